This design comes from an exercise in tuning for small area on the open sky130 flow, not from production work. Where RTL was checked, it was by simulation tests only, not by an equivalence proof against the original. The runs stand in the order in which they began. Some may have run side by side, so a run need not build on the results above it, and the first need not be the original design. Not every run is shown, and edits may drop behaviour that the tests do not exercise. For runs 1 to 6, 11 to 13 and 20 to 22, only the layout was checked, not whether the RTL still works. Power figures rest on the tool's default switching activity, not on a simulated workload.

**flow/design.v**
```verilog
module pipe_core (
    input  wire        clk,
    input  wire        rst,
    output wire [31:0] imem_addr,
    input  wire [31:0] imem_rdata,
    output wire [4:0]  rf_raddr1,
    output wire [4:0]  rf_raddr2,
    input  wire [31:0] rf_rdata1,
    input  wire [31:0] rf_rdata2,
    output wire        rf_we,
    output wire [4:0]  rf_waddr,
    output wire [31:0] rf_wdata,
    output wire [31:0] dmem_addr,
    output wire        dmem_re,
    output wire        dmem_we,
    output wire [31:0] dmem_wdata,
    input  wire [31:0] dmem_rdata,
    output wire [31:0] pc,
    output wire [31:0] ifid_instr,
    output wire [31:0] idex_instr,
    output wire [31:0] exmem_instr,
    output wire [31:0] memwb_instr
);
    localparam [5:0] OP_RTYPE = 6'h00;
    localparam [5:0] OP_J     = 6'h02;
    localparam [5:0] OP_BEQ   = 6'h04;
    localparam [5:0] OP_LW    = 6'h23;
    localparam [5:0] OP_SW    = 6'h2B;
    localparam [3:0] ALU_AND     = 4'h0;
    localparam [3:0] ALU_OR      = 4'h1;
    localparam [3:0] ALU_ADD     = 4'h2;
    localparam [3:0] ALU_SUB     = 4'h6;
    localparam [3:0] ALU_SLT     = 4'h7;
    localparam [3:0] ALU_NOR     = 4'hC;
    localparam [3:0] ALU_INVALID = 4'hF;
    reg [31:0] pc_q;
    reg [31:0] ifid_instr_q;
    reg [31:0] idex_next_pc;
    reg        idex_regWrite;
    reg        idex_memRead;
    reg        idex_memWrite;
    reg        idex_memToReg;
    reg [3:0]  idex_aluCtl;
    reg        idex_aluSrc;
    reg        idex_regDest;
    reg        idex_isBranch;
    reg        idex_isJump;
    reg [4:0]  idex_rsIdx;
    reg [4:0]  idex_rtIdx;
    reg [4:0]  idex_rdIdx;
    reg [31:0] idex_rsVal;
    reg [31:0] idex_rtVal;
    reg [31:0] idex_imm;
    reg [31:0] idex_instr_q;
    reg        exmem_regWrite;
    reg        exmem_memRead;
    reg        exmem_memWrite;
    reg        exmem_memToReg;
    reg [31:0] exmem_aluResult;
    reg [31:0] exmem_writeData;
    reg [4:0]  exmem_registerNum;
    reg [31:0] exmem_instr_q;
    reg        memwb_regWrite;
    reg [4:0]  memwb_registerNum;
    reg [31:0] memwb_regWrData;
    reg [31:0] memwb_instr_q;
    assign imem_addr = idex_next_pc;
    wire [31:0] if_instr = imem_rdata;
    wire [31:0] id_instr  = ifid_instr_q;
    wire [5:0]  id_opcode = id_instr[31:26];
    wire [4:0]  id_rs     = id_instr[25:21];
    wire [4:0]  id_rt     = id_instr[20:16];
    wire [4:0]  id_rd     = id_instr[15:11];
    wire [5:0]  id_funct  = id_instr[5:0];
    wire [31:0] id_imm    = {{16{id_instr[15]}}, id_instr[15:0]};
    wire [25:0] id_target = id_instr[25:0];
    reg [3:0] id_aluCtl;
    always @(*) begin
        case (id_opcode)
            OP_LW, OP_SW: id_aluCtl = ALU_ADD;
            OP_BEQ:       id_aluCtl = ALU_SUB;
            OP_RTYPE: begin
                case (id_funct)
                    6'h20:   id_aluCtl = ALU_ADD;
                    6'h22:   id_aluCtl = ALU_SUB;
                    6'h24:   id_aluCtl = ALU_AND;
                    6'h25:   id_aluCtl = ALU_OR;
                    6'h2A:   id_aluCtl = ALU_SLT;
                    default: id_aluCtl = ALU_INVALID;
                endcase
            end
            default:      id_aluCtl = ALU_INVALID;
        endcase
    end
    reg id_aluSrc, id_regDest, id_isBranch, id_isJump;
    reg id_memRead, id_memWrite, id_memToReg, id_regWrite;
    always @(*) begin
        id_aluSrc   = 1'b0;
        id_regDest  = 1'b0;
        id_isBranch = 1'b0;
        id_isJump   = 1'b0;
        id_memRead  = 1'b0;
        id_memWrite = 1'b0;
        id_memToReg = 1'b0;
        id_regWrite = 1'b0;
        case (id_opcode)
            OP_RTYPE: begin
                id_regDest  = 1'b1;
                id_regWrite = 1'b1;
            end
            OP_LW: begin
                id_aluSrc   = 1'b1;
                id_memRead  = 1'b1;
                id_memToReg = 1'b1;
                id_regWrite = 1'b1;
            end
            OP_SW: begin
                id_aluSrc   = 1'b1;
                id_memWrite = 1'b1;
            end
            OP_BEQ: id_isBranch = 1'b1;
            OP_J:   id_isJump   = 1'b1;
            default: ;
        endcase
    end
    assign rf_raddr1 = id_rs;
    assign rf_raddr2 = id_rt;
    wire [31:0] id_rsVal = rf_rdata1;
    wire [31:0] id_rtVal = rf_rdata2;
    wire [31:0] id_eqA = (exmem_regWrite && exmem_registerNum == id_rs && id_rs != 5'd0)
                         ? exmem_aluResult : id_rsVal;
    wire [31:0] id_eqB = (exmem_regWrite && exmem_registerNum == id_rt && id_rt != 5'd0)
                         ? exmem_aluResult : id_rtVal;
    wire        id_equal = (id_eqA == id_eqB);
    wire [31:0] id_pc         = idex_next_pc;
    wire [31:0] id_pcPlus4    = id_pc + 32'd4;
    wire [31:0] id_branchAddr = id_pcPlus4 + (id_imm << 2);
    wire [31:0] id_jumpAddr   = (id_pcPlus4 & 32'hF0000000) | ({6'd0, id_target} << 2);
    wire [31:0] id_np         = (id_isBranch && id_equal) ? id_branchAddr : id_pcPlus4;
    wire [31:0] id_next_pc    = id_isJump ? id_jumpAddr : id_np;
    wire [31:0] ex_opA =
        (exmem_regWrite && exmem_registerNum == idex_rsIdx && idex_rsIdx != 5'd0) ? exmem_aluResult :
        (memwb_regWrite && memwb_registerNum == idex_rsIdx && idex_rsIdx != 5'd0) ? memwb_regWrData :
        idex_rsVal;
    wire [31:0] ex_fwdB =
        (exmem_regWrite && exmem_registerNum == idex_rtIdx && idex_rtIdx != 5'd0) ? exmem_aluResult :
        (memwb_regWrite && memwb_registerNum == idex_rtIdx && idex_rtIdx != 5'd0) ? memwb_regWrData :
        idex_rtVal;
    wire [31:0] ex_opB = idex_aluSrc ? idex_imm : ex_fwdB;
    reg [31:0] ex_aluResult;
    always @(*) begin
        case (idex_aluCtl)
            ALU_AND: ex_aluResult = ex_opA & ex_opB;
            ALU_OR:  ex_aluResult = ex_opA | ex_opB;
            ALU_ADD: ex_aluResult = ex_opA + ex_opB;
            ALU_SUB: ex_aluResult = ex_opA - ex_opB;
            ALU_SLT: ex_aluResult = (ex_opA < ex_opB) ? 32'd1 : 32'd0;
            ALU_NOR: ex_aluResult = ~(ex_opA | ex_opB);
            default: ex_aluResult = 32'd0;
        endcase
    end
    wire [4:0] ex_dest = idex_regDest ? idex_rdIdx : idex_rtIdx;
    assign dmem_addr  = exmem_aluResult;
    assign dmem_re    = exmem_memRead;
    assign dmem_we    = exmem_memWrite;
    assign dmem_wdata = exmem_writeData;
    wire [31:0] mem_wbValue = exmem_memToReg ? dmem_rdata : exmem_aluResult;
    assign rf_we    = memwb_regWrite;
    assign rf_waddr = memwb_registerNum;
    assign rf_wdata = memwb_regWrData;
    assign pc          = pc_q;
    assign ifid_instr  = ifid_instr_q;
    assign idex_instr  = idex_instr_q;
    assign exmem_instr = exmem_instr_q;
    assign memwb_instr = memwb_instr_q;
    always @(posedge clk) begin
        if (rst) begin
            pc_q              <= 32'd0;
            ifid_instr_q      <= 32'd0;
            idex_next_pc      <= 32'd0;
            idex_regWrite     <= 1'b0;
            idex_memRead      <= 1'b0;
            idex_memWrite     <= 1'b0;
            idex_memToReg     <= 1'b0;
            idex_aluCtl       <= 4'd0;
            idex_aluSrc       <= 1'b0;
            idex_regDest      <= 1'b0;
            idex_isBranch     <= 1'b0;
            idex_isJump       <= 1'b0;
            idex_rsIdx        <= 5'd0;
            idex_rtIdx        <= 5'd0;
            idex_rdIdx        <= 5'd0;
            idex_rsVal        <= 32'd0;
            idex_rtVal        <= 32'd0;
            idex_imm          <= 32'd0;
            idex_instr_q      <= 32'd0;
            exmem_regWrite    <= 1'b0;
            exmem_memRead     <= 1'b0;
            exmem_memWrite    <= 1'b0;
            exmem_memToReg    <= 1'b0;
            exmem_aluResult   <= 32'd0;
            exmem_writeData   <= 32'd0;
            exmem_registerNum <= 5'd0;
            exmem_instr_q     <= 32'd0;
            memwb_regWrite    <= 1'b0;
            memwb_registerNum <= 5'd0;
            memwb_regWrData   <= 32'd0;
            memwb_instr_q     <= 32'd0;
        end else begin
            pc_q              <= id_next_pc;
            ifid_instr_q      <= if_instr;
            idex_next_pc      <= id_next_pc;
            idex_regWrite     <= id_regWrite;
            idex_memRead      <= id_memRead;
            idex_memWrite     <= id_memWrite;
            idex_memToReg     <= id_memToReg;
            idex_aluCtl       <= id_aluCtl;
            idex_aluSrc       <= id_aluSrc;
            idex_regDest      <= id_regDest;
            idex_isBranch     <= id_isBranch;
            idex_isJump       <= id_isJump;
            idex_rsIdx        <= id_rs;
            idex_rtIdx        <= id_rt;
            idex_rdIdx        <= id_rd;
            idex_rsVal        <= id_rsVal;
            idex_rtVal        <= id_rtVal;
            idex_imm          <= id_imm;
            idex_instr_q      <= id_instr;
            exmem_regWrite    <= idex_regWrite;
            exmem_memRead     <= idex_memRead;
            exmem_memWrite    <= idex_memWrite;
            exmem_memToReg    <= idex_memToReg;
            exmem_aluResult   <= ex_aluResult;
            exmem_writeData   <= ex_fwdB;
            exmem_registerNum <= ex_dest;
            exmem_instr_q     <= idex_instr_q;
            memwb_regWrite    <= exmem_regWrite;
            memwb_registerNum <= exmem_registerNum;
            memwb_regWrData   <= mem_wbValue;
            memwb_instr_q     <= exmem_instr_q;
        end
    end
endmodule
```
**flow/run.sh**
```bash
#!/bin/bash
# synth_recipe.tcl (not shown) runs the flow's synth.tcl, then flattens the netlist and writes it again
# the make line also repeats each setting of config.mk as NAME=value (left out here)
make -C /OpenROAD-flow-scripts/flow DESIGN_CONFIG=/design/flow/config.mk WORK_HOME=/design/flow/orfs CLKGATE_MAP_FILE= SYNTH_SCRIPT=/design/flow/synth_recipe.tcl finish
```
**flow/config.mk**
```make
export PLATFORM = sky130hd
export DESIGN_NAME = pipe_core
export DESIGN_NICKNAME = pipe_core
export VERILOG_FILES = /design/flow/design.v
export SDC_FILE = /design/flow/constraint.sdc
export NUM_CORES = 4
export LEC_CHECK = 0
export CAP_MARGIN = 20
export CORE_MARGIN = 2
export CORE_UTILIZATION = 40
export SLEW_MARGIN = 20
```
**flow/constraint.sdc**
```tcl
create_clock -name core_clock -period 5.5 [get_ports {clk}]
set_input_delay 1.1000 -clock core_clock [delete_from_list [all_inputs] [get_ports {clk}]]
set_output_delay 1.1000 -clock core_clock [all_outputs]
set_load 0.01 [all_outputs]
```
==> results list, run 1 <==
* Result of the run: complete, no violations
- For this run, the top clock speed supported by timing is around 190 MHz.
* Launch instance of the worst min-delay path: idex_memToReg$_SDFF_PP0_
- Share of Yosys cell area claimed by the top area cell type: roughly a third
- The number of max-slew violations in the final report was 0.
* Number of clock buffers inserted by TritonCTS: 41
- Ys flop type: dfxtp_1
* Top-Level Pins: roughly 440
* Cell type with the largest total area after synthesis: dfxtp_1
- Entering global routing, the biggest net connects roughly 170 pins.
- Compared with the post-synthesis result, the final layout area differs by 31.9%.
- Number of setup violations in the final report: 0
* DR pass1 iterations: 6
* Unique masters post-synth: 86
- Number of antenna violations at the first check in global routing: 6
* Rel. slew slack: approximately 30%
* Portion of the clock cycle consumed by the worst path in the final layout: 94.9%
* Routability congestion estimate from global placement: slightly below 1
* DRT antenna net count: 0
- Worst hold margin: approximately 0.44 ns
- In this run the worst hold path is classified as reg -> reg.
- Max incr delay on CP: roughly 0.59 ns
- H-tree depth: 2
* Fraction of the mapped netlist area in compound gates: 20.2%
- The clock drives between 300 and 400 sinks.
- At the worst endpoint, the required time is about 6.0 ns.
- Arrival time worst endpoint: approximately 5.7 ns
- The net count of the finished layout is 3064.
* P per Cell Area: around 260 mW/mm^2
* Die height: 229 microns
* Overall overflow remaining after global route: 0
- After clock tree synthesis, the clock-pin slew on the worst setup and hold paths is ~0.060 ns.
- Summing all multi-input logic gate instances after layout gives about 0.012 sq mm.
- Overall die width: 229 microns
* Avg Inst Size Synth: roughly 8.4 sq um
- Launch point of the worst reg-to-reg path: idex_rtIdx[1]$_SDFF_PP0_
- Together, buffers and inverters on the worst path number 2.
* Vias post-DR: 19700
- The finished layout holds around 3500 standard cells, fillers aside.
- Count of endpoints failing hold in the final timing report: 0
* Worst hold endpoint: exmem_memToReg$_SDFF_PP0_
- After detailed routing, the total wire length is around 85000 microns.
* Register bit count reported by yosys: roughly 340
- Number of standard cells after synthesis: around 2400
- GR Util All Layers: a little under a third
- Fraction of layout cells with a size suffix above 1: a little under 8%
* First-pass GRT wire length: 124000 microns
- Detailed placement finished with a half-perimeter wire length of between 60000 and 70000 microns.
* Leakage power summed over all cells: 10.7 nW
- Maximum fanout count along the critical path: 7
* Worst-Margin Slew: ~1.1 ns
* Fin area: roughly 0.027 sq mm
- Clock tree from TritonCTS: done
* Via count of the first global-routing pass: 19000
- The filler cells instantiated in the layout total 4698.
- Reported max-cap violation count: 0
- After synthesis, the cell types taking the most area are dfxtp_1, ha_1, nor2b_1.
* Core occupancy in the finished layout: a little over half
* Top post-synthesis cells by count: dfxtp_1, nor2_1, nor2b_1
* Peak supply drop: ~0.21 mV
- Instance count along the most critical hold path: 1
- For this design, the slowest cell found on the critical path is or4_4.
* Average detailed-routed wire length per instance: about 24 microns
- List of cells traversed by the critical path: or4_4 -> nand2b_4 -> nand3_2 -> buf_4 -> mux2i_1 -> nor2_1 -> a21oi_1 -> o21ai_0 -> inv_1 -> ha_1 -> o22ai_1 -> nor3b_1 -> a211oi_1 -> o22ai_1 -> a211o_1 -> o31a_1 -> a41o_1 -> o21a_1 -> a211oi_2 -> nor2_1 -> nor4b_1 -> nor3_1
* Aggregate negative setup slack: 0 ns
- Top Family by Delay on Critical Path: compound AO/OA/AOI/OAI gates
- Overall power consumption after layout is estimated at about 6.9 mW.
- For this run, the number of Yosys warnings is 1.
- After detailed placement, the design holds a cell count of about 3400.
- The tree is rooted in a clkbuf_16.
* Mean number of vias per cell: ~5.6
- In this run the cell area measured after placement is around 0.025 sq mm.
- Summing the areas of all xor and xnor instances in the mapped netlist gives 6.29% of the synthesized area.
- Count of cells along the worst register-to-register path: 22
- The clock reaches the later pin of the worst-skew pair after roughly 0.59 ns.
- Register-to-Register Setup Slack: roughly 0.28 ns
- Iter 0 DRT Violations: 2202
* Fraction of the mapped netlist area in adder cells: ~7.5%
* Critical path endpoint category: flop
* Register area share after synthesis: about a third
* Placeable core area: about 0.050 sq mm
- RSZ-0062 raised after global routing: no
* Number of diodes added for antenna fixing: 0
- Synthesized-area fraction occupied by and/or/nand/nor cells: between 20% and 30%
- Of all flip-flops after synthesis, the portion carrying an async set or reset was 0%.
- STA classifies the critical path startpoint as a flop.
- Remaining design rule violation count: 0
- Class of the most critical setup path: reg -> reg
- Summing every instance area after synthesis gives a little over 0.02 sq mm.
- Buffer depth of the longest clock path: 3
- Yosys instantiated no cell more often than dfxtp_1.
* Minimum clock period: approximately 5.2 ns
- Die footprint: 0.0526 sq mm
- Before CTS, the worst setup slack after placement is -0.0563 ns.
- Across the whole layout, storage elements account for 0.00683 sq mm.
- For this configuration, the core starts out at a cell density of 40.5%.
- Row Count: between 80 and 90
* Largest family of logic cells by synthesized area: simple AND/OR/NAND/NOR gates
* Buffers added on ports: approximately 430
* EDFF count, synth: 0
- Portion of netlist area occupied by mux cells: under 10%
- Clock skew on the completed layout was measured at between 0.015 and 0.02 ns.
- FF-to-FF End: exmem_aluResult[29]$_SDFF_PP0_
- Setup WS post-layout: 0.279 ns
==> cell usage in the layout (no fill, tap or decap), types with 14 or more instances in the layout <==
master           count
buf_4               90
nand4_1             21
a21o_1              22
xnor2_1             85
o21ai_0             92
a22o_1              23
mux2i_1            107
xor2_1              61
nor2_1             231
o21a_1              37
clkdlybuf4s50_1    430
ha_1               117
a31oi_1             23
nor2b_1            221
o221ai_1            25
inv_1              103
a211oi_1            24
a221oi_1            31
nand2b_1            25
o22ai_1             18
and3_1              14
nand2_1            143
nor3_1              36
a22oi_1             15
dfxtp_1            339
a21oi_1            155
clkbuf_16           42
nand3_1             36
o22a_1              24
==> metal layers <==
layer	GRT usage, %	share of wire, %
met1	43.7	45
met5	0	0.016
met3	7.58	9.3
met4	9.21	2.8
met2	47.1	43
==> flip-flops by register name, indices dropped and copies added (netlist names), 5 cells and up <==
register,count
exmem_instr_q,32
idex_next_pc,30
exmem_registerNum,5
idex_imm,11
ifid_instr_q,32
memwb_registerNum,5
memwb_instr_q,32
memwb_regWrData,32
exmem_aluResult,32
exmem_writeData,32
idex_rsVal,32
idex_instr_q,9
idex_rtVal,32
==> power breakdown <==
group	total (mW)	switching, mW	internal [mW]
sequential	2.71	0.145	2.57
clock	2.81	1.15	1.66
combinational	1.34	0.730	0.613
total	6.86	2.02	4.84
==> area by class of cell <==
class                      count  share of cell area, %
clock buffer                  55                   4.29
clock inverter                16                  0.807
inverter                     103                   1.44
multi-input combinational   1805                   46.2
sequential                   341                   25.5
tap                          672                   3.14
timing repair buffer         522                   18.7
==> timing repair <==
action | CTS | global route
hold buffers | 0 | 0
setup endpoints to repair | 5 | 12
setup buffers | 0 | 1
resized for setup | 2 | 20
pin swaps | 0 | 3
==> logic make-up after synthesis <==
kind of cell,after synthesis
AND/OR/NAND/NOR,814
AO/OA/AOI/OAI,604
flip-flops,341
buffers and inverters,275
XOR/XNOR,146
adder cells (fa/ha/maj),120
multiplexers,117
other,1
==> how the worst max path moves through the flow <==
stage	startpoint	cells after the start	endpoint	slack (ns)
2_1_floorplan	idex_rtIdx[1]$_SDFF_PP0_	23	exmem_aluResult[26]$_SDFF_PP0_	0.33
3_3_place_gp	idex_rtIdx[1]$_SDFF_PP0_	21	exmem_aluResult[23]$_SDFF_PP0_	-0.15
3_5_place_dp	idex_rtIdx[1]$_SDFF_PP0_	21	exmem_aluResult[23]$_SDFF_PP0_	-0.06
4_1_cts	idex_rtIdx[1]$_SDFF_PP0_	21	exmem_aluResult[0]$_SDFF_PP0_	0.08
5_1_grt	idex_rtIdx[1]$_SDFF_PP0_	21	exmem_aluResult[26]$_SDFF_PP0_	0.009
6_report	idex_rtIdx[1]$_SDFF_PP0_	22	exmem_aluResult[29]$_SDFF_PP0_	0.28
==> inputs of run 2 (changes only) <==
==> flow/design.v (replaced) <==
module pipe_core (
    input  wire        clk,
    input  wire        rst,
    output wire [31:0] imem_addr,
    input  wire [31:0] imem_rdata,
    output wire [4:0]  rf_raddr1,
    output wire [4:0]  rf_raddr2,
    input  wire [31:0] rf_rdata1,
    input  wire [31:0] rf_rdata2,
    output wire        rf_we,
    output wire [4:0]  rf_waddr,
    output wire [31:0] rf_wdata,
    output wire [31:0] dmem_addr,
    output wire        dmem_re,
    output wire        dmem_we,
    output wire [31:0] dmem_wdata,
    input  wire [31:0] dmem_rdata,
    output wire [31:0] pc,
    output wire [31:0] ifid_instr,
    output wire [31:0] idex_instr,
    output wire [31:0] exmem_instr,
    output wire [31:0] memwb_instr
);
    reg [31:2] pc_q;         
    reg [31:0] ifid_q;
    reg [31:0] idex_q;
    reg [31:0] exmem_q;
    reg [31:0] memwb_q;
    reg [31:0] ex_a_q;       
    reg [31:0] ex_b_q;       
    reg [31:0] mem_alu_q;    
    reg [31:0] mem_wd_q;     
    reg [31:0] wb_q;         
    wire [5:0] d_op = ifid_q[31:26];
    wire [4:0] d_rs = ifid_q[25:21];
    wire [4:0] d_rt = ifid_q[20:16];
    wire [5:0] e_op = idex_q[31:26];
    wire       e_rtype = (e_op == 6'h00);
    wire       e_lw    = (e_op == 6'h23);
    wire       e_wr    = e_rtype | e_lw;
    wire [4:0] e_dst   = e_op[0] ? idex_q[20:16] : idex_q[15:11];
    wire [5:0] m_op = exmem_q[31:26];
    wire       m_lw = (m_op == 6'h23);
    wire       m_sw = (m_op == 6'h2B);
    wire       m_wr = (m_op == 6'h00) | m_lw;
    wire [4:0] m_dst = m_op[0] ? exmem_q[20:16] : exmem_q[15:11];
    wire [5:0] w_op = memwb_q[31:26];
    wire       w_wr = (w_op == 6'h00) | (w_op == 6'h23);
    wire [4:0] w_dst = w_op[0] ? memwb_q[20:16] : memwb_q[15:11];
    wire [5:0]  e_fn  = idex_q[5:0];
    wire        e_imm = e_op[5];
    wire [31:0] e_b   = e_imm ? {{16{idex_q[15]}}, idex_q[15:0]} : ex_b_q;
    wire        e_sub = ~e_imm & e_fn[1];
    wire [32:0] e_sum = {1'b0, ex_a_q} + {1'b0, e_b ^ {32{e_sub}}} + {32'd0, e_sub};
    wire        e_lt  = ~e_sum[32];
    wire        e_fok   = e_fn[5] & ~e_fn[4];
    wire        e_addsub = e_imm | (e_fok & e_fn[3:0] == 4'h0) | (e_fok & e_fn[3:0] == 4'h2);
    wire        e_and   = ~e_imm & e_fok & (e_fn[3:0] == 4'h4);
    wire        e_or    = ~e_imm & e_fok & (e_fn[3:0] == 4'h5);
    wire        e_slt   = ~e_imm & e_fok & (e_fn[3:0] == 4'hA);
    wire [31:0] e_res = ({32{e_addsub}} & e_sum[31:0])
                      | ({32{e_and}} & (ex_a_q & ex_b_q))
                      | ({32{e_or}}  & (ex_a_q | ex_b_q))
                      | {31'd0, e_slt & e_lt};
    wire [31:0] m_wb = m_lw ? dmem_rdata : mem_alu_q;
    wire d_rs_nz = |d_rs;
    wire d_rt_nz = |d_rt;
    wire m_hit_rs = m_wr & (m_dst == d_rs) & d_rs_nz;
    wire m_hit_rt = m_wr & (m_dst == d_rt) & d_rt_nz;
    wire e_hit_rs = e_wr & (e_dst == d_rs) & d_rs_nz;
    wire e_hit_rt = e_wr & (e_dst == d_rt) & d_rt_nz;
    wire [31:0] d_eq_a = m_hit_rs ? mem_alu_q : rf_rdata1;
    wire [31:0] d_eq_b = m_hit_rt ? mem_alu_q : rf_rdata2;
    wire        d_equal = (d_eq_a == d_eq_b);
    wire [31:0] d_fa = e_hit_rs ? e_res : (m_hit_rs & m_lw) ? dmem_rdata : d_eq_a;
    wire [31:0] d_fb = e_hit_rt ? e_res : (m_hit_rt & m_lw) ? dmem_rdata : d_eq_b;
    wire        d_beq   = (d_op == 6'h04);
    wire        d_j     = (d_op == 6'h02);
    wire        d_taken = d_beq & d_equal;
    wire [29:0] d_off   = d_taken ? {{14{ifid_q[15]}}, ifid_q[15:0]} : 30'd0;
    wire [29:0] d_seq   = pc_q + d_off + 30'd1;
    wire [31:2] d_next  = d_j ? {d_seq[29:26], ifid_q[25:0]} : d_seq;
    assign imem_addr   = {pc_q, 2'b00};
    assign pc          = {pc_q, 2'b00};
    assign rf_raddr1   = d_rs;
    assign rf_raddr2   = d_rt;
    assign rf_we       = w_wr;
    assign rf_waddr    = w_dst;
    assign rf_wdata    = wb_q;
    assign dmem_addr   = mem_alu_q;
    assign dmem_re     = m_lw;
    assign dmem_we     = m_sw;
    assign dmem_wdata  = mem_wd_q;
    assign ifid_instr  = ifid_q;
    assign idex_instr  = idex_q;
    assign exmem_instr = exmem_q;
    assign memwb_instr = memwb_q;
    always @(posedge clk) begin
        if (rst) begin
            pc_q    <= 30'd0;
            ifid_q  <= 32'd0;
            idex_q  <= 32'd0;
            exmem_q <= 32'd0;
            memwb_q <= 32'd0;
        end else begin
            pc_q    <= d_next;
            ifid_q  <= imem_rdata;
            idex_q  <= ifid_q;
            exmem_q <= idex_q;
            memwb_q <= exmem_q;
        end
    end
    always @(posedge clk) begin
        ex_a_q    <= d_fa;
        ex_b_q    <= d_fb;
        mem_alu_q <= e_res;
        mem_wd_q  <= ex_b_q;
        wb_q      <= m_wb;
    end
endmodule
==> run 2 against run 1 <==
Now fails the layout checks on negative setup slack. Global-route usage fell by 3.2 points. Via count shrank 19%. First-iteration DRC count fell by 59%. Largest power group is now sequential cells. Critical endpoint is now pc_q[30]$_SDFF_PP0_. Hold slack worse by 0.061 ns. Setup slack got worse by 0.53 ns. Sequential power is essentially flat. Combinational power grew 63%. Largest cell class unchanged. Register-to-register slack got worse by 0.53 ns. Sequential share of layout area hardly changed. Power increased by 8.3%. Maximum frequency is 9.2% lower. Cell count shrank 16%. Critical path type unchanged.
==> results list, run 2 <==
- VDD sags by at most 0.244 mV.
- Fraction of the mapped netlist area in compound gates: approximately a fifth
- DRT antenna net count: 0
- Most common cell after layout, fill and taps aside: clkdlybuf4s50_1
- In this run the tightest slew margin relative to its limit is about a quarter.
- Setup violations remaining at the end of the flow were counted as 10.
* Clock root buffer: clkbuf_16
* Clock tree from TritonCTS: done
* Largest family of logic cells by synthesized area: compound AO/OA/AOI/OAI gates
- Reported max-cap violation count: 0
- A synthesized cell averages about 9 sq um.
* Die height: 205 microns
- For this run, the number of Yosys warnings is 1.
- Once layout is complete, the utilization of the core stands at between 60% and 70%.
- In this run the deepest clock path goes through 3 buffers.
- Counting I/O delays and the setup requirement, the final critical path takes ~5.7 ns.
- In the final layout, the share of cells above drive strength 1 is between 20 and 25%.
* Fin area: between 0.02 and 0.03 sq mm
- Arrival time worst endpoint: 6.22 ns
* Number of diodes added for antenna fixing: 0
- Placement Cell Area: between 0.02 and 0.025 sq mm
- After Yosys synthesis, XOR and XNOR cells account for under 10% of the synthesized area.
- TritonCTS created 37 clock buffers.
- Total wire length after detailed routing: 62100 microns
* GR Util All Layers: between 20 and 30%
- STA classifies the critical path endpoint as a flop.
- In the post-route analysis, the smallest setup slack over all paths is -0.248 ns.
- Before antenna repair, the detailed router went through 5 iterations.
- Synthesized-area fraction occupied by and/or/nand/nor cells: 15.2%
- In the post-synthesis netlist, the cell with the most instances is dfxtp_1.
* Insertion delay of the later-clocked pin in the worst-skew pair: 0.57 ns
- A clean result was blocked by negative setup slack.
- Class of the most critical setup path: reg -> reg
- The final layout contains about 2600 nets.
- In the synthesized netlist the async set-or-reset flop fraction comes to 0%.
* H-tree depth: 2
- For the final database, setup skew stands at 0.0316 ns.
- Measured against the total synthesized area, the mux share comes to under 10%.
- CTS Sinks: roughly 320
- Detailed placement ended at an HPWL of between 40000 and 50000 microns.
- In this run the worst path has a maximum fanout of 6.
- Register bit count reported by yosys: between 300 and 400
- The commonest cells after synthesis are dfxtp_1, nand2_1, nor2b_1.
- The via count of the first global-routing pass came to 15800.
* Effective utilization at floorplan: about two fifths
- In the final layout, the multi-input gates occupy a little under 0.01 sq mm.
- The path class of the tightest hold or removal check is reg -> reg.
- The floorplan has 73 rows.
* Vias post-DR: between 15000 and 20000
* Area taken by flip-flops and latches: between 0.006 and 0.007 sq mm
* Count of endpoints failing hold in the final timing report: 0
- Port buffering added 431 buffers.
* Iter 0 DRT Violations: 897
- By area the synthesized netlist is led by dfxtp_1, nor2b_1, ha_1.
- The floorplan step defined a die boundary enclosing between 0.04 and 0.05 sq mm.
- The region available for standard cell placement spans roughly 0.04 sq mm.
- Register clock-pin slew on the reported worst setup and hold paths: approximately 0.06 ns
- In the routed layout, each cell is associated on average with a via count of about 5.4.
- At the pin with the least slew margin, the transition time is between 1 and 1.5 ns.
* Unique masters post-synth: 72
- After synthesis the cells add up to 0.0162 sq mm.
- The initial antenna violation count came to 0.
- Portion of the clock cycle consumed by the worst path in the final layout: 105%
- Final number of max-transition violations: 0
- Fill cells in the final layout number ~3400.
- Remaining design rule violation count: 0
- First-pass GRT wire length: between 90000 and 100000 microns
* Worst hold margin: about 0.38 ns
* Data required time of the critical path: a little under 6 ns
- The flow ran to the end, but the layout failed its checks.
- In this run the horizontal extent of the chip is about 210 microns.
- Cell type with the largest total area after synthesis: dfxtp_1
- EDFF count, synth: 0
- The synthesized design devotes to its leading area cell type about two fifths of total area.
- Static timing analysis puts the maximum clock frequency at 174 MHz.
- Largest net degree at the start of global routing: 76
- Area growth from synthesis to layout: 54.5%
- Kind of start point of the critical path: flop
* Leakage power summed over all cells: 10.3 nW
- The most used flip-flop cell after synthesis is dfxtp_1.
- Overall overflow remaining after global route: 0
- Fraction of the mapped netlist area in adder cells: roughly 7%
- At the end of routability-driven placement, the weighted congestion stood at between 0.9 and 1.
- RSZ-0062 raised after global routing: yes
- Average detailed-routed wire length per instance: approximately 21 microns
- P per Cell Area: approximately 300 mW/mm^2
- For this design the top-level I/O count stands at 436.
- Register area share after synthesis: between 30% and 40%
- Number of standard cells after synthesis: about 1800
- Highest-count cells in the layout ignoring fill and taps: clkdlybuf4s50_1, dfxtp_1, buf_4
[run 2: kinds of logic (layout without fill, tap and decap cells)]
| group | after synthesis | count (layout) |
|---|---|---|
| fa+ha+maj | 94 | 94 |
| simple gates | 475 | 475 |
| buf+inv | 230 | 851 |
| flops | 318 | 318 |
| xor+xnor | 144 | 144 |
| mux | 77 | 77 |
| other cells | 1 | 4 |
| compound gates | 476 | 476 |
[run 2: metal layers]
metal / vias up / GRT usage (%) / part of all wire (%)
met5: - / 0 / 0
met4: 0 / 15.1 / 5.6
met3: 203 / 5.85 / 6.6
met2: 624 / 47.8 / 48
met1: 7549 / 32.8 / 40
li1: 7544 / - / -
[run 2: final cells by class]
cell class                 count  area share [%]
clock buffer                  50            4.31
clock inverter                13           0.645
inverter                      92            1.38
multi-input combinational   1270            38.6
sequential                   318            25.5
tap                          525            2.63
timing repair buffer         696            27.0
[run 2: report_power, final]
| group | internal (mW) | switching, mW | leakage [nW] |
|---|---|---|---|
| Combinational | 1.08 | 1.10 | 7.10 |
| Sequential | 2.53 | 0.200 | 2.63 |
| Clock | 1.52 | 1.01 | 0.598 |
| Total | 5.12 | 2.31 | 10.3 |
[run 2: what timing repair did]
action	in CTS	in global routing
hold buffers	0	0
setup buffers	30	28
cloned	6	4
resized for setup	121	67
endpoints found under the setup margin	15	21
pin swaps	27	57
[run 2: critical path, cell delays in order (launching register included)]
cell and delay, ns:
dfxtp_2 0.31, or3_1 0.36, a2111o_1 0.47, or4_4 0.58
nor4_4 0.22, buf_4 0.21, clkbuf_16 0.15, buf_6 0.09
o31ai_2 0.05, a21oi_2 0.22, nor4_2 0.09, nand4_1 0.11
buf_6 0.13, nor2_4 0.05, buf_6 0.13, buf_12 0.13
and2_4 0.16, ha_4 0.16, buf_6 0.11, or3_4 0.38
o21ai_4 0.18, a31oi_4 0.12, o211ai_1 0.37, a31oi_2 0.18
o31ai_2 0.29, a21boi_2 0.12, o21a_1 0.21, nor3_2 0.09
[run 2: through the flow]
stage | power [mW] | setup TNS (ns) | setup slack (ns) | instances
after detailed placement | 4.78 | -4.31 | -0.588 | 2847
after global placement | 4.76 | -2.95 | -0.471 | 2847
final | 7.44 | -1.44 | -0.248 | 2964
after global routing | 7.74 | -3.80 | -0.484 | 2964
after floorplan | 3.84 | 0 | 0.00340 | 1818
after CTS | 7.39 | -1.51 | -0.332 | 2941
[run 2: worst paths after layout]
kind	startpoint	end	slack, ns	cells after the start
setup / recovery	exmem_q[27]$_SDFF_PP0_	pc_q[30]$_SDFF_PP0_	-0.25	27
hold / removal	ex_b_q[1]$_DFF_P_	mem_wd_q[1]$_DFF_P_	0.38	0
setup reg to reg	exmem_q[27]$_SDFF_PP0_	pc_q[30]$_SDFF_PP0_	-0.25	27
hold reg to reg	ex_b_q[1]$_DFF_P_	mem_wd_q[1]$_DFF_P_	0.38	0
==> inputs of run 3 (changes only) <==
--- a/flow/design.v
+++ b/flow/design.v
@@ -63,12 +63,25 @@
                       | ({32{e_or}}  & (ex_a_q | ex_b_q))
                       | {31'd0, e_slt & e_lt};
     wire [31:0] m_wb = m_lw ? dmem_rdata : mem_alu_q;
-    wire d_rs_nz = |d_rs;
-    wire d_rt_nz = |d_rt;
-    wire m_hit_rs = m_wr & (m_dst == d_rs) & d_rs_nz;
-    wire m_hit_rt = m_wr & (m_dst == d_rt) & d_rt_nz;
-    wire e_hit_rs = e_wr & (e_dst == d_rs) & d_rs_nz;
-    wire e_hit_rt = e_wr & (e_dst == d_rt) & d_rt_nz;
+    wire [4:0] f_rs = imem_rdata[25:21];
+    wire [4:0] f_rt = imem_rdata[20:16];
+    wire [5:0] d_opx = ifid_q[31:26];
+    wire       d_wr  = (d_opx == 6'h00) | (d_opx == 6'h23);
+    wire [4:0] d_dst = d_opx[0] ? ifid_q[20:16] : ifid_q[15:11];
+    reg m_hit_rs, m_hit_rt, e_hit_rs, e_hit_rt;
+    always @(posedge clk) begin
+        if (rst) begin
+            m_hit_rs <= 1'b0;
+            m_hit_rt <= 1'b0;
+            e_hit_rs <= 1'b0;
+            e_hit_rt <= 1'b0;
+        end else begin
+            m_hit_rs <= e_wr & (e_dst == f_rs) & (|f_rs);
+            m_hit_rt <= e_wr & (e_dst == f_rt) & (|f_rt);
+            e_hit_rs <= d_wr & (d_dst == f_rs) & (|f_rs);
+            e_hit_rt <= d_wr & (d_dst == f_rt) & (|f_rt);
+        end
+    end
     wire [31:0] d_eq_a = m_hit_rs ? mem_alu_q : rf_rdata1;
     wire [31:0] d_eq_b = m_hit_rt ? mem_alu_q : rf_rdata2;
     wire        d_equal = (d_eq_a == d_eq_b);
@@ -77,9 +90,10 @@
     wire        d_beq   = (d_op == 6'h04);
     wire        d_j     = (d_op == 6'h02);
     wire        d_taken = d_beq & d_equal;
-    wire [29:0] d_off   = d_taken ? {{14{ifid_q[15]}}, ifid_q[15:0]} : 30'd0;
-    wire [29:0] d_seq   = pc_q + d_off + 30'd1;
-    wire [31:2] d_next  = d_j ? {d_seq[29:26], ifid_q[25:0]} : d_seq;
+    wire [29:0] d_pc4   = pc_q + 30'd1;
+    wire [29:0] d_br    = pc_q + {{14{ifid_q[15]}}, ifid_q[15:0]} + 30'd1;
+    wire [29:0] d_seq   = d_taken ? d_br : d_pc4;
+    wire [31:2] d_next  = d_j ? {d_pc4[29:26], ifid_q[25:0]} : d_seq;
     assign imem_addr   = {pc_q, 2'b00};
     assign pc          = {pc_q, 2'b00};
     assign rf_raddr1   = d_rs;
==> flow/flow/run.sh (new file) <==
#!/bin/bash
set -euo pipefail
bash standard.sh "BUFFER_PORTS_ARGS=-buffer_cell sky130_fd_sc_hd__buf_1" finish > standard.log 2>&1
==> flow/standard.sh (new file) <==
#!/bin/bash
# synth_recipe.tcl (not shown) runs the flow's synth.tcl, then flattens the netlist and writes it again
# the make line also repeats each setting of config.mk as NAME=value (left out here)
make -C /OpenROAD-flow-scripts/flow DESIGN_CONFIG=/design/flow/config.mk WORK_HOME=/design/flow/orfs CLKGATE_MAP_FILE= SYNTH_SCRIPT=/design/flow/synth_recipe.tcl "${@:-finish}"
--- a/flow/config.mk
+++ b/flow/config.mk
@@ -8,4 +8,5 @@
 export CAP_MARGIN = 20
 export CORE_MARGIN = 2
 export CORE_UTILIZATION = 40
+export CTS_BUF_LIST = sky130_fd_sc_hd__clkbuf_4
 export SLEW_MARGIN = 20
removed: flow/run.sh
==> run 3 against run 2 <==
Now clean on timing, DRC and antenna. Sequential cell count rose by 4. Sequential power fell by 3%. Largest power group unchanged. Clock skew is 0.015 ns higher. Die area up 5.2%. Non-clock buffer count is 246 lower. Clock power decreased by 16%.
==> results list, run 3 <==
* Overall die width: between 200 and 250 microns
- The hold violation total from the final report is 0.
- By startpoint and endpoint, the worst setup path is classified as reg -> reg.
- Rel. slew slack: 24.1%
* Total wire length after detailed routing: 61100 microns
- Cell type with the largest total area after synthesis: dfxtp_1
- Critical path endpoint category: flop
* Maximum fanout count along the critical path: 11
* Vias post-DR: between 15000 and 20000
- Cell with the most instances after synthesis: dfxtp_1
* Fin area: 0.0199 sq mm
* Die height: 210 microns
* Die footprint: approximately 0.044 sq mm
* Average detailed-routed wire length per instance: 20.8 microns
- After technology mapping, the gate count stands at roughly 1900.
- Iter 0 DRT Violations: around 1300
- Dividing the final minimum period by the clock period gives ~74%.
- Switching part of the total: approximately a third
* Number of antenna violations at the first check in global routing: 2
* Register clock-pin slew on the reported worst setup and hold paths: approximately 0.060 ns
- The clock network accounts for between 30% and 40% of the total power.
- Routability congestion estimate from global placement: between 0.9 and 1
- On the final layout, the worst hold slack is about 0.38 ns.
- Dividing total power by cell area gives a power density of slightly below 300 mW/mm^2.
- Effective utilization at floorplan: 40.6%
* Filler cells: between 4000 and 5000
- Fmax achieved: 247 MHz
- Count of synthesis-stage warnings from yosys: 1
* Register area share after synthesis: between 30 and 40%
- VDD sags by at most 0.171 mV.
- Ys flop type: dfxtp_1
* Remaining design rule violation count: 0
- After synthesis, the most frequently instantiated cells are dfxtp_1, nor2b_1, xnor2_1.
- around 440 I/O pins were placed.
- EDFF count, synth: 0
- Combinational cells account for about a fifth of the total power.
* Gates resized, CTS repair: 0
- The via count of the first global-routing pass was ~15000.
- Counting I/O delays and the setup requirement, the final critical path takes just over 4 ns.
- First-pass GRT wire length: slightly above 90000 microns
* Row Count: 75
- Maximum clock skew at final layout: 0.0469 ns
- DR pass1 iterations: 5
- Clock tree synthesis selected as its root buffer the cell clkbuf_4.
* Mean number of vias per cell: between 5 and 6
- Post-Synthesis Cell Area: between 0.015 and 0.02 sq mm
* Result of the run: complete, no violations
* GR Util All Layers: roughly 27%
- Post-synthesis async set-or-reset flop share: 0%
- Post-CTS repair timing setup buffer count: 0
* Unique masters post-synth: between 70 and 80
* Switching power total: 1.87 mW
- For this design the static power due to leakage is around 8 nW.
- Once detail routing completed, the nets flagged for antenna violations numbered 0.
* Worst-Margin Slew: 1.14 ns
- Data required time of the critical path: around 6.3 ns
* Buffers added on ports: roughly 430
- Global routing finished with a remaining overflow of 0.
- Fraction of layout cells with a size suffix above 1: under 10%
* Most area-consuming cells after synthesis: dfxtp_1, xnor2_1, nor2b_1
- Once placement finished, the instance area stood at 0.0188 sq mm.
- In the final design database the tool counted 2531 nets.
- No sink is reached through more buffers than the 3 on the longest clock path.
- Final number of max-transition violations: 0
- Setup repair after global routing left no endpoint under its margin.
- Entering global routing, the biggest net connects 79 pins.
- The clock reaches the later pin of the worst-skew pair after roughly 0.84 ns.
* Cell Int Power: about 4 mW
- CTS saw 322 sinks.
- In the final timing run, aggregate negative setup slack is 0 ns.
- The library cell used most frequently in the layout, excluding fill and tap cells, is buf_1.
* Register bit count reported by yosys: 322
* Kind of start point of the critical path: flop
* Number of clock buffers inserted by TritonCTS: 90
* Share of Yosys cell area claimed by the top area cell type: between 30% and 40%
- The number of hold buffers added after CTS was 0.
- Core occupancy in the finished layout: 47.4%
* Avg Inst Size Synth: between 8 and 9 sq um
- TritonCTS built the clock tree.
- Placeable core area: around 0.042 sq mm
- Hpwl dp: 46700 microns
- Per report_power, the sequential group accounts for around 45% of the total.
- The area growth from synthesis to layout is 16.6%.
- The H-tree was split into 3 levels.
- Leaving out fill and tap cells, the most frequent cells in the layout are buf_1, dfxtp_1, nor2b_1.
* Path category of the worst min-delay check: reg -> reg
- Reported max-cap violation count: 0
- At the worst endpoint, the arrival time is between 4 and 5 ns.
* Number of setup violations in the final report: 0
==> run 3: cell types whose count changed after synthesis, sizes merged, moves of 30 or more <==
cell    delta
xnor2     +50
nand3     +30
o211ai    -34
nor2      +73
a211oi    +53
nand2     -40
==> run 3: worst paths after layout <==
check / from / to / slack (ns) / cells after the start
min reg2reg: ex_b_q[1]$_DFF_P_ / mem_wd_q[1]$_DFF_P_ / 0.38 / 0
min: ex_b_q[1]$_DFF_P_ / mem_wd_q[1]$_DFF_P_ / 0.38 / 0
max: idex_q[31]$_SDFF_PP0_ / ex_a_q[29]$_DFF_P_ / 1.45 / 13
max reg2reg: idex_q[31]$_SDFF_PP0_ / ex_a_q[29]$_DFF_P_ / 1.45 / 13
==> run 3: per-stage QoR <==
step                      instances  power (mW)  setup slack (ns)
after floorplan                1938        3.38              1.94
after global placement         2777        3.79              1.02
after detailed placement       2777        3.79              1.06
after CTS                      2925        5.93              1.47
after global routing           2933        6.18              1.13
final                          2933        5.87              1.45
==> run 3: final cells by class <==
| type | instances | area [sq um] | area share, % |
|---|---|---|---|
| diodes | 8 | 20.0 | 0.101 |
| multi-input cells | 1401 | 9630 | 48.5 |
| inverters | 65 | 244 | 1.23 |
| flip-flops and latches | 322 | 6450 | 32.5 |
| well taps | 539 | 674 | 3.40 |
| repair buffers | 450 | 1780 | 8.94 |
| clock inverters | 22 | 121 | 0.611 |
| clock buffers | 126 | 946 | 4.76 |
==> run 3: logic make-up after synthesis <==
logic type | Yosys count | share of synthesized area [%]
adders and majority gates | 94 | 6.65
xor gates and xnor gates | 197 | 10.1
buffers and inverters | 215 | 5.86
DFF | 322 | 37.8
and+or+nand+nor | 562 | 16.9
other | 1 | 0.0220
muxes | 77 | 4.60
AOI/OAI and AO/OA | 467 | 18.0
==> run 3: power by group through the flow <==
stage	registers [mW]	clock network [mW]	logic [mW]
finish	2.64	2.11	1.12
detailed placement	2.69	0	1.11
floorplan	2.67	0	0.714
global route	2.65	2.30	1.23
CTS	2.64	2.18	1.11
global placement	2.69	0	1.10
==> run 3: layer usage <==
metal	part of all wire, %	global-route usage [%]	vias up
met2	48	45.6	617
met4	3.8	10.6	0
li1	-	-	7633
met5	0	0	-
met3	6.1	4.83	139
met1	42	33.8	7615
==> run 3: critical path, cell delays in order (launching register included) <==
cell and delay [ns]:
dfxtp_1 0.33, clkinv_1 0.08, nor2_1 0.81, buf_4 0.30, a21oi_1 0.07, ha_1 0.38
nand2_1 0.11, nor2b_1 0.19, o221ai_1 0.14, a31oi_1 0.46, o21a_1 0.25, o41ai_2 0.14
or4b_2 0.64, nand3_1 0.08
==> inputs of run 4 (changes only) <==
--- a/flow/design.v
+++ b/flow/design.v
@@ -51,7 +51,8 @@
     wire        e_imm = e_op[5];
     wire [31:0] e_b   = e_imm ? {{16{idex_q[15]}}, idex_q[15:0]} : ex_b_q;
     wire        e_sub = ~e_imm & e_fn[1];
-    wire [32:0] e_sum = {1'b0, ex_a_q} + {1'b0, e_b ^ {32{e_sub}}} + {32'd0, e_sub};
+    wire [32:0] e_sum;
+    pc_bk_add #(.N(32)) u_alu_add (.a(ex_a_q), .b(e_b ^ {32{e_sub}}), .cin(e_sub), .s(e_sum[31:0]), .cout(e_sum[32]));
     wire        e_lt  = ~e_sum[32];
     wire        e_fok   = e_fn[5] & ~e_fn[4];
     wire        e_addsub = e_imm | (e_fok & e_fn[3:0] == 4'h0) | (e_fok & e_fn[3:0] == 4'h2);
@@ -90,8 +91,10 @@
     wire        d_beq   = (d_op == 6'h04);
     wire        d_j     = (d_op == 6'h02);
     wire        d_taken = d_beq & d_equal;
-    wire [29:0] d_pc4   = pc_q + 30'd1;
-    wire [29:0] d_br    = pc_q + {{14{ifid_q[15]}}, ifid_q[15:0]} + 30'd1;
+    wire [29:0] d_pc4, d_br;
+    wire        d_pc4_co, d_br_co;
+    pc_bk_add #(.N(30)) u_pc_inc (.a(pc_q), .b(30'd0), .cin(1'b1), .s(d_pc4), .cout(d_pc4_co));
+    pc_bk_add #(.N(30)) u_pc_br (.a(pc_q), .b({{14{ifid_q[15]}}, ifid_q[15:0]}), .cin(1'b1), .s(d_br), .cout(d_br_co));
     wire [29:0] d_seq   = d_taken ? d_br : d_pc4;
     wire [31:2] d_next  = d_j ? {d_pc4[29:26], ifid_q[25:0]} : d_seq;
     assign imem_addr   = {pc_q, 2'b00};
@@ -132,3 +135,35 @@
         wb_q      <= m_wb;
     end
 endmodule
+module pc_bk_add #(parameter N = 32) (
+    input  wire [N-1:0] a,
+    input  wire [N-1:0] b,
+    input  wire         cin,
+    output wire [N-1:0] s,
+    output wire         cout
+);
+    localparam integer TOPD = 1 << ($clog2(N) - 1);
+    reg [N-1:0] g, p;
+    reg [N:0]   c;
+    integer i, d;
+    always @(*) begin
+        g = a & b;
+        p = a ^ b;
+        g[0] = g[0] | (p[0] & cin);
+        for (d = 1; d < N; d = d * 2)
+            for (i = 2 * d - 1; i < N; i = i + 2 * d) begin
+                g[i] = g[i] | (p[i] & g[i-d]);
+                p[i] = p[i] & p[i-d];
+            end
+        for (d = TOPD; d >= 1; d = d / 2)
+            for (i = 3 * d - 1; i < N; i = i + 2 * d) begin
+                g[i] = g[i] | (p[i] & g[i-d]);
+                p[i] = p[i] & p[i-d];
+            end
+        c[0] = cin;
+        for (i = 0; i < N; i = i + 1)
+            c[i+1] = g[i];
+    end
+    assign s    = a ^ b ^ c[N-1:0];
+    assign cout = c[N];
+endmodule
==> flow/flow/run.sh (replaced) <==
#!/bin/bash
set -euo pipefail
bash standard.sh \
  "BUFFER_PORTS_ARGS=-buffer_cell sky130_fd_sc_hd__buf_1" \
  "CTS_ARGS=-sink_clustering_enable -repair_clock_nets -buf_list sky130_fd_sc_hd__clkbuf_8 -sink_clustering_size 12 -sink_clustering_max_diameter 60 -dont_use_dummy_load" \
  finish > standard.log 2>&1
--- a/flow/config.mk
+++ b/flow/config.mk
@@ -8,5 +8,4 @@
 export CAP_MARGIN = 20
 export CORE_MARGIN = 2
 export CORE_UTILIZATION = 40
-export CTS_BUF_LIST = sky130_fd_sc_hd__clkbuf_4
 export SLEW_MARGIN = 20
==> run 4 against run 3 <==
Still clean. Synthesized cell count down 11%. Sequential power about the same. Die area fell by 4.1%. Clock skew increased by 0.016 ns. Global-route usage down 2.1 points. Combinational power shrank 22%. Critical endpoint unchanged. Largest cell class unchanged.
==> results list, run 4 <==
- Result of the run: complete, no violations
- Fmax achieved: 219 MHz
- P per Cell Area: 266 mW/mm^2
* Clock root buffer: clkbuf_8
- Register clock-pin slew on the reported worst setup and hold paths: 0.08 ns
- Count of endpoints failing hold in the final timing report: 0
- Leakage power summed over all cells: around 7.5 nW
- The clock tree synthesis step divided the H-tree into 2 levels.
- Final number of max-transition violations: 0
- The congestion estimate from routability-driven global placement came to around 0.90.
* Top-Level Pins: about 440
- Switching power total: 1.50 mW
* Cell Int Power: 3.44 mW
- Maximum clock skew at final layout: 0.0633 ns
* Count of synthesis-stage warnings from yosys: 3
- Setup crit start: idex_q[1]$_SDFF_PP0_
* Reported max-cap violation count: 0
* Number of nets in the layout: ~2300
- Port buffering added 431 buffers.
* Overall overflow remaining after global route: 0
- Dividing the synthesized area by the synthesized cell count gives between 9 and 10 sq um.
- Critical path endpoint category: flop
- Top post-synthesis cells by count: dfxtp_1, nand2_1, nor2b_1
- In this run, post-CTS repair resized a total of 0 instances.
* Area growth from synthesis to layout: 13.9%
- Clock tree from TritonCTS: done
* Total wire length after detailed routing: 54100 microns
- The startpoint identified for the worst hold timing path is ex_b_q[2]$_DFF_P_.
* Remaining design rule violation count: 0
- Post-synthesis async set-or-reset flop share: 0%
* Rel. slew slack: 27.8%
- For this run, the slowest stage of the critical path takes just over 0.7 ns.
- Share of Yosys cell area claimed by the top area cell type: between 30 and 40%
* Iter 0 DRT Violations: between 700 and 800
* RSZ-0062 raised after global routing: no
* Minimum clock period: between 4 and 5 ns
- For the worst setup path, the data required time is roughly 6.0 ns.
- The biggest area contributor in the post-synthesis netlist is dfxtp_1.
- The die is roughly 210 microns wide.
- Path category of the worst min-delay check: reg -> reg
- Combinational logic is responsible for around 18% of the overall power.
* Cell with the most instances after synthesis: dfxtp_1
- Buf/Inv on CP: 1
- Count of cells along the worst register-to-register path: 16
* EDFF count, synth: 0
- Largest net degree at the start of global routing: between 70 and 80
* Portion of the clock cycle consumed by the worst path in the final layout: a little over 80%
* DR pass1 iterations: 5
- Counting instances, the worst hold path has a depth of 0.
* Number of clock buffers inserted by TritonCTS: 38
- The initial utilization of the core area, before any placement, comes to just over 40%.
- Vias post-DR: roughly 14000
- The share of the Yosys chip area taken by registers is roughly two fifths.
- By area the synthesized netlist is led by dfxtp_1, ha_1, nor2b_1.
- Clock latency on the worst-skew pair, taken at its later pin, is approximately 0.61 ns.
- In the routed layout, each cell is associated on average with a via count of around 5.2.
- The longest clock path from root to sink contains 3 buffers.
- Maximum fanout count along the critical path: 19
- Register bit count reported by yosys: 322
- Highest-count cells in the layout ignoring fill and taps: buf_1, dfxtp_1, nand2_1
* Number of setup violations in the final report: 0
- Most common cell after layout, fill and taps aside: buf_1
- Net switching is approximately 30% of the power.
- First-pass GRT wire length: slightly below 80000 microns
- Hpwl dp: between 40000 and 50000 microns
- Number of antenna violations at the first check in global routing: 4
* Cell with the largest stage delay on the worst path: dfxtp_2
* Die footprint: approximately 0.042 sq mm
* CTS Sinks: 322
- Fraction of layout cells with a size suffix above 1: under 10%
- The core region is just over 0.04 sq mm.
- The worst register-to-register path begins at idex_q[1]$_SDFF_PP0_.
* Clk pwr share: 29.2%
* Via count of the first global-routing pass: between 10000 and 15000
* Number of standard cells after synthesis: 1721
- The worst-case IR drop observed on VDD is between 0.15 and 0.2 mV.
* Worst-Margin Slew: roughly 1.1 ns
- The signal on the critical path passes through buf_4 -> xnor2_1 -> o21ai_0 -> ha_1 -> a21o_1 -> or3_1 -> o2111ai_1 -> nor3_1 -> nor3b_1 -> nor3_1 -> a21oi_1 -> fa_1 -> xor2_1 -> o21ai_0 -> nand2_1 -> o21ai_1.
- The detail route stage leaves a number of antenna-violating nets equal to 0.
- Die height: around 200 microns
- Unique masters post-synth: 69
* Power consumption: 4.94 mW
- At the worst endpoint, the arrival time is 5.09 ns.
- Average detailed-routed wire length per instance: ~21 microns
- In the global route stage, overall resource usage came out at 24.8%.
- In this run, post-CTS hold repair placed 0 buffers.
* Number of cells on the critical path: 16
* Post-CTS repair timing setup buffer count: 0
* Aggregate negative setup slack: 0 ns
- Broken down by cell family, the worst path's largest delay share belongs to simple AND/OR/NAND/NOR gates.
- Kind of start point of the critical path: flop
* Sequential group share of total power: 53.1%
* Post-Synthesis Cell Area: 0.0163 sq mm
- Class of the most critical setup path: reg -> reg
- Ys flop type: dfxtp_1
- The floorplan has 74 rows.
run 4: cell types whose count changed after synthesis, moves of 20 or more:
cell and change:
mux2_2 +27, a21oi_1 -77, xnor2_1 -66, a211oi_1 -54, inv_1 -36, a21o_1 -25
nand2_1 +47, xor2_1 +23, o21ai_0 +28, fa_1 +29, clkbuf_1 -22, nand3_1 -20
nor2_1 -32
run 4: final cells by class:
cell class / instances / area (sq um)
Fill cell: 4019 / 22000
Multi-Input combinational cell: 1233 / 9040
Sequential cell: 322 / 6460
Timing Repair Buffer: 451 / 1790
Tap cell: 532 / 666
Clock buffer: 38 / 523
Inverter: 29 / 109
Antenna cell: 3 / 7.51
run 4: power groups by stage:
stage	Clock [mW]	Combinational, mW	Sequential, mW
floorplan	0	0.541	2.66
global placement	0	0.852	2.67
detailed placement	0	0.864	2.67
CTS	1.50	0.870	2.62
global route	1.58	0.970	2.64
finish	1.44	0.872	2.62
run 4: worst reg2reg max path, stage by stage, from the launching register on:
cell,delay (ns)
dfxtp_2,0.71
buf_4,0.44
xnor2_1,0.16
o21ai_0,0.10
ha_1,0.39
a21o_1,0.16
or3_1,0.10
o2111ai_1,0.14
nor3_1,0.55
nor3b_1,0.15
nor3_1,0.35
a21oi_1,0.16
fa_1,0.43
xor2_1,0.16
o21ai_0,0.32
nand2_1,0.10
o21ai_1,0.10
run 4: worst paths after layout:
kind,endpoint,slack [ns]
worst max-delay path,ex_a_q[29]$_DFF_P_,0.93
worst min-delay path,mem_wd_q[2]$_DFF_P_,0.39
worst max register to register,ex_a_q[29]$_DFF_P_,0.93
worst min register to register,mem_wd_q[2]$_DFF_P_,0.39
run 4: cells by family after synthesis:
kind of cell    count (synthesis)  share of synthesized area (%)
fa+ha+maj                     135                           11.3
simple gates                  532                           16.7
flops                         322                           39.5
xor+xnor                      154                           8.26
buf+inv                       169                           5.28
compound gates                294                           11.7
mux                           114                           7.28
other cells                     1                         0.0230
run 4: layer usage:
layer  vias up  track usage (%)  share of wire [%]
li1       6554                -                  -
met1      6522             32.4                 43
met2       468             39.6                 46
met3        95             5.66                7.4
met4         0             9.57                3.4
met5         -                0                  0
run 4: through the flow:
| step | hold WS, ns | instances | utilization (%) | area [sq um] | setup WS (ns) |
|---|---|---|---|---|---|
| finish | 0.388 | 2608 | 45.8 | 18600 | 0.934 |
| global route | 0.402 | 2606 | 45.8 | 18600 | 0.504 |
| CTS | 0.391 | 2605 | 45.8 | 18600 | 0.916 |
| detailed placement | 0.379 | 2567 | 44.5 | 18100 | 0.906 |
| global placement | 0.382 | 2566 | 44.5 | 18000 | 1.01 |
| floorplan | 0.353 | 1724 | - | 16300 | 1.14 |
==> inputs of run 5 (changes only) <==
==> flow/flow/run.sh (replaced) <==
#!/bin/bash
set -euo pipefail
bash standard.sh \
  "BUFFER_PORTS_ARGS=-buffer_cell sky130_fd_sc_hd__buf_1" \
  "CTS_ARGS=-sink_clustering_enable -repair_clock_nets -buf_list sky130_fd_sc_hd__clkbuf_16 -sink_clustering_size 24 -sink_clustering_max_diameter 80 -dont_use_dummy_load" \
  finish > standard.log 2>&1
==> run 5 against run 4 <==
Wire length fell by 0.20%. Synthesized area did not move. Hold slack got worse by 0.025 ns. Utilization rose by 0.080 points. Global-route usage fell by 0.39 points. Synthesized cell count did not move. Via count fell by 0.12%. Clock power rose by 6%. Clock-buffer cell count fell by 16. Sequential cell count did not move. Maximum frequency rose by 0.35%. Sequential share of layout area fell by 0.061 points. Largest cell class unchanged. Largest power group unchanged.
==> results list, run 5 <==
* Data required time of the critical path: roughly 6.0 ns
- Portion of the clock cycle consumed by the worst path in the final layout: around 83%
* Register clock-pin slew on the reported worst setup and hold paths: around 0.09 ns
- For the pin with the worst max-slew slack, the measured transition is between 1 and 1.5 ns.
- Gates resized, CTS repair: 0
* Cell type with the largest total area after synthesis: dfxtp_1
- The first routing iteration left between 800 and 900 violations.
* Mean number of vias per cell: between 5 and 6
- Register bit count reported by yosys: 322
- The net count of the finished layout is 2292.
* Buffers added on ports: around 430
- IR analysis of the VDD net gives a maximum drop of 0.204 mV.
- STA classifies the critical path endpoint as a flop.
- Counting every instance in the synthesized netlist gives approximately 1700.
- The number of clock buffers added by TritonCTS is 22.
- Max incr delay on CP: around 0.70 ns
- Most area-consuming cells after synthesis: dfxtp_1, ha_1, nor2b_1
- Clock tree from TritonCTS: done
* Minimum clock period: 4.55 ns
- Effective utilization at floorplan: between 40 and 50%
* Post-Synthesis Cell Area: 0.0163 sq mm
- Fmax achieved: roughly 220 MHz
- Filler cells: 4005
- Leakage power summed over all cells: about 7.4 nW
- On the final layout, the worst hold slack is between 0.3 and 0.4 ns.
* Row Count: between 70 and 80
* Share of Yosys cell area claimed by the top area cell type: approximately 40%
* Top post-synthesis cells by count: dfxtp_1, nand2_1, nor2b_1
* Via count of the first global-routing pass: approximately 13000
- In this run the standard cell core region covers about 0.041 sq mm.
- Arrival time worst endpoint: ~5.0 ns
- Detailed placement finished with a half-perimeter wire length of 40800 microns.
- Counting every sink on the clock net gives around 320.
- Launch point of the worst reg-to-reg path: idex_q[1]$_SDFF_PP0_
- Cell with the largest stage delay on the worst path: dfxtp_2
* GR Util All Layers: 24.4%
* Kind of start point of the critical path: flop
- Worst hold endpoint: mem_wd_q[15]$_DFF_P_
- Power consumption: roughly 5.0 mW
- Ys flop type: dfxtp_1
* Count of cells along the worst register-to-register path: 16
- The die covers about 0.042 sq mm.
- Remaining design rule violation count: 0
* Register area share after synthesis: 39.5%
- First-pass GRT wire length: slightly below 80000 microns
* Insertion delay of the later-clocked pin in the worst-skew pair: 0.56 ns
- The synthesized design contains 0 enable-type register cells.
- Register-to-Register Setup Slack: around 0.95 ns
- For this design the ratio of total power to cell area is around 270 mW/mm^2.
- Number of antenna violations at the first check in global routing: 4
- Number of setup violations in the final report: 0
* Unique masters post-synth: 69
* Total wire length after detailed routing: 54000 microns
* Buffer depth of the longest clock path: 3
- Largest net degree at the start of global routing: 77
* Cell with the most instances after synthesis: dfxtp_1
- Traced cell by cell, the critical path runs through buf_4 -> xnor2_1 -> o21ai_0 -> ha_1 -> a21o_1 -> or3_1 -> o2111ai_1 -> nor3_1 -> nor3b_1 -> nor3_1 -> a21oi_1 -> fa_1 -> xor2_1 -> o21ai_0 -> nand2_1 -> o21ai_1.
- Core occupancy in the finished layout: between 40 and 50%
- In this run the clock root is driven by a clkbuf_16.
* Top-Level Pins: roughly 440
- Setup WS post-layout: around 0.95 ns
* Buf/Inv on CP: 1
* FF-to-FF End: ex_a_q[29]$_DFF_P_
- Highest-count cells in the layout ignoring fill and taps: buf_1, dfxtp_1, nand2_1
- In this run the number of H-tree levels came out at 1.
* Path category of the worst min-delay check: reg -> reg
- Dividing the detail-routed wire length by the instance count gives between 20 and 25 microns.
* DR pass1 iterations: 5
* Post-placement setup slack: 0.906 ns
- Final number of max-transition violations: 0
* Result of the run: complete, no violations
- The critical path in this run is classified as reg -> reg.
- Fraction of layout cells with a size suffix above 1: 5.20%
- Summed over all failing endpoints, the final setup total negative slack is 0 ns.
* Top Family by Delay on Critical Path: simple AND/OR/NAND/NOR gates
* Instance count along the most critical hold path: 0
- The worst hold path begins at ex_b_q[15]$_DFF_P_.
- On the final layout, the worst clock skew is ~0.063 ns.
* Vias post-DR: between 10000 and 15000
- Number of hold-repair buffers added at the cts stage: 0
* Routability congestion estimate from global placement: between 0.9 and 1
- Post-synthesis async set-or-reset flop share: 0%
* Rel. slew slack: 27.8%
- The number of setup buffers added after CTS is 0.
- Avg Inst Size Synth: approximately 9.5 sq um
- Overall die width: around 210 microns
* DRT antenna net count: 0
- Relative to the synthesized area, the layout overhead comes to 14.1%.
- RSZ-0062 raised after global routing: no
* Maximum fanout count along the critical path: 19
* Most common cell after layout, fill and taps aside: buf_1
- Die height: 206 microns
* Count of synthesis-stage warnings from yosys: 3
* Count of endpoints failing hold in the final timing report: 0
- Max-cap violations in this run came to 0.
- Global routing finished with a remaining overflow of 0.
run 5: area by class of cell:
cell class	instances	area, sq um	share of cell area [%]
multi-input combinational	1233	9040	48.5
sequential	322	6460	34.7
timing repair buffer	451	1790	9.62
tap	532	666	3.57
clock buffer	22	551	2.96
inverter	29	109	0.584
antenna	5	12.5	0.0672
run 5: cell families (layout without fill, tap and decap cells):
group                      after synthesis  after routing  share of synthesized area, %
AOI/OAI and AO/OA                      294            294                          11.7
adders and majority gates              135            135                          11.3
buffers and inverters                  169            502                          5.28
DFF                                    322            322                          39.5
xor gates and xnor gates               154            154                          8.26
and+or+nand+nor                        532            532                          16.7
muxes                                  114            114                          7.28
other                                    1              9                        0.0230
run 5: worst max-delay path by stage:
stage / slack (ns) / to / start / depth (start not counted)
5_1_grt: 0.51 / ex_b_q[29]$_DFF_P_ / idex_q[1]$_SDFF_PP0_ / 16
3_5_place_dp: 0.91 / ex_a_q[22]$_DFF_P_ / idex_q[1]$_SDFF_PP0_ / 14
2_1_floorplan: 1.14 / ex_b_q[15]$_DFF_P_ / idex_q[1]$_SDFF_PP0_ / 17
4_1_cts: 0.93 / ex_a_q[22]$_DFF_P_ / idex_q[1]$_SDFF_PP0_ / 14
6_report: 0.95 / ex_a_q[29]$_DFF_P_ / idex_q[1]$_SDFF_PP0_ / 16
3_3_place_gp: 1.01 / ex_a_q[22]$_DFF_P_ / idex_q[1]$_SDFF_PP0_ / 14
run 5: where the power goes:
group	switching [mW]	internal (mW)
sequential	0.157	2.46
combinational	0.512	0.361
clock	0.807	0.709
total	1.48	3.53
run 5: metrics by stage:
stage | instance area [sq um] | instances
global placement | 18000 | 2566
CTS | 18600 | 2589
floorplan | 16300 | 1724
finish | 18600 | 2594
global route | 18600 | 2590
detailed placement | 18100 | 2567
run 5: metal layers:
layer | part of all wire [%] | global-route usage, % | vias up
li1 | - | - | 6524
met1 | 44 | 32.4 | 6533
met2 | 46 | 39.6 | 473
met3 | 7.2 | 5.16 | 92
met4 | 3.1 | 7.68 | 0
met5 | 0 | 0 | -
run 5: worst register-to-register path, stage by stage (launching register included):
cell and delay [ns]:
dfxtp_2 0.70, buf_4 0.43, xnor2_1 0.16, o21ai_0 0.10, ha_1 0.39, a21o_1 0.16, or3_1 0.10, o2111ai_1 0.14
nor3_1 0.55, nor3b_1 0.15, nor3_1 0.34, a21oi_1 0.16, fa_1 0.42, xor2_1 0.16, o21ai_0 0.33, nand2_1 0.10
o21ai_1 0.09
==> inputs of run 6 (changes only) <==
--- a/flow/design.v
+++ b/flow/design.v
@@ -86,15 +86,44 @@
     wire [31:0] d_eq_a = m_hit_rs ? mem_alu_q : rf_rdata1;
     wire [31:0] d_eq_b = m_hit_rt ? mem_alu_q : rf_rdata2;
     wire        d_equal = (d_eq_a == d_eq_b);
-    wire [31:0] d_fa = e_hit_rs ? e_res : (m_hit_rs & m_lw) ? dmem_rdata : d_eq_a;
-    wire [31:0] d_fb = e_hit_rt ? e_res : (m_hit_rt & m_lw) ? dmem_rdata : d_eq_b;
+    wire a_se = e_hit_rs;
+    wire a_sl = ~e_hit_rs & m_hit_rs & m_lw;
+    wire a_sc = ~e_hit_rs & m_hit_rs & ~m_lw;
+    wire a_sr = ~e_hit_rs & ~m_hit_rs;
+    wire b_se = e_hit_rt;
+    wire b_sl = ~e_hit_rt & m_hit_rt & m_lw;
+    wire b_sc = ~e_hit_rt & m_hit_rt & ~m_lw;
+    wire b_sr = ~e_hit_rt & ~m_hit_rt;
+    wire [31:0] d_fa = ({32{a_se}} & e_res) | ({32{a_sl}} & dmem_rdata)
+                     | ({32{a_sc}} & mem_alu_q) | ({32{a_sr}} & rf_rdata1);
+    wire [31:0] d_fb = ({32{b_se}} & e_res) | ({32{b_sl}} & dmem_rdata)
+                     | ({32{b_sc}} & mem_alu_q) | ({32{b_sr}} & rf_rdata2);
     wire        d_beq   = (d_op == 6'h04);
     wire        d_j     = (d_op == 6'h02);
     wire        d_taken = d_beq & d_equal;
-    wire [29:0] d_pc4, d_br;
-    wire        d_pc4_co, d_br_co;
-    pc_bk_add #(.N(30)) u_pc_inc (.a(pc_q), .b(30'd0), .cin(1'b1), .s(d_pc4), .cout(d_pc4_co));
-    pc_bk_add #(.N(30)) u_pc_br (.a(pc_q), .b({{14{ifid_q[15]}}, ifid_q[15:0]}), .cin(1'b1), .s(d_br), .cout(d_br_co));
+    wire [15:0] pc_lo = pc_q[17:2];
+    wire [13:0] pc_hi = pc_q[31:18];
+    wire [15:0] br_lo;
+    wire        br_c16;
+    pc_bk_add #(.N(16)) u_pc_br (.a(pc_lo), .b(ifid_q[15:0]), .cin(1'b1), .s(br_lo), .cout(br_c16));
+    reg  [16:0] lo_run;      
+    reg  [13:0] hi_inc;      
+    reg  [13:0] hi_dec;      
+    integer k;
+    always @(*) begin
+        lo_run[0] = 1'b1;
+        for (k = 0; k < 16; k = k + 1) lo_run[k+1] = lo_run[k] & pc_lo[k];
+        hi_inc[0] = 1'b1;
+        hi_dec[0] = 1'b1;
+        for (k = 0; k < 13; k = k + 1) begin
+            hi_inc[k+1] = hi_inc[k] & pc_hi[k];
+            hi_dec[k+1] = hi_dec[k] & ~pc_hi[k];
+        end
+    end
+    wire        br_up   = ~ifid_q[15] & br_c16;
+    wire        br_down = ifid_q[15] & ~br_c16;
+    wire [29:0] d_pc4 = {pc_hi ^ ({14{lo_run[16]}} & hi_inc), pc_lo ^ lo_run[15:0]};
+    wire [29:0] d_br  = {pc_hi ^ (({14{br_up}} & hi_inc) | ({14{br_down}} & hi_dec)), br_lo};
     wire [29:0] d_seq   = d_taken ? d_br : d_pc4;
     wire [31:2] d_next  = d_j ? {d_pc4[29:26], ifid_q[25:0]} : d_seq;
     assign imem_addr   = {pc_q, 2'b00};
==> flow/flow/run.sh (replaced) <==
#!/bin/bash
set -euo pipefail
bash standard.sh \
  "BUFFER_PORTS_ARGS=-buffer_cell sky130_fd_sc_hd__buf_1" \
  "CTS_ARGS=-sink_clustering_enable -repair_clock_nets -buf_list sky130_fd_sc_hd__clkbuf_8 -sink_clustering_size 12 -sink_clustering_max_diameter 60 -dont_use_dummy_load" \
  finish > standard.log 2>&1
--- a/flow/config.mk
+++ b/flow/config.mk
@@ -7,5 +7,5 @@
 export LEC_CHECK = 0
 export CAP_MARGIN = 20
 export CORE_MARGIN = 2
-export CORE_UTILIZATION = 40
+export CORE_UTILIZATION = 60
 export SLEW_MARGIN = 20
==> run 6 against run 5 <==
Synthesized area decreased by 5.2%. Synthesized cell count decreased by 2.0%. Clock skew increased by 0.0043 ns. Via count decreased by 0.92%. Critical path type unchanged. Critical endpoint is now pc_q[31]$_SDFF_PP0_.
==> results list, run 6 <==
* Peak supply drop: 0.238 mV
- Including well taps, the total number of placed cells is between 2000 and 2500.
* EDFF count, synth: 0
- For this run, the number of Yosys warnings is 3.
- Together, buffers and inverters on the worst path number 2.
- Post-CTS repair timing setup buffer count: 0
- The number of hold buffers added after CTS was 0.
* Rel. slew slack: 30.2%
- The die is between 150 and 200 microns wide.
- Detailed routing inserted a total of 13500 vias.
- In this run the number of H-tree levels came out at 2.
* Aggregate negative setup slack: 0 ns
* Top-Level Pins: about 440
* Hpwl dp: around 36000 microns
- Worst-Margin Slew: around 1.0 ns
- The via count of the first global-routing pass came to approximately 13000.
- After detailed routing, the number of remaining DRC violations is 0.
- Top Family by Delay on Critical Path: compound AO/OA/AOI/OAI gates
- Non-Filler Instances: between 2000 and 2500
* Maximum fanout count along the critical path: 6
* Register area share after synthesis: 41.6%
- Summed over all layers, the global routing overflow is 0.
- For this run, the top clock speed supported by timing is slightly above 200 MHz.
- Buffers placed on the I/O ports in this run total between 400 and 500.
- Unique masters post-synth: 66
- Once the floorplan was initialized, standard cells occupied approximately 61% of the core.
- At the worst endpoint, the arrival time is approximately 5.4 ns.
- Register-to-Register Setup Slack: approximately 0.57 ns
- Instance count along the most critical hold path: 0
* Clock tree from TritonCTS: done
- Setup crit start: pc_q[2]$_SDFF_PP0_
- Setup violations remaining at the end of the flow were counted as 0.
- The slowest stage of the critical path belongs to the cell or4_1.
* Count of endpoints failing hold in the final timing report: 0
- The clock net in this run drives a total of 322 sinks.
- Number of nets in the layout: roughly 2300
* Total wire length after detailed routing: ~48000 microns
- Die height: 165 microns
- STA classifies the critical path endpoint as a flop.
- Final number of max-transition violations: 0
- Fraction of layout cells with a size suffix above 1: under 10%
- Share of Yosys cell area claimed by the top area cell type: a little over two fifths
- The floorplan has 58 rows.
- Class of the most critical setup path: reg -> reg
- Post-placement setup slack: ~0.57 ns
- Setup slack closes at about 0.57 ns.
* Filler cells: roughly 2100
* Worst hold margin: 0.330 ns
- Post-Synthesis Cell Area: 0.0155 sq mm
- Counting flops and latches in the post-synthesis netlist gives roughly 320.
* Launch instance of the worst min-delay path: ex_b_q[17]$_DFF_P_
- Reported max-cap violation count: 0
- Ys flop type: dfxtp_1
- Kind of start point of the critical path: flop
- DRT antenna net count: 0
* Portion of the clock cycle consumed by the worst path in the final layout: 89.6%
* Most area-consuming cells after synthesis: dfxtp_1, nor2b_1, ha_1
- In this run the critical register-to-register path is launched from pc_q[2]$_SDFF_PP0_.
- In this run, the number of DRC markers left after iteration 0 of detailed routing was ~1000.
- Critical path's most frequent cell: a21o_1
- Largest net degree at the start of global routing: 85
- Post-synthesis async set-or-reset flop share: 0%
* FF-to-FF End: pc_q[31]$_SDFF_PP0_
* Clock root buffer: clkbuf_8
* Result of the run: complete, no violations
* Number of antenna violations at the first check in global routing: 0
- Clock skew on the completed layout was measured at roughly 0.067 ns.
* Avg Inst Size Synth: slightly above 9 sq um
- The clock passes through at most 3 buffers.
* DR pass1 iterations: 5
- At the later pin of the worst-skew pair, clock insertion delay measures 0.55 ns.
- GR Util All Layers: 34.1%
- In the layout the commonest cells are buf_1, dfxtp_1, nor2_1.
- Data required time of the critical path: slightly below 6 ns
- The core region is between 0.02 and 0.03 sq mm.
- Max incr delay on CP: 0.43 ns
- Dividing the detail-routed via count by the number of cells gives ~5.7.
- For hold timing, the worst endpoint is mem_wd_q[17]$_DFF_P_.
- Minimum clock period: a little under 5 ns
- Average detailed-routed wire length per instance: around 20 microns
* Leakage power summed over all cells: around 7.0 nW
* Number of standard cells after synthesis: roughly 1700
* Die footprint: 0.0271 sq mm
* Path category of the worst min-delay check: reg -> reg
* Routability congestion estimate from global placement: 1.00
- Area growth from synthesis to layout: 12.9%
- After clock tree synthesis, the clock-pin slew on the worst setup and hold paths is about 0.09 ns.
* Number of clock buffers inserted by TritonCTS: 35
* Gates resized, CTS repair: 0
- List of cells traversed by the critical path: inv_1 -> ha_1 -> inv_1 -> fa_1 -> a21o_1 -> a21o_1 -> a21o_1 -> a21o_1 -> a21o_1 -> a41oi_1 -> a21oi_1 -> a31o_2 -> a31oi_1 -> ha_1 -> nand2_1 -> nor4_1 -> nand2_1 -> or3_1 -> or4_1 -> o32ai_1 -> mux2_2
- Cell with the most instances after synthesis: dfxtp_1
- The library cell used most frequently in the layout, excluding fill and tap cells, is buf_1.
* First-pass GRT wire length: 71100 microns
* Top post-synthesis cells by count: dfxtp_1, nor2_1, nor2b_1
* RSZ-0062 raised after global routing: no
- The repair_antennas step left the layout with diodes totalling 0.
- The worst register-to-register path has a depth of 21.
* Cell type with the largest total area after synthesis: dfxtp_1
- Core occupancy in the finished layout: between 60% and 70%
- P per Cell Area: about 280 mW/mm^2
## run 6: changes by cell type in the layout (fill, tap and decap cells not counted), moves of 32 or more
cell	delta
a21oi_1	+73
nor2_1	+53
nand2_1	-51
inv_1	+49
clkbuf_8	+35
xor2_1	-32
## run 6: how the worst max path moves through the flow
stage	cells past startpoint	endpoint	slack (ns)
2_1_floorplan	21	pc_q[31]$_SDFF_PP0_	0.97
4_1_cts	21	pc_q[31]$_SDFF_PP0_	0.58
6_report	21	pc_q[31]$_SDFF_PP0_	0.57
3_3_place_gp	21	pc_q[31]$_SDFF_PP0_	0.70
5_1_grt	21	pc_q[31]$_SDFF_PP0_	0.31
3_5_place_dp	21	pc_q[31]$_SDFF_PP0_	0.57
## run 6: logic make-up after synthesis
kind of cell    synth area share [%]
simple gates                    15.6
compound gates                  14.7
flops                           41.6
buf+inv                         6.39
xor+xnor                        6.96
fa+ha+maj                       9.04
mux                             5.65
other cells                   0.0242
## run 6: area by class of cell
class                   count  area [sq um]  share of cell area, %
well taps                 330           413                   2.36
flip-flops and latches    322          6450                   36.9
repair buffers            451          1770                   10.1
clock buffers              35           482                   2.76
inverters                  79           297                   1.70
multi-input cells        1158          8070                   46.1
## run 6: through the flow
stage,cell area (sq um),power (mW)
2_1_floorplan,15500,3.22
3_3_place_gp,17000,3.52
3_5_place_dp,17000,3.54
4_1_cts,17500,4.86
5_1_grt,17500,5.05
6_report,17500,4.85
## run 6: worst register-to-register path: stages, from the launching register on
cell     delay, ns
dfxtp_1       0.34
inv_1         0.07
ha_1          0.13
inv_1         0.05
fa_1          0.41
a21o_1        0.18
a21o_1        0.20
a21o_1        0.18
a21o_1        0.19
a21o_1        0.19
a41oi_1       0.27
a21oi_1       0.17
a31o_2        0.30
a31oi_1       0.17
ha_1          0.20
nand2_1       0.15
nor4_1        0.20
nand2_1       0.15
or3_1         0.33
or4_1         0.43
o32ai_1       0.17
mux2_2        0.37
## run 6: per-layer routing
layer | global-route usage [%] | vias up | wire length (microns)
met1 | 41.5 | 6360 | 18600
met5 | 0 | - | 0
met2 | 59.5 | 579 | 23400
met3 | 5.80 | 128 | 3540
met4 | 14.5 | 0 | 2110
li1 | - | 6429 | -
## run 6: power breakdown
group | total [mW] | switching (mW) | leakage, nW | internal, mW
logic | 0.886 | 0.525 | 4.14 | 0.361
registers | 2.62 | 0.150 | 2.66 | 2.47
clock network | 1.34 | 0.775 | 0.252 | 0.568
total | 4.85 | 1.45 | 7.05 | 3.40
==> inputs of run 7 (changes only) <==
--- a/flow/design.v
+++ b/flow/design.v
@@ -86,44 +86,15 @@
     wire [31:0] d_eq_a = m_hit_rs ? mem_alu_q : rf_rdata1;
     wire [31:0] d_eq_b = m_hit_rt ? mem_alu_q : rf_rdata2;
     wire        d_equal = (d_eq_a == d_eq_b);
-    wire a_se = e_hit_rs;
-    wire a_sl = ~e_hit_rs & m_hit_rs & m_lw;
-    wire a_sc = ~e_hit_rs & m_hit_rs & ~m_lw;
-    wire a_sr = ~e_hit_rs & ~m_hit_rs;
-    wire b_se = e_hit_rt;
-    wire b_sl = ~e_hit_rt & m_hit_rt & m_lw;
-    wire b_sc = ~e_hit_rt & m_hit_rt & ~m_lw;
-    wire b_sr = ~e_hit_rt & ~m_hit_rt;
-    wire [31:0] d_fa = ({32{a_se}} & e_res) | ({32{a_sl}} & dmem_rdata)
-                     | ({32{a_sc}} & mem_alu_q) | ({32{a_sr}} & rf_rdata1);
-    wire [31:0] d_fb = ({32{b_se}} & e_res) | ({32{b_sl}} & dmem_rdata)
-                     | ({32{b_sc}} & mem_alu_q) | ({32{b_sr}} & rf_rdata2);
+    wire [31:0] d_fa = e_hit_rs ? e_res : (m_hit_rs & m_lw) ? dmem_rdata : d_eq_a;
+    wire [31:0] d_fb = e_hit_rt ? e_res : (m_hit_rt & m_lw) ? dmem_rdata : d_eq_b;
     wire        d_beq   = (d_op == 6'h04);
     wire        d_j     = (d_op == 6'h02);
     wire        d_taken = d_beq & d_equal;
-    wire [15:0] pc_lo = pc_q[17:2];
-    wire [13:0] pc_hi = pc_q[31:18];
-    wire [15:0] br_lo;
-    wire        br_c16;
-    pc_bk_add #(.N(16)) u_pc_br (.a(pc_lo), .b(ifid_q[15:0]), .cin(1'b1), .s(br_lo), .cout(br_c16));
-    reg  [16:0] lo_run;      
-    reg  [13:0] hi_inc;      
-    reg  [13:0] hi_dec;      
-    integer k;
-    always @(*) begin
-        lo_run[0] = 1'b1;
-        for (k = 0; k < 16; k = k + 1) lo_run[k+1] = lo_run[k] & pc_lo[k];
-        hi_inc[0] = 1'b1;
-        hi_dec[0] = 1'b1;
-        for (k = 0; k < 13; k = k + 1) begin
-            hi_inc[k+1] = hi_inc[k] & pc_hi[k];
-            hi_dec[k+1] = hi_dec[k] & ~pc_hi[k];
-        end
-    end
-    wire        br_up   = ~ifid_q[15] & br_c16;
-    wire        br_down = ifid_q[15] & ~br_c16;
-    wire [29:0] d_pc4 = {pc_hi ^ ({14{lo_run[16]}} & hi_inc), pc_lo ^ lo_run[15:0]};
-    wire [29:0] d_br  = {pc_hi ^ (({14{br_up}} & hi_inc) | ({14{br_down}} & hi_dec)), br_lo};
+    wire [29:0] d_pc4, d_br;
+    wire        d_pc4_co, d_br_co;
+    pc_bk_add #(.N(30)) u_pc_inc (.a(pc_q), .b(30'd0), .cin(1'b1), .s(d_pc4), .cout(d_pc4_co));
+    pc_bk_add #(.N(30)) u_pc_br (.a(pc_q), .b({{14{ifid_q[15]}}, ifid_q[15:0]}), .cin(1'b1), .s(d_br), .cout(d_br_co));
     wire [29:0] d_seq   = d_taken ? d_br : d_pc4;
     wire [31:2] d_next  = d_j ? {d_pc4[29:26], ifid_q[25:0]} : d_seq;
     assign imem_addr   = {pc_q, 2'b00};
@@ -171,7 +142,7 @@
     output wire [N-1:0] s,
     output wire         cout
 );
-    localparam integer TOPD = 1 << ($clog2(N) - 1);
+    localparam integer TOPD = (N > 32) ? 32 : (N > 16) ? 16 : (N > 8) ? 8 : (N > 4) ? 4 : (N > 2) ? 2 : 1;
     reg [N-1:0] g, p;
     reg [N:0]   c;
     integer i, d;
--- a/flow/config.mk
+++ b/flow/config.mk
@@ -7,5 +7,5 @@
 export LEC_CHECK = 0
 export CAP_MARGIN = 20
 export CORE_MARGIN = 2
-export CORE_UTILIZATION = 60
+export CORE_UTILIZATION = 40
 export SLEW_MARGIN = 20
==> run 7 against run 6 <==
Critical endpoint is now ex_a_q[29]$_DFF_P_. Hold slack better by 0.058 ns. Largest cell class unchanged. Power is 1.9% higher. Utilization is 23 points lower. Wire length is 14% higher. Still clean. Maximum frequency is 7.9% higher. Clock skew is 0.0038 ns lower.
==> results list, run 7 <==
- Count of cells along the worst register-to-register path: 16
* Overall die width: about 210 microns
* Largest net degree at the start of global routing: between 70 and 80
- Setup violations remaining at the end of the flow were counted as 0.
- Total wire length after detailed routing: 54100 microns
- RSZ-0062 raised after global routing: no
* Insertion delay of the later-clocked pin in the worst-skew pair: around 0.6 ns
- Count of endpoints failing hold in the final timing report: 0
* Critical path endpoint category: flop
* Maximum clock skew at final layout: around 0.063 ns
* Maximum fanout count along the critical path: 19
* FF-to-FF End: ex_a_q[29]$_DFF_P_
- Buffers inserted during clock tree synthesis total 38.
- Instance count along the most critical hold path: 0
* Kind of start point of the critical path: flop
- The worst hold path begins at ex_b_q[2]$_DFF_P_.
- DR pass1 iterations: 5
- Timing analysis after detailed placement gives a worst setup slack of just over 0.9 ns.
- Cell with the largest stage delay on the worst path: dfxtp_2
- Routability congestion estimate from global placement: approximately 0.9
- Buf/Inv on CP: 1
- The placed instances occupy a cell area of 0.0181 sq mm.
- The worst hold path terminates at mem_wd_q[2]$_DFF_P_.
- The core region is 0.0406 sq mm.
* Aggregate negative setup slack: 0 ns
- The smallest clock period supported by the final layout is computed as 4.57 ns.
- The worst setup path is of the reg -> reg kind.
- Area growth from synthesis to layout: 13.9%
- Max incr delay on CP: 0.71 ns
- Leakage power summed over all cells: between 7 and 8 nW
- Ranked by instance count, the synthesized netlist is headed by dfxtp_1, nand2_1, nor2b_1.
- The number of max-slew violations in the final report is 0.
- Summing the sequential cell areas from Yosys gives slightly below 40% of the chip area.
* Non-Filler Instances: approximately 2600
- Once detail routing completed, the nets flagged for antenna violations numbered 0.
- Of all flip-flops after synthesis, the portion carrying an async set or reset was 0%.
- Result of the run: complete, no violations
- The die is around 200 microns tall.
* Rel. slew slack: around 28%
* Effective utilization at floorplan: roughly two fifths
- VDD sags by at most ~0.20 mV.
- CTS Sinks: about 320
* Highest-count cells in the layout ignoring fill and taps: buf_1, dfxtp_1, nand2_1
* Arrival time worst endpoint: roughly 5 ns
- Register bit count reported by yosys: 322
- Count of synthesis-stage warnings from yosys: 3
* Number of standard cells after synthesis: approximately 1700
* Remaining design rule violation count: 0
- The synthesized design contains 0 enable-type register cells.
- STA puts the critical path data required time at 6.03 ns.
- Launch point of the worst reg-to-reg path: idex_q[1]$_SDFF_PP0_
- In this run the mean area of a mapped cell was between 9 and 10 sq um.
* Instance count after placement with tap cells included: approximately 2600
- P per Cell Area: between 200 and 300 mW/mm^2
- Setup WS post-layout: about 0.93 ns
- Yosys mapped the design onto roughly 70 distinct sky130hd cell types.
- Ys flop type: dfxtp_1
- Most common cell after layout, fill and taps aside: buf_1
- Path category of the worst min-delay check: reg -> reg
- After clock tree synthesis, the clock-pin slew on the worst setup and hold paths is around 0.08 ns.
- The via count of the first global-routing pass came to 13100.
* Fmax achieved: ~220 MHz
- Register-to-Register Setup Slack: slightly above 0.9 ns
- After detailed routing, the average wire length per cell comes to roughly 21 microns.
- The critical path goes through buf_4 -> xnor2_1 -> o21ai_0 -> ha_1 -> a21o_1 -> or3_1 -> o2111ai_1 -> nor3_1 -> nor3b_1 -> nor3_1 -> a21oi_1 -> fa_1 -> xor2_1 -> o21ai_0 -> nand2_1 -> o21ai_1.
- Overall overflow remaining after global route: 0
- Number of hold-repair buffers added at the cts stage: 0
- Vias post-DR: roughly 14000
- After synthesis, the cell types taking the most area are dfxtp_1, ha_1, nor2b_1.
- Post-CTS repair timing setup buffer count: 0
* Portion of the clock cycle consumed by the worst path in the final layout: ~83%
- The initial antenna violation count came to 4.
- The largest total area in the synthesized netlist belongs to dfxtp_1.
* First-pass GRT wire length: 79100 microns
* Clock root buffer: clkbuf_8
* Gates resized, CTS repair: 0
- Post-Synthesis Cell Area: 0.0163 sq mm
- Final hold analysis gives a worst-case slack of between 0.3 and 0.4 ns.
- Row Count: 74
- Across the run, the number of max-cap violations was 0.
- GR Util All Layers: about a quarter
- Worst-Margin Slew: approximately 1.1 ns
* Number of nets in the layout: between 2000 and 2500
* Fin area: around 0.019 sq mm
- Buffers added on ports: 431
- The die covers around 0.042 sq mm.
* Hpwl dp: 40800 microns
* H-tree depth: 2
* Mean number of vias per cell: between 5 and 6
- Iter 0 DRT Violations: approximately 800
- Buffer depth of the longest clock path: 3
* Clock tree from TritonCTS: done
* Share of Yosys cell area claimed by the top area cell type: around 40%
- The post-route netlist has 5.93% of its cells at a drive strength greater than 1.
- around 440 I/O pins were placed.
- Cell with the most instances after synthesis: dfxtp_1
- On the critical path the largest part of the delay comes from simple AND/OR/NAND/NOR gates.
run 7: metrics by stage:
step / power, mW / utilization (%)
after floorplan: 3.20 / -
after global placement: 3.52 / 44.5
after detailed placement: 3.54 / 44.5
after CTS: 4.99 / 45.8
after global routing: 5.19 / 45.8
final: 4.94 / 45.8
run 7: power breakdown:
part           internal, mW  switching (mW)  leakage [nW]  total, mW
Combinational         0.361           0.511          4.52      0.872
Sequential             2.46           0.156          2.66       2.62
Clock                 0.615           0.829         0.273       1.44
run 7: worst max-delay path by stage:
stage                               from            endpoint  slack (ns)  cells after the start
finish              idex_q[1]$_SDFF_PP0_  ex_a_q[29]$_DFF_P_        0.93                     16
detailed placement  idex_q[1]$_SDFF_PP0_  ex_a_q[22]$_DFF_P_        0.91                     14
global route        idex_q[1]$_SDFF_PP0_  ex_b_q[29]$_DFF_P_        0.50                     16
floorplan           idex_q[1]$_SDFF_PP0_  ex_b_q[15]$_DFF_P_        1.14                     17
global placement    idex_q[1]$_SDFF_PP0_  ex_a_q[22]$_DFF_P_        1.01                     14
CTS                 idex_q[1]$_SDFF_PP0_  ex_a_q[22]$_DFF_P_        0.92                     14
run 7: layout make-up:
type                            count  area, sq um
Clock buffer                       38          523
Inverter                           29          109
Tap cell                          532          666
Fill cell                        4019        22000
Timing Repair Buffer              451         1790
Antenna cell                        3         7.51
Sequential cell                   322         6460
Multi-Input combinational cell   1233         9040
run 7: cells by family (layout without fill, tap and decap cells):
family,count (synthesis),count (layout),synth area share (%)
AO/OA/AOI/OAI,294,294,11.7
XOR/XNOR,154,154,8.26
adder cells (fa/ha/maj),135,135,11.3
buffers and inverters,169,518,5.28
flip-flops,322,322,39.5
multiplexers,114,114,7.28
other,1,7,0.0230
AND/OR/NAND/NOR,532,532,16.7
run 7: metal layers:
layer	vias to the layer above	GRT usage, %	wire length (microns)
met5	-	0	0
met4	0	9.57	1820
met1	6522	32.4	23400
met3	95	5.66	4000
met2	468	39.6	24800
li1	6554	-	-
run 7: worst register-to-register path, cell delays in order (launching register included):
cell and delay [ns]:
dfxtp_2 0.71, buf_4 0.44, xnor2_1 0.16, o21ai_0 0.10, ha_1 0.39, a21o_1 0.16
or3_1 0.10, o2111ai_1 0.14, nor3_1 0.55, nor3b_1 0.15, nor3_1 0.35, a21oi_1 0.16
fa_1 0.43, xor2_1 0.16, o21ai_0 0.32, nand2_1 0.10, o21ai_1 0.10
==> inputs of run 8 (changes only) <==
--- a/flow/design.v
+++ b/flow/design.v
@@ -86,15 +86,44 @@
     wire [31:0] d_eq_a = m_hit_rs ? mem_alu_q : rf_rdata1;
     wire [31:0] d_eq_b = m_hit_rt ? mem_alu_q : rf_rdata2;
     wire        d_equal = (d_eq_a == d_eq_b);
-    wire [31:0] d_fa = e_hit_rs ? e_res : (m_hit_rs & m_lw) ? dmem_rdata : d_eq_a;
-    wire [31:0] d_fb = e_hit_rt ? e_res : (m_hit_rt & m_lw) ? dmem_rdata : d_eq_b;
+    wire a_se = e_hit_rs;
+    wire a_sl = ~e_hit_rs & m_hit_rs & m_lw;
+    wire a_sc = ~e_hit_rs & m_hit_rs & ~m_lw;
+    wire a_sr = ~e_hit_rs & ~m_hit_rs;
+    wire b_se = e_hit_rt;
+    wire b_sl = ~e_hit_rt & m_hit_rt & m_lw;
+    wire b_sc = ~e_hit_rt & m_hit_rt & ~m_lw;
+    wire b_sr = ~e_hit_rt & ~m_hit_rt;
+    wire [31:0] d_fa = ({32{a_se}} & e_res) | ({32{a_sl}} & dmem_rdata)
+                     | ({32{a_sc}} & mem_alu_q) | ({32{a_sr}} & rf_rdata1);
+    wire [31:0] d_fb = ({32{b_se}} & e_res) | ({32{b_sl}} & dmem_rdata)
+                     | ({32{b_sc}} & mem_alu_q) | ({32{b_sr}} & rf_rdata2);
     wire        d_beq   = (d_op == 6'h04);
     wire        d_j     = (d_op == 6'h02);
     wire        d_taken = d_beq & d_equal;
-    wire [29:0] d_pc4, d_br;
-    wire        d_pc4_co, d_br_co;
-    pc_bk_add #(.N(30)) u_pc_inc (.a(pc_q), .b(30'd0), .cin(1'b1), .s(d_pc4), .cout(d_pc4_co));
-    pc_bk_add #(.N(30)) u_pc_br (.a(pc_q), .b({{14{ifid_q[15]}}, ifid_q[15:0]}), .cin(1'b1), .s(d_br), .cout(d_br_co));
+    wire [15:0] pc_lo = pc_q[17:2];
+    wire [13:0] pc_hi = pc_q[31:18];
+    wire [15:0] br_lo;
+    wire        br_c16;
+    pc_bk_add #(.N(16)) u_pc_br (.a(pc_lo), .b(ifid_q[15:0]), .cin(1'b1), .s(br_lo), .cout(br_c16));
+    reg  [16:0] lo_run;      
+    reg  [13:0] hi_inc;      
+    reg  [13:0] hi_dec;      
+    integer k;
+    always @(*) begin
+        lo_run[0] = 1'b1;
+        for (k = 0; k < 16; k = k + 1) lo_run[k+1] = lo_run[k] & pc_lo[k];
+        hi_inc[0] = 1'b1;
+        hi_dec[0] = 1'b1;
+        for (k = 0; k < 13; k = k + 1) begin
+            hi_inc[k+1] = hi_inc[k] & pc_hi[k];
+            hi_dec[k+1] = hi_dec[k] & ~pc_hi[k];
+        end
+    end
+    wire        br_up   = ~ifid_q[15] & br_c16;
+    wire        br_down = ifid_q[15] & ~br_c16;
+    wire [29:0] d_pc4 = {pc_hi ^ ({14{lo_run[16]}} & hi_inc), pc_lo ^ lo_run[15:0]};
+    wire [29:0] d_br  = {pc_hi ^ (({14{br_up}} & hi_inc) | ({14{br_down}} & hi_dec)), br_lo};
     wire [29:0] d_seq   = d_taken ? d_br : d_pc4;
     wire [31:2] d_next  = d_j ? {d_pc4[29:26], ifid_q[25:0]} : d_seq;
     assign imem_addr   = {pc_q, 2'b00};
--- a/flow/config.mk
+++ b/flow/config.mk
@@ -7,5 +7,5 @@
 export LEC_CHECK = 0
 export CAP_MARGIN = 20
 export CORE_MARGIN = 2
-export CORE_UTILIZATION = 40
+export CORE_UTILIZATION = 70
 export SLEW_MARGIN = 20
==> run 8 against run 7 <==
Still clean. Die area down 45%. Clock-buffer cell count down 4. Cell area down 6.5%. Power down 2.1%. Via count up 2.7%. Synthesized cell count down 2.0%. Utilization up 34 points. Register-to-register slack worse by 0.51 ns. Cell count down 11%. Maximum frequency down 10%. Critical path type unchanged. Largest power group unchanged.
==> results list, run 8 <==
- Internal power comes to roughly 3.4 mW.
- Synthesis instantiated 66 different standard cells from the library.
- DR pass1 iterations: 5
- Register clock-pin slew on the reported worst setup and hold paths: 0.09 ns
* RSZ-0062 raised after global routing: no
- Once the floorplan was initialized, standard cells occupied 71.2% of the core.
* Post-Synthesis Cell Area: 0.0155 sq mm
- Placement Cell Area: 0.0169 sq mm
- At the worst endpoint, the required time is between 5 and 6 ns.
- Post-CTS repair changed the size of 0 cells.
- The most used flip-flop cell after synthesis is dfxtp_1.
- DRT antenna net count: 0
* Filler cells: between 1000 and 1500
* Highest-count cells in the layout ignoring fill and taps: buf_1, dfxtp_1, nor2_1
- The flow ran to the end and the layout has no timing, DRC or antenna violations.
- List of cells traversed by the critical path: inv_1 -> ha_1 -> inv_1 -> fa_1 -> a21o_1 -> a21o_1 -> a21o_1 -> a21o_1 -> a21o_1 -> a41oi_1 -> a21oi_1 -> a31o_2 -> a31oi_1 -> ha_1 -> nand2_1 -> nor4_1 -> nand2_1 -> or3_1 -> or4_1 -> o32ai_1 -> mux2_2
- Kind of start point of the critical path: flop
- Most area-consuming cells after synthesis: dfxtp_1, nor2b_1, ha_1
* Via count of the first global-routing pass: 13700
- Die height: about 150 microns
* CTS Sinks: 322
* Critical path's most frequent cell: a21o_1
- GR Util All Layers: between 30% and 40%
- The core region is 0.0218 sq mm.
* Worst hold margin: approximately 0.37 ns
- The floorplan step set the die width to between 150 and 200 microns.
- Top post-synthesis cells by count: dfxtp_1, nor2_1, nor2b_1
- Number of clock buffers inserted by TritonCTS: 34
- Summed over all cells, the static leakage comes to 7.02 nW.
- Number of setup violations in the final report: 0
* Combinational Power Share: 18.7%
- Register bit count reported by yosys: 322
* Avg Inst Size Synth: ~9.2 sq um
- After routing, the total negative slack on setup checks comes to 0 ns.
* Average detailed-routed wire length per instance: 20.7 microns
- Maximum clock skew at final layout: around 0.038 ns
- Summed over all instances, the cell type with the most area after synthesis is dfxtp_1.
- Register area share after synthesis: between 40% and 50%
* Reported max-cap violation count: 0
- Portion of the clock cycle consumed by the worst path in the final layout: roughly 92%
- Entering global routing, the biggest net connects 74 pins.
* First-pass GRT wire length: 73100 microns
* Fmax achieved: a little under 200 MHz
- Summed over all layers, the global routing overflow is 0.
- Arrival time worst endpoint: roughly 5.5 ns
* Critical path endpoint category: flop
- Switching part of the total: 30.0%
* Fin area: between 0.015 and 0.02 sq mm
- Clock tree from TritonCTS: done
- Remaining design rule violation count: 0
* Non-Filler Instances: between 2000 and 2500
- Routability congestion estimate from global placement: 1.00
- Insertion delay of the later-clocked pin in the worst-skew pair: approximately 0.54 ns
- The final route contains between 10000 and 15000 vias.
* Number of nets in the layout: about 2300
* Max incr delay on CP: 0.45 ns
- Buffers placed on the I/O ports in this run total about 430.
- Path category of the worst min-delay check: reg -> reg
- The most common cell in the synthesized netlist is dfxtp_1.
* Fraction of layout cells with a size suffix above 1: slightly above 4%
- Yosys mapped a number of flops with a built-in enable equal to 0.
- Top-Level Pins: approximately 440
* Most common cell after layout, fill and taps aside: buf_1
* Instance count after placement with tap cells included: roughly 2300
- Count of endpoints failing hold in the final timing report: 0
- For this run, the number of Yosys warnings is 3.
- Number of diodes added for antenna fixing: 0
* Buffer depth of the longest clock path: 3
* Register-to-Register Setup Slack: 0.42 ns
* Class of the most critical setup path: reg -> reg
- Cells fill about four fifths of the core in the end.
* Peak supply drop: between 0.2 and 0.3 mV
- Number of antenna violations at the first check in global routing: 0
- Summed over all nets, the switching power comes to around 1.4 mW.
- Post-synthesis async set-or-reset flop share: 0%
* P per Cell Area: ~280 mW/mm^2
- Post-CTS repair timing setup buffer count: 0
- The share of synthesized area in the top cell type comes to 41.6%.
- For this design, the slowest cell found on the critical path is or4_1.
- Number of hold-repair buffers added at the cts stage: 0
- The die covers 0.0233 sq mm.
- Total wire length after detailed routing: between 40000 and 50000 microns
- Compared with the post-synthesis result, the final layout area differs by 12.3%.
* Iter 0 DRT Violations: roughly 1200
- The clock network accounts for a little over a quarter of the total power.
* Maximum fanout count along the critical path: 6
- The number of max-slew violations in the final report was 0.
- Using the TritonRoute via totals, the vias-per-cell ratio works out to around 6.
- Row Count: 54
- Hpwl dp: between 30000 and 40000 microns
* H-tree depth: 2
* Sequential group share of total power: 54.1%
- The tree is rooted in a clkbuf_8.
* Rel. slew slack: 29.1%
- After layout, the minimum clock period comes to 5.08 ns.
- Number of standard cells after synthesis: 1686
- Worst-Margin Slew: between 1 and 1.5 ns
run 8: changes by cell type after synthesis, sizes merged, moves of 12 or more:
cell / previous run / this run
maj3: 32 / 13
a21oi: 30 / 103
buf: 74 / 56
xor2: 90 / 58
nand3b: 12 / 0
o32ai: 0 / 18
nor2: 91 / 144
mux2: 35 / 11
nand3: 28 / 14
o21ai: 143 / 101
inv: 29 / 79
nand2: 164 / 111
run 8: area by class of cell:
| cell class | instances | area, sq um | area share [%] |
|---|---|---|---|
| Tap cell | 280 | 350 | 2.02 |
| Sequential cell | 322 | 6460 | 37.1 |
| Multi-Input combinational cell | 1158 | 8070 | 46.4 |
| Inverter | 79 | 297 | 1.71 |
| Timing Repair Buffer | 448 | 1750 | 10.1 |
| Clock buffer | 34 | 468 | 2.69 |
run 8: per-layer routing:
metal / share of wire, % / routed length [microns] / global-route usage (%)
met3: 8.5 / 4090 / 7.28
met4: 5.7 / 2740 / 20.8
met2: 49 / 23700 / 68.7
met5: 0 / 0 / 0
met1: 36 / 17500 / 46.0
run 8: path summary, 6_finish.rpt:
check                         end                from  cells past startpoint
min          mem_wd_q[30]$_DFF_P_  ex_b_q[30]$_DFF_P_                      0
max reg2reg   pc_q[31]$_SDFF_PP0_  pc_q[2]$_SDFF_PP0_                     21
max           pc_q[31]$_SDFF_PP0_  pc_q[2]$_SDFF_PP0_                     21
min reg2reg  mem_wd_q[30]$_DFF_P_  ex_b_q[30]$_DFF_P_                      0
run 8: cells by family (layout without fill, tap and decap cells):
kind of cell / count (synthesis) / count (layout) / share of synthesized area, %
adder cells (fa/ha/maj): 100 / 100 / 9.04
flip-flops: 322 / 322 / 41.6
other: 1 / 4 / 0.0242
AO/OA/AOI/OAI: 356 / 356 / 14.7
XOR/XNOR: 123 / 123 / 6.96
AND/OR/NAND/NOR: 489 / 489 / 15.6
multiplexers: 86 / 86 / 5.65
buffers and inverters: 209 / 561 / 6.39
run 8: power groups by stage:
| stage | logic (mW) | clock network [mW] | registers [mW] |
|---|---|---|---|
| after global placement | 0.852 | 0 | 2.66 |
| after CTS | 0.892 | 1.32 | 2.61 |
| after detailed placement | 0.882 | 0 | 2.66 |
| final | 0.904 | 1.31 | 2.62 |
| after floorplan | 0.551 | 0 | 2.67 |
| after global routing | 0.986 | 1.39 | 2.63 |
run 8: worst max-delay path: cells and delay by family (launching register included):
kind            cells  cell delay, ns
mux                 1            0.37
buf+inv             2            0.13
simple gates        5            1.33
compound gates     10            2.03
fa+ha+maj           3            0.76
flops               1            0.36
run 8: stage by stage:
stage	worst slack, ns	power (mW)
after CTS	0.533	4.82
after floorplan	0.967	3.22
after global routing	0.223	5.00
final	0.424	4.83
after global placement	0.713	3.51
after detailed placement	0.557	3.54
==> inputs of run 9 (changes only) <==
==> flow/flow/run.sh (replaced) <==
#!/bin/bash
set -euo pipefail
bash standard.sh \
  "BUFFER_PORTS_ARGS=-buffer_cell sky130_fd_sc_hd__buf_1" \
  "CTS_ARGS=-sink_clustering_enable -repair_clock_nets -buf_list sky130_fd_sc_hd__clkbuf_8 -sink_clustering_size 16 -sink_clustering_max_diameter 70 -dont_use_dummy_load" \
  finish > standard.log 2>&1
--- a/flow/config.mk
+++ b/flow/config.mk
@@ -7,5 +7,5 @@
 export LEC_CHECK = 0
 export CAP_MARGIN = 20
 export CORE_MARGIN = 2
-export CORE_UTILIZATION = 70
+export CORE_UTILIZATION = 60
 export SLEW_MARGIN = 20
==> run 9 against run 8 <==
Maximum frequency up 2.3%. Largest cell class unchanged. Clock-buffer cell count decreased by 10. Still clean. Utilization is 11 points lower. Sequential power about the same. Clock power fell by 15%. Hold slack better by 0.014 ns. Non-clock buffer count increased by 3. Synthesized area unchanged.
==> results list, run 9 <==
- Signal routing reaches up to met4.
* Number of standard cells after synthesis: about 1700
- In this run the remaining antenna-violating nets after routing total 0.
* H-tree depth: 1
- Cell with the largest stage delay on the worst path: or4_1
- Die footprint: about 0.027 sq mm
- Kind of start point of the critical path: flop
- The kind of cell with the highest combined delay along the critical path is compound AO/OA/AOI/OAI gates.
* Avg Inst Size Synth: around 9 sq um
- Leaving out fill and tap cells, the most frequent cell in the layout is buf_1.
* Aggregate negative setup slack: 0 ns
* Met3 layer wire length in the routed design: 3420 microns
- Post-Synthesis Cell Area: 0.0155 sq mm
- Buf/Inv on CP: 2
- Launch point of the worst reg-to-reg path: pc_q[2]$_SDFF_PP0_
* Count of cells along the worst register-to-register path: 21
- The first TritonRoute pass finished after 6 iterations.
- In this run, synthesis produced a sequential element count of around 320.
* Ys flop type: dfxtp_1
- Routability congestion estimate from global placement: 1.00
- The worst path uses approximately nine tenths of the clock period.
* Top post-synthesis cells by count: dfxtp_1, nor2_1, nor2b_1
- dfxtp_1 takes more of the synthesized area than any other cell.
* Post-placement setup slack: 0.574 ns
- TritonCTS built the clock tree.
* Rel. slew slack: between 20% and 30%
* Top-Level Pins: 436
- Launch instance of the worst min-delay path: ex_b_q[19]$_DFF_P_
* Arrival time worst endpoint: roughly 5.4 ns
* Class of the most critical setup path: reg -> reg
- Hpwl dp: approximately 36000 microns
- Number of nets in the layout: 2253
- Critical path's most frequent cell: a21o_1
- The first global-routing pass estimated ~70000 microns of wire.
- Of all flip-flops after synthesis, the portion carrying an async set or reset was 0%.
- The flow ran to the end and the layout has no timing, DRC or antenna violations.
* Total wire length after detailed routing: between 40000 and 50000 microns
- Walking the worst path, the cells encountered are inv_1 -> ha_1 -> inv_1 -> fa_1 -> a21o_1 -> a21o_1 -> a21o_1 -> a21o_1 -> a21o_1 -> a41oi_1 -> a21oi_1 -> a31o_2 -> a31oi_1 -> ha_1 -> nand2_1 -> nor4_1 -> nand2_1 -> or3_1 -> or4_1 -> o32ai_1 -> mux2_2.
- Count of synthesis-stage warnings from yosys: 3
- In this run, post-CTS repair resized a total of 0 instances.
- STA classifies the critical path endpoint as a flop.
* Unique masters post-synth: 66
- Cell with the most instances after synthesis: dfxtp_1
* Worst-Margin Slew: approximately 1.1 ns
- Filler cells: between 2000 and 2500
* Max incr delay on CP: about 0.43 ns
- Register area share after synthesis: between 40% and 50%
* RSZ-0062 raised after global routing: no
- The tree is rooted in a clkbuf_8.
* Share of Yosys cell area claimed by the top area cell type: 41.6%
* Overall die width: roughly 160 microns
* CTS Sinks: approximately 320
* Row Count: 58
- Insertion delay of the later-clocked pin in the worst-skew pair: 0.59 ns
* Average detailed-routed wire length per instance: approximately 20 microns
* Largest net degree at the start of global routing: 85
* EDFF count, synth: 0
- Across the run, the number of max-cap violations was 0.
- Data required time of the critical path: 5.98 ns
- In the routed design, unresolved DRC markers number 0.
* Number of diodes added for antenna fixing: 0
- Iter 0 DRT Violations: around 950
- Across all setup checks in the final design, the least slack found is between 0.5 and 0.6 ns.
* Number of antenna violations at the first check in global routing: 0
* Area growth from synthesis to layout: 11.9%
- Fraction of layout cells with a size suffix above 1: roughly 3.8%
- The total area inside the core boundary comes to about 0.025 sq mm.
* FF-to-FF End: pc_q[31]$_SDFF_PP0_
- Post-CTS repair timing setup buffer count: 0
- Detailed-routing wirelength on met1: roughly 19000 microns
* Mean number of vias per cell: 5.68
- The die is between 150 and 200 microns tall.
- After global routing the overflow that remains totals 0.
- Worst hold endpoint: mem_wd_q[19]$_DFF_P_
* Met2 WL: roughly 23000 microns
- The number of max-slew violations in the final report is 0.
* Highest-count cells in the layout ignoring fill and taps: buf_1, dfxtp_1, nor2_1
* Maximum fanout count along the critical path: 6
- Clock-pin slew was measured on the worst setup and hold paths at around 0.11 ns.
* Buffers added on ports: roughly 430
- For this design the static power due to leakage is 6.97 nW.
- For this run, the total global-route usage over all layers was measured as about a third.
- Timing would allow up to 202 MHz.
* Count of endpoints failing hold in the final timing report: 0
* Number of hold-repair buffers added at the cts stage: 0
- The clock passes through at most 3 buffers.
- Setup violations remaining at the end of the flow were counted as 0.
- Peak supply drop: approximately 0.22 mV
- Register-to-Register Setup Slack: ~0.54 ns
- The initial utilization of the core area, before any placement, comes to between 60% and 70%.
- Maximum clock skew at final layout: roughly 0.062 ns
- The smallest clock period supported by the final layout is computed as approximately 5.0 ns.
* Vias post-DR: 13400
* P per Cell Area: approximately 270 mW/mm^2
- Instance count along the most critical hold path: 0
- After synthesis, the cell types taking the most area are dfxtp_1, nor2b_1, ha_1.
- The via count of the first global-routing pass was about 13000.
- Path category of the worst min-delay check: reg -> reg
* Number of clock buffers inserted by TritonCTS: 24
## run 9: cells by family (layout without fill, tap and decap cells)
group | count (synthesis) | in the layout | share of synthesized area, %
buffers and inverters | 209 | 554 | 6.39
AOI/OAI and AO/OA | 356 | 356 | 14.7
and+or+nand+nor | 489 | 489 | 15.6
adders and majority gates | 100 | 100 | 9.04
other | 1 | 4 | 0.0242
DFF | 322 | 322 | 41.6
xor gates and xnor gates | 123 | 123 | 6.96
muxes | 86 | 86 | 5.65
## run 9: metal layers
| metal | vias to the layer above | GRT usage (%) |
|---|---|---|
| met5 | - | 0 |
| met4 | 0 | 14.9 |
| met3 | 124 | 5.12 |
| met2 | 547 | 58.3 |
| met1 | 6355 | 41.2 |
| li1 | 6398 | - |
## run 9: how the worst max path moves through the flow
| stage | slack, ns | startpoint | endpoint | cells past startpoint |
|---|---|---|---|---|
| after floorplan | 0.97 | pc_q[2]$_SDFF_PP0_ | pc_q[31]$_SDFF_PP0_ | 21 |
| after global placement | 0.70 | pc_q[2]$_SDFF_PP0_ | pc_q[31]$_SDFF_PP0_ | 21 |
| after detailed placement | 0.57 | pc_q[2]$_SDFF_PP0_ | pc_q[31]$_SDFF_PP0_ | 21 |
| after CTS | 0.56 | pc_q[2]$_SDFF_PP0_ | pc_q[31]$_SDFF_PP0_ | 21 |
| after global routing | 0.30 | pc_q[2]$_SDFF_PP0_ | pc_q[31]$_SDFF_PP0_ | 21 |
| final | 0.54 | pc_q[2]$_SDFF_PP0_ | pc_q[31]$_SDFF_PP0_ | 21 |
## run 9: cell type report
class | instances | area (sq um) | share of cell area [%]
timing repair buffer | 451 | 1770 | 10.2
tap | 330 | 413 | 2.38
inverter | 79 | 297 | 1.71
sequential | 322 | 6450 | 37.2
clock buffer | 24 | 330 | 1.91
multi-input combinational | 1158 | 8070 | 46.5
## run 9: stage by stage
stage | util [%] | hold slack [ns] | cell area (sq um) | power [mW] | std cells
global placement | 67.3 | 0.372 | 17000 | 3.52 | 2340
finish | 68.6 | 0.383 | 17300 | 4.62 | 2364
detailed placement | 67.3 | 0.376 | 17000 | 3.54 | 2340
CTS | 68.6 | 0.381 | 17300 | 4.63 | 2364
global route | 68.6 | 0.392 | 17300 | 4.82 | 2364
floorplan | - | 0.353 | 15500 | 3.22 | 1689
## run 9: where the power goes
group	switching [mW]	internal (mW)
Clock	0.728	0.392
Sequential	0.150	2.47
Combinational	0.524	0.362
==> inputs of run 10 (changes only) <==
==> flow/flow/run.sh (replaced) <==
#!/bin/bash
set -euo pipefail
bash standard.sh \
  "BUFFER_PORTS_ARGS=-buffer_cell sky130_fd_sc_hd__buf_1" \
  "CTS_ARGS=-sink_clustering_enable -repair_clock_nets -buf_list sky130_fd_sc_hd__clkbuf_16 -sink_clustering_size 32 -sink_clustering_max_diameter 90 -dont_use_dummy_load" \
  finish > standard.log 2>&1
==> run 10 against run 9 <==
Still clean on timing, DRC and antenna. Sequential power hardly changed. Setup slack got worse by 0.0067 ns. Global-route usage shrank 0.050 points.
==> results list, run 10 <==
- Mean number of vias per cell: between 5 and 6
* Leakage power summed over all cells: roughly 7 nW
- The die is 165 microns tall.
- In this run, the number of DRC markers left after iteration 0 of detailed routing was 971.
* Ys flop type: dfxtp_1
- The clock network accounts for around a quarter of the total power.
- Among all stages on the critical path, the largest delay is contributed by or4_1.
- At the later pin of the worst-skew pair, clock insertion delay measures 0.52 ns.
- STA classifies the critical path endpoint as a flop.
- Share of Yosys cell area claimed by the top area cell type: 41.6%
- Clock root buffer: clkbuf_16
- After detailed routing, the average wire length per cell comes to approximately 20 microns.
* List of cells traversed by the critical path: inv_1 -> ha_1 -> inv_1 -> fa_1 -> a21o_1 -> a21o_1 -> a21o_1 -> a21o_1 -> a21o_1 -> a41oi_1 -> a21oi_1 -> a31o_2 -> a31oi_1 -> ha_1 -> nand2_1 -> nor4_1 -> nand2_1 -> or3_1 -> or4_1 -> o32ai_1 -> mux2_2
- Top-Level Pins: around 440
* Combinational Power Share: a little under a fifth
* Buf/Inv on CP: 2
- The finished cells cover 0.0174 sq mm.
- Count of synthesis-stage warnings from yosys: 3
- Number of hold-repair buffers added at the cts stage: 0
* Class of the most critical setup path: reg -> reg
- Peak supply drop: ~0.30 mV
* Register bit count reported by yosys: 322
- Setup repair after global routing left no endpoint under its margin.
- Path category of the worst min-delay check: reg -> reg
* Register area share after synthesis: 41.6%
- Unique masters post-synth: 66
- Cell Int Power: approximately 3.3 mW
- Buffers added on ports: roughly 430
- Rel. slew slack: 28.5%
- For the pin with the worst max-slew slack, the measured transition is approximately 1.1 ns.
- The synthesized design contains 0 enable-type register cells.
- The worst path uses roughly nine tenths of the clock period.
- Cell with the most instances after synthesis: dfxtp_1
- Top post-synthesis cells by count: dfxtp_1, nor2_1, nor2b_1
- Number of clock buffers inserted by TritonCTS: 15
- Of all flip-flops after synthesis, the portion carrying an async set or reset was 0%.
- In this run the core area contains between 50 and 60 standard-cell rows.
- Clock tree synthesis found a total of about 320 sinks.
- Overall overflow remaining after global route: 0
- Maximum fanout count along the critical path: 6
* Number of diodes added for antenna fixing: 0
- For the worst setup path, the data arrival time is around 5.4 ns.
- Dividing total power by cell area gives a power density of between 200 and 300 mW/mm^2.
* Die footprint: 0.0271 sq mm
- GR Util All Layers: between 30% and 40%
* Worst hold margin: roughly 0.34 ns
* Count of endpoints failing hold in the final timing report: 0
- Largest net degree at the start of global routing: 85
- Avg Inst Size Synth: just over 9 sq um
* Post-Synthesis Cell Area: approximately 0.015 sq mm
* Kind of start point of the critical path: flop
- The region available for standard cell placement spans between 0.02 and 0.03 sq mm.
- Summed over all layers, the routed wires come to approximately 47000 microns.
* Fmax achieved: ~200 MHz
- Overall die width: roughly 160 microns
* Register clock-pin slew on the reported worst setup and hold paths: approximately 0.12 ns
- Result of the run: complete, no violations
- The count of nets left with antenna violations once routing finished came out at 0.
- Summing all placed instances gives a cell area of roughly 0.017 sq mm.
- Buffer depth of the longest clock path: 3
- The largest total area in the synthesized netlist belongs to dfxtp_1.
- For this design the total switching power over the nets is 1.39 mW.
* Vias post-DR: around 13000
* Hpwl dp: about 36000 microns
* Final number of max-transition violations: 0
* Top Family by Delay on Critical Path: compound AO/OA/AOI/OAI gates
- First-pass GRT wire length: 70100 microns
* Clock tree from TritonCTS: done
* Maximum clock skew at final layout: approximately 0.06 ns
- Highest-count cells in the layout ignoring fill and taps: buf_1, dfxtp_1, nor2_1
- Setup total negative slack on the finished layout was measured at 0 ns.
- Max incr delay on CP: between 0.4 and 0.5 ns
- Power consumption: ~4.7 mW
- The initial antenna violation count is 0.
- Post-CTS repair timing setup buffer count: 0
- H-tree depth: 1
- The final layout contains between 2000 and 2500 nets.
- Number of setup violations in the final report: 0
* Effective utilization at floorplan: roughly three fifths
- Gates resized, CTS repair: 0
* Reported max-cap violation count: 0
* Most common cell after layout, fill and taps aside: buf_1
- For the finished layout, the period the worst path requires is 4.97 ns.
* Fraction of layout cells with a size suffix above 1: 3.36%
* Data required time of the critical path: roughly 5.9 ns
- The via count of the first global-routing pass is 12700.
* Remaining design rule violation count: 0
- Sequential group share of total power: a little under three fifths
- The area growth from synthesis to layout is 12.2%.
- In this run switching power makes up approximately 30% of total power.
- Critical path's most frequent cell: a21o_1
* Number of standard cells after synthesis: approximately 1700
- Most area-consuming cells after synthesis: dfxtp_1, nor2b_1, ha_1
- DR pass1 iterations: 6
- The congestion estimate from routability-driven global placement came to 1.00.
[run 10: power groups by stage]
stage                     Sequential, mW  Combinational (mW)  Clock (mW)
final                               2.62               0.886        1.21
after CTS                           2.62               0.881        1.23
after detailed placement            2.67               0.873           0
after floorplan                     2.67               0.551           0
after global routing                2.63               0.978        1.30
after global placement              2.67               0.858           0
[run 10: cell families after synthesis]
family                   synth area share [%]
adder cells (fa/ha/maj)                  9.04
flip-flops                               41.6
buffers and inverters                    6.39
AO/OA/AOI/OAI                            14.7
multiplexers                             5.65
XOR/XNOR                                 6.96
other                                  0.0242
AND/OR/NAND/NOR                          15.6
[run 10: cell type report]
| cell class | count | area, sq um |
|---|---|---|
| Timing Repair Buffer | 451 | 1770 |
| Fill cell | 2132 | 7880 |
| Inverter | 79 | 297 |
| Clock buffer | 15 | 375 |
| Sequential cell | 322 | 6450 |
| Multi-Input combinational cell | 1158 | 8070 |
| Tap cell | 330 | 413 |
[run 10: final timing paths]
check                           cells past startpoint                from                   end  slack [ns]
worst max-delay path                               21  pc_q[2]$_SDFF_PP0_   pc_q[31]$_SDFF_PP0_        0.53
worst min-delay path                                0  ex_b_q[17]$_DFF_P_  mem_wd_q[17]$_DFF_P_        0.34
worst max register to register                     21  pc_q[2]$_SDFF_PP0_   pc_q[31]$_SDFF_PP0_        0.53
worst min register to register                      0  ex_b_q[17]$_DFF_P_  mem_wd_q[17]$_DFF_P_        0.34
[run 10: metrics by stage]
stage	setup slack (ns)	utilization, %	std cells
after floorplan	0.967	-	1689
after global placement	0.705	67.3	2340
after detailed placement	0.574	67.3	2340
after CTS	0.547	68.8	2355
after global routing	0.277	68.8	2355
final	0.533	68.8	2355
[run 10: worst reg2reg max path, delay by kind of cell, from the launching register on]
family	cells	cell delay (ns)
muxes	1	0.37
adders and majority gates	3	0.74
AOI/OAI and AO/OA	10	2.01
and+or+nand+nor	5	1.27
DFF	1	0.37
buffers and inverters	2	0.12
[run 10: metal layers]
metal	GRT usage (%)	routed length (microns)	vias to the layer above
li1	-	-	6385
met1	40.8	18600	6338
met2	58.3	23000	586
met3	5.55	3550	113
met4	15.1	2110	0
met5	0	0	-
==> inputs of run 11 (changes only) <==
--- a/flow/design.v
+++ b/flow/design.v
@@ -88,16 +88,12 @@
     wire        d_equal = (d_eq_a == d_eq_b);
     wire a_se = e_hit_rs;
     wire a_sl = ~e_hit_rs & m_hit_rs & m_lw;
-    wire a_sc = ~e_hit_rs & m_hit_rs & ~m_lw;
-    wire a_sr = ~e_hit_rs & ~m_hit_rs;
+    wire a_sq = ~e_hit_rs & ~(m_hit_rs & m_lw);
     wire b_se = e_hit_rt;
     wire b_sl = ~e_hit_rt & m_hit_rt & m_lw;
-    wire b_sc = ~e_hit_rt & m_hit_rt & ~m_lw;
-    wire b_sr = ~e_hit_rt & ~m_hit_rt;
-    wire [31:0] d_fa = ({32{a_se}} & e_res) | ({32{a_sl}} & dmem_rdata)
-                     | ({32{a_sc}} & mem_alu_q) | ({32{a_sr}} & rf_rdata1);
-    wire [31:0] d_fb = ({32{b_se}} & e_res) | ({32{b_sl}} & dmem_rdata)
-                     | ({32{b_sc}} & mem_alu_q) | ({32{b_sr}} & rf_rdata2);
+    wire b_sq = ~e_hit_rt & ~(m_hit_rt & m_lw);
+    wire [31:0] d_fa = ({32{a_se}} & e_res) | ({32{a_sl}} & dmem_rdata) | ({32{a_sq}} & d_eq_a);
+    wire [31:0] d_fb = ({32{b_se}} & e_res) | ({32{b_sl}} & dmem_rdata) | ({32{b_sq}} & d_eq_b);
     wire        d_beq   = (d_op == 6'h04);
     wire        d_j     = (d_op == 6'h02);
     wire        d_taken = d_beq & d_equal;
==> flow/flow/run.sh (replaced) <==
#!/bin/bash
set -euo pipefail
bash standard.sh \
  "BUFFER_PORTS_ARGS=-buffer_cell sky130_fd_sc_hd__buf_1" \
  "CTS_ARGS=-sink_clustering_enable -repair_clock_nets -buf_list sky130_fd_sc_hd__clkbuf_8 -sink_clustering_size 16 -sink_clustering_max_diameter 70 -dont_use_dummy_load" \
  finish > standard.log 2>&1
==> run 11 against run 10 <==
Maximum frequency grew 6.7%. Clock-buffer cell count grew 10. Clock power shrank 5%. Utilization shrank 0.87 points. Cell area grew 1.0%. Sequential cell count is the same. Cell count grew 1.6%. First-iteration DRC count grew 38%.
==> results list, run 11 <==
- Result of the run: complete, no violations
- For this block, the routed nets add up to about 48000 microns of wire.
* Most area-consuming cells after synthesis: dfxtp_1, nor2b_1, ha_1
- The worst pin sits at a relative slew slack of about 42%.
- Mean number of vias per cell: roughly 5.7
- Global routing consumed, on the met2 layer, around 54% of the routing resources.
* Vias post-DR: 13600
- The first global-routing pass estimated 73000 microns of wire.
- Leakage power summed over all cells: between 7 and 8 nW
- Once placement completed, the tool counted placed cells totaling about 2400.
* Peak supply drop: around 0.22 mV
* Overall overflow remaining after global route: 0
- Once the floorplan was initialized, standard cells occupied between 60 and 70% of the core.
* Arrival time worst endpoint: about 5.2 ns
- In the global route stage, met3 resource usage came out at under 10%.
- Hold repair after CTS inserted 0 buffers.
- EDFF count, synth: 0
* Die footprint: 0.0275 sq mm
- In this run the power density over the cells is between 200 and 300 mW/mm^2.
- The synthesized netlist contains 70 unique library cells.
- Clock-pin slew was measured on the worst setup and hold paths at ~0.1 ns.
- Critical path endpoint category: flop
- Net switching is a little under a third of the power.
- The cell that appears most often on the critical path is o21ai_0.
* Fmax achieved: between 200 and 250 MHz
- Cell with the largest stage delay on the worst path: dfxtp_2
- Most common cell after layout, fill and taps aside: buf_1
- The number of buffers and inverters on the critical path is 1.
- TritonCTS built the clock tree.
- Portion of the clock cycle consumed by the worst path in the final layout: between 80 and 90%
* Buffers added on ports: between 400 and 500
* Avg Inst Size Synth: ~9 sq um
- For the worst setup path, the data required time is ~6.0 ns.
- Once layout is complete, the cells apart from fillers number about 2400.
- Number of nets in the layout: approximately 2300
* Launch point of the worst reg-to-reg path: idex_q[1]$_SDFF_PP0_
- Register bit count reported by yosys: roughly 320
* Gates resized, CTS repair: 0
* Kind of start point of the critical path: flop
- Traced cell by cell, the critical path runs through buf_4 -> xnor2_1 -> o21ai_0 -> ha_1 -> a21o_1 -> a21oi_1 -> nor3b_1 -> nand2_1 -> a31oi_1 -> o21ai_0 -> or2_2 -> a31oi_1 -> fa_1 -> o21ai_0 -> nand2_1 -> o21ai_0.
- Across the routed clock network, the largest skew measured is 0.0583 ns.
- In this run the horizontal extent of the chip is about 170 microns.
- For this run, the leading register cell type out of synthesis is dfxtp_1.
- Entering global routing, the biggest net connects between 70 and 80 pins.
- Highest-count cells in the layout ignoring fill and taps: buf_1, dfxtp_1, nand2_1
- Number of standard cells after synthesis: between 1500 and 2000
* Number of setup violations in the final report: 0
- In this run the most used layer during global routing was met2.
- The share of total power dissipated in the clock network is around a quarter.
- In this design, the largest share of critical-path delay is due to compound AO/OA/AOI/OAI gates.
- Max incr delay on CP: 0.65 ns
- Cell type with the largest total area after synthesis: dfxtp_1
* Setup crit start: idex_q[1]$_SDFF_PP0_
* Switching power total: 1.40 mW
- Buffer depth of the longest clock path: 3
- DR pass1 iterations: 5
* Class of the most critical setup path: reg -> reg
* Number of clock buffers inserted by TritonCTS: 25
- Launch instance of the worst min-delay path: ex_b_q[4]$_DFF_P_
* Insertion delay of the later-clocked pin in the worst-skew pair: ~0.6 ns
- The cell sitting at the root of the clock tree is a clkbuf_8.
- Area growth from synthesis to layout: 11.8%
* Post-Synthesis Cell Area: between 0.015 and 0.02 sq mm
- For this run, the total global-route usage over all layers was measured as 33.5%.
- The initial antenna violation count came to 1.
* Sequential group share of total power: 56.6%
- After synthesis, flip-flops and latches occupy between 40% and 50% of the total area.
* Cell with the most instances after synthesis: dfxtp_1
* Worst-Margin Slew: 0.877 ns
- Met1 Resource Use GR: 44.8%
* Count of synthesis-stage warnings from yosys: 3
- Maximum fanout count along the critical path: 16
- Remaining design rule violation count: 0
* Hpwl dp: 36800 microns
* RSZ-0062 raised after global routing: no
* Minimum clock period: around 4.7 ns
* Setup WS post-layout: between 0.8 and 0.9 ns
- Top-Level Pins: between 400 and 500
- Post-placement setup slack: between 0.9 and 1 ns
* Die height: around 170 microns
- Post-CTS timing repair inserted 0 buffers for setup.
* Filler cells: about 2200
- DRT antenna net count: 0
- H-tree depth: 1
- Routability-driven placement finished with a final weighted congestion of approximately 0.96.
- Combinational cells account for approximately 18% of the total power.
- After floorplanning, the core was divided into 59 placement rows.
- Iter 0 DRT Violations: between 1000 and 1500
- CTS Sinks: approximately 320
* Path category of the worst min-delay check: reg -> reg
- Cells with a size suffix above 1 make up under 10% of the layout.
* Top post-synthesis cells by count: dfxtp_1, nand2_1, o21ai_0
- Count of endpoints failing hold in the final timing report: 0
- The tool flagged a number of max-cap violations equal to 0.
- Aggregate negative setup slack: 0 ns
- The floorplan step defined a core boundary enclosing 0.0258 sq mm.
- The internal power of the cells totals approximately 3.2 mW.
- The via count of the first global-routing pass is approximately 13000.
- Summed over its instances, the top area cell type makes up about two fifths of the synthesized netlist area.
- Dividing the detail-routed wire length by the instance count gives approximately 20 microns.
* Final number of max-transition violations: 0
- Post-synthesis async set-or-reset flop share: 0%
==> run 11: per-layer routing <==
metal  wire length [microns]  vias up  part of all wire [%]
li1                        -     6441                     -
met1                   20300     6334                    42
met2                   21500      679                    45
met3                    3900      135                   8.1
met4                    2250        0                   4.7
met5                       0        -                     0
==> run 11: power by group through the flow <==
stage          logic (mW)  clock network [mW]  registers [mW]
4_1_cts             0.841                1.17            2.62
3_5_place_dp        0.834                   0            2.67
2_1_floorplan       0.522                   0            2.66
5_1_grt             0.936                1.25            2.63
3_3_place_gp        0.822                   0            2.67
6_report            0.850                1.15            2.62
==> run 11: worst paths after layout <==
| check | endpoint | slack, ns | depth (start not counted) |
|---|---|---|---|
| setup / recovery | ex_a_q[30]$_DFF_P_ | 0.85 | 16 |
| hold / removal | mem_wd_q[4]$_DFF_P_ | 0.37 | 0 |
| hold reg to reg | mem_wd_q[4]$_DFF_P_ | 0.37 | 0 |
| setup reg to reg | ex_a_q[30]$_DFF_P_ | 0.85 | 16 |
==> run 11: logic make-up (layout without fill, tap and decap cells) <==
| family | after synthesis | count (layout) | share of synthesized area (%) |
|---|---|---|---|
| flip-flops | 322 | 322 | 41.1 |
| buffers and inverters | 208 | 547 | 6.38 |
| other | 1 | 5 | 0.0239 |
| multiplexers | 95 | 95 | 6.22 |
| XOR/XNOR | 132 | 132 | 7.36 |
| AO/OA/AOI/OAI | 320 | 320 | 12.5 |
| adder cells (fa/ha/maj) | 119 | 119 | 10.1 |
| AND/OR/NAND/NOR | 518 | 518 | 16.3 |
==> run 11: per-stage QoR <==
stage	util [%]	hold slack, ns	cell area [sq um]	power [mW]
finish	67.9	0.368	17600	4.62
floorplan	-	0.353	15700	3.18
global route	67.9	0.383	17500	4.82
global placement	66.5	0.375	17200	3.49
detailed placement	66.5	0.375	17200	3.50
CTS	67.9	0.374	17500	4.63
==> run 11: layout make-up <==
class | count | area, sq um | share of cell area, %
clock buffer | 25 | 344 | 1.96
tap | 335 | 419 | 2.39
antenna | 1 | 2.50 | 0.0143
sequential | 322 | 6460 | 36.8
multi-input combinational | 1188 | 8280 | 47.2
timing repair buffer | 453 | 1790 | 10.2
inverter | 69 | 259 | 1.48
==> inputs of run 12 (changes only) <==
--- a/flow/design.v
+++ b/flow/design.v
@@ -28,6 +28,8 @@
     reg [31:0] memwb_q;
     reg [31:0] ex_a_q;       
     reg [31:0] ex_b_q;       
+    reg        x_e_rs, x_e_rt;   
+    reg        x_l_rs, x_l_rt;   
     reg [31:0] mem_alu_q;    
     reg [31:0] mem_wd_q;     
     reg [31:0] wb_q;         
@@ -49,10 +51,14 @@
     wire [4:0] w_dst = w_op[0] ? memwb_q[20:16] : memwb_q[15:11];
     wire [5:0]  e_fn  = idex_q[5:0];
     wire        e_imm = e_op[5];
-    wire [31:0] e_b   = e_imm ? {{16{idex_q[15]}}, idex_q[15:0]} : ex_b_q;
+    wire [31:0] e_fa = ({32{x_e_rs}} & mem_alu_q) | ({32{~x_e_rs & x_l_rs}} & wb_q)
+                     | ({32{~x_e_rs & ~x_l_rs}} & ex_a_q);
+    wire [31:0] e_fb = ({32{x_e_rt}} & mem_alu_q) | ({32{~x_e_rt & x_l_rt}} & wb_q)
+                     | ({32{~x_e_rt & ~x_l_rt}} & ex_b_q);
+    wire [31:0] e_b   = e_imm ? {{16{idex_q[15]}}, idex_q[15:0]} : e_fb;
     wire        e_sub = ~e_imm & e_fn[1];
     wire [32:0] e_sum;
-    pc_bk_add #(.N(32)) u_alu_add (.a(ex_a_q), .b(e_b ^ {32{e_sub}}), .cin(e_sub), .s(e_sum[31:0]), .cout(e_sum[32]));
+    pc_bk_add #(.N(32)) u_alu_add (.a(e_fa), .b(e_b ^ {32{e_sub}}), .cin(e_sub), .s(e_sum[31:0]), .cout(e_sum[32]));
     wire        e_lt  = ~e_sum[32];
     wire        e_fok   = e_fn[5] & ~e_fn[4];
     wire        e_addsub = e_imm | (e_fok & e_fn[3:0] == 4'h0) | (e_fok & e_fn[3:0] == 4'h2);
@@ -60,8 +66,8 @@
     wire        e_or    = ~e_imm & e_fok & (e_fn[3:0] == 4'h5);
     wire        e_slt   = ~e_imm & e_fok & (e_fn[3:0] == 4'hA);
     wire [31:0] e_res = ({32{e_addsub}} & e_sum[31:0])
-                      | ({32{e_and}} & (ex_a_q & ex_b_q))
-                      | ({32{e_or}}  & (ex_a_q | ex_b_q))
+                      | ({32{e_and}} & (e_fa & e_fb))
+                      | ({32{e_or}}  & (e_fa | e_fb))
                       | {31'd0, e_slt & e_lt};
     wire [31:0] m_wb = m_lw ? dmem_rdata : mem_alu_q;
     wire [4:0] f_rs = imem_rdata[25:21];
@@ -86,14 +92,6 @@
     wire [31:0] d_eq_a = m_hit_rs ? mem_alu_q : rf_rdata1;
     wire [31:0] d_eq_b = m_hit_rt ? mem_alu_q : rf_rdata2;
     wire        d_equal = (d_eq_a == d_eq_b);
-    wire a_se = e_hit_rs;
-    wire a_sl = ~e_hit_rs & m_hit_rs & m_lw;
-    wire a_sq = ~e_hit_rs & ~(m_hit_rs & m_lw);
-    wire b_se = e_hit_rt;
-    wire b_sl = ~e_hit_rt & m_hit_rt & m_lw;
-    wire b_sq = ~e_hit_rt & ~(m_hit_rt & m_lw);
-    wire [31:0] d_fa = ({32{a_se}} & e_res) | ({32{a_sl}} & dmem_rdata) | ({32{a_sq}} & d_eq_a);
-    wire [31:0] d_fb = ({32{b_se}} & e_res) | ({32{b_sl}} & dmem_rdata) | ({32{b_sq}} & d_eq_b);
     wire        d_beq   = (d_op == 6'h04);
     wire        d_j     = (d_op == 6'h02);
     wire        d_taken = d_beq & d_equal;
@@ -153,10 +151,14 @@
         end
     end
     always @(posedge clk) begin
-        ex_a_q    <= d_fa;
-        ex_b_q    <= d_fb;
+        ex_a_q    <= d_eq_a;
+        ex_b_q    <= d_eq_b;
+        x_e_rs    <= e_hit_rs;
+        x_e_rt    <= e_hit_rt;
+        x_l_rs    <= m_hit_rs & m_lw;
+        x_l_rt    <= m_hit_rt & m_lw;
         mem_alu_q <= e_res;
-        mem_wd_q  <= ex_b_q;
+        mem_wd_q  <= e_fb;
         wb_q      <= m_wb;
     end
 endmodule
==> run 12 against run 11 <==
Wire length grew 2.4%. Clock power is essentially flat. Power grew 2.1%. Largest cell class unchanged. Still clean on timing, DRC and antenna. Clock skew shrank 0.012 ns. Non-clock buffer count grew 4. Highest routed layer unchanged.
==> results list, run 12 <==
- The number of max-slew violations in the final report came to 0.
- The die covers 0.0284 sq mm.
* Number of setup violations in the final report: 0
* Instance count after placement with tap cells included: between 2000 and 2500
* Ys flop type: dfxtp_1
- The via count of the first global-routing pass came to between 10000 and 15000.
* Setup WS post-layout: around 0.32 ns
- Synthesized-area fraction occupied by and/or/nand/nor cells: between 10% and 20%
- Launch point of the worst reg-to-reg path: pc_q[2]$_SDFF_PP0_
- In the global route stage, overall resource usage came out at between 30 and 40%.
* P per Cell Area: 260 mW/mm^2
- The multi-input combinational cells in the finished layout cover a total of roughly 0.0088 sq mm.
- Post-Synthesis Cell Area: approximately 0.016 sq mm
* Most area-consuming cells after synthesis: dfxtp_1, mux2i_1, mux2_2
- Filler cells: 2307
- Worst-Margin Slew: 1.06 ns
* Synthesized-area fraction occupied by xor and xnor cells: 6.63%
- Iter 0 DRT Violations: between 1000 and 1500
* Placeable core area: roughly 0.027 sq mm
- After detailed routing, the number of vias per cell comes to 5.68.
* CTS Sinks: around 330
- Cell with the most instances after synthesis: dfxtp_1
- Die height: around 170 microns
- Count of cells along the worst register-to-register path: 22
- Data required time of the critical path: around 6 ns
* Path category of the worst min-delay check: reg -> reg
* Portion of netlist area occupied by mux cells: between 10% and 20%
* Average detailed-routed wire length per instance: around 21 microns
* Largest net degree at the start of global routing: 82
- Met2 WL: between 20000 and 25000 microns
* Row Count: 60
- Overall overflow remaining after global route: 0
- Total wire length after detailed routing: between 40000 and 50000 microns
- Worst hold margin: about 0.34 ns
* Launch instance of the worst min-delay path: e_hit_rs$_SDFF_PP0_
- The number of hold buffers added after CTS was 0.
- Portion of the clock cycle consumed by the worst path in the final layout: a little over nine tenths
- Worst hold endpoint: x_e_rs$_DFF_P_
- The worst pin sits at a relative slew slack of 28.8%.
* Buffer depth of the longest clock path: 3
* Cell type with the largest total area after synthesis: dfxtp_1
* Core occupancy in the finished layout: 67.8%
- The count of nets left with antenna violations once routing finished came out at 0.
* Reported max-cap violation count: 0
* Register-to-Register Setup Slack: 0.32 ns
* Effective utilization at floorplan: roughly 61%
- The library cells used most frequently in the layout, excluding fill and tap cells, are buf_1, dfxtp_1, nor2b_1.
- Instance count along the most critical hold path: 0
- For this design the static power due to leakage is about 7.2 nW.
- Buffers added on ports: 431
* Register clock-pin slew on the reported worst setup and hold paths: 0.10 ns
- Setup repair after global routing left no endpoint under its margin.
- The endpoint identified for the worst register-to-register timing path is pc_q[29]$_SDFF_PP0_.
- Met3 layer wire length in the routed design: 3210 microns
- Overall die width: between 150 and 200 microns
- Yosys printed 3 warnings.
- Non-Filler Instances: 2358
- The worst setup path is launched from a flop.
* Vias post-DR: about 13000
- Highest routed layer: met4
- Routability congestion estimate from global placement: 0.927
- Unique masters post-synth: 73
* Maximum fanout count along the critical path: 7
- STA puts the critical path data arrival time at around 5.6 ns.
- Number of nets in the layout: 2236
- Avg Inst Size Synth: about 9.7 sq um
- The library cell used most frequently in the layout, excluding fill and tap cells, is buf_1.
* Largest family of logic cells by synthesized area: simple AND/OR/NAND/NOR gates
- Remaining design rule violation count: 0
* Fraction of layout cells with a size suffix above 1: 7.24%
- The clock reaches the later pin of the worst-skew pair after 0.59 ns.
- Before antenna repair, the detailed router went through 5 iterations.
* Critical path endpoint category: flop
- Detailed-routing wirelength on met1: approximately 22000 microns
* Maximum clock skew at final layout: 0.0466 ns
* Share of Yosys cell area claimed by the top area cell type: around 40%
- Sequential elements use 40.2% of the synthesized area.
* Post-placement setup slack: 0.337 ns
- The initial antenna violation count is 1.
* Area growth from synthesis to layout: 11.8%
* First-pass GRT wire length: 73000 microns
- Fraction of the mapped netlist area in adder cells: 9.78%
- Fraction of the mapped netlist area in compound gates: a little over a tenth
- Summed over all failing endpoints, the final setup total negative slack is 0 ns.
* Hpwl dp: about 38000 microns
* H-tree depth: 1
- The run finished with no timing, DRC or antenna violations.
- The setup path with the least slack is of type reg -> reg.
- Count of endpoints failing hold in the final timing report: 0
* Clock root buffer: clkbuf_8
- After synthesis the netlist holds a flip-flop and latch count of between 300 and 400.
- Post-synthesis async set-or-reset flop share: 0%
* Minimum clock period: between 5 and 6 ns
* Area taken by flip-flops and latches: about 0.0065 sq mm
* Number of standard cells after synthesis: approximately 1700
- Number of diodes added for antenna fixing: 0
- Fmax achieved: 193 MHz
- TritonCTS built the clock tree.
- Buffers inserted during clock tree synthesis total 25.
* EDFF count, synth: 0
- The worst-case IR drop observed on VDD is between 0.2 and 0.3 mV.
- Top-Level Pins: 436
* Top post-synthesis cells by count: dfxtp_1, nor2b_1, mux2i_1
==> run 12: worst max-delay path by stage <==
| stage | cells past startpoint | to | start |
|---|---|---|---|
| final | 22 | pc_q[29]$_SDFF_PP0_ | pc_q[2]$_SDFF_PP0_ |
| after global routing | 19 | mem_alu_q[31]$_DFF_P_ | x_l_rt$_DFF_P_ |
| after CTS | 18 | mem_alu_q[30]$_DFF_P_ | x_l_rt$_DFF_P_ |
| after detailed placement | 18 | mem_alu_q[30]$_DFF_P_ | x_l_rt$_DFF_P_ |
| after global placement | 18 | mem_alu_q[30]$_DFF_P_ | x_l_rt$_DFF_P_ |
| after floorplan | 19 | mem_alu_q[30]$_DFF_P_ | x_l_rt$_DFF_P_ |
==> run 12: area by class of cell <==
class | count | area share [%]
multi-input cells | 1136 | 48.2
well taps | 341 | 2.35
repair buffers | 457 | 10.1
flip-flops and latches | 326 | 36.0
inverters | 73 | 1.51
clock buffers | 25 | 1.89
==> run 12: per-layer routing <==
metal,GRT usage [%],vias to the layer above
met5,0,-
met4,9.33,0
met3,4.56,88
met2,54.7,581
met1,45.3,6354
li1,-,6377
==> run 12: kinds of logic after synthesis <==
family	Yosys count
buf+inv	211
mux	194
xor+xnor	123
fa+ha+maj	119
simple gates	425
other cells	1
flops	326
compound gates	271
==> run 12: power breakdown <==
group | leakage, nW | total (mW) | internal, mW | switching (mW)
Sequential | 2.70 | 2.67 | 2.50 | 0.173
Combinational | 4.35 | 0.893 | 0.379 | 0.514
Clock | 0.180 | 1.16 | 0.407 | 0.751
Total | 7.23 | 4.72 | 3.28 | 1.44
==> run 12: timing repair <==
action	in CTS	in global routing
resized for setup	0	1
setup buffers	0	0
endpoints found under the setup margin	0	2
==> run 12: through the flow <==
stage	power [mW]	cell area (sq um)
floorplan	3.25	16300
global placement	3.58	17800
detailed placement	3.60	17800
CTS	4.73	18200
global route	4.92	18200
finish	4.72	18200
==> run 12: worst max-delay path, stage by stage, from the launching register on <==
cell and delay [ns]:
dfxtp_1 0.37, inv_1 0.07, ha_1 0.14, inv_1 0.05
fa_1 0.40, a21o_1 0.17, a21o_1 0.20, a21o_1 0.18
a21o_1 0.19, a21o_1 0.22, a211oi_1 0.32, o31ai_1 0.19
a21oi_1 0.23, o21ba_2 0.15, ha_1 0.18, nand3b_1 0.18
or3_1 0.47, or4_1 0.45, nor3_1 0.32, mux2i_1 0.13
mux2i_1 0.22, xnor2_1 0.15, nor2_1 0.05
==> inputs of run 13 (changes only) <==
--- a/flow/design.v
+++ b/flow/design.v
@@ -28,8 +28,6 @@
     reg [31:0] memwb_q;
     reg [31:0] ex_a_q;       
     reg [31:0] ex_b_q;       
-    reg        x_e_rs, x_e_rt;   
-    reg        x_l_rs, x_l_rt;   
     reg [31:0] mem_alu_q;    
     reg [31:0] mem_wd_q;     
     reg [31:0] wb_q;         
@@ -51,14 +49,10 @@
     wire [4:0] w_dst = w_op[0] ? memwb_q[20:16] : memwb_q[15:11];
     wire [5:0]  e_fn  = idex_q[5:0];
     wire        e_imm = e_op[5];
-    wire [31:0] e_fa = ({32{x_e_rs}} & mem_alu_q) | ({32{~x_e_rs & x_l_rs}} & wb_q)
-                     | ({32{~x_e_rs & ~x_l_rs}} & ex_a_q);
-    wire [31:0] e_fb = ({32{x_e_rt}} & mem_alu_q) | ({32{~x_e_rt & x_l_rt}} & wb_q)
-                     | ({32{~x_e_rt & ~x_l_rt}} & ex_b_q);
-    wire [31:0] e_b   = e_imm ? {{16{idex_q[15]}}, idex_q[15:0]} : e_fb;
+    wire [31:0] e_b   = e_imm ? {{16{idex_q[15]}}, idex_q[15:0]} : ex_b_q;
     wire        e_sub = ~e_imm & e_fn[1];
     wire [32:0] e_sum;
-    pc_bk_add #(.N(32)) u_alu_add (.a(e_fa), .b(e_b ^ {32{e_sub}}), .cin(e_sub), .s(e_sum[31:0]), .cout(e_sum[32]));
+    pc_bk_add #(.N(32)) u_alu_add (.a(ex_a_q), .b(e_b ^ {32{e_sub}}), .cin(e_sub), .s(e_sum[31:0]), .cout(e_sum[32]));
     wire        e_lt  = ~e_sum[32];
     wire        e_fok   = e_fn[5] & ~e_fn[4];
     wire        e_addsub = e_imm | (e_fok & e_fn[3:0] == 4'h0) | (e_fok & e_fn[3:0] == 4'h2);
@@ -66,8 +60,8 @@
     wire        e_or    = ~e_imm & e_fok & (e_fn[3:0] == 4'h5);
     wire        e_slt   = ~e_imm & e_fok & (e_fn[3:0] == 4'hA);
     wire [31:0] e_res = ({32{e_addsub}} & e_sum[31:0])
-                      | ({32{e_and}} & (e_fa & e_fb))
-                      | ({32{e_or}}  & (e_fa | e_fb))
+                      | ({32{e_and}} & (ex_a_q & ex_b_q))
+                      | ({32{e_or}}  & (ex_a_q | ex_b_q))
                       | {31'd0, e_slt & e_lt};
     wire [31:0] m_wb = m_lw ? dmem_rdata : mem_alu_q;
     wire [4:0] f_rs = imem_rdata[25:21];
@@ -92,21 +86,30 @@
     wire [31:0] d_eq_a = m_hit_rs ? mem_alu_q : rf_rdata1;
     wire [31:0] d_eq_b = m_hit_rt ? mem_alu_q : rf_rdata2;
     wire        d_equal = (d_eq_a == d_eq_b);
+    wire a_se = e_hit_rs;
+    wire a_sl = ~e_hit_rs & m_hit_rs & m_lw;
+    wire a_sc = ~e_hit_rs & m_hit_rs & ~m_lw;
+    wire a_sr = ~e_hit_rs & ~m_hit_rs;
+    wire b_se = e_hit_rt;
+    wire b_sl = ~e_hit_rt & m_hit_rt & m_lw;
+    wire b_sc = ~e_hit_rt & m_hit_rt & ~m_lw;
+    wire b_sr = ~e_hit_rt & ~m_hit_rt;
+    wire [31:0] d_fa = ({32{a_se}} & e_res) | ({32{a_sl}} & dmem_rdata)
+                     | ({32{a_sc}} & mem_alu_q) | ({32{a_sr}} & rf_rdata1);
+    wire [31:0] d_fb = ({32{b_se}} & e_res) | ({32{b_sl}} & dmem_rdata)
+                     | ({32{b_sc}} & mem_alu_q) | ({32{b_sr}} & rf_rdata2);
     wire        d_beq   = (d_op == 6'h04);
     wire        d_j     = (d_op == 6'h02);
     wire        d_taken = d_beq & d_equal;
     wire [15:0] pc_lo = pc_q[17:2];
     wire [13:0] pc_hi = pc_q[31:18];
-    wire [15:0] br_lo;
-    wire        br_c16;
-    pc_bk_add #(.N(16)) u_pc_br (.a(pc_lo), .b(ifid_q[15:0]), .cin(1'b1), .s(br_lo), .cout(br_c16));
-    reg  [16:0] lo_run;      
+    wire [15:0] nx_lo;
+    wire        nx_c16;
+    pc_bk_add #(.N(16)) u_pc_add (.a(pc_lo), .b(ifid_q[15:0] & {16{d_taken}}), .cin(1'b1), .s(nx_lo), .cout(nx_c16));
     reg  [13:0] hi_inc;      
     reg  [13:0] hi_dec;      
     integer k;
     always @(*) begin
-        lo_run[0] = 1'b1;
-        for (k = 0; k < 16; k = k + 1) lo_run[k+1] = lo_run[k] & pc_lo[k];
         hi_inc[0] = 1'b1;
         hi_dec[0] = 1'b1;
         for (k = 0; k < 13; k = k + 1) begin
@@ -114,12 +117,11 @@
             hi_dec[k+1] = hi_dec[k] & ~pc_hi[k];
         end
     end
-    wire        br_up   = ~ifid_q[15] & br_c16;
-    wire        br_down = ifid_q[15] & ~br_c16;
-    wire [29:0] d_pc4 = {pc_hi ^ ({14{lo_run[16]}} & hi_inc), pc_lo ^ lo_run[15:0]};
-    wire [29:0] d_br  = {pc_hi ^ (({14{br_up}} & hi_inc) | ({14{br_down}} & hi_dec)), br_lo};
-    wire [29:0] d_seq   = d_taken ? d_br : d_pc4;
-    wire [31:2] d_next  = d_j ? {d_pc4[29:26], ifid_q[25:0]} : d_seq;
+    wire        nx_neg  = d_taken & ifid_q[15];
+    wire        nx_up   = ~nx_neg & nx_c16;
+    wire        nx_down = nx_neg & ~nx_c16;
+    wire [29:0] d_seq = {pc_hi ^ (({14{nx_up}} & hi_inc) | ({14{nx_down}} & hi_dec)), nx_lo};
+    wire [31:2] d_next  = d_j ? {d_seq[29:26], ifid_q[25:0]} : d_seq;
     assign imem_addr   = {pc_q, 2'b00};
     assign pc          = {pc_q, 2'b00};
     assign rf_raddr1   = d_rs;
@@ -151,14 +153,10 @@
         end
     end
     always @(posedge clk) begin
-        ex_a_q    <= d_eq_a;
-        ex_b_q    <= d_eq_b;
-        x_e_rs    <= e_hit_rs;
-        x_e_rt    <= e_hit_rt;
-        x_l_rs    <= m_hit_rs & m_lw;
-        x_l_rt    <= m_hit_rt & m_lw;
+        ex_a_q    <= d_fa;
+        ex_b_q    <= d_fb;
         mem_alu_q <= e_res;
-        mem_wd_q  <= e_fb;
+        mem_wd_q  <= ex_b_q;
         wb_q      <= m_wb;
     end
 endmodule
==> run 13 against run 12 <==
Now fails the layout checks on negative setup slack. Cell count up 6.0%. Highest routed layer unchanged. Maximum frequency fell by 8.9%. Non-clock buffer count increased by 114. Combinational power up 2%. Sequential share of layout area down 1.0 points. Critical endpoint is now pc_q[26]$_SDFF_PP0_. Register-to-register slack worse by 0.51 ns. Sequential cell count shrank 4. First-iteration DRC count grew 12%. Largest power group unchanged. Synthesized cell count increased by 2.1%. Largest cell class unchanged. Cell area is 1.8% higher. Power is 1.2% lower.
==> results list, run 13 <==
- CTS Sinks: approximately 320
* First-pass GRT wire length: just over 70000 microns
* Filler cells: approximately 2000
- In this run the tool buffered the top-level ports with about 430 buffer cells.
* Cell with the most instances after synthesis: dfxtp_1
* Result of the run: failed layout checks
* Worst-Margin Slew: 1.07 ns
- Counting I/O delays and the setup requirement, the final critical path takes roughly 5.7 ns.
- Fraction of layout cells with a size suffix above 1: about a tenth
- Overall overflow remaining after global route: 0
- Number of clock buffers inserted by TritonCTS: 25
* Setup WS post-layout: -0.184 ns
- From synthesis to final layout, the design area changed by 19.6%.
* Die footprint: between 0.02 and 0.03 sq mm
* Count of synthesis-stage warnings from yosys: 3
- The checks that failed: negative setup slack.
- The worst register-to-register path begins at m_hit_rt$_SDFF_PP0_.
* Fin area: about 0.018 sq mm
- Share of Yosys cell area claimed by the top area cell type: a little over two fifths
- Highest-count cells in the layout ignoring fill and taps: buf_1, dfxtp_1, nand2_1
- The synthesized netlist contains 70 unique library cells.
* Cell type with the largest total area after synthesis: dfxtp_1
* Post-placement setup slack: -0.852 ns
- After clock tree synthesis, the clock-pin slew on the worst setup and hold paths is 0.10 ns.
- Iter 0 DRT Violations: ~1200
- Number of standard cells after synthesis: ~1700
- Across the VDD grid, the largest voltage drop is about 0.25 mV.
- Across the routed clock network, the largest skew measured is approximately 0.082 ns.
- Register area share after synthesis: approximately two fifths
- Detailed placement finished with a half-perimeter wire length of ~37000 microns.
- For hold timing, the worst endpoint is mem_wd_q[8]$_DFF_P_.
- STA classifies the critical path endpoint as a flop.
- Summing all flip-flop and latch instances after layout gives 0.00646 sq mm.
* Instance count along the most critical hold path: 0
* Largest net degree at the start of global routing: 65
- Placement Cell Area: between 0.015 and 0.02 sq mm
* Number of hold-repair buffers added at the cts stage: 0
* Die height: between 150 and 200 microns
- Count of endpoints failing hold in the final timing report: 0
* Class of the most critical setup path: reg -> reg
- EDFF count, synth: 0
- Summed over all cells, the static leakage comes to about 7.2 nW.
* Via count of the first global-routing pass: between 10000 and 15000
- Mean number of vias per cell: ~5.5
* Final number of max-transition violations: 0
* Clock tree from TritonCTS: done
- Multi-input combinational cell area: between 0.008 and 0.009 sq mm
* Placeable core area: between 0.02 and 0.03 sq mm
* Top post-synthesis cells by count: dfxtp_1, nand2_1, o21ai_0
- Overall die width: 165 microns
- Post-synthesis async set-or-reset flop share: 0%
* Row Count: 58
- Maximum fanout count along the critical path: 11
- Data required time of the critical path: ~6 ns
- The pre-antenna-repair detailed-routing pass consisted of 7 iterations.
- P per Cell Area: roughly 250 mW/mm^2
- Derived from the worst setup path, the maximum achievable clock frequency is 176 MHz.
* Average detailed-routed wire length per instance: between 15 and 20 microns
* DRT antenna net count: 0
- Vias post-DR: 13900
- Register bit count reported by yosys: approximately 320
- The initial antenna violation count came to 1.
- Setup repair after global routing could not meet its margin everywhere.
- In this run the number of H-tree levels came out at 1.
- The library cell used most frequently in the layout, excluding fill and tap cells, is buf_1.
- After detailed routing, the total wire length is between 40000 and 50000 microns.
- GR Util All Layers: around a third
- Reported max-cap violation count: 0
- Power consumption: approximately 4.7 mW
- Ranked by total cell area, the synthesized netlist is headed by dfxtp_1, nor2b_1, o21ai_0.
- In this run the mean area of a mapped cell was 9.07 sq um.
- The worst path uses 103% of the clock period.
- Rel. slew slack: between 20% and 30%
- Effective utilization at floorplan: 61.2%
- ~440 I/O pins were placed.
- Remaining design rule violation count: 0
* Register-to-Register Setup Slack: -0.18 ns
- Insertion delay of the later-clocked pin in the worst-skew pair: between 0.6 and 0.7 ns
- The number of cells on the worst reg-to-reg path is 23.
* Path category of the worst min-delay check: reg -> reg
* Clock root buffer: clkbuf_8
* Kind of start point of the critical path: flop
* Post-Synthesis Cell Area: between 0.015 and 0.02 sq mm
- The clock passes through at most 3 buffers.
- For the worst setup path, the data arrival time is between 6 and 7 ns.
- In this run the critical register-to-register path is captured at pc_q[26]$_SDFF_PP0_.
- Number of nets in the layout: ~2400
- Routability congestion estimate from global placement: around 1
* Number of setup violations in the final report: 6
- The most used flip-flop cell after synthesis is dfxtp_1.
* Launch instance of the worst min-delay path: ex_b_q[8]$_DFF_P_
[run 13: changes by cell type after synthesis, sizes merged, moves of 30 or more]
cell,change
mux2,-73
mux2i,-46
nand2,+76
nor2,+30
o21ai,+62
xnor2,+30
[run 13: critical path: stages, from the launching register on]
cell,delay [ns]
dfxtp_4,0.40
buf_4,0.13
buf_12,0.12
mux2i_1,0.22
xnor2_1,0.17
nor4_2,0.30
nand4_1,0.15
o41a_1,0.50
buf_6,0.18
buf_4,0.15
nor3_2,0.17
ha_1,0.27
or3_1,0.39
o21ai_0,0.13
a21oi_2,0.07
a41oi_2,0.18
a211o_1,0.17
ha_2,0.18
or4b_4,0.47
or4b_4,0.63
nor2_4,0.13
a21oi_2,0.05
xor2_1,0.18
o31ai_1,0.25
[run 13: per-layer routing]
metal / share of wire (%) / global-route usage [%] / up-vias
li1: - / - / 6632
met1: 41 / 44.5 / 6518
met2: 48 / 58.3 / 592
met3: 6.4 / 3.49 / 124
met4: 3.9 / 12.3 / 0
met5: 0 / 0 / -
[run 13: cells by family (layout without fill, tap and decap cells)]
group | count (synthesis) | after routing | share of synthesized area (%)
buffers and inverters | 206 | 665 | 6.44
adders and majority gates | 103 | 103 | 8.98
DFF | 322 | 322 | 41.7
xor gates and xnor gates | 138 | 138 | 7.81
muxes | 75 | 75 | 4.89
AOI/OAI and AO/OA | 317 | 317 | 12.2
other | 1 | 6 | 0.0242
and+or+nand+nor | 543 | 543 | 18.0
[run 13: worst max-delay path by stage]
stage	cells after the start	slack (ns)	end	from
floorplan	23	-0.1	pc_q[27]$_SDFF_PP0_	rf_rdata2[30]
global placement	22	-0.69	pc_q[28]$_SDFF_PP0_	rf_rdata1[16]
detailed placement	22	-0.85	pc_q[28]$_SDFF_PP0_	rf_rdata1[16]
CTS	23	-0.02	pc_q[27]$_SDFF_PP0_	m_hit_rt$_SDFF_PP0_
global route	27	-0.32	pc_q[28]$_SDFF_PP0_	m_hit_rt$_SDFF_PP0_
finish	23	-0.18	pc_q[26]$_SDFF_PP0_	m_hit_rt$_SDFF_PP0_
[run 13: what timing repair did]
| action | CTS | global route |
|---|---|---|
| setup buffers | 9 | 9 |
| setup endpoints to repair | 7 | 10 |
| pin swaps | 21 | 23 |
| cloned | 1 | 0 |
| gates resized for setup | 12 | 27 |
[run 13: layout make-up]
type,instances,area share [%]
Multi-Input combinational cell,1180,44.7
Timing Repair Buffer,571,14.9
Tap cell,330,2.23
Inverter,69,1.40
Antenna cell,2,0.0271
Sequential cell,322,34.9
Clock buffer,25,1.86
[run 13: power by group]
group / switching [mW] / total, mW / internal [mW]
sequential: 0.136 / 2.60 / 2.46
clock: 0.744 / 1.15 / 0.407
combinational: 0.532 / 0.911 / 0.379
[run 13: stage by stage]
step	cells	TNS (ns)	hold slack, ns	utilization [%]
floorplan	1708	-0.415	0.353	-
global placement	2453	-5.11	0.368	70.4
detailed placement	2454	-6.66	0.370	70.4
CTS	2488	-0.0249	0.349	72.4
global route	2498	-2.03	0.342	73.2
finish	2499	-0.721	0.340	73.2
==> inputs of run 14 (changes only) <==
--- a/flow/design.v
+++ b/flow/design.v
@@ -103,13 +103,16 @@
     wire        d_taken = d_beq & d_equal;
     wire [15:0] pc_lo = pc_q[17:2];
     wire [13:0] pc_hi = pc_q[31:18];
-    wire [15:0] nx_lo;
-    wire        nx_c16;
-    pc_bk_add #(.N(16)) u_pc_add (.a(pc_lo), .b(ifid_q[15:0] & {16{d_taken}}), .cin(1'b1), .s(nx_lo), .cout(nx_c16));
+    wire [15:0] br_lo;
+    wire        br_c16;
+    pc_bk_add #(.N(16)) u_pc_br (.a(pc_lo), .b(ifid_q[15:0]), .cin(1'b1), .s(br_lo), .cout(br_c16));
+    reg  [16:0] lo_run;      
     reg  [13:0] hi_inc;      
     reg  [13:0] hi_dec;      
     integer k;
     always @(*) begin
+        lo_run[0] = 1'b1;
+        for (k = 0; k < 16; k = k + 1) lo_run[k+1] = lo_run[k] & pc_lo[k];
         hi_inc[0] = 1'b1;
         hi_dec[0] = 1'b1;
         for (k = 0; k < 13; k = k + 1) begin
@@ -117,11 +120,12 @@
             hi_dec[k+1] = hi_dec[k] & ~pc_hi[k];
         end
     end
-    wire        nx_neg  = d_taken & ifid_q[15];
-    wire        nx_up   = ~nx_neg & nx_c16;
-    wire        nx_down = nx_neg & ~nx_c16;
-    wire [29:0] d_seq = {pc_hi ^ (({14{nx_up}} & hi_inc) | ({14{nx_down}} & hi_dec)), nx_lo};
-    wire [31:2] d_next  = d_j ? {d_seq[29:26], ifid_q[25:0]} : d_seq;
+    wire        br_up   = ~ifid_q[15] & br_c16;
+    wire        br_down = ifid_q[15] & ~br_c16;
+    wire [29:0] d_pc4 = {pc_hi ^ ({14{lo_run[16]}} & hi_inc), pc_lo ^ lo_run[15:0]};
+    wire [29:0] d_br  = {pc_hi ^ (({14{br_up}} & hi_inc) | ({14{br_down}} & hi_dec)), br_lo};
+    wire [29:0] d_seq   = d_taken ? d_br : d_pc4;
+    wire [31:2] d_next  = d_j ? {d_pc4[29:26], ifid_q[25:0]} : d_seq;
     assign imem_addr   = {pc_q, 2'b00};
     assign pc          = {pc_q, 2'b00};
     assign rf_raddr1   = d_rs;
==> flow/flow/run.sh (replaced) <==
#!/bin/bash
set -euo pipefail
bash standard.sh \
  "BUFFER_PORTS_ARGS=-buffer_cell sky130_fd_sc_hd__buf_1" \
  "CTS_ARGS=-sink_clustering_enable -repair_clock_nets -buf_list sky130_fd_sc_hd__clkbuf_4 -sink_clustering_size 8 -sink_clustering_max_diameter 40 -dont_use_dummy_load" \
  finish > standard.log 2>&1
==> run 14 against run 13 <==
The run now finishes clean. Synthesized area grew 0.11%. Sequential power about the same. Utilization decreased by 4.4 points. Via count shrank 2.0%. Clock power is essentially flat. Combinational power down 2.7%. Global-route usage is essentially flat. Die area grew 0.10%. Register-to-register slack better by 0.75 ns. Critical endpoint is now pc_q[31]$_SDFF_PP0_. Largest cell class unchanged. Highest routed layer unchanged.
==> results list, run 14 <==
- TritonCTS created 49 clock buffers.
- For the pin with the worst max-slew slack, the measured transition is roughly 1.1 ns.
* Reported max-cap violation count: 0
- At the worst endpoint, the arrival time is 5.53 ns.
* EDFF count, synth: 0
- Kind of start point of the critical path: flop
* Highest-count cells in the layout ignoring fill and taps: buf_1, dfxtp_1, nor2_1
* Iter 0 DRT Violations: about 1100
* Register area share after synthesis: between 40% and 50%
- The clock arrives with around 0.050 ns of skew.
- After synthesis, the cell types taking the most area are dfxtp_1, nor2b_1, ha_1.
- After clock tree synthesis, the clock-pin slew on the worst setup and hold paths is about 0.10 ns.
* Fraction of layout cells with a size suffix above 1: under 10%
* Filler cells: roughly 2200
- In this run the cell area of the synthesized design comes to around 0.015 sq mm.
- Clock root buffer: clkbuf_4
- The first global-routing pass estimated between 70000 and 80000 microns of wire.
- Measured against its own limit, the worst slew margin works out to between 20% and 30%.
- Each instance of the synthesized netlist takes up on average slightly above 9 sq um.
- Most common cell after layout, fill and taps aside: buf_1
- Critical path endpoint category: flop
- Highest routed layer: met4
* Mean number of vias per cell: about 5.7
* Launch point of the worst reg-to-reg path: pc_q[2]$_SDFF_PP0_
* DR pass1 iterations: 5
- Hpwl dp: roughly 36000 microns
- Register-to-Register Setup Slack: about 0.57 ns
- Cell type with the largest total area after synthesis: dfxtp_1
- During synthesis, Yosys emitted a total of 3 warnings.
- Path category of the worst min-delay check: reg -> reg
- Overall overflow remaining after global route: 0
- Die footprint: about 0.027 sq mm
- IR analysis of the VDD net gives a maximum drop of about 0.2 mV.
- Number of setup violations in the final report: 0
- At the end of the flow, the number of nets in the layout was between 2000 and 2500.
* Cell with the most instances after synthesis: dfxtp_1
* DRT antenna net count: 0
- Average detailed-routed wire length per instance: just under 20 microns
* Met2 WL: ~23000 microns
- Maximum fanout count along the critical path: 6
- Routability congestion estimate from global placement: roughly 1
- The completed layout was analyzed and its total power is approximately 4.7 mW.
- The final layout contains routed wiring with a total length of 47600 microns.
- Buffers added on ports: roughly 430
- Before CTS, the worst setup slack after placement is between 0.5 and 0.6 ns.
- Detailed-routing wirelength on met1: between 15000 and 20000 microns
* Buffer depth of the longest clock path: 3
- Post-synthesis async set-or-reset flop share: 0%
- In this run the static leakage power is ~7.0 nW.
- Relative to the synthesized area, the layout overhead comes to 12.3%.
- H-tree depth: 2
- The via count of the first global-routing pass was 12900.
- Setup WS post-layout: roughly 0.57 ns
- Ys flop type: dfxtp_1
* Minimum clock period: between 4 and 5 ns
* Register bit count reported by yosys: between 300 and 400
- Clock tree synthesis found a total of between 300 and 400 sinks.
* Number of hold-repair buffers added at the cts stage: 0
* Count of cells along the worst register-to-register path: 21
- Aggregate negative setup slack: 0 ns
- The core region is between 0.02 and 0.03 sq mm.
- Final number of max-transition violations: 0
- The worst register-to-register path ends at pc_q[31]$_SDFF_PP0_.
- Vias post-DR: around 14000
- Count of endpoints failing hold in the final timing report: 0
- Data required time of the critical path: between 6 and 7 ns
* Top-Level Pins: between 400 and 500
* Effective utilization at floorplan: about three fifths
- Die height: between 150 and 200 microns
* GR Util All Layers: 34.0%
- Number of antenna violations at the first check in global routing: 1
- Class of the most critical setup path: reg -> reg
* Remaining design rule violation count: 0
* Timing endpoint of the critical path: pc_q[31]$_SDFF_PP0_
* Fmax achieved: around 200 MHz
- The routed design uses about 3400 microns of met3 wire.
- Setup crit start: pc_q[2]$_SDFF_PP0_
- P per Cell Area: about 270 mW/mm^2
- The later pin in the worst-skew pair is clocked with a latency of just under 0.7 ns.
* Number of standard cells after synthesis: ~1700
* Overall die width: around 160 microns
* Share of Yosys cell area claimed by the top area cell type: 41.6%
- Largest net degree at the start of global routing: between 80 and 90
- In this run, distinct cell masters in the synthesized netlist total 66.
- Post-CTS repair timing setup buffer count: 0
- Portion of the clock cycle consumed by the worst path in the final layout: 89.7%
- Top post-synthesis cells by count: dfxtp_1, nor2_1, nor2b_1
- Clock tree from TritonCTS: done
- Result of the run: complete, no violations
- The floorplan has between 50 and 60 rows.
- RSZ-0062 raised after global routing: no
- Gates resized during post-CTS repair numbered 0.
-- run 14: layout make-up --
type / count / area (sq um) / share of cell area [%]
antenna: 4 / 10.0 / 0.0576
clock buffer: 49 / 368 / 2.12
inverter: 79 / 297 / 1.71
multi-input combinational: 1158 / 8070 / 46.4
sequential: 322 / 6450 / 37.1
tap: 330 / 413 / 2.38
timing repair buffer: 451 / 1770 / 10.2
-- run 14: how the worst min path moves through the flow --
| stage | startpoint | to | slack [ns] | cells past startpoint |
|---|---|---|---|---|
| 3_5_place_dp | ex_b_q[12]$_DFF_P_ | mem_wd_q[12]$_DFF_P_ | 0.38 | 0 |
| 4_1_cts | ex_b_q[7]$_DFF_P_ | mem_wd_q[7]$_DFF_P_ | 0.38 | 0 |
| 3_3_place_gp | ex_b_q[30]$_DFF_P_ | mem_wd_q[30]$_DFF_P_ | 0.37 | 0 |
| 6_report | ex_b_q[7]$_DFF_P_ | mem_wd_q[7]$_DFF_P_ | 0.39 | 0 |
| 2_1_floorplan | ex_b_q[1]$_DFF_P_ | mem_wd_q[1]$_DFF_P_ | 0.35 | 0 |
| 5_1_grt | ex_b_q[16]$_DFF_P_ | mem_wd_q[16]$_DFF_P_ | 0.39 | 0 |
-- run 14: routing by layer --
layer,vias to the layer above,track usage (%)
met5,-,0
met4,0,15.1
met3,124,6.53
met2,568,58.7
met1,6424,41.0
li1,6470,-
-- run 14: cell families (layout without fill, tap and decap cells) --
| logic type | after synthesis | in the layout | share of synthesized area (%) |
|---|---|---|---|
| AO/OA/AOI/OAI | 356 | 356 | 14.7 |
| XOR/XNOR | 123 | 123 | 6.96 |
| adder cells (fa/ha/maj) | 100 | 100 | 9.04 |
| buffers and inverters | 209 | 579 | 6.39 |
| flip-flops | 322 | 322 | 41.6 |
| multiplexers | 86 | 86 | 5.65 |
| other | 1 | 8 | 0.0242 |
| AND/OR/NAND/NOR | 489 | 489 | 15.6 |
-- run 14: stage by stage --
step / utilization, % / instances / hold WS [ns] / instance area [sq um]
2_1_floorplan: - / 1689 / 0.353 / 15500
3_3_place_gp: 67.3 / 2340 / 0.372 / 17000
3_5_place_dp: 67.3 / 2340 / 0.376 / 17000
4_1_cts: 68.8 / 2389 / 0.383 / 17400
5_1_grt: 68.8 / 2393 / 0.392 / 17400
6_report: 68.8 / 2393 / 0.394 / 17400
-- run 14: worst max-delay path, stage by stage, from the launching register on --
cell and delay [ns]:
dfxtp_1 0.35, inv_1 0.07, ha_1 0.13, inv_1 0.05, fa_1 0.41, a21o_1 0.18, a21o_1 0.20, a21o_1 0.18
a21o_1 0.19, a21o_1 0.19, a41oi_1 0.27, a21oi_1 0.17, a31o_2 0.30, a31oi_1 0.17, ha_1 0.20, nand2_1 0.14
nor4_1 0.20, nand2_1 0.14, or3_1 0.33, or4_1 0.43, o32ai_1 0.17, mux2_2 0.37
-- run 14: report_power, final --
part / internal, mW / total [mW] / switching (mW)
clock: 0.408 / 1.17 / 0.757
sequential: 2.47 / 2.62 / 0.150
combinational: 0.361 / 0.886 / 0.525
total: 3.24 / 4.67 / 1.43
==> inputs of run 15 (changes only) <==
==> flow/flow/run.sh (replaced) <==
#!/bin/bash
set -euo pipefail
bash standard.sh \
  "BUFFER_PORTS_ARGS=-buffer_cell sky130_fd_sc_hd__buf_1" \
  "CTS_ARGS=-sink_clustering_enable -repair_clock_nets -buf_list sky130_fd_sc_hd__clkbuf_8 -sink_clustering_size 16 -sink_clustering_max_diameter 70 -dont_use_dummy_load" \
  finish > standard.log 2>&1
--- a/flow/config.mk
+++ b/flow/config.mk
@@ -7,5 +7,5 @@
 export LEC_CHECK = 0
 export CAP_MARGIN = 20
 export CORE_MARGIN = 2
-export CORE_UTILIZATION = 60
+export CORE_UTILIZATION = 75
 export SLEW_MARGIN = 20
==> run 15 against run 14 <==
Via count grew 7.9%. Synthesized area unchanged. Non-clock buffer count fell by 6. Critical endpoint unchanged. Sequential share of layout area increased by 0.33 points. Die area shrank 20%. Synthesized cell count stayed put. First-iteration DRC count grew 26%. Still clean. Largest power group unchanged. Global-route usage rose by 11 points.
==> results list, run 15 <==
- Effective utilization at floorplan: around three quarters
- Switching part of the total: between 30% and 40%
* Die footprint: ~0.022 sq mm
- The core region is ~0.02 sq mm.
- Fin area: between 0.015 and 0.02 sq mm
- DRT antenna net count: 0
* Register bit count reported by yosys: 322
- At the worst endpoint, the arrival time is roughly 5.6 ns.
- Rel. slew slack: about 28%
- The clock period could shrink to around 5.1 ns.
- At the end of routability-driven placement, the weighted congestion stood at ~1.0.
- In the layout the commonest cells are buf_1, dfxtp_1, nor2_1.
- Walking the worst path, the cells encountered are inv_1 -> ha_1 -> inv_1 -> fa_1 -> a21o_1 -> a21o_1 -> a21o_1 -> a21o_1 -> a21o_1 -> a41oi_1 -> a21oi_1 -> a31o_2 -> a31oi_1 -> ha_1 -> nand2_1 -> nor4_1 -> nand2_1 -> or3_1 -> or4_1 -> o32ai_1 -> mux2_2.
* Switching power total: between 1 and 1.5 mW
* Register clock-pin slew on the reported worst setup and hold paths: roughly 0.11 ns
- Count of endpoints failing hold in the final timing report: 0
- Cell Int Power: 3.22 mW
- The via count of the first global-routing pass came to about 14000.
- Result of the run: complete, no violations
* Core occupancy in the finished layout: between 80% and 90%
- The net count of the finished layout is around 2200.
- Aggregate negative setup slack: 0 ns
* Combinational Power Share: between 10% and 20%
- The filler cells instantiated in the layout total 1118.
- Total power for the finished layout comes to about 4.7 mW.
* Clock root buffer: clkbuf_8
* Final number of max-transition violations: 0
- Row Count: between 50 and 60
- Peak supply drop: about 0.26 mV
- Top post-synthesis cells by count: dfxtp_1, nor2_1, nor2b_1
- Post-CTS repair changed the size of 0 cells.
- Post-Synthesis Cell Area: approximately 0.015 sq mm
- In the post-synthesis netlist, the biggest area contributors are dfxtp_1, nor2b_1, ha_1.
- Maximum clock skew at final layout: between 0.04 and 0.05 ns
- In this run the most used layer during global routing was met2.
- In this run the cell area measured after placement is between 0.015 and 0.02 sq mm.
- Mean number of vias per cell: 6.37
- The critical path crosses 21 cells after its start point.
- For this block, the initial DRC count from the detailed router was 1373.
- Among all flip-flop cells after synthesis, the most frequent one is dfxtp_1.
* Number of clock buffers inserted by TritonCTS: 24
- Global routing consumed, on the met2 layer, roughly four fifths of the routing resources.
- The initial antenna violation count was 2.
* Count of cells along the worst register-to-register path: 21
- Summed over all layers, the global routing overflow is 0.
- Hpwl dp: about 38000 microns
- H-tree depth: 1
- The routed layout has around 15000 vias.
- Largest net degree at the start of global routing: 76
- Remaining design rule violation count: 0
* Top Family by Delay on Critical Path: compound AO/OA/AOI/OAI gates
- At the pin with the least slew margin, the transition time is around 1.1 ns.
- Of the available clock period, the critical path in the final layout requires slightly above 90%.
- Buf/Inv on CP: 2
- The worst setup path is launched from a flop.
- Input and output buffers added on the ports amount to 431.
- For this design, the sink count on the clock tree is around 320.
* Clk pwr share: 24.0%
- Area growth from synthesis to layout: 11.3%
* RSZ-0062 raised after global routing: no
- Post-CTS repair timing setup buffer count: 0
- Yosys instantiated no cell more often than dfxtp_1.
- Path category of the worst min-delay check: reg -> reg
- Cell type with the largest total area after synthesis: dfxtp_1
- Derived from the worst setup path, the maximum achievable clock frequency is 196 MHz.
- Fraction of layout cells with a size suffix above 1: 3.45%
* Die height: ~150 microns
- Class of the most critical setup path: reg -> reg
- Data required time of the critical path: approximately 6.0 ns
* Number of setup violations in the final report: 0
- For this run, asynchronously set or reset flops after synthesis account for 0%.
- Average detailed-routed wire length per instance: 22.5 microns
* Met1 Resource Use GR: 51.2%
* Sequential group share of total power: roughly 56%
- Along the worst hold path, the cell count comes to 0.
- Most common cell after layout, fill and taps aside: buf_1
- A synthesized cell averages 9.18 sq um.
- Maximum fanout count along the critical path: 6
- Clock latency on the worst-skew pair, taken at its later pin, is approximately 0.57 ns.
* Cell with the largest stage delay on the worst path: or4_1
* P per Cell Area: approximately 270 mW/mm^2
- Leakage power summed over all cells: between 6 and 7 nW
- In the global route stage, met3 resource usage came out at ~9.8%.
* Number of hold-repair buffers added at the cts stage: 0
- Yosys printed 3 warnings.
* GR Util All Layers: about 45%
- Register area share after synthesis: between 40% and 50%
- EDFF count, synth: 0
- 436 I/O pins were placed.
* DR pass1 iterations: 5
* Max incr delay on CP: approximately 0.46 ns
* Total wire length after detailed routing: between 50000 and 60000 microns
- In this run the biggest area consumer among cell types represents around two fifths of the synthesized area.
* Unique masters post-synth: 66
- Clock tree from TritonCTS: done
- The clock passes through at most 3 buffers.
- Critical path's most frequent cell: a21o_1
- After technology mapping, the gate count stands at between 1500 and 2000.
- Critical path endpoint category: flop
* Overall die width: ~150 microns
- First-pass GRT wire length: about 77000 microns
- Reported max-cap violation count: 0
run 15: cell counts after synthesis:
Identical to the previous run, type by type.
run 15: final timing paths:
kind / endpoint / slack, ns / from
worst max-delay path: pc_q[31]$_SDFF_PP0_ / 0.41 / pc_q[2]$_SDFF_PP0_
worst min-delay path: mem_wd_q[14]$_DFF_P_ / 0.39 / ex_b_q[14]$_DFF_P_
worst max register to register: pc_q[31]$_SDFF_PP0_ / 0.41 / pc_q[2]$_SDFF_PP0_
worst min register to register: mem_wd_q[14]$_DFF_P_ / 0.39 / ex_b_q[14]$_DFF_P_
run 15: power groups by stage:
| stage | clock network (mW) | registers, mW | logic, mW |
|---|---|---|---|
| 5_1_grt | 1.19 | 2.63 | 0.994 |
| 2_1_floorplan | 0 | 2.67 | 0.551 |
| 3_5_place_dp | 0 | 2.67 | 0.891 |
| 3_3_place_gp | 0 | 2.66 | 0.843 |
| 6_report | 1.12 | 2.63 | 0.925 |
| 4_1_cts | 1.11 | 2.62 | 0.902 |
run 15: final cells by class:
cell class,instances,area [sq um],area share [%]
Timing Repair Buffer,445,1740,10.1
Antenna cell,1,2.50,0.0145
Clock buffer,24,330,1.92
Inverter,79,297,1.72
Multi-Input combinational cell,1158,8070,46.8
Tap cell,270,338,1.96
Sequential cell,322,6460,37.5
run 15: kinds of logic after synthesis:
family          count (synthesis)  share of synthesized area (%)
mux                            86                           5.65
other cells                     1                         0.0242
xor+xnor                      123                           6.96
fa+ha+maj                     100                           9.04
flops                         322                           41.6
buf+inv                       209                           6.39
simple gates                  489                           15.6
compound gates                356                           14.7
run 15: per-stage QoR:
| step | worst slack, ns | hold slack (ns) | std cells |
|---|---|---|---|
| 5_1_grt | 0.211 | 0.405 | 2298 |
| 3_5_place_dp | 0.592 | 0.375 | 2274 |
| 6_report | 0.410 | 0.393 | 2299 |
| 2_1_floorplan | 0.967 | 0.353 | 1689 |
| 4_1_cts | 0.491 | 0.387 | 2298 |
| 3_3_place_gp | 0.747 | 0.372 | 2274 |
run 15: routing by layer:
layer	vias up	part of all wire, %
li1	6392	-
met1	6850	34
met2	1090	48
met3	319	9.8
met4	4	7.5
met5	-	0.052
==> inputs of run 16 (changes only) <==
==> flow/flow/run.sh (replaced) <==
#!/bin/bash
set -euo pipefail
bash standard.sh \
  "BUFFER_PORTS_ARGS=-buffer_cell sky130_fd_sc_hd__buf_1" \
  "CTS_ARGS=-sink_clustering_enable -repair_clock_nets -buf_list sky130_fd_sc_hd__clkbuf_8 -sink_clustering_size 16 -sink_clustering_max_diameter 70 -dont_use_dummy_load" \
  "RECOVER_POWER=100" \
  finish > standard.log 2>&1
--- a/flow/config.mk
+++ b/flow/config.mk
@@ -7,5 +7,5 @@
 export LEC_CHECK = 0
 export CAP_MARGIN = 20
 export CORE_MARGIN = 2
-export CORE_UTILIZATION = 75
+export CORE_UTILIZATION = 60
 export SLEW_MARGIN = 20
==> run 16 against run 15 <==
Now fails the layout checks on max-capacitance violations, max-slew violations. Die area grew 24%. Sequential share of layout area down 0.17 points. Sequential cell count is the same. Setup slack improved by 0.14 ns. Clock skew grew 0.013 ns. Sequential power hardly changed. Hold slack lost 0.0085 ns. Combinational power is 4.3% lower. Synthesized area did not move. Synthesized cell count stayed put. Critical endpoint unchanged.
==> results list, run 16 <==
* Highest-count cells in the layout ignoring fill and taps: buf_1, dfxtp_1, nor2_1
* Number of nets in the layout: between 2000 and 2500
- Register clock-pin slew on the reported worst setup and hold paths: 0.11 ns
- Count of endpoints failing hold in the final timing report: 0
* Post-placement setup slack: between 0.5 and 0.6 ns
- GR Util All Layers: about a third
* Aggregate negative setup slack: 0 ns
* Layout check faults: max-capacitance violations, max-slew violations
- The min-delay analysis places its worst path in the category reg -> reg.
* Maximum clock skew at final layout: ~0.06 ns
* Peak supply drop: 0.224 mV
* Post-CTS repair timing setup buffer count: 0
- The core region is 0.0253 sq mm.
- The synthesized design contains 322 register bits.
- Measured against its own limit, the worst slew margin works out to -135%.
- Kind of start point of the critical path: flop
* Top-Level Pins: 436
- Minimum clock period: between 4 and 5 ns
- Non-Filler Instances: ~2400
- Counting flops with an async set or reset pin after synthesis yields a share of 0%.
- Switching part of the total: 30.3%
* Buf/Inv on CP: 2
* Row Count: 58
- The floorplan step defined a die boundary enclosing ~0.027 sq mm.
* Register area share after synthesis: a little over two fifths
* Vias post-DR: 13400
* Arrival time worst endpoint: around 5.4 ns
- Across the run, the number of max-cap violations was 3.
* Average detailed-routed wire length per instance: approximately 20 microns
* Share of Yosys cell area claimed by the top area cell type: roughly two fifths
- Sequential group share of total power: 56.6%
- Cell with the largest stage delay on the worst path: or4_1
- Insertion delay of the later-clocked pin in the worst-skew pair: between 0.5 and 0.6 ns
- The post-route netlist has under 10% of its cells at a drive strength greater than 1.
- List of cells traversed by the critical path: inv_1 -> ha_1 -> inv_1 -> fa_1 -> a21o_1 -> a21o_1 -> a21o_1 -> a21o_1 -> a21o_1 -> a41oi_1 -> a21oi_1 -> a31o_2 -> a31oi_1 -> ha_1 -> nand2_1 -> nor4_1 -> nand2_1 -> or3_1 -> or4_1 -> o32ai_1 -> mux2_2
* Largest net degree at the start of global routing: 85
* Top Family by Delay on Critical Path: compound AO/OA/AOI/OAI gates
- Number of clock buffers inserted by TritonCTS: 24
- Routability congestion estimate from global placement: between 1 and 1.5
- Before antenna repair, the detailed router went through 8 iterations.
* Filler cells: around 2200
* Final number of max-transition violations: between 150 and 200
* P per Cell Area: roughly 270 mW/mm^2
* DRT antenna net count: 0
- Avg Inst Size Synth: between 9 and 10 sq um
- In this run, placement finished with an instance count of 2340.
- Maximum fanout count along the critical path: 6
* Class of the most critical setup path: reg -> reg
* Number of standard cells after synthesis: ~1700
* Number of diodes added for antenna fixing: 0
* CTS Sinks: between 300 and 400
- Yosys printed 3 warnings.
* Buffer depth of the longest clock path: 3
* Switching power total: 1.40 mW
- Worst-Margin Slew: 3.52 ns
- Number of antenna violations at the first check in global routing: 0
- Top post-synthesis cells by count: dfxtp_1, nor2_1, nor2b_1
* Number of hold-repair buffers added at the cts stage: 0
- Setup WS post-layout: about 0.55 ns
* Iter 0 DRT Violations: around 910
* Mean number of vias per cell: 5.67
- Worst hold margin: 0.384 ns
- Data required time of the critical path: 5.98 ns
* H-tree depth: 1
- Setup violations remaining at the end of the flow were counted as 0.
* Cell type with the largest total area after synthesis: dfxtp_1
- In the post-synthesis netlist, the cell with the most instances is dfxtp_1.
* Leakage power summed over all cells: 6.94 nW
- The most numerous cell type found on the critical path is a21o_1.
- The flow ran to the end, but the layout failed its checks.
- The die is ~160 microns wide.
* Most common cell after layout, fill and taps aside: buf_1
- Fmax achieved: a little over 200 MHz
- Gates resized, CTS repair: 0
- Ys flop type: dfxtp_1
* Effective utilization at floorplan: between 60 and 70%
- The routed design has between 40000 and 50000 microns of wire.
* EDFF count, synth: 0
- In this run, the combinational gates consume a little under a fifth of the power.
- The tree is rooted in a clkbuf_8.
- Summing every instance area after synthesis gives ~0.015 sq mm.
- Most area-consuming cells after synthesis: dfxtp_1, nor2b_1, ha_1
* Hpwl dp: 36200 microns
- RSZ-0062 raised after global routing: no
* First-pass GRT wire length: around 70000 microns
- Remaining design rule violation count: 0
- Portion of the clock cycle consumed by the worst path in the final layout: around nine tenths
- Summed over all layers, the global routing overflow is 0.
* Area growth from synthesis to layout: 11.7%
- The clock network is responsible for 24.2% of the overall power.
* Via count of the first global-routing pass: between 10000 and 15000
* Unique masters post-synth: between 60 and 70
- Clock tree from TritonCTS: done
* Max incr delay on CP: around 0.43 ns
- During placement, the flow inserted port buffers numbering approximately 430.
- The die is about 160 microns tall.
- Critical path endpoint category: flop
- Cell Int Power: 3.22 mW
run 16: cell counts after synthesis:
No cell type changed its count.
run 16: final timing paths:
| check | startpoint | end | slack (ns) | cells after the start |
|---|---|---|---|---|
| worst max-delay path | pc_q[2]$_SDFF_PP0_ | pc_q[31]$_SDFF_PP0_ | 0.55 | 21 |
| worst min register to register | ex_b_q[14]$_DFF_P_ | mem_wd_q[14]$_DFF_P_ | 0.38 | 0 |
| worst min-delay path | ex_b_q[14]$_DFF_P_ | mem_wd_q[14]$_DFF_P_ | 0.38 | 0 |
| worst max register to register | pc_q[2]$_SDFF_PP0_ | pc_q[31]$_SDFF_PP0_ | 0.55 | 21 |
run 16: per-layer routing:
metal	vias up	global-route usage [%]	wire length [microns]
met1	6340	41.2	19000
li1	6398	-	-
met5	-	0	0
met3	127	5.12	3270
met4	0	14.9	2220
met2	530	58.3	22900
run 16: cell families (layout without fill, tap and decap cells):
family	Yosys count	in the layout	synth area share, %
flip-flops	322	322	41.6
buffers and inverters	209	554	6.39
other	1	4	0.0242
AND/OR/NAND/NOR	489	489	15.6
AO/OA/AOI/OAI	356	356	14.7
adder cells (fa/ha/maj)	100	100	9.04
multiplexers	86	86	5.65
XOR/XNOR	123	123	6.96
run 16: cell type report:
class / instances / area (sq um) / share of cell area, %
Multi-Input combinational cell: 1158 / 8070 / 46.6
Sequential cell: 322 / 6450 / 37.3
Timing Repair Buffer: 451 / 1740 / 10.1
Tap cell: 330 / 413 / 2.39
Clock buffer: 24 / 330 / 1.91
Inverter: 79 / 297 / 1.71
run 16: power groups by stage:
stage / Clock [mW] / Combinational [mW] / Sequential (mW)
3_5_place_dp: 0 / 0.873 / 2.67
5_1_grt: 1.21 / 0.978 / 2.63
6_report: 1.12 / 0.885 / 2.62
4_1_cts: 1.13 / 0.880 / 2.61
3_3_place_gp: 0 / 0.858 / 2.67
2_1_floorplan: 0 / 0.551 / 2.67
run 16: stage by stage:
stage                     power [mW]  util, %  cell area, sq um
after floorplan                 3.22        -             15500
after global placement          3.52     67.3             17000
after detailed placement        3.54     67.3             17000
after CTS                       4.63     68.6             17300
after global routing            4.82     68.5             17300
final                           4.62     68.5             17300
==> inputs of run 17 (changes only) <==
==> flow/flow/run.sh (replaced) <==
#!/bin/bash
set -euo pipefail
bash standard.sh \
  "BUFFER_PORTS_ARGS=-buffer_cell sky130_fd_sc_hd__buf_1" \
  "CTS_ARGS=-sink_clustering_enable -repair_clock_nets -buf_list sky130_fd_sc_hd__clkbuf_8 -sink_clustering_size 20 -sink_clustering_max_diameter 60 -dont_use_dummy_load" \
  finish > standard.log 2>&1
==> run 17 against run 16 <==
Cell area increased by 0.43%. The run now finishes clean. Clock skew increased by 0.016 ns. First-iteration DRC count increased by 8.2%. Critical endpoint unchanged. Sequential power about the same. Critical path depth unchanged. Largest power group unchanged. Wire length increased by 0.21%. Non-clock buffer count unchanged.
==> results list, run 17 <==
- Summed over its instances, the top area cell type makes up 41.6% of the synthesized netlist area.
- During synthesis, Yosys emitted a total of 3 warnings.
* Die height: around 160 microns
- For this design the ratio of total power to cell area is 270 mW/mm^2.
- Setup repair after global routing left no endpoint under its margin.
- For met3 alone, demand over resource in global routing was under 10%.
- Minimum clock period: slightly above 5 ns
* Aggregate negative setup slack: 0 ns
- Buffer depth of the longest clock path: 3
* Peak supply drop: about 0.27 mV
* Top post-synthesis cells by count: dfxtp_1, nor2_1, nor2b_1
- After layout, the worst path uses 91.6% of the clock period.
- STA puts the critical path data required time at 5.97 ns.
* Fin area: around 0.017 sq mm
- Number of clock buffers inserted by TritonCTS: 27
- The wire-length estimate of the detail-placed layout is 36200 microns.
* Final number of max-transition violations: 0
* Average detailed-routed wire length per instance: ~20 microns
* Arrival time worst endpoint: around 5.5 ns
- Register clock-pin slew on the reported worst setup and hold paths: ~0.11 ns
* Area growth from synthesis to layout: 12.2%
* Global-route layer with the greatest usage: met2
- Fill cells in the final layout number 2142.
* Gates resized, CTS repair: 0
- Class of the most critical setup path: reg -> reg
* Setup WS post-layout: 0.463 ns
- Fraction of layout cells with a size suffix above 1: just under 4%
- The flow ran to the end and the layout has no timing, DRC or antenna violations.
- Overall overflow remaining after global route: 0
- Most common cell after layout, fill and taps aside: buf_1
- In this run the remaining antenna-violating nets after routing total 0.
- Iter 0 DRT Violations: between 900 and 1000
* Effective utilization at floorplan: between 60 and 70%
- Yosys instantiated no cell more often than dfxtp_1.
- The analysis attributes to cell leakage a power of approximately 7 nW.
* Rel. slew slack: ~27%
* Met2 Track Usage GR: between 50% and 60%
- In this run the mean area of a mapped cell was between 9 and 10 sq um.
- The cell that appears most often on the critical path is a21o_1.
* Critical path endpoint category: flop
- Overall power consumption after layout is estimated at around 4.7 mW.
- The worst setup path is launched from a flop.
- H-tree depth: 1
- Count of endpoints failing hold in the final timing report: 0
- Clock tree from TritonCTS: done
- Path category of the worst min-delay check: reg -> reg
- Placeable core area: between 0.02 and 0.03 sq mm
* Total wire length after detailed routing: approximately 47000 microns
- Non-Filler Instances: around 2400
- The worst register-to-register path has a depth of 21.
- Dividing the detail-routed via count by the number of cells gives 5.68.
* DR pass1 iterations: 5
- Along the worst hold path, the cell count comes to 0.
* List of cells traversed by the critical path: inv_1 -> ha_1 -> inv_1 -> fa_1 -> a21o_1 -> a21o_1 -> a21o_1 -> a21o_1 -> a21o_1 -> a41oi_1 -> a21oi_1 -> a31o_2 -> a31oi_1 -> ha_1 -> nand2_1 -> nor4_1 -> nand2_1 -> or3_1 -> or4_1 -> o32ai_1 -> mux2_2
* Reported max-cap violation count: 0
- Instance count after placement with tap cells included: roughly 2300
- Post-placement setup slack: 0.574 ns
- The library cells used most frequently in the layout, excluding fill and tap cells, are buf_1, dfxtp_1, nor2_1.
- Clock tree synthesis selected as its root buffer the cell clkbuf_8.
* Fmax achieved: approximately 200 MHz
- The final layout contains around 2300 nets.
- Number of diodes added for antenna fixing: 0
- Insertion delay of the later-clocked pin in the worst-skew pair: between 0.6 and 0.7 ns
* Post-Synthesis Cell Area: ~0.015 sq mm
- Of all nets on the critical path, the largest fanout is 6.
* Placement Cell Area: ~0.017 sq mm
* Buffers added on ports: ~430
- CTS Sinks: ~320
- For this run, the total global-route usage over all layers was measured as 33.8%.
- Via count of the first global-routing pass: around 13000
- Overall die width: about 160 microns
* Register area share after synthesis: a little over two fifths
* Ys flop type: dfxtp_1
- Multi-input combinational cell area: ~0.0081 sq mm
- Max incr delay on CP: approximately 0.43 ns
* Area taken by flip-flops and latches: 0.00645 sq mm
- Number of antenna violations at the first check in global routing: 0
* First-pass GRT wire length: a little over 70000 microns
- Vias post-DR: around 13000
- The clock arrives with 0.0756 ns of skew.
- Register bit count reported by yosys: 322
* Post-CTS repair timing setup buffer count: 0
* Remaining design rule violation count: 0
* Worst-Margin Slew: 1.08 ns
- Synthesis produced 1686 cells.
- Entering global routing, the biggest net connects 85 pins.
* Most area-consuming cells after synthesis: dfxtp_1, nor2b_1, ha_1
- Top-Level Pins: roughly 440
- Setup violations remaining at the end of the flow were counted as 0.
- Synthesis instantiated between 60 and 70 different standard cells from the library.
* Met1 Resource Use GR: 41.3%
* EDFF count, synth: 0
- For this design, the CTS-stage hold fixing added 0 buffers.
* Routability congestion estimate from global placement: roughly 1
* Die footprint: around 0.027 sq mm
- The floorplan has 58 rows.
- Summed over all instances, the cell type with the most area after synthesis is dfxtp_1.
- Counting flops with an async set or reset pin after synthesis yields a share of 0%.
* Cell with the largest stage delay on the worst path: or4_1
run 17: path summary, 6_finish.rpt:
kind	to	slack, ns	start
setup / recovery	pc_q[31]$_SDFF_PP0_	0.46	pc_q[2]$_SDFF_PP0_
hold / removal	mem_wd_q[17]$_DFF_P_	0.34	ex_b_q[17]$_DFF_P_
setup reg to reg	pc_q[31]$_SDFF_PP0_	0.46	pc_q[2]$_SDFF_PP0_
hold reg to reg	mem_wd_q[17]$_DFF_P_	0.34	ex_b_q[17]$_DFF_P_
run 17: where the power goes:
| part | internal, mW | total, mW | switching (mW) | leakage [nW] |
|---|---|---|---|---|
| clock network | 0.437 | 1.18 | 0.742 | 0.194 |
| registers | 2.47 | 2.62 | 0.150 | 2.66 |
| logic | 0.361 | 0.886 | 0.524 | 4.14 |
| total | 3.27 | 4.68 | 1.42 | 6.99 |
run 17: cells by family (layout without fill, tap and decap cells):
logic type	Yosys count	after routing	share of synthesized area [%]
simple gates	489	489	15.6
compound gates	356	356	14.7
flops	322	322	41.6
buf+inv	209	557	6.39
xor+xnor	123	123	6.96
fa+ha+maj	100	100	9.04
mux	86	86	5.65
other cells	1	4	0.0242
run 17: metrics by stage:
stage                     utilization [%]  hold slack [ns]
after floorplan                         -            0.353
after global placement               67.3            0.372
after detailed placement             67.3            0.376
after CTS                            68.8            0.334
after global routing                 68.8            0.320
final                                68.8            0.337
run 17: layout make-up:
cell class	instances	share of cell area, %
clock buffers	27	2.14
multi-input cells	1158	46.4
well taps	330	2.38
flip-flops and latches	322	37.2
repair buffers	451	10.2
inverters	79	1.71
run 17: metal layers:
layer  part of all wire [%]  up-vias
met3                    7.7      121
met1                     39     6352
met2                     49      570
met5                      0        -
met4                    4.5        0
li1                       -     6406
run 17: critical path, delay by kind of cell, from the launching register on:
| kind | cells | cell delay (ns) |
|---|---|---|
| flip-flops | 1 | 0.36 |
| adder cells (fa/ha/maj) | 3 | 0.74 |
| multiplexers | 1 | 0.37 |
| buffers and inverters | 2 | 0.12 |
| AO/OA/AOI/OAI | 10 | 2.01 |
| AND/OR/NAND/NOR | 5 | 1.31 |
==> inputs of run 18 (changes only) <==
--- a/flow/design.v
+++ b/flow/design.v
@@ -47,22 +47,8 @@
     wire [5:0] w_op = memwb_q[31:26];
     wire       w_wr = (w_op == 6'h00) | (w_op == 6'h23);
     wire [4:0] w_dst = w_op[0] ? memwb_q[20:16] : memwb_q[15:11];
-    wire [5:0]  e_fn  = idex_q[5:0];
-    wire        e_imm = e_op[5];
-    wire [31:0] e_b   = e_imm ? {{16{idex_q[15]}}, idex_q[15:0]} : ex_b_q;
-    wire        e_sub = ~e_imm & e_fn[1];
-    wire [32:0] e_sum;
-    pc_bk_add #(.N(32)) u_alu_add (.a(ex_a_q), .b(e_b ^ {32{e_sub}}), .cin(e_sub), .s(e_sum[31:0]), .cout(e_sum[32]));
-    wire        e_lt  = ~e_sum[32];
-    wire        e_fok   = e_fn[5] & ~e_fn[4];
-    wire        e_addsub = e_imm | (e_fok & e_fn[3:0] == 4'h0) | (e_fok & e_fn[3:0] == 4'h2);
-    wire        e_and   = ~e_imm & e_fok & (e_fn[3:0] == 4'h4);
-    wire        e_or    = ~e_imm & e_fok & (e_fn[3:0] == 4'h5);
-    wire        e_slt   = ~e_imm & e_fok & (e_fn[3:0] == 4'hA);
-    wire [31:0] e_res = ({32{e_addsub}} & e_sum[31:0])
-                      | ({32{e_and}} & (ex_a_q & ex_b_q))
-                      | ({32{e_or}}  & (ex_a_q | ex_b_q))
-                      | {31'd0, e_slt & e_lt};
+    wire [31:0] e_res;
+    pc_alu u_alu (.instr(idex_q), .a(ex_a_q), .b(ex_b_q), .res(e_res));
     wire [31:0] m_wb = m_lw ? dmem_rdata : mem_alu_q;
     wire [4:0] f_rs = imem_rdata[25:21];
     wire [4:0] f_rt = imem_rdata[20:16];
@@ -83,9 +69,8 @@
             e_hit_rt <= d_wr & (d_dst == f_rt) & (|f_rt);
         end
     end
-    wire [31:0] d_eq_a = m_hit_rs ? mem_alu_q : rf_rdata1;
-    wire [31:0] d_eq_b = m_hit_rt ? mem_alu_q : rf_rdata2;
-    wire        d_equal = (d_eq_a == d_eq_b);
+    wire        d_equal;
+    pc_equnit u_eq (.hs(m_hit_rs), .ht(m_hit_rt), .a(rf_rdata1), .b(rf_rdata2), .c(mem_alu_q), .equal(d_equal));
     wire a_se = e_hit_rs;
     wire a_sl = ~e_hit_rs & m_hit_rs & m_lw;
     wire a_sc = ~e_hit_rs & m_hit_rs & ~m_lw;
@@ -94,38 +79,14 @@
     wire b_sl = ~e_hit_rt & m_hit_rt & m_lw;
     wire b_sc = ~e_hit_rt & m_hit_rt & ~m_lw;
     wire b_sr = ~e_hit_rt & ~m_hit_rt;
-    wire [31:0] d_fa = ({32{a_se}} & e_res) | ({32{a_sl}} & dmem_rdata)
-                     | ({32{a_sc}} & mem_alu_q) | ({32{a_sr}} & rf_rdata1);
-    wire [31:0] d_fb = ({32{b_se}} & e_res) | ({32{b_sl}} & dmem_rdata)
-                     | ({32{b_sc}} & mem_alu_q) | ({32{b_sr}} & rf_rdata2);
+    wire [31:0] d_fa, d_fb;
+    pc_sel4 u_fa (.s0(a_se), .s1(a_sl), .s2(a_sc), .s3(a_sr), .d0(e_res), .d1(dmem_rdata), .d2(mem_alu_q), .d3(rf_rdata1), .y(d_fa));
+    pc_sel4 u_fb (.s0(b_se), .s1(b_sl), .s2(b_sc), .s3(b_sr), .d0(e_res), .d1(dmem_rdata), .d2(mem_alu_q), .d3(rf_rdata2), .y(d_fb));
     wire        d_beq   = (d_op == 6'h04);
     wire        d_j     = (d_op == 6'h02);
     wire        d_taken = d_beq & d_equal;
-    wire [15:0] pc_lo = pc_q[17:2];
-    wire [13:0] pc_hi = pc_q[31:18];
-    wire [15:0] br_lo;
-    wire        br_c16;
-    pc_bk_add #(.N(16)) u_pc_br (.a(pc_lo), .b(ifid_q[15:0]), .cin(1'b1), .s(br_lo), .cout(br_c16));
-    reg  [16:0] lo_run;      
-    reg  [13:0] hi_inc;      
-    reg  [13:0] hi_dec;      
-    integer k;
-    always @(*) begin
-        lo_run[0] = 1'b1;
-        for (k = 0; k < 16; k = k + 1) lo_run[k+1] = lo_run[k] & pc_lo[k];
-        hi_inc[0] = 1'b1;
-        hi_dec[0] = 1'b1;
-        for (k = 0; k < 13; k = k + 1) begin
-            hi_inc[k+1] = hi_inc[k] & pc_hi[k];
-            hi_dec[k+1] = hi_dec[k] & ~pc_hi[k];
-        end
-    end
-    wire        br_up   = ~ifid_q[15] & br_c16;
-    wire        br_down = ifid_q[15] & ~br_c16;
-    wire [29:0] d_pc4 = {pc_hi ^ ({14{lo_run[16]}} & hi_inc), pc_lo ^ lo_run[15:0]};
-    wire [29:0] d_br  = {pc_hi ^ (({14{br_up}} & hi_inc) | ({14{br_down}} & hi_dec)), br_lo};
-    wire [29:0] d_seq   = d_taken ? d_br : d_pc4;
-    wire [31:2] d_next  = d_j ? {d_pc4[29:26], ifid_q[25:0]} : d_seq;
+    wire [31:2] d_next;
+    pc_next u_next (.pc(pc_q), .instr(ifid_q[25:0]), .taken(d_taken), .jump(d_j), .next(d_next));
     assign imem_addr   = {pc_q, 2'b00};
     assign pc          = {pc_q, 2'b00};
     assign rf_raddr1   = d_rs;
@@ -196,3 +157,162 @@
     assign s    = a ^ b ^ c[N-1:0];
     assign cout = c[N];
 endmodule
+module pc_alu (input wire [31:0] instr, input wire [31:0] a, input wire [31:0] b, output wire [31:0] res);
+    wire [5:0] fn  = instr[5:0];
+    wire       imm = instr[31];
+    wire       fok = ~imm & fn[5] & ~fn[4];
+    wire       sub = ~imm & fn[1];
+    wire       f_add = imm | (fok & (fn[3:0] == 4'h0)) | (fok & (fn[3:0] == 4'h2));
+    wire       f_and = fok & (fn[3:0] == 4'h4);
+    wire       f_or  = fok & (fn[3:0] == 4'h5);
+    wire       f_slt = fok & (fn[3:0] == 4'hA);
+    wire       k_c = f_add;
+    wire       k_g = f_or | f_and;
+    wire       k_p = ~f_add & ~f_or;
+    wire       immn = ~imm;
+    wire [31:0] tn, bx, p, g, kn;
+    wire [32:0] c;
+    wire [15:0] ivn;
+    assign c[0] = sub;
+    genvar i;
+    generate
+        for (i = 0; i < 16; i = i + 1) begin : g_imm
+            c_inv u_i (.a(instr[i]), .y(ivn[i]));
+        end
+        for (i = 0; i < 32; i = i + 1) begin : g_bit
+            c_xnor2 u_t (.a(b[i]), .b(sub), .y(tn[i]));
+            c_o22ai u_b (.a1(immn), .a2(ivn[i < 16 ? i : 15]), .b1(imm), .b2(tn[i]), .y(bx[i]));
+            c_ha    u_h (.a(a[i]), .b(bx[i]), .s(p[i]), .co(g[i]));
+            c_a222oi u_k (.a1(k_c), .a2(c[i]), .b1(k_g), .b2(g[i]), .c1(k_p), .c2(p[i]), .y(kn[i]));
+        end
+        for (i = 1; i < 32; i = i + 1) begin : g_res
+            c_xnor2 u_r (.a(p[i]), .b(kn[i]), .y(res[i]));
+        end
+    endgenerate
+    wire r0;
+    c_xnor2 u_r0 (.a(p[0]), .b(kn[0]), .y(r0));
+    assign res[0] = r0 | (f_slt & ~c[32]);
+    pc_bk_carry u_cy (.g(g), .p(p), .cin(sub), .c(c[32:1]));
+endmodule
+module pc_bk_carry (input wire [31:0] g, input wire [31:0] p, input wire cin, output wire [31:0] c);
+    wire g0;
+    c_a21o u_g0 (.a1(p[0]), .a2(cin), .b1(g[0]), .y(g0));
+    wire [31:0] G1, P1, G2, P2, G3, P3, G4, P4, G5;
+    genvar i;
+    generate
+        for (i = 1; i < 32; i = i + 2) begin : u1
+            if (i == 1) begin : f
+                c_a21o u_g (.a1(p[1]), .a2(g0), .b1(g[1]), .y(G1[1]));
+            end else begin : n
+                c_a21o u_g (.a1(p[i]), .a2(g[i-1]), .b1(g[i]), .y(G1[i]));
+                c_and2 u_p (.a(p[i]), .b(p[i-1]), .y(P1[i]));
+            end
+        end
+        for (i = 3; i < 32; i = i + 4) begin : u2
+            c_a21o u_g (.a1(P1[i]), .a2(G1[i-2]), .b1(G1[i]), .y(G2[i]));
+            if (i > 3) begin : pp
+                c_and2 u_p (.a(P1[i]), .b(P1[i-2]), .y(P2[i]));
+            end
+        end
+        for (i = 7; i < 32; i = i + 8) begin : u3
+            c_a21o u_g (.a1(P2[i]), .a2(G2[i-4]), .b1(G2[i]), .y(G3[i]));
+            if (i > 7) begin : pp
+                c_and2 u_p (.a(P2[i]), .b(P2[i-4]), .y(P3[i]));
+            end
+        end
+        for (i = 15; i < 32; i = i + 16) begin : u4
+            c_a21o u_g (.a1(P3[i]), .a2(G3[i-8]), .b1(G3[i]), .y(G4[i]));
+            if (i > 15) begin : pp
+                c_and2 u_p (.a(P3[i]), .b(P3[i-8]), .y(P4[i]));
+            end
+        end
+    endgenerate
+    c_a21o u_g31 (.a1(P4[31]), .a2(G4[15]), .b1(G4[31]), .y(G5[31]));
+    wire [31:0] C;
+    assign C[0]  = g0;
+    assign C[1]  = G1[1];
+    assign C[3]  = G2[3];
+    assign C[7]  = G3[7];
+    assign C[15] = G4[15];
+    assign C[31] = G5[31];
+    c_a21o d23 (.a1(P3[23]), .a2(C[15]), .b1(G3[23]), .y(C[23]));
+    c_a21o d11 (.a1(P2[11]), .a2(C[7]),  .b1(G2[11]), .y(C[11]));
+    c_a21o d19 (.a1(P2[19]), .a2(C[15]), .b1(G2[19]), .y(C[19]));
+    c_a21o d27 (.a1(P2[27]), .a2(C[23]), .b1(G2[27]), .y(C[27]));
+    generate
+        for (i = 5; i < 32; i = i + 4) begin : d2
+            c_a21o u_g (.a1(P1[i]), .a2(C[i-2]), .b1(G1[i]), .y(C[i]));
+        end
+        for (i = 2; i < 31; i = i + 2) begin : d1
+            c_a21o u_g (.a1(p[i]), .a2(C[i-1]), .b1(g[i]), .y(C[i]));
+        end
+    endgenerate
+    assign c = C;
+endmodule
+module pc_equnit (input wire hs, input wire ht, input wire [31:0] a, input wire [31:0] b,
+                  input wire [31:0] c, output wire equal);
+    wire hsn, htn;
+    c_inv u_hsn (.a(hs), .y(hsn));
+    c_inv u_htn (.a(ht), .y(htn));
+    wire [31:0] xn, yn, eq;
+    wire [7:0]  ne4;
+    wire [1:0]  eq16;
+    genvar i;
+    generate
+        for (i = 0; i < 32; i = i + 1) begin : g_bit
+            c_o22ai u_x (.a1(hsn), .a2(c[i]), .b1(hs), .b2(a[i]), .y(xn[i]));
+            c_o22ai u_y (.a1(htn), .a2(c[i]), .b1(ht), .b2(b[i]), .y(yn[i]));
+            c_xnor2 u_e (.a(xn[i]), .b(yn[i]), .y(eq[i]));
+        end
+        for (i = 0; i < 8; i = i + 1) begin : g_grp
+            c_nand4 u_n (.a(eq[4*i]), .b(eq[4*i+1]), .c(eq[4*i+2]), .d(eq[4*i+3]), .y(ne4[i]));
+        end
+        for (i = 0; i < 2; i = i + 1) begin : g_half
+            c_nor4 u_h (.a(ne4[4*i]), .b(ne4[4*i+1]), .c(ne4[4*i+2]), .d(ne4[4*i+3]), .y(eq16[i]));
+        end
+    endgenerate
+    c_and2 u_eq (.a(eq16[0]), .b(eq16[1]), .y(equal));
+endmodule
+module pc_sel4 (input wire s0, input wire s1, input wire s2, input wire s3,
+                input wire [31:0] d0, input wire [31:0] d1, input wire [31:0] d2, input wire [31:0] d3,
+                output wire [31:0] y);
+    assign y = ({32{s0}} & d0) | ({32{s1}} & d1) | ({32{s2}} & d2) | ({32{s3}} & d3);
+endmodule
+module pc_next (input wire [31:2] pc, input wire [25:0] instr, input wire taken, input wire jump, output wire [31:2] next);
+    wire [15:0] pc_lo = pc[17:2];
+    wire [13:0] pc_hi = pc[31:18];
+    wire [15:0] br_lo;
+    wire        br_c16;
+    pc_bk_add #(.N(16)) u_pc_br (.a(pc_lo), .b(instr[15:0]), .cin(1'b1), .s(br_lo), .cout(br_c16));
+    reg  [16:0] lo_run;      
+    reg  [13:0] hi_inc;      
+    reg  [13:0] hi_dec;      
+    integer k;
+    always @(*) begin
+        lo_run[0] = 1'b1;
+        for (k = 0; k < 16; k = k + 1) lo_run[k+1] = lo_run[k] & pc_lo[k];
+        hi_inc[0] = 1'b1;
+        hi_dec[0] = 1'b1;
+        for (k = 0; k < 13; k = k + 1) begin
+            hi_inc[k+1] = hi_inc[k] & pc_hi[k];
+            hi_dec[k+1] = hi_dec[k] & ~pc_hi[k];
+        end
+    end
+    wire        br_up   = ~instr[15] & br_c16;
+    wire        br_down = instr[15] & ~br_c16;
+    wire [29:0] d_pc4 = {pc_hi ^ ({14{lo_run[16]}} & hi_inc), pc_lo ^ lo_run[15:0]};
+    wire [29:0] d_br  = {pc_hi ^ (({14{br_up}} & hi_inc) | ({14{br_down}} & hi_dec)), br_lo};
+    wire [29:0] d_seq   = taken ? d_br : d_pc4;
+    assign next = jump ? {d_pc4[29:26], instr[25:0]} : d_seq;
+endmodule
+module c_inv (input wire a, output wire y); assign y = ~a; endmodule
+module c_nand2 (input wire a, input wire b, output wire y); assign y = ~(a & b); endmodule
+module c_nor2 (input wire a, input wire b, output wire y); assign y = ~(a | b); endmodule
+module c_and2 (input wire a, input wire b, output wire y); assign y = a & b; endmodule
+module c_nand4 (input wire a, input wire b, input wire c, input wire d, output wire y); assign y = ~(a & b & c & d); endmodule
+module c_nor4 (input wire a, input wire b, input wire c, input wire d, output wire y); assign y = ~(a | b | c | d); endmodule
+module c_o22ai (input wire a1, input wire a2, input wire b1, input wire b2, output wire y); assign y = ~((a1 | a2) & (b1 | b2)); endmodule
+module c_xnor2 (input wire a, input wire b, output wire y); assign y = ~(a ^ b); endmodule
+module c_a21o (input wire a1, input wire a2, input wire b1, output wire y); assign y = (a1 & a2) | b1; endmodule
+module c_a222oi (input wire a1, input wire a2, input wire b1, input wire b2, input wire c1, input wire c2, output wire y); assign y = ~((a1 & a2) | (b1 & b2) | (c1 & c2)); endmodule
+module c_ha (input wire a, input wire b, output wire s, output wire co); assign s = a ^ b; assign co = a & b; endmodule
==> flow/flow/run.sh (replaced) <==
#!/bin/bash
set -euo pipefail
here=$(cd "$(dirname "$0")" && pwd)
bash standard.sh \
  "BUFFER_PORTS_ARGS=-buffer_cell sky130_fd_sc_hd__buf_1" \
  "PRE_FLOORPLAN_TCL=$here/downsize.tcl" \
  "CTS_ARGS=-sink_clustering_enable -repair_clock_nets -buf_list sky130_fd_sc_hd__clkbuf_8 -sink_clustering_size 16 -sink_clustering_max_diameter 70 -dont_use_dummy_load" \
  finish > standard.log 2>&1
==> flow/flow/downsize.tcl (new file) <==
# Before floorplanning: put every logic cell that synthesis sized up back to
# its smallest drive strength of the same function; repair_design and
# repair_timing later size up only the cells that timing needs. Registers,
# buffers and clock cells are left as they are.
set db [ord::get_db]
set n 0
foreach inst [[ord::get_db_block] getInsts] {
  set m [[$inst getMaster] getName]
  if {![regexp {^(sky130_fd_sc_hd__[a-z0-9]+)_([0-9]+)$} $m -> base sz]} { continue }
  if {$sz eq "0" || $sz eq "1"} { continue }
  if {[regexp {df|dl|buf|clk|conb|tap|fill|decap|diode} $base]} { continue }
  foreach k {1 0} {
    set nm [$db findMaster ${base}_$k]
    if {$nm ne "NULL"} {
      $inst swapMaster $nm
      incr n
      break
    }
  }
}
puts "downsize.tcl: $n cells set to their smallest drive strength"
--- a/flow/config.mk
+++ b/flow/config.mk
@@ -9,3 +9,4 @@
 export CORE_MARGIN = 2
 export CORE_UTILIZATION = 60
 export SLEW_MARGIN = 20
+export SYNTH_HIERARCHICAL = 1
==> run 18 against run 17 <==
Still clean on timing, DRC and antenna. Critical path type unchanged. Combinational power up 28%. Critical endpoint is now ex_b_q[31]$_DFF_P_. Sequential cell count unchanged. Sequential power up 9.2%. Via count down 2.8%. Critical path depth down 4. Global-route usage down 1.4 points. Largest power group unchanged. Die area down 3.9%. Register-to-register slack better by 0.40 ns. Maximum frequency up 8.5%.
==> results list, run 18 <==
* Aggregate negative setup slack: 0 ns
* Top post-synthesis cells by count: dfxtp_1, nor2b_1, xnor2_1
* Minimum clock period: between 4 and 5 ns
- Worst-Margin Slew: 0.914 ns
- The layout has about 2000 filler cells.
- Remaining design rule violation count: 0
- The worst path uses 84.4% of the clock period.
- Share of Yosys cell area claimed by the top area cell type: a little over two fifths
- Core occupancy in the finished layout: between 60 and 70%
- Most area-consuming cells after synthesis: dfxtp_1, xnor2_1, nor2b_1
- The biggest area contributor in the post-synthesis netlist is dfxtp_1.
- In the layout the commonest cells are buf_1, dfxtp_1, nor2b_1.
- Measured in cells, the most critical reg-to-reg path has a length of 17.
- Overall overflow remaining after global route: 0
- Register area share after synthesis: between 40% and 50%
- The critical path goes through buf_4 -> inv_1 -> o22ai_1 -> ha_1 -> a21o_1 -> a21o_1 -> a21o_1 -> a21o_1 -> a21o_1 -> a21o_1 -> a21o_1 -> a21o_1 -> a21o_1 -> a222oi_1 -> xnor2_1 -> a22oi_1 -> nand2_1.
* Rel. slew slack: roughly two fifths
- Counting tap cells, the placed design contains a total of roughly 2200 instances.
* Hpwl dp: 32200 microns
- Reported max-cap violation count: 0
* Die height: 161 microns
* Worst hold margin: around 0.37 ns
- Setup repair after global routing left no endpoint under its margin.
* Max incr delay on CP: ~0.48 ns
- In this run the critical register-to-register path is launched from idex_q[31]$_SDFF_PP0_.
* YS chip area: 0.0150 sq mm
* Number of nets in the layout: just over 2000
- Setup WS post-layout: 0.859 ns
* Critical path's most frequent cell: a21o_1
- The worst-case IR drop observed on VDD is roughly 0.28 mV.
* Largest net degree at the start of global routing: between 80 and 90
- The number of antenna diodes in the final layout is 0.
* Fin area: 0.0168 sq mm
- The worst setup path is captured at a flop.
- After detailed routing, the number of vias per cell comes to 5.99.
* Overall die width: ~160 microns
- Data required time of the critical path: 5.97 ns
* Count of synthesis-stage warnings from yosys: 9
* Post-synthesis async set-or-reset flop share: 0%
* Buffers added on ports: 431
- Register bit count reported by yosys: 322
- Tracing the worst setup path back leads to its startpoint at idex_q[31]$_SDFF_PP0_.
- The later pin in the worst-skew pair is clocked with a latency of between 0.5 and 0.6 ns.
* Leakage power summed over all cells: 6.74 nW
* EDFF count, synth: 0
- FF-to-FF End: ex_b_q[31]$_DFF_P_
* Effective utilization at floorplan: approximately three fifths
* Clock tree from TritonCTS: done
- Cell with the most instances after synthesis: dfxtp_1
* Post-CTS repair timing setup buffer count: 0
* Area taken by flip-flops and latches: around 0.0064 sq mm
- The flow ran to the end and the layout has no timing, DRC or antenna violations.
* Vias post-DR: around 13000
* Placeable core area: between 0.02 and 0.025 sq mm
- For this design the ratio of total power to cell area is between 300 and 400 mW/mm^2.
- In this run, post-CTS hold repair placed 0 buffers.
- The design draws around 5 mW.
- Final number of max-transition violations: 0
* H-tree depth: 1
- Iter 0 DRT Violations: approximately 1300
* Top Family by Delay on Critical Path: compound AO/OA/AOI/OAI gates
- In the final layout, the share of cells above drive strength 1 is 3.18%.
* Arrival time worst endpoint: slightly above 5 ns
- CTS placed an instance of clkbuf_8 at the clock tree root.
* CTS Sinks: roughly 320
* Number of clock buffers inserted by TritonCTS: 24
- The count of nets left with antenna violations once routing finished came out at 0.
- For this design the top-level I/O count stands at between 400 and 500.
- Number of antenna violations at the first check in global routing: 1
- Excluding fillers, the count of instances in the completed layout stands at about 2200.
* Maximum clock skew at final layout: about 0.033 ns
- By startpoint and endpoint, the worst setup path is classified as reg -> reg.
* Buf/Inv on CP: 2
- Gates resized, CTS repair: 0
- Fmax achieved: roughly 220 MHz
- Unique masters post-synth: 59
* DR pass1 iterations: 8
* Number of setup violations in the final report: 0
- The congestion estimate from routability-driven global placement came to about 0.89.
* Post-placement setup slack: slightly above 0.9 ns
* Cell with the largest stage delay on the worst path: dfxtp_2
* Average detailed-routed wire length per instance: between 20 and 25 microns
* Placement Cell Area: approximately 0.016 sq mm
- The floorplan has 57 rows.
- First-pass GRT wire length: about 67000 microns
- Clock-pin slew was measured on the worst setup and hold paths at around 0.1 ns.
- The die covers 0.0261 sq mm.
* Buffer depth of the longest clock path: 3
- The worst hold path belongs to the class reg -> reg.
- The library cell used most frequently in the layout, excluding fill and tap cells, is buf_1.
- The hold violation total from the final report was 0.
- Multi-input combinational cell area: between 0.007 and 0.008 sq mm
- Timing endpoint of the critical path: ex_b_q[31]$_DFF_P_
- For this run, the total global-route usage over all layers was measured as around 32%.
* Number of cells on the critical path: 17
- Via count of the first global-routing pass: 12100
- The routed design has 44400 microns of wire.
- The cell count after synthesis came out at 1483.
- In this run the worst path has a maximum fanout of 31.
- Kind of start point of the critical path: flop
* Register-to-Register Setup Slack: about 0.86 ns
- Ys flop type: dfxtp_1
-- run 18: worst min path at each step --
stage | startpoint | end | slack (ns) | cells after the start
2_1_floorplan | ex_b_q[0]$_DFF_P_ | mem_wd_q[0]$_DFF_P_ | 0.35 | 0
5_1_grt | ex_b_q[12]$_DFF_P_ | mem_wd_q[12]$_DFF_P_ | 0.38 | 0
3_3_place_gp | ex_b_q[3]$_DFF_P_ | mem_wd_q[3]$_DFF_P_ | 0.35 | 0
6_report | ex_b_q[30]$_DFF_P_ | mem_wd_q[30]$_DFF_P_ | 0.37 | 0
4_1_cts | ex_b_q[30]$_DFF_P_ | mem_wd_q[30]$_DFF_P_ | 0.37 | 0
3_5_place_dp | ex_b_q[30]$_DFF_P_ | mem_wd_q[30]$_DFF_P_ | 0.36 | 0
-- run 18: kinds of logic after synthesis --
group	share of synthesized area, %
simple gates	13.6
flops	43.0
fa+ha+maj	6.54
other cells	0.0501
mux	5.17
compound gates	18.2
xor+xnor	8.00
buf+inv	5.48
-- run 18: modules after synthesis (local to each module, per instance), excerpt --
module   area (sq um)  flops+latches  copies in the design
c_ha             12.5              0                    32
c_o22ai          6.26              0                    96
c_inv            3.75              0                    18
pc_sel4           679              0                     2
c_nand4          6.26              0                     8
pc_next          1060              0                     1
c_xnor2          8.76              0                    96
c_nor4           12.5              0                     2
-- run 18: report_power, final --
part	total (mW)	internal [mW]	switching, mW
logic	1.13	0.468	0.662
registers	2.86	2.60	0.260
clock network	1.11	0.392	0.723
total	5.11	3.46	1.64
-- run 18: routing by layer --
layer	track usage [%]	part of all wire, %
met1	42.5	40
met5	0	0.038
met2	54.4	47
met3	5.26	8.7
met4	11.3	3.5
-- run 18: cell type report --
type / count / share of cell area [%]
multi-input combinational: 1020 / 45.6
sequential: 322 / 38.4
timing repair buffer: 453 / 10.7
tap: 324 / 2.42
clock buffer: 24 / 1.97
inverter: 39 / 0.872
-- run 18: worst register-to-register path: stages, from the launching register on --
cell and delay [ns]:
dfxtp_2 0.48, buf_4 0.42, inv_1 0.41, o22ai_1 0.28
ha_1 0.29, a21o_1 0.20, a21o_1 0.18, a21o_1 0.20
a21o_1 0.22, a21o_1 0.28, a21o_1 0.26, a21o_1 0.21
a21o_1 0.18, a21o_1 0.15, a222oi_1 0.35, xnor2_1 0.17
a22oi_1 0.20, nand2_1 0.06
==> inputs of run 19 (changes only) <==
--- a/flow/design.v
+++ b/flow/design.v
@@ -49,7 +49,8 @@
     wire [4:0] w_dst = w_op[0] ? memwb_q[20:16] : memwb_q[15:11];
     wire [31:0] e_res;
     pc_alu u_alu (.instr(idex_q), .a(ex_a_q), .b(ex_b_q), .res(e_res));
-    wire [31:0] m_wb = m_lw ? dmem_rdata : mem_alu_q;
+    wire [31:0] m_wb;
+    pc_mux2 u_wb (.s(m_lw), .a1(dmem_rdata), .a0(mem_alu_q), .y(m_wb));
     wire [4:0] f_rs = imem_rdata[25:21];
     wire [4:0] f_rt = imem_rdata[20:16];
     wire [5:0] d_opx = ifid_q[31:26];
@@ -70,18 +71,18 @@
         end
     end
     wire        d_equal;
-    pc_equnit u_eq (.hs(m_hit_rs), .ht(m_hit_rt), .a(rf_rdata1), .b(rf_rdata2), .c(mem_alu_q), .equal(d_equal));
-    wire a_se = e_hit_rs;
-    wire a_sl = ~e_hit_rs & m_hit_rs & m_lw;
-    wire a_sc = ~e_hit_rs & m_hit_rs & ~m_lw;
-    wire a_sr = ~e_hit_rs & ~m_hit_rs;
-    wire b_se = e_hit_rt;
-    wire b_sl = ~e_hit_rt & m_hit_rt & m_lw;
-    wire b_sc = ~e_hit_rt & m_hit_rt & ~m_lw;
-    wire b_sr = ~e_hit_rt & ~m_hit_rt;
+    wire [31:0] d_xn, d_yn;      
+    pc_equnit u_eq (.hs(m_hit_rs), .ht(m_hit_rt), .a(rf_rdata1), .b(rf_rdata2), .c(mem_alu_q),
+                    .equal(d_equal), .xn(d_xn), .yn(d_yn));
+    wire a_se  = e_hit_rs;
+    wire a_sl  = ~e_hit_rs & m_hit_rs & m_lw;
+    wire a_sqn = e_hit_rs | (m_hit_rs & m_lw);
+    wire b_se  = e_hit_rt;
+    wire b_sl  = ~e_hit_rt & m_hit_rt & m_lw;
+    wire b_sqn = e_hit_rt | (m_hit_rt & m_lw);
     wire [31:0] d_fa, d_fb;
-    pc_sel4 u_fa (.s0(a_se), .s1(a_sl), .s2(a_sc), .s3(a_sr), .d0(e_res), .d1(dmem_rdata), .d2(mem_alu_q), .d3(rf_rdata1), .y(d_fa));
-    pc_sel4 u_fb (.s0(b_se), .s1(b_sl), .s2(b_sc), .s3(b_sr), .d0(e_res), .d1(dmem_rdata), .d2(mem_alu_q), .d3(rf_rdata2), .y(d_fb));
+    pc_fwd u_fa (.se(a_se), .sl(a_sl), .sqn(a_sqn), .e(e_res), .d(dmem_rdata), .qn(d_xn), .y(d_fa));
+    pc_fwd u_fb (.se(b_se), .sl(b_sl), .sqn(b_sqn), .e(e_res), .d(dmem_rdata), .qn(d_yn), .y(d_fb));
     wire        d_beq   = (d_op == 6'h04);
     wire        d_j     = (d_op == 6'h02);
     wire        d_taken = d_beq & d_equal;
@@ -250,11 +251,11 @@
     assign c = C;
 endmodule
 module pc_equnit (input wire hs, input wire ht, input wire [31:0] a, input wire [31:0] b,
-                  input wire [31:0] c, output wire equal);
+                  input wire [31:0] c, output wire equal, output wire [31:0] xn, output wire [31:0] yn);
     wire hsn, htn;
     c_inv u_hsn (.a(hs), .y(hsn));
     c_inv u_htn (.a(ht), .y(htn));
-    wire [31:0] xn, yn, eq;
+    wire [31:0] eq;
     wire [7:0]  ne4;
     wire [1:0]  eq16;
     genvar i;
@@ -273,10 +274,26 @@
     endgenerate
     c_and2 u_eq (.a(eq16[0]), .b(eq16[1]), .y(equal));
 endmodule
-module pc_sel4 (input wire s0, input wire s1, input wire s2, input wire s3,
-                input wire [31:0] d0, input wire [31:0] d1, input wire [31:0] d2, input wire [31:0] d3,
-                output wire [31:0] y);
-    assign y = ({32{s0}} & d0) | ({32{s1}} & d1) | ({32{s2}} & d2) | ({32{s3}} & d3);
+module pc_fwd (input wire se, input wire sl, input wire sqn, input wire [31:0] e, input wire [31:0] d,
+               input wire [31:0] qn, output wire [31:0] y);
+    wire [31:0] t;
+    genvar i;
+    generate
+        for (i = 0; i < 32; i = i + 1) begin : g_bit
+            c_a22oi u_t (.a1(se), .a2(e[i]), .b1(sl), .b2(d[i]), .y(t[i]));
+            c_o21ai u_y (.a1(sqn), .a2(qn[i]), .b1(t[i]), .y(y[i]));
+        end
+    endgenerate
+endmodule
+module pc_mux2 (input wire s, input wire [31:0] a1, input wire [31:0] a0, output wire [31:0] y);
+    wire sn;
+    c_inv u_sn (.a(s), .y(sn));
+    genvar i;
+    generate
+        for (i = 0; i < 32; i = i + 1) begin : g_bit
+            c_a22o u_y (.a1(s), .a2(a1[i]), .b1(sn), .b2(a0[i]), .y(y[i]));
+        end
+    endgenerate
 endmodule
 module pc_next (input wire [31:2] pc, input wire [25:0] instr, input wire taken, input wire jump, output wire [31:2] next);
     wire [15:0] pc_lo = pc[17:2];
@@ -316,3 +333,6 @@
 module c_a21o (input wire a1, input wire a2, input wire b1, output wire y); assign y = (a1 & a2) | b1; endmodule
 module c_a222oi (input wire a1, input wire a2, input wire b1, input wire b2, input wire c1, input wire c2, output wire y); assign y = ~((a1 & a2) | (b1 & b2) | (c1 & c2)); endmodule
 module c_ha (input wire a, input wire b, output wire s, output wire co); assign s = a ^ b; assign co = a & b; endmodule
+module c_a22oi (input wire a1, input wire a2, input wire b1, input wire b2, output wire y); assign y = ~((a1 & a2) | (b1 & b2)); endmodule
+module c_a22o (input wire a1, input wire a2, input wire b1, input wire b2, output wire y); assign y = (a1 & a2) | (b1 & b2); endmodule
+module c_o21ai (input wire a1, input wire a2, input wire b1, output wire y); assign y = ~((a1 | a2) & b1); endmodule
==> run 19 against run 18 <==
Clock skew rose by 0.0070 ns. Critical path depth is the same. Non-clock buffer count stayed put. Hold slack lost 0.0080 ns. Critical endpoint is now ex_a_q[31]$_DFF_P_.
==> results list, run 19 <==
* Result of the run: complete, no violations
* Instance count along the most critical hold path: 0
* Top Family by Delay on Critical Path: compound AO/OA/AOI/OAI gates
* Number of clock buffers inserted by TritonCTS: 24
- On the critical path, the stage with the largest delay is an instance of nor2b_4.
* Register clock-pin slew on the reported worst setup and hold paths: roughly 0.1 ns
- The number of buffers and inverters on the critical path is 1.
- Synthesis produced a netlist whose cell count is 1387.
- The number of antenna diodes in the final layout is 0.
* Non-Filler Instances: 2108
- The tool flagged a number of max-cap violations equal to 0.
- Prior to clock tree synthesis, the placed netlist has a worst setup slack of 0.844 ns.
- The library cell used most frequently in the layout, excluding fill and tap cells, is buf_1.
- The initial antenna violation count was 1.
* P per Cell Area: 310 mW/mm^2
- Before antenna repair, the detailed router went through 8 iterations.
- Leakage power summed over all cells: about 6.4 nW
- Highest-count cells in the layout ignoring fill and taps: buf_1, dfxtp_1, nor2b_1
- Number of setup violations in the final report: 0
- Data on the critical path is required at its endpoint by roughly 6 ns.
- The tree is rooted in a clkbuf_8.
- The design draws 5.05 mW.
- The number of max-slew violations in the final report is 0.
- The worst hold path begins at ex_b_q[8]$_DFF_P_.
- STA classifies the critical path endpoint as a flop.
- The first global-routing pass estimated approximately 63000 microns of wire.
* Mean number of vias per cell: 5.85
- List of cells traversed by the critical path: nor2b_4 -> buf_4 -> xnor2_1 -> o22ai_1 -> ha_1 -> a21o_1 -> a21o_1 -> a21o_1 -> a21o_1 -> a21o_1 -> a21o_1 -> a21o_1 -> a21o_1 -> a222oi_1 -> xnor2_1 -> a22oi_1 -> o21ai_1
- During placement, the flow inserted port buffers numbering between 400 and 500.
- FF-to-FF End: ex_a_q[31]$_DFF_P_
* Overall die width: around 160 microns
* Filler cells: 1990
* Arrival time worst endpoint: between 5 and 6 ns
- The critical path is of the reg -> reg type.
- Global routing finished with a remaining overflow of 0.
- The floorplan step defined a core boundary enclosing between 0.02 and 0.025 sq mm.
* Die height: between 150 and 200 microns
- Die footprint: about 0.025 sq mm
- The post-route netlist has 3.13% of its cells at a drive strength greater than 1.
* Kind of start point of the critical path: flop
- Aggregate negative setup slack: 0 ns
- Minimum clock period: 4.68 ns
- Hpwl dp: 30600 microns
- Yosys printed 9 warnings.
* Rel. slew slack: 42.2%
- Summed over all layers, the routed wires come to between 40000 and 50000 microns.
- GR Util All Layers: ~32%
* Average detailed-routed wire length per instance: about 20 microns
* Iter 0 DRT Violations: about 970
- TritonCTS built the clock tree.
- In this run the number of H-tree levels came out at 1.
- For this run, the slowest stage of the critical path takes 0.53 ns.
* Count of endpoints failing hold in the final timing report: 0
* Peak supply drop: 0.212 mV
- Row Count: 56
* Launch point of the worst reg-to-reg path: idex_q[1]$_SDFF_PP0_
* Count of cells along the worst register-to-register path: 17
* Worst-Margin Slew: roughly 0.87 ns
* Largest net degree at the start of global routing: around 90
- The clock reaches the later pin of the worst-skew pair after roughly 0.57 ns.
- Critical path's most frequent cell: a21o_1
- Post-CTS repair timing setup buffer count: 0
- Buffer depth of the longest clock path: 3
- Cells fill 69.8% of the core in the end.
- Summing over every cut layer, the via total after detailed routing is ~12000.
* Worst hold endpoint: mem_wd_q[8]$_DFF_P_
- Instance count after placement with tap cells included: 2082
- After clock tree synthesis, the repair step resized 0 gates.
- Placement Cell Area: between 0.015 and 0.02 sq mm
- Setup slack closes at between 0.8 and 0.9 ns.
- The via count of the first global-routing pass came to about 11000.
* Path category of the worst min-delay check: reg -> reg
- CTS Sinks: 322
- Across all register-to-register paths, the minimum setup slack is approximately 0.8 ns.
* Number of hold-repair buffers added at the cts stage: 0
- Number of nets in the layout: between 1500 and 2000
* RSZ-0062 raised after global routing: no
* Remaining design rule violation count: 0
- Fin area: approximately 0.016 sq mm
- Across the routed clock network, the largest skew measured is slightly below 0.04 ns.
- Effective utilization at floorplan: between 60% and 70%
- Worst hold margin: 0.362 ns
- Fmax achieved: 213 MHz
- After layout, the worst path uses between 80 and 90% of the clock period.
- At the end of routability-driven placement, the weighted congestion stood at just under 0.9.
- DRT antenna net count: 0
- Pin placement for this block handled between 400 and 500 I/O pins.
- In this run the worst path has a maximum fanout of 20.
==> run 19: power breakdown <==
part           leakage (nW)  total (mW)  switching, mW  internal, mW
clock                 0.173        1.10          0.710         0.392
sequential             2.67        2.81          0.212          2.60
combinational          3.52        1.13          0.653         0.479
==> run 19: layout make-up <==
cell class / count / area (sq um) / share of cell area [%]
clock buffer: 24 / 330 / 2.03
inverter: 39 / 146 / 0.899
multi-input combinational: 951 / 7140 / 43.8
sequential: 322 / 6450 / 39.6
tap: 319 / 399 / 2.45
timing repair buffer: 453 / 1830 / 11.2
==> run 19: metal layers <==
metal | track usage (%) | part of all wire, % | wire length [microns] | vias to the layer above
met5 | 0 | 0.031 | 13 | -
met4 | 12.5 | 3.3 | 1380 | 2
met3 | 6.21 | 9.0 | 3790 | 93
met2 | 53.8 | 47 | 20000 | 631
met1 | 41.6 | 40 | 17100 | 5827
li1 | - | - | - | 5785
==> run 19: how the worst max path moves through the flow <==
stage / from / endpoint / slack (ns) / cells past startpoint
after floorplan: idex_q[31]$_SDFF_PP0_ / ex_a_q[31]$_DFF_P_ / 0.35 / 17
after global placement: idex_q[1]$_SDFF_PP0_ / ex_a_q[31]$_DFF_P_ / 0.96 / 17
after detailed placement: idex_q[1]$_SDFF_PP0_ / ex_a_q[31]$_DFF_P_ / 0.84 / 17
after CTS: idex_q[1]$_SDFF_PP0_ / ex_a_q[31]$_DFF_P_ / 0.80 / 17
after global routing: idex_q[1]$_SDFF_PP0_ / ex_a_q[31]$_DFF_P_ / 0.57 / 17
final: idex_q[1]$_SDFF_PP0_ / ex_a_q[31]$_DFF_P_ / 0.82 / 17
==> inputs of run 20 (changes only) <==
--- a/flow/design.v
+++ b/flow/design.v
@@ -28,6 +28,7 @@
     reg [31:0] memwb_q;
     reg [31:0] ex_a_q;       
     reg [31:0] ex_b_q;       
+    reg        ex_sub_q;     
     reg [31:0] mem_alu_q;    
     reg [31:0] mem_wd_q;     
     reg [31:0] wb_q;         
@@ -48,28 +49,15 @@
     wire       w_wr = (w_op == 6'h00) | (w_op == 6'h23);
     wire [4:0] w_dst = w_op[0] ? memwb_q[20:16] : memwb_q[15:11];
     wire [31:0] e_res;
-    pc_alu u_alu (.instr(idex_q), .a(ex_a_q), .b(ex_b_q), .res(e_res));
+    pc_alu u_alu (.instr(idex_q), .sub(ex_sub_q), .a(ex_a_q), .b(ex_b_q), .res(e_res));
     wire [31:0] m_wb;
     pc_mux2 u_wb (.s(m_lw), .a1(dmem_rdata), .a0(mem_alu_q), .y(m_wb));
-    wire [4:0] f_rs = imem_rdata[25:21];
-    wire [4:0] f_rt = imem_rdata[20:16];
-    wire [5:0] d_opx = ifid_q[31:26];
-    wire       d_wr  = (d_opx == 6'h00) | (d_opx == 6'h23);
-    wire [4:0] d_dst = d_opx[0] ? ifid_q[20:16] : ifid_q[15:11];
-    reg m_hit_rs, m_hit_rt, e_hit_rs, e_hit_rt;
-    always @(posedge clk) begin
-        if (rst) begin
-            m_hit_rs <= 1'b0;
-            m_hit_rt <= 1'b0;
-            e_hit_rs <= 1'b0;
-            e_hit_rt <= 1'b0;
-        end else begin
-            m_hit_rs <= e_wr & (e_dst == f_rs) & (|f_rs);
-            m_hit_rt <= e_wr & (e_dst == f_rt) & (|f_rt);
-            e_hit_rs <= d_wr & (d_dst == f_rs) & (|f_rs);
-            e_hit_rt <= d_wr & (d_dst == f_rt) & (|f_rt);
-        end
-    end
+    wire d_rs_nz = |d_rs;
+    wire d_rt_nz = |d_rt;
+    wire m_hit_rs = m_wr & (m_dst == d_rs) & d_rs_nz;
+    wire m_hit_rt = m_wr & (m_dst == d_rt) & d_rt_nz;
+    wire e_hit_rs = e_wr & (e_dst == d_rs) & d_rs_nz;
+    wire e_hit_rt = e_wr & (e_dst == d_rt) & d_rt_nz;
     wire        d_equal;
     wire [31:0] d_xn, d_yn;      
     pc_equnit u_eq (.hs(m_hit_rs), .ht(m_hit_rt), .a(rf_rdata1), .b(rf_rdata2), .c(mem_alu_q),
@@ -119,6 +107,7 @@
         end
     end
     always @(posedge clk) begin
+        ex_sub_q  <= ~ifid_q[31] & ifid_q[1];
         ex_a_q    <= d_fa;
         ex_b_q    <= d_fb;
         mem_alu_q <= e_res;
@@ -158,11 +147,10 @@
     assign s    = a ^ b ^ c[N-1:0];
     assign cout = c[N];
 endmodule
-module pc_alu (input wire [31:0] instr, input wire [31:0] a, input wire [31:0] b, output wire [31:0] res);
+module pc_alu (input wire [31:0] instr, input wire sub, input wire [31:0] a, input wire [31:0] b, output wire [31:0] res);
     wire [5:0] fn  = instr[5:0];
     wire       imm = instr[31];
     wire       fok = ~imm & fn[5] & ~fn[4];
-    wire       sub = ~imm & fn[1];
     wire       f_add = imm | (fok & (fn[3:0] == 4'h0)) | (fok & (fn[3:0] == 4'h2));
     wire       f_and = fok & (fn[3:0] == 4'h4);
     wire       f_or  = fok & (fn[3:0] == 4'h5);
@@ -193,62 +181,26 @@
     wire r0;
     c_xnor2 u_r0 (.a(p[0]), .b(kn[0]), .y(r0));
     assign res[0] = r0 | (f_slt & ~c[32]);
-    pc_bk_carry u_cy (.g(g), .p(p), .cin(sub), .c(c[32:1]));
+    pc_gr_carry u_cy (.g(g), .p(p), .cin(sub), .c(c[32:1]));
 endmodule
-module pc_bk_carry (input wire [31:0] g, input wire [31:0] p, input wire cin, output wire [31:0] c);
-    wire g0;
-    c_a21o u_g0 (.a1(p[0]), .a2(cin), .b1(g[0]), .y(g0));
-    wire [31:0] G1, P1, G2, P2, G3, P3, G4, P4, G5;
-    genvar i;
+module pc_gr_carry (input wire [31:0] g, input wire [31:0] p, input wire cin, output wire [31:0] c);
+    wire [8:0] cg;           
+    assign cg[0] = cin;
+    genvar m;
     generate
-        for (i = 1; i < 32; i = i + 2) begin : u1
-            if (i == 1) begin : f
-                c_a21o u_g (.a1(p[1]), .a2(g0), .b1(g[1]), .y(G1[1]));
-            end else begin : n
-                c_a21o u_g (.a1(p[i]), .a2(g[i-1]), .b1(g[i]), .y(G1[i]));
-                c_and2 u_p (.a(p[i]), .b(p[i-1]), .y(P1[i]));
-            end
-        end
-        for (i = 3; i < 32; i = i + 4) begin : u2
-            c_a21o u_g (.a1(P1[i]), .a2(G1[i-2]), .b1(G1[i]), .y(G2[i]));
-            if (i > 3) begin : pp
-                c_and2 u_p (.a(P1[i]), .b(P1[i-2]), .y(P2[i]));
-            end
-        end
-        for (i = 7; i < 32; i = i + 8) begin : u3
-            c_a21o u_g (.a1(P2[i]), .a2(G2[i-4]), .b1(G2[i]), .y(G3[i]));
-            if (i > 7) begin : pp
-                c_and2 u_p (.a(P2[i]), .b(P2[i-4]), .y(P3[i]));
-            end
-        end
-        for (i = 15; i < 32; i = i + 16) begin : u4
-            c_a21o u_g (.a1(P3[i]), .a2(G3[i-8]), .b1(G3[i]), .y(G4[i]));
-            if (i > 15) begin : pp
-                c_and2 u_p (.a(P3[i]), .b(P3[i-8]), .y(P4[i]));
-            end
-        end
-    endgenerate
-    c_a21o u_g31 (.a1(P4[31]), .a2(G4[15]), .b1(G4[31]), .y(G5[31]));
-    wire [31:0] C;
-    assign C[0]  = g0;
-    assign C[1]  = G1[1];
-    assign C[3]  = G2[3];
-    assign C[7]  = G3[7];
-    assign C[15] = G4[15];
-    assign C[31] = G5[31];
-    c_a21o d23 (.a1(P3[23]), .a2(C[15]), .b1(G3[23]), .y(C[23]));
-    c_a21o d11 (.a1(P2[11]), .a2(C[7]),  .b1(G2[11]), .y(C[11]));
-    c_a21o d19 (.a1(P2[19]), .a2(C[15]), .b1(G2[19]), .y(C[19]));
-    c_a21o d27 (.a1(P2[27]), .a2(C[23]), .b1(G2[27]), .y(C[27]));
-    generate
-        for (i = 5; i < 32; i = i + 4) begin : d2
-            c_a21o u_g (.a1(P1[i]), .a2(C[i-2]), .b1(G1[i]), .y(C[i]));
-        end
-        for (i = 2; i < 31; i = i + 2) begin : d1
-            c_a21o u_g (.a1(p[i]), .a2(C[i-1]), .b1(g[i]), .y(C[i]));
+        for (m = 0; m < 8; m = m + 1) begin : grp
+            wire t1, t2, gg, pg;
+            c_a21o u_t1 (.a1(p[4*m+1]), .a2(g[4*m]),   .b1(g[4*m+1]), .y(t1));
+            c_a21o u_t2 (.a1(p[4*m+2]), .a2(t1),       .b1(g[4*m+2]), .y(t2));
+            c_a21o u_gg (.a1(p[4*m+3]), .a2(t2),       .b1(g[4*m+3]), .y(gg));
+            c_and4 u_pg (.a(p[4*m]), .b(p[4*m+1]), .c(p[4*m+2]), .d(p[4*m+3]), .y(pg));
+            c_a21o u_cg (.a1(pg), .a2(cg[m]), .b1(gg), .y(cg[m+1]));
+            c_a21o u_c0 (.a1(p[4*m]),   .a2(cg[m]),    .b1(g[4*m]),   .y(c[4*m]));
+            c_a21o u_c1 (.a1(p[4*m+1]), .a2(c[4*m]),   .b1(g[4*m+1]), .y(c[4*m+1]));
+            c_a21o u_c2 (.a1(p[4*m+2]), .a2(c[4*m+1]), .b1(g[4*m+2]), .y(c[4*m+2]));
+            assign c[4*m+3] = cg[m+1];
         end
     endgenerate
-    assign c = C;
 endmodule
 module pc_equnit (input wire hs, input wire ht, input wire [31:0] a, input wire [31:0] b,
                   input wire [31:0] c, output wire equal, output wire [31:0] xn, output wire [31:0] yn);
@@ -336,3 +288,4 @@
 module c_a22oi (input wire a1, input wire a2, input wire b1, input wire b2, output wire y); assign y = ~((a1 & a2) | (b1 & b2)); endmodule
 module c_a22o (input wire a1, input wire a2, input wire b1, input wire b2, output wire y); assign y = (a1 & a2) | (b1 & b2); endmodule
 module c_o21ai (input wire a1, input wire a2, input wire b1, output wire y); assign y = ~((a1 | a2) & b1); endmodule
+module c_and4 (input wire a, input wire b, input wire c, input wire d, output wire y); assign y = a & b & c & d; endmodule
==> run 20 against run 19 <==
Still clean on timing, DRC and antenna. Hold slack worse by 0.0046 ns. Cell count down 1.2%. Maximum frequency down 9.0%. Utilization up 0.80 points.
==> results list, run 20 <==
* Result of the run: complete, no violations
- Counting the buffers created by CTS gives 23.
- In this run the tightest slew margin relative to its limit is between 20% and 30%.
* Placeable core area: roughly 0.023 sq mm
* RSZ-0062 raised after global routing: no
* First-pass GRT wire length: 63900 microns
- In the final layout, the multi-input gates occupy roughly 0.0070 sq mm.
* Routability congestion estimate from global placement: a little under 0.9
* P per Cell Area: roughly 380 mW/mm^2
* Post-placement setup slack: ~0.25 ns
- For the worst setup path, the data arrival time is about 5.6 ns.
- Highest-count cells in the layout ignoring fill and taps: buf_1, dfxtp_1, nor2b_1
* Hpwl dp: between 30000 and 40000 microns
* Aggregate negative setup slack: 0 ns
- Power consumption: just over 6 mW
* Vias post-DR: about 12000
- The initial utilization of the core area, before any placement, comes to about three fifths.
- The worst-case IR drop observed on VDD is around 0.35 mV.
* Setup WS post-layout: between 0.3 and 0.4 ns
* CTS Sinks: ~320
- In this run the cell area measured after placement is between 0.015 and 0.02 sq mm.
* Area taken by flip-flops and latches: about 0.0064 sq mm
* Top-Level Pins: between 400 and 500
- Synthesis produced ~1400 cells.
- After detailed routing, the number of vias per cell comes to 5.90.
- The worst hold path belongs to the class reg -> reg.
* Class of the most critical setup path: reg -> reg
- The hold violation total from the final report was 0.
- Derived from the worst setup path, the maximum achievable clock frequency is between 150 and 200 MHz.
- Input and output buffers added on the ports amount to around 430.
- DR pass1 iterations: 6
* Count of synthesis-stage warnings from yosys: 9
- Buf/Inv on CP: 1
- Cells with a size suffix above 1 make up 3.34% of the layout.
- Cell with the largest stage delay on the worst path: nor4_1
- The tool flagged a number of max-cap violations equal to 0.
- After the last flow step, the layout net total stands at a little under 2000.
- Along the worst path, the maximum fanout reaches 32.
* Die footprint: roughly 0.025 sq mm
* Total wire length after detailed routing: around 42000 microns
- The via count of the first global-routing pass was between 10000 and 15000.
- Leaving out fill and tap cells, the most frequent cell in the layout is buf_1.
* GR Util All Layers: 33.1%
- TritonCTS built the clock tree.
- Clock tree synthesis selected as its root buffer the cell clkbuf_8.
- Number of antenna violations at the first check in global routing: 0
* Number of diodes added for antenna fixing: 0
* Row Count: 55
- The kind of cell with the highest combined delay along the critical path is simple AND/OR/NAND/NOR gates.
* Max incr delay on CP: between 0.5 and 0.6 ns
* Portion of the clock cycle consumed by the worst path in the final layout: between 90 and 100%
* Remaining design rule violation count: 0
* Register clock-pin slew on the reported worst setup and hold paths: roughly 0.10 ns
- Data required time of the critical path: ~5.9 ns
* Buffer depth of the longest clock path: 3
* Fin area: ~0.016 sq mm
- Global routing finished with a remaining overflow of 0.
* Leakage power summed over all cells: between 6 and 7 nW
- DRT antenna net count: 0
* Critical path endpoint category: flop
- The signal on the critical path passes through or3_1 -> a2111o_1 -> nor3_1 -> and2_1 -> buf_4 -> o22ai_1 -> xnor2_1 -> nand4_1 -> nor4_1 -> and2_1 -> nand2_1 -> nor3_2 -> and4bb_1 -> nand4b_1 -> nor4_1 -> a41oi_1 -> xnor2_1 -> nor2b_1.
- For the final database, setup skew stands at ~0.025 ns.
* H-tree depth: 1
* Iter 0 DRT Violations: between 1000 and 1500
- Dividing the detail-routed wire length by the instance count gives slightly above 20 microns.
* Largest net degree at the start of global routing: around 70
* Die height: 157 microns
* Number of setup violations in the final report: 0
* Core occupancy in the finished layout: between 70% and 80%
- The floorplan step set the die width to 157 microns.
* Final number of max-transition violations: 0
- Filler cells: about 1800
- Worst-Margin Slew: ~1.1 ns
- STA classifies the critical path startpoint as a flop.
- In this run the post-CTS setup repair buffer count came out at 0.
- Insertion delay of the later-clocked pin in the worst-skew pair: between 0.5 and 0.6 ns
- Minimum clock period: 5.15 ns
-- run 20: cell type report --
class | count | area share [%]
clock buffer | 23 | 1.97
inverter | 40 | 0.934
multi-input combinational | 933 | 43.8
sequential | 319 | 39.7
tap | 313 | 2.44
timing repair buffer | 454 | 11.2
-- run 20: where the power goes --
part | leakage (nW) | internal (mW) | switching, mW
clock network | 0.165 | 0.376 | 0.709
logic | 3.48 | 0.854 | 1.12
registers | 2.65 | 2.75 | 0.311
total | 6.30 | 3.98 | 2.14
-- run 20: final timing paths --
kind	from	endpoint	slack (ns)	depth (start not counted)
worst max register to register	exmem_q[26]$_SDFF_PP0_	pc_q[31]$_SDFF_PP0_	0.35	18
worst max-delay path	exmem_q[26]$_SDFF_PP0_	pc_q[31]$_SDFF_PP0_	0.35	18
worst min register to register	ex_b_q[0]$_DFF_P_	mem_wd_q[0]$_DFF_P_	0.36	0
worst min-delay path	ex_b_q[0]$_DFF_P_	mem_wd_q[0]$_DFF_P_	0.36	0
-- run 20: repair_timing --
action	in CTS	in global routing
hold buffers	0	0
setup endpoints to repair	0	10
resized for setup	0	2
-- run 20: through the flow --
step / hold slack [ns] / instances
floorplan: 0.350 / 1365
global route: 0.380 / 2082
global placement: 0.354 / 2059
finish: 0.358 / 2082
detailed placement: 0.356 / 2059
CTS: 0.369 / 2082
-- run 20: per-layer routing --
layer	wire length (microns)	global-route usage (%)	vias to the layer above	share of wire, %
met2	19700	53.9	691	47
met1	17200	44.0	5754	41
met4	1490	13.5	0	3.5
li1	-	-	5745	-
met5	0	0	-	0
met3	3740	5.21	104	8.9
==> inputs of run 21 (changes only) <==
--- a/flow/design.v
+++ b/flow/design.v
@@ -28,7 +28,6 @@
     reg [31:0] memwb_q;
     reg [31:0] ex_a_q;       
     reg [31:0] ex_b_q;       
-    reg        ex_sub_q;     
     reg [31:0] mem_alu_q;    
     reg [31:0] mem_wd_q;     
     reg [31:0] wb_q;         
@@ -49,7 +48,7 @@
     wire       w_wr = (w_op == 6'h00) | (w_op == 6'h23);
     wire [4:0] w_dst = w_op[0] ? memwb_q[20:16] : memwb_q[15:11];
     wire [31:0] e_res;
-    pc_alu u_alu (.instr(idex_q), .sub(ex_sub_q), .a(ex_a_q), .b(ex_b_q), .res(e_res));
+    pc_alu u_alu (.instr(idex_q), .a(ex_a_q), .b(ex_b_q), .res(e_res));
     wire [31:0] m_wb;
     pc_mux2 u_wb (.s(m_lw), .a1(dmem_rdata), .a0(mem_alu_q), .y(m_wb));
     wire d_rs_nz = |d_rs;
@@ -107,7 +106,6 @@
         end
     end
     always @(posedge clk) begin
-        ex_sub_q  <= ~ifid_q[31] & ifid_q[1];
         ex_a_q    <= d_fa;
         ex_b_q    <= d_fb;
         mem_alu_q <= e_res;
@@ -147,10 +145,11 @@
     assign s    = a ^ b ^ c[N-1:0];
     assign cout = c[N];
 endmodule
-module pc_alu (input wire [31:0] instr, input wire sub, input wire [31:0] a, input wire [31:0] b, output wire [31:0] res);
+module pc_alu (input wire [31:0] instr, input wire [31:0] a, input wire [31:0] b, output wire [31:0] res);
     wire [5:0] fn  = instr[5:0];
     wire       imm = instr[31];
     wire       fok = ~imm & fn[5] & ~fn[4];
+    wire       sub = ~imm & fn[1];
     wire       f_add = imm | (fok & (fn[3:0] == 4'h0)) | (fok & (fn[3:0] == 4'h2));
     wire       f_and = fok & (fn[3:0] == 4'h4);
     wire       f_or  = fok & (fn[3:0] == 4'h5);
@@ -181,26 +180,62 @@
     wire r0;
     c_xnor2 u_r0 (.a(p[0]), .b(kn[0]), .y(r0));
     assign res[0] = r0 | (f_slt & ~c[32]);
-    pc_gr_carry u_cy (.g(g), .p(p), .cin(sub), .c(c[32:1]));
+    pc_bk_carry u_cy (.g(g), .p(p), .cin(sub), .c(c[32:1]));
 endmodule
-module pc_gr_carry (input wire [31:0] g, input wire [31:0] p, input wire cin, output wire [31:0] c);
-    wire [8:0] cg;           
-    assign cg[0] = cin;
-    genvar m;
+module pc_bk_carry (input wire [31:0] g, input wire [31:0] p, input wire cin, output wire [31:0] c);
+    wire g0;
+    c_a21o u_g0 (.a1(p[0]), .a2(cin), .b1(g[0]), .y(g0));
+    wire [31:0] G1, P1, G2, P2, G3, P3, G4, P4, G5;
+    genvar i;
+    generate
+        for (i = 1; i < 32; i = i + 2) begin : u1
+            if (i == 1) begin : f
+                c_a21o u_g (.a1(p[1]), .a2(g0), .b1(g[1]), .y(G1[1]));
+            end else begin : n
+                c_a21o u_g (.a1(p[i]), .a2(g[i-1]), .b1(g[i]), .y(G1[i]));
+                c_and2 u_p (.a(p[i]), .b(p[i-1]), .y(P1[i]));
+            end
+        end
+        for (i = 3; i < 32; i = i + 4) begin : u2
+            c_a21o u_g (.a1(P1[i]), .a2(G1[i-2]), .b1(G1[i]), .y(G2[i]));
+            if (i > 3) begin : pp
+                c_and2 u_p (.a(P1[i]), .b(P1[i-2]), .y(P2[i]));
+            end
+        end
+        for (i = 7; i < 32; i = i + 8) begin : u3
+            c_a21o u_g (.a1(P2[i]), .a2(G2[i-4]), .b1(G2[i]), .y(G3[i]));
+            if (i > 7) begin : pp
+                c_and2 u_p (.a(P2[i]), .b(P2[i-4]), .y(P3[i]));
+            end
+        end
+        for (i = 15; i < 32; i = i + 16) begin : u4
+            c_a21o u_g (.a1(P3[i]), .a2(G3[i-8]), .b1(G3[i]), .y(G4[i]));
+            if (i > 15) begin : pp
+                c_and2 u_p (.a(P3[i]), .b(P3[i-8]), .y(P4[i]));
+            end
+        end
+    endgenerate
+    c_a21o u_g31 (.a1(P4[31]), .a2(G4[15]), .b1(G4[31]), .y(G5[31]));
+    wire [31:0] C;
+    assign C[0]  = g0;
+    assign C[1]  = G1[1];
+    assign C[3]  = G2[3];
+    assign C[7]  = G3[7];
+    assign C[15] = G4[15];
+    assign C[31] = G5[31];
+    c_a21o d23 (.a1(P3[23]), .a2(C[15]), .b1(G3[23]), .y(C[23]));
+    c_a21o d11 (.a1(P2[11]), .a2(C[7]),  .b1(G2[11]), .y(C[11]));
+    c_a21o d19 (.a1(P2[19]), .a2(C[15]), .b1(G2[19]), .y(C[19]));
+    c_a21o d27 (.a1(P2[27]), .a2(C[23]), .b1(G2[27]), .y(C[27]));
     generate
-        for (m = 0; m < 8; m = m + 1) begin : grp
-            wire t1, t2, gg, pg;
-            c_a21o u_t1 (.a1(p[4*m+1]), .a2(g[4*m]),   .b1(g[4*m+1]), .y(t1));
-            c_a21o u_t2 (.a1(p[4*m+2]), .a2(t1),       .b1(g[4*m+2]), .y(t2));
-            c_a21o u_gg (.a1(p[4*m+3]), .a2(t2),       .b1(g[4*m+3]), .y(gg));
-            c_and4 u_pg (.a(p[4*m]), .b(p[4*m+1]), .c(p[4*m+2]), .d(p[4*m+3]), .y(pg));
-            c_a21o u_cg (.a1(pg), .a2(cg[m]), .b1(gg), .y(cg[m+1]));
-            c_a21o u_c0 (.a1(p[4*m]),   .a2(cg[m]),    .b1(g[4*m]),   .y(c[4*m]));
-            c_a21o u_c1 (.a1(p[4*m+1]), .a2(c[4*m]),   .b1(g[4*m+1]), .y(c[4*m+1]));
-            c_a21o u_c2 (.a1(p[4*m+2]), .a2(c[4*m+1]), .b1(g[4*m+2]), .y(c[4*m+2]));
-            assign c[4*m+3] = cg[m+1];
+        for (i = 5; i < 32; i = i + 4) begin : d2
+            c_a21o u_g (.a1(P1[i]), .a2(C[i-2]), .b1(G1[i]), .y(C[i]));
+        end
+        for (i = 2; i < 31; i = i + 2) begin : d1
+            c_a21o u_g (.a1(p[i]), .a2(C[i-1]), .b1(g[i]), .y(C[i]));
         end
     endgenerate
+    assign c = C;
 endmodule
 module pc_equnit (input wire hs, input wire ht, input wire [31:0] a, input wire [31:0] b,
                   input wire [31:0] c, output wire equal, output wire [31:0] xn, output wire [31:0] yn);
@@ -288,4 +323,3 @@
 module c_a22oi (input wire a1, input wire a2, input wire b1, input wire b2, output wire y); assign y = ~((a1 & a2) | (b1 & b2)); endmodule
 module c_a22o (input wire a1, input wire a2, input wire b1, input wire b2, output wire y); assign y = (a1 & a2) | (b1 & b2); endmodule
 module c_o21ai (input wire a1, input wire a2, input wire b1, output wire y); assign y = ~((a1 | a2) & b1); endmodule
-module c_and4 (input wire a, input wire b, input wire c, input wire d, output wire y); assign y = a & b & c & d; endmodule
==> run 21 against run 20 <==
Still clean. Sequential power about the same. Via count increased by 2.1%. Sequential cell count decreased by 1. Critical path depth unchanged. Combinational power increased by 3%. Hold slack improved by 0.0080 ns. Largest power group unchanged.
==> results list, run 21 <==
* Clock tree from TritonCTS: done
- Final number of max-transition violations: 0
* Total wire length after detailed routing: around 44000 microns
- Synthesis produced 1385 cells.
- The die covers roughly 0.025 sq mm.
- Switching part of the total: 35.2%
- Post-placement setup slack: around 0.12 ns
- Overall die width: around 160 microns
* Effective utilization at floorplan: around three fifths
- Hpwl dp: between 30000 and 40000 microns
- Kind of start point of the critical path: flop
- Combinational Power Share: between 30% and 40%
- Number of antenna violations at the first check in global routing: 0
- The number of antenna diodes in the final layout is 0.
- Buf/Inv on CP: 1
* Iter 0 DRT Violations: about 1200
- Minimum clock period: just over 5 ns
* Most common cell after layout, fill and taps aside: buf_1
* Row Count: 56
- Data on the critical path is required at its endpoint by ~6 ns.
- The die is 157 microns tall.
* Reported max-cap violation count: 0
- Maximum fanout count along the critical path: 32
- In this run the static leakage power is 6.44 nW.
- Once routing completed, OpenROAD measured the worst setup slack at roughly 0.43 ns.
- Pin placement for this block handled 436 I/O pins.
- Via count of the first global-routing pass: 11800
* DR pass1 iterations: 7
- During synthesis, Yosys emitted a total of 9 warnings.
* Count of cells along the worst register-to-register path: 18
- Vias post-DR: ~13000
- For the pin with the worst max-slew slack, the measured transition is slightly above 1 ns.
* Number of clock buffers inserted by TritonCTS: 24
* H-tree depth: 1
- Counting stages on the worst path, the most repeated cell is xnor2_1.
- Switching power total: 2.18 mW
- On the critical path, the stage with the largest delay is an instance of a2111oi_1.
* Fraction of layout cells with a size suffix above 1: between 4 and 5%
* Buffer depth of the longest clock path: 3
- Portion of the clock cycle consumed by the worst path in the final layout: between 90% and 100%
- Across every metal layer, demand over resource in global routing totals roughly a third.
* Path category of the worst min-delay check: reg -> reg
- DRT antenna net count: 0
- Count of endpoints failing hold in the final timing report: 0
- The internal power of the cells totals about 4.0 mW.
- Sequential cells account for 49.4% of the total power.
- Of the total power, the clock network draws about 18%.
- Overall overflow remaining after global route: 0
* Number of hold-repair buffers added at the cts stage: 0
* Number of nets in the layout: about 2000
* Placeable core area: 0.0233 sq mm
* P per Cell Area: around 380 mW/mm^2
- Average detailed-routed wire length per instance: 20.6 microns
* Routability congestion estimate from global placement: between 0.9 and 1
- Clock tree synthesis selected as its root buffer the cell clkbuf_8.
* Register clock-pin slew on the reported worst setup and hold paths: approximately 0.10 ns
- Across the routed clock network, the largest skew measured is approximately 0.064 ns.
* CTS Sinks: 318
- Mean number of vias per cell: 5.92
- The worst setup path is captured at a flop.
- Setup violations remaining at the end of the flow were counted as 0.
- Number of cells on the critical path: 18
- Top Family by Delay on Critical Path: simple AND/OR/NAND/NOR gates
* List of cells traversed by the critical path: mux2i_2 -> xnor2_1 -> a2111oi_1 -> and2_2 -> buf_6 -> o22ai_1 -> xnor2_1 -> nand4_1 -> nor4_1 -> and2_1 -> nand2_1 -> nor3_2 -> and4bb_1 -> nand4b_1 -> nor4_1 -> a41oi_1 -> xnor2_1 -> nor2b_1
* Highest-count cells in the layout ignoring fill and taps: buf_1, dfxtp_1, nor2b_1
* Max incr delay on CP: 0.52 ns
* Largest net degree at the start of global routing: between 100 and 150
- The flow ran to the end and the layout has no timing, DRC or antenna violations.
- Peak supply drop: 0.256 mV
- Power consumption: between 6 and 7 mW
- Class of the most critical setup path: reg -> reg
* Buffers added on ports: 431
* Rel. slew slack: a little under a third
* Arrival time worst endpoint: about 5.5 ns
- The worst hold path passes through 0 cells.
- First-pass GRT wire length: approximately 65000 microns
- Insertion delay of the later-clocked pin in the worst-skew pair: between 0.5 and 0.6 ns
- Remaining design rule violation count: 0
* Fmax achieved: about 200 MHz
[run 21: repair_timing]
action / CTS / global route
setup endpoints to repair: 0 / 30
gates resized for setup: 0 / 11
setup buffers: 0 / 6
[run 21: area by class of cell]
type / instances / area (sq um)
Multi-Input combinational cell: 953 / 7170
Fill cell: 1945 / 6870
Sequential cell: 318 / 6370
Timing Repair Buffer: 467 / 1950
Tap cell: 319 / 399
Clock buffer: 24 / 330
Inverter: 39 / 154
Timing Repair inverter: 2 / 15.0
[run 21: power groups by stage]
| stage | Combinational (mW) | Clock (mW) | Sequential, mW |
|---|---|---|---|
| floorplan | 1.23 | 0 | 3.17 |
| global placement | 1.93 | 0 | 3.08 |
| detailed placement | 1.96 | 0 | 3.09 |
| CTS | 1.97 | 1.12 | 3.04 |
| global route | 2.20 | 1.20 | 3.09 |
| finish | 2.02 | 1.11 | 3.05 |
[run 21: per-layer routing]
layer	global-route usage [%]	part of all wire, %
met1	44.0	40
met2	54.6	46
met3	6.06	9.4
met4	13.9	4.0
met5	0	0
[run 21: stage by stage]
| stage | area [sq um] | cells | util [%] | TNS (ns) | hold WS (ns) |
|---|---|---|---|---|---|
| after floorplan | 14100 | 1388 | - | 0 | 0.350 |
| final | 16400 | 2122 | 70.4 | 0 | 0.366 |
| after detailed placement | 15900 | 2088 | 68.4 | 0 | 0.355 |
| after global placement | 15900 | 2088 | 68.4 | 0 | 0.354 |
| after CTS | 16200 | 2112 | 69.8 | 0 | 0.369 |
| after global routing | 16400 | 2122 | 70.4 | -0.0429 | 0.375 |
[run 21: path summary, 6_finish.rpt]
| check | start | end | slack, ns |
|---|---|---|---|
| worst max-delay path | exmem_q[26]$_SDFF_PP0_ | pc_q[31]$_SDFF_PP0_ | 0.43 |
| worst min-delay path | ex_b_q[30]$_DFF_P_ | mem_wd_q[30]$_DFF_P_ | 0.37 |
| worst max register to register | exmem_q[26]$_SDFF_PP0_ | pc_q[31]$_SDFF_PP0_ | 0.43 |
| worst min register to register | ex_b_q[30]$_DFF_P_ | mem_wd_q[30]$_DFF_P_ | 0.37 |
==> inputs of run 22 (changes only) <==
--- a/flow/design.v
+++ b/flow/design.v
@@ -28,6 +28,7 @@
     reg [31:0] memwb_q;
     reg [31:0] ex_a_q;       
     reg [31:0] ex_b_q;       
+    reg        ex_sub_q;     
     reg [31:0] mem_alu_q;    
     reg [31:0] mem_wd_q;     
     reg [31:0] wb_q;         
@@ -48,7 +49,7 @@
     wire       w_wr = (w_op == 6'h00) | (w_op == 6'h23);
     wire [4:0] w_dst = w_op[0] ? memwb_q[20:16] : memwb_q[15:11];
     wire [31:0] e_res;
-    pc_alu u_alu (.instr(idex_q), .a(ex_a_q), .b(ex_b_q), .res(e_res));
+    pc_alu u_alu (.instr(idex_q), .sub(ex_sub_q), .a(ex_a_q), .b(ex_b_q), .res(e_res));
     wire [31:0] m_wb;
     pc_mux2 u_wb (.s(m_lw), .a1(dmem_rdata), .a0(mem_alu_q), .y(m_wb));
     wire d_rs_nz = |d_rs;
@@ -74,7 +75,7 @@
     wire        d_j     = (d_op == 6'h02);
     wire        d_taken = d_beq & d_equal;
     wire [31:2] d_next;
-    pc_next u_next (.pc(pc_q), .instr(ifid_q[25:0]), .taken(d_taken), .jump(d_j), .next(d_next));
+    pc_next u_next (.pc(pc_q), .instr(ifid_q[25:0]), .taken(d_taken), .jump(d_j), .rst(rst), .next(d_next));
     assign imem_addr   = {pc_q, 2'b00};
     assign pc          = {pc_q, 2'b00};
     assign rf_raddr1   = d_rs;
@@ -92,13 +93,11 @@
     assign memwb_instr = memwb_q;
     always @(posedge clk) begin
         if (rst) begin
-            pc_q    <= 30'd0;
             ifid_q  <= 32'd0;
             idex_q  <= 32'd0;
             exmem_q <= 32'd0;
             memwb_q <= 32'd0;
         end else begin
-            pc_q    <= d_next;
             ifid_q  <= imem_rdata;
             idex_q  <= ifid_q;
             exmem_q <= idex_q;
@@ -106,8 +105,10 @@
         end
     end
     always @(posedge clk) begin
+        ex_sub_q  <= ~ifid_q[31] & ifid_q[1];
         ex_a_q    <= d_fa;
         ex_b_q    <= d_fb;
+        pc_q      <= d_next;      
         mem_alu_q <= e_res;
         mem_wd_q  <= ex_b_q;
         wb_q      <= m_wb;
@@ -145,11 +146,10 @@
     assign s    = a ^ b ^ c[N-1:0];
     assign cout = c[N];
 endmodule
-module pc_alu (input wire [31:0] instr, input wire [31:0] a, input wire [31:0] b, output wire [31:0] res);
+module pc_alu (input wire [31:0] instr, input wire sub, input wire [31:0] a, input wire [31:0] b, output wire [31:0] res);
     wire [5:0] fn  = instr[5:0];
     wire       imm = instr[31];
     wire       fok = ~imm & fn[5] & ~fn[4];
-    wire       sub = ~imm & fn[1];
     wire       f_add = imm | (fok & (fn[3:0] == 4'h0)) | (fok & (fn[3:0] == 4'h2));
     wire       f_and = fok & (fn[3:0] == 4'h4);
     wire       f_or  = fok & (fn[3:0] == 4'h5);
@@ -180,62 +180,26 @@
     wire r0;
     c_xnor2 u_r0 (.a(p[0]), .b(kn[0]), .y(r0));
     assign res[0] = r0 | (f_slt & ~c[32]);
-    pc_bk_carry u_cy (.g(g), .p(p), .cin(sub), .c(c[32:1]));
+    pc_gr_carry u_cy (.g(g), .p(p), .cin(sub), .c(c[32:1]));
 endmodule
-module pc_bk_carry (input wire [31:0] g, input wire [31:0] p, input wire cin, output wire [31:0] c);
-    wire g0;
-    c_a21o u_g0 (.a1(p[0]), .a2(cin), .b1(g[0]), .y(g0));
-    wire [31:0] G1, P1, G2, P2, G3, P3, G4, P4, G5;
-    genvar i;
+module pc_gr_carry (input wire [31:0] g, input wire [31:0] p, input wire cin, output wire [31:0] c);
+    wire [8:0] cg;           
+    assign cg[0] = cin;
+    genvar m;
     generate
-        for (i = 1; i < 32; i = i + 2) begin : u1
-            if (i == 1) begin : f
-                c_a21o u_g (.a1(p[1]), .a2(g0), .b1(g[1]), .y(G1[1]));
-            end else begin : n
-                c_a21o u_g (.a1(p[i]), .a2(g[i-1]), .b1(g[i]), .y(G1[i]));
-                c_and2 u_p (.a(p[i]), .b(p[i-1]), .y(P1[i]));
-            end
-        end
-        for (i = 3; i < 32; i = i + 4) begin : u2
-            c_a21o u_g (.a1(P1[i]), .a2(G1[i-2]), .b1(G1[i]), .y(G2[i]));
-            if (i > 3) begin : pp
-                c_and2 u_p (.a(P1[i]), .b(P1[i-2]), .y(P2[i]));
-            end
-        end
-        for (i = 7; i < 32; i = i + 8) begin : u3
-            c_a21o u_g (.a1(P2[i]), .a2(G2[i-4]), .b1(G2[i]), .y(G3[i]));
-            if (i > 7) begin : pp
-                c_and2 u_p (.a(P2[i]), .b(P2[i-4]), .y(P3[i]));
-            end
-        end
-        for (i = 15; i < 32; i = i + 16) begin : u4
-            c_a21o u_g (.a1(P3[i]), .a2(G3[i-8]), .b1(G3[i]), .y(G4[i]));
-            if (i > 15) begin : pp
-                c_and2 u_p (.a(P3[i]), .b(P3[i-8]), .y(P4[i]));
-            end
+        for (m = 0; m < 8; m = m + 1) begin : grp
+            wire t1, t2, gg, pg;
+            c_a21o u_t1 (.a1(p[4*m+1]), .a2(g[4*m]),   .b1(g[4*m+1]), .y(t1));
+            c_a21o u_t2 (.a1(p[4*m+2]), .a2(t1),       .b1(g[4*m+2]), .y(t2));
+            c_a21o u_gg (.a1(p[4*m+3]), .a2(t2),       .b1(g[4*m+3]), .y(gg));
+            c_and4 u_pg (.a(p[4*m]), .b(p[4*m+1]), .c(p[4*m+2]), .d(p[4*m+3]), .y(pg));
+            c_a21o u_cg (.a1(pg), .a2(cg[m]), .b1(gg), .y(cg[m+1]));
+            c_a21o u_c0 (.a1(p[4*m]),   .a2(cg[m]),    .b1(g[4*m]),   .y(c[4*m]));
+            c_a21o u_c1 (.a1(p[4*m+1]), .a2(c[4*m]),   .b1(g[4*m+1]), .y(c[4*m+1]));
+            c_a21o u_c2 (.a1(p[4*m+2]), .a2(c[4*m+1]), .b1(g[4*m+2]), .y(c[4*m+2]));
+            assign c[4*m+3] = cg[m+1];
         end
     endgenerate
-    c_a21o u_g31 (.a1(P4[31]), .a2(G4[15]), .b1(G4[31]), .y(G5[31]));
-    wire [31:0] C;
-    assign C[0]  = g0;
-    assign C[1]  = G1[1];
-    assign C[3]  = G2[3];
-    assign C[7]  = G3[7];
-    assign C[15] = G4[15];
-    assign C[31] = G5[31];
-    c_a21o d23 (.a1(P3[23]), .a2(C[15]), .b1(G3[23]), .y(C[23]));
-    c_a21o d11 (.a1(P2[11]), .a2(C[7]),  .b1(G2[11]), .y(C[11]));
-    c_a21o d19 (.a1(P2[19]), .a2(C[15]), .b1(G2[19]), .y(C[19]));
-    c_a21o d27 (.a1(P2[27]), .a2(C[23]), .b1(G2[27]), .y(C[27]));
-    generate
-        for (i = 5; i < 32; i = i + 4) begin : d2
-            c_a21o u_g (.a1(P1[i]), .a2(C[i-2]), .b1(G1[i]), .y(C[i]));
-        end
-        for (i = 2; i < 31; i = i + 2) begin : d1
-            c_a21o u_g (.a1(p[i]), .a2(C[i-1]), .b1(g[i]), .y(C[i]));
-        end
-    endgenerate
-    assign c = C;
 endmodule
 module pc_equnit (input wire hs, input wire ht, input wire [31:0] a, input wire [31:0] b,
                   input wire [31:0] c, output wire equal, output wire [31:0] xn, output wire [31:0] yn);
@@ -282,7 +246,8 @@
         end
     endgenerate
 endmodule
-module pc_next (input wire [31:2] pc, input wire [25:0] instr, input wire taken, input wire jump, output wire [31:2] next);
+module pc_next (input wire [31:2] pc, input wire [25:0] instr, input wire taken, input wire jump,
+                input wire rst, output wire [31:2] next);
     wire [15:0] pc_lo = pc[17:2];
     wire [13:0] pc_hi = pc[31:18];
     wire [15:0] br_lo;
@@ -302,12 +267,32 @@
             hi_dec[k+1] = hi_dec[k] & ~pc_hi[k];
         end
     end
-    wire        br_up   = ~instr[15] & br_c16;
-    wire        br_down = instr[15] & ~br_c16;
-    wire [29:0] d_pc4 = {pc_hi ^ ({14{lo_run[16]}} & hi_inc), pc_lo ^ lo_run[15:0]};
-    wire [29:0] d_br  = {pc_hi ^ (({14{br_up}} & hi_inc) | ({14{br_down}} & hi_dec)), br_lo};
-    wire [29:0] d_seq   = taken ? d_br : d_pc4;
-    assign next = jump ? {d_pc4[29:26], instr[25:0]} : d_seq;
+    wire [15:0] pc4_lo = pc_lo ^ lo_run[15:0];
+    wire up   = taken ? (~instr[15] & br_c16) : lo_run[16];
+    wire down = taken & instr[15] & ~br_c16;
+    wire s_j  = jump & ~rst;
+    wire s_nj = ~jump & ~rst;
+    wire s_b  = taken & ~jump & ~rst;
+    wire s_p  = ~taken & ~jump & ~rst;
+    wire [15:0] nn;
+    wire [13:0] x, y;
+    genvar i;
+    generate
+        for (i = 0; i < 16; i = i + 1) begin : g_lo
+            c_a222oi u_n (.a1(s_j), .a2(instr[i]), .b1(s_b), .b2(br_lo[i]), .c1(s_p), .c2(pc4_lo[i]), .y(nn[i]));
+            c_inv    u_y (.a(nn[i]), .y(next[i+2]));
+        end
+        for (i = 0; i < 14; i = i + 1) begin : g_hi
+            c_a22o u_x (.a1(up), .a2(hi_inc[i]), .b1(down), .b2(hi_dec[i]), .y(x[i]));
+            if (i < 10) begin : j
+                c_xor2 u_s (.a(pc_hi[i]), .b(x[i]), .y(y[i]));
+                c_a22o u_y (.a1(s_j), .a2(instr[16+i]), .b1(s_nj), .b2(y[i]), .y(next[18+i]));
+            end else begin : k
+                c_xnor2 u_s (.a(pc_hi[i]), .b(x[i]), .y(y[i]));
+                c_nor2  u_y (.a(rst), .b(y[i]), .y(next[18+i]));
+            end
+        end
+    endgenerate
 endmodule
 module c_inv (input wire a, output wire y); assign y = ~a; endmodule
 module c_nand2 (input wire a, input wire b, output wire y); assign y = ~(a & b); endmodule
@@ -323,3 +308,5 @@
 module c_a22oi (input wire a1, input wire a2, input wire b1, input wire b2, output wire y); assign y = ~((a1 & a2) | (b1 & b2)); endmodule
 module c_a22o (input wire a1, input wire a2, input wire b1, input wire b2, output wire y); assign y = (a1 & a2) | (b1 & b2); endmodule
 module c_o21ai (input wire a1, input wire a2, input wire b1, output wire y); assign y = ~((a1 | a2) & b1); endmodule
+module c_and4 (input wire a, input wire b, input wire c, input wire d, output wire y); assign y = a & b & c & d; endmodule
+module c_xor2 (input wire a, input wire b, output wire y); assign y = a ^ b; endmodule
==> run 22 against run 21 <==
Still clean on timing, DRC and antenna. First-iteration DRC count shrank 2.4%. Maximum frequency is 1.6% lower. Synthesized cell count down 5.0%. Sequential cell count rose by 1. Combinational power down 2%. Critical path type unchanged.
==> results list, run 22 <==
- Result of the run: complete, no violations
- Detailed placement ended at an HPWL of around 30000 microns.
- Minimum clock period: a little over 5 ns
- Aggregate negative setup slack: 0 ns
- Cell with the largest stage delay on the worst path: dfxtp_1
- Most common cell after layout, fill and taps aside: buf_1
- Path category of the worst min-delay check: reg -> reg
- Final number of max-transition violations: 0
- Core occupancy in the finished layout: between 70% and 80%
- Number of nets in the layout: ~1900
- Critical path endpoint category: flop
* Number of clock buffers inserted by TritonCTS: 23
- First-pass GRT wire length: ~64000 microns
- The number of hold buffers added after CTS was 0.
* Top-Level Pins: around 440
* Row Count: 55
- In the routed design, unresolved DRC markers number 0.
* Buffer depth of the longest clock path: 3
* Mean number of vias per cell: 6.11
- The detail route stage leaves a number of antenna-violating nets equal to 0.
- Fill cells in the final layout number approximately 1900.
- Launch point of the worst reg-to-reg path: exmem_q[26]$_SDFF_PP0_
- Register-to-Register Setup Slack: approximately 0.35 ns
- Kind of start point of the critical path: flop
* Overall die width: ~160 microns
* H-tree depth: 1
- The initial antenna violation count came to 0.
* Instance count after placement with tap cells included: between 1500 and 2000
* Top Family by Delay on Critical Path: simple AND/OR/NAND/NOR gates
- Worst-Margin Slew: 1.13 ns
- Instance count along the most critical hold path: 0
- The tool flagged a number of max-cap violations equal to 0.
- Together, buffers and inverters on the worst path number 3.
* RSZ-0062 raised after global routing: no
- In the final layout, the share of cells above drive strength 1 is under 10%.
- Register clock-pin slew on the reported worst setup and hold paths: approximately 0.1 ns
* Average detailed-routed wire length per instance: 21.2 microns
- Launch instance of the worst min-delay path: ex_b_q[31]$_DFF_P_
* P per Cell Area: around 390 mW/mm^2
- Measured against its own limit, the worst slew margin works out to between 20% and 30%.
* Count of cells along the worst register-to-register path: 19
- Summed over all layers, the global routing overflow is 0.
- Fmax achieved: 194 MHz
- The core region is 0.0226 sq mm.
- Non-Filler Instances: roughly 2000
- The cell count after synthesis came out at between 1000 and 1500.
- The number of antenna diodes in the final layout is 0.
* Clock root buffer: clkbuf_8
- Setup violations remaining at the end of the flow were counted as 0.
* Iter 0 DRT Violations: 1207
* Power consumption: 6.14 mW
- FF-to-FF End: pc_q[26]$_DFF_P_
* Highest-count cells in the layout ignoring fill and taps: buf_1, dfxtp_1, nor2b_1
- Data arrives at the worst endpoint at around 5.6 ns.
- The detailed router placed around 12000 vias in this run.
- Buffers placed on the I/O ports in this run total approximately 430.
* Count of endpoints failing hold in the final timing report: 0
* Data required time of the critical path: 5.96 ns
* Portion of the clock cycle consumed by the worst path in the final layout: a little over nine tenths
- Maximum clock skew at final layout: ~0.050 ns
- Summed over all layers, the routed wires come to about 43000 microns.
* List of cells traversed by the critical path: mux2i_1 -> xnor2_1 -> nor4_1 -> nand2_1 -> nor2_4 -> inv_1 -> buf_4 -> o22ai_1 -> xnor2_1 -> nand4_1 -> nor4_1 -> and2_1 -> nand2_1 -> nor3_2 -> o21ai_0 -> buf_4 -> a22o_1 -> xor2_1 -> a22o_1
- The pre-antenna-repair detailed-routing pass consisted of 9 iterations.
* Class of the most critical setup path: reg -> reg
* Maximum fanout count along the critical path: 21
* Worst hold endpoint: mem_wd_q[31]$_DFF_P_
- Across every metal layer, demand over resource in global routing totals between 30% and 40%.
- During synthesis, Yosys emitted a total of 9 warnings.
- The floorplan step defined a die boundary enclosing approximately 0.024 sq mm.
- Leakage power summed over all cells: around 6.5 nW
- The via count of the first global-routing pass was 11800.
- The die is ~160 microns tall.
- For this configuration, the core starts out at a cell density of about three fifths.
- Max incr delay on CP: 0.57 ns
* Peak supply drop: just over 0.3 mV
- The tree built by TritonCTS fans out to around 320 sinks.
* Insertion delay of the later-clocked pin in the worst-skew pair: approximately 0.6 ns
- Routability congestion estimate from global placement: slightly above 0.9
- Entering global routing, the biggest net connects 73 pins.
- Clock tree from TritonCTS: done
[run 22: final cells by class]
cell class | instances | area [sq um] | area share (%)
multi-input combinational | 879 | 6790 | 42.7
sequential | 319 | 6390 | 40.2
timing repair buffer | 455 | 1800 | 11.3
tap | 285 | 357 | 2.24
clock buffer | 23 | 317 | 1.99
inverter | 60 | 229 | 1.44
timing repair inverter | 1 | 7.51 | 0.0472
[run 22: report_power, final]
part	internal, mW	switching [mW]
registers	2.75	0.313
logic	0.854	1.12
clock network	0.377	0.724
[run 22: worst register-to-register path, cell delays in order (launching register included)]
cell     delay, ns
dfxtp_1       0.57
mux2i_1       0.42
xnor2_1       0.12
nor4_1        0.37
nand2_1       0.16
nor2_4        0.11
inv_1         0.43
buf_4         0.39
o22ai_1       0.27
xnor2_1       0.16
nand4_1       0.18
nor4_1        0.36
and2_1        0.22
nand2_1       0.07
nor3_2        0.25
o21ai_0       0.15
buf_4         0.21
a22o_1        0.26
xor2_1        0.16
a22o_1        0.19
[run 22: layer usage]
metal	up-vias	GRT usage, %	part of all wire (%)
met5	-	0	0
met4	0	12.4	3.2
met3	95	7.49	9.7
met2	677	55.5	47
met1	5891	43.4	40
li1	5688	-	-
[run 22: worst max path at each step]
stage                      startpoint                end  slack, ns  cells past startpoint
2_1_floorplan  exmem_q[26]$_SDFF_PP0_  ex_a_q[0]$_DFF_P_       0.09                      7
3_3_place_gp   exmem_q[26]$_SDFF_PP0_   pc_q[22]$_DFF_P_       0.48                     18
3_5_place_dp   exmem_q[26]$_SDFF_PP0_   pc_q[27]$_DFF_P_       0.16                     18
4_1_cts        exmem_q[26]$_SDFF_PP0_   pc_q[22]$_DFF_P_       0.11                     18
5_1_grt        exmem_q[26]$_SDFF_PP0_   pc_q[27]$_DFF_P_       0.04                     19
6_report       exmem_q[26]$_SDFF_PP0_   pc_q[26]$_DFF_P_       0.35                     19
[run 22: what timing repair did]
| action | 4_1_cts | 5_1_grt |
|---|---|---|
| endpoints found under the hold margin | 0 | 0 |
| setup endpoints to repair | 0 | 30 |
| gates resized for setup | 0 | 5 |
| setup buffers | 0 | 2 |
[run 22: through the flow]
step | hold WS [ns] | cell area (sq um) | setup slack, ns
3_3_place_gp | 0.354 | 15500 | 0.485
3_5_place_dp | 0.357 | 15500 | 0.157
5_1_grt | 0.373 | 15900 | 0.0375
6_report | 0.364 | 15900 | 0.351
4_1_cts | 0.356 | 15800 | 0.106
2_1_floorplan | 0.350 | 13800 | 0.0932
==> inputs of run 23 (changes only) <==
--- a/flow/design.v
+++ b/flow/design.v
@@ -52,12 +52,25 @@
     pc_alu u_alu (.instr(idex_q), .sub(ex_sub_q), .a(ex_a_q), .b(ex_b_q), .res(e_res));
     wire [31:0] m_wb;
     pc_mux2 u_wb (.s(m_lw), .a1(dmem_rdata), .a0(mem_alu_q), .y(m_wb));
-    wire d_rs_nz = |d_rs;
-    wire d_rt_nz = |d_rt;
-    wire m_hit_rs = m_wr & (m_dst == d_rs) & d_rs_nz;
-    wire m_hit_rt = m_wr & (m_dst == d_rt) & d_rt_nz;
-    wire e_hit_rs = e_wr & (e_dst == d_rs) & d_rs_nz;
-    wire e_hit_rt = e_wr & (e_dst == d_rt) & d_rt_nz;
+    wire [4:0] f_rs = imem_rdata[25:21];
+    wire [4:0] f_rt = imem_rdata[20:16];
+    wire [5:0] d_opx = ifid_q[31:26];
+    wire       d_wr  = (d_opx == 6'h00) | (d_opx == 6'h23);
+    wire [4:0] d_dst = d_opx[0] ? ifid_q[20:16] : ifid_q[15:11];
+    reg m_hit_rs, m_hit_rt, e_hit_rs, e_hit_rt;
+    always @(posedge clk) begin
+        if (rst) begin
+            m_hit_rs <= 1'b0;
+            m_hit_rt <= 1'b0;
+            e_hit_rs <= 1'b0;
+            e_hit_rt <= 1'b0;
+        end else begin
+            m_hit_rs <= e_wr & (e_dst == f_rs) & (|f_rs);
+            m_hit_rt <= e_wr & (e_dst == f_rt) & (|f_rt);
+            e_hit_rs <= d_wr & (d_dst == f_rs) & (|f_rs);
+            e_hit_rt <= d_wr & (d_dst == f_rt) & (|f_rt);
+        end
+    end
     wire        d_equal;
     wire [31:0] d_xn, d_yn;      
     pc_equnit u_eq (.hs(m_hit_rs), .ht(m_hit_rt), .a(rf_rdata1), .b(rf_rdata2), .c(mem_alu_q),
==> run 23 against run 22 <==
Hold slack better by 0.0099 ns. Sequential power down 7.2%. Largest cell class unchanged. Sequential cell count up 4. Maximum frequency up 12%. Still clean. Register-to-register slack better by 0.57 ns. Combinational power down 41%. Cell count down 0.20%. Cell area about the same. Clock-buffer cell count up 1. Non-clock buffer count down 5. Critical endpoint is now ex_b_q[31]$_DFF_P_. Clock power about the same.
==> results list, run 23 <==
- Result of the run: complete, no violations
- CTS Sinks: about 320
- The via count of the first global-routing pass came to 11300.
* Buffers added on ports: 431
- Post-CTS repair timing setup buffer count: 0
* Peak supply drop: around 0.25 mV
- At the later pin of the worst-skew pair, clock insertion delay measures 0.59 ns.
* Number of diodes added for antenna fixing: 0
- The worst setup path is launched from a flop.
- Number of hold-repair buffers added at the cts stage: 0
- In the layout the commonest cells are buf_1, dfxtp_1, nor2b_1.
- Gates resized, CTS repair: 0
* Count of endpoints failing hold in the final timing report: 0
- The clock passes through at most 3 buffers.
- Once layout is complete, the cells apart from fillers number a little over 2000.
* Count of synthesis-stage warnings from yosys: 9
* FF-to-FF End: ex_b_q[31]$_DFF_P_
* Register-to-Register Setup Slack: 0.92 ns
- In this run the number of H-tree levels came out at 1.
- Hpwl dp: roughly 31000 microns
- The number of max-slew violations in the final report is 0.
- The die covers between 0.02 and 0.025 sq mm.
- The signal on the critical path passes through buf_4 -> o22ai_1 -> ha_1 -> a21o_1 -> a21o_1 -> a21o_1 -> a21o_1 -> a21o_1 -> a21o_1 -> a21o_1 -> a21o_1 -> a21o_1 -> a21o_1 -> a21o_1 -> a21o_1 -> a21o_1 -> a222oi_1 -> xnor2_1 -> a22oi_1 -> o21ai_1.
- For the pin with the worst max-slew slack, the measured transition is between 1 and 1.5 ns.
- DR pass1 iterations: 6
- Adding up every negative setup slack in the final design gives 0 ns.
- The total overflow left after global routing is 0.
- The post-route netlist has 3.00% of its cells at a drive strength greater than 1.
- Die height: approximately 160 microns
* Reported max-cap violation count: 0
- Counting cells, the worst reg-to-reg path comes to 20.
- Along the worst path, the maximum fanout reaches a little over 40.
- The tightest min-delay check is of the reg -> reg type.
- Portion of the clock cycle consumed by the worst path in the final layout: between 80% and 90%
* Register clock-pin slew on the reported worst setup and hold paths: 0.10 ns
* Remaining design rule violation count: 0
- Iter 0 DRT Violations: around 1300
- Number of clock buffers inserted by TritonCTS: 24
- Mean number of vias per cell: approximately 6
- Largest net degree at the start of global routing: slightly below 100
- On the final layout, the worst clock skew is roughly 0.063 ns.
- The first global-routing pass estimated between 60000 and 70000 microns of wire.
- P per Cell Area: between 300 and 400 mW/mm^2
- Most common cell after layout, fill and taps aside: buf_1
- Launch instance of the worst min-delay path: ex_b_q[11]$_DFF_P_
* Max incr delay on CP: 0.40 ns
* Arrival time worst endpoint: between 5 and 6 ns
- In this run the critical register-to-register path is launched from idex_q[31]$_SDFF_PP0_.
- In this run the count of I/O pins placed on the die edge is between 400 and 500.
- Worst hold endpoint: mem_wd_q[11]$_DFF_P_
- Buf/Inv on CP: 1
- The worst hold path was traced through 0 stages.
* Leakage power summed over all cells: 6.46 nW
- Data required time of the critical path: ~6.0 ns
- Global routing consumed, over all layers together, 33.1% of the routing resources.
- Detailed routing inserted a total of 12300 vias.
- After detailed routing, the average wire length per cell comes to around 21 microns.
* RSZ-0062 raised after global routing: no
- Clock tree from TritonCTS: done
- Top Family by Delay on Critical Path: compound AO/OA/AOI/OAI gates
- The slowest stage of the critical path belongs to the cell buf_4.
- Total wire length after detailed routing: 42100 microns
- Placeable core area: between 0.02 and 0.025 sq mm
- For this run, the post-layout net count is about 1900.
- Number of antenna violations at the first check in global routing: 0
* Number of standard cells after synthesis: between 1000 and 1500
- Class of the most critical setup path: reg -> reg
- Once the floorplan was initialized, standard cells occupied 61.1% of the core.
- Hold timing on the final database bottoms out at a slack of ~0.37 ns.
- Critical path's most frequent cell: a21o_1
* Rel. slew slack: a little under a third
* Critical path endpoint category: flop
- DRT antenna net count: 0
* Minimum clock period: 4.58 ns
* Row Count: 55
- Fmax achieved: between 200 and 250 MHz
- Routability congestion estimate from global placement: about 0.91
- Setup violations remaining at the end of the flow were counted as 0.
* Overall die width: 156 microns
- Instance count after placement with tap cells included: around 2000
* Clock root buffer: clkbuf_8
run 23: worst reg2reg max path: cells and delay by family, from the launching register on:
family / cells / cell delay [ns]
adder cells (fa/ha/maj): 1 / 0.37
XOR/XNOR: 1 / 0.17
flip-flops: 1 / 0.34
AO/OA/AOI/OAI: 17 / 3.21
buffers and inverters: 1 / 0.40
run 23: area by class of cell:
type	instances	area [sq um]
tap	285	357
multi-input combinational	877	6760
sequential	323	6470
timing repair buffer	450	1760
clock buffer	24	330
fill	1817	6740
inverter	59	221
run 23: worst max path at each step:
stage / start / end / slack [ns] / depth (start not counted)
3_3_place_gp: idex_q[31]$_SDFF_PP0_ / ex_a_q[31]$_DFF_P_ / 1.08 / 20
2_1_floorplan: exmem_q[28]$_SDFF_PP0_ / wb_q[0]$_DFF_P_ / 0.29 / 4
6_report: idex_q[31]$_SDFF_PP0_ / ex_b_q[31]$_DFF_P_ / 0.92 / 20
4_1_cts: idex_q[31]$_SDFF_PP0_ / ex_b_q[31]$_DFF_P_ / 0.97 / 20
3_5_place_dp: idex_q[31]$_SDFF_PP0_ / ex_b_q[31]$_DFF_P_ / 1.0 / 20
5_1_grt: idex_q[31]$_SDFF_PP0_ / ex_a_q[31]$_DFF_P_ / 0.68 / 20
run 23: metrics by stage:
step                      instance area, sq um  utilization [%]  setup WS (ns)  total power, mW
final                                    15900             70.2          0.920             5.11
after global routing                     15900             70.2          0.677             5.33
after CTS                                15900             70.2          0.970             5.11
after detailed placement                 15600             68.7          0.996             4.02
after global placement                   15600             68.7           1.08             4.01
after floorplan                          13800                -          0.289             3.59
run 23: power by group:
part / internal, mW / switching (mW)
Combinational: 0.488 / 0.669
Clock: 0.391 / 0.717
Sequential: 2.62 / 0.223
Total: 3.50 / 1.61
run 23: routing by layer:
metal | part of all wire, % | global-route usage [%] | routed length (microns) | vias up
met3 | 9.6 | 6.00 | 4060 | 87
li1 | - | - | - | 5685
met2 | 46 | 53.4 | 19200 | 699
met4 | 3.4 | 11.4 | 1450 | 0
met5 | 0 | 0 | 0 | -
met1 | 41 | 45.1 | 17400 | 5814
==> inputs of run 24 (changes only) <==
--- a/flow/config.mk
+++ b/flow/config.mk
@@ -5,8 +5,8 @@
 export SDC_FILE = /design/flow/constraint.sdc
 export NUM_CORES = 4
 export LEC_CHECK = 0
-export CAP_MARGIN = 20
+export CAP_MARGIN = 0
 export CORE_MARGIN = 2
 export CORE_UTILIZATION = 60
-export SLEW_MARGIN = 20
+export SLEW_MARGIN = 0
 export SYNTH_HIERARCHICAL = 1
==> run 24 against run 23 <==
Still clean. Maximum frequency is 0.67% lower. Clock-buffer cell count stayed put. Synthesized cell count stayed put. Combinational power hardly changed. Sequential share of layout area hardly changed. Die area stayed put. Global-route usage stayed put. Power hardly changed. Utilization hardly changed. First-iteration DRC count is 3.5% lower. Clock power hardly changed. Wire length is 0.19% lower. Critical path type unchanged. Critical endpoint unchanged.
==> results list, run 24 <==
* Register clock-pin slew on the reported worst setup and hold paths: ~0.10 ns
- The number of buffers and inverters on the critical path is 1.
* Max incr delay on CP: 0.41 ns
- Entering global routing, the biggest net connects 97 pins.
- RSZ-0062 raised after global routing: no
* Result of the run: complete, no violations
* Number of standard cells after synthesis: 1317
- After legalization and detailed placement, the total HPWL measured 30700 microns.
- Placeable core area: 0.0226 sq mm
* Minimum clock period: approximately 4.6 ns
* Number of diodes added for antenna fixing: 0
- Via count of the first global-routing pass: ~11000
- Fmax achieved: between 200 and 250 MHz
- At the end of routability-driven placement, the weighted congestion stood at roughly 0.91.
- For this run, the detailed router's first-pass iteration total came to 6.
- Buffers added on ports: ~430
* Aggregate negative setup slack: 0 ns
- Total wire length after detailed routing: ~42000 microns
- The top cell types in the final layout, fill and taps aside, are buf_1, dfxtp_1, nor2b_1.
- Fraction of layout cells with a size suffix above 1: a little under 3%
- Number of clock buffers inserted by TritonCTS: 24
* Remaining design rule violation count: 0
- Top-Level Pins: around 440
- Fin area: 0.0159 sq mm
- Count of endpoints failing hold in the final timing report: 0
- Overall overflow remaining after global route: 0
* Data required time of the critical path: 5.97 ns
- Setup violations remaining at the end of the flow were counted as 0.
* Die footprint: ~0.024 sq mm
- DRT antenna net count: 0
- Die height: around 160 microns
* Number of nets in the layout: about 1900
- Power consumption: 5.10 mW
- First-pass GRT wire length: approximately 63000 microns
* Core occupancy in the finished layout: a little over two thirds
* Iter 0 DRT Violations: approximately 1200
- Arrival time worst endpoint: between 5 and 6 ns
* Kind of start point of the critical path: flop
- After filler insertion, the fill cell instance count of the layout stands at roughly 1800.
- The worst setup path is captured at a flop.
- Insertion delay of the later-clocked pin in the worst-skew pair: ~0.58 ns
- After floorplanning, the core was divided into 55 placement rows.
- The number of max-slew violations in the final report was 0.
* Count of synthesis-stage warnings from yosys: 9
* Class of the most critical setup path: reg -> reg
- The number of gates resized after CTS was 0.
* Critical path's most frequent cell: a21o_1
- Counting along the longest clock path gives a buffer depth of 3.
- Grouping stages by cell kind, the critical path spends the most delay in compound AO/OA/AOI/OAI gates.
* Leakage power summed over all cells: 6.46 nW
- In this run the horizontal extent of the chip is 156 microns.
* Most common cell after layout, fill and taps aside: buf_1
- Reported max-cap violation count: 0
- Maximum clock skew at final layout: 0.0614 ns
- The tree is rooted in a clkbuf_8.
* Cell with the largest stage delay on the worst path: buf_4
- Portion of the clock cycle consumed by the worst path in the final layout: a little over four fifths
- After clock tree synthesis, the flow added hold-fix buffers numbering 0.
* Rel. slew slack: between 10% and 20%
* Post-placement setup slack: about 1.0 ns
- Once routing completed, OpenROAD measured the worst setup slack at between 0.8 and 0.9 ns.
- Across every metal layer, demand over resource in global routing totals roughly 33%.
* Mean number of vias per cell: 6.04
- For the pin with the worst max-slew slack, the measured transition is between 1 and 1.5 ns.
- Placement Cell Area: ~0.016 sq mm
- P per Cell Area: 321 mW/mm^2
- Path category of the worst min-delay check: reg -> reg
- The initial antenna violation count came to 0.
* Peak supply drop: between 0.2 and 0.25 mV
- List of cells traversed by the critical path: buf_4 -> o22ai_1 -> ha_1 -> a21o_1 -> a21o_1 -> a21o_1 -> a21o_1 -> a21o_1 -> a21o_1 -> a21o_1 -> a21o_1 -> a21o_1 -> a21o_1 -> a21o_1 -> a21o_1 -> a21o_1 -> a222oi_1 -> xnor2_1 -> a22oi_1 -> o21ai_1
- Clock tree from TritonCTS: done
- In this run the number of H-tree levels came out at 1.
- Maximum fanout count along the critical path: between 40 and 50
- Post-CTS repair timing setup buffer count: 0
* Average detailed-routed wire length per instance: approximately 21 microns
- The routed layout has approximately 12000 vias.
- Effective utilization at floorplan: between 60% and 70%
* CTS Sinks: 323
-- run 24: layer usage --
metal	GRT usage [%]	routed length, microns
met4	11.4	1390
met2	53.4	19400
met5	0	0
met3	6.00	3710
met1	45.1	17500
-- run 24: layout make-up --
cell class | count | area, sq um | area share, %
Timing Repair Buffer | 450 | 1760 | 11.1
Sequential cell | 323 | 6470 | 40.7
Multi-Input combinational cell | 877 | 6750 | 42.5
Clock buffer | 24 | 330 | 2.08
Tap cell | 285 | 357 | 2.24
Inverter | 59 | 221 | 1.39
-- run 24: through the flow --
| stage | hold slack, ns | instances |
|---|---|---|
| after floorplan | 0.350 | 1322 |
| after detailed placement | 0.358 | 1994 |
| after global placement | 0.355 | 1994 |
| after global routing | 0.385 | 2018 |
| final | 0.373 | 2018 |
| after CTS | 0.376 | 2018 |
-- run 24: path summary, 6_finish.rpt --
check,cells past startpoint,endpoint,start,slack [ns]
worst max register to register,20,ex_b_q[31]$_DFF_P_,idex_q[31]$_SDFF_PP0_,0.89
worst min register to register,0,mem_wd_q[18]$_DFF_P_,ex_b_q[18]$_DFF_P_,0.37
worst max-delay path,20,ex_b_q[31]$_DFF_P_,idex_q[31]$_SDFF_PP0_,0.89
worst min-delay path,0,mem_wd_q[18]$_DFF_P_,ex_b_q[18]$_DFF_P_,0.37
-- run 24: power by group --
| group | switching [mW] | total [mW] | internal [mW] |
|---|---|---|---|
| combinational | 0.668 | 1.15 | 0.487 |
| sequential | 0.222 | 2.84 | 2.62 |
| clock | 0.714 | 1.11 | 0.391 |
| total | 1.60 | 5.10 | 3.50 |
==> inputs of run 25 (changes only) <==
==> flow/config.mk (replaced) <==
export PLATFORM = sky130hd
export DESIGN_NAME = pipe_core
export DESIGN_NICKNAME = pipe_core
export VERILOG_FILES = /design/flow/design.v
export SDC_FILE = /design/flow/constraint.sdc
export NUM_CORES = 4
export LEC_CHECK = 0
export CAP_MARGIN = 10
export CORE_MARGIN = 2
export CORE_UTILIZATION = 70
export SLEW_MARGIN = 10
export SYNTH_HIERARCHICAL = 1
==> run 25 against run 24 <==
Still clean. Clock-buffer cell count unchanged. Clock power about the same. Register-to-register slack worse by 0.14 ns. Largest power group unchanged.
==> results list, run 25 <==
- Leaving out fill and tap cells, the most frequent cell in the layout is buf_1.
- Number of hold-repair buffers added at the cts stage: 0
- Die footprint: between 0.02 and 0.025 sq mm
- Arrival time worst endpoint: slightly above 5 ns
* Remaining design rule violation count: 0
- The total overflow left after global routing is 0.
* GR Util All Layers: ~39%
- After floorplanning, the core was sized to cover ~0.019 sq mm.
* Total wire length after detailed routing: ~43000 microns
- Synthesis produced between 1000 and 1500 cells.
* Average detailed-routed wire length per instance: between 20 and 25 microns
* Aggregate negative setup slack: 0 ns
* Highest-count cells in the layout ignoring fill and taps: buf_1, dfxtp_1, nor2b_1
- Counting the fill cells in the layout gives 1281.
- Class of the most critical setup path: reg -> reg
* Overall die width: about 140 microns
- DR pass1 iterations: 8
- Post-CTS repair timing setup buffer count: 0
* Mean number of vias per cell: 6.34
* RSZ-0062 raised after global routing: no
- Result of the run: complete, no violations
- Number of clock buffers inserted by TritonCTS: 24
* Gates resized, CTS repair: 0
* Minimum clock period: 4.75 ns
* Routability congestion estimate from global placement: approximately 0.94
- In the final layout, the multi-input gates occupy between 0.006 and 0.007 sq mm.
- The via count of the first global-routing pass came to approximately 12000.
- Summing all flip-flop and latch instances after layout gives approximately 0.0065 sq mm.
* Count of endpoints failing hold in the final timing report: 0
- During synthesis, Yosys emitted a total of 9 warnings.
- In this run the power density over the cells is roughly 320 mW/mm^2.
- Path category of the worst min-delay check: reg -> reg
- Effective utilization at floorplan: between 70 and 80%
- The worst setup path is launched from a flop.
* First-pass GRT wire length: 64100 microns
- The count of nets left with antenna violations once routing finished came out at 0.
- Fmax achieved: 211 MHz
- For this design the static power due to leakage is 6.46 nW.
- Number of setup violations in the final report: 0
* Clock tree from TritonCTS: done
- The worst pin sits at a relative slew slack of 14.1%.
- Insertion delay of the later-clocked pin in the worst-skew pair: roughly 0.58 ns
- IR analysis of the VDD net gives a maximum drop of 0.259 mV.
* Row Count: 51
- After clock tree synthesis, the clock-pin slew on the worst setup and hold paths is ~0.1 ns.
- Fin area: roughly 0.016 sq mm
- Final hold analysis gives a worst-case slack of 0.346 ns.
* Reported max-cap violation count: 0
- For the pin with the worst max-slew slack, the measured transition is about 1.3 ns.
- Maximum clock skew at final layout: between 0.05 and 0.06 ns
* Buffer depth of the longest clock path: 3
- At the worst endpoint, the required time is about 5.9 ns.
- Die height: 145 microns
* Buffers added on ports: 431
- CTS Sinks: between 300 and 400
- Top-Level Pins: 436
* Number of diodes added for antenna fixing: 0
* Non-Filler Instances: approximately 2000
- Clock root buffer: clkbuf_8
- After the last flow step, the layout net total stands at just under 2000.
- Iter 0 DRT Violations: roughly 1500
- STA classifies the critical path endpoint as a flop.
- Hpwl dp: just over 30000 microns
- The routed layout has ~13000 vias.
- Portion of the clock cycle consumed by the worst path in the final layout: a little under nine tenths
- Number of antenna violations at the first check in global routing: 0
- Fraction of layout cells with a size suffix above 1: 3.00%
- In this run the worst path has a maximum fanout of 20.
* Final number of max-transition violations: 0
- Summing all placed instances gives a cell area of around 0.016 sq mm.
- Instance count after placement with tap cells included: 1974
- Entering global routing, the biggest net connects 70 pins.
* H-tree depth: 1
run 25: cell types whose count changed in the layout (fill, tap and decap cells not counted):
| cell | delta |
|---|---|
| nor3_2 | +1 |
| nor3_1 | -1 |
run 25: worst max-delay path, cell delays in order, from the launching register on:
cell and delay (ns):
dfxtp_2 0.33, inv_1 0.53, o22ai_1 0.16, ha_1 0.37, a21o_1 0.20, a21o_1 0.15
a21o_1 0.15, a21o_1 0.18, a21o_1 0.20, a21o_1 0.20, a21o_1 0.20, a21o_1 0.20
a21o_1 0.20, a21o_1 0.22, a21o_1 0.18, a21o_1 0.17, a21o_1 0.15, a222oi_1 0.35
xnor2_1 0.17, a22oi_1 0.20, o21ai_1 0.10
run 25: per-stage QoR:
step | setup WS [ns] | total power [mW] | util [%]
after floorplan | 0.289 | 3.59 | -
after global placement | 1.03 | 3.99 | 80.1
after detailed placement | 0.907 | 4.02 | 80.1
after CTS | 0.842 | 5.08 | 81.8
after global routing | 0.499 | 5.33 | 81.8
final | 0.750 | 5.11 | 81.8
run 25: area by class of cell:
class	instances	share of cell area, %
multi-input cells	877	42.6
flip-flops and latches	323	40.8
repair buffers	450	11.1
well taps	265	2.09
clock buffers	24	2.08
inverters	59	1.40
run 25: path summary, 6_finish.rpt:
path / end / startpoint / depth (start not counted) / slack [ns]
min: mem_wd_q[9]$_DFF_P_ / ex_b_q[9]$_DFF_P_ / 0 / 0.35
min reg2reg: mem_wd_q[9]$_DFF_P_ / ex_b_q[9]$_DFF_P_ / 0 / 0.35
max: ex_b_q[31]$_DFF_P_ / idex_q[31]$_SDFF_PP0_ / 20 / 0.75
max reg2reg: ex_b_q[31]$_DFF_P_ / idex_q[31]$_SDFF_PP0_ / 20 / 0.75
run 25: routing by layer:
layer	up-vias	share of wire (%)	global-route usage [%]
li1	5684	-	-
met1	5950	38	50.0
met2	857	46	62.3
met3	181	11	9.04
met4	0	5.8	21.6
met5	-	0	0
run 25: report_power, final:
part	total [mW]	switching (mW)	internal, mW	leakage, nW
combinational	1.16	0.673	0.487	3.61
sequential	2.85	0.226	2.62	2.68
clock	1.11	0.715	0.392	0.173
==> inputs of run 26 (changes only) <==
--- a/flow/design.v
+++ b/flow/design.v
@@ -195,12 +195,13 @@
     assign res[0] = r0 | (f_slt & ~c[32]);
     pc_gr_carry u_cy (.g(g), .p(p), .cin(sub), .c(c[32:1]));
 endmodule
-module pc_gr_carry (input wire [31:0] g, input wire [31:0] p, input wire cin, output wire [31:0] c);
-    wire [8:0] cg;           
+module pc_gr_carry #(parameter NG = 8) (input wire [4*NG-1:0] g, input wire [4*NG-1:0] p, input wire cin,
+                                        output wire [4*NG-1:0] c);
+    wire [NG:0] cg;          
     assign cg[0] = cin;
     genvar m;
     generate
-        for (m = 0; m < 8; m = m + 1) begin : grp
+        for (m = 0; m < NG; m = m + 1) begin : grp
             wire t1, t2, gg, pg;
             c_a21o u_t1 (.a1(p[4*m+1]), .a2(g[4*m]),   .b1(g[4*m+1]), .y(t1));
             c_a21o u_t2 (.a1(p[4*m+2]), .a2(t1),       .b1(g[4*m+2]), .y(t2));
@@ -265,7 +266,16 @@
     wire [13:0] pc_hi = pc[31:18];
     wire [15:0] br_lo;
     wire        br_c16;
-    pc_bk_add #(.N(16)) u_pc_br (.a(pc_lo), .b(instr[15:0]), .cin(1'b1), .s(br_lo), .cout(br_c16));
+    wire [15:0] bp, bg, bc;
+    genvar h;
+    generate
+        for (h = 0; h < 16; h = h + 1) begin : g_bpg
+            c_ha u_h (.a(pc_lo[h]), .b(instr[h]), .s(bp[h]), .co(bg[h]));
+        end
+    endgenerate
+    pc_gr_carry #(.NG(4)) u_bc (.g(bg), .p(bp), .cin(1'b1), .c(bc));
+    assign br_lo  = bp ^ {bc[14:0], 1'b1};
+    assign br_c16 = bc[15];
     reg  [16:0] lo_run;      
     reg  [13:0] hi_inc;      
     reg  [13:0] hi_dec;      
==> flow/config.mk (replaced) <==
export PLATFORM = sky130hd
export DESIGN_NAME = pipe_core
export DESIGN_NICKNAME = pipe_core
export VERILOG_FILES = /design/flow/design.v
export SDC_FILE = /design/flow/constraint.sdc
export NUM_CORES = 4
export LEC_CHECK = 0
export CAP_MARGIN = 20
export CORE_MARGIN = 2
export CORE_UTILIZATION = 60
export SLEW_MARGIN = 20
export SYNTH_HIERARCHICAL = 1
==> run 26 against run 25 <==
Clock power about the same. First-iteration DRC count is 12% lower. Via count shrank 3.4%.
==> results list, run 26 <==
- Insertion delay of the later-clocked pin in the worst-skew pair: just under 0.6 ns
- The detail route stage leaves a number of antenna-violating nets equal to 0.
* Result of the run: complete, no violations
- Kind of start point of the critical path: flop
- In this run the clock root is driven by a clkbuf_8.
- CTS Sinks: between 300 and 400
- Mean number of vias per cell: 6.08
- Die footprint: between 0.02 and 0.025 sq mm
- Of the cells placed in the final design, the portion with a size suffix greater than 1 is between 3 and 4%.
- Along the worst path, the maximum fanout reaches 27.
- Setup violations remaining at the end of the flow were counted as 0.
- Cells fill a little over two thirds of the core in the end.
- Fmax achieved: between 200 and 250 MHz
* Row Count: between 50 and 60
- Count of synthesis-stage warnings from yosys: 8
* Number of antenna violations at the first check in global routing: 0
- The setup path with the least slack is of type reg -> reg.
- Data required time of the critical path: around 6.0 ns
* Aggregate negative setup slack: 0 ns
- In this run the static leakage power is 6.70 nW.
- The first global-routing pass estimated around 64000 microns of wire.
- For the worst setup path, the data arrival time is between 5 and 6 ns.
* Non-Filler Instances: a little over 2000
- CTS built an H-tree with a depth of 1.
- Multi-input combinational cell area: 0.00678 sq mm
* Average detailed-routed wire length per instance: around 21 microns
* Hpwl dp: approximately 31000 microns
- Minimum clock period: about 4.8 ns
* Final number of max-transition violations: 0
- Setup repair after global routing left no endpoint under its margin.
- Total wire length after detailed routing: ~42000 microns
* Placeable core area: ~0.023 sq mm
- Instance count after placement with tap cells included: a little under 2000
* Portion of the clock cycle consumed by the worst path in the final layout: between 80% and 90%
- Iter 0 DRT Violations: between 1000 and 1500
- The via count of the first global-routing pass was 11400.
- Number of standard cells after synthesis: approximately 1300
- Area taken by flip-flops and latches: 0.00647 sq mm
* Number of hold-repair buffers added at the cts stage: 0
* Largest net degree at the start of global routing: between 70 and 80
- The first detailed-routing pass took 9 iterations.
* Filler cells: ~1900
* Post-CTS repair timing setup buffer count: 0
- Top-Level Pins: 436
- For the final database, setup skew stands at between 0.06 and 0.07 ns.
- Global routing used 33.2% of the available tracks.
- Rel. slew slack: between 30% and 40%
* Gates resized, CTS repair: 0
- Measured along the y axis, the die boundary spans roughly 160 microns.
- The completed layout was analyzed and its total power is ~5 mW.
- Placement Cell Area: about 0.016 sq mm
- Overall overflow remaining after global route: 0
- For this design the ratio of total power to cell area is 322 mW/mm^2.
* Fin area: about 0.016 sq mm
- Number of clock buffers inserted by TritonCTS: 24
- Reported max-cap violation count: 0
- The clock passes through at most 3 buffers.
* Clock tree from TritonCTS: done
- Number of nets in the layout: a little under 2000
- Peak supply drop: 0.256 mV
* Routability congestion estimate from global placement: 0.893
- Highest-count cells in the layout ignoring fill and taps: buf_1, dfxtp_1, nor2b_1
- Leaving out fill and tap cells, the most frequent cell in the layout is buf_1.
* Worst-Margin Slew: a little over 1 ns
* Buffers added on ports: around 430
* Number of diodes added for antenna fixing: 0
* Register clock-pin slew on the reported worst setup and hold paths: approximately 0.11 ns
* Overall die width: 156 microns
- Count of endpoints failing hold in the final timing report: 0
* Path category of the worst min-delay check: reg -> reg
- After detailed routing, the number of remaining DRC violations is 0.
* Effective utilization at floorplan: about 61%
* Vias post-DR: about 12000
- STA classifies the critical path endpoint as a flop.
==> run 26: cell count changes in the layout (fill, tap and decap cells not counted), sizes merged, moves of 5 or more <==
cell,previous run,this run
nand2,12,6
fa,9,0
xor2,15,25
a21oi,5,0
a21o,59,85
inv,59,47
==> run 26: path summary, 6_finish.rpt <==
| check | to | depth (start not counted) | start | slack (ns) |
|---|---|---|---|---|
| max | ex_b_q[31]$_DFF_P_ | 20 | idex_q[31]$_SDFF_PP0_ | 0.67 |
| min | mem_wd_q[9]$_DFF_P_ | 0 | ex_b_q[9]$_DFF_P_ | 0.36 |
| max reg2reg | ex_b_q[31]$_DFF_P_ | 20 | idex_q[31]$_SDFF_PP0_ | 0.67 |
| min reg2reg | mem_wd_q[9]$_DFF_P_ | 0 | ex_b_q[9]$_DFF_P_ | 0.36 |
==> run 26: worst max-delay path, stage by stage, from the launching register on <==
cell	delay, ns
dfxtp_2	0.58
inv_1	0.19
buf_4	0.27
o22ai_1	0.20
ha_1	0.31
a21o_1	0.20
a21o_1	0.16
a21o_1	0.19
a21o_1	0.21
a21o_1	0.20
a21o_1	0.21
a21o_1	0.21
a21o_1	0.20
a21o_1	0.22
a21o_1	0.19
a21o_1	0.17
a21o_1	0.15
a222oi_1	0.36
xnor2_1	0.18
a22oi_1	0.20
o21ai_1	0.08
==> run 26: through the flow <==
stage	worst slack [ns]	hold slack, ns
2_1_floorplan	0.289	0.350
3_3_place_gp	0.981	0.358
3_5_place_dp	0.790	0.361
4_1_cts	0.715	0.363
5_1_grt	0.395	0.372
6_report	0.675	0.359
==> run 26: layer usage <==
| layer | share of wire (%) | wire length (microns) | track usage [%] | vias up |
|---|---|---|---|---|
| li1 | - | - | - | 5693 |
| met1 | 42 | 17600 | 44.8 | 5753 |
| met2 | 45 | 19100 | 53.5 | 697 |
| met3 | 9.3 | 3920 | 6.22 | 94 |
| met4 | 3.6 | 1510 | 12.0 | 0 |
| met5 | 0 | 0 | 0 | - |
==> run 26: cell type report <==
class / instances / area share (%)
multi-input combinational: 884 / 42.6
clock buffer: 24 / 2.08
tap: 285 / 2.24
inverter: 47 / 1.11
timing repair buffer: 451 / 11.2
sequential: 323 / 40.7
==> run 26: power by group <==
group          total (mW)  internal [mW]  switching (mW)
logic                1.16          0.491           0.667
registers            2.84           2.62           0.221
clock network        1.11          0.391           0.720
total                5.11           3.50            1.61
==> inputs of run 27 (changes only) <==
==> flow/flow/run.sh (replaced) <==
#!/bin/bash
set -euo pipefail
here=$(cd "$(dirname "$0")" && pwd)
bash standard.sh \
  "BUFFER_PORTS_ARGS=-buffer_cell sky130_fd_sc_hd__buf_1" \
  "PRE_FLOORPLAN_TCL=$here/downsize.tcl" \
  "CTS_ARGS=-sink_clustering_enable -repair_clock_nets -buf_list sky130_fd_sc_hd__clkbuf_16 -sink_clustering_size 28 -sink_clustering_max_diameter 70 -dont_use_dummy_load" \
  finish > standard.log 2>&1
==> run 27 against run 26 <==
Still clean on timing, DRC and antenna. Global-route usage down 0.056 points. Via count about the same. Cell count down 0.50%. Critical path depth unchanged. Non-clock buffer count down 2. Clock skew down 0.021 ns. Critical path type unchanged.
==> results list, run 27 <==
- Buffers added on ports: around 430
- GR Util All Layers: 33.1%
* Register clock-pin slew on the reported worst setup and hold paths: roughly 0.10 ns
* Leakage power summed over all cells: ~6.7 nW
- Average detailed-routed wire length per instance: approximately 21 microns
* CTS Sinks: between 300 and 400
- First-pass GRT wire length: roughly 64000 microns
* Post-CTS repair timing setup buffer count: 0
* Maximum fanout count along the critical path: 27
* Via count of the first global-routing pass: 11400
* Highest-count cells in the layout ignoring fill and taps: buf_1, dfxtp_1, nor2b_1
- Rel. slew slack: a little under a fifth
- RSZ-0062 raised after global routing: no
- For the pin with the worst max-slew slack, the measured transition is ~1.2 ns.
- The initial utilization of the core area, before any placement, comes to 61.1%.
- Iter 0 DRT Violations: 1247
- Top-Level Pins: 436
- Arrival time worst endpoint: approximately 5.2 ns
- Overall overflow remaining after global route: 0
* Most common cell after layout, fill and taps aside: buf_1
- Hpwl dp: just over 30000 microns
- Summing all placed instances gives a cell area of roughly 0.016 sq mm.
- Summing over every cut layer, the via total after detailed routing is 12200.
- For this design the ratio of total power to cell area is ~330 mW/mm^2.
* Die height: between 150 and 200 microns
- Minimum clock period: 4.84 ns
- Die footprint: roughly 0.024 sq mm
- Portion of the clock cycle consumed by the worst path in the final layout: 88.0%
- Clock tree synthesis selected as its root buffer the cell clkbuf_16.
* Number of diodes added for antenna fixing: 0
* Remaining design rule violation count: 0
* Overall die width: 156 microns
* Number of clock buffers inserted by TritonCTS: 16
- For this run, the number of Yosys warnings is 8.
- Critical path endpoint category: flop
* Path category of the worst min-delay check: reg -> reg
- Maximum clock skew at final layout: around 0.045 ns
- Routability-driven placement finished with a final weighted congestion of a little under 0.9.
- Max-cap violations in this run came to 0.
- In this run the core area contains between 50 and 60 standard-cell rows.
* Gates resized, CTS repair: 0
- H-tree depth: 1
- Number of setup violations in the final report: 0
- Kind of start point of the critical path: flop
* Fraction of layout cells with a size suffix above 1: between 2 and 3%
* Core occupancy in the finished layout: 70.6%
- DRT antenna net count: 0
* Power consumption: roughly 5.2 mW
- Summing all non-filler instances in the final layout gives an area of 0.0159 sq mm.
- The critical path is of the reg -> reg type.
- Number of nets in the layout: about 1900
* Mean number of vias per cell: slightly above 6
- Total wire length after detailed routing: 42000 microns
- TritonCTS built the clock tree.
- The number of max-slew violations in the final report was 0.
- Across the VDD grid, the largest voltage drop is 0.266 mV.
- For the worst setup path, the data required time is about 5.9 ns.
* Number of antenna violations at the first check in global routing: 1
- Number of standard cells after synthesis: approximately 1300
- The hold violation total from the final report is 0.
- Placeable core area: between 0.02 and 0.025 sq mm
* Insertion delay of the later-clocked pin in the worst-skew pair: about 0.5 ns
- Fmax achieved: 207 MHz
* Largest net degree at the start of global routing: 76
* Buffer depth of the longest clock path: 3
* DR pass1 iterations: 6
- Summed over all failing endpoints, the final setup total negative slack is 0 ns.
* Result of the run: complete, no violations
- Number of hold-repair buffers added at the cts stage: 0
## run 27: worst paths after layout
path	from	to	slack, ns	cells past startpoint
setup reg to reg	idex_q[31]$_SDFF_PP0_	ex_b_q[31]$_DFF_P_	0.66	20
hold reg to reg	ex_b_q[11]$_DFF_P_	mem_wd_q[11]$_DFF_P_	0.37	0
hold / removal	ex_b_q[11]$_DFF_P_	mem_wd_q[11]$_DFF_P_	0.37	0
setup / recovery	idex_q[31]$_SDFF_PP0_	ex_b_q[31]$_DFF_P_	0.66	20
## run 27: layer usage
layer / share of wire, % / global-route usage (%) / routed length, microns
met4: 3.2 / 11.5 / 1360
met1: 41 / 44.2 / 17200
met5: 0.031 / 0 / 13
met3: 9.9 / 6.28 / 4160
met2: 46 / 54.2 / 19200
## run 27: metrics by stage
stage,cells,setup slack (ns),hold WS [ns]
final,2004,0.658,0.371
after global routing,2004,0.377,0.377
after CTS,2004,0.731,0.376
after detailed placement,1988,0.790,0.361
after global placement,1988,0.981,0.358
after floorplan,1317,0.289,0.350
## run 27: final cells by class
class / count / area (sq um)
Multi-Input combinational cell: 884 / 6780
Fill cell: 1856 / 6640
Sequential cell: 323 / 6470
Timing Repair Buffer: 449 / 1760
Clock buffer: 16 / 400
Tap cell: 285 / 357
Inverter: 47 / 176
## run 27: critical path: stages (launching register included)
cell      delay [ns]
dfxtp_2         0.58
inv_1           0.19
buf_4           0.28
o22ai_1         0.20
ha_1            0.31
a21o_1          0.20
a21o_1          0.15
a21o_1          0.19
a21o_1          0.22
a21o_1          0.21
a21o_1          0.21
a21o_1          0.21
a21o_1          0.20
a21o_1          0.22
a21o_1          0.19
a21o_1          0.17
a21o_1          0.15
a222oi_1        0.37
xnor2_1         0.19
a22oi_1         0.20
o21ai_1         0.08
## run 27: power breakdown
group          internal (mW)  total (mW)  switching, mW
sequential              2.62        2.84          0.223
combinational          0.489        1.16          0.668
clock                  0.525        1.22          0.696
total                   3.63        5.22           1.59
==> inputs of run 28 (changes only) <==
==> flow/flow/run.sh (replaced) <==
#!/bin/bash
set -euo pipefail
here=$(cd "$(dirname "$0")" && pwd)
bash standard.sh \
  "BUFFER_PORTS_ARGS=-buffer_cell sky130_fd_sc_hd__buf_1" \
  "PRE_FLOORPLAN_TCL=$here/downsize.tcl" \
  "CTS_ARGS=-sink_clustering_enable -repair_clock_nets -buf_list sky130_fd_sc_hd__clkbuf_8 -sink_clustering_size 20 -sink_clustering_max_diameter 50 -dont_use_dummy_load" \
  finish > standard.log 2>&1
==> run 28 against run 27 <==
Still clean. Via count rose by 0.38%. Synthesized cell count did not move. Clock power barely moved. Sequential cell count did not move. Clock skew rose by 0.028 ns. Clock-buffer cell count rose by 15. Utilization rose by 0.14 points. Sequential share of layout area fell by 0.083 points. Die area did not move. First-iteration DRC count rose by 6.3%. Global-route usage rose by 0.28 points.
==> results list, run 28 <==
* Number of nets in the layout: ~1900
* List of cells traversed by the critical path: inv_1 -> buf_4 -> o22ai_1 -> ha_1 -> a21o_1 -> a21o_1 -> a21o_1 -> a21o_1 -> a21o_1 -> a21o_1 -> a21o_1 -> a21o_1 -> a21o_1 -> a21o_1 -> a21o_1 -> a21o_1 -> a222oi_1 -> xnor2_1 -> a22oi_1 -> o21ai_1
- Critical path endpoint category: flop
- For this run the aggregate overflow at the end of global routing stands at 0.
* Number of standard cells after synthesis: ~1300
- In this run, the number of DRC markers left after iteration 0 of detailed routing was approximately 1300.
- Power consumption: 5.23 mW
- Across the whole layout, storage elements account for around 0.0065 sq mm.
* Critical path's most frequent cell: a21o_1
- Die height: between 150 and 200 microns
* Remaining design rule violation count: 0
- Via count of the first global-routing pass: about 12000
* Maximum clock skew at final layout: 0.0726 ns
- At the pin with the least slew margin, the transition time is 1.19 ns.
- Total wire length after detailed routing: approximately 42000 microns
* Overall die width: approximately 160 microns
- The first global-routing pass estimated approximately 64000 microns of wire.
- DR pass1 iterations: 9
- Routability congestion estimate from global placement: around 0.9
- The Yosys step of the flow raised 8 warnings.
- The library cells used most frequently in the layout, excluding fill and tap cells, are buf_1, dfxtp_1, nor2b_1.
- The number of max-slew violations in the final report was 0.
- Reported max-cap violation count: 0
* Setup crit start: idex_q[31]$_SDFF_PP0_
- P per Cell Area: 327 mW/mm^2
- TritonCTS built the clock tree.
- For this design the static power due to leakage is 6.73 nW.
- DRT antenna net count: 0
- Row generation in the floorplan step produced 55 rows.
* Filler cells: about 1900
- In the finished design, the share of the clock period the worst path needs comes to just under 90%.
- Launch point of the worst reg-to-reg path: idex_q[31]$_SDFF_PP0_
- The finished layout holds 2019 standard cells, fillers aside.
- Insertion delay of the later-clocked pin in the worst-skew pair: approximately 0.62 ns
- The slowest stage of the critical path belongs to the cell dfxtp_2.
- Effective utilization at floorplan: between 60% and 70%
* Average detailed-routed wire length per instance: 20.9 microns
- Hpwl dp: ~31000 microns
- Mean number of vias per cell: ~6.1
- Setup repair after global routing left no endpoint under its margin.
- Final hold analysis gives a worst-case slack of 0.355 ns.
- The repair_antennas step left the layout with diodes totalling 0.
- Launch instance of the worst min-delay path: ex_b_q[6]$_DFF_P_
- VDD sags by at most around 0.30 mV.
- For the worst setup path, the data required time is ~6.0 ns.
- The run finished with no timing, DRC or antenna violations.
* Count of endpoints failing hold in the final timing report: 0
- Top-Level Pins: between 400 and 500
* Most common cell after layout, fill and taps aside: buf_1
- The critical path contains buffers and inverters numbering 2 combined.
* Top Family by Delay on Critical Path: compound AO/OA/AOI/OAI gates
* Rel. slew slack: a little over a fifth
- The number of gates resized after CTS was 0.
- After clock tree synthesis, the clock-pin slew on the worst setup and hold paths is roughly 0.11 ns.
* Minimum clock period: 4.76 ns
- Clock root buffer: clkbuf_8
- In the final layout, the multi-input gates occupy 0.00678 sq mm.
* Aggregate negative setup slack: 0 ns
- The initial antenna violation count was 0.
* Fmax achieved: between 200 and 250 MHz
- The core region is between 0.02 and 0.025 sq mm.
* CTS Sinks: ~320
* Kind of start point of the critical path: flop
* Path category of the worst min-delay check: reg -> reg
- The worst setup path is of the reg -> reg kind.
* Instance count after placement with tap cells included: around 2000
- Number of setup violations in the final report: 0
- Buffers added on ports: between 400 and 500
* Die footprint: approximately 0.024 sq mm
- Vias post-DR: approximately 12000
* GR Util All Layers: 33.4%
* Post-CTS repair timing setup buffer count: 0
* Max incr delay on CP: a little under 0.6 ns
- TritonCTS created 31 clock buffers.
* Maximum fanout count along the critical path: 27
- After clock tree synthesis, the flow added hold-fix buffers numbering 0.
* Fraction of layout cells with a size suffix above 1: 3.40%
- H-tree depth: 1
- Arrival time worst endpoint: roughly 5.3 ns
- Buffer depth of the longest clock path: 3
- Largest net degree at the start of global routing: 76
## run 28: changes by cell type in the layout (fill, tap and decap cells not counted), sizes merged
cell,before,now
clkbuf,17,32
## run 28: layout make-up
| class | instances | share of cell area [%] |
|---|---|---|
| Clock buffer | 31 | 2.67 |
| Sequential cell | 323 | 40.5 |
| Multi-Input combinational cell | 884 | 42.5 |
| Tap cell | 285 | 2.23 |
| Timing Repair Buffer | 449 | 11.0 |
| Inverter | 47 | 1.10 |
## run 28: report_power, final
part           switching [mW]  total (mW)  internal [mW]
logic                   0.666        1.15          0.489
registers               0.223        2.84           2.62
clock network           0.731        1.23          0.498
## run 28: metrics by stage
step                worst slack (ns)  util, %  area, sq um
detailed placement             0.790     68.8        15500
global route                   0.424     70.7        16000
CTS                            0.755     70.7        16000
global placement               0.981     68.8        15500
floorplan                      0.289        -        13800
finish                         0.743     70.7        16000
## run 28: worst paths after layout
path / end / slack [ns] / cells after the start
max: ex_b_q[31]$_DFF_P_ / 0.74 / 20
max reg2reg: ex_b_q[31]$_DFF_P_ / 0.74 / 20
min reg2reg: mem_wd_q[6]$_DFF_P_ / 0.35 / 0
min: mem_wd_q[6]$_DFF_P_ / 0.35 / 0
## run 28: worst reg2reg max path, stage by stage (launching register included)
cell and delay [ns]:
dfxtp_2 0.58, inv_1 0.19, buf_4 0.27, o22ai_1 0.21, ha_1 0.31, a21o_1 0.20
a21o_1 0.15, a21o_1 0.18, a21o_1 0.21, a21o_1 0.21, a21o_1 0.21, a21o_1 0.21
a21o_1 0.20, a21o_1 0.22, a21o_1 0.19, a21o_1 0.17, a21o_1 0.15, a222oi_1 0.37
xnor2_1 0.18, a22oi_1 0.20, o21ai_1 0.08
## run 28: per-layer routing
metal  global-route usage, %  wire [microns]  vias to the layer above
li1                        -               -                     5714
met1                    44.4           17200                     5735
met2                    54.1           19300                      726
met3                    7.17            4320                       97
met4                    11.9            1450                        0
met5                       0               0                        -
==> inputs of run 29 (changes only) <==
==> flow/flow/run.sh (replaced) <==
#!/bin/bash
set -euo pipefail
here=$(cd "$(dirname "$0")" && pwd)
bash standard.sh \
  "BUFFER_PORTS_ARGS=-buffer_cell sky130_fd_sc_hd__buf_1" \
  "PRE_FLOORPLAN_TCL=$here/downsize.tcl" \
  "CTS_ARGS=-sink_clustering_enable -repair_clock_nets -buf_list {sky130_fd_sc_hd__clkbuf_4 sky130_fd_sc_hd__clkbuf_8 sky130_fd_sc_hd__clkbuf_16} -sink_clustering_size 16 -sink_clustering_max_diameter 70 -dont_use_dummy_load" \
  finish > standard.log 2>&1
==> run 29 against run 28 <==
Sequential share of layout area decreased by 0.44 points. Setup slack got worse by 0.072 ns. Cell count decreased by 0.30%. Clock-buffer cell count decreased by 7. Critical endpoint unchanged.
==> results list, run 29 <==
- Register clock-pin slew on the reported worst setup and hold paths: around 0.080 ns
- Once layout is done, the placed cells without fillers occupy 0.0161 sq mm.
- First-pass GRT wire length: 64100 microns
- After detailed placement, the total cell area comes to roughly 0.016 sq mm.
- Highest-count cells in the layout ignoring fill and taps: buf_1, dfxtp_1, nor2b_1
- The worst hold path begins at ex_b_q[16]$_DFF_P_.
* DR pass1 iterations: 8
* FF-to-FF End: ex_b_q[31]$_DFF_P_
* Data required time of the critical path: between 5 and 6 ns
- Number of clock buffers inserted by TritonCTS: 24
- The critical path in this run is classified as reg -> reg.
- Routability-driven placement finished with a final weighted congestion of about 0.9.
- Portion of the clock cycle consumed by the worst path in the final layout: 87.8%
* Via count of the first global-routing pass: 11500
- The core region is roughly 0.023 sq mm.
* Buffers added on ports: ~430
- Reported max-cap violation count: 0
* Number of standard cells after synthesis: 1311
- At the pin with the least slew margin, the transition time is between 1 and 1.5 ns.
- The worst-case IR drop observed on VDD is between 0.2 and 0.3 mV.
- Derived from the worst setup path, the maximum achievable clock frequency is slightly above 200 MHz.
* Effective utilization at floorplan: about three fifths
* Insertion delay of the later-clocked pin in the worst-skew pair: ~0.53 ns
* H-tree depth: 1
- Of all nets on the critical path, the largest fanout is 27.
* Overall die width: 156 microns
- Vias post-DR: ~12000
- The worst hold path belongs to the class reg -> reg.
- During synthesis, Yosys emitted a total of 8 warnings.
* DRT antenna net count: 0
- Hold is met by 0.366 ns.
* Number of hold-repair buffers added at the cts stage: 0
- Instance count along the most critical hold path: 0
- Count of endpoints failing hold in the final timing report: 0
* Die height: 156 microns
- The clock period could shrink to 4.83 ns.
- After detailed routing, the average wire length per cell comes to between 20 and 25 microns.
- In this run the critical register-to-register path is launched from idex_q[31]$_SDFF_PP0_.
* RSZ-0062 raised after global routing: no
* CTS Sinks: 323
- After routing, the total negative slack on setup checks comes to 0 ns.
- STA classifies the critical path startpoint as a flop.
- Iter 0 DRT Violations: between 1000 and 1500
- Critical path's most frequent cell: a21o_1
- The number of max-slew violations in the final report is 0.
- Result of the run: complete, no violations
- In this run the tightest slew margin relative to its limit is about a third.
* Mean number of vias per cell: ~6.1
- The HPWL after detailed placement is roughly 31000 microns.
- In this run the power density over the cells is between 300 and 400 mW/mm^2.
- Fraction of layout cells with a size suffix above 1: under 10%
- TritonCTS built the clock tree.
- Largest net degree at the start of global routing: 76
- The library cell used most frequently in the layout, excluding fill and tap cells, is buf_1.
- The routed design has 42700 microns of wire.
* Arrival time worst endpoint: approximately 5.2 ns
- Maximum clock skew at final layout: between 0.04 and 0.05 ns
- The clock passes through at most 3 buffers.
* Number of diodes added for antenna fixing: 0
* Post-CTS repair timing setup buffer count: 0
* Row Count: 55
- The die covers ~0.024 sq mm.
- Setup violations remaining at the end of the flow were counted as 0.
- Count of cells along the worst register-to-register path: 20
- Overall overflow remaining after global route: 0
* Top-Level Pins: approximately 440
* Number of antenna violations at the first check in global routing: 0
- Critical path endpoint category: flop
- Remaining design rule violation count: 0
* Clock root buffer: clkbuf_16
* Max incr delay on CP: about 0.57 ns
- Power consumption: 5.54 mW
- For hold timing, the worst endpoint is mem_wd_q[16]$_DFF_P_.
- In this run, post-CTS repair resized a total of 0 instances.
- Number of nets in the layout: around 1900
- Register-to-Register Setup Slack: around 0.67 ns
- Cell with the largest stage delay on the worst path: dfxtp_2
- Summed over all cells, the static leakage comes to between 6 and 7 nW.
- GR Util All Layers: 33.5%
- List of cells traversed by the critical path: inv_1 -> buf_4 -> o22ai_1 -> ha_1 -> a21o_1 -> a21o_1 -> a21o_1 -> a21o_1 -> a21o_1 -> a21o_1 -> a21o_1 -> a21o_1 -> a21o_1 -> a21o_1 -> a21o_1 -> a21o_1 -> a222oi_1 -> xnor2_1 -> a22oi_1 -> o21ai_1
-- run 29: layout make-up --
class                      count  area [sq um]
clock buffer                  24           601
tap                          285           357
multi-input combinational    884          6780
inverter                      47           176
sequential                   323          6470
timing repair buffer         450          1760
fill                        1822          6430
-- run 29: where the power goes --
| part | internal (mW) | leakage (nW) | switching [mW] |
|---|---|---|---|
| clock network | 0.768 | 0.296 | 0.774 |
| registers | 2.62 | 2.68 | 0.224 |
| logic | 0.489 | 3.83 | 0.669 |
-- run 29: critical path, delay by kind of cell (launching register included) --
kind / cells / cell delay (ns)
AOI/OAI and AO/OA: 16 / 3.15
DFF: 1 / 0.57
buffers and inverters: 2 / 0.47
adders and majority gates: 1 / 0.31
xor gates and xnor gates: 1 / 0.18
-- run 29: through the flow --
stage | cells | util [%] | setup slack [ns]
2_1_floorplan | 1317 | - | 0.289
3_3_place_gp | 1988 | 68.8 | 0.981
3_5_place_dp | 1988 | 68.8 | 0.790
4_1_cts | 2012 | 71.5 | 0.726
5_1_grt | 2013 | 71.5 | 0.381
6_report | 2013 | 71.5 | 0.671
-- run 29: worst max path at each step --
stage / startpoint / to / slack (ns) / cells past startpoint
after global routing: idex_q[31]$_SDFF_PP0_ / ex_b_q[31]$_DFF_P_ / 0.38 / 20
after CTS: idex_q[31]$_SDFF_PP0_ / ex_b_q[31]$_DFF_P_ / 0.73 / 20
after floorplan: exmem_q[28]$_SDFF_PP0_ / wb_q[0]$_DFF_P_ / 0.29 / 4
after global placement: idex_q[31]$_SDFF_PP0_ / ex_a_q[31]$_DFF_P_ / 0.98 / 20
final: idex_q[31]$_SDFF_PP0_ / ex_b_q[31]$_DFF_P_ / 0.67 / 20
after detailed placement: idex_q[31]$_SDFF_PP0_ / ex_b_q[31]$_DFF_P_ / 0.79 / 20
-- run 29: per-layer routing --
| layer | global-route usage [%] | vias to the layer above | part of all wire (%) |
|---|---|---|---|
| met5 | 0 | - | 0 |
| met4 | 12.4 | 0 | 3.8 |
| met3 | 6.69 | 98 | 9.6 |
| met2 | 54.2 | 743 | 46 |
| met1 | 44.6 | 5756 | 41 |
| li1 | - | 5698 | - |
==> inputs of run 30 (changes only) <==
--- a/flow/design.v
+++ b/flow/design.v
@@ -59,17 +59,10 @@
     wire [4:0] d_dst = d_opx[0] ? ifid_q[20:16] : ifid_q[15:11];
     reg m_hit_rs, m_hit_rt, e_hit_rs, e_hit_rt;
     always @(posedge clk) begin
-        if (rst) begin
-            m_hit_rs <= 1'b0;
-            m_hit_rt <= 1'b0;
-            e_hit_rs <= 1'b0;
-            e_hit_rt <= 1'b0;
-        end else begin
-            m_hit_rs <= e_wr & (e_dst == f_rs) & (|f_rs);
-            m_hit_rt <= e_wr & (e_dst == f_rt) & (|f_rt);
-            e_hit_rs <= d_wr & (d_dst == f_rs) & (|f_rs);
-            e_hit_rt <= d_wr & (d_dst == f_rt) & (|f_rt);
-        end
+        m_hit_rs <= e_wr & (e_dst == f_rs) & (|f_rs);
+        m_hit_rt <= e_wr & (e_dst == f_rt) & (|f_rt);
+        e_hit_rs <= d_wr & (d_dst == f_rs) & (|f_rs);
+        e_hit_rt <= d_wr & (d_dst == f_rt) & (|f_rt);
     end
     wire        d_equal;
     wire [31:0] d_xn, d_yn;      
==> flow/flow/run.sh (replaced) <==
#!/bin/bash
set -euo pipefail
here=$(cd "$(dirname "$0")" && pwd)
bash standard.sh \
  "BUFFER_PORTS_ARGS=-buffer_cell sky130_fd_sc_hd__buf_1" \
  "PRE_FLOORPLAN_TCL=$here/downsize.tcl" \
  "CTS_ARGS=-sink_clustering_enable -repair_clock_nets -buf_list sky130_fd_sc_hd__clkbuf_8 -sink_clustering_size 16 -sink_clustering_max_diameter 70 -dont_use_dummy_load" \
  finish > standard.log 2>&1
==> run 30 against run 29 <==
Wire length shrank 2.5%. Sequential share of layout area grew 0.70 points. Critical path depth is the same. Highest routed layer unchanged. Non-clock buffer count shrank 1. Cell area shrank 1.7%. Hold slack gained 0.0047 ns. Sequential cell count is the same.
==> results list, run 30 <==
- The run finished with no timing, DRC or antenna violations.
* DRT antenna net count: 0
- From bottom edge to top edge, the die measures ~160 microns.
- Clock tree from TritonCTS: done
- Placement Cell Area: about 0.016 sq mm
* Core occupancy in the finished layout: 70.3%
- After the flow finishes, the layout carries non-filler instances totaling slightly above 2000.
* Timing endpoint of the critical path: ex_b_q[31]$_DFF_P_
- VDD sags by at most 0.262 mV.
- Along the worst path, the maximum fanout reaches 19.
- P per Cell Area: between 300 and 400 mW/mm^2
- The repair_antennas step left the layout with diodes totalling 0.
* Met2 Track Usage GR: between 50% and 60%
- Kind of start point of the critical path: flop
- Register clock-pin slew on the reported worst setup and hold paths: around 0.09 ns
* Aggregate negative setup slack: 0 ns
* CTS Sinks: about 320
* Leakage power summed over all cells: ~6.7 nW
- Path category of the worst min-delay check: reg -> reg
- Clock root buffer: clkbuf_8
- After global routing, the most crowded layer is met2.
* Fraction of layout cells with a size suffix above 1: 3.07%
* Number of setup violations in the final report: 0
- The total overflow left after global routing is 0.
- In the layout the commonest cells are buf_1, dfxtp_1, nor2b_1.
- Once the clock tree was built, the resizer swapped 0 gates to a different size.
- The die covers between 0.02 and 0.025 sq mm.
* Number of antenna violations at the first check in global routing: 0
* Count of cells along the worst register-to-register path: 20
- The worst register-to-register path ends at ex_b_q[31]$_DFF_P_.
- For this run, the number of Yosys warnings is 8.
- The pre-antenna-repair detailed-routing pass consisted of 6 iterations.
* Multi-input combinational cell area: a little under 0.007 sq mm
* Count of endpoints failing hold in the final timing report: 0
* Reported max-cap violation count: 0
- Setup repair after global routing left no endpoint under its margin.
* Most common cell after layout, fill and taps aside: buf_1
- Class of the most critical setup path: reg -> reg
- Dividing the final minimum period by the clock period gives between 80% and 90%.
- First-pass GRT wire length: 61900 microns
- Arrival time worst endpoint: 5.22 ns
* Number of nets in the layout: 1923
- In this run the critical register-to-register path is launched from idex_q[31]$_SDFF_PP0_.
- Number of clock buffers inserted by TritonCTS: 24
- H-tree depth: 1
- The filler cells instantiated in the layout total 1810.
- After clock tree synthesis, the flow added hold-fix buffers numbering 0.
- During I/O placement, the number of pins put on the boundary was ~440.
* Critical path endpoint category: flop
- Insertion delay of the later-clocked pin in the worst-skew pair: between 0.5 and 0.6 ns
* Iter 0 DRT Violations: 1116
- Headroom to the max-slew limit came out at around a third.
- The initial utilization of the core area, before any placement, comes to 61.1%.
- Setup crit start: idex_q[31]$_SDFF_PP0_
* Data required time of the critical path: around 6.0 ns
- Average detailed-routed wire length per instance: 20.7 microns
* Remaining design rule violation count: 0
- Setup WS post-layout: about 0.73 ns
- Once detailed placement completed, the half-perimeter wirelength came to between 30000 and 40000 microns.
- Input and output buffers added on the ports amount to about 430.
- Synthesis produced a netlist whose cell count is 1312.
- Fmax achieved: between 200 and 250 MHz
- At the placement stage, the worst setup path has a slack of 0.833 ns.
- For flop-to-flop paths, the worst setup slack is 0.73 ns.
- Final number of max-transition violations: 0
- The floorplan has 55 rows.
- In the global route stage, met3 resource usage came out at under 10%.
* Largest net degree at the start of global routing: 90
- Buffer depth of the longest clock path: 3
- The via count of the first global-routing pass was 11200.
- Met1 Resource Use GR: a little over two fifths
- Clock skew on the completed layout was measured at around 0.048 ns.
* Overall die width: between 150 and 200 microns
- Fin area: between 0.015 and 0.02 sq mm
* Post-CTS repair timing setup buffer count: 0
- The detailed router placed about 12000 vias in this run.
- Worst-Margin Slew: ~1 ns
* Area taken by flip-flops and latches: around 0.0065 sq mm
- Minimum clock period: about 4.8 ns
* Mean number of vias per cell: roughly 6.1
- Routability congestion estimate from global placement: 0.914
- Instance count after placement with tap cells included: around 2000
- Global routing consumed, over all layers together, around 32% of the routing resources.
- Summed over all layers, the routed wires come to approximately 42000 microns.
- The total area inside the core boundary comes to 0.0226 sq mm.
[run 30: layout make-up]
class                   count  share of cell area, %
repair buffers            449                   11.1
inverters                  48                   1.14
flip-flops and latches    323                   40.8
well taps                 285                   2.25
clock buffers              24                   2.08
multi-input cells         884                   42.7
[run 30: worst max-delay path, stage by stage, from the launching register on]
cell and delay [ns]:
dfxtp_2 0.56, inv_1 0.34, o22ai_1 0.26, ha_1 0.31
a21o_1 0.20, a21o_1 0.15, a21o_1 0.15, a21o_1 0.18
a21o_1 0.19, a21o_1 0.19, a21o_1 0.20, a21o_1 0.22
a21o_1 0.20, a21o_1 0.19, a21o_1 0.18, a21o_1 0.17
a21o_1 0.15, a222oi_1 0.36, xnor2_1 0.17, a22oi_1 0.19
o21ai_1 0.09
[run 30: power by group]
group / switching (mW) / internal (mW) / total, mW
clock network: 0.721 / 0.392 / 1.11
logic: 0.716 / 0.528 / 1.24
registers: 0.242 / 2.65 / 2.89
[run 30: worst min-delay path by stage]
stage | slack, ns | to | cells after the start | startpoint
3_3_place_gp | 0.36 | mem_wd_q[30]$_DFF_P_ | 0 | ex_b_q[30]$_DFF_P_
6_report | 0.37 | mem_wd_q[5]$_DFF_P_ | 0 | ex_b_q[5]$_DFF_P_
2_1_floorplan | 0.35 | mem_wd_q[0]$_DFF_P_ | 0 | ex_b_q[0]$_DFF_P_
5_1_grt | 0.38 | mem_wd_q[0]$_DFF_P_ | 0 | ex_b_q[0]$_DFF_P_
4_1_cts | 0.37 | mem_wd_q[1]$_DFF_P_ | 0 | ex_b_q[1]$_DFF_P_
3_5_place_dp | 0.36 | mem_wd_q[5]$_DFF_P_ | 0 | ex_b_q[5]$_DFF_P_
[run 30: routing by layer]
layer  wire length, microns  up-vias
li1                       -     5693
met1                  17400     5781
met2                  19300      643
met3                   3760       85
met4                   1100        0
met5                      0        -
[run 30: per-stage QoR]
stage / hold WS, ns / power (mW)
after floorplan: 0.350 / 3.69
after global placement: 0.359 / 4.14
after detailed placement: 0.360 / 4.15
after CTS: 0.372 / 5.24
after global routing: 0.375 / 5.47
final: 0.370 / 5.24

-- afterwards: timing with drivers on the ports --
How much do the figures lean on ideal ports? The routed layouts below were timed once more, with nothing changed but the port constraints. Step 1 (the two cells are an assumption about what drives the block):
set clk [get_ports {clk}]
set_driving_cell -lib_cell sky130_fd_sc_hd__clkbuf_16 $clk
set_driving_cell -lib_cell sky130_fd_sc_hd__buf_2 [delete_from_list [all_inputs] $clk]
Step 2 times the ports against the registers' clock, not the clock port: input delays grow and output delays shrink by t, the midpoint of the rising clock arrivals with the driver on. Slacks: no drivers / after step 1 / after step 2; pairs: no drivers / after step 1.
run	t (ns)	setup WS [ns]	worst setup path after step 2	latest minus earliest clock arrival (ns)	worst data-port slew with drivers (ns)
run 1	0.635	0.279 / 0.279 / 0.279	register to register	0.018 / 0.019	0.07
run 2	0.604	-0.248 / -0.248 / -0.248	register to register	0.032 / 0.032	0.06
run 3	0.869	1.450 / 1.450 / 0.981	input to register	0.055 / 0.055	0.06
run 4	0.633	0.934 / 0.934 / 0.934	register to register	0.063 / 0.063	0.10
run 5	0.588	0.949 / 0.949 / 0.949	register to register	0.063 / 0.063	0.10
run 6	0.569	0.572 / 0.572 / 0.572	register to register	0.067 / 0.067	0.06
run 7	0.633	0.934 / 0.934 / 0.934	register to register	0.063 / 0.063	0.10
run 8	0.567	0.424 / 0.424 / 0.424	register to register	0.037 / 0.038	0.06
run 9	0.602	0.540 / 0.540 / 0.540	register to register	0.062 / 0.062	0.06
run 10	0.537	0.533 / 0.533 / 0.533	register to register	0.059 / 0.059	0.06
run 11	0.623	0.845 / 0.845 / 0.845	register to register	0.059 / 0.058	0.08
run 12	0.621	0.321 / 0.321 / 0.321	register to register	0.046 / 0.047	0.07
run 13	0.615	-0.184 / -0.184 / -0.748	input to register	0.083 / 0.082	0.09
run 14	0.717	0.565 / 0.565 / 0.565	register to register	0.060 / 0.060	0.06
run 15	0.595	0.410 / 0.410 / 0.410	register to register	0.047 / 0.047	0.06
run 16	0.602	0.552 / 0.552 / 0.060	input to register	0.060 / 0.060	0.06
run 17	0.621	0.463 / 0.463 / 0.463	register to register	0.076 / 0.075	0.06
run 18	0.615	0.859 / 0.859 / 0.859	register to register	0.033 / 0.033	0.08
run 19	0.601	0.816 / 0.816 / 0.816	register to register	0.040 / 0.039	0.06
run 20	0.605	0.354 / 0.354 / 0.354	register to register	0.026 / 0.026	0.07
run 21	0.594	0.435 / 0.434 / 0.434	register to register	0.064 / 0.064	0.07
run 22	0.611	0.351 / 0.351 / 0.351	register to register	0.051 / 0.050	0.06
run 23	0.599	0.920 / 0.920 / 0.920	register to register	0.063 / 0.063	0.07
run 24	0.597	0.889 / 0.889 / 0.889	register to register	0.062 / 0.062	0.07
run 25	0.595	0.750 / 0.750 / 0.750	register to register	0.056 / 0.056	0.06
run 26	0.590	0.675 / 0.675 / 0.675	register to register	0.070 / 0.069	0.07
run 27	0.540	0.658 / 0.658 / 0.658	register to register	0.045 / 0.046	0.07
run 28	0.631	0.743 / 0.743 / 0.698	input to register	0.072 / 0.073	0.07
run 29	0.562	0.671 / 0.671 / 0.671	register to register	0.046 / 0.046	0.07
run 30	0.595	0.730 / 0.730 / 0.730	register to register	0.048 / 0.048	0.07
For run 13, which loses most, drivers alone change the setup slack by 0.000 ns; drivers and shift together by -0.564 ns.
